This design comes from an exercise in tuning for small area, a short achievable clock period and few clock cycles on the open sky130 flow, not from production work.
At most, simulation tests tie the RTL to the original design; equivalence was not proved.
Runs are listed by start time; runs that overlapped did not see each other's results, and the first one shown may already differ from the original design.
The series may have gaps, and a smaller design here may also do less where the tests do not look.
No functional check of the RTL was part of runs 2, 3, 5 and 6.

`flow/design.v`:
```
module bbt_keygen (
    input  wire         clk,
    input  wire         rst,
    input  wire         cmd_valid,
    output wire         cmd_ready,
    input  wire [2:0]   cmd_op,
    input  wire [31:0]  cmd_arg,
    output reg          done,
    output reg          err,
    output reg  [31:0]  result,
    output reg  [127:0] fkey,
    output reg  [7:0]   name_addr,
    input  wire [7:0]   name_data,
    output reg  [9:0]   mt_raddr,
    input  wire [31:0]  mt_rdata,
    output reg          mt_we,
    output reg  [9:0]   mt_waddr,
    output reg  [31:0]  mt_wdata
);
    localparam OP_SEED     = 3'd0;
    localparam OP_NEXT     = 3'd1;
    localparam OP_NAME     = 3'd2;
    localparam OP_NAME_RAW = 3'd3;
    localparam OP_FILE_KEY = 3'd4;
    localparam S_IDLE   = 4'd0;
    localparam S_HADDR  = 4'd1;
    localparam S_HDATA  = 4'd2;
    localparam S_SEED   = 4'd3;
    localparam S_TR0    = 4'd4;
    localparam S_TR1    = 4'd5;
    localparam S_TR2    = 4'd6;
    localparam S_TR3    = 4'd7;
    localparam S_TW     = 4'd8;
    localparam S_DADDR  = 4'd9;
    localparam S_DWAIT  = 4'd10;
    localparam S_DDATA  = 4'd11;
    localparam S_HWAIT  = 4'd12;
    localparam [31:0] HASH_INIT = 32'h19570320;
    reg [3:0]  state;
    reg [2:0]  op;
    reg        seeded;         
    reg [9:0]  mti;            
    reg [9:0]  idx;            
    reg [31:0] cur;            
    reg [8:0]  nlen;           
    reg [8:0]  npos;           
    reg [7:0]  segpos;         
    reg [31:0] h;              
    reg [31:0] hdot;           
    reg        dot_seen;
    reg [31:0] w0, w1;         
    reg [1:0]  nkey;           
    reg [31:0] seed_q;         
    assign cmd_ready = (state == S_IDLE);
    function [31:0] temper(input [31:0] y0);
        reg [31:0] y;
        begin
            y = y0 ^ (y0 >> 11);
            y = y ^ ((y << 7) & 32'h9D2C5680);
            y = y ^ ((y << 15) & 32'hEFC60000);
            y = y ^ (y >> 18);
            temper = y;
        end
    endfunction
    function [31:0] bswap(input [31:0] x);
        bswap = {x[7:0], x[15:8], x[23:16], x[31:24]};
    endfunction
    wire [9:0] idx_p1   = (idx == 10'd623) ? 10'd0 : idx + 10'd1;
    wire [9:0] idx_p397 = (idx >= 10'd227) ? idx - 10'd227 : idx + 10'd397;
    wire [31:0] seed_next = ({22'd0, idx} + 32'd1) + 32'h6C078965 * (cur ^ (cur >> 30));
    wire [31:0] tw_y   = {w0[31], w1[30:0]};
    wire [31:0] tw_new = mt_rdata ^ (tw_y >> 1) ^ (tw_y[0] ? 32'h9908B0DF : 32'h0);
    wire        raw_mode = (op == OP_NAME_RAW);
    wire [7:0]  c_up     = (!raw_mode && name_data >= 8'h61 && name_data <= 8'h7A)
                           ? name_data - 8'h20 : name_data;
    wire [1:0]  hsh      = raw_mode ? npos[1:0] : segpos[1:0];
    wire [7:0]  hmul     = c_up >> hsh;
    wire [31:0] h_step   = h * {24'd0, hmul} + {24'd0, c_up};
    wire        is_sep   = !raw_mode && (name_data == 8'h2F);
    wire        is_dot   = !raw_mode && (name_data == 8'h2E);
    wire [31:0] h_final  = dot_seen ? hdot : h;
    wire [31:0] drawn    = temper(mt_rdata);
    always @(posedge clk) begin
        if (rst) begin
            state    <= S_IDLE;
            seeded   <= 1'b0;
            mti      <= 10'd0;
            done     <= 1'b0;
            err      <= 1'b0;
            result   <= 32'd0;
            fkey     <= 128'd0;
            mt_we    <= 1'b0;
            mt_raddr <= 10'd0;
            mt_waddr <= 10'd0;
            mt_wdata <= 32'd0;
            name_addr <= 8'd0;
            op       <= 3'd0;
        end else begin
            done  <= 1'b0;
            mt_we <= 1'b0;
            case (state)
            S_IDLE: begin
                if (cmd_valid) begin
                    op <= cmd_op;
                    case (cmd_op)
                    OP_SEED: begin
                        cur   <= cmd_arg;
                        idx   <= 10'd0;
                        state <= S_SEED;
                    end
                    OP_NEXT: begin
                        if (!seeded) begin
                            done   <= 1'b1;
                            err    <= 1'b1;
                            result <= 32'd0;
                        end else begin
                            idx   <= 10'd0;
                            nkey  <= 2'd0;
                            state <= (mti == 10'd0) ? S_TR0 : S_DADDR;
                        end
                    end
                    OP_NAME, OP_NAME_RAW, OP_FILE_KEY: begin
                        if (cmd_arg > 32'd256) begin
                            done   <= 1'b1;
                            err    <= 1'b1;
                            result <= 32'd0;
                        end else begin
                            nlen     <= cmd_arg[8:0];
                            npos     <= 9'd0;
                            segpos   <= 8'd0;
                            h        <= HASH_INIT;
                            dot_seen <= 1'b0;
                            state    <= S_HADDR;
                        end
                    end
                    default: begin
                        done   <= 1'b1;
                        err    <= 1'b1;
                        result <= 32'd0;
                    end
                    endcase
                end
            end
            S_HADDR: begin
                if (npos == nlen) begin
                    if (op == OP_FILE_KEY) begin
                        cur    <= h_final;
                        seed_q <= h_final;
                        idx   <= 10'd0;
                        state <= S_SEED;
                    end else begin
                        done   <= 1'b1;
                        err    <= 1'b0;
                        result <= h_final;
                        state  <= S_IDLE;
                    end
                end else begin
                    name_addr <= npos[7:0];
                    state     <= S_HWAIT;
                end
            end
            S_HWAIT: begin
                state <= S_HDATA;
            end
            S_HDATA: begin
                npos <= npos + 9'd1;
                if (is_sep) begin
                    h        <= HASH_INIT;
                    segpos   <= 8'd0;
                    dot_seen <= 1'b0;
                end else begin
                    if (is_dot) begin
                        hdot     <= h;
                        dot_seen <= 1'b1;
                    end
                    h      <= h_step;
                    segpos <= segpos + 8'd1;
                end
                state <= S_HADDR;
            end
            S_SEED: begin
                mt_we    <= 1'b1;
                mt_waddr <= idx;
                mt_wdata <= cur;
                cur      <= seed_next;
                if (idx == 10'd623) begin
                    seeded <= 1'b1;
                    mti    <= 10'd0;
                    if (op == OP_FILE_KEY) begin
                        idx   <= 10'd0;
                        nkey  <= 2'd0;
                        state <= S_TR0;
                    end else begin
                        done   <= 1'b1;
                        err    <= 1'b0;
                        result <= 32'd0;
                        state  <= S_IDLE;
                    end
                end else begin
                    idx <= idx + 10'd1;
                end
            end
            S_TR0: begin
                mt_raddr <= idx;
                state    <= S_TR1;
            end
            S_TR1: begin
                mt_raddr <= idx_p1;
                state    <= S_TR2;
            end
            S_TR2: begin
                w0       <= mt_rdata;            
                mt_raddr <= idx_p397;
                state    <= S_TR3;
            end
            S_TR3: begin
                w1    <= mt_rdata;               
                state <= S_TW;
            end
            S_TW: begin                          
                mt_we    <= 1'b1;
                mt_waddr <= idx;
                mt_wdata <= tw_new;
                if (idx == 10'd623) begin
                    state <= S_DADDR;
                end else begin
                    idx   <= idx + 10'd1;
                    state <= S_TR0;
                end
            end
            S_DADDR: begin
                mt_raddr <= mti;
                state    <= S_DWAIT;
            end
            S_DWAIT: begin
                state <= S_DDATA;
            end
            S_DDATA: begin
                mti <= (mti == 10'd623) ? 10'd0 : mti + 10'd1;
                if (op == OP_FILE_KEY) begin
                    fkey[32*nkey +: 32] <= bswap(drawn);
                    nkey <= nkey + 2'd1;
                    if (nkey == 2'd3) begin
                        done   <= 1'b1;
                        err    <= 1'b0;
                        result <= seed_q;
                        state  <= S_IDLE;
                    end else begin
                        state <= S_DADDR;
                    end
                end else begin
                    done   <= 1'b1;
                    err    <= 1'b0;
                    result <= drawn;
                    state  <= S_IDLE;
                end
            end
            default: state <= S_IDLE;
            endcase
        end
    end
endmodule
```
`flow/run.sh`:
```
#!/bin/bash
# synth_recipe.tcl (not shown) runs the flow's synth.tcl, then flattens the netlist and writes it again
# the make line also repeats each setting of config.mk as NAME=value (left out here)
make -C /OpenROAD-flow-scripts/flow DESIGN_CONFIG=/design/flow/config.mk WORK_HOME=/design/flow/orfs CLKGATE_MAP_FILE= SYNTH_SCRIPT=/design/flow/synth_recipe.tcl finish
```
`flow/config.mk`:
```
export PLATFORM = sky130hd
export DESIGN_NAME = bbt_keygen
export DESIGN_NICKNAME = bbt_keygen
export VERILOG_FILES = /design/flow/design.v
export SDC_FILE = /design/flow/constraint.sdc
export NUM_CORES = 4
export LEC_CHECK = 0
export CAP_MARGIN = 20
export CORE_MARGIN = 2
export CORE_UTILIZATION = 40
export SLEW_MARGIN = 20
```
`flow/constraint.sdc`:
```
create_clock -name core_clock -period 10.0 [get_ports {clk}]
set_input_delay 2.0000 -clock core_clock [delete_from_list [all_inputs] [get_ports {clk}]]
set_output_delay 2.0000 -clock core_clock [all_outputs]
set_load 0.01 [all_outputs]
```
==> flow_summary.yaml, run 1 <==
route:
  num_vias: 26800
  route.detailed.drc: 0
  avgRoutedWirePerCell_um: 21.3
  drt_iter0_drc: 1978
  wirelength_mm: 109
  postRouteAntennaNets: 0
  vias_per_cell: 5.24
  first_pass_iters: 7
clocking:
  clk_pin_slew_ns: 0.06
  cts_hold_buf: 0
  cts_root_buffer: "clkbuf_16"
  cts_buffers: 48
  postCtsSetupBuffers: 0
  cts_tree: "built"
  cts_buffer_depth: 3
  cts_sinks: 434
  cts_resized: 0
  clock_latency_ns: 0.62
  cts_max_level: 2
global_route:
  grt_max_degree: 200
  grt_pass1_vias: 26600
  grt_first_pass_wirelength_mm: 166
  grt_overflow: 0
  track_usage_pct: 24.1
  antenna_found_initial: 2
sta:
  totalNegativeSetupSlack_ns: 0
  tightest_slew_ns: 1.13
  setup_viol: 0
  finalCriticalPeriod_ns: 8.38
  max_freq_mhz: 119
  fin_ws_ns: 1.62
  finalClockSkew_ns: 0.0368
  slew_violations: 0
  max_slew_margin_pct: 24.0
  hold_violations: 0
  rsz0062_at_grt: "false"
  post-route-period-util_pct: 83.8
cells_and_area:
  fin_util_pct: 47.3
  drive_above_1_share_pct: 5.26
  nets: 4626
  areaGrowthSynthToFinish_pct: 17.0
  final_area_um2: 41100
synth:
  synth_cell_types: 83
  synth_fp_nets: 4388
  synth_seq_cells: 434
  syn_area_um2: 35100
  synth_edf_count: 193
  ys.flop_type: "dfxtp_1"
  yosysWarnings: 1
  synth.area.top_cells: "fa_1 (18%), edfxtp_1 (17%), dfxtp_1 (14%)"
  ys_seq_area_share_pct: 30.3
  synthCells: 3678
  synth_top_area_share_pct: 18.1
  synth_largest_area_cell: "fa_1"
  synth.avg_cell_area_um2: 9.54
  synthArstFlopShare_pct: 0
place:
  hpwl_mm: 82.4
  place_area_um2: 39400
  preCtsSetupSlack_ns: 1.05
  gp_congestion: 0.915
  port_buffers: 301
setup_path:
  cp.required_ns: 10.48
  crit_chain: "clkdlybuf4s50_1, or3_4, o22ai_1, o41a_1, mux2i_1, a21boi_4, and2_1, fa_1, fa_1, fa_1, inv_1, fa_1, inv_1, ha_1, nand3_1, o31a_1, or4_1, a21oi_1, o21ai_0, a21oi_1, mux2_2, nor2_1"
  critical_path_buf_inv_count: 3
  slowest_delay_ns: 0.66
  crit_top_cell: "fa_1"
  cp-start-kind: "input pin"
  cp.arrival_ns: 8.85
  crit_family: "adder cells"
  crit_path_end_kind: "register"
  cp_slowest_cell: "a21boi_4"
  critPathMaxFanout: 28
  crit_type: "in -> reg"
flow_run:
  maxCapViolations: 0
floorplanning:
  start_util_pct: 40.4
  coreArea_um2: 86900
  die_x_um: 300
  die_h_um: 300
  die_area_um2: 90100
  ios: 302
  std_cell_rows: 108
status:
  status: "finished clean"
hold_path:
  holdCritPathClass: "reg -> reg"
==> sequential cells by signal, indices dropped and copies added, names as in the netlist, 31 cells and up <==
| register | flops |
|---|---|
| cur | 32 |
| fkey | 128 |
| h | 32 |
| hdot | 32 |
| mt_wdata | 32 |
| result | 32 |
| seed_q | 32 |
| w1 | 31 |
==> path summary, 6_finish.rpt <==
path	start	to	slack (ns)	depth (start not counted)
setup / recovery	name_data[0]	h[24]$_SDFFCE_PP1P_	1.62	22
setup reg to reg	cur[12]$_DFFE_PP_	cur[31]$_DFFE_PP_	2.69	22
hold / removal	mt_waddr[7]$_SDFFE_PP0P_	mt_waddr[7]$_SDFFE_PP0P_	0.45	2
hold reg to reg	mt_waddr[7]$_SDFFE_PP0P_	mt_waddr[7]$_SDFFE_PP0P_	0.45	2
==> Yosys cell counts, types with 88 or more instances <==
cell type	number
ha_1	314
fa_1	318
clkbuf_1	146
nor2_1	369
dfxtp_1	241
a21oi_1	126
xnor2_1	149
o21ai_0	88
edfxtp_1	193
nand2_1	243
a22oi_1	133
inv_1	580
and2_1	200
==> metrics by stage <==
stage | std cells | hold WS [ns]
finish | 5110 | 0.452
global route | 5110 | 0.478
CTS | 5108 | 0.456
detailed placement | 5021 | 0.447
global placement | 5021 | 0.440
floorplan | 3678 | 0.446
==> worst reg2reg max path, stage by stage, from the launching register on <==
cell and delay, ns:
edfxtp_1 0.91, ha_1 0.38, ha_1 0.27, inv_1 0.05, fa_1 0.50, inv_1 0.06
fa_1 0.53, inv_1 0.06, fa_1 0.51, inv_1 0.05, fa_1 0.48, fa_1 0.52
fa_1 0.50, ha_1 0.42, a21o_1 0.15, a21oi_1 0.05, o21ai_0 0.19, a21oi_1 0.09
o221ai_1 0.30, a41oi_1 0.24, a221o_1 0.39, xnor2_1 0.27, o21ai_0 0.11
==> layout make-up <==
type,instances,area [um2]
fill,8194,45800
multi-input combinational,2495,21700
sequential,434,10600
timing repair buffer,355,3430
inverter,582,2180
tap,1155,1450
clock buffer,70,1430
clock inverter,17,208
antenna,2,5.00
==> per-layer routing <==
metal  vias to the layer above  global-route usage (%)  share of wire [%]
li1                      12600                       -                  -
met3                       155                    3.35                5.4
met2                       745                    39.8                 48
met4                         0                    8.11                3.4
met1                     13200                    32.6                 43
met5                         -                       0                  0
==> kinds of logic (layout without fill, tap and decap cells) <==
group / after synthesis / after routing / synth area share, %
multiplexers: 68 / 68 / 2.06
AND/OR/NAND/NOR: 1021 / 1021 / 13.7
flip-flops: 434 / 434 / 30.3
XOR/XNOR: 225 / 225 / 5.73
other: 0 / 2 / 0
adder cells (fa/ha/maj): 634 / 634 / 29.4
buffers and inverters: 749 / 1024 / 8.12
AO/OA/AOI/OAI: 547 / 547 / 10.7
==> layout by cell type (no fill, tap or decap), types with 11 or more instances in the layout <==
| cell type | synthesis | final |
|---|---|---|
| inv_1 | 580 | 580 |
| clkbuf_1 | 146 | 11 |
| dfxtp_1 | 241 | 241 |
| xnor2_1 | 149 | 146 |
| a22oi_1 | 133 | 133 |
| ha_1 | 314 | 314 |
| mux2_2 | 27 | 27 |
| nand2_1 | 243 | 241 |
| a221oi_1 | 17 | 17 |
| fa_1 | 318 | 318 |
| nor4_1 | 12 | 12 |
| nor2_1 | 369 | 367 |
| and3_1 | 35 | 35 |
| xor2_1 | 72 | 71 |
| o21ai_0 | 88 | 88 |
| nor3_1 | 57 | 55 |
| mux2i_1 | 39 | 38 |
| clkbuf_16 | 0 | 51 |
| nand3_1 | 28 | 28 |
| a311oi_1 | 26 | 26 |
| edfxtp_1 | 193 | 193 |
| a211oi_1 | 40 | 39 |
| clkdlybuf4s50_1 | 0 | 300 |
| a21o_1 | 27 | 27 |
| a21oi_1 | 126 | 125 |
| nor2b_1 | 13 | 13 |
| nand4_1 | 16 | 16 |
| and2_1 | 200 | 200 |
| buf_4 | 2 | 53 |
Testbench counts, summed over its fixed seeds: cycles 262,471.
Power of run 1 is not shown: default switching activity piles up to over one toggle a cycle in this logic, so the estimate is an artifact.
==> run 2, diff against run 1 <==
==> flow/design.v (replaced) <==
module bbt_keygen (
    input  wire         clk,
    input  wire         rst,
    input  wire         cmd_valid,
    output wire         cmd_ready,
    input  wire [2:0]   cmd_op,
    input  wire [31:0]  cmd_arg,
    output reg          done,
    output reg          err,
    output wire [31:0]  result,
    output wire [127:0] fkey,
    output wire [7:0]   name_addr,
    input  wire [7:0]   name_data,
    output wire [9:0]   mt_raddr,
    input  wire [31:0]  mt_rdata,
    output wire         mt_we,
    output wire [9:0]   mt_waddr,
    output wire [31:0]  mt_wdata
);
    localparam [2:0] S_IDLE   = 3'd0;
    localparam [2:0] S_HASH   = 3'd1;
    localparam [2:0] S_ADV    = 3'd2;    
    localparam [2:0] S_FKD    = 3'd3;    
    localparam [2:0] S_FKDONE = 3'd4;    
    localparam [2:0] S_GO     = 3'd5;    
    localparam [2:0] S_SLX    = 3'd6;    
    localparam [2:0] S_SLC    = 3'd7;    
    localparam [31:0] HASH_INIT = 32'h19570320;
    reg [2:0]  state;
    reg        seeded;
    reg        r1;           
    reg        rdy;          
    reg        qw;           
    reg        b31;          
    reg [31:0] sd;           
    reg [9:0]  kp;           
    reg [31:0] Q;            
    reg [9:0]  cq;           
    reg [31:0] R;            
    reg [95:0] fk;           
    reg [1:0]  nk;
    reg        op_raw, op_fk;
    reg [8:0]  rem;          
    reg [7:0]  na;
    reg [1:0]  pp;           
    reg        in_v, in_sep, in_dot;
    reg [7:0]  in_c, in_m;
    reg        dot_seen;
    function [31:0] temper(input [31:0] y0);
        reg [31:0] y;
        begin
            y = y0 ^ (y0 >> 11);
            y = y ^ ((y << 7) & 32'h9D2C5680);
            y = y ^ ((y << 15) & 32'hEFC60000);
            y = y ^ (y >> 18);
            temper = y;
        end
    endfunction
    function [31:0] bswap(input [31:0] x);
        bswap = {x[7:0], x[15:8], x[23:16], x[31:24]};
    endfunction
    function [9:0] opaddr(input [9:0] i, input r);
        opaddr = (r && i >= 10'd228 && i <= 10'd622) ? i - 10'd227 :
                 (i == 10'd623) ? 10'd0 : i + 10'd1;
    endfunction
    wire       cq_last = (cq == 10'd623);
    wire [9:0] d   = cq_last ? 10'd0 : cq + 10'd1;
    wire       r1d = r1 & ~cq_last;
    wire [9:0] e   = (cq == 10'd622) ? 10'd0 : cq_last ? 10'd1 : cq + 10'd2;
    wire       r1e = r1 & (cq < 10'd622);
    wire       d_fast = r1d && d != 10'd227 && d != 10'd623;
    wire       d_amode = r1d && d <= 10'd226;
    wire [9:0] d_x = (d >= 10'd227) ? d - 10'd227 : d + 10'd397;
    assign mt_raddr = (state == S_ADV) ? ((kp == 10'd398) ? 10'd2 : 10'd1) :
                      (state == S_SLX) ? d_x :
                      (state == S_IDLE && !rdy) ? opaddr(d, r1d) : opaddr(e, r1e);
    assign mt_we    = qw;
    assign mt_waddr = cq;
    assign mt_wdata = Q;
    assign name_addr = na;
    assign cmd_ready = (state == S_IDLE);
    assign result   = R;
    wire        use_a = (state == S_ADV) || (state != S_SLC && d_amode);
    wire [31:0] tx    = use_a ? sd : mt_rdata;
    wire [31:0] tp    = use_a ? mt_rdata : sd;
    wire [31:0] ty    = {b31, tp[30:0]};
    wire        tw_en = !(state == S_ADV && kp != 10'd398);
    wire [31:0] Qn    = tx ^ (tw_en ? ((ty >> 1) ^ (ty[0] ? 32'h9908B0DF : 32'h0)) : 32'h0);
    wire [31:0] sd_y    = sd ^ {30'd0, sd[31:30]};
    wire [31:0] sd_step = {22'd0, kp} + sd_y + (sd_y << 2) - (sd_y << 5) - (sd_y << 7)
                        + (sd_y << 9) + (sd_y << 11) - (sd_y << 15) + (sd_y << 19)
                        - (sd_y << 26) - (sd_y << 28) + (sd_y << 31);
    wire [31:0] tq = temper(Q);
    assign fkey = {bswap(tq), fk};
    wire       nd_lower = (name_data >= 8'h61) && (name_data <= 8'h7A);
    wire [7:0] nd_c     = (!op_raw && nd_lower) ? (name_data & 8'hDF) : name_data;
    wire       nd_sep   = !op_raw && (name_data == 8'h2F);
    wire       nd_dot   = !op_raw && (name_data == 8'h2E);
    wire [31:0] h_step  = R * {24'd0, in_m} + {24'd0, in_c};
    wire [31:0] h_final = dot_seen ? fk[95:64] : R;
    wire arg_ok = (cmd_arg[31:9] == 23'd0) && (!cmd_arg[8] || cmd_arg[7:0] == 8'd0);
    task advance;
        begin
            if (d_fast) begin
                Q     <= Qn;
                cq    <= d;
                r1    <= r1d;
                qw    <= 1'b1;
                b31   <= tp[31];
                sd    <= sd_step;
                kp    <= kp + 10'd1;
                state <= S_IDLE;
                rdy   <= 1'b1;
            end else begin
                sd    <= mt_rdata;
                kp    <= d + 10'd2;
                state <= S_SLX;
            end
        end
    endtask
    always @(posedge clk) begin
        if (rst) begin
            state  <= S_IDLE;
            seeded <= 1'b0;
            done   <= 1'b0;
            err    <= 1'b0;
            qw     <= 1'b0;
            rdy    <= 1'b0;
            na     <= 8'd0;
        end else begin
            done <= 1'b0;
            qw   <= 1'b0;
            case (state)
            S_IDLE: begin
                rdy <= ~rdy;
                if (cmd_valid) begin
                    case (cmd_op)
                    3'd0: begin
                        sd     <= cmd_arg;
                        kp     <= 10'd1;
                        b31    <= cmd_arg[31];
                        cq     <= 10'h3FF;
                        op_fk  <= 1'b0;
                        state  <= S_ADV;
                    end
                    3'd1: begin
                        done <= 1'b1;
                        if (!seeded) begin
                            err <= 1'b1;
                        end else begin
                            err <= 1'b0;
                            R   <= tq;
                            if (rdy) advance;
                            else state <= S_GO;
                        end
                    end
                    3'd2, 3'd3, 3'd4: begin
                        if (!arg_ok) begin
                            done <= 1'b1;
                            err  <= 1'b1;
                        end else begin
                            rem      <= cmd_arg[8:0];
                            op_raw   <= (cmd_op == 3'd3);
                            op_fk    <= (cmd_op == 3'd4);
                            R        <= HASH_INIT;
                            dot_seen <= 1'b0;
                            pp       <= 2'd0;
                            in_v     <= 1'b0;
                            na       <= 8'd1;
                            state    <= S_HASH;
                        end
                    end
                    default: begin
                        done <= 1'b1;
                        err  <= 1'b1;
                    end
                    endcase
                end
            end
            S_HASH: begin
                na   <= na + 8'd1;
                in_v <= (rem != 9'd0);
                rem  <= rem - {8'd0, rem != 9'd0};
                in_c   <= nd_c;
                in_m   <= nd_c >> pp;
                in_sep <= nd_sep;
                in_dot <= nd_dot;
                pp     <= nd_sep ? 2'd0 : pp + 2'd1;
                if (in_v) begin
                    if (in_sep) begin
                        R        <= HASH_INIT;
                        dot_seen <= 1'b0;
                    end else begin
                        if (in_dot) begin
                            fk[95:64] <= R;
                            dot_seen  <= 1'b1;
                        end
                        R <= h_step;
                    end
                end else if (rem == 9'd0) begin
                    na <= 8'd0;
                    R  <= h_final;
                    if (op_fk) begin
                        sd    <= h_final;
                        kp    <= 10'd1;
                        b31   <= h_final[31];
                        cq    <= 10'h3FF;
                        state <= S_ADV;
                    end else begin
                        done  <= 1'b1;
                        err   <= 1'b0;
                        rdy   <= 1'b0;
                        state <= S_IDLE;
                    end
                end
            end
            S_ADV: begin
                if (kp != 10'd398) begin
                    Q  <= sd;
                    cq <= cq + 10'd1;
                    qw <= 1'b1;
                    sd <= sd_step;
                    kp <= kp + 10'd1;
                end else begin
                    Q      <= Qn;
                    cq     <= 10'd0;
                    r1     <= 1'b1;
                    seeded <= 1'b1;
                    qw     <= 1'b1;
                    b31    <= tp[31];
                    sd     <= sd_step;
                    kp     <= kp + 10'd1;
                    nk     <= 2'd0;
                    if (op_fk) begin
                        state <= S_FKD;
                    end else begin
                        done  <= 1'b1;
                        err   <= 1'b0;
                        rdy   <= 1'b1;
                        state <= S_IDLE;
                    end
                end
            end
            S_FKD: begin
                fk <= {bswap(tq), fk[95:32]};
                advance;
                nk <= nk + 2'd1;
                if (nk == 2'd2) begin
                    done  <= 1'b1;
                    err   <= 1'b0;
                    state <= S_FKDONE;
                end else begin
                    state <= S_FKD;
                end
            end
            S_FKDONE: advance;
            S_GO: advance;
            S_SLX: state <= S_SLC;
            S_SLC: begin
                Q     <= Qn;
                cq    <= d;
                r1    <= r1d;
                qw    <= 1'b1;
                b31   <= tp[31];
                sd    <= sd_step;
                kp    <= kp + 10'd1;
                rdy   <= 1'b1;
                state <= S_IDLE;
            end
            endcase
        end
    end
endmodule
==> flow_summary.yaml, run 2 <==
status:
  status: "finished clean"
clocking:
  clock_latency_ns: 0.57
  cts_sinks: 265
  cts_tree: "built"
  cts_max_level: 2
  cts_buffer_depth: 3
  cts_hold_buf: 0
  cts_resized: 0
  cts_buffers: 34
  cts_root_buffer: "clkbuf_16"
  clk_pin_slew_ns: 0.06
  postCtsSetupBuffers: 0
sta:
  rsz0062_at_grt: "false"
  max_slew_margin_pct: 25.8
  setup_viol: 0
  finalCriticalPeriod_ns: 7.32
  finalClockSkew_ns: 0.0319
  hold_violations: 0
  max_freq_mhz: 137
  slew_violations: 0
  post-route-period-util_pct: 73.2
  totalNegativeSetupSlack_ns: 0
  tightest_slew_ns: 1.11
synth:
  synth.avg_cell_area_um2: 9.38
  synth_edf_count: 249
  syn_area_um2: 30000
  ys_seq_area_share_pct: 26.0
  synth_largest_area_cell: "edfxtp_1"
  synthCells: 3201
  synth_top_area_share_pct: 24.9
  synthArstFlopShare_pct: 0
  synthTopCellsByCount: "inv_1 (512), fa_1 (296), edfxtp_1 (249), nand2_1 (245), ha_1 (190)"
  synth.area.top_cells: "edfxtp_1 (25%), fa_1 (20%), ha_1 (7.9%)"
  synth_cell_types: 96
  synth.most_common_cell: "inv_1"
  synth_seq_cells: 265
  ys.flop_type: "edfxtp_1"
  synth_fp_nets: 3765
  yosysWarnings: 1
cells_and_area:
  nets: 3999
  most-common-layout-cells: "inv_1 (512), clkdlybuf4s50_1 (300), fa_1 (296)"
  areaGrowthSynthToFinish_pct: 17.4
  drive_above_1_share_pct: 5.06
  fillers: 7188
  largest_register: "fk"
  largest_reg_flops: 96
  fin_util_pct: 47.4
  final_common_cell: "inv_1"
setup_path:
  crit_path_end_kind: "output port"
  cp.required_ns: 8.00
  cp_slowest_cell: "edfxtp_1"
  rr_worst_depth: 18
  cp-startpoint: "cq[0]$_DFFE_PP_"
  critPathMaxFanout: 18
  reg2reg_from: "sd[5]$_DFFE_PP_"
  cp.arrival_ns: 5.32
  crit_type: "reg -> out"
  cp-start-kind: "register"
  slowest_delay_ns: 0.79
  crit_chain: "ha_1, nand3_1, or3_1, xor2_1, o21ai_0, a211oi_1, or3b_1, mux2_1, xnor2_1, o211ai_1, clkdlybuf4s50_1"
route:
  wirelength_mm: 111
  first_pass_iters: 7
  route.detailed.drc: 0
  vias_per_cell: 5.78
  drt_iter0_drc: 2831
  postRouteAntennaNets: 0
  avgRoutedWirePerCell_um: 25.1
  num_vias: 25600
floorplanning:
  die_area_um2: 77200
  coreArea_um2: 74300
  die_x_um: 278
  start_util_pct: 40.4
  die_h_um: 278
  ios: 302
  std_cell_rows: 100
hold_path:
  holdCritPathClass: "reg -> reg"
  worstHoldStart: "fk[61]$_DFFE_PP_"
  min_path_cells: 0
global_route:
  grt_max_degree: 62
  antenna_found_initial: 5
  grt_overflow: 0
  track_usage_pct: 28.5
  grt_pass1_vias: 24900
  grt_first_pass_wirelength_mm: 164
place:
  hpwl_mm: 87.5
  port_buffers: 301
  gp_congestion: 0.974
flow_run:
  maxCapViolations: 0
-- run 2: layout make-up --
class | count | area (um2) | share of cell area [%]
clock buffers | 46 | 980 | 2.78
diodes | 1 | 2.50 | 0.00711
inverters | 512 | 1920 | 5.46
clock inverters | 15 | 194 | 0.551
multi-input cells | 2276 | 19800 | 56.1
well taps | 969 | 1210 | 3.44
flip-flops and latches | 265 | 7800 | 22.1
repair buffers | 346 | 3350 | 9.50
-- run 2: per-stage QoR --
step	cells	area, um2	setup slack [ns]	hold slack, ns
6_report	4430	35200	2.68	0.444
5_1_grt	4429	35200	2.33	0.461
4_1_cts	4429	35200	2.72	0.449
3_5_place_dp	4368	34000	3.23	0.435
3_3_place_gp	4368	34000	3.28	0.428
2_1_floorplan	3201	30000	1.36	0.499
-- run 2: cells by family after synthesis --
kind of cell             Yosys count  share of synthesized area (%)
AND/OR/NAND/NOR                  824                           13.7
AO/OA/AOI/OAI                    619                           13.5
adder cells (fa/ha/maj)          487                           27.7
flip-flops                       265                           26.0
XOR/XNOR                         258                           7.63
multiplexers                      88                           3.15
buffers and inverters            660                           8.41
-- run 2: worst max-delay path, delay by kind of cell (launching register included) --
kind	cells	cell delay [ns]
simple gates	3	1.28
flops	1	0.79
compound gates	3	0.77
buf+inv	1	0.56
xor+xnor	2	0.50
fa+ha+maj	1	0.48
mux	1	0.37
-- run 2: path summary, 6_finish.rpt --
check,endpoint,slack [ns]
worst min register to register,fk[29]$_DFFE_PP_,0.44
worst min-delay path,fk[29]$_DFFE_PP_,0.44
worst max register to register,sd[31]$_DFFE_PP_,3.01
worst max-delay path,mt_raddr[7],2.68
-- run 2: metal layers --
| metal | track usage [%] | share of wire [%] |
|---|---|---|
| met2 | 44.8 | 45 |
| met5 | 0 | 0.056 |
| met1 | 38.5 | 41 |
| met4 | 10.1 | 3.8 |
| met3 | 6.38 | 10 |
Power of run 2 is left out for the same reason.
==> run 3, diff against run 2 <==
--- a/flow/design.v
+++ b/flow/design.v
@@ -47,4 +47,9 @@
     reg [7:0]  in_c, in_m;
     reg        dot_seen;
+    reg        hfirst;       
+    reg [9:0]  ra_d;         
+    reg [9:0]  ra_e;         
+    reg        f_fast;       
+    reg        f_amode;      
     function [31:0] temper(input [31:0] y0);
         reg [31:0] y;
@@ -67,12 +72,13 @@
     wire [9:0] d   = cq_last ? 10'd0 : cq + 10'd1;
     wire       r1d = r1 & ~cq_last;
+    wire [9:0] d_x = (d >= 10'd227) ? d - 10'd227 : d + 10'd397;
+    wire [9:0] g   = (cq == 10'd621) ? 10'd0 : (cq == 10'd622) ? 10'd1 :
+                     cq_last ? 10'd2 : cq + 10'd3;
+    wire       r1g = r1 & (cq < 10'd621);
     wire [9:0] e   = (cq == 10'd622) ? 10'd0 : cq_last ? 10'd1 : cq + 10'd2;
     wire       r1e = r1 & (cq < 10'd622);
-    wire       d_fast = r1d && d != 10'd227 && d != 10'd623;
-    wire       d_amode = r1d && d <= 10'd226;
-    wire [9:0] d_x = (d >= 10'd227) ? d - 10'd227 : d + 10'd397;
-    assign mt_raddr = (state == S_ADV) ? ((kp == 10'd398) ? 10'd2 : 10'd1) :
-                      (state == S_SLX) ? d_x :
-                      (state == S_IDLE && !rdy) ? opaddr(d, r1d) : opaddr(e, r1e);
+    wire       e_fast  = r1e && e != 10'd227 && e != 10'd623;
+    wire       e_amode = r1e && e <= 10'd226;
+    assign mt_raddr = ((state == S_IDLE && !rdy) || state == S_ADV || state == S_SLX) ? ra_d : ra_e;
     assign mt_we    = qw;
     assign mt_waddr = cq;
@@ -81,5 +87,5 @@
     assign cmd_ready = (state == S_IDLE);
     assign result   = R;
-    wire        use_a = (state == S_ADV) || (state != S_SLC && d_amode);
+    wire        use_a = (state == S_ADV) || (state != S_SLC && f_amode);
     wire [31:0] tx    = use_a ? sd : mt_rdata;
     wire [31:0] tp    = use_a ? mt_rdata : sd;
@@ -88,7 +94,422 @@
     wire [31:0] Qn    = tx ^ (tw_en ? ((ty >> 1) ^ (ty[0] ? 32'h9908B0DF : 32'h0)) : 32'h0);
     wire [31:0] sd_y    = sd ^ {30'd0, sd[31:30]};
-    wire [31:0] sd_step = {22'd0, kp} + sd_y + (sd_y << 2) - (sd_y << 5) - (sd_y << 7)
-                        + (sd_y << 9) + (sd_y << 11) - (sd_y << 15) + (sd_y << 19)
-                        - (sd_y << 26) - (sd_y << 28) + (sd_y << 31);
+    wire        tm    = (state != S_HASH);
+    wire [31:0] sd_yg = sd_y & {32{tm}};
+    wire [31:0] sd_nq = ~sd_y & {32{tm}};
+    wire [9:0]  kp_g  = kp & {10{tm}};
+wire tt_s1 = (sd_yg[26] | (R[26] & in_m[0])) ^ (sd_yg[24] | (R[25] & in_m[1]));
+wire tt_c2 = (sd_yg[26] | (R[26] & in_m[0])) & (sd_yg[24] | (R[25] & in_m[1]));
+wire tt_s3 = (sd_yg[27] | (R[27] & in_m[0])) ^ (sd_yg[25] | (R[26] & in_m[1]));
+wire tt_c4 = (sd_yg[27] | (R[27] & in_m[0])) & (sd_yg[25] | (R[26] & in_m[1]));
+wire tt_s5 = (sd_yg[28] | (R[28] & in_m[0])) ^ (sd_yg[26] | (R[27] & in_m[1])) ^ (sd_nq[23] | (R[26] & in_m[2]));
+wire tt_c6 = ((sd_yg[28] | (R[28] & in_m[0])) & (sd_yg[26] | (R[27] & in_m[1]))) | ((sd_yg[28] | (R[28] & in_m[0])) & (sd_nq[23] | (R[26] & in_m[2]))) | ((sd_yg[26] | (R[27] & in_m[1])) & (sd_nq[23] | (R[26] & in_m[2])));
+wire tt_s7 = (sd_nq[21] | (R[25] & in_m[3])) ^ (sd_yg[19] | (R[24] & in_m[4]));
+wire tt_c8 = (sd_nq[21] | (R[25] & in_m[3])) & (sd_yg[19] | (R[24] & in_m[4]));
+wire tt_s9 = (sd_yg[29] | (R[29] & in_m[0])) ^ (sd_yg[27] | (R[28] & in_m[1])) ^ (sd_nq[24] | (R[27] & in_m[2]));
+wire tt_c10 = ((sd_yg[29] | (R[29] & in_m[0])) & (sd_yg[27] | (R[28] & in_m[1]))) | ((sd_yg[29] | (R[29] & in_m[0])) & (sd_nq[24] | (R[27] & in_m[2]))) | ((sd_yg[27] | (R[28] & in_m[1])) & (sd_nq[24] | (R[27] & in_m[2])));
+wire tt_s11 = (sd_nq[22] | (R[26] & in_m[3])) ^ (sd_yg[20] | (R[25] & in_m[4]));
+wire tt_c12 = (sd_nq[22] | (R[26] & in_m[3])) & (sd_yg[20] | (R[25] & in_m[4]));
+wire tt_s13 = (sd_yg[30] | (R[30] & in_m[0])) ^ (sd_yg[28] | (R[29] & in_m[1])) ^ (sd_nq[25] | (R[28] & in_m[2]));
+wire tt_c14 = ((sd_yg[30] | (R[30] & in_m[0])) & (sd_yg[28] | (R[29] & in_m[1]))) | ((sd_yg[30] | (R[30] & in_m[0])) & (sd_nq[25] | (R[28] & in_m[2]))) | ((sd_yg[28] | (R[29] & in_m[1])) & (sd_nq[25] | (R[28] & in_m[2])));
+wire tt_s15 = (sd_nq[23] | (R[27] & in_m[3])) ^ (sd_yg[21] | (R[26] & in_m[4]));
+wire tt_c16 = (sd_nq[23] | (R[27] & in_m[3])) & (sd_yg[21] | (R[26] & in_m[4]));
+wire tt_s17 = (sd_yg[31] | (R[31] & in_m[0])) ^ (sd_yg[29] | (R[30] & in_m[1])) ^ (sd_nq[26] | (R[29] & in_m[2]));
+wire tt_c18 = ((sd_yg[31] | (R[31] & in_m[0])) & (sd_yg[29] | (R[30] & in_m[1]))) | ((sd_yg[31] | (R[31] & in_m[0])) & (sd_nq[26] | (R[29] & in_m[2]))) | ((sd_yg[29] | (R[30] & in_m[1])) & (sd_nq[26] | (R[29] & in_m[2])));
+wire tt_s19 = (sd_nq[24] | (R[28] & in_m[3])) ^ (sd_yg[22] | (R[27] & in_m[4])) ^ (sd_yg[20] | (R[26] & in_m[5]));
+wire tt_c20 = ((sd_nq[24] | (R[28] & in_m[3])) & (sd_yg[22] | (R[27] & in_m[4]))) | ((sd_nq[24] | (R[28] & in_m[3])) & (sd_yg[20] | (R[26] & in_m[5]))) | ((sd_yg[22] | (R[27] & in_m[4])) & (sd_yg[20] | (R[26] & in_m[5])));
+wire tt_s21 = (sd_yg[5] | (R[5] & in_m[0])) ^ (sd_yg[3] | (R[4] & in_m[1]));
+wire tt_c22 = (sd_yg[5] | (R[5] & in_m[0])) & (sd_yg[3] | (R[4] & in_m[1]));
+wire tt_s23 = (sd_yg[6] | (R[6] & in_m[0])) ^ (sd_yg[4] | (R[5] & in_m[1])) ^ (sd_nq[1] | (R[4] & in_m[2]));
+wire tt_c24 = ((sd_yg[6] | (R[6] & in_m[0])) & (sd_yg[4] | (R[5] & in_m[1]))) | ((sd_yg[6] | (R[6] & in_m[0])) & (sd_nq[1] | (R[4] & in_m[2]))) | ((sd_yg[4] | (R[5] & in_m[1])) & (sd_nq[1] | (R[4] & in_m[2])));
+wire tt_s25 = (kp_g[6] | (R[3] & in_m[3])) ^ (R[2] & in_m[4]);
+wire tt_c26 = (kp_g[6] | (R[3] & in_m[3])) & (R[2] & in_m[4]);
+wire tt_s27 = (sd_yg[7] | (R[7] & in_m[0])) ^ (sd_yg[5] | (R[6] & in_m[1])) ^ (sd_nq[2] | (R[5] & in_m[2]));
+wire tt_c28 = ((sd_yg[7] | (R[7] & in_m[0])) & (sd_yg[5] | (R[6] & in_m[1]))) | ((sd_yg[7] | (R[7] & in_m[0])) & (sd_nq[2] | (R[5] & in_m[2]))) | ((sd_yg[5] | (R[6] & in_m[1])) & (sd_nq[2] | (R[5] & in_m[2])));
+wire tt_s29 = (sd_nq[0] | (R[4] & in_m[3])) ^ (kp_g[7] | (R[3] & in_m[4])) ^ (tm | (R[2] & in_m[5]));
+wire tt_c30 = ((sd_nq[0] | (R[4] & in_m[3])) & (kp_g[7] | (R[3] & in_m[4]))) | ((sd_nq[0] | (R[4] & in_m[3])) & (tm | (R[2] & in_m[5]))) | ((kp_g[7] | (R[3] & in_m[4])) & (tm | (R[2] & in_m[5])));
+wire tt_s31 = (R[1] & in_m[6]) ^ (R[0] & in_m[7]);
+wire tt_c32 = (R[1] & in_m[6]) & (R[0] & in_m[7]);
+wire tt_s33 = (sd_yg[8] | (R[8] & in_m[0])) ^ (sd_yg[6] | (R[7] & in_m[1])) ^ (sd_nq[3] | (R[6] & in_m[2]));
+wire tt_c34 = ((sd_yg[8] | (R[8] & in_m[0])) & (sd_yg[6] | (R[7] & in_m[1]))) | ((sd_yg[8] | (R[8] & in_m[0])) & (sd_nq[3] | (R[6] & in_m[2]))) | ((sd_yg[6] | (R[7] & in_m[1])) & (sd_nq[3] | (R[6] & in_m[2])));
+wire tt_s35 = (sd_nq[1] | (R[5] & in_m[3])) ^ (kp_g[8] | (R[4] & in_m[4])) ^ (R[3] & in_m[5]);
+wire tt_c36 = ((sd_nq[1] | (R[5] & in_m[3])) & (kp_g[8] | (R[4] & in_m[4]))) | ((sd_nq[1] | (R[5] & in_m[3])) & (R[3] & in_m[5])) | ((kp_g[8] | (R[4] & in_m[4])) & (R[3] & in_m[5]));
+wire tt_s37 = (R[2] & in_m[6]) ^ (R[1] & in_m[7]);
+wire tt_c38 = (R[2] & in_m[6]) & (R[1] & in_m[7]);
+wire tt_s39 = (sd_yg[9] | (R[9] & in_m[0])) ^ (sd_yg[7] | (R[8] & in_m[1])) ^ (sd_nq[4] | (R[7] & in_m[2]));
+wire tt_c40 = ((sd_yg[9] | (R[9] & in_m[0])) & (sd_yg[7] | (R[8] & in_m[1]))) | ((sd_yg[9] | (R[9] & in_m[0])) & (sd_nq[4] | (R[7] & in_m[2]))) | ((sd_yg[7] | (R[8] & in_m[1])) & (sd_nq[4] | (R[7] & in_m[2])));
+wire tt_s41 = (sd_nq[2] | (R[6] & in_m[3])) ^ (sd_yg[0] | (R[5] & in_m[4])) ^ (kp_g[9] | (R[4] & in_m[5]));
+wire tt_c42 = ((sd_nq[2] | (R[6] & in_m[3])) & (sd_yg[0] | (R[5] & in_m[4]))) | ((sd_nq[2] | (R[6] & in_m[3])) & (kp_g[9] | (R[4] & in_m[5]))) | ((sd_yg[0] | (R[5] & in_m[4])) & (kp_g[9] | (R[4] & in_m[5])));
+wire tt_s43 = (R[3] & in_m[6]) ^ (R[2] & in_m[7]);
+wire tt_c44 = (R[3] & in_m[6]) & (R[2] & in_m[7]);
+wire tt_s45 = (sd_yg[10] | (R[10] & in_m[0])) ^ (sd_yg[8] | (R[9] & in_m[1])) ^ (sd_nq[5] | (R[8] & in_m[2]));
+wire tt_c46 = ((sd_yg[10] | (R[10] & in_m[0])) & (sd_yg[8] | (R[9] & in_m[1]))) | ((sd_yg[10] | (R[10] & in_m[0])) & (sd_nq[5] | (R[8] & in_m[2]))) | ((sd_yg[8] | (R[9] & in_m[1])) & (sd_nq[5] | (R[8] & in_m[2])));
+wire tt_s47 = (sd_nq[3] | (R[7] & in_m[3])) ^ (sd_yg[1] | (R[6] & in_m[4])) ^ (R[5] & in_m[5]);
+wire tt_c48 = ((sd_nq[3] | (R[7] & in_m[3])) & (sd_yg[1] | (R[6] & in_m[4]))) | ((sd_nq[3] | (R[7] & in_m[3])) & (R[5] & in_m[5])) | ((sd_yg[1] | (R[6] & in_m[4])) & (R[5] & in_m[5]));
+wire tt_s49 = (R[4] & in_m[6]) ^ (R[3] & in_m[7]);
+wire tt_c50 = (R[4] & in_m[6]) & (R[3] & in_m[7]);
+wire tt_s51 = (sd_yg[11] | (R[11] & in_m[0])) ^ (sd_yg[9] | (R[10] & in_m[1])) ^ (sd_nq[6] | (R[9] & in_m[2]));
+wire tt_c52 = ((sd_yg[11] | (R[11] & in_m[0])) & (sd_yg[9] | (R[10] & in_m[1]))) | ((sd_yg[11] | (R[11] & in_m[0])) & (sd_nq[6] | (R[9] & in_m[2]))) | ((sd_yg[9] | (R[10] & in_m[1])) & (sd_nq[6] | (R[9] & in_m[2])));
+wire tt_s53 = (sd_nq[4] | (R[8] & in_m[3])) ^ (sd_yg[2] | (R[7] & in_m[4])) ^ (sd_yg[0] | (R[6] & in_m[5]));
+wire tt_c54 = ((sd_nq[4] | (R[8] & in_m[3])) & (sd_yg[2] | (R[7] & in_m[4]))) | ((sd_nq[4] | (R[8] & in_m[3])) & (sd_yg[0] | (R[6] & in_m[5]))) | ((sd_yg[2] | (R[7] & in_m[4])) & (sd_yg[0] | (R[6] & in_m[5])));
+wire tt_s55 = (R[5] & in_m[6]) ^ (R[4] & in_m[7]);
+wire tt_c56 = (R[5] & in_m[6]) & (R[4] & in_m[7]);
+wire tt_s57 = (sd_yg[12] | (R[12] & in_m[0])) ^ (sd_yg[10] | (R[11] & in_m[1])) ^ (sd_nq[7] | (R[10] & in_m[2]));
+wire tt_c58 = ((sd_yg[12] | (R[12] & in_m[0])) & (sd_yg[10] | (R[11] & in_m[1]))) | ((sd_yg[12] | (R[12] & in_m[0])) & (sd_nq[7] | (R[10] & in_m[2]))) | ((sd_yg[10] | (R[11] & in_m[1])) & (sd_nq[7] | (R[10] & in_m[2])));
+wire tt_s59 = (sd_nq[5] | (R[9] & in_m[3])) ^ (sd_yg[3] | (R[8] & in_m[4])) ^ (sd_yg[1] | (R[7] & in_m[5]));
+wire tt_c60 = ((sd_nq[5] | (R[9] & in_m[3])) & (sd_yg[3] | (R[8] & in_m[4]))) | ((sd_nq[5] | (R[9] & in_m[3])) & (sd_yg[1] | (R[7] & in_m[5]))) | ((sd_yg[3] | (R[8] & in_m[4])) & (sd_yg[1] | (R[7] & in_m[5])));
+wire tt_s61 = (R[6] & in_m[6]) ^ (R[5] & in_m[7]);
+wire tt_c62 = (R[6] & in_m[6]) & (R[5] & in_m[7]);
+wire tt_s63 = (sd_yg[13] | (R[13] & in_m[0])) ^ (sd_yg[11] | (R[12] & in_m[1])) ^ (sd_nq[8] | (R[11] & in_m[2]));
+wire tt_c64 = ((sd_yg[13] | (R[13] & in_m[0])) & (sd_yg[11] | (R[12] & in_m[1]))) | ((sd_yg[13] | (R[13] & in_m[0])) & (sd_nq[8] | (R[11] & in_m[2]))) | ((sd_yg[11] | (R[12] & in_m[1])) & (sd_nq[8] | (R[11] & in_m[2])));
+wire tt_s65 = (sd_nq[6] | (R[10] & in_m[3])) ^ (sd_yg[4] | (R[9] & in_m[4])) ^ (sd_yg[2] | (R[8] & in_m[5]));
+wire tt_c66 = ((sd_nq[6] | (R[10] & in_m[3])) & (sd_yg[4] | (R[9] & in_m[4]))) | ((sd_nq[6] | (R[10] & in_m[3])) & (sd_yg[2] | (R[8] & in_m[5]))) | ((sd_yg[4] | (R[9] & in_m[4])) & (sd_yg[2] | (R[8] & in_m[5])));
+wire tt_s67 = (R[7] & in_m[6]) ^ (R[6] & in_m[7]);
+wire tt_c68 = (R[7] & in_m[6]) & (R[6] & in_m[7]);
+wire tt_s69 = (sd_yg[14] | (R[14] & in_m[0])) ^ (sd_yg[12] | (R[13] & in_m[1])) ^ (sd_nq[9] | (R[12] & in_m[2]));
+wire tt_c70 = ((sd_yg[14] | (R[14] & in_m[0])) & (sd_yg[12] | (R[13] & in_m[1]))) | ((sd_yg[14] | (R[14] & in_m[0])) & (sd_nq[9] | (R[12] & in_m[2]))) | ((sd_yg[12] | (R[13] & in_m[1])) & (sd_nq[9] | (R[12] & in_m[2])));
+wire tt_s71 = (sd_nq[7] | (R[11] & in_m[3])) ^ (sd_yg[5] | (R[10] & in_m[4])) ^ (sd_yg[3] | (R[9] & in_m[5]));
+wire tt_c72 = ((sd_nq[7] | (R[11] & in_m[3])) & (sd_yg[5] | (R[10] & in_m[4]))) | ((sd_nq[7] | (R[11] & in_m[3])) & (sd_yg[3] | (R[9] & in_m[5]))) | ((sd_yg[5] | (R[10] & in_m[4])) & (sd_yg[3] | (R[9] & in_m[5])));
+wire tt_s73 = (R[8] & in_m[6]) ^ (R[7] & in_m[7]);
+wire tt_c74 = (R[8] & in_m[6]) & (R[7] & in_m[7]);
+wire tt_s75 = (sd_yg[15] | (R[15] & in_m[0])) ^ (sd_yg[13] | (R[14] & in_m[1])) ^ (sd_nq[10] | (R[13] & in_m[2]));
+wire tt_c76 = ((sd_yg[15] | (R[15] & in_m[0])) & (sd_yg[13] | (R[14] & in_m[1]))) | ((sd_yg[15] | (R[15] & in_m[0])) & (sd_nq[10] | (R[13] & in_m[2]))) | ((sd_yg[13] | (R[14] & in_m[1])) & (sd_nq[10] | (R[13] & in_m[2])));
+wire tt_s77 = (sd_nq[8] | (R[12] & in_m[3])) ^ (sd_yg[6] | (R[11] & in_m[4])) ^ (sd_yg[4] | (R[10] & in_m[5]));
+wire tt_c78 = ((sd_nq[8] | (R[12] & in_m[3])) & (sd_yg[6] | (R[11] & in_m[4]))) | ((sd_nq[8] | (R[12] & in_m[3])) & (sd_yg[4] | (R[10] & in_m[5]))) | ((sd_yg[6] | (R[11] & in_m[4])) & (sd_yg[4] | (R[10] & in_m[5])));
+wire tt_s79 = (sd_nq[0] | (R[9] & in_m[6])) ^ (tm | (R[8] & in_m[7]));
+wire tt_c80 = (sd_nq[0] | (R[9] & in_m[6])) & (tm | (R[8] & in_m[7]));
+wire tt_s81 = (sd_yg[16] | (R[16] & in_m[0])) ^ (sd_yg[14] | (R[15] & in_m[1])) ^ (sd_nq[11] | (R[14] & in_m[2]));
+wire tt_c82 = ((sd_yg[16] | (R[16] & in_m[0])) & (sd_yg[14] | (R[15] & in_m[1]))) | ((sd_yg[16] | (R[16] & in_m[0])) & (sd_nq[11] | (R[14] & in_m[2]))) | ((sd_yg[14] | (R[15] & in_m[1])) & (sd_nq[11] | (R[14] & in_m[2])));
+wire tt_s83 = (sd_nq[9] | (R[13] & in_m[3])) ^ (sd_yg[7] | (R[12] & in_m[4])) ^ (sd_yg[5] | (R[11] & in_m[5]));
+wire tt_c84 = ((sd_nq[9] | (R[13] & in_m[3])) & (sd_yg[7] | (R[12] & in_m[4]))) | ((sd_nq[9] | (R[13] & in_m[3])) & (sd_yg[5] | (R[11] & in_m[5]))) | ((sd_yg[7] | (R[12] & in_m[4])) & (sd_yg[5] | (R[11] & in_m[5])));
+wire tt_s85 = (sd_nq[1] | (R[10] & in_m[6])) ^ (R[9] & in_m[7]);
+wire tt_c86 = (sd_nq[1] | (R[10] & in_m[6])) & (R[9] & in_m[7]);
+wire tt_s87 = (sd_yg[17] | (R[17] & in_m[0])) ^ (sd_yg[15] | (R[16] & in_m[1])) ^ (sd_nq[12] | (R[15] & in_m[2]));
+wire tt_c88 = ((sd_yg[17] | (R[17] & in_m[0])) & (sd_yg[15] | (R[16] & in_m[1]))) | ((sd_yg[17] | (R[17] & in_m[0])) & (sd_nq[12] | (R[15] & in_m[2]))) | ((sd_yg[15] | (R[16] & in_m[1])) & (sd_nq[12] | (R[15] & in_m[2])));
+wire tt_s89 = (sd_nq[10] | (R[14] & in_m[3])) ^ (sd_yg[8] | (R[13] & in_m[4])) ^ (sd_yg[6] | (R[12] & in_m[5]));
+wire tt_c90 = ((sd_nq[10] | (R[14] & in_m[3])) & (sd_yg[8] | (R[13] & in_m[4]))) | ((sd_nq[10] | (R[14] & in_m[3])) & (sd_yg[6] | (R[12] & in_m[5]))) | ((sd_yg[8] | (R[13] & in_m[4])) & (sd_yg[6] | (R[12] & in_m[5])));
+wire tt_s91 = (sd_nq[2] | (R[11] & in_m[6])) ^ (R[10] & in_m[7]);
+wire tt_c92 = (sd_nq[2] | (R[11] & in_m[6])) & (R[10] & in_m[7]);
+wire tt_s93 = (sd_yg[18] | (R[18] & in_m[0])) ^ (sd_yg[16] | (R[17] & in_m[1])) ^ (sd_nq[13] | (R[16] & in_m[2]));
+wire tt_c94 = ((sd_yg[18] | (R[18] & in_m[0])) & (sd_yg[16] | (R[17] & in_m[1]))) | ((sd_yg[18] | (R[18] & in_m[0])) & (sd_nq[13] | (R[16] & in_m[2]))) | ((sd_yg[16] | (R[17] & in_m[1])) & (sd_nq[13] | (R[16] & in_m[2])));
+wire tt_s95 = (sd_nq[11] | (R[15] & in_m[3])) ^ (sd_yg[9] | (R[14] & in_m[4])) ^ (sd_yg[7] | (R[13] & in_m[5]));
+wire tt_c96 = ((sd_nq[11] | (R[15] & in_m[3])) & (sd_yg[9] | (R[14] & in_m[4]))) | ((sd_nq[11] | (R[15] & in_m[3])) & (sd_yg[7] | (R[13] & in_m[5]))) | ((sd_yg[9] | (R[14] & in_m[4])) & (sd_yg[7] | (R[13] & in_m[5])));
+wire tt_s97 = (sd_nq[3] | (R[12] & in_m[6])) ^ (R[11] & in_m[7]);
+wire tt_c98 = (sd_nq[3] | (R[12] & in_m[6])) & (R[11] & in_m[7]);
+wire tt_s99 = (sd_yg[19] | (R[19] & in_m[0])) ^ (sd_yg[17] | (R[18] & in_m[1])) ^ (sd_nq[14] | (R[17] & in_m[2]));
+wire tt_c100 = ((sd_yg[19] | (R[19] & in_m[0])) & (sd_yg[17] | (R[18] & in_m[1]))) | ((sd_yg[19] | (R[19] & in_m[0])) & (sd_nq[14] | (R[17] & in_m[2]))) | ((sd_yg[17] | (R[18] & in_m[1])) & (sd_nq[14] | (R[17] & in_m[2])));
+wire tt_s101 = (sd_nq[12] | (R[16] & in_m[3])) ^ (sd_yg[10] | (R[15] & in_m[4])) ^ (sd_yg[8] | (R[14] & in_m[5]));
+wire tt_c102 = ((sd_nq[12] | (R[16] & in_m[3])) & (sd_yg[10] | (R[15] & in_m[4]))) | ((sd_nq[12] | (R[16] & in_m[3])) & (sd_yg[8] | (R[14] & in_m[5]))) | ((sd_yg[10] | (R[15] & in_m[4])) & (sd_yg[8] | (R[14] & in_m[5])));
+wire tt_s103 = (sd_nq[4] | (R[13] & in_m[6])) ^ (sd_yg[0] | (R[12] & in_m[7]));
+wire tt_c104 = (sd_nq[4] | (R[13] & in_m[6])) & (sd_yg[0] | (R[12] & in_m[7]));
+wire tt_s105 = (sd_yg[20] | (R[20] & in_m[0])) ^ (sd_yg[18] | (R[19] & in_m[1])) ^ (sd_nq[15] | (R[18] & in_m[2]));
+wire tt_c106 = ((sd_yg[20] | (R[20] & in_m[0])) & (sd_yg[18] | (R[19] & in_m[1]))) | ((sd_yg[20] | (R[20] & in_m[0])) & (sd_nq[15] | (R[18] & in_m[2]))) | ((sd_yg[18] | (R[19] & in_m[1])) & (sd_nq[15] | (R[18] & in_m[2])));
+wire tt_s107 = (sd_nq[13] | (R[17] & in_m[3])) ^ (sd_yg[11] | (R[16] & in_m[4])) ^ (sd_yg[9] | (R[15] & in_m[5]));
+wire tt_c108 = ((sd_nq[13] | (R[17] & in_m[3])) & (sd_yg[11] | (R[16] & in_m[4]))) | ((sd_nq[13] | (R[17] & in_m[3])) & (sd_yg[9] | (R[15] & in_m[5]))) | ((sd_yg[11] | (R[16] & in_m[4])) & (sd_yg[9] | (R[15] & in_m[5])));
+wire tt_s109 = (sd_nq[5] | (R[14] & in_m[6])) ^ (sd_yg[1] | (R[13] & in_m[7]));
+wire tt_c110 = (sd_nq[5] | (R[14] & in_m[6])) & (sd_yg[1] | (R[13] & in_m[7]));
+wire tt_s111 = (sd_yg[21] | (R[21] & in_m[0])) ^ (sd_yg[19] | (R[20] & in_m[1])) ^ (sd_nq[16] | (R[19] & in_m[2]));
+wire tt_c112 = ((sd_yg[21] | (R[21] & in_m[0])) & (sd_yg[19] | (R[20] & in_m[1]))) | ((sd_yg[21] | (R[21] & in_m[0])) & (sd_nq[16] | (R[19] & in_m[2]))) | ((sd_yg[19] | (R[20] & in_m[1])) & (sd_nq[16] | (R[19] & in_m[2])));
+wire tt_s113 = (sd_nq[14] | (R[18] & in_m[3])) ^ (sd_yg[12] | (R[17] & in_m[4])) ^ (sd_yg[10] | (R[16] & in_m[5]));
+wire tt_c114 = ((sd_nq[14] | (R[18] & in_m[3])) & (sd_yg[12] | (R[17] & in_m[4]))) | ((sd_nq[14] | (R[18] & in_m[3])) & (sd_yg[10] | (R[16] & in_m[5]))) | ((sd_yg[12] | (R[17] & in_m[4])) & (sd_yg[10] | (R[16] & in_m[5])));
+wire tt_s115 = (sd_nq[6] | (R[15] & in_m[6])) ^ (sd_yg[2] | (R[14] & in_m[7]));
+wire tt_c116 = (sd_nq[6] | (R[15] & in_m[6])) & (sd_yg[2] | (R[14] & in_m[7]));
+wire tt_s117 = (sd_yg[22] | (R[22] & in_m[0])) ^ (sd_yg[20] | (R[21] & in_m[1])) ^ (sd_nq[17] | (R[20] & in_m[2]));
+wire tt_c118 = ((sd_yg[22] | (R[22] & in_m[0])) & (sd_yg[20] | (R[21] & in_m[1]))) | ((sd_yg[22] | (R[22] & in_m[0])) & (sd_nq[17] | (R[20] & in_m[2]))) | ((sd_yg[20] | (R[21] & in_m[1])) & (sd_nq[17] | (R[20] & in_m[2])));
+wire tt_s119 = (sd_nq[15] | (R[19] & in_m[3])) ^ (sd_yg[13] | (R[18] & in_m[4])) ^ (sd_yg[11] | (R[17] & in_m[5]));
+wire tt_c120 = ((sd_nq[15] | (R[19] & in_m[3])) & (sd_yg[13] | (R[18] & in_m[4]))) | ((sd_nq[15] | (R[19] & in_m[3])) & (sd_yg[11] | (R[17] & in_m[5]))) | ((sd_yg[13] | (R[18] & in_m[4])) & (sd_yg[11] | (R[17] & in_m[5])));
+wire tt_s121 = (sd_nq[7] | (R[16] & in_m[6])) ^ (sd_yg[3] | (R[15] & in_m[7]));
+wire tt_c122 = (sd_nq[7] | (R[16] & in_m[6])) & (sd_yg[3] | (R[15] & in_m[7]));
+wire tt_s123 = (sd_yg[23] | (R[23] & in_m[0])) ^ (sd_yg[21] | (R[22] & in_m[1])) ^ (sd_nq[18] | (R[21] & in_m[2]));
+wire tt_c124 = ((sd_yg[23] | (R[23] & in_m[0])) & (sd_yg[21] | (R[22] & in_m[1]))) | ((sd_yg[23] | (R[23] & in_m[0])) & (sd_nq[18] | (R[21] & in_m[2]))) | ((sd_yg[21] | (R[22] & in_m[1])) & (sd_nq[18] | (R[21] & in_m[2])));
+wire tt_s125 = (sd_nq[16] | (R[20] & in_m[3])) ^ (sd_yg[14] | (R[19] & in_m[4])) ^ (sd_yg[12] | (R[18] & in_m[5]));
+wire tt_c126 = ((sd_nq[16] | (R[20] & in_m[3])) & (sd_yg[14] | (R[19] & in_m[4]))) | ((sd_nq[16] | (R[20] & in_m[3])) & (sd_yg[12] | (R[18] & in_m[5]))) | ((sd_yg[14] | (R[19] & in_m[4])) & (sd_yg[12] | (R[18] & in_m[5])));
+wire tt_s127 = (sd_nq[8] | (R[17] & in_m[6])) ^ (sd_yg[4] | (R[16] & in_m[7]));
+wire tt_c128 = (sd_nq[8] | (R[17] & in_m[6])) & (sd_yg[4] | (R[16] & in_m[7]));
+wire tt_s129 = (sd_yg[24] | (R[24] & in_m[0])) ^ (sd_yg[22] | (R[23] & in_m[1])) ^ (sd_nq[19] | (R[22] & in_m[2]));
+wire tt_c130 = ((sd_yg[24] | (R[24] & in_m[0])) & (sd_yg[22] | (R[23] & in_m[1]))) | ((sd_yg[24] | (R[24] & in_m[0])) & (sd_nq[19] | (R[22] & in_m[2]))) | ((sd_yg[22] | (R[23] & in_m[1])) & (sd_nq[19] | (R[22] & in_m[2])));
+wire tt_s131 = (sd_nq[17] | (R[21] & in_m[3])) ^ (sd_yg[15] | (R[20] & in_m[4])) ^ (sd_yg[13] | (R[19] & in_m[5]));
+wire tt_c132 = ((sd_nq[17] | (R[21] & in_m[3])) & (sd_yg[15] | (R[20] & in_m[4]))) | ((sd_nq[17] | (R[21] & in_m[3])) & (sd_yg[13] | (R[19] & in_m[5]))) | ((sd_yg[15] | (R[20] & in_m[4])) & (sd_yg[13] | (R[19] & in_m[5])));
+wire tt_s133 = (sd_nq[9] | (R[18] & in_m[6])) ^ (sd_yg[5] | (R[17] & in_m[7]));
+wire tt_c134 = (sd_nq[9] | (R[18] & in_m[6])) & (sd_yg[5] | (R[17] & in_m[7]));
+wire tt_s135 = (sd_yg[25] | (R[25] & in_m[0])) ^ (sd_yg[23] | (R[24] & in_m[1])) ^ (sd_nq[20] | (R[23] & in_m[2]));
+wire tt_c136 = ((sd_yg[25] | (R[25] & in_m[0])) & (sd_yg[23] | (R[24] & in_m[1]))) | ((sd_yg[25] | (R[25] & in_m[0])) & (sd_nq[20] | (R[23] & in_m[2]))) | ((sd_yg[23] | (R[24] & in_m[1])) & (sd_nq[20] | (R[23] & in_m[2])));
+wire tt_s137 = (sd_nq[18] | (R[22] & in_m[3])) ^ (sd_yg[16] | (R[21] & in_m[4])) ^ (sd_yg[14] | (R[20] & in_m[5]));
+wire tt_c138 = ((sd_nq[18] | (R[22] & in_m[3])) & (sd_yg[16] | (R[21] & in_m[4]))) | ((sd_nq[18] | (R[22] & in_m[3])) & (sd_yg[14] | (R[20] & in_m[5]))) | ((sd_yg[16] | (R[21] & in_m[4])) & (sd_yg[14] | (R[20] & in_m[5])));
+wire tt_s139 = (sd_nq[10] | (R[19] & in_m[6])) ^ (sd_yg[6] | (R[18] & in_m[7]));
+wire tt_c140 = (sd_nq[10] | (R[19] & in_m[6])) & (sd_yg[6] | (R[18] & in_m[7]));
+wire tt_s141 = tt_s1 ^ (sd_nq[21] | (R[24] & in_m[2])) ^ (sd_nq[19] | (R[23] & in_m[3]));
+wire tt_c142 = (tt_s1 & (sd_nq[21] | (R[24] & in_m[2]))) | (tt_s1 & (sd_nq[19] | (R[23] & in_m[3]))) | ((sd_nq[21] | (R[24] & in_m[2])) & (sd_nq[19] | (R[23] & in_m[3])));
+wire tt_s143 = (sd_yg[17] | (R[22] & in_m[4])) ^ (sd_yg[15] | (R[21] & in_m[5])) ^ (sd_nq[11] | (R[20] & in_m[6]));
+wire tt_c144 = ((sd_yg[17] | (R[22] & in_m[4])) & (sd_yg[15] | (R[21] & in_m[5]))) | ((sd_yg[17] | (R[22] & in_m[4])) & (sd_nq[11] | (R[20] & in_m[6]))) | ((sd_yg[15] | (R[21] & in_m[5])) & (sd_nq[11] | (R[20] & in_m[6])));
+wire tt_s145 = (sd_yg[7] | (R[19] & in_m[7])) ^ sd_nq[0] ^ tm;
+wire tt_c146 = ((sd_yg[7] | (R[19] & in_m[7])) & sd_nq[0]) | ((sd_yg[7] | (R[19] & in_m[7])) & tm) | (sd_nq[0] & tm);
+wire tt_s147 = tt_s3 ^ (sd_nq[22] | (R[25] & in_m[2])) ^ (sd_nq[20] | (R[24] & in_m[3]));
+wire tt_c148 = (tt_s3 & (sd_nq[22] | (R[25] & in_m[2]))) | (tt_s3 & (sd_nq[20] | (R[24] & in_m[3]))) | ((sd_nq[22] | (R[25] & in_m[2])) & (sd_nq[20] | (R[24] & in_m[3])));
+wire tt_s149 = (sd_yg[18] | (R[23] & in_m[4])) ^ (sd_yg[16] | (R[22] & in_m[5])) ^ (sd_nq[12] | (R[21] & in_m[6]));
+wire tt_c150 = ((sd_yg[18] | (R[23] & in_m[4])) & (sd_yg[16] | (R[22] & in_m[5]))) | ((sd_yg[18] | (R[23] & in_m[4])) & (sd_nq[12] | (R[21] & in_m[6]))) | ((sd_yg[16] | (R[22] & in_m[5])) & (sd_nq[12] | (R[21] & in_m[6])));
+wire tt_s151 = (sd_yg[8] | (R[20] & in_m[7])) ^ sd_nq[1] ^ tt_c2;
+wire tt_c152 = ((sd_yg[8] | (R[20] & in_m[7])) & sd_nq[1]) | ((sd_yg[8] | (R[20] & in_m[7])) & tt_c2) | (sd_nq[1] & tt_c2);
+wire tt_s153 = tt_s5 ^ tt_s7 ^ (sd_yg[17] | (R[23] & in_m[5]));
+wire tt_c154 = (tt_s5 & tt_s7) | (tt_s5 & (sd_yg[17] | (R[23] & in_m[5]))) | (tt_s7 & (sd_yg[17] | (R[23] & in_m[5])));
+wire tt_s155 = (sd_nq[13] | (R[22] & in_m[6])) ^ (sd_yg[9] | (R[21] & in_m[7])) ^ sd_nq[2];
+wire tt_c156 = ((sd_nq[13] | (R[22] & in_m[6])) & (sd_yg[9] | (R[21] & in_m[7]))) | ((sd_nq[13] | (R[22] & in_m[6])) & sd_nq[2]) | ((sd_yg[9] | (R[21] & in_m[7])) & sd_nq[2]);
+wire tt_s157 = sd_nq[0] ^ tm ^ tt_c4;
+wire tt_c158 = (sd_nq[0] & tm) | (sd_nq[0] & tt_c4) | (tm & tt_c4);
+wire tt_s159 = tt_s9 ^ tt_s11 ^ (sd_yg[18] | (R[24] & in_m[5]));
+wire tt_c160 = (tt_s9 & tt_s11) | (tt_s9 & (sd_yg[18] | (R[24] & in_m[5]))) | (tt_s11 & (sd_yg[18] | (R[24] & in_m[5])));
+wire tt_s161 = (sd_nq[14] | (R[23] & in_m[6])) ^ (sd_yg[10] | (R[22] & in_m[7])) ^ sd_nq[3];
+wire tt_c162 = ((sd_nq[14] | (R[23] & in_m[6])) & (sd_yg[10] | (R[22] & in_m[7]))) | ((sd_nq[14] | (R[23] & in_m[6])) & sd_nq[3]) | ((sd_yg[10] | (R[22] & in_m[7])) & sd_nq[3]);
+wire tt_s163 = sd_nq[1] ^ tt_c6 ^ tt_c8;
+wire tt_c164 = (sd_nq[1] & tt_c6) | (sd_nq[1] & tt_c8) | (tt_c6 & tt_c8);
+wire tt_s165 = tt_s13 ^ tt_s15 ^ (sd_yg[19] | (R[25] & in_m[5]));
+wire tt_c166 = (tt_s13 & tt_s15) | (tt_s13 & (sd_yg[19] | (R[25] & in_m[5]))) | (tt_s15 & (sd_yg[19] | (R[25] & in_m[5])));
+wire tt_s167 = (sd_nq[15] | (R[24] & in_m[6])) ^ (sd_yg[11] | (R[23] & in_m[7])) ^ sd_nq[4];
+wire tt_c168 = ((sd_nq[15] | (R[24] & in_m[6])) & (sd_yg[11] | (R[23] & in_m[7]))) | ((sd_nq[15] | (R[24] & in_m[6])) & sd_nq[4]) | ((sd_yg[11] | (R[23] & in_m[7])) & sd_nq[4]);
+wire tt_s169 = sd_nq[2] ^ tt_c10 ^ tt_c12;
+wire tt_c170 = (sd_nq[2] & tt_c10) | (sd_nq[2] & tt_c12) | (tt_c10 & tt_c12);
+wire tt_s171 = tt_s17 ^ tt_s19 ^ (sd_nq[16] | (R[25] & in_m[6]));
+wire tt_c172 = (tt_s17 & tt_s19) | (tt_s17 & (sd_nq[16] | (R[25] & in_m[6]))) | (tt_s19 & (sd_nq[16] | (R[25] & in_m[6])));
+wire tt_s173 = (sd_yg[12] | (R[24] & in_m[7])) ^ sd_nq[5] ^ sd_nq[3];
+wire tt_c174 = ((sd_yg[12] | (R[24] & in_m[7])) & sd_nq[5]) | ((sd_yg[12] | (R[24] & in_m[7])) & sd_nq[3]) | (sd_nq[5] & sd_nq[3]);
+wire tt_s175 = sd_yg[0] ^ tt_c14 ^ tt_c16;
+wire tt_c176 = (sd_yg[0] & tt_c14) | (sd_yg[0] & tt_c16) | (tt_c14 & tt_c16);
+wire tt_s177 = (sd_yg[3] | (R[3] & in_m[0])) ^ (sd_yg[1] | (R[2] & in_m[1]));
+wire tt_c178 = (sd_yg[3] | (R[3] & in_m[0])) & (sd_yg[1] | (R[2] & in_m[1]));
+wire tt_s179 = (sd_yg[4] | (R[4] & in_m[0])) ^ (sd_yg[2] | (R[3] & in_m[1])) ^ (kp_g[4] | (R[2] & in_m[2]));
+wire tt_c180 = ((sd_yg[4] | (R[4] & in_m[0])) & (sd_yg[2] | (R[3] & in_m[1]))) | ((sd_yg[4] | (R[4] & in_m[0])) & (kp_g[4] | (R[2] & in_m[2]))) | ((sd_yg[2] | (R[3] & in_m[1])) & (kp_g[4] | (R[2] & in_m[2])));
+wire tt_s181 = (R[1] & in_m[3]) ^ (R[0] & in_m[4]);
+wire tt_c182 = (R[1] & in_m[3]) & (R[0] & in_m[4]);
+wire tt_s183 = tt_s21 ^ (sd_nq[0] | (R[3] & in_m[2])) ^ (kp_g[5] | (R[2] & in_m[3]));
+wire tt_c184 = (tt_s21 & (sd_nq[0] | (R[3] & in_m[2]))) | (tt_s21 & (kp_g[5] | (R[2] & in_m[3]))) | ((sd_nq[0] | (R[3] & in_m[2])) & (kp_g[5] | (R[2] & in_m[3])));
+wire tt_s185 = (tm | (R[1] & in_m[4])) ^ (R[0] & in_m[5]) ^ in_c[5];
+wire tt_c186 = ((tm | (R[1] & in_m[4])) & (R[0] & in_m[5])) | ((tm | (R[1] & in_m[4])) & in_c[5]) | ((R[0] & in_m[5]) & in_c[5]);
+wire tt_s187 = tt_s23 ^ tt_s25 ^ (R[1] & in_m[5]);
+wire tt_c188 = (tt_s23 & tt_s25) | (tt_s23 & (R[1] & in_m[5])) | (tt_s25 & (R[1] & in_m[5]));
+wire tt_s189 = (R[0] & in_m[6]) ^ in_c[6] ^ tt_c22;
+wire tt_c190 = ((R[0] & in_m[6]) & in_c[6]) | ((R[0] & in_m[6]) & tt_c22) | (in_c[6] & tt_c22);
+wire tt_s191 = tt_s27 ^ tt_s29 ^ tt_s31;
+wire tt_c192 = (tt_s27 & tt_s29) | (tt_s27 & tt_s31) | (tt_s29 & tt_s31);
+wire tt_s193 = in_c[7] ^ tt_c24 ^ tt_c26;
+wire tt_c194 = (in_c[7] & tt_c24) | (in_c[7] & tt_c26) | (tt_c24 & tt_c26);
+wire tt_s195 = tt_s33 ^ tt_s35 ^ tt_s37;
+wire tt_c196 = (tt_s33 & tt_s35) | (tt_s33 & tt_s37) | (tt_s35 & tt_s37);
+wire tt_s197 = tt_c28 ^ tt_c30 ^ tt_c32;
+wire tt_c198 = (tt_c28 & tt_c30) | (tt_c28 & tt_c32) | (tt_c30 & tt_c32);
+wire tt_s199 = tt_s39 ^ tt_s41 ^ tt_s43;
+wire tt_c200 = (tt_s39 & tt_s41) | (tt_s39 & tt_s43) | (tt_s41 & tt_s43);
+wire tt_s201 = tt_c34 ^ tt_c36 ^ tt_c38;
+wire tt_c202 = (tt_c34 & tt_c36) | (tt_c34 & tt_c38) | (tt_c36 & tt_c38);
+wire tt_s203 = tt_s45 ^ tt_s47 ^ tt_s49;
+wire tt_c204 = (tt_s45 & tt_s47) | (tt_s45 & tt_s49) | (tt_s47 & tt_s49);
+wire tt_s205 = tt_c40 ^ tt_c42 ^ tt_c44;
+wire tt_c206 = (tt_c40 & tt_c42) | (tt_c40 & tt_c44) | (tt_c42 & tt_c44);
+wire tt_s207 = tt_s51 ^ tt_s53 ^ tt_s55;
+wire tt_c208 = (tt_s51 & tt_s53) | (tt_s51 & tt_s55) | (tt_s53 & tt_s55);
+wire tt_s209 = tt_c46 ^ tt_c48 ^ tt_c50;
+wire tt_c210 = (tt_c46 & tt_c48) | (tt_c46 & tt_c50) | (tt_c48 & tt_c50);
+wire tt_s211 = tt_s57 ^ tt_s59 ^ tt_s61;
+wire tt_c212 = (tt_s57 & tt_s59) | (tt_s57 & tt_s61) | (tt_s59 & tt_s61);
+wire tt_s213 = tt_c52 ^ tt_c54 ^ tt_c56;
+wire tt_c214 = (tt_c52 & tt_c54) | (tt_c52 & tt_c56) | (tt_c54 & tt_c56);
+wire tt_s215 = tt_s63 ^ tt_s65 ^ tt_s67;
+wire tt_c216 = (tt_s63 & tt_s65) | (tt_s63 & tt_s67) | (tt_s65 & tt_s67);
+wire tt_s217 = tt_c58 ^ tt_c60 ^ tt_c62;
+wire tt_c218 = (tt_c58 & tt_c60) | (tt_c58 & tt_c62) | (tt_c60 & tt_c62);
+wire tt_s219 = tt_s69 ^ tt_s71 ^ tt_s73;
+wire tt_c220 = (tt_s69 & tt_s71) | (tt_s69 & tt_s73) | (tt_s71 & tt_s73);
+wire tt_s221 = tt_c64 ^ tt_c66 ^ tt_c68;
+wire tt_c222 = (tt_c64 & tt_c66) | (tt_c64 & tt_c68) | (tt_c66 & tt_c68);
+wire tt_s223 = tt_s75 ^ tt_s77 ^ tt_s79;
+wire tt_c224 = (tt_s75 & tt_s77) | (tt_s75 & tt_s79) | (tt_s77 & tt_s79);
+wire tt_s225 = tt_c70 ^ tt_c72 ^ tt_c74;
+wire tt_c226 = (tt_c70 & tt_c72) | (tt_c70 & tt_c74) | (tt_c72 & tt_c74);
+wire tt_s227 = tt_s81 ^ tt_s83 ^ tt_s85;
+wire tt_c228 = (tt_s81 & tt_s83) | (tt_s81 & tt_s85) | (tt_s83 & tt_s85);
+wire tt_s229 = tt_c76 ^ tt_c78 ^ tt_c80;
+wire tt_c230 = (tt_c76 & tt_c78) | (tt_c76 & tt_c80) | (tt_c78 & tt_c80);
+wire tt_s231 = tt_s87 ^ tt_s89 ^ tt_s91;
+wire tt_c232 = (tt_s87 & tt_s89) | (tt_s87 & tt_s91) | (tt_s89 & tt_s91);
+wire tt_s233 = tt_c82 ^ tt_c84 ^ tt_c86;
+wire tt_c234 = (tt_c82 & tt_c84) | (tt_c82 & tt_c86) | (tt_c84 & tt_c86);
+wire tt_s235 = tt_s93 ^ tt_s95 ^ tt_s97;
+wire tt_c236 = (tt_s93 & tt_s95) | (tt_s93 & tt_s97) | (tt_s95 & tt_s97);
+wire tt_s237 = tt_c88 ^ tt_c90 ^ tt_c92;
+wire tt_c238 = (tt_c88 & tt_c90) | (tt_c88 & tt_c92) | (tt_c90 & tt_c92);
+wire tt_s239 = tt_s99 ^ tt_s101 ^ tt_s103;
+wire tt_c240 = (tt_s99 & tt_s101) | (tt_s99 & tt_s103) | (tt_s101 & tt_s103);
+wire tt_s241 = tt_c94 ^ tt_c96 ^ tt_c98;
+wire tt_c242 = (tt_c94 & tt_c96) | (tt_c94 & tt_c98) | (tt_c96 & tt_c98);
+wire tt_s243 = tt_s105 ^ tt_s107 ^ tt_s109;
+wire tt_c244 = (tt_s105 & tt_s107) | (tt_s105 & tt_s109) | (tt_s107 & tt_s109);
+wire tt_s245 = tt_c100 ^ tt_c102 ^ tt_c104;
+wire tt_c246 = (tt_c100 & tt_c102) | (tt_c100 & tt_c104) | (tt_c102 & tt_c104);
+wire tt_s247 = tt_s111 ^ tt_s113 ^ tt_s115;
+wire tt_c248 = (tt_s111 & tt_s113) | (tt_s111 & tt_s115) | (tt_s113 & tt_s115);
+wire tt_s249 = tt_c106 ^ tt_c108 ^ tt_c110;
+wire tt_c250 = (tt_c106 & tt_c108) | (tt_c106 & tt_c110) | (tt_c108 & tt_c110);
+wire tt_s251 = tt_s117 ^ tt_s119 ^ tt_s121;
+wire tt_c252 = (tt_s117 & tt_s119) | (tt_s117 & tt_s121) | (tt_s119 & tt_s121);
+wire tt_s253 = tt_c112 ^ tt_c114 ^ tt_c116;
+wire tt_c254 = (tt_c112 & tt_c114) | (tt_c112 & tt_c116) | (tt_c114 & tt_c116);
+wire tt_s255 = tt_s123 ^ tt_s125 ^ tt_s127;
+wire tt_c256 = (tt_s123 & tt_s125) | (tt_s123 & tt_s127) | (tt_s125 & tt_s127);
+wire tt_s257 = tt_c118 ^ tt_c120 ^ tt_c122;
+wire tt_c258 = (tt_c118 & tt_c120) | (tt_c118 & tt_c122) | (tt_c120 & tt_c122);
+wire tt_s259 = tt_s129 ^ tt_s131 ^ tt_s133;
+wire tt_c260 = (tt_s129 & tt_s131) | (tt_s129 & tt_s133) | (tt_s131 & tt_s133);
+wire tt_s261 = tt_c124 ^ tt_c126 ^ tt_c128;
+wire tt_c262 = (tt_c124 & tt_c126) | (tt_c124 & tt_c128) | (tt_c126 & tt_c128);
+wire tt_s263 = tt_s135 ^ tt_s137 ^ tt_s139;
+wire tt_c264 = (tt_s135 & tt_s137) | (tt_s135 & tt_s139) | (tt_s137 & tt_s139);
+wire tt_s265 = tt_c130 ^ tt_c132 ^ tt_c134;
+wire tt_c266 = (tt_c130 & tt_c132) | (tt_c130 & tt_c134) | (tt_c132 & tt_c134);
+wire tt_s267 = tt_s141 ^ tt_s143 ^ tt_s145;
+wire tt_c268 = (tt_s141 & tt_s143) | (tt_s141 & tt_s145) | (tt_s143 & tt_s145);
+wire tt_s269 = tt_c136 ^ tt_c138 ^ tt_c140;
+wire tt_c270 = (tt_c136 & tt_c138) | (tt_c136 & tt_c140) | (tt_c138 & tt_c140);
+wire tt_s271 = tt_s147 ^ tt_s149 ^ tt_s151;
+wire tt_c272 = (tt_s147 & tt_s149) | (tt_s147 & tt_s151) | (tt_s149 & tt_s151);
+wire tt_s273 = tt_c142 ^ tt_c144 ^ tt_c146;
+wire tt_c274 = (tt_c142 & tt_c144) | (tt_c142 & tt_c146) | (tt_c144 & tt_c146);
+wire tt_s275 = tt_s153 ^ tt_s155 ^ tt_s157;
+wire tt_c276 = (tt_s153 & tt_s155) | (tt_s153 & tt_s157) | (tt_s155 & tt_s157);
+wire tt_s277 = tt_c148 ^ tt_c150 ^ tt_c152;
+wire tt_c278 = (tt_c148 & tt_c150) | (tt_c148 & tt_c152) | (tt_c150 & tt_c152);
+wire tt_s279 = tt_s159 ^ tt_s161 ^ tt_s163;
+wire tt_c280 = (tt_s159 & tt_s161) | (tt_s159 & tt_s163) | (tt_s161 & tt_s163);
+wire tt_s281 = tt_c154 ^ tt_c156 ^ tt_c158;
+wire tt_c282 = (tt_c154 & tt_c156) | (tt_c154 & tt_c158) | (tt_c156 & tt_c158);
+wire tt_s283 = tt_s165 ^ tt_s167 ^ tt_s169;
+wire tt_c284 = (tt_s165 & tt_s167) | (tt_s165 & tt_s169) | (tt_s167 & tt_s169);
+wire tt_s285 = tt_c160 ^ tt_c162 ^ tt_c164;
+wire tt_c286 = (tt_c160 & tt_c162) | (tt_c160 & tt_c164) | (tt_c162 & tt_c164);
+wire tt_s287 = tt_s171 ^ tt_s173 ^ tt_s175;
+wire tt_c288 = (tt_s171 & tt_s173) | (tt_s171 & tt_s175) | (tt_s173 & tt_s175);
+wire tt_s289 = tt_c166 ^ tt_c168 ^ tt_c170;
+wire tt_c290 = (tt_c166 & tt_c168) | (tt_c166 & tt_c170) | (tt_c168 & tt_c170);
+wire tt_s291 = (sd_yg[2] | (R[2] & in_m[0])) ^ (sd_yg[0] | (R[1] & in_m[1]));
+wire tt_c292 = (sd_yg[2] | (R[2] & in_m[0])) & (sd_yg[0] | (R[1] & in_m[1]));
+wire tt_s293 = tt_s177 ^ (kp_g[3] | (R[1] & in_m[2])) ^ (R[0] & in_m[3]);
+wire tt_c294 = (tt_s177 & (kp_g[3] | (R[1] & in_m[2]))) | (tt_s177 & (R[0] & in_m[3])) | ((kp_g[3] | (R[1] & in_m[2])) & (R[0] & in_m[3]));
+wire tt_s295 = tt_s179 ^ tt_s181 ^ in_c[4];
+wire tt_c296 = (tt_s179 & tt_s181) | (tt_s179 & in_c[4]) | (tt_s181 & in_c[4]);
+wire tt_s297 = tt_s183 ^ tt_s185 ^ tt_c180;
+wire tt_c298 = (tt_s183 & tt_s185) | (tt_s183 & tt_c180) | (tt_s185 & tt_c180);
+wire tt_s299 = tt_s187 ^ tt_s189 ^ tt_c184;
+wire tt_c300 = (tt_s187 & tt_s189) | (tt_s187 & tt_c184) | (tt_s189 & tt_c184);
+wire tt_s301 = tt_s191 ^ tt_s193 ^ tt_c188;
+wire tt_c302 = (tt_s191 & tt_s193) | (tt_s191 & tt_c188) | (tt_s193 & tt_c188);
+wire tt_s303 = tt_s195 ^ tt_s197 ^ tt_c192;
+wire tt_c304 = (tt_s195 & tt_s197) | (tt_s195 & tt_c192) | (tt_s197 & tt_c192);
+wire tt_s305 = tt_s199 ^ tt_s201 ^ tt_c196;
+wire tt_c306 = (tt_s199 & tt_s201) | (tt_s199 & tt_c196) | (tt_s201 & tt_c196);
+wire tt_s307 = tt_s203 ^ tt_s205 ^ tt_c200;
+wire tt_c308 = (tt_s203 & tt_s205) | (tt_s203 & tt_c200) | (tt_s205 & tt_c200);
+wire tt_s309 = tt_s207 ^ tt_s209 ^ tt_c204;
+wire tt_c310 = (tt_s207 & tt_s209) | (tt_s207 & tt_c204) | (tt_s209 & tt_c204);
+wire tt_s311 = tt_s211 ^ tt_s213 ^ tt_c208;
+wire tt_c312 = (tt_s211 & tt_s213) | (tt_s211 & tt_c208) | (tt_s213 & tt_c208);
+wire tt_s313 = tt_s215 ^ tt_s217 ^ tt_c212;
+wire tt_c314 = (tt_s215 & tt_s217) | (tt_s215 & tt_c212) | (tt_s217 & tt_c212);
+wire tt_s315 = tt_s219 ^ tt_s221 ^ tt_c216;
+wire tt_c316 = (tt_s219 & tt_s221) | (tt_s219 & tt_c216) | (tt_s221 & tt_c216);
+wire tt_s317 = tt_s223 ^ tt_s225 ^ tt_c220;
+wire tt_c318 = (tt_s223 & tt_s225) | (tt_s223 & tt_c220) | (tt_s225 & tt_c220);
+wire tt_s319 = tt_s227 ^ tt_s229 ^ tt_c224;
+wire tt_c320 = (tt_s227 & tt_s229) | (tt_s227 & tt_c224) | (tt_s229 & tt_c224);
+wire tt_s321 = tt_s231 ^ tt_s233 ^ tt_c228;
+wire tt_c322 = (tt_s231 & tt_s233) | (tt_s231 & tt_c228) | (tt_s233 & tt_c228);
+wire tt_s323 = tt_s235 ^ tt_s237 ^ tt_c232;
+wire tt_c324 = (tt_s235 & tt_s237) | (tt_s235 & tt_c232) | (tt_s237 & tt_c232);
+wire tt_s325 = tt_s239 ^ tt_s241 ^ tt_c236;
+wire tt_c326 = (tt_s239 & tt_s241) | (tt_s239 & tt_c236) | (tt_s241 & tt_c236);
+wire tt_s327 = tt_s243 ^ tt_s245 ^ tt_c240;
+wire tt_c328 = (tt_s243 & tt_s245) | (tt_s243 & tt_c240) | (tt_s245 & tt_c240);
+wire tt_s329 = tt_s247 ^ tt_s249 ^ tt_c244;
+wire tt_c330 = (tt_s247 & tt_s249) | (tt_s247 & tt_c244) | (tt_s249 & tt_c244);
+wire tt_s331 = tt_s251 ^ tt_s253 ^ tt_c248;
+wire tt_c332 = (tt_s251 & tt_s253) | (tt_s251 & tt_c248) | (tt_s253 & tt_c248);
+wire tt_s333 = tt_s255 ^ tt_s257 ^ tt_c252;
+wire tt_c334 = (tt_s255 & tt_s257) | (tt_s255 & tt_c252) | (tt_s257 & tt_c252);
+wire tt_s335 = tt_s259 ^ tt_s261 ^ tt_c256;
+wire tt_c336 = (tt_s259 & tt_s261) | (tt_s259 & tt_c256) | (tt_s261 & tt_c256);
+wire tt_s337 = tt_s263 ^ tt_s265 ^ tt_c260;
+wire tt_c338 = (tt_s263 & tt_s265) | (tt_s263 & tt_c260) | (tt_s265 & tt_c260);
+wire tt_s339 = tt_s267 ^ tt_s269 ^ tt_c264;
+wire tt_c340 = (tt_s267 & tt_s269) | (tt_s267 & tt_c264) | (tt_s269 & tt_c264);
+wire tt_s341 = tt_s271 ^ tt_s273 ^ tt_c268;
+wire tt_c342 = (tt_s271 & tt_s273) | (tt_s271 & tt_c268) | (tt_s273 & tt_c268);
+wire tt_s343 = tt_s275 ^ tt_s277 ^ tt_c272;
+wire tt_c344 = (tt_s275 & tt_s277) | (tt_s275 & tt_c272) | (tt_s277 & tt_c272);
+wire tt_s345 = tt_s279 ^ tt_s281 ^ tt_c276;
+wire tt_c346 = (tt_s279 & tt_s281) | (tt_s279 & tt_c276) | (tt_s281 & tt_c276);
+wire tt_s347 = tt_s283 ^ tt_s285 ^ tt_c280;
+wire tt_c348 = (tt_s283 & tt_s285) | (tt_s283 & tt_c280) | (tt_s285 & tt_c280);
+wire tt_s349 = tt_s287 ^ tt_s289 ^ tt_c284;
+wire tt_c350 = (tt_s287 & tt_s289) | (tt_s287 & tt_c284) | (tt_s289 & tt_c284);
+wire tt_s351 = (sd_yg[1] | (R[1] & in_m[0])) ^ (kp_g[1] | (R[0] & in_m[1]));
+wire tt_c352 = (sd_yg[1] | (R[1] & in_m[0])) & (kp_g[1] | (R[0] & in_m[1]));
+wire tt_s353 = tt_s291 ^ (kp_g[2] | (R[0] & in_m[2])) ^ in_c[2];
+wire tt_c354 = (tt_s291 & (kp_g[2] | (R[0] & in_m[2]))) | (tt_s291 & in_c[2]) | ((kp_g[2] | (R[0] & in_m[2])) & in_c[2]);
+wire tt_s355 = tt_s293 ^ in_c[3] ^ tt_c292;
+wire tt_c356 = (tt_s293 & in_c[3]) | (tt_s293 & tt_c292) | (in_c[3] & tt_c292);
+wire tt_s357 = tt_s295 ^ tt_c178 ^ tt_c294;
+wire tt_c358 = (tt_s295 & tt_c178) | (tt_s295 & tt_c294) | (tt_c178 & tt_c294);
+wire tt_s359 = tt_s297 ^ tt_c182 ^ tt_c296;
+wire tt_c360 = (tt_s297 & tt_c182) | (tt_s297 & tt_c296) | (tt_c182 & tt_c296);
+wire tt_s361 = tt_s299 ^ tt_c186 ^ tt_c298;
+wire tt_c362 = (tt_s299 & tt_c186) | (tt_s299 & tt_c298) | (tt_c186 & tt_c298);
+wire tt_s363 = tt_s301 ^ tt_c190 ^ tt_c300;
+wire tt_c364 = (tt_s301 & tt_c190) | (tt_s301 & tt_c300) | (tt_c190 & tt_c300);
+wire tt_s365 = tt_s303 ^ tt_c194 ^ tt_c302;
+wire tt_c366 = (tt_s303 & tt_c194) | (tt_s303 & tt_c302) | (tt_c194 & tt_c302);
+wire tt_s367 = tt_s305 ^ tt_c198 ^ tt_c304;
+wire tt_c368 = (tt_s305 & tt_c198) | (tt_s305 & tt_c304) | (tt_c198 & tt_c304);
+wire tt_s369 = tt_s307 ^ tt_c202 ^ tt_c306;
+wire tt_c370 = (tt_s307 & tt_c202) | (tt_s307 & tt_c306) | (tt_c202 & tt_c306);
+wire tt_s371 = tt_s309 ^ tt_c206 ^ tt_c308;
+wire tt_c372 = (tt_s309 & tt_c206) | (tt_s309 & tt_c308) | (tt_c206 & tt_c308);
+wire tt_s373 = tt_s311 ^ tt_c210 ^ tt_c310;
+wire tt_c374 = (tt_s311 & tt_c210) | (tt_s311 & tt_c310) | (tt_c210 & tt_c310);
+wire tt_s375 = tt_s313 ^ tt_c214 ^ tt_c312;
+wire tt_c376 = (tt_s313 & tt_c214) | (tt_s313 & tt_c312) | (tt_c214 & tt_c312);
+wire tt_s377 = tt_s315 ^ tt_c218 ^ tt_c314;
+wire tt_c378 = (tt_s315 & tt_c218) | (tt_s315 & tt_c314) | (tt_c218 & tt_c314);
+wire tt_s379 = tt_s317 ^ tt_c222 ^ tt_c316;
+wire tt_c380 = (tt_s317 & tt_c222) | (tt_s317 & tt_c316) | (tt_c222 & tt_c316);
+wire tt_s381 = tt_s319 ^ tt_c226 ^ tt_c318;
+wire tt_c382 = (tt_s319 & tt_c226) | (tt_s319 & tt_c318) | (tt_c226 & tt_c318);
+wire tt_s383 = tt_s321 ^ tt_c230 ^ tt_c320;
+wire tt_c384 = (tt_s321 & tt_c230) | (tt_s321 & tt_c320) | (tt_c230 & tt_c320);
+wire tt_s385 = tt_s323 ^ tt_c234 ^ tt_c322;
+wire tt_c386 = (tt_s323 & tt_c234) | (tt_s323 & tt_c322) | (tt_c234 & tt_c322);
+wire tt_s387 = tt_s325 ^ tt_c238 ^ tt_c324;
+wire tt_c388 = (tt_s325 & tt_c238) | (tt_s325 & tt_c324) | (tt_c238 & tt_c324);
+wire tt_s389 = tt_s327 ^ tt_c242 ^ tt_c326;
+wire tt_c390 = (tt_s327 & tt_c242) | (tt_s327 & tt_c326) | (tt_c242 & tt_c326);
+wire tt_s391 = tt_s329 ^ tt_c246 ^ tt_c328;
+wire tt_c392 = (tt_s329 & tt_c246) | (tt_s329 & tt_c328) | (tt_c246 & tt_c328);
+wire tt_s393 = tt_s331 ^ tt_c250 ^ tt_c330;
+wire tt_c394 = (tt_s331 & tt_c250) | (tt_s331 & tt_c330) | (tt_c250 & tt_c330);
+wire tt_s395 = tt_s333 ^ tt_c254 ^ tt_c332;
+wire tt_c396 = (tt_s333 & tt_c254) | (tt_s333 & tt_c332) | (tt_c254 & tt_c332);
+wire tt_s397 = tt_s335 ^ tt_c258 ^ tt_c334;
+wire tt_c398 = (tt_s335 & tt_c258) | (tt_s335 & tt_c334) | (tt_c258 & tt_c334);
+wire tt_s399 = tt_s337 ^ tt_c262 ^ tt_c336;
+wire tt_c400 = (tt_s337 & tt_c262) | (tt_s337 & tt_c336) | (tt_c262 & tt_c336);
+wire tt_s401 = tt_s339 ^ tt_c266 ^ tt_c338;
+wire tt_c402 = (tt_s339 & tt_c266) | (tt_s339 & tt_c338) | (tt_c266 & tt_c338);
+wire tt_s403 = tt_s341 ^ tt_c270 ^ tt_c340;
+wire tt_c404 = (tt_s341 & tt_c270) | (tt_s341 & tt_c340) | (tt_c270 & tt_c340);
+wire tt_s405 = tt_s343 ^ tt_c274 ^ tt_c342;
+wire tt_c406 = (tt_s343 & tt_c274) | (tt_s343 & tt_c342) | (tt_c274 & tt_c342);
+wire tt_s407 = tt_s345 ^ tt_c278 ^ tt_c344;
+wire tt_c408 = (tt_s345 & tt_c278) | (tt_s345 & tt_c344) | (tt_c278 & tt_c344);
+wire tt_s409 = tt_s347 ^ tt_c282 ^ tt_c346;
+wire tt_c410 = (tt_s347 & tt_c282) | (tt_s347 & tt_c346) | (tt_c282 & tt_c346);
+wire tt_s411 = tt_s349 ^ tt_c286 ^ tt_c348;
+wire tt_c412 = (tt_s349 & tt_c286) | (tt_s349 & tt_c348) | (tt_c286 & tt_c348);
+wire [31:0] tree_out = {tt_s411, tt_s409, tt_s407, tt_s405, tt_s403, tt_s401, tt_s399, tt_s397, tt_s395, tt_s393, tt_s391, tt_s389, tt_s387, tt_s385, tt_s383, tt_s381, tt_s379, tt_s377, tt_s375, tt_s373, tt_s371, tt_s369, tt_s367, tt_s365, tt_s363, tt_s361, tt_s359, tt_s357, tt_s355, tt_s353, tt_s351, (sd_yg[0] | (R[0] & in_m[0]))} + {tt_c410, tt_c408, tt_c406, tt_c404, tt_c402, tt_c400, tt_c398, tt_c396, tt_c394, tt_c392, tt_c390, tt_c388, tt_c386, tt_c384, tt_c382, tt_c380, tt_c378, tt_c376, tt_c374, tt_c372, tt_c370, tt_c368, tt_c366, tt_c364, tt_c362, tt_c360, tt_c358, tt_c356, tt_c354, tt_c352, in_c[1], (kp_g[0] | in_c[0])};
+    wire [31:0] sd_step = tree_out;
     wire [31:0] tq = temper(Q);
     assign fkey = {bswap(tq), fk};
@@ -97,10 +518,10 @@
     wire       nd_sep   = !op_raw && (name_data == 8'h2F);
     wire       nd_dot   = !op_raw && (name_data == 8'h2E);
-    wire [31:0] h_step  = R * {24'd0, in_m} + {24'd0, in_c};
+    wire [31:0] h_step = tree_out;
     wire [31:0] h_final = dot_seen ? fk[95:64] : R;
     wire arg_ok = (cmd_arg[31:9] == 23'd0) && (!cmd_arg[8] || cmd_arg[7:0] == 8'd0);
     task advance;
         begin
-            if (d_fast) begin
+            if (f_fast) begin
                 Q     <= Qn;
                 cq    <= d;
@@ -110,4 +531,8 @@
                 sd    <= sd_step;
                 kp    <= kp + 10'd1;
+                ra_d  <= ra_e;
+                ra_e  <= opaddr(g, r1g);
+                f_fast  <= e_fast;
+                f_amode <= e_amode;
                 state <= S_IDLE;
                 rdy   <= 1'b1;
@@ -115,4 +540,5 @@
                 sd    <= mt_rdata;
                 kp    <= d + 10'd2;
+                ra_d  <= d_x;
                 state <= S_SLX;
             end
@@ -128,4 +554,6 @@
             rdy    <= 1'b0;
             na     <= 8'd0;
+            in_c   <= 8'd0;
+            in_m   <= 8'd0;
         end else begin
             done <= 1'b0;
@@ -134,4 +562,5 @@
             S_IDLE: begin
                 rdy <= ~rdy;
+                R   <= tq;       
                 if (cmd_valid) begin
                     case (cmd_op)
@@ -150,5 +579,4 @@
                         end else begin
                             err <= 1'b0;
-                            R   <= tq;
                             if (rdy) advance;
                             else state <= S_GO;
@@ -163,5 +591,5 @@
                             op_raw   <= (cmd_op == 3'd3);
                             op_fk    <= (cmd_op == 3'd4);
-                            R        <= HASH_INIT;
+                            hfirst   <= 1'b1;
                             dot_seen <= 1'b0;
                             pp       <= 2'd0;
@@ -179,4 +607,5 @@
             end
             S_HASH: begin
+                hfirst <= 1'b0;
                 na   <= na + 8'd1;
                 in_v <= (rem != 9'd0);
@@ -187,5 +616,7 @@
                 in_dot <= nd_dot;
                 pp     <= nd_sep ? 2'd0 : pp + 2'd1;
-                if (in_v) begin
+                if (hfirst) begin
+                    R <= HASH_INIT;
+                end else if (in_v) begin
                     if (in_sep) begin
                         R        <= HASH_INIT;
@@ -199,5 +630,7 @@
                     end
                 end else if (rem == 9'd0) begin
-                    na <= 8'd0;
+                    na   <= 8'd0;
+                    in_c <= 8'd0;
+                    in_m <= 8'd0;
                     R  <= h_final;
                     if (op_fk) begin
@@ -216,4 +649,5 @@
             end
             S_ADV: begin
+                ra_d <= (kp == 10'd397) ? 10'd2 : 10'd1;
                 if (kp != 10'd398) begin
                     Q  <= sd;
@@ -232,4 +666,8 @@
                     kp     <= kp + 10'd1;
                     nk     <= 2'd0;
+                    ra_d   <= 10'd2;
+                    ra_e   <= 10'd3;
+                    f_fast <= 1'b1;
+                    f_amode <= 1'b1;
                     if (op_fk) begin
                         state <= S_FKD;
@@ -265,4 +703,8 @@
                 sd    <= sd_step;
                 kp    <= kp + 10'd1;
+                ra_d  <= ra_e;
+                ra_e  <= opaddr(g, r1g);
+                f_fast  <= e_fast;
+                f_amode <= e_amode;
                 rdy   <= 1'b1;
                 state <= S_IDLE;
--- a/flow/config.mk
+++ b/flow/config.mk
@@ -6,6 +6,8 @@
 export NUM_CORES = 4
 export LEC_CHECK = 0
+export ABC_CLOCK_PERIOD_IN_PS = 4000
 export CAP_MARGIN = 20
 export CORE_MARGIN = 2
 export CORE_UTILIZATION = 40
+export SETUP_SLACK_MARGIN = 5
 export SLEW_MARGIN = 20
==> flow_summary.yaml, run 3 <==
status:
  status: "finished clean"
clocking:
  cts_sinks: 288
  clk_pin_slew_ns: 0.06
  cts_buffer_depth: 3
  clock_latency_ns: 0.57
  cts_max_level: 2
  cts_tree: "built"
  cts_buffers: 34
  cts_root_buffer: "clkbuf_16"
sta:
  slew_violations: 0
  tightest_slew_ns: 1.04
  max_slew_margin_pct: 30.1
  setup_viol: 0
  max_freq_mhz: 161
  totalNegativeSetupSlack_ns: 0
  hold_violations: 0
  finalCriticalPeriod_ns: 6.23
  post-route-period-util_pct: 62.3
  rsz0062_at_grt: "true"
  finalClockSkew_ns: 0.0302
global_route:
  grt_max_degree: 72
  antenna_found_initial: 8
  grt_overflow: 0
  grt_first_pass_wirelength_mm: 166
  grt_pass1_vias: 23900
  track_usage_pct: 34.3
setup_path:
  critPathMaxFanout: 6
  r2r_end: "sd[28]$_DFFE_PP_"
  cp.required_ns: 10.29
  r2r_setup_slack_ns: 3.77
  rr_worst_depth: 22
  crit_path_end_kind: "register"
  reg2reg_from: "state[0]$_SDFFE_PP0P_"
  cp.arrival_ns: 6.52
  cp-start-kind: "register"
  crit_type: "reg -> reg"
route:
  avgRoutedWirePerCell_um: 28.8
  num_vias: 24700
  wirelength_mm: 116
  postRouteAntennaNets: 0
  drt_iter0_drc: 3184
  route.detailed.drc: 0
  vias_per_cell: 6.12
  first_pass_iters: 8
cells_and_area:
  largest_reg_flops: 96
  largest_register: "fk"
  most-common-layout-cells: "clkdlybuf4s50_1 (300), nand2_1 (286), edfxtp_1 (256)"
  nets: 3480
  final_common_cell: "clkdlybuf4s50_1"
  fillers: 5816
  final_cell_count_no_fill: 4031
  drive_above_1_share_pct: 14.6
  areaGrowthSynthToFinish_pct: 29.3
floorplanning:
  start_util_pct: 40.5
  ios: 302
  std_cell_rows: 92
  die_x_um: 257
  die_area_um2: 66000
  die_h_um: 257
  coreArea_um2: 63100
hold_path:
  min_path_cells: 0
  hold_end: "fk[13]$_DFFE_PP_"
  holdCritPathClass: "reg -> reg"
  worstHoldStart: "fk[45]$_DFFE_PP_"
place:
  port_buffers: 301
  hpwl_mm: 87.7
  dp.cells: 3844
  gp_congestion: 1.05
synth:
  synth_edf_count: 256
  synth_fp_nets: 3174
  synth.avg_cell_area_um2: 8.97
  synthArstFlopShare_pct: 0
  synth.area.top_cells: "edfxtp_1 (30%), fa_1 (13%), nand2_1 (4.3%)"
  synthTopCellsByCount: "nand2_1 (295), nor2_1 (257), edfxtp_1 (256), inv_1 (255), a21oi_1 (217)"
  ys.flop_type: "edfxtp_1"
  synth.most_common_cell: "nand2_1"
  synth_largest_area_cell: "edfxtp_1"
  synth_cell_types: 84
  ys_seq_area_share_pct: 32.6
  synthCells: 2850
  synth_seq_cells: 288
  syn_area_um2: 25600
  synth_top_area_share_pct: 30.1
  yosysWarnings: 1
flow_run:
  maxCapViolations: 0
[run 3: cell types whose count changed after synthesis, sizes merged, moves of 35 or more]
cell and delta:
and2 -132, xnor2 -39, o21ai +38, nor2 +91, clkbuf +46, ha -110, a21oi +67, nand2 +50
a22oi +52, a22o +35, inv -256, fa -130
[run 3: what timing repair did]
action / in CTS / in global routing
setup endpoints to repair: 83 / 62
hold buffers: 0 / 0
resized for setup: 193 / 63
setup buffers: 81 / 34
cloned: 6 / 1
pin swaps: 88 / 47
[run 3: cells by family after synthesis]
family	share of synthesized area, %
AO/OA/AOI/OAI	19.2
multiplexers	3.36
XOR/XNOR	7.34
flip-flops	32.6
buffers and inverters	6.85
AND/OR/NAND/NOR	13.7
adder cells (fa/ha/maj)	17.0
[run 3: worst max-delay path by stage]
stage / startpoint / endpoint / slack, ns / depth (start not counted)
CTS: state[0]$_SDFFE_PP0P_ / sd[27]$_DFFE_PP_ / 3.85 / 23
global placement: state[2]$_SDFFE_PP0P_ / R[20]$_DFFE_PP_ / 2.62 / 20
global route: state[0]$_SDFFE_PP0P_ / sd[28]$_DFFE_PP_ / 3.65 / 22
finish: state[0]$_SDFFE_PP0P_ / sd[28]$_DFFE_PP_ / 3.77 / 22
detailed placement: state[2]$_SDFFE_PP0P_ / R[20]$_DFFE_PP_ / 2.56 / 20
floorplan: state[0]$_SDFFE_PP0P_ / sd[28]$_DFFE_PP_ / 3.88 / 25
[run 3: routing by layer]
layer  vias to the layer above  routed length (um)  global-route usage (%)
met2                      1713               51800                    54.0
met1                     12000               44500                    43.7
met3                       400               13000                    9.22
met5                         -                  59                       0
li1                      10600                   -                       -
met4                        10                7010                    16.7
[run 3: cell type report]
cell class	count	area, um2	area share, %
diodes	3	7.51	0.0227
clock buffers	48	987	2.99
clock inverters	14	198	0.598
inverters	259	991	3.00
multi-input cells	2104	16900	51.0
flip-flops and latches	288	8350	25.2
well taps	846	1060	3.20
repair buffers	467	4580	13.8
repair inverters	2	32.5	0.0984
[run 3: metrics by stage]
step | util, % | setup slack [ns] | hold slack (ns) | area, um2
after floorplan | - | 3.88 | 0.465 | 25900
after global placement | 46.7 | 2.62 | 0.435 | 29500
after detailed placement | 46.7 | 2.56 | 0.437 | 29500
after CTS | 51.4 | 3.85 | 0.451 | 32500
after global routing | 52.4 | 3.65 | 0.462 | 33100
final | 52.4 | 3.77 | 0.450 | 33100
[run 3: critical path, cell delays in order, from the launching register on]
cell and delay [ns]:
dfxtp_4 0.35, nor3b_4 0.15, buf_12 0.15, buf_16 0.15, nor2_4 0.19, a21oi_4 0.06
fa_1 0.57, inv_2 0.04, fa_1 0.51, inv_1 0.05, fa_1 0.50, inv_2 0.05
fa_1 0.52, ha_4 0.21, a211o_1 0.27, or4_4 0.50, o211ai_1 0.32, o31a_1 0.29
nor4_2 0.10, or3_1 0.39, a211o_1 0.28, a22oi_1 0.19, o21ai_1 0.10
Power of run 3 is left out for the same reason.
==> run 4: too many edits to list; what changed since run 3 <==
flow/design.v: 715 -> 996 lines; modules unchanged: 0
  bbt_keygen: edited, 715 -> 996 lines, shown in part
==> module bbt_keygen as of run 4, first 57 of 996 lines <==
module bbt_keygen (
    input  wire         clk,
    input  wire         rst,
    input  wire         cmd_valid,
    output wire         cmd_ready,
    input  wire [2:0]   cmd_op,
    input  wire [31:0]  cmd_arg,
    output reg          done,
    output reg          err,
    output wire [31:0]  result,
    output wire [127:0] fkey,
    output wire [7:0]   name_addr,
    input  wire [7:0]   name_data,
    output wire [9:0]   mt_raddr,
    input  wire [31:0]  mt_rdata,
    output wire         mt_we,
    output wire [9:0]   mt_waddr,
    output wire [31:0]  mt_wdata
);
    localparam [2:0] S_IDLE   = 3'd0;
    localparam [2:0] S_HASH   = 3'd1;
    localparam [2:0] S_ADV    = 3'd2;    
    localparam [2:0] S_FKD    = 3'd3;    
    localparam [2:0] S_FKDONE = 3'd4;    
    localparam [2:0] S_GO     = 3'd5;    
    localparam [2:0] S_SLX    = 3'd6;    
    localparam [2:0] S_SLC    = 3'd7;    
    localparam [31:0] HASH_INIT = 32'h19570320;
    reg [2:0]  state;
    reg        seeded;
    reg        r1;           
    reg        rdy;          
    reg        qw;           
    reg        b31;          
    reg [31:0] sd;           
    reg [9:0]  kp;           
    reg [31:0] Q;            
    reg [9:0]  cq;           
    reg [31:0] R;            
    reg [95:0] fk;           
    reg [1:0]  nk;
    reg        op_raw, op_fk;
    reg [8:0]  rem;          
    reg [7:0]  na;
    reg [1:0]  pp;           
    reg        in_v, in_sep, in_dot;
    reg [7:0]  in_c, in_m;
    reg        dot_seen;
    reg        hfirst;       
    reg [9:0]  ra_d;         
    reg [9:0]  ra_e;         
    reg        f_fast;       
    reg        f_amode;      
    function [31:0] temper(input [31:0] y0);
        reg [31:0] y;
        begin
            y = y0 ^ (y0 >> 11);
==> flow_summary.yaml, run 4 <==
clocking:
  cts_tree: "built"
  cts_buffer_depth: 3
  cts_sinks: 288
  cts_buffers: 36
  cts_hold_buf: 0
  clock_latency_ns: 0.56
  cts_root_buffer: "clkbuf_16"
  cts_max_level: 2
  clk_pin_slew_ns: 0.07
route:
  avgRoutedWirePerCell_um: 25.2
  route.detailed.drc: 0
  drt_iter0_drc: 2791
  vias_per_cell: 5.75
  first_pass_iters: 6
  postRouteAntennaNets: 0
  wirelength_mm: 116
  num_vias: 26600
hold_path:
  worstHoldStart: "fk[43]$_DFFE_PP_"
  holdCritPathClass: "reg -> reg"
sta:
  setup_viol: 0
  post-route-period-util_pct: 52.9
  rsz0062_at_grt: "true"
  slew_violations: 0
  totalNegativeSetupSlack_ns: 0
  finalClockSkew_ns: 0.0290
  tightest_slew_ns: 1.11
  max_slew_margin_pct: 25.9
  max_freq_mhz: 189
  finalCriticalPeriod_ns: 5.29
  hold_violations: 0
cells_and_area:
  multi_input_area_um2: 20600
  most-common-layout-cells: "inv_1 (430), clkdlybuf4s50_1 (301), nand2_1 (283)"
  areaGrowthSynthToFinish_pct: 28.9
  fillers: 6751
  drive_above_1_share_pct: 17.1
  nets: 4125
  largest_register: "fk"
  largest_reg_flops: 96
  final_common_cell: "inv_1"
  seq_area_um2: 8490
setup_path:
  crit_top_cell: "fa_1"
  cp.arrival_ns: 5.57
  crit_path_end_kind: "register"
  crit_chain: "buf_6, buf_6, buf_12, buf_4, and2_1, fa_1, fa_1, fa_1, ha_4, a21oi_2, nand2b_1, nand4b_1, a2111oi_4, nor4_4, buf_4, or2_4, a31oi_4, mux2i_1, o22ai_1"
  cp.required_ns: 10.28
  r2r_setup_slack_ns: 4.71
  cp-start-kind: "register"
  rr_worst_depth: 19
  r2r_end: "R[24]$_DFFE_PP_"
  cp_slowest_cell: "fa_1"
  critPathMaxFanout: 7
  cp-startpoint: "in_m[2]$_DFFE_PP_"
  worstSetupEndpoint: "R[24]$_DFFE_PP_"
  reg2reg_from: "in_m[2]$_DFFE_PP_"
  crit_type: "reg -> reg"
  slowest_delay_ns: 0.60
global_route:
  grt_first_pass_wirelength_mm: 170
  grt_pass1_vias: 25800
  grt_overflow: 0
  grt_max_degree: 66
  track_usage_pct: 29.6
  antenna_found_initial: 5
synth:
  ys.flop_type: "edfxtp_1"
  synthArstFlopShare_pct: 0
  synthCells: 3172
  synth_largest_area_cell: "edfxtp_1"
  synth_seq_cells: 288
  synth_fp_nets: 3674
  yosysWarnings: 1
  synthTopCellsByCount: "inv_1 (456), nand2_1 (295), fa_1 (288), edfxtp_1 (272), o21ai_0 (181)"
  synth.most_common_cell: "inv_1"
  synth.area.top_cells: "edfxtp_1 (27%), fa_1 (19%), inv_1 (5.7%)"
  synth.avg_cell_area_um2: 9.43
  ys_seq_area_share_pct: 28.4
  synth_edf_count: 272
  synth_top_area_share_pct: 27.3
  synth_cell_types: 93
  syn_area_um2: 29900
place:
  port_buffers: 301
  hpwl_mm: 84.9
  gp_congestion: 0.970
status:
  status: "finished clean"
floorplanning:
  coreArea_um2: 74200
  die_h_um: 278
  ios: 302
  start_util_pct: 40.3
  std_cell_rows: 100
  die_area_um2: 77000
  die_x_um: 278
flow_run:
  maxCapViolations: 0
run 4: changes by cell type after synthesis, sizes merged, moves of 19 or more:
cell,change
clkbuf,-35
and2,+81
inv,+200
mux2,+19
ha,+56
fa,+122
a22oi,-55
nor2,-82
xnor2,+34
a21oi,-37
a22o,-32
run 4: cell families after synthesis:
logic type,synth area share (%)
xor gates and xnor gates,7.52
muxes,3.83
DFF,28.4
buffers and inverters,7.88
adders and majority gates,25.0
AOI/OAI and AO/OA,14.0
and+or+nand+nor,13.4
run 4: critical path: cells and delay by family, from the launching register on:
kind	cells	cell delay (ns)
DFF	1	0.45
adders and majority gates	4	1.80
AOI/OAI and AO/OA	4	0.95
muxes	1	0.20
buffers and inverters	5	0.73
and+or+nand+nor	5	0.87
run 4: metal layers:
metal	part of all wire (%)	track usage [%]	routed length [um]
met1	38	38.1	43900
met2	47	48.4	54300
met3	10	6.21	12000
met4	5.2	12.7	6070
met5	0.033	0	38
run 4: cell type report:
type                            instances  area share [%]
Antenna cell                            2          0.0130
Clock buffer                           48            2.67
Clock inverter                         17           0.535
Inverter                              458            4.56
Multi-Input combinational cell       2272            53.4
Sequential cell                       288            22.0
Tap cell                              969            3.14
Timing Repair Buffer                  567            13.7
run 4: timing repair:
item,4_1_cts,5_1_grt
setup endpoints to repair,65,62
pin swaps,66,98
gates resized for setup,161,141
cloned,2,1
setup buffers,145,60
endpoints found under the hold margin,0,0
run 4: stage by stage:
stage                     instance area (um2)  utilization (%)  setup WS (ns)  hold WS (ns)  instances
after floorplan                         30100                -           5.00         0.499       3172
after global placement                  34200             46.0           3.90         0.429       4346
after detailed placement                34200             46.0           3.89         0.433       4346
after CTS                               37400             50.4           4.77         0.436       4558
after global routing                    38600             52.0           4.50         0.454       4619
final                                   38600             52.0           4.71         0.437       4621
run 4: worst min path at each step:
stage	endpoint	slack (ns)	cells after the start
after floorplan	fk[0]$_DFFE_PP_	0.50	0
after global routing	fk[28]$_DFFE_PP_	0.45	0
final	fk[11]$_DFFE_PP_	0.44	0
after detailed placement	fk[11]$_DFFE_PP_	0.43	0
after CTS	fk[11]$_DFFE_PP_	0.44	0
after global placement	fk[28]$_DFFE_PP_	0.43	0
Testbench counts for the RTL of run 4, summed over its fixed seeds: cycles 30,103.
Power of run 4 is left out for the same reason.
==> run 5, diff against run 4 <==
==> flow/design.v (replaced) <==
module bbt_keygen (
    input  wire         clk,
    input  wire         rst,
    input  wire         cmd_valid,
    output wire         cmd_ready,
    input  wire [2:0]   cmd_op,
    input  wire [31:0]  cmd_arg,
    output reg          done,
    output reg          err,
    output wire [31:0]  result,
    output wire [127:0] fkey,
    output wire [7:0]   name_addr,
    input  wire [7:0]   name_data,
    output wire [9:0]   mt_raddr,
    input  wire [31:0]  mt_rdata,
    output wire         mt_we,
    output wire [9:0]   mt_waddr,
    output wire [31:0]  mt_wdata
);
    localparam [2:0] S_IDLE   = 3'd0;
    localparam [2:0] S_HASH   = 3'd1;
    localparam [2:0] S_ADV    = 3'd2;    
    localparam [2:0] S_FKD    = 3'd3;    
    localparam [2:0] S_GO     = 3'd5;    
    localparam [2:0] S_SLX    = 3'd6;    
    localparam [2:0] S_SLC    = 3'd7;    
    localparam [31:0] HASH_INIT = 32'h19570320;
    reg [2:0]  state;
    reg        seeded;
    reg        r1;           
    reg        rdy;          
    reg        qw;           
    reg        b31;          
    reg [31:0] sd;           
    reg [9:0]  kp;           
    reg [31:0] Q;            
    reg [9:0]  cq;           
    reg [31:0] R;            
    reg [127:0] fk;          
    reg        argbad;       
    reg [1:0]  nk;
    reg        op_raw, op_fk;
    reg [8:0]  rem;          
    reg [7:0]  na;
    reg [1:0]  pp;           
    reg        in_v, in_sep, in_dot;
    reg [7:0]  in_c, in_m;
    reg        dot_seen;
    reg        hfirst;       
    reg        tm;           
    reg [9:0]  ra_d;         
    reg [9:0]  ra_e;         
    reg        f_fast;       
    reg        f_amode;      
    function [31:0] temper(input [31:0] y0);
        reg [31:0] y;
        begin
            y = y0 ^ (y0 >> 11);
            y = y ^ ((y << 7) & 32'h9D2C5680);
            y = y ^ ((y << 15) & 32'hEFC60000);
            y = y ^ (y >> 18);
            temper = y;
        end
    endfunction
    function [31:0] bswap(input [31:0] x);
        bswap = {x[7:0], x[15:8], x[23:16], x[31:24]};
    endfunction
    function [9:0] opaddr(input [9:0] i, input r);
        opaddr = (r && i >= 10'd228 && i <= 10'd622) ? i - 10'd227 :
                 (i == 10'd623) ? 10'd0 : i + 10'd1;
    endfunction
    wire       cq_last = (cq == 10'd623);
    wire [9:0] d   = cq_last ? 10'd0 : cq + 10'd1;
    wire       r1d = r1 & ~cq_last;
    wire [9:0] d_x = (d >= 10'd227) ? d - 10'd227 : d + 10'd397;
    wire [9:0] g   = (cq == 10'd621) ? 10'd0 : (cq == 10'd622) ? 10'd1 :
                     cq_last ? 10'd2 : cq + 10'd3;
    wire       r1g = r1 & (cq < 10'd621);
    wire [9:0] e   = (cq == 10'd622) ? 10'd0 : cq_last ? 10'd1 : cq + 10'd2;
    wire       r1e = r1 & (cq < 10'd622);
    wire       e_fast  = r1e && e != 10'd227 && e != 10'd623;
    wire       e_amode = r1e && e <= 10'd226;
    assign mt_raddr = ((state == S_IDLE && !rdy) || state == S_ADV || state == S_SLX) ? ra_d : ra_e;
    assign mt_we    = qw;
    assign mt_waddr = cq;
    assign mt_wdata = Q;
    assign name_addr = na;
    assign cmd_ready = (state == S_IDLE);
    assign result   = R;
    wire        use_a = (state == S_ADV) || (state != S_SLC && f_amode);
    wire [31:0] tx    = use_a ? sd : mt_rdata;
    wire [31:0] tp    = use_a ? mt_rdata : sd;
    wire [31:0] ty    = {b31, tp[30:0]};
    wire        tw_en = !(state == S_ADV && kp != 10'd398);
    wire [31:0] Qn    = tx ^ (tw_en ? ((ty >> 1) ^ (ty[0] ? 32'h9908B0DF : 32'h0)) : 32'h0);
    wire [31:0] sd_y    = sd ^ {30'd0, sd[31:30]};
    wire [31:0] sd_yg = sd_y & {32{tm}};
    wire [31:0] sd_nq = ~sd_y & {32{tm}};
    wire [9:0]  kp_g  = kp & {10{tm}};
wire tt_s1 = (sd_yg[26] | (R[26] & in_m[0])) ^ (sd_yg[24] | (R[25] & in_m[1]));
wire tt_c2 = (sd_yg[26] | (R[26] & in_m[0])) & (sd_yg[24] | (R[25] & in_m[1]));
wire tt_s3 = (sd_yg[27] | (R[27] & in_m[0])) ^ (sd_yg[25] | (R[26] & in_m[1]));
wire tt_c4 = (sd_yg[27] | (R[27] & in_m[0])) & (sd_yg[25] | (R[26] & in_m[1]));
wire tt_s5 = (sd_yg[28] | (R[28] & in_m[0])) ^ (sd_yg[26] | (R[27] & in_m[1])) ^ (sd_nq[23] | (R[26] & in_m[2]));
wire tt_c6 = ((sd_yg[28] | (R[28] & in_m[0])) & (sd_yg[26] | (R[27] & in_m[1]))) | ((sd_yg[28] | (R[28] & in_m[0])) & (sd_nq[23] | (R[26] & in_m[2]))) | ((sd_yg[26] | (R[27] & in_m[1])) & (sd_nq[23] | (R[26] & in_m[2])));
wire tt_s7 = (sd_nq[21] | (R[25] & in_m[3])) ^ (sd_yg[19] | (R[24] & in_m[4]));
wire tt_c8 = (sd_nq[21] | (R[25] & in_m[3])) & (sd_yg[19] | (R[24] & in_m[4]));
wire tt_s9 = (sd_yg[29] | (R[29] & in_m[0])) ^ (sd_yg[27] | (R[28] & in_m[1])) ^ (sd_nq[24] | (R[27] & in_m[2]));
wire tt_c10 = ((sd_yg[29] | (R[29] & in_m[0])) & (sd_yg[27] | (R[28] & in_m[1]))) | ((sd_yg[29] | (R[29] & in_m[0])) & (sd_nq[24] | (R[27] & in_m[2]))) | ((sd_yg[27] | (R[28] & in_m[1])) & (sd_nq[24] | (R[27] & in_m[2])));
wire tt_s11 = (sd_nq[22] | (R[26] & in_m[3])) ^ (sd_yg[20] | (R[25] & in_m[4]));
wire tt_c12 = (sd_nq[22] | (R[26] & in_m[3])) & (sd_yg[20] | (R[25] & in_m[4]));
wire tt_s13 = (sd_yg[30] | (R[30] & in_m[0])) ^ (sd_yg[28] | (R[29] & in_m[1])) ^ (sd_nq[25] | (R[28] & in_m[2]));
wire tt_c14 = ((sd_yg[30] | (R[30] & in_m[0])) & (sd_yg[28] | (R[29] & in_m[1]))) | ((sd_yg[30] | (R[30] & in_m[0])) & (sd_nq[25] | (R[28] & in_m[2]))) | ((sd_yg[28] | (R[29] & in_m[1])) & (sd_nq[25] | (R[28] & in_m[2])));
wire tt_s15 = (sd_nq[23] | (R[27] & in_m[3])) ^ (sd_yg[21] | (R[26] & in_m[4]));
wire tt_c16 = (sd_nq[23] | (R[27] & in_m[3])) & (sd_yg[21] | (R[26] & in_m[4]));
wire tt_s17 = (sd_yg[31] | (R[31] & in_m[0])) ^ (sd_yg[29] | (R[30] & in_m[1])) ^ (sd_nq[26] | (R[29] & in_m[2]));
wire tt_c18 = ((sd_yg[31] | (R[31] & in_m[0])) & (sd_yg[29] | (R[30] & in_m[1]))) | ((sd_yg[31] | (R[31] & in_m[0])) & (sd_nq[26] | (R[29] & in_m[2]))) | ((sd_yg[29] | (R[30] & in_m[1])) & (sd_nq[26] | (R[29] & in_m[2])));
wire tt_s19 = (sd_nq[24] | (R[28] & in_m[3])) ^ (sd_yg[22] | (R[27] & in_m[4])) ^ (sd_yg[20] | (R[26] & in_m[5]));
wire tt_c20 = ((sd_nq[24] | (R[28] & in_m[3])) & (sd_yg[22] | (R[27] & in_m[4]))) | ((sd_nq[24] | (R[28] & in_m[3])) & (sd_yg[20] | (R[26] & in_m[5]))) | ((sd_yg[22] | (R[27] & in_m[4])) & (sd_yg[20] | (R[26] & in_m[5])));
wire tt_s21 = (sd_yg[5] | (R[5] & in_m[0])) ^ (sd_yg[3] | (R[4] & in_m[1]));
wire tt_c22 = (sd_yg[5] | (R[5] & in_m[0])) & (sd_yg[3] | (R[4] & in_m[1]));
wire tt_s23 = (sd_yg[6] | (R[6] & in_m[0])) ^ (sd_yg[4] | (R[5] & in_m[1])) ^ (sd_nq[1] | (R[4] & in_m[2]));
wire tt_c24 = ((sd_yg[6] | (R[6] & in_m[0])) & (sd_yg[4] | (R[5] & in_m[1]))) | ((sd_yg[6] | (R[6] & in_m[0])) & (sd_nq[1] | (R[4] & in_m[2]))) | ((sd_yg[4] | (R[5] & in_m[1])) & (sd_nq[1] | (R[4] & in_m[2])));
wire tt_s25 = (kp_g[6] | (R[3] & in_m[3])) ^ (R[2] & in_m[4]);
wire tt_c26 = (kp_g[6] | (R[3] & in_m[3])) & (R[2] & in_m[4]);
wire tt_s27 = (sd_yg[7] | (R[7] & in_m[0])) ^ (sd_yg[5] | (R[6] & in_m[1])) ^ (sd_nq[2] | (R[5] & in_m[2]));
wire tt_c28 = ((sd_yg[7] | (R[7] & in_m[0])) & (sd_yg[5] | (R[6] & in_m[1]))) | ((sd_yg[7] | (R[7] & in_m[0])) & (sd_nq[2] | (R[5] & in_m[2]))) | ((sd_yg[5] | (R[6] & in_m[1])) & (sd_nq[2] | (R[5] & in_m[2])));
wire tt_s29 = (sd_nq[0] | (R[4] & in_m[3])) ^ (kp_g[7] | (R[3] & in_m[4])) ^ (tm | (R[2] & in_m[5]));
wire tt_c30 = ((sd_nq[0] | (R[4] & in_m[3])) & (kp_g[7] | (R[3] & in_m[4]))) | ((sd_nq[0] | (R[4] & in_m[3])) & (tm | (R[2] & in_m[5]))) | ((kp_g[7] | (R[3] & in_m[4])) & (tm | (R[2] & in_m[5])));
wire tt_s31 = (R[1] & in_m[6]) ^ (R[0] & in_m[7]);
wire tt_c32 = (R[1] & in_m[6]) & (R[0] & in_m[7]);
wire tt_s33 = (sd_yg[8] | (R[8] & in_m[0])) ^ (sd_yg[6] | (R[7] & in_m[1])) ^ (sd_nq[3] | (R[6] & in_m[2]));
wire tt_c34 = ((sd_yg[8] | (R[8] & in_m[0])) & (sd_yg[6] | (R[7] & in_m[1]))) | ((sd_yg[8] | (R[8] & in_m[0])) & (sd_nq[3] | (R[6] & in_m[2]))) | ((sd_yg[6] | (R[7] & in_m[1])) & (sd_nq[3] | (R[6] & in_m[2])));
wire tt_s35 = (sd_nq[1] | (R[5] & in_m[3])) ^ (kp_g[8] | (R[4] & in_m[4])) ^ (R[3] & in_m[5]);
wire tt_c36 = ((sd_nq[1] | (R[5] & in_m[3])) & (kp_g[8] | (R[4] & in_m[4]))) | ((sd_nq[1] | (R[5] & in_m[3])) & (R[3] & in_m[5])) | ((kp_g[8] | (R[4] & in_m[4])) & (R[3] & in_m[5]));
wire tt_s37 = (R[2] & in_m[6]) ^ (R[1] & in_m[7]);
wire tt_c38 = (R[2] & in_m[6]) & (R[1] & in_m[7]);
wire tt_s39 = (sd_yg[9] | (R[9] & in_m[0])) ^ (sd_yg[7] | (R[8] & in_m[1])) ^ (sd_nq[4] | (R[7] & in_m[2]));
wire tt_c40 = ((sd_yg[9] | (R[9] & in_m[0])) & (sd_yg[7] | (R[8] & in_m[1]))) | ((sd_yg[9] | (R[9] & in_m[0])) & (sd_nq[4] | (R[7] & in_m[2]))) | ((sd_yg[7] | (R[8] & in_m[1])) & (sd_nq[4] | (R[7] & in_m[2])));
wire tt_s41 = (sd_nq[2] | (R[6] & in_m[3])) ^ (sd_yg[0] | (R[5] & in_m[4])) ^ (kp_g[9] | (R[4] & in_m[5]));
wire tt_c42 = ((sd_nq[2] | (R[6] & in_m[3])) & (sd_yg[0] | (R[5] & in_m[4]))) | ((sd_nq[2] | (R[6] & in_m[3])) & (kp_g[9] | (R[4] & in_m[5]))) | ((sd_yg[0] | (R[5] & in_m[4])) & (kp_g[9] | (R[4] & in_m[5])));
wire tt_s43 = (R[3] & in_m[6]) ^ (R[2] & in_m[7]);
wire tt_c44 = (R[3] & in_m[6]) & (R[2] & in_m[7]);
wire tt_s45 = (sd_yg[10] | (R[10] & in_m[0])) ^ (sd_yg[8] | (R[9] & in_m[1])) ^ (sd_nq[5] | (R[8] & in_m[2]));
wire tt_c46 = ((sd_yg[10] | (R[10] & in_m[0])) & (sd_yg[8] | (R[9] & in_m[1]))) | ((sd_yg[10] | (R[10] & in_m[0])) & (sd_nq[5] | (R[8] & in_m[2]))) | ((sd_yg[8] | (R[9] & in_m[1])) & (sd_nq[5] | (R[8] & in_m[2])));
wire tt_s47 = (sd_nq[3] | (R[7] & in_m[3])) ^ (sd_yg[1] | (R[6] & in_m[4])) ^ (R[5] & in_m[5]);
wire tt_c48 = ((sd_nq[3] | (R[7] & in_m[3])) & (sd_yg[1] | (R[6] & in_m[4]))) | ((sd_nq[3] | (R[7] & in_m[3])) & (R[5] & in_m[5])) | ((sd_yg[1] | (R[6] & in_m[4])) & (R[5] & in_m[5]));
wire tt_s49 = (R[4] & in_m[6]) ^ (R[3] & in_m[7]);
wire tt_c50 = (R[4] & in_m[6]) & (R[3] & in_m[7]);
wire tt_s51 = (sd_yg[11] | (R[11] & in_m[0])) ^ (sd_yg[9] | (R[10] & in_m[1])) ^ (sd_nq[6] | (R[9] & in_m[2]));
wire tt_c52 = ((sd_yg[11] | (R[11] & in_m[0])) & (sd_yg[9] | (R[10] & in_m[1]))) | ((sd_yg[11] | (R[11] & in_m[0])) & (sd_nq[6] | (R[9] & in_m[2]))) | ((sd_yg[9] | (R[10] & in_m[1])) & (sd_nq[6] | (R[9] & in_m[2])));
wire tt_s53 = (sd_nq[4] | (R[8] & in_m[3])) ^ (sd_yg[2] | (R[7] & in_m[4])) ^ (sd_yg[0] | (R[6] & in_m[5]));
wire tt_c54 = ((sd_nq[4] | (R[8] & in_m[3])) & (sd_yg[2] | (R[7] & in_m[4]))) | ((sd_nq[4] | (R[8] & in_m[3])) & (sd_yg[0] | (R[6] & in_m[5]))) | ((sd_yg[2] | (R[7] & in_m[4])) & (sd_yg[0] | (R[6] & in_m[5])));
wire tt_s55 = (R[5] & in_m[6]) ^ (R[4] & in_m[7]);
wire tt_c56 = (R[5] & in_m[6]) & (R[4] & in_m[7]);
wire tt_s57 = (sd_yg[12] | (R[12] & in_m[0])) ^ (sd_yg[10] | (R[11] & in_m[1])) ^ (sd_nq[7] | (R[10] & in_m[2]));
wire tt_c58 = ((sd_yg[12] | (R[12] & in_m[0])) & (sd_yg[10] | (R[11] & in_m[1]))) | ((sd_yg[12] | (R[12] & in_m[0])) & (sd_nq[7] | (R[10] & in_m[2]))) | ((sd_yg[10] | (R[11] & in_m[1])) & (sd_nq[7] | (R[10] & in_m[2])));
wire tt_s59 = (sd_nq[5] | (R[9] & in_m[3])) ^ (sd_yg[3] | (R[8] & in_m[4])) ^ (sd_yg[1] | (R[7] & in_m[5]));
wire tt_c60 = ((sd_nq[5] | (R[9] & in_m[3])) & (sd_yg[3] | (R[8] & in_m[4]))) | ((sd_nq[5] | (R[9] & in_m[3])) & (sd_yg[1] | (R[7] & in_m[5]))) | ((sd_yg[3] | (R[8] & in_m[4])) & (sd_yg[1] | (R[7] & in_m[5])));
wire tt_s61 = (R[6] & in_m[6]) ^ (R[5] & in_m[7]);
wire tt_c62 = (R[6] & in_m[6]) & (R[5] & in_m[7]);
wire tt_s63 = (sd_yg[13] | (R[13] & in_m[0])) ^ (sd_yg[11] | (R[12] & in_m[1])) ^ (sd_nq[8] | (R[11] & in_m[2]));
wire tt_c64 = ((sd_yg[13] | (R[13] & in_m[0])) & (sd_yg[11] | (R[12] & in_m[1]))) | ((sd_yg[13] | (R[13] & in_m[0])) & (sd_nq[8] | (R[11] & in_m[2]))) | ((sd_yg[11] | (R[12] & in_m[1])) & (sd_nq[8] | (R[11] & in_m[2])));
wire tt_s65 = (sd_nq[6] | (R[10] & in_m[3])) ^ (sd_yg[4] | (R[9] & in_m[4])) ^ (sd_yg[2] | (R[8] & in_m[5]));
wire tt_c66 = ((sd_nq[6] | (R[10] & in_m[3])) & (sd_yg[4] | (R[9] & in_m[4]))) | ((sd_nq[6] | (R[10] & in_m[3])) & (sd_yg[2] | (R[8] & in_m[5]))) | ((sd_yg[4] | (R[9] & in_m[4])) & (sd_yg[2] | (R[8] & in_m[5])));
wire tt_s67 = (R[7] & in_m[6]) ^ (R[6] & in_m[7]);
wire tt_c68 = (R[7] & in_m[6]) & (R[6] & in_m[7]);
wire tt_s69 = (sd_yg[14] | (R[14] & in_m[0])) ^ (sd_yg[12] | (R[13] & in_m[1])) ^ (sd_nq[9] | (R[12] & in_m[2]));
wire tt_c70 = ((sd_yg[14] | (R[14] & in_m[0])) & (sd_yg[12] | (R[13] & in_m[1]))) | ((sd_yg[14] | (R[14] & in_m[0])) & (sd_nq[9] | (R[12] & in_m[2]))) | ((sd_yg[12] | (R[13] & in_m[1])) & (sd_nq[9] | (R[12] & in_m[2])));
wire tt_s71 = (sd_nq[7] | (R[11] & in_m[3])) ^ (sd_yg[5] | (R[10] & in_m[4])) ^ (sd_yg[3] | (R[9] & in_m[5]));
wire tt_c72 = ((sd_nq[7] | (R[11] & in_m[3])) & (sd_yg[5] | (R[10] & in_m[4]))) | ((sd_nq[7] | (R[11] & in_m[3])) & (sd_yg[3] | (R[9] & in_m[5]))) | ((sd_yg[5] | (R[10] & in_m[4])) & (sd_yg[3] | (R[9] & in_m[5])));
wire tt_s73 = (R[8] & in_m[6]) ^ (R[7] & in_m[7]);
wire tt_c74 = (R[8] & in_m[6]) & (R[7] & in_m[7]);
wire tt_s75 = (sd_yg[15] | (R[15] & in_m[0])) ^ (sd_yg[13] | (R[14] & in_m[1])) ^ (sd_nq[10] | (R[13] & in_m[2]));
wire tt_c76 = ((sd_yg[15] | (R[15] & in_m[0])) & (sd_yg[13] | (R[14] & in_m[1]))) | ((sd_yg[15] | (R[15] & in_m[0])) & (sd_nq[10] | (R[13] & in_m[2]))) | ((sd_yg[13] | (R[14] & in_m[1])) & (sd_nq[10] | (R[13] & in_m[2])));
wire tt_s77 = (sd_nq[8] | (R[12] & in_m[3])) ^ (sd_yg[6] | (R[11] & in_m[4])) ^ (sd_yg[4] | (R[10] & in_m[5]));
wire tt_c78 = ((sd_nq[8] | (R[12] & in_m[3])) & (sd_yg[6] | (R[11] & in_m[4]))) | ((sd_nq[8] | (R[12] & in_m[3])) & (sd_yg[4] | (R[10] & in_m[5]))) | ((sd_yg[6] | (R[11] & in_m[4])) & (sd_yg[4] | (R[10] & in_m[5])));
wire tt_s79 = (sd_nq[0] | (R[9] & in_m[6])) ^ (tm | (R[8] & in_m[7]));
wire tt_c80 = (sd_nq[0] | (R[9] & in_m[6])) & (tm | (R[8] & in_m[7]));
wire tt_s81 = (sd_yg[16] | (R[16] & in_m[0])) ^ (sd_yg[14] | (R[15] & in_m[1])) ^ (sd_nq[11] | (R[14] & in_m[2]));
wire tt_c82 = ((sd_yg[16] | (R[16] & in_m[0])) & (sd_yg[14] | (R[15] & in_m[1]))) | ((sd_yg[16] | (R[16] & in_m[0])) & (sd_nq[11] | (R[14] & in_m[2]))) | ((sd_yg[14] | (R[15] & in_m[1])) & (sd_nq[11] | (R[14] & in_m[2])));
wire tt_s83 = (sd_nq[9] | (R[13] & in_m[3])) ^ (sd_yg[7] | (R[12] & in_m[4])) ^ (sd_yg[5] | (R[11] & in_m[5]));
wire tt_c84 = ((sd_nq[9] | (R[13] & in_m[3])) & (sd_yg[7] | (R[12] & in_m[4]))) | ((sd_nq[9] | (R[13] & in_m[3])) & (sd_yg[5] | (R[11] & in_m[5]))) | ((sd_yg[7] | (R[12] & in_m[4])) & (sd_yg[5] | (R[11] & in_m[5])));
wire tt_s85 = (sd_nq[1] | (R[10] & in_m[6])) ^ (R[9] & in_m[7]);
wire tt_c86 = (sd_nq[1] | (R[10] & in_m[6])) & (R[9] & in_m[7]);
wire tt_s87 = (sd_yg[17] | (R[17] & in_m[0])) ^ (sd_yg[15] | (R[16] & in_m[1])) ^ (sd_nq[12] | (R[15] & in_m[2]));
wire tt_c88 = ((sd_yg[17] | (R[17] & in_m[0])) & (sd_yg[15] | (R[16] & in_m[1]))) | ((sd_yg[17] | (R[17] & in_m[0])) & (sd_nq[12] | (R[15] & in_m[2]))) | ((sd_yg[15] | (R[16] & in_m[1])) & (sd_nq[12] | (R[15] & in_m[2])));
wire tt_s89 = (sd_nq[10] | (R[14] & in_m[3])) ^ (sd_yg[8] | (R[13] & in_m[4])) ^ (sd_yg[6] | (R[12] & in_m[5]));
wire tt_c90 = ((sd_nq[10] | (R[14] & in_m[3])) & (sd_yg[8] | (R[13] & in_m[4]))) | ((sd_nq[10] | (R[14] & in_m[3])) & (sd_yg[6] | (R[12] & in_m[5]))) | ((sd_yg[8] | (R[13] & in_m[4])) & (sd_yg[6] | (R[12] & in_m[5])));
wire tt_s91 = (sd_nq[2] | (R[11] & in_m[6])) ^ (R[10] & in_m[7]);
wire tt_c92 = (sd_nq[2] | (R[11] & in_m[6])) & (R[10] & in_m[7]);
wire tt_s93 = (sd_yg[18] | (R[18] & in_m[0])) ^ (sd_yg[16] | (R[17] & in_m[1])) ^ (sd_nq[13] | (R[16] & in_m[2]));
wire tt_c94 = ((sd_yg[18] | (R[18] & in_m[0])) & (sd_yg[16] | (R[17] & in_m[1]))) | ((sd_yg[18] | (R[18] & in_m[0])) & (sd_nq[13] | (R[16] & in_m[2]))) | ((sd_yg[16] | (R[17] & in_m[1])) & (sd_nq[13] | (R[16] & in_m[2])));
wire tt_s95 = (sd_nq[11] | (R[15] & in_m[3])) ^ (sd_yg[9] | (R[14] & in_m[4])) ^ (sd_yg[7] | (R[13] & in_m[5]));
wire tt_c96 = ((sd_nq[11] | (R[15] & in_m[3])) & (sd_yg[9] | (R[14] & in_m[4]))) | ((sd_nq[11] | (R[15] & in_m[3])) & (sd_yg[7] | (R[13] & in_m[5]))) | ((sd_yg[9] | (R[14] & in_m[4])) & (sd_yg[7] | (R[13] & in_m[5])));
wire tt_s97 = (sd_nq[3] | (R[12] & in_m[6])) ^ (R[11] & in_m[7]);
wire tt_c98 = (sd_nq[3] | (R[12] & in_m[6])) & (R[11] & in_m[7]);
wire tt_s99 = (sd_yg[19] | (R[19] & in_m[0])) ^ (sd_yg[17] | (R[18] & in_m[1])) ^ (sd_nq[14] | (R[17] & in_m[2]));
wire tt_c100 = ((sd_yg[19] | (R[19] & in_m[0])) & (sd_yg[17] | (R[18] & in_m[1]))) | ((sd_yg[19] | (R[19] & in_m[0])) & (sd_nq[14] | (R[17] & in_m[2]))) | ((sd_yg[17] | (R[18] & in_m[1])) & (sd_nq[14] | (R[17] & in_m[2])));
wire tt_s101 = (sd_nq[12] | (R[16] & in_m[3])) ^ (sd_yg[10] | (R[15] & in_m[4])) ^ (sd_yg[8] | (R[14] & in_m[5]));
wire tt_c102 = ((sd_nq[12] | (R[16] & in_m[3])) & (sd_yg[10] | (R[15] & in_m[4]))) | ((sd_nq[12] | (R[16] & in_m[3])) & (sd_yg[8] | (R[14] & in_m[5]))) | ((sd_yg[10] | (R[15] & in_m[4])) & (sd_yg[8] | (R[14] & in_m[5])));
wire tt_s103 = (sd_nq[4] | (R[13] & in_m[6])) ^ (sd_yg[0] | (R[12] & in_m[7]));
wire tt_c104 = (sd_nq[4] | (R[13] & in_m[6])) & (sd_yg[0] | (R[12] & in_m[7]));
wire tt_s105 = (sd_yg[20] | (R[20] & in_m[0])) ^ (sd_yg[18] | (R[19] & in_m[1])) ^ (sd_nq[15] | (R[18] & in_m[2]));
wire tt_c106 = ((sd_yg[20] | (R[20] & in_m[0])) & (sd_yg[18] | (R[19] & in_m[1]))) | ((sd_yg[20] | (R[20] & in_m[0])) & (sd_nq[15] | (R[18] & in_m[2]))) | ((sd_yg[18] | (R[19] & in_m[1])) & (sd_nq[15] | (R[18] & in_m[2])));
wire tt_s107 = (sd_nq[13] | (R[17] & in_m[3])) ^ (sd_yg[11] | (R[16] & in_m[4])) ^ (sd_yg[9] | (R[15] & in_m[5]));
wire tt_c108 = ((sd_nq[13] | (R[17] & in_m[3])) & (sd_yg[11] | (R[16] & in_m[4]))) | ((sd_nq[13] | (R[17] & in_m[3])) & (sd_yg[9] | (R[15] & in_m[5]))) | ((sd_yg[11] | (R[16] & in_m[4])) & (sd_yg[9] | (R[15] & in_m[5])));
wire tt_s109 = (sd_nq[5] | (R[14] & in_m[6])) ^ (sd_yg[1] | (R[13] & in_m[7]));
wire tt_c110 = (sd_nq[5] | (R[14] & in_m[6])) & (sd_yg[1] | (R[13] & in_m[7]));
wire tt_s111 = (sd_yg[21] | (R[21] & in_m[0])) ^ (sd_yg[19] | (R[20] & in_m[1])) ^ (sd_nq[16] | (R[19] & in_m[2]));
wire tt_c112 = ((sd_yg[21] | (R[21] & in_m[0])) & (sd_yg[19] | (R[20] & in_m[1]))) | ((sd_yg[21] | (R[21] & in_m[0])) & (sd_nq[16] | (R[19] & in_m[2]))) | ((sd_yg[19] | (R[20] & in_m[1])) & (sd_nq[16] | (R[19] & in_m[2])));
wire tt_s113 = (sd_nq[14] | (R[18] & in_m[3])) ^ (sd_yg[12] | (R[17] & in_m[4])) ^ (sd_yg[10] | (R[16] & in_m[5]));
wire tt_c114 = ((sd_nq[14] | (R[18] & in_m[3])) & (sd_yg[12] | (R[17] & in_m[4]))) | ((sd_nq[14] | (R[18] & in_m[3])) & (sd_yg[10] | (R[16] & in_m[5]))) | ((sd_yg[12] | (R[17] & in_m[4])) & (sd_yg[10] | (R[16] & in_m[5])));
wire tt_s115 = (sd_nq[6] | (R[15] & in_m[6])) ^ (sd_yg[2] | (R[14] & in_m[7]));
wire tt_c116 = (sd_nq[6] | (R[15] & in_m[6])) & (sd_yg[2] | (R[14] & in_m[7]));
wire tt_s117 = (sd_yg[22] | (R[22] & in_m[0])) ^ (sd_yg[20] | (R[21] & in_m[1])) ^ (sd_nq[17] | (R[20] & in_m[2]));
wire tt_c118 = ((sd_yg[22] | (R[22] & in_m[0])) & (sd_yg[20] | (R[21] & in_m[1]))) | ((sd_yg[22] | (R[22] & in_m[0])) & (sd_nq[17] | (R[20] & in_m[2]))) | ((sd_yg[20] | (R[21] & in_m[1])) & (sd_nq[17] | (R[20] & in_m[2])));
wire tt_s119 = (sd_nq[15] | (R[19] & in_m[3])) ^ (sd_yg[13] | (R[18] & in_m[4])) ^ (sd_yg[11] | (R[17] & in_m[5]));
wire tt_c120 = ((sd_nq[15] | (R[19] & in_m[3])) & (sd_yg[13] | (R[18] & in_m[4]))) | ((sd_nq[15] | (R[19] & in_m[3])) & (sd_yg[11] | (R[17] & in_m[5]))) | ((sd_yg[13] | (R[18] & in_m[4])) & (sd_yg[11] | (R[17] & in_m[5])));
wire tt_s121 = (sd_nq[7] | (R[16] & in_m[6])) ^ (sd_yg[3] | (R[15] & in_m[7]));
wire tt_c122 = (sd_nq[7] | (R[16] & in_m[6])) & (sd_yg[3] | (R[15] & in_m[7]));
wire tt_s123 = (sd_yg[23] | (R[23] & in_m[0])) ^ (sd_yg[21] | (R[22] & in_m[1])) ^ (sd_nq[18] | (R[21] & in_m[2]));
wire tt_c124 = ((sd_yg[23] | (R[23] & in_m[0])) & (sd_yg[21] | (R[22] & in_m[1]))) | ((sd_yg[23] | (R[23] & in_m[0])) & (sd_nq[18] | (R[21] & in_m[2]))) | ((sd_yg[21] | (R[22] & in_m[1])) & (sd_nq[18] | (R[21] & in_m[2])));
wire tt_s125 = (sd_nq[16] | (R[20] & in_m[3])) ^ (sd_yg[14] | (R[19] & in_m[4])) ^ (sd_yg[12] | (R[18] & in_m[5]));
wire tt_c126 = ((sd_nq[16] | (R[20] & in_m[3])) & (sd_yg[14] | (R[19] & in_m[4]))) | ((sd_nq[16] | (R[20] & in_m[3])) & (sd_yg[12] | (R[18] & in_m[5]))) | ((sd_yg[14] | (R[19] & in_m[4])) & (sd_yg[12] | (R[18] & in_m[5])));
wire tt_s127 = (sd_nq[8] | (R[17] & in_m[6])) ^ (sd_yg[4] | (R[16] & in_m[7]));
wire tt_c128 = (sd_nq[8] | (R[17] & in_m[6])) & (sd_yg[4] | (R[16] & in_m[7]));
wire tt_s129 = (sd_yg[24] | (R[24] & in_m[0])) ^ (sd_yg[22] | (R[23] & in_m[1])) ^ (sd_nq[19] | (R[22] & in_m[2]));
wire tt_c130 = ((sd_yg[24] | (R[24] & in_m[0])) & (sd_yg[22] | (R[23] & in_m[1]))) | ((sd_yg[24] | (R[24] & in_m[0])) & (sd_nq[19] | (R[22] & in_m[2]))) | ((sd_yg[22] | (R[23] & in_m[1])) & (sd_nq[19] | (R[22] & in_m[2])));
wire tt_s131 = (sd_nq[17] | (R[21] & in_m[3])) ^ (sd_yg[15] | (R[20] & in_m[4])) ^ (sd_yg[13] | (R[19] & in_m[5]));
wire tt_c132 = ((sd_nq[17] | (R[21] & in_m[3])) & (sd_yg[15] | (R[20] & in_m[4]))) | ((sd_nq[17] | (R[21] & in_m[3])) & (sd_yg[13] | (R[19] & in_m[5]))) | ((sd_yg[15] | (R[20] & in_m[4])) & (sd_yg[13] | (R[19] & in_m[5])));
wire tt_s133 = (sd_nq[9] | (R[18] & in_m[6])) ^ (sd_yg[5] | (R[17] & in_m[7]));
wire tt_c134 = (sd_nq[9] | (R[18] & in_m[6])) & (sd_yg[5] | (R[17] & in_m[7]));
wire tt_s135 = (sd_yg[25] | (R[25] & in_m[0])) ^ (sd_yg[23] | (R[24] & in_m[1])) ^ (sd_nq[20] | (R[23] & in_m[2]));
wire tt_c136 = ((sd_yg[25] | (R[25] & in_m[0])) & (sd_yg[23] | (R[24] & in_m[1]))) | ((sd_yg[25] | (R[25] & in_m[0])) & (sd_nq[20] | (R[23] & in_m[2]))) | ((sd_yg[23] | (R[24] & in_m[1])) & (sd_nq[20] | (R[23] & in_m[2])));
wire tt_s137 = (sd_nq[18] | (R[22] & in_m[3])) ^ (sd_yg[16] | (R[21] & in_m[4])) ^ (sd_yg[14] | (R[20] & in_m[5]));
wire tt_c138 = ((sd_nq[18] | (R[22] & in_m[3])) & (sd_yg[16] | (R[21] & in_m[4]))) | ((sd_nq[18] | (R[22] & in_m[3])) & (sd_yg[14] | (R[20] & in_m[5]))) | ((sd_yg[16] | (R[21] & in_m[4])) & (sd_yg[14] | (R[20] & in_m[5])));
wire tt_s139 = (sd_nq[10] | (R[19] & in_m[6])) ^ (sd_yg[6] | (R[18] & in_m[7]));
wire tt_c140 = (sd_nq[10] | (R[19] & in_m[6])) & (sd_yg[6] | (R[18] & in_m[7]));
wire tt_s141 = tt_s1 ^ (sd_nq[21] | (R[24] & in_m[2])) ^ (sd_nq[19] | (R[23] & in_m[3]));
wire tt_c142 = (tt_s1 & (sd_nq[21] | (R[24] & in_m[2]))) | (tt_s1 & (sd_nq[19] | (R[23] & in_m[3]))) | ((sd_nq[21] | (R[24] & in_m[2])) & (sd_nq[19] | (R[23] & in_m[3])));
wire tt_s143 = (sd_yg[17] | (R[22] & in_m[4])) ^ (sd_yg[15] | (R[21] & in_m[5])) ^ (sd_nq[11] | (R[20] & in_m[6]));
wire tt_c144 = ((sd_yg[17] | (R[22] & in_m[4])) & (sd_yg[15] | (R[21] & in_m[5]))) | ((sd_yg[17] | (R[22] & in_m[4])) & (sd_nq[11] | (R[20] & in_m[6]))) | ((sd_yg[15] | (R[21] & in_m[5])) & (sd_nq[11] | (R[20] & in_m[6])));
wire tt_s145 = (sd_yg[7] | (R[19] & in_m[7])) ^ sd_nq[0] ^ tm;
wire tt_c146 = ((sd_yg[7] | (R[19] & in_m[7])) & sd_nq[0]) | ((sd_yg[7] | (R[19] & in_m[7])) & tm) | (sd_nq[0] & tm);
wire tt_s147 = tt_s3 ^ (sd_nq[22] | (R[25] & in_m[2])) ^ (sd_nq[20] | (R[24] & in_m[3]));
wire tt_c148 = (tt_s3 & (sd_nq[22] | (R[25] & in_m[2]))) | (tt_s3 & (sd_nq[20] | (R[24] & in_m[3]))) | ((sd_nq[22] | (R[25] & in_m[2])) & (sd_nq[20] | (R[24] & in_m[3])));
wire tt_s149 = (sd_yg[18] | (R[23] & in_m[4])) ^ (sd_yg[16] | (R[22] & in_m[5])) ^ (sd_nq[12] | (R[21] & in_m[6]));
wire tt_c150 = ((sd_yg[18] | (R[23] & in_m[4])) & (sd_yg[16] | (R[22] & in_m[5]))) | ((sd_yg[18] | (R[23] & in_m[4])) & (sd_nq[12] | (R[21] & in_m[6]))) | ((sd_yg[16] | (R[22] & in_m[5])) & (sd_nq[12] | (R[21] & in_m[6])));
wire tt_s151 = (sd_yg[8] | (R[20] & in_m[7])) ^ sd_nq[1] ^ tt_c2;
wire tt_c152 = ((sd_yg[8] | (R[20] & in_m[7])) & sd_nq[1]) | ((sd_yg[8] | (R[20] & in_m[7])) & tt_c2) | (sd_nq[1] & tt_c2);
wire tt_s153 = tt_s5 ^ tt_s7 ^ (sd_yg[17] | (R[23] & in_m[5]));
wire tt_c154 = (tt_s5 & tt_s7) | (tt_s5 & (sd_yg[17] | (R[23] & in_m[5]))) | (tt_s7 & (sd_yg[17] | (R[23] & in_m[5])));
wire tt_s155 = (sd_nq[13] | (R[22] & in_m[6])) ^ (sd_yg[9] | (R[21] & in_m[7])) ^ sd_nq[2];
wire tt_c156 = ((sd_nq[13] | (R[22] & in_m[6])) & (sd_yg[9] | (R[21] & in_m[7]))) | ((sd_nq[13] | (R[22] & in_m[6])) & sd_nq[2]) | ((sd_yg[9] | (R[21] & in_m[7])) & sd_nq[2]);
wire tt_s157 = sd_nq[0] ^ tm ^ tt_c4;
wire tt_c158 = (sd_nq[0] & tm) | (sd_nq[0] & tt_c4) | (tm & tt_c4);
wire tt_s159 = tt_s9 ^ tt_s11 ^ (sd_yg[18] | (R[24] & in_m[5]));
wire tt_c160 = (tt_s9 & tt_s11) | (tt_s9 & (sd_yg[18] | (R[24] & in_m[5]))) | (tt_s11 & (sd_yg[18] | (R[24] & in_m[5])));
wire tt_s161 = (sd_nq[14] | (R[23] & in_m[6])) ^ (sd_yg[10] | (R[22] & in_m[7])) ^ sd_nq[3];
wire tt_c162 = ((sd_nq[14] | (R[23] & in_m[6])) & (sd_yg[10] | (R[22] & in_m[7]))) | ((sd_nq[14] | (R[23] & in_m[6])) & sd_nq[3]) | ((sd_yg[10] | (R[22] & in_m[7])) & sd_nq[3]);
wire tt_s163 = sd_nq[1] ^ tt_c6 ^ tt_c8;
wire tt_c164 = (sd_nq[1] & tt_c6) | (sd_nq[1] & tt_c8) | (tt_c6 & tt_c8);
wire tt_s165 = tt_s13 ^ tt_s15 ^ (sd_yg[19] | (R[25] & in_m[5]));
wire tt_c166 = (tt_s13 & tt_s15) | (tt_s13 & (sd_yg[19] | (R[25] & in_m[5]))) | (tt_s15 & (sd_yg[19] | (R[25] & in_m[5])));
wire tt_s167 = (sd_nq[15] | (R[24] & in_m[6])) ^ (sd_yg[11] | (R[23] & in_m[7])) ^ sd_nq[4];
wire tt_c168 = ((sd_nq[15] | (R[24] & in_m[6])) & (sd_yg[11] | (R[23] & in_m[7]))) | ((sd_nq[15] | (R[24] & in_m[6])) & sd_nq[4]) | ((sd_yg[11] | (R[23] & in_m[7])) & sd_nq[4]);
wire tt_s169 = sd_nq[2] ^ tt_c10 ^ tt_c12;
wire tt_c170 = (sd_nq[2] & tt_c10) | (sd_nq[2] & tt_c12) | (tt_c10 & tt_c12);
wire tt_s171 = tt_s17 ^ tt_s19 ^ (sd_nq[16] | (R[25] & in_m[6]));
wire tt_c172 = (tt_s17 & tt_s19) | (tt_s17 & (sd_nq[16] | (R[25] & in_m[6]))) | (tt_s19 & (sd_nq[16] | (R[25] & in_m[6])));
wire tt_s173 = (sd_yg[12] | (R[24] & in_m[7])) ^ sd_nq[5] ^ sd_nq[3];
wire tt_c174 = ((sd_yg[12] | (R[24] & in_m[7])) & sd_nq[5]) | ((sd_yg[12] | (R[24] & in_m[7])) & sd_nq[3]) | (sd_nq[5] & sd_nq[3]);
wire tt_s175 = sd_yg[0] ^ tt_c14 ^ tt_c16;
wire tt_c176 = (sd_yg[0] & tt_c14) | (sd_yg[0] & tt_c16) | (tt_c14 & tt_c16);
wire tt_s177 = (sd_yg[3] | (R[3] & in_m[0])) ^ (sd_yg[1] | (R[2] & in_m[1]));
wire tt_c178 = (sd_yg[3] | (R[3] & in_m[0])) & (sd_yg[1] | (R[2] & in_m[1]));
wire tt_s179 = (sd_yg[4] | (R[4] & in_m[0])) ^ (sd_yg[2] | (R[3] & in_m[1])) ^ (kp_g[4] | (R[2] & in_m[2]));
wire tt_c180 = ((sd_yg[4] | (R[4] & in_m[0])) & (sd_yg[2] | (R[3] & in_m[1]))) | ((sd_yg[4] | (R[4] & in_m[0])) & (kp_g[4] | (R[2] & in_m[2]))) | ((sd_yg[2] | (R[3] & in_m[1])) & (kp_g[4] | (R[2] & in_m[2])));
wire tt_s181 = (R[1] & in_m[3]) ^ (R[0] & in_m[4]);
wire tt_c182 = (R[1] & in_m[3]) & (R[0] & in_m[4]);
wire tt_s183 = tt_s21 ^ (sd_nq[0] | (R[3] & in_m[2])) ^ (kp_g[5] | (R[2] & in_m[3]));
wire tt_c184 = (tt_s21 & (sd_nq[0] | (R[3] & in_m[2]))) | (tt_s21 & (kp_g[5] | (R[2] & in_m[3]))) | ((sd_nq[0] | (R[3] & in_m[2])) & (kp_g[5] | (R[2] & in_m[3])));
wire tt_s185 = (tm | (R[1] & in_m[4])) ^ (R[0] & in_m[5]) ^ in_c[5];
wire tt_c186 = ((tm | (R[1] & in_m[4])) & (R[0] & in_m[5])) | ((tm | (R[1] & in_m[4])) & in_c[5]) | ((R[0] & in_m[5]) & in_c[5]);
wire tt_s187 = tt_s23 ^ tt_s25 ^ (R[1] & in_m[5]);
wire tt_c188 = (tt_s23 & tt_s25) | (tt_s23 & (R[1] & in_m[5])) | (tt_s25 & (R[1] & in_m[5]));
wire tt_s189 = (R[0] & in_m[6]) ^ in_c[6] ^ tt_c22;
wire tt_c190 = ((R[0] & in_m[6]) & in_c[6]) | ((R[0] & in_m[6]) & tt_c22) | (in_c[6] & tt_c22);
wire tt_s191 = tt_s27 ^ tt_s29 ^ tt_s31;
wire tt_c192 = (tt_s27 & tt_s29) | (tt_s27 & tt_s31) | (tt_s29 & tt_s31);
wire tt_s193 = in_c[7] ^ tt_c24 ^ tt_c26;
wire tt_c194 = (in_c[7] & tt_c24) | (in_c[7] & tt_c26) | (tt_c24 & tt_c26);
wire tt_s195 = tt_s33 ^ tt_s35 ^ tt_s37;
wire tt_c196 = (tt_s33 & tt_s35) | (tt_s33 & tt_s37) | (tt_s35 & tt_s37);
wire tt_s197 = tt_c28 ^ tt_c30 ^ tt_c32;
wire tt_c198 = (tt_c28 & tt_c30) | (tt_c28 & tt_c32) | (tt_c30 & tt_c32);
wire tt_s199 = tt_s39 ^ tt_s41 ^ tt_s43;
wire tt_c200 = (tt_s39 & tt_s41) | (tt_s39 & tt_s43) | (tt_s41 & tt_s43);
wire tt_s201 = tt_c34 ^ tt_c36 ^ tt_c38;
wire tt_c202 = (tt_c34 & tt_c36) | (tt_c34 & tt_c38) | (tt_c36 & tt_c38);
wire tt_s203 = tt_s45 ^ tt_s47 ^ tt_s49;
wire tt_c204 = (tt_s45 & tt_s47) | (tt_s45 & tt_s49) | (tt_s47 & tt_s49);
wire tt_s205 = tt_c40 ^ tt_c42 ^ tt_c44;
wire tt_c206 = (tt_c40 & tt_c42) | (tt_c40 & tt_c44) | (tt_c42 & tt_c44);
wire tt_s207 = tt_s51 ^ tt_s53 ^ tt_s55;
wire tt_c208 = (tt_s51 & tt_s53) | (tt_s51 & tt_s55) | (tt_s53 & tt_s55);
wire tt_s209 = tt_c46 ^ tt_c48 ^ tt_c50;
wire tt_c210 = (tt_c46 & tt_c48) | (tt_c46 & tt_c50) | (tt_c48 & tt_c50);
wire tt_s211 = tt_s57 ^ tt_s59 ^ tt_s61;
wire tt_c212 = (tt_s57 & tt_s59) | (tt_s57 & tt_s61) | (tt_s59 & tt_s61);
wire tt_s213 = tt_c52 ^ tt_c54 ^ tt_c56;
wire tt_c214 = (tt_c52 & tt_c54) | (tt_c52 & tt_c56) | (tt_c54 & tt_c56);
wire tt_s215 = tt_s63 ^ tt_s65 ^ tt_s67;
wire tt_c216 = (tt_s63 & tt_s65) | (tt_s63 & tt_s67) | (tt_s65 & tt_s67);
wire tt_s217 = tt_c58 ^ tt_c60 ^ tt_c62;
wire tt_c218 = (tt_c58 & tt_c60) | (tt_c58 & tt_c62) | (tt_c60 & tt_c62);
wire tt_s219 = tt_s69 ^ tt_s71 ^ tt_s73;
wire tt_c220 = (tt_s69 & tt_s71) | (tt_s69 & tt_s73) | (tt_s71 & tt_s73);
wire tt_s221 = tt_c64 ^ tt_c66 ^ tt_c68;
wire tt_c222 = (tt_c64 & tt_c66) | (tt_c64 & tt_c68) | (tt_c66 & tt_c68);
wire tt_s223 = tt_s75 ^ tt_s77 ^ tt_s79;
wire tt_c224 = (tt_s75 & tt_s77) | (tt_s75 & tt_s79) | (tt_s77 & tt_s79);
wire tt_s225 = tt_c70 ^ tt_c72 ^ tt_c74;
wire tt_c226 = (tt_c70 & tt_c72) | (tt_c70 & tt_c74) | (tt_c72 & tt_c74);
wire tt_s227 = tt_s81 ^ tt_s83 ^ tt_s85;
wire tt_c228 = (tt_s81 & tt_s83) | (tt_s81 & tt_s85) | (tt_s83 & tt_s85);
wire tt_s229 = tt_c76 ^ tt_c78 ^ tt_c80;
wire tt_c230 = (tt_c76 & tt_c78) | (tt_c76 & tt_c80) | (tt_c78 & tt_c80);
wire tt_s231 = tt_s87 ^ tt_s89 ^ tt_s91;
wire tt_c232 = (tt_s87 & tt_s89) | (tt_s87 & tt_s91) | (tt_s89 & tt_s91);
wire tt_s233 = tt_c82 ^ tt_c84 ^ tt_c86;
wire tt_c234 = (tt_c82 & tt_c84) | (tt_c82 & tt_c86) | (tt_c84 & tt_c86);
wire tt_s235 = tt_s93 ^ tt_s95 ^ tt_s97;
wire tt_c236 = (tt_s93 & tt_s95) | (tt_s93 & tt_s97) | (tt_s95 & tt_s97);
wire tt_s237 = tt_c88 ^ tt_c90 ^ tt_c92;
wire tt_c238 = (tt_c88 & tt_c90) | (tt_c88 & tt_c92) | (tt_c90 & tt_c92);
wire tt_s239 = tt_s99 ^ tt_s101 ^ tt_s103;
wire tt_c240 = (tt_s99 & tt_s101) | (tt_s99 & tt_s103) | (tt_s101 & tt_s103);
wire tt_s241 = tt_c94 ^ tt_c96 ^ tt_c98;
wire tt_c242 = (tt_c94 & tt_c96) | (tt_c94 & tt_c98) | (tt_c96 & tt_c98);
wire tt_s243 = tt_s105 ^ tt_s107 ^ tt_s109;
wire tt_c244 = (tt_s105 & tt_s107) | (tt_s105 & tt_s109) | (tt_s107 & tt_s109);
wire tt_s245 = tt_c100 ^ tt_c102 ^ tt_c104;
wire tt_c246 = (tt_c100 & tt_c102) | (tt_c100 & tt_c104) | (tt_c102 & tt_c104);
wire tt_s247 = tt_s111 ^ tt_s113 ^ tt_s115;
wire tt_c248 = (tt_s111 & tt_s113) | (tt_s111 & tt_s115) | (tt_s113 & tt_s115);
wire tt_s249 = tt_c106 ^ tt_c108 ^ tt_c110;
wire tt_c250 = (tt_c106 & tt_c108) | (tt_c106 & tt_c110) | (tt_c108 & tt_c110);
wire tt_s251 = tt_s117 ^ tt_s119 ^ tt_s121;
wire tt_c252 = (tt_s117 & tt_s119) | (tt_s117 & tt_s121) | (tt_s119 & tt_s121);
wire tt_s253 = tt_c112 ^ tt_c114 ^ tt_c116;
wire tt_c254 = (tt_c112 & tt_c114) | (tt_c112 & tt_c116) | (tt_c114 & tt_c116);
wire tt_s255 = tt_s123 ^ tt_s125 ^ tt_s127;
wire tt_c256 = (tt_s123 & tt_s125) | (tt_s123 & tt_s127) | (tt_s125 & tt_s127);
wire tt_s257 = tt_c118 ^ tt_c120 ^ tt_c122;
wire tt_c258 = (tt_c118 & tt_c120) | (tt_c118 & tt_c122) | (tt_c120 & tt_c122);
wire tt_s259 = tt_s129 ^ tt_s131 ^ tt_s133;
wire tt_c260 = (tt_s129 & tt_s131) | (tt_s129 & tt_s133) | (tt_s131 & tt_s133);
wire tt_s261 = tt_c124 ^ tt_c126 ^ tt_c128;
wire tt_c262 = (tt_c124 & tt_c126) | (tt_c124 & tt_c128) | (tt_c126 & tt_c128);
wire tt_s263 = tt_s135 ^ tt_s137 ^ tt_s139;
wire tt_c264 = (tt_s135 & tt_s137) | (tt_s135 & tt_s139) | (tt_s137 & tt_s139);
wire tt_s265 = tt_c130 ^ tt_c132 ^ tt_c134;
wire tt_c266 = (tt_c130 & tt_c132) | (tt_c130 & tt_c134) | (tt_c132 & tt_c134);
wire tt_s267 = tt_s141 ^ tt_s143 ^ tt_s145;
wire tt_c268 = (tt_s141 & tt_s143) | (tt_s141 & tt_s145) | (tt_s143 & tt_s145);
wire tt_s269 = tt_c136 ^ tt_c138 ^ tt_c140;
wire tt_c270 = (tt_c136 & tt_c138) | (tt_c136 & tt_c140) | (tt_c138 & tt_c140);
wire tt_s271 = tt_s147 ^ tt_s149 ^ tt_s151;
wire tt_c272 = (tt_s147 & tt_s149) | (tt_s147 & tt_s151) | (tt_s149 & tt_s151);
wire tt_s273 = tt_c142 ^ tt_c144 ^ tt_c146;
wire tt_c274 = (tt_c142 & tt_c144) | (tt_c142 & tt_c146) | (tt_c144 & tt_c146);
wire tt_s275 = tt_s153 ^ tt_s155 ^ tt_s157;
wire tt_c276 = (tt_s153 & tt_s155) | (tt_s153 & tt_s157) | (tt_s155 & tt_s157);
wire tt_s277 = tt_c148 ^ tt_c150 ^ tt_c152;
wire tt_c278 = (tt_c148 & tt_c150) | (tt_c148 & tt_c152) | (tt_c150 & tt_c152);
wire tt_s279 = tt_s159 ^ tt_s161 ^ tt_s163;
wire tt_c280 = (tt_s159 & tt_s161) | (tt_s159 & tt_s163) | (tt_s161 & tt_s163);
wire tt_s281 = tt_c154 ^ tt_c156 ^ tt_c158;
wire tt_c282 = (tt_c154 & tt_c156) | (tt_c154 & tt_c158) | (tt_c156 & tt_c158);
wire tt_s283 = tt_s165 ^ tt_s167 ^ tt_s169;
wire tt_c284 = (tt_s165 & tt_s167) | (tt_s165 & tt_s169) | (tt_s167 & tt_s169);
wire tt_s285 = tt_c160 ^ tt_c162 ^ tt_c164;
wire tt_c286 = (tt_c160 & tt_c162) | (tt_c160 & tt_c164) | (tt_c162 & tt_c164);
wire tt_s287 = tt_s171 ^ tt_s173 ^ tt_s175;
wire tt_c288 = (tt_s171 & tt_s173) | (tt_s171 & tt_s175) | (tt_s173 & tt_s175);
wire tt_s289 = tt_c166 ^ tt_c168 ^ tt_c170;
wire tt_c290 = (tt_c166 & tt_c168) | (tt_c166 & tt_c170) | (tt_c168 & tt_c170);
wire tt_s291 = (sd_yg[2] | (R[2] & in_m[0])) ^ (sd_yg[0] | (R[1] & in_m[1]));
wire tt_c292 = (sd_yg[2] | (R[2] & in_m[0])) & (sd_yg[0] | (R[1] & in_m[1]));
wire tt_s293 = tt_s177 ^ (kp_g[3] | (R[1] & in_m[2])) ^ (R[0] & in_m[3]);
wire tt_c294 = (tt_s177 & (kp_g[3] | (R[1] & in_m[2]))) | (tt_s177 & (R[0] & in_m[3])) | ((kp_g[3] | (R[1] & in_m[2])) & (R[0] & in_m[3]));
wire tt_s295 = tt_s179 ^ tt_s181 ^ in_c[4];
wire tt_c296 = (tt_s179 & tt_s181) | (tt_s179 & in_c[4]) | (tt_s181 & in_c[4]);
wire tt_s297 = tt_s183 ^ tt_s185 ^ tt_c180;
wire tt_c298 = (tt_s183 & tt_s185) | (tt_s183 & tt_c180) | (tt_s185 & tt_c180);
wire tt_s299 = tt_s187 ^ tt_s189 ^ tt_c184;
wire tt_c300 = (tt_s187 & tt_s189) | (tt_s187 & tt_c184) | (tt_s189 & tt_c184);
wire tt_s301 = tt_s191 ^ tt_s193 ^ tt_c188;
wire tt_c302 = (tt_s191 & tt_s193) | (tt_s191 & tt_c188) | (tt_s193 & tt_c188);
wire tt_s303 = tt_s195 ^ tt_s197 ^ tt_c192;
wire tt_c304 = (tt_s195 & tt_s197) | (tt_s195 & tt_c192) | (tt_s197 & tt_c192);
wire tt_s305 = tt_s199 ^ tt_s201 ^ tt_c196;
wire tt_c306 = (tt_s199 & tt_s201) | (tt_s199 & tt_c196) | (tt_s201 & tt_c196);
wire tt_s307 = tt_s203 ^ tt_s205 ^ tt_c200;
wire tt_c308 = (tt_s203 & tt_s205) | (tt_s203 & tt_c200) | (tt_s205 & tt_c200);
wire tt_s309 = tt_s207 ^ tt_s209 ^ tt_c204;
wire tt_c310 = (tt_s207 & tt_s209) | (tt_s207 & tt_c204) | (tt_s209 & tt_c204);
wire tt_s311 = tt_s211 ^ tt_s213 ^ tt_c208;
wire tt_c312 = (tt_s211 & tt_s213) | (tt_s211 & tt_c208) | (tt_s213 & tt_c208);
wire tt_s313 = tt_s215 ^ tt_s217 ^ tt_c212;
wire tt_c314 = (tt_s215 & tt_s217) | (tt_s215 & tt_c212) | (tt_s217 & tt_c212);
wire tt_s315 = tt_s219 ^ tt_s221 ^ tt_c216;
wire tt_c316 = (tt_s219 & tt_s221) | (tt_s219 & tt_c216) | (tt_s221 & tt_c216);
wire tt_s317 = tt_s223 ^ tt_s225 ^ tt_c220;
wire tt_c318 = (tt_s223 & tt_s225) | (tt_s223 & tt_c220) | (tt_s225 & tt_c220);
wire tt_s319 = tt_s227 ^ tt_s229 ^ tt_c224;
wire tt_c320 = (tt_s227 & tt_s229) | (tt_s227 & tt_c224) | (tt_s229 & tt_c224);
wire tt_s321 = tt_s231 ^ tt_s233 ^ tt_c228;
wire tt_c322 = (tt_s231 & tt_s233) | (tt_s231 & tt_c228) | (tt_s233 & tt_c228);
wire tt_s323 = tt_s235 ^ tt_s237 ^ tt_c232;
wire tt_c324 = (tt_s235 & tt_s237) | (tt_s235 & tt_c232) | (tt_s237 & tt_c232);
wire tt_s325 = tt_s239 ^ tt_s241 ^ tt_c236;
wire tt_c326 = (tt_s239 & tt_s241) | (tt_s239 & tt_c236) | (tt_s241 & tt_c236);
wire tt_s327 = tt_s243 ^ tt_s245 ^ tt_c240;
wire tt_c328 = (tt_s243 & tt_s245) | (tt_s243 & tt_c240) | (tt_s245 & tt_c240);
wire tt_s329 = tt_s247 ^ tt_s249 ^ tt_c244;
wire tt_c330 = (tt_s247 & tt_s249) | (tt_s247 & tt_c244) | (tt_s249 & tt_c244);
wire tt_s331 = tt_s251 ^ tt_s253 ^ tt_c248;
wire tt_c332 = (tt_s251 & tt_s253) | (tt_s251 & tt_c248) | (tt_s253 & tt_c248);
wire tt_s333 = tt_s255 ^ tt_s257 ^ tt_c252;
wire tt_c334 = (tt_s255 & tt_s257) | (tt_s255 & tt_c252) | (tt_s257 & tt_c252);
wire tt_s335 = tt_s259 ^ tt_s261 ^ tt_c256;
wire tt_c336 = (tt_s259 & tt_s261) | (tt_s259 & tt_c256) | (tt_s261 & tt_c256);
wire tt_s337 = tt_s263 ^ tt_s265 ^ tt_c260;
wire tt_c338 = (tt_s263 & tt_s265) | (tt_s263 & tt_c260) | (tt_s265 & tt_c260);
wire tt_s339 = tt_s267 ^ tt_s269 ^ tt_c264;
wire tt_c340 = (tt_s267 & tt_s269) | (tt_s267 & tt_c264) | (tt_s269 & tt_c264);
wire tt_s341 = tt_s271 ^ tt_s273 ^ tt_c268;
wire tt_c342 = (tt_s271 & tt_s273) | (tt_s271 & tt_c268) | (tt_s273 & tt_c268);
wire tt_s343 = tt_s275 ^ tt_s277 ^ tt_c272;
wire tt_c344 = (tt_s275 & tt_s277) | (tt_s275 & tt_c272) | (tt_s277 & tt_c272);
wire tt_s345 = tt_s279 ^ tt_s281 ^ tt_c276;
wire tt_c346 = (tt_s279 & tt_s281) | (tt_s279 & tt_c276) | (tt_s281 & tt_c276);
wire tt_s347 = tt_s283 ^ tt_s285 ^ tt_c280;
wire tt_c348 = (tt_s283 & tt_s285) | (tt_s283 & tt_c280) | (tt_s285 & tt_c280);
wire tt_s349 = tt_s287 ^ tt_s289 ^ tt_c284;
wire tt_c350 = (tt_s287 & tt_s289) | (tt_s287 & tt_c284) | (tt_s289 & tt_c284);
wire tt_s351 = (sd_yg[1] | (R[1] & in_m[0])) ^ (kp_g[1] | (R[0] & in_m[1]));
wire tt_c352 = (sd_yg[1] | (R[1] & in_m[0])) & (kp_g[1] | (R[0] & in_m[1]));
wire tt_s353 = tt_s291 ^ (kp_g[2] | (R[0] & in_m[2])) ^ in_c[2];
wire tt_c354 = (tt_s291 & (kp_g[2] | (R[0] & in_m[2]))) | (tt_s291 & in_c[2]) | ((kp_g[2] | (R[0] & in_m[2])) & in_c[2]);
wire tt_s355 = tt_s293 ^ in_c[3] ^ tt_c292;
wire tt_c356 = (tt_s293 & in_c[3]) | (tt_s293 & tt_c292) | (in_c[3] & tt_c292);
wire tt_s357 = tt_s295 ^ tt_c178 ^ tt_c294;
wire tt_c358 = (tt_s295 & tt_c178) | (tt_s295 & tt_c294) | (tt_c178 & tt_c294);
wire tt_s359 = tt_s297 ^ tt_c182 ^ tt_c296;
wire tt_c360 = (tt_s297 & tt_c182) | (tt_s297 & tt_c296) | (tt_c182 & tt_c296);
wire tt_s361 = tt_s299 ^ tt_c186 ^ tt_c298;
wire tt_c362 = (tt_s299 & tt_c186) | (tt_s299 & tt_c298) | (tt_c186 & tt_c298);
wire tt_s363 = tt_s301 ^ tt_c190 ^ tt_c300;
wire tt_c364 = (tt_s301 & tt_c190) | (tt_s301 & tt_c300) | (tt_c190 & tt_c300);
wire tt_s365 = tt_s303 ^ tt_c194 ^ tt_c302;
wire tt_c366 = (tt_s303 & tt_c194) | (tt_s303 & tt_c302) | (tt_c194 & tt_c302);
wire tt_s367 = tt_s305 ^ tt_c198 ^ tt_c304;
wire tt_c368 = (tt_s305 & tt_c198) | (tt_s305 & tt_c304) | (tt_c198 & tt_c304);
wire tt_s369 = tt_s307 ^ tt_c202 ^ tt_c306;
wire tt_c370 = (tt_s307 & tt_c202) | (tt_s307 & tt_c306) | (tt_c202 & tt_c306);
wire tt_s371 = tt_s309 ^ tt_c206 ^ tt_c308;
wire tt_c372 = (tt_s309 & tt_c206) | (tt_s309 & tt_c308) | (tt_c206 & tt_c308);
wire tt_s373 = tt_s311 ^ tt_c210 ^ tt_c310;
wire tt_c374 = (tt_s311 & tt_c210) | (tt_s311 & tt_c310) | (tt_c210 & tt_c310);
wire tt_s375 = tt_s313 ^ tt_c214 ^ tt_c312;
wire tt_c376 = (tt_s313 & tt_c214) | (tt_s313 & tt_c312) | (tt_c214 & tt_c312);
wire tt_s377 = tt_s315 ^ tt_c218 ^ tt_c314;
wire tt_c378 = (tt_s315 & tt_c218) | (tt_s315 & tt_c314) | (tt_c218 & tt_c314);
wire tt_s379 = tt_s317 ^ tt_c222 ^ tt_c316;
wire tt_c380 = (tt_s317 & tt_c222) | (tt_s317 & tt_c316) | (tt_c222 & tt_c316);
wire tt_s381 = tt_s319 ^ tt_c226 ^ tt_c318;
wire tt_c382 = (tt_s319 & tt_c226) | (tt_s319 & tt_c318) | (tt_c226 & tt_c318);
wire tt_s383 = tt_s321 ^ tt_c230 ^ tt_c320;
wire tt_c384 = (tt_s321 & tt_c230) | (tt_s321 & tt_c320) | (tt_c230 & tt_c320);
wire tt_s385 = tt_s323 ^ tt_c234 ^ tt_c322;
wire tt_c386 = (tt_s323 & tt_c234) | (tt_s323 & tt_c322) | (tt_c234 & tt_c322);
wire tt_s387 = tt_s325 ^ tt_c238 ^ tt_c324;
wire tt_c388 = (tt_s325 & tt_c238) | (tt_s325 & tt_c324) | (tt_c238 & tt_c324);
wire tt_s389 = tt_s327 ^ tt_c242 ^ tt_c326;
wire tt_c390 = (tt_s327 & tt_c242) | (tt_s327 & tt_c326) | (tt_c242 & tt_c326);
wire tt_s391 = tt_s329 ^ tt_c246 ^ tt_c328;
wire tt_c392 = (tt_s329 & tt_c246) | (tt_s329 & tt_c328) | (tt_c246 & tt_c328);
wire tt_s393 = tt_s331 ^ tt_c250 ^ tt_c330;
wire tt_c394 = (tt_s331 & tt_c250) | (tt_s331 & tt_c330) | (tt_c250 & tt_c330);
wire tt_s395 = tt_s333 ^ tt_c254 ^ tt_c332;
wire tt_c396 = (tt_s333 & tt_c254) | (tt_s333 & tt_c332) | (tt_c254 & tt_c332);
wire tt_s397 = tt_s335 ^ tt_c258 ^ tt_c334;
wire tt_c398 = (tt_s335 & tt_c258) | (tt_s335 & tt_c334) | (tt_c258 & tt_c334);
wire tt_s399 = tt_s337 ^ tt_c262 ^ tt_c336;
wire tt_c400 = (tt_s337 & tt_c262) | (tt_s337 & tt_c336) | (tt_c262 & tt_c336);
wire tt_s401 = tt_s339 ^ tt_c266 ^ tt_c338;
wire tt_c402 = (tt_s339 & tt_c266) | (tt_s339 & tt_c338) | (tt_c266 & tt_c338);
wire tt_s403 = tt_s341 ^ tt_c270 ^ tt_c340;
wire tt_c404 = (tt_s341 & tt_c270) | (tt_s341 & tt_c340) | (tt_c270 & tt_c340);
wire tt_s405 = tt_s343 ^ tt_c274 ^ tt_c342;
wire tt_c406 = (tt_s343 & tt_c274) | (tt_s343 & tt_c342) | (tt_c274 & tt_c342);
wire tt_s407 = tt_s345 ^ tt_c278 ^ tt_c344;
wire tt_c408 = (tt_s345 & tt_c278) | (tt_s345 & tt_c344) | (tt_c278 & tt_c344);
wire tt_s409 = tt_s347 ^ tt_c282 ^ tt_c346;
wire tt_c410 = (tt_s347 & tt_c282) | (tt_s347 & tt_c346) | (tt_c282 & tt_c346);
wire tt_s411 = tt_s349 ^ tt_c286 ^ tt_c348;
wire tt_c412 = (tt_s349 & tt_c286) | (tt_s349 & tt_c348) | (tt_c286 & tt_c348);
wire [31:0] tree_out = {tt_s411, tt_s409, tt_s407, tt_s405, tt_s403, tt_s401, tt_s399, tt_s397, tt_s395, tt_s393, tt_s391, tt_s389, tt_s387, tt_s385, tt_s383, tt_s381, tt_s379, tt_s377, tt_s375, tt_s373, tt_s371, tt_s369, tt_s367, tt_s365, tt_s363, tt_s361, tt_s359, tt_s357, tt_s355, tt_s353, tt_s351, (sd_yg[0] | (R[0] & in_m[0]))} + {tt_c410, tt_c408, tt_c406, tt_c404, tt_c402, tt_c400, tt_c398, tt_c396, tt_c394, tt_c392, tt_c390, tt_c388, tt_c386, tt_c384, tt_c382, tt_c380, tt_c378, tt_c376, tt_c374, tt_c372, tt_c370, tt_c368, tt_c366, tt_c364, tt_c362, tt_c360, tt_c358, tt_c356, tt_c354, tt_c352, in_c[1], (kp_g[0] | in_c[0])};
    wire [31:0] sd_step = tree_out;
    wire [31:0] tq = temper(Q);
    assign fkey = fk;
    wire       nd_lower = (name_data >= 8'h61) && (name_data <= 8'h7A);
    wire [7:0] nd_c     = (!op_raw && nd_lower) ? (name_data & 8'hDF) : name_data;
    wire       nd_sep   = !op_raw && (name_data == 8'h2F);
    wire       nd_dot   = !op_raw && (name_data == 8'h2E);
    wire [31:0] h_step = tree_out;
    wire [31:0] h_final = dot_seen ? fk[127:96] : R;
    wire arg_ok = (cmd_arg[31:9] == 23'd0) && (!cmd_arg[8] || cmd_arg[7:0] == 8'd0);
    task advance;
        begin
            if (f_fast) begin
                Q     <= Qn;
                cq    <= d;
                r1    <= r1d;
                qw    <= 1'b1;
                b31   <= tp[31];
                sd    <= sd_step;
                kp    <= kp + 10'd1;
                ra_d  <= ra_e;
                ra_e  <= opaddr(g, r1g);
                f_fast  <= e_fast;
                f_amode <= e_amode;
                state <= S_IDLE;
                rdy   <= 1'b1;
            end else begin
                sd    <= mt_rdata;
                kp    <= d + 10'd2;
                ra_d  <= d_x;
                state <= S_SLX;
            end
        end
    endtask
    always @(posedge clk) begin
        if (rst) begin
            state  <= S_IDLE;
            seeded <= 1'b0;
            done   <= 1'b0;
            err    <= 1'b0;
            qw     <= 1'b0;
            rdy    <= 1'b0;
            na     <= 8'd0;
            in_c   <= 8'd0;
            in_m   <= 8'd0;
            tm     <= 1'b1;
        end else begin
            done <= 1'b0;
            qw   <= 1'b0;
            case (state)
            S_IDLE: begin
                rdy <= ~rdy;
                R   <= tq;       
                if (cmd_valid) begin
                    case (cmd_op)
                    3'd0: begin
                        sd     <= cmd_arg;
                        kp     <= 10'd1;
                        b31    <= cmd_arg[31];
                        cq     <= 10'h3FF;
                        op_fk  <= 1'b0;
                        state  <= S_ADV;
                    end
                    3'd1: begin
                        done <= 1'b1;
                        if (!seeded) begin
                            err <= 1'b1;
                        end else begin
                            err <= 1'b0;
                            if (rdy) advance;
                            else state <= S_GO;
                        end
                    end
                    3'd2, 3'd3, 3'd4: begin
                        begin
                            argbad   <= !arg_ok;
                            rem      <= cmd_arg[8:0];
                            op_raw   <= (cmd_op == 3'd3);
                            op_fk    <= (cmd_op == 3'd4);
                            hfirst   <= 1'b1;
                            tm       <= 1'b0;
                            dot_seen <= 1'b0;
                            pp       <= 2'd0;
                            in_v     <= 1'b0;
                            na       <= 8'd1;
                            state    <= S_HASH;
                        end
                    end
                    default: begin
                        done <= 1'b1;
                        err  <= 1'b1;
                    end
                    endcase
                end
            end
            S_HASH: begin
                hfirst <= 1'b0;
                na   <= na + 8'd1;
                in_v <= (rem != 9'd0);
                rem  <= rem - {8'd0, rem != 9'd0};
                in_c   <= nd_c;
                in_m   <= nd_c >> pp;
                in_sep <= nd_sep;
                in_dot <= nd_dot;
                pp     <= nd_sep ? 2'd0 : pp + 2'd1;
                if (hfirst) begin
                    R <= HASH_INIT;
                    if (argbad) begin
                        done  <= 1'b1;
                        err   <= 1'b1;
                        rdy   <= 1'b0;
                        na    <= 8'd0;
                        tm    <= 1'b1;
                        in_c  <= 8'd0;
                        in_m  <= 8'd0;
                        state <= S_IDLE;
                    end
                end else if (in_v) begin
                    if (in_sep) begin
                        R        <= HASH_INIT;
                        dot_seen <= 1'b0;
                    end else begin
                        if (in_dot) begin
                            fk[127:96] <= R;
                            dot_seen  <= 1'b1;
                        end
                        R <= h_step;
                    end
                end else if (rem == 9'd0) begin
                    na   <= 8'd0;
                    tm   <= 1'b1;
                    in_c <= 8'd0;
                    in_m <= 8'd0;
                    R  <= h_final;
                    if (op_fk) begin
                        sd    <= h_final;
                        kp    <= 10'd1;
                        b31   <= h_final[31];
                        cq    <= 10'h3FF;
                        state <= S_ADV;
                    end else begin
                        done  <= 1'b1;
                        err   <= 1'b0;
                        rdy   <= 1'b0;
                        state <= S_IDLE;
                    end
                end
            end
            S_ADV: begin
                ra_d <= (kp == 10'd397) ? 10'd2 : 10'd1;
                if (kp != 10'd398) begin
                    Q  <= sd;
                    cq <= cq + 10'd1;
                    qw <= 1'b1;
                    sd <= sd_step;
                    kp <= kp + 10'd1;
                end else begin
                    Q      <= Qn;
                    cq     <= 10'd0;
                    r1     <= 1'b1;
                    seeded <= 1'b1;
                    qw     <= 1'b1;
                    b31    <= tp[31];
                    sd     <= sd_step;
                    kp     <= kp + 10'd1;
                    nk     <= 2'd0;
                    ra_d   <= 10'd2;
                    ra_e   <= 10'd3;
                    f_fast <= 1'b1;
                    f_amode <= 1'b1;
                    if (op_fk) begin
                        state <= S_FKD;
                    end else begin
                        done  <= 1'b1;
                        err   <= 1'b0;
                        rdy   <= 1'b1;
                        state <= S_IDLE;
                    end
                end
            end
            S_FKD: begin
                fk <= {bswap(tq), fk[127:32]};
                advance;
                nk <= nk + 2'd1;
                if (nk == 2'd3) begin
                    done  <= 1'b1;
                    err   <= 1'b0;
                end else begin
                    state <= S_FKD;
                end
            end
            S_GO: advance;
            S_SLX: state <= S_SLC;
            S_SLC: begin
                Q     <= Qn;
                cq    <= d;
                r1    <= r1d;
                qw    <= 1'b1;
                b31   <= tp[31];
                sd    <= sd_step;
                kp    <= kp + 10'd1;
                ra_d  <= ra_e;
                ra_e  <= opaddr(g, r1g);
                f_fast  <= e_fast;
                f_amode <= e_amode;
                rdy   <= 1'b1;
                state <= S_IDLE;
            end
            endcase
        end
    end
endmodule
==> flow/flow/run.sh (new file) <==
#!/bin/bash
set -euo pipefail
MARGIN=${SETUP_MARGIN_NS:-6}
echo "export SETUP_SLACK_MARGIN = $MARGIN" >> config.mk
bash standard.sh > standard.log 2>&1
==> flow/standard.sh (new file) <==
#!/bin/bash
# synth_recipe.tcl (not shown) runs the flow's synth.tcl, then flattens the netlist and writes it again
# the make line also repeats each setting of config.mk as NAME=value (left out here)
make -C /OpenROAD-flow-scripts/flow DESIGN_CONFIG=/design/flow/config.mk WORK_HOME=/design/flow/orfs CLKGATE_MAP_FILE= SYNTH_SCRIPT=/design/flow/synth_recipe.tcl "${@:-finish}"
--- a/flow/config.mk
+++ b/flow/config.mk
@@ -6,8 +6,8 @@
 export NUM_CORES = 4
 export LEC_CHECK = 0
-export ABC_CLOCK_PERIOD_IN_PS = 4000
+export ABC_CLOCK_PERIOD_IN_PS = 3500
 export CAP_MARGIN = 20
 export CORE_MARGIN = 2
 export CORE_UTILIZATION = 40
-export SETUP_SLACK_MARGIN = 5
 export SLEW_MARGIN = 20
+export SETUP_SLACK_MARGIN = 6
removed: flow/run.sh
==> flow_summary.yaml, run 5 <==
route:
  first_pass_iters: 6
  avgRoutedWirePerCell_um: 27.7
  wirelength_mm: 117
  vias_per_cell: 6.03
  postRouteAntennaNets: 0
  route.detailed.drc: 0
  num_vias: 25400
  drt_iter0_drc: 3161
setup_path:
  cp.arrival_ns: 5.90
  crit_type: "reg -> reg"
  critPathMaxFanout: 4
  cp-start-kind: "register"
  crit_path_end_kind: "register"
  cp.required_ns: 10.31
  rr_worst_depth: 21
synth:
  ys_seq_area_share_pct: 34.7
  synth_largest_area_cell: "edfxtp_1"
  synthArstFlopShare_pct: 0
  synth_top_area_share_pct: 32.2
  synth.most_common_cell: "nand2_1"
  synthTopCellsByCount: "nand2_1 (434), edfxtp_1 (289), inv_1 (214), a21oi_1 (203), nor2_1 (171)"
  synth_cell_types: 96
  synth_seq_cells: 322
  synth.area.top_cells: "edfxtp_1 (32%), fa_1 (12%), nand2_1 (6.0%)"
  synth_edf_count: 289
  syn_area_um2: 26900
  synthCells: 2899
  yosysWarnings: 1
  synth.avg_cell_area_um2: 9.29
  synth_fp_nets: 3223
  ys.flop_type: "edfxtp_1"
place:
  dp.cells: 3917
  preCtsSetupSlack_ns: 3.33
  port_buffers: 301
  hpwl_mm: 83.4
  gp_congestion: 1.01
sta:
  max_freq_mhz: 179
  setup_viol: 0
  finalClockSkew_ns: 0.0305
  fin_ws_ns: 4.42
  tightest_slew_ns: 0.964
  finalCriticalPeriod_ns: 5.58
  max_slew_margin_pct: 35.3
  post-route-period-util_pct: 55.8
  totalNegativeSetupSlack_ns: 0
  slew_violations: 0
  timing.hold.ws_ns: 0.438
  rsz0062_at_grt: "true"
  hold_violations: 0
floorplanning:
  start_util_pct: 40.2
  ios: 302
  std_cell_rows: 95
  die_x_um: 263
  die_area_um2: 69400
  coreArea_um2: 66900
  die_h_um: 263
clocking:
  cts_max_level: 2
  cts_root_buffer: "clkbuf_16"
  cts_sinks: 322
  cts_hold_buf: 0
  cts_tree: "built"
  cts_buffers: 38
  cts_buffer_depth: 3
  clock_latency_ns: 0.58
  clk_pin_slew_ns: 0.07
global_route:
  antenna_found_initial: 6
  track_usage_pct: 32.4
  grt_overflow: 0
  grt_pass1_vias: 24500
  grt_max_degree: 73
  grt_first_pass_wirelength_mm: 167
status:
  status: "finished clean"
flow_run:
  maxCapViolations: 0
hold_path:
  min_path_cells: 0
  holdCritPathClass: "reg -> reg"
cells_and_area:
  largest_register: "fk"
  largest_reg_flops: 128
  most-common-layout-cells: "nand2_1 (419), edfxtp_1 (289), clkdlybuf4s50_1 (289)"
  nets: 3626
  final_common_cell: "nand2_1"
  drive_above_1_share_pct: 19.4
  final_cell_count_no_fill: 4205
  areaGrowthSynthToFinish_pct: 32.3
## run 5: cell types whose count changed in the layout (fill, tap and decap cells not counted), moves of 33 or more
cell     before  now
buf_4       231  196
nand2_1     283  419
fa_1        282  156
ha_1         98   55
and2_1      116   38
o22ai_1      54   21
inv_1       430  195
o21ai_0     157  123
## run 5: path summary, 6_finish.rpt
check                        start                to  slack, ns
hold / removal    fk[67]$_DFFE_PP_  fk[35]$_DFFE_PP_       0.44
setup reg to reg  sd[30]$_DFFE_PP_  sd[18]$_DFFE_PP_       4.42
setup / recovery  sd[30]$_DFFE_PP_  sd[18]$_DFFE_PP_       4.42
hold reg to reg   fk[67]$_DFFE_PP_  fk[35]$_DFFE_PP_       0.44
## run 5: critical path, stage by stage, from the launching register on
cell and delay (ns):
edfxtp_1 0.50, xnor2_4 0.23, nor2_4 0.16, a21oi_2 0.06, fa_1 0.54, inv_2 0.04, fa_1 0.49, inv_1 0.05
fa_1 0.50, inv_2 0.04, fa_1 0.54, ha_4 0.23, a21o_1 0.15, a21o_1 0.21, a2111oi_4 0.33, o21ai_2 0.16
o21ai_4 0.23, buf_6 0.14, nand2_1 0.07, xor2_2 0.20, a222oi_1 0.31, o21ai_1 0.12
## run 5: layout make-up
class / count / area (um2)
antenna: 3 / 7.51
clock buffer: 50 / 1020
clock inverter: 17 / 204
fill: 5986 / 31300
inverter: 217 / 826
multi-input combinational: 2161 / 17600
sequential: 322 / 9350
tap: 873 / 1090
timing repair buffer: 562 / 5520
## run 5: cell families (layout without fill, tap and decap cells)
logic type                 count (synthesis)  count (layout)  share of synthesized area [%]
AOI/OAI and AO/OA                        699             699                           16.7
xor gates and xnor gates                 230             230                           7.56
adders and majority gates                247             247                           16.1
buffers and inverters                    417             846                           6.08
DFF                                      322             322                           34.7
muxes                                     95              95                           3.82
other                                      0               3                              0
and+or+nand+nor                          889             890                           15.0
## run 5: through the flow
| step | utilization (%) | cell area (um2) |
|---|---|---|
| 2_1_floorplan | - | 27700 |
| 3_3_place_gp | 46.5 | 31100 |
| 3_5_place_dp | 46.5 | 31100 |
| 4_1_cts | 51.8 | 34700 |
| 5_1_grt | 53.2 | 35600 |
| 6_report | 53.2 | 35600 |
## run 5: repair_timing
action	4_1_cts	5_1_grt
setup buffers	162	48
endpoints found under the setup margin	216	131
gates resized for setup	195	115
hold endpoints to repair	0	0
gates cloned	6	1
pin swaps	97	88
## run 5: layer usage
layer  global-route usage, %  share of wire [%]  vias up
met4                    19.0                7.3        8
met3                    6.73                 10      390
met5                       0              0.049        -
li1                        -                  -    10900
met2                    52.4                 46     1636
met1                    40.0                 37    12400
Power of run 5 is left out for the same reason.
==> run 6, diff against run 5 <==
==> flow/design.v (replaced) <==
module bbt_keygen (
    input  wire         clk,
    input  wire         rst,
    input  wire         cmd_valid,
    output wire         cmd_ready,
    input  wire [2:0]   cmd_op,
    input  wire [31:0]  cmd_arg,
    output reg          done,
    output reg          err,
    output wire [31:0]  result,
    output wire [127:0] fkey,
    output wire [7:0]   name_addr,
    input  wire [7:0]   name_data,
    output wire [9:0]   mt_raddr,
    input  wire [31:0]  mt_rdata,
    output wire         mt_we,
    output wire [9:0]   mt_waddr,
    output wire [31:0]  mt_wdata
);
    localparam [2:0] S_IDLE = 3'd0;
    localparam [2:0] S_HASH = 3'd1;
    localparam [2:0] S_LOAD = 3'd2;    
    localparam [2:0] S_ADV  = 3'd3;    
    localparam [2:0] S_FKD  = 3'd4;    
    localparam [2:0] S_GO   = 3'd5;    
    localparam [2:0] S_SLX  = 3'd6;    
    localparam [2:0] S_SLC  = 3'd7;    
    localparam [31:0] HASH_INIT = 32'h19570320;
    reg [2:0]   state;
    reg         seeded;
    reg         r1;          
    reg         rdy;         
    reg         qw;          
    reg         b31;         
    reg         tm;          
    reg         rsel;        
    reg [31:0]  sd;          
    reg [9:0]   kp;          
    reg [31:0]  Q;           
    reg [9:0]   cq;          
    reg [31:0]  R;           
    reg [127:0] fk;          
    reg         op_raw, op_fk;
    reg         argbad;      
    reg         hfirst;      
    reg [8:0]   rem;         
    reg [7:0]   na;
    reg [1:0]   pp;          
    reg         in_v, in_sep, in_dot;
    reg [7:0]   in_c, in_m;  
    reg         dot_seen;
    reg [9:0]   ra_d;        
    reg [9:0]   ra_e;        
    reg         f_fast;      
    reg         f_amode;     
    function [31:0] temper(input [31:0] y0);
        reg [31:0] y;
        begin
            y = y0 ^ (y0 >> 11);
            y = y ^ ((y << 7) & 32'h9D2C5680);
            y = y ^ ((y << 15) & 32'hEFC60000);
            y = y ^ (y >> 18);
            temper = y;
        end
    endfunction
    function [31:0] bswap(input [31:0] x);
        bswap = {x[7:0], x[15:8], x[23:16], x[31:24]};
    endfunction
    function [9:0] opaddr(input [9:0] i, input r);
        opaddr = (r && i >= 10'd228 && i <= 10'd622) ? i - 10'd227 :
                 (i == 10'd623) ? 10'd0 : i + 10'd1;
    endfunction
    wire       cq_last = (cq == 10'd623);
    wire [9:0] d   = cq_last ? 10'd0 : cq + 10'd1;
    wire       r1d = r1 & ~cq_last;
    wire [9:0] d_x = (d >= 10'd227) ? d - 10'd227 : d + 10'd397;
    wire [9:0] g   = (cq == 10'd621) ? 10'd0 : (cq == 10'd622) ? 10'd1 :
                     cq_last ? 10'd2 : cq + 10'd3;
    wire       r1g = r1 & (cq < 10'd621);
    wire [9:0] e   = (cq == 10'd622) ? 10'd0 : cq_last ? 10'd1 : cq + 10'd2;
    wire       r1e = r1 & (cq < 10'd622);
    wire       e_fast  = r1e && e != 10'd227 && e != 10'd623;
    wire       e_amode = r1e && e <= 10'd226;
    assign mt_raddr  = ((state == S_IDLE && !rdy) || state == S_ADV || state == S_SLX) ? ra_d : ra_e;
    assign mt_we     = qw;
    assign mt_waddr  = cq;
    assign mt_wdata  = Q;
    assign name_addr = na;
    assign cmd_ready = (state == S_IDLE);
    assign fkey      = fk;
    assign result    = rsel ? bswap(fk[127:96]) : R;
    wire adv_ok   = (state == S_IDLE) || (state == S_GO) || (state == S_FKD);
    wire slowload = adv_ok && !f_fast;    
    wire        use_a = (state == S_ADV) || (state != S_SLC && f_amode);
    wire [31:0] tx    = use_a ? sd : mt_rdata;
    wire [31:0] tp    = use_a ? mt_rdata : sd;
    wire [31:0] ty    = {b31, tp[30:0]};
    wire        tw_en = !(state == S_ADV && kp != 10'd398) && !slowload;
    wire [31:0] Qn    = tx ^ (tw_en ? ((ty >> 1) ^ (ty[0] ? 32'h9908B0DF : 32'h0)) : 32'h0);
    wire [31:0] tq = temper(Q);
    wire h_fin = (state == S_HASH) && !hfirst && !in_v && (rem == 9'd0);
    wire ld_q = (state == S_LOAD && !op_fk) || (state == S_SLX);
    wire ld_r = (state == S_LOAD && op_fk);
    wire ld_f = h_fin && dot_seen;
    wire ld_i = (state == S_HASH) && (hfirst || (in_v && in_sep));
    wire [31:0] a_row = ({22'd0, kp} & {32{tm}}) | (Q & {32{ld_q}}) | (R & {32{ld_r}}) |
                        (fk[127:96] & {32{ld_f}}) | (HASH_INIT & {32{ld_i}});
    wire [31:0] sd_y  = sd ^ {30'd0, sd[31:30]};
    wire [31:0] sd_yg = sd_y & {32{tm}};
    wire [31:0] sd_nq = ~sd_y & {32{tm}};
wire tt_s1 = (sd_yg[26] | (R[26] & in_m[0])) ^ (sd_yg[24] | (R[25] & in_m[1])) ^ (sd_nq[21] | (R[24] & in_m[2]));
wire tt_c2 = ((sd_yg[26] | (R[26] & in_m[0])) & (sd_yg[24] | (R[25] & in_m[1]))) | ((sd_yg[26] | (R[26] & in_m[0])) & (sd_nq[21] | (R[24] & in_m[2]))) | ((sd_yg[24] | (R[25] & in_m[1])) & (sd_nq[21] | (R[24] & in_m[2])));
wire tt_s3 = (sd_yg[27] | (R[27] & in_m[0])) ^ (sd_yg[25] | (R[26] & in_m[1])) ^ (sd_nq[22] | (R[25] & in_m[2]));
wire tt_c4 = ((sd_yg[27] | (R[27] & in_m[0])) & (sd_yg[25] | (R[26] & in_m[1]))) | ((sd_yg[27] | (R[27] & in_m[0])) & (sd_nq[22] | (R[25] & in_m[2]))) | ((sd_yg[25] | (R[26] & in_m[1])) & (sd_nq[22] | (R[25] & in_m[2])));
wire tt_s5 = (sd_yg[28] | (R[28] & in_m[0])) ^ (sd_yg[26] | (R[27] & in_m[1])) ^ (sd_nq[23] | (R[26] & in_m[2]));
wire tt_c6 = ((sd_yg[28] | (R[28] & in_m[0])) & (sd_yg[26] | (R[27] & in_m[1]))) | ((sd_yg[28] | (R[28] & in_m[0])) & (sd_nq[23] | (R[26] & in_m[2]))) | ((sd_yg[26] | (R[27] & in_m[1])) & (sd_nq[23] | (R[26] & in_m[2])));
wire tt_s7 = (sd_nq[21] | (R[25] & in_m[3])) ^ (sd_yg[19] | (R[24] & in_m[4])) ^ (sd_yg[17] | (R[23] & in_m[5]));
wire tt_c8 = ((sd_nq[21] | (R[25] & in_m[3])) & (sd_yg[19] | (R[24] & in_m[4]))) | ((sd_nq[21] | (R[25] & in_m[3])) & (sd_yg[17] | (R[23] & in_m[5]))) | ((sd_yg[19] | (R[24] & in_m[4])) & (sd_yg[17] | (R[23] & in_m[5])));
wire tt_s9 = (sd_yg[29] | (R[29] & in_m[0])) ^ (sd_yg[27] | (R[28] & in_m[1])) ^ (sd_nq[24] | (R[27] & in_m[2]));
wire tt_c10 = ((sd_yg[29] | (R[29] & in_m[0])) & (sd_yg[27] | (R[28] & in_m[1]))) | ((sd_yg[29] | (R[29] & in_m[0])) & (sd_nq[24] | (R[27] & in_m[2]))) | ((sd_yg[27] | (R[28] & in_m[1])) & (sd_nq[24] | (R[27] & in_m[2])));
wire tt_s11 = (sd_nq[22] | (R[26] & in_m[3])) ^ (sd_yg[20] | (R[25] & in_m[4])) ^ (sd_yg[18] | (R[24] & in_m[5]));
wire tt_c12 = ((sd_nq[22] | (R[26] & in_m[3])) & (sd_yg[20] | (R[25] & in_m[4]))) | ((sd_nq[22] | (R[26] & in_m[3])) & (sd_yg[18] | (R[24] & in_m[5]))) | ((sd_yg[20] | (R[25] & in_m[4])) & (sd_yg[18] | (R[24] & in_m[5])));
wire tt_s13 = (sd_yg[30] | (R[30] & in_m[0])) ^ (sd_yg[28] | (R[29] & in_m[1])) ^ (sd_nq[25] | (R[28] & in_m[2]));
wire tt_c14 = ((sd_yg[30] | (R[30] & in_m[0])) & (sd_yg[28] | (R[29] & in_m[1]))) | ((sd_yg[30] | (R[30] & in_m[0])) & (sd_nq[25] | (R[28] & in_m[2]))) | ((sd_yg[28] | (R[29] & in_m[1])) & (sd_nq[25] | (R[28] & in_m[2])));
wire tt_s15 = (sd_nq[23] | (R[27] & in_m[3])) ^ (sd_yg[21] | (R[26] & in_m[4])) ^ (sd_yg[19] | (R[25] & in_m[5]));
wire tt_c16 = ((sd_nq[23] | (R[27] & in_m[3])) & (sd_yg[21] | (R[26] & in_m[4]))) | ((sd_nq[23] | (R[27] & in_m[3])) & (sd_yg[19] | (R[25] & in_m[5]))) | ((sd_yg[21] | (R[26] & in_m[4])) & (sd_yg[19] | (R[25] & in_m[5])));
wire tt_s17 = (sd_yg[31] | (R[31] & in_m[0])) ^ (sd_yg[29] | (R[30] & in_m[1])) ^ (sd_nq[26] | (R[29] & in_m[2]));
wire tt_c18 = ((sd_yg[31] | (R[31] & in_m[0])) & (sd_yg[29] | (R[30] & in_m[1]))) | ((sd_yg[31] | (R[31] & in_m[0])) & (sd_nq[26] | (R[29] & in_m[2]))) | ((sd_yg[29] | (R[30] & in_m[1])) & (sd_nq[26] | (R[29] & in_m[2])));
wire tt_s19 = (sd_nq[24] | (R[28] & in_m[3])) ^ (sd_yg[22] | (R[27] & in_m[4])) ^ (sd_yg[20] | (R[26] & in_m[5]));
wire tt_c20 = ((sd_nq[24] | (R[28] & in_m[3])) & (sd_yg[22] | (R[27] & in_m[4]))) | ((sd_nq[24] | (R[28] & in_m[3])) & (sd_yg[20] | (R[26] & in_m[5]))) | ((sd_yg[22] | (R[27] & in_m[4])) & (sd_yg[20] | (R[26] & in_m[5])));
wire tt_s21 = (sd_nq[16] | (R[25] & in_m[6])) ^ (sd_yg[12] | (R[24] & in_m[7]));
wire tt_c22 = (sd_nq[16] | (R[25] & in_m[6])) & (sd_yg[12] | (R[24] & in_m[7]));
wire tt_s23 = (sd_yg[5] | (R[5] & in_m[0])) ^ (sd_yg[3] | (R[4] & in_m[1]));
wire tt_c24 = (sd_yg[5] | (R[5] & in_m[0])) & (sd_yg[3] | (R[4] & in_m[1]));
wire tt_s25 = (sd_yg[6] | (R[6] & in_m[0])) ^ (sd_yg[4] | (R[5] & in_m[1])) ^ (a_row[6] | (R[4] & in_m[2]));
wire tt_c26 = ((sd_yg[6] | (R[6] & in_m[0])) & (sd_yg[4] | (R[5] & in_m[1]))) | ((sd_yg[6] | (R[6] & in_m[0])) & (a_row[6] | (R[4] & in_m[2]))) | ((sd_yg[4] | (R[5] & in_m[1])) & (a_row[6] | (R[4] & in_m[2])));
wire tt_s27 = (sd_nq[1] | (R[3] & in_m[3])) ^ (R[2] & in_m[4]);
wire tt_c28 = (sd_nq[1] | (R[3] & in_m[3])) & (R[2] & in_m[4]);
wire tt_s29 = (sd_yg[7] | (R[7] & in_m[0])) ^ (sd_yg[5] | (R[6] & in_m[1])) ^ (sd_nq[2] | (R[5] & in_m[2]));
wire tt_c30 = ((sd_yg[7] | (R[7] & in_m[0])) & (sd_yg[5] | (R[6] & in_m[1]))) | ((sd_yg[7] | (R[7] & in_m[0])) & (sd_nq[2] | (R[5] & in_m[2]))) | ((sd_yg[5] | (R[6] & in_m[1])) & (sd_nq[2] | (R[5] & in_m[2])));
wire tt_s31 = (a_row[7] | (R[4] & in_m[3])) ^ (tm | (R[3] & in_m[4])) ^ (sd_nq[0] | (R[2] & in_m[5]));
wire tt_c32 = ((a_row[7] | (R[4] & in_m[3])) & (tm | (R[3] & in_m[4]))) | ((a_row[7] | (R[4] & in_m[3])) & (sd_nq[0] | (R[2] & in_m[5]))) | ((tm | (R[3] & in_m[4])) & (sd_nq[0] | (R[2] & in_m[5])));
wire tt_s33 = (R[1] & in_m[6]) ^ (R[0] & in_m[7]);
wire tt_c34 = (R[1] & in_m[6]) & (R[0] & in_m[7]);
wire tt_s35 = (sd_yg[8] | (R[8] & in_m[0])) ^ (sd_yg[6] | (R[7] & in_m[1])) ^ (sd_nq[3] | (R[6] & in_m[2]));
wire tt_c36 = ((sd_yg[8] | (R[8] & in_m[0])) & (sd_yg[6] | (R[7] & in_m[1]))) | ((sd_yg[8] | (R[8] & in_m[0])) & (sd_nq[3] | (R[6] & in_m[2]))) | ((sd_yg[6] | (R[7] & in_m[1])) & (sd_nq[3] | (R[6] & in_m[2])));
wire tt_s37 = (a_row[8] | (R[5] & in_m[3])) ^ (sd_nq[1] | (R[4] & in_m[4])) ^ (R[3] & in_m[5]);
wire tt_c38 = ((a_row[8] | (R[5] & in_m[3])) & (sd_nq[1] | (R[4] & in_m[4]))) | ((a_row[8] | (R[5] & in_m[3])) & (R[3] & in_m[5])) | ((sd_nq[1] | (R[4] & in_m[4])) & (R[3] & in_m[5]));
wire tt_s39 = (R[2] & in_m[6]) ^ (R[1] & in_m[7]);
wire tt_c40 = (R[2] & in_m[6]) & (R[1] & in_m[7]);
wire tt_s41 = (sd_yg[9] | (R[9] & in_m[0])) ^ (sd_yg[7] | (R[8] & in_m[1])) ^ (sd_nq[4] | (R[7] & in_m[2]));
wire tt_c42 = ((sd_yg[9] | (R[9] & in_m[0])) & (sd_yg[7] | (R[8] & in_m[1]))) | ((sd_yg[9] | (R[9] & in_m[0])) & (sd_nq[4] | (R[7] & in_m[2]))) | ((sd_yg[7] | (R[8] & in_m[1])) & (sd_nq[4] | (R[7] & in_m[2])));
wire tt_s43 = (sd_nq[2] | (R[6] & in_m[3])) ^ (a_row[9] | (R[5] & in_m[4])) ^ (sd_yg[0] | (R[4] & in_m[5]));
wire tt_c44 = ((sd_nq[2] | (R[6] & in_m[3])) & (a_row[9] | (R[5] & in_m[4]))) | ((sd_nq[2] | (R[6] & in_m[3])) & (sd_yg[0] | (R[4] & in_m[5]))) | ((a_row[9] | (R[5] & in_m[4])) & (sd_yg[0] | (R[4] & in_m[5])));
wire tt_s45 = (R[3] & in_m[6]) ^ (R[2] & in_m[7]);
wire tt_c46 = (R[3] & in_m[6]) & (R[2] & in_m[7]);
wire tt_s47 = (sd_yg[10] | (R[10] & in_m[0])) ^ (sd_yg[8] | (R[9] & in_m[1])) ^ (sd_nq[5] | (R[8] & in_m[2]));
wire tt_c48 = ((sd_yg[10] | (R[10] & in_m[0])) & (sd_yg[8] | (R[9] & in_m[1]))) | ((sd_yg[10] | (R[10] & in_m[0])) & (sd_nq[5] | (R[8] & in_m[2]))) | ((sd_yg[8] | (R[9] & in_m[1])) & (sd_nq[5] | (R[8] & in_m[2])));
wire tt_s49 = (sd_nq[3] | (R[7] & in_m[3])) ^ (a_row[10] | (R[6] & in_m[4])) ^ (sd_yg[1] | (R[5] & in_m[5]));
wire tt_c50 = ((sd_nq[3] | (R[7] & in_m[3])) & (a_row[10] | (R[6] & in_m[4]))) | ((sd_nq[3] | (R[7] & in_m[3])) & (sd_yg[1] | (R[5] & in_m[5]))) | ((a_row[10] | (R[6] & in_m[4])) & (sd_yg[1] | (R[5] & in_m[5])));
wire tt_s51 = (R[4] & in_m[6]) ^ (R[3] & in_m[7]);
wire tt_c52 = (R[4] & in_m[6]) & (R[3] & in_m[7]);
wire tt_s53 = (sd_yg[11] | (R[11] & in_m[0])) ^ (sd_yg[9] | (R[10] & in_m[1])) ^ (sd_nq[6] | (R[9] & in_m[2]));
wire tt_c54 = ((sd_yg[11] | (R[11] & in_m[0])) & (sd_yg[9] | (R[10] & in_m[1]))) | ((sd_yg[11] | (R[11] & in_m[0])) & (sd_nq[6] | (R[9] & in_m[2]))) | ((sd_yg[9] | (R[10] & in_m[1])) & (sd_nq[6] | (R[9] & in_m[2])));
wire tt_s55 = (sd_nq[4] | (R[8] & in_m[3])) ^ (sd_yg[2] | (R[7] & in_m[4])) ^ (a_row[11] | (R[6] & in_m[5]));
wire tt_c56 = ((sd_nq[4] | (R[8] & in_m[3])) & (sd_yg[2] | (R[7] & in_m[4]))) | ((sd_nq[4] | (R[8] & in_m[3])) & (a_row[11] | (R[6] & in_m[5]))) | ((sd_yg[2] | (R[7] & in_m[4])) & (a_row[11] | (R[6] & in_m[5])));
wire tt_s57 = (sd_yg[0] | (R[5] & in_m[6])) ^ (R[4] & in_m[7]);
wire tt_c58 = (sd_yg[0] | (R[5] & in_m[6])) & (R[4] & in_m[7]);
wire tt_s59 = (sd_yg[12] | (R[12] & in_m[0])) ^ (sd_yg[10] | (R[11] & in_m[1])) ^ (sd_nq[7] | (R[10] & in_m[2]));
wire tt_c60 = ((sd_yg[12] | (R[12] & in_m[0])) & (sd_yg[10] | (R[11] & in_m[1]))) | ((sd_yg[12] | (R[12] & in_m[0])) & (sd_nq[7] | (R[10] & in_m[2]))) | ((sd_yg[10] | (R[11] & in_m[1])) & (sd_nq[7] | (R[10] & in_m[2])));
wire tt_s61 = (sd_nq[5] | (R[9] & in_m[3])) ^ (sd_yg[3] | (R[8] & in_m[4])) ^ (a_row[12] | (R[7] & in_m[5]));
wire tt_c62 = ((sd_nq[5] | (R[9] & in_m[3])) & (sd_yg[3] | (R[8] & in_m[4]))) | ((sd_nq[5] | (R[9] & in_m[3])) & (a_row[12] | (R[7] & in_m[5]))) | ((sd_yg[3] | (R[8] & in_m[4])) & (a_row[12] | (R[7] & in_m[5])));
wire tt_s63 = (sd_yg[1] | (R[6] & in_m[6])) ^ (R[5] & in_m[7]);
wire tt_c64 = (sd_yg[1] | (R[6] & in_m[6])) & (R[5] & in_m[7]);
wire tt_s65 = (sd_yg[13] | (R[13] & in_m[0])) ^ (sd_yg[11] | (R[12] & in_m[1])) ^ (sd_nq[8] | (R[11] & in_m[2]));
wire tt_c66 = ((sd_yg[13] | (R[13] & in_m[0])) & (sd_yg[11] | (R[12] & in_m[1]))) | ((sd_yg[13] | (R[13] & in_m[0])) & (sd_nq[8] | (R[11] & in_m[2]))) | ((sd_yg[11] | (R[12] & in_m[1])) & (sd_nq[8] | (R[11] & in_m[2])));
wire tt_s67 = (sd_nq[6] | (R[10] & in_m[3])) ^ (sd_yg[4] | (R[9] & in_m[4])) ^ (sd_yg[2] | (R[8] & in_m[5]));
wire tt_c68 = ((sd_nq[6] | (R[10] & in_m[3])) & (sd_yg[4] | (R[9] & in_m[4]))) | ((sd_nq[6] | (R[10] & in_m[3])) & (sd_yg[2] | (R[8] & in_m[5]))) | ((sd_yg[4] | (R[9] & in_m[4])) & (sd_yg[2] | (R[8] & in_m[5])));
wire tt_s69 = (a_row[13] | (R[7] & in_m[6])) ^ (R[6] & in_m[7]);
wire tt_c70 = (a_row[13] | (R[7] & in_m[6])) & (R[6] & in_m[7]);
wire tt_s71 = (sd_yg[14] | (R[14] & in_m[0])) ^ (sd_yg[12] | (R[13] & in_m[1])) ^ (sd_nq[9] | (R[12] & in_m[2]));
wire tt_c72 = ((sd_yg[14] | (R[14] & in_m[0])) & (sd_yg[12] | (R[13] & in_m[1]))) | ((sd_yg[14] | (R[14] & in_m[0])) & (sd_nq[9] | (R[12] & in_m[2]))) | ((sd_yg[12] | (R[13] & in_m[1])) & (sd_nq[9] | (R[12] & in_m[2])));
wire tt_s73 = (sd_nq[7] | (R[11] & in_m[3])) ^ (sd_yg[5] | (R[10] & in_m[4])) ^ (sd_yg[3] | (R[9] & in_m[5]));
wire tt_c74 = ((sd_nq[7] | (R[11] & in_m[3])) & (sd_yg[5] | (R[10] & in_m[4]))) | ((sd_nq[7] | (R[11] & in_m[3])) & (sd_yg[3] | (R[9] & in_m[5]))) | ((sd_yg[5] | (R[10] & in_m[4])) & (sd_yg[3] | (R[9] & in_m[5])));
wire tt_s75 = (a_row[14] | (R[8] & in_m[6])) ^ (R[7] & in_m[7]);
wire tt_c76 = (a_row[14] | (R[8] & in_m[6])) & (R[7] & in_m[7]);
wire tt_s77 = (sd_yg[15] | (R[15] & in_m[0])) ^ (sd_yg[13] | (R[14] & in_m[1])) ^ (sd_nq[10] | (R[13] & in_m[2]));
wire tt_c78 = ((sd_yg[15] | (R[15] & in_m[0])) & (sd_yg[13] | (R[14] & in_m[1]))) | ((sd_yg[15] | (R[15] & in_m[0])) & (sd_nq[10] | (R[13] & in_m[2]))) | ((sd_yg[13] | (R[14] & in_m[1])) & (sd_nq[10] | (R[13] & in_m[2])));
wire tt_s79 = (sd_nq[8] | (R[12] & in_m[3])) ^ (sd_yg[6] | (R[11] & in_m[4])) ^ (sd_yg[4] | (R[10] & in_m[5]));
wire tt_c80 = ((sd_nq[8] | (R[12] & in_m[3])) & (sd_yg[6] | (R[11] & in_m[4]))) | ((sd_nq[8] | (R[12] & in_m[3])) & (sd_yg[4] | (R[10] & in_m[5]))) | ((sd_yg[6] | (R[11] & in_m[4])) & (sd_yg[4] | (R[10] & in_m[5])));
wire tt_s81 = (a_row[15] | (R[9] & in_m[6])) ^ (tm | (R[8] & in_m[7])) ^ sd_nq[0];
wire tt_c82 = ((a_row[15] | (R[9] & in_m[6])) & (tm | (R[8] & in_m[7]))) | ((a_row[15] | (R[9] & in_m[6])) & sd_nq[0]) | ((tm | (R[8] & in_m[7])) & sd_nq[0]);
wire tt_s83 = (sd_yg[16] | (R[16] & in_m[0])) ^ (sd_yg[14] | (R[15] & in_m[1])) ^ (sd_nq[11] | (R[14] & in_m[2]));
wire tt_c84 = ((sd_yg[16] | (R[16] & in_m[0])) & (sd_yg[14] | (R[15] & in_m[1]))) | ((sd_yg[16] | (R[16] & in_m[0])) & (sd_nq[11] | (R[14] & in_m[2]))) | ((sd_yg[14] | (R[15] & in_m[1])) & (sd_nq[11] | (R[14] & in_m[2])));
wire tt_s85 = (sd_nq[9] | (R[13] & in_m[3])) ^ (sd_yg[7] | (R[12] & in_m[4])) ^ (sd_yg[5] | (R[11] & in_m[5]));
wire tt_c86 = ((sd_nq[9] | (R[13] & in_m[3])) & (sd_yg[7] | (R[12] & in_m[4]))) | ((sd_nq[9] | (R[13] & in_m[3])) & (sd_yg[5] | (R[11] & in_m[5]))) | ((sd_yg[7] | (R[12] & in_m[4])) & (sd_yg[5] | (R[11] & in_m[5])));
wire tt_s87 = (a_row[16] | (R[10] & in_m[6])) ^ (sd_nq[1] | (R[9] & in_m[7]));
wire tt_c88 = (a_row[16] | (R[10] & in_m[6])) & (sd_nq[1] | (R[9] & in_m[7]));
wire tt_s89 = (sd_yg[17] | (R[17] & in_m[0])) ^ (sd_yg[15] | (R[16] & in_m[1])) ^ (sd_nq[12] | (R[15] & in_m[2]));
wire tt_c90 = ((sd_yg[17] | (R[17] & in_m[0])) & (sd_yg[15] | (R[16] & in_m[1]))) | ((sd_yg[17] | (R[17] & in_m[0])) & (sd_nq[12] | (R[15] & in_m[2]))) | ((sd_yg[15] | (R[16] & in_m[1])) & (sd_nq[12] | (R[15] & in_m[2])));
wire tt_s91 = (sd_nq[10] | (R[14] & in_m[3])) ^ (sd_yg[8] | (R[13] & in_m[4])) ^ (sd_yg[6] | (R[12] & in_m[5]));
wire tt_c92 = ((sd_nq[10] | (R[14] & in_m[3])) & (sd_yg[8] | (R[13] & in_m[4]))) | ((sd_nq[10] | (R[14] & in_m[3])) & (sd_yg[6] | (R[12] & in_m[5]))) | ((sd_yg[8] | (R[13] & in_m[4])) & (sd_yg[6] | (R[12] & in_m[5])));
wire tt_s93 = (sd_nq[2] | (R[11] & in_m[6])) ^ (a_row[17] | (R[10] & in_m[7]));
wire tt_c94 = (sd_nq[2] | (R[11] & in_m[6])) & (a_row[17] | (R[10] & in_m[7]));
wire tt_s95 = (sd_yg[18] | (R[18] & in_m[0])) ^ (sd_yg[16] | (R[17] & in_m[1])) ^ (sd_nq[13] | (R[16] & in_m[2]));
wire tt_c96 = ((sd_yg[18] | (R[18] & in_m[0])) & (sd_yg[16] | (R[17] & in_m[1]))) | ((sd_yg[18] | (R[18] & in_m[0])) & (sd_nq[13] | (R[16] & in_m[2]))) | ((sd_yg[16] | (R[17] & in_m[1])) & (sd_nq[13] | (R[16] & in_m[2])));
wire tt_s97 = (sd_nq[11] | (R[15] & in_m[3])) ^ (sd_yg[9] | (R[14] & in_m[4])) ^ (sd_yg[7] | (R[13] & in_m[5]));
wire tt_c98 = ((sd_nq[11] | (R[15] & in_m[3])) & (sd_yg[9] | (R[14] & in_m[4]))) | ((sd_nq[11] | (R[15] & in_m[3])) & (sd_yg[7] | (R[13] & in_m[5]))) | ((sd_yg[9] | (R[14] & in_m[4])) & (sd_yg[7] | (R[13] & in_m[5])));
wire tt_s99 = (sd_nq[3] | (R[12] & in_m[6])) ^ (a_row[18] | (R[11] & in_m[7]));
wire tt_c100 = (sd_nq[3] | (R[12] & in_m[6])) & (a_row[18] | (R[11] & in_m[7]));
wire tt_s101 = (sd_yg[19] | (R[19] & in_m[0])) ^ (sd_yg[17] | (R[18] & in_m[1])) ^ (sd_nq[14] | (R[17] & in_m[2]));
wire tt_c102 = ((sd_yg[19] | (R[19] & in_m[0])) & (sd_yg[17] | (R[18] & in_m[1]))) | ((sd_yg[19] | (R[19] & in_m[0])) & (sd_nq[14] | (R[17] & in_m[2]))) | ((sd_yg[17] | (R[18] & in_m[1])) & (sd_nq[14] | (R[17] & in_m[2])));
wire tt_s103 = (sd_nq[12] | (R[16] & in_m[3])) ^ (sd_yg[10] | (R[15] & in_m[4])) ^ (sd_yg[8] | (R[14] & in_m[5]));
wire tt_c104 = ((sd_nq[12] | (R[16] & in_m[3])) & (sd_yg[10] | (R[15] & in_m[4]))) | ((sd_nq[12] | (R[16] & in_m[3])) & (sd_yg[8] | (R[14] & in_m[5]))) | ((sd_yg[10] | (R[15] & in_m[4])) & (sd_yg[8] | (R[14] & in_m[5])));
wire tt_s105 = (sd_nq[4] | (R[13] & in_m[6])) ^ (a_row[19] | (R[12] & in_m[7])) ^ sd_yg[0];
wire tt_c106 = ((sd_nq[4] | (R[13] & in_m[6])) & (a_row[19] | (R[12] & in_m[7]))) | ((sd_nq[4] | (R[13] & in_m[6])) & sd_yg[0]) | ((a_row[19] | (R[12] & in_m[7])) & sd_yg[0]);
wire tt_s107 = (sd_yg[20] | (R[20] & in_m[0])) ^ (sd_yg[18] | (R[19] & in_m[1])) ^ (sd_nq[15] | (R[18] & in_m[2]));
wire tt_c108 = ((sd_yg[20] | (R[20] & in_m[0])) & (sd_yg[18] | (R[19] & in_m[1]))) | ((sd_yg[20] | (R[20] & in_m[0])) & (sd_nq[15] | (R[18] & in_m[2]))) | ((sd_yg[18] | (R[19] & in_m[1])) & (sd_nq[15] | (R[18] & in_m[2])));
wire tt_s109 = (sd_nq[13] | (R[17] & in_m[3])) ^ (sd_yg[11] | (R[16] & in_m[4])) ^ (sd_yg[9] | (R[15] & in_m[5]));
wire tt_c110 = ((sd_nq[13] | (R[17] & in_m[3])) & (sd_yg[11] | (R[16] & in_m[4]))) | ((sd_nq[13] | (R[17] & in_m[3])) & (sd_yg[9] | (R[15] & in_m[5]))) | ((sd_yg[11] | (R[16] & in_m[4])) & (sd_yg[9] | (R[15] & in_m[5])));
wire tt_s111 = (sd_nq[5] | (R[14] & in_m[6])) ^ (a_row[20] | (R[13] & in_m[7])) ^ sd_yg[1];
wire tt_c112 = ((sd_nq[5] | (R[14] & in_m[6])) & (a_row[20] | (R[13] & in_m[7]))) | ((sd_nq[5] | (R[14] & in_m[6])) & sd_yg[1]) | ((a_row[20] | (R[13] & in_m[7])) & sd_yg[1]);
wire tt_s113 = (sd_yg[21] | (R[21] & in_m[0])) ^ (sd_yg[19] | (R[20] & in_m[1])) ^ (sd_nq[16] | (R[19] & in_m[2]));
wire tt_c114 = ((sd_yg[21] | (R[21] & in_m[0])) & (sd_yg[19] | (R[20] & in_m[1]))) | ((sd_yg[21] | (R[21] & in_m[0])) & (sd_nq[16] | (R[19] & in_m[2]))) | ((sd_yg[19] | (R[20] & in_m[1])) & (sd_nq[16] | (R[19] & in_m[2])));
wire tt_s115 = (sd_nq[14] | (R[18] & in_m[3])) ^ (sd_yg[12] | (R[17] & in_m[4])) ^ (sd_yg[10] | (R[16] & in_m[5]));
wire tt_c116 = ((sd_nq[14] | (R[18] & in_m[3])) & (sd_yg[12] | (R[17] & in_m[4]))) | ((sd_nq[14] | (R[18] & in_m[3])) & (sd_yg[10] | (R[16] & in_m[5]))) | ((sd_yg[12] | (R[17] & in_m[4])) & (sd_yg[10] | (R[16] & in_m[5])));
wire tt_s117 = (sd_nq[6] | (R[15] & in_m[6])) ^ (sd_yg[2] | (R[14] & in_m[7])) ^ a_row[21];
wire tt_c118 = ((sd_nq[6] | (R[15] & in_m[6])) & (sd_yg[2] | (R[14] & in_m[7]))) | ((sd_nq[6] | (R[15] & in_m[6])) & a_row[21]) | ((sd_yg[2] | (R[14] & in_m[7])) & a_row[21]);
wire tt_s119 = (sd_yg[22] | (R[22] & in_m[0])) ^ (sd_yg[20] | (R[21] & in_m[1])) ^ (sd_nq[17] | (R[20] & in_m[2]));
wire tt_c120 = ((sd_yg[22] | (R[22] & in_m[0])) & (sd_yg[20] | (R[21] & in_m[1]))) | ((sd_yg[22] | (R[22] & in_m[0])) & (sd_nq[17] | (R[20] & in_m[2]))) | ((sd_yg[20] | (R[21] & in_m[1])) & (sd_nq[17] | (R[20] & in_m[2])));
wire tt_s121 = (sd_nq[15] | (R[19] & in_m[3])) ^ (sd_yg[13] | (R[18] & in_m[4])) ^ (sd_yg[11] | (R[17] & in_m[5]));
wire tt_c122 = ((sd_nq[15] | (R[19] & in_m[3])) & (sd_yg[13] | (R[18] & in_m[4]))) | ((sd_nq[15] | (R[19] & in_m[3])) & (sd_yg[11] | (R[17] & in_m[5]))) | ((sd_yg[13] | (R[18] & in_m[4])) & (sd_yg[11] | (R[17] & in_m[5])));
wire tt_s123 = (sd_nq[7] | (R[16] & in_m[6])) ^ (sd_yg[3] | (R[15] & in_m[7])) ^ a_row[22];
wire tt_c124 = ((sd_nq[7] | (R[16] & in_m[6])) & (sd_yg[3] | (R[15] & in_m[7]))) | ((sd_nq[7] | (R[16] & in_m[6])) & a_row[22]) | ((sd_yg[3] | (R[15] & in_m[7])) & a_row[22]);
wire tt_s125 = (sd_yg[23] | (R[23] & in_m[0])) ^ (sd_yg[21] | (R[22] & in_m[1])) ^ (sd_nq[18] | (R[21] & in_m[2]));
wire tt_c126 = ((sd_yg[23] | (R[23] & in_m[0])) & (sd_yg[21] | (R[22] & in_m[1]))) | ((sd_yg[23] | (R[23] & in_m[0])) & (sd_nq[18] | (R[21] & in_m[2]))) | ((sd_yg[21] | (R[22] & in_m[1])) & (sd_nq[18] | (R[21] & in_m[2])));
wire tt_s127 = (sd_nq[16] | (R[20] & in_m[3])) ^ (sd_yg[14] | (R[19] & in_m[4])) ^ (sd_yg[12] | (R[18] & in_m[5]));
wire tt_c128 = ((sd_nq[16] | (R[20] & in_m[3])) & (sd_yg[14] | (R[19] & in_m[4]))) | ((sd_nq[16] | (R[20] & in_m[3])) & (sd_yg[12] | (R[18] & in_m[5]))) | ((sd_yg[14] | (R[19] & in_m[4])) & (sd_yg[12] | (R[18] & in_m[5])));
wire tt_s129 = (sd_nq[8] | (R[17] & in_m[6])) ^ (sd_yg[4] | (R[16] & in_m[7])) ^ a_row[23];
wire tt_c130 = ((sd_nq[8] | (R[17] & in_m[6])) & (sd_yg[4] | (R[16] & in_m[7]))) | ((sd_nq[8] | (R[17] & in_m[6])) & a_row[23]) | ((sd_yg[4] | (R[16] & in_m[7])) & a_row[23]);
wire tt_s131 = (sd_yg[24] | (R[24] & in_m[0])) ^ (sd_yg[22] | (R[23] & in_m[1])) ^ (sd_nq[19] | (R[22] & in_m[2]));
wire tt_c132 = ((sd_yg[24] | (R[24] & in_m[0])) & (sd_yg[22] | (R[23] & in_m[1]))) | ((sd_yg[24] | (R[24] & in_m[0])) & (sd_nq[19] | (R[22] & in_m[2]))) | ((sd_yg[22] | (R[23] & in_m[1])) & (sd_nq[19] | (R[22] & in_m[2])));
wire tt_s133 = (sd_nq[17] | (R[21] & in_m[3])) ^ (sd_yg[15] | (R[20] & in_m[4])) ^ (sd_yg[13] | (R[19] & in_m[5]));
wire tt_c134 = ((sd_nq[17] | (R[21] & in_m[3])) & (sd_yg[15] | (R[20] & in_m[4]))) | ((sd_nq[17] | (R[21] & in_m[3])) & (sd_yg[13] | (R[19] & in_m[5]))) | ((sd_yg[15] | (R[20] & in_m[4])) & (sd_yg[13] | (R[19] & in_m[5])));
wire tt_s135 = (sd_nq[9] | (R[18] & in_m[6])) ^ (sd_yg[5] | (R[17] & in_m[7])) ^ a_row[24];
wire tt_c136 = ((sd_nq[9] | (R[18] & in_m[6])) & (sd_yg[5] | (R[17] & in_m[7]))) | ((sd_nq[9] | (R[18] & in_m[6])) & a_row[24]) | ((sd_yg[5] | (R[17] & in_m[7])) & a_row[24]);
wire tt_s137 = (sd_yg[25] | (R[25] & in_m[0])) ^ (sd_yg[23] | (R[24] & in_m[1])) ^ (sd_nq[20] | (R[23] & in_m[2]));
wire tt_c138 = ((sd_yg[25] | (R[25] & in_m[0])) & (sd_yg[23] | (R[24] & in_m[1]))) | ((sd_yg[25] | (R[25] & in_m[0])) & (sd_nq[20] | (R[23] & in_m[2]))) | ((sd_yg[23] | (R[24] & in_m[1])) & (sd_nq[20] | (R[23] & in_m[2])));
wire tt_s139 = (sd_nq[18] | (R[22] & in_m[3])) ^ (sd_yg[16] | (R[21] & in_m[4])) ^ (sd_yg[14] | (R[20] & in_m[5]));
wire tt_c140 = ((sd_nq[18] | (R[22] & in_m[3])) & (sd_yg[16] | (R[21] & in_m[4]))) | ((sd_nq[18] | (R[22] & in_m[3])) & (sd_yg[14] | (R[20] & in_m[5]))) | ((sd_yg[16] | (R[21] & in_m[4])) & (sd_yg[14] | (R[20] & in_m[5])));
wire tt_s141 = (sd_nq[10] | (R[19] & in_m[6])) ^ (sd_yg[6] | (R[18] & in_m[7])) ^ a_row[25];
wire tt_c142 = ((sd_nq[10] | (R[19] & in_m[6])) & (sd_yg[6] | (R[18] & in_m[7]))) | ((sd_nq[10] | (R[19] & in_m[6])) & a_row[25]) | ((sd_yg[6] | (R[18] & in_m[7])) & a_row[25]);
wire tt_s143 = tt_s1 ^ (sd_nq[19] | (R[23] & in_m[3])) ^ (sd_yg[17] | (R[22] & in_m[4]));
wire tt_c144 = (tt_s1 & (sd_nq[19] | (R[23] & in_m[3]))) | (tt_s1 & (sd_yg[17] | (R[22] & in_m[4]))) | ((sd_nq[19] | (R[23] & in_m[3])) & (sd_yg[17] | (R[22] & in_m[4])));
wire tt_s145 = (sd_yg[15] | (R[21] & in_m[5])) ^ (sd_nq[11] | (R[20] & in_m[6])) ^ (sd_yg[7] | (R[19] & in_m[7]));
wire tt_c146 = ((sd_yg[15] | (R[21] & in_m[5])) & (sd_nq[11] | (R[20] & in_m[6]))) | ((sd_yg[15] | (R[21] & in_m[5])) & (sd_yg[7] | (R[19] & in_m[7]))) | ((sd_nq[11] | (R[20] & in_m[6])) & (sd_yg[7] | (R[19] & in_m[7])));
wire tt_s147 = a_row[26] ^ tm ^ sd_nq[0];
wire tt_c148 = (a_row[26] & tm) | (a_row[26] & sd_nq[0]) | (tm & sd_nq[0]);
wire tt_s149 = tt_s3 ^ (sd_nq[20] | (R[24] & in_m[3])) ^ (sd_yg[18] | (R[23] & in_m[4]));
wire tt_c150 = (tt_s3 & (sd_nq[20] | (R[24] & in_m[3]))) | (tt_s3 & (sd_yg[18] | (R[23] & in_m[4]))) | ((sd_nq[20] | (R[24] & in_m[3])) & (sd_yg[18] | (R[23] & in_m[4])));
wire tt_s151 = (sd_yg[16] | (R[22] & in_m[5])) ^ (sd_nq[12] | (R[21] & in_m[6])) ^ (sd_yg[8] | (R[20] & in_m[7]));
wire tt_c152 = ((sd_yg[16] | (R[22] & in_m[5])) & (sd_nq[12] | (R[21] & in_m[6]))) | ((sd_yg[16] | (R[22] & in_m[5])) & (sd_yg[8] | (R[20] & in_m[7]))) | ((sd_nq[12] | (R[21] & in_m[6])) & (sd_yg[8] | (R[20] & in_m[7])));
wire tt_s153 = a_row[27] ^ sd_nq[1] ^ tt_c2;
wire tt_c154 = (a_row[27] & sd_nq[1]) | (a_row[27] & tt_c2) | (sd_nq[1] & tt_c2);
wire tt_s155 = tt_s5 ^ tt_s7 ^ (sd_nq[13] | (R[22] & in_m[6]));
wire tt_c156 = (tt_s5 & tt_s7) | (tt_s5 & (sd_nq[13] | (R[22] & in_m[6]))) | (tt_s7 & (sd_nq[13] | (R[22] & in_m[6])));
wire tt_s157 = (sd_yg[9] | (R[21] & in_m[7])) ^ sd_nq[2] ^ a_row[28];
wire tt_c158 = ((sd_yg[9] | (R[21] & in_m[7])) & sd_nq[2]) | ((sd_yg[9] | (R[21] & in_m[7])) & a_row[28]) | (sd_nq[2] & a_row[28]);
wire tt_s159 = tm ^ sd_nq[0] ^ tt_c4;
wire tt_c160 = (tm & sd_nq[0]) | (tm & tt_c4) | (sd_nq[0] & tt_c4);
wire tt_s161 = tt_s9 ^ tt_s11 ^ (sd_nq[14] | (R[23] & in_m[6]));
wire tt_c162 = (tt_s9 & tt_s11) | (tt_s9 & (sd_nq[14] | (R[23] & in_m[6]))) | (tt_s11 & (sd_nq[14] | (R[23] & in_m[6])));
wire tt_s163 = (sd_yg[10] | (R[22] & in_m[7])) ^ sd_nq[3] ^ a_row[29];
wire tt_c164 = ((sd_yg[10] | (R[22] & in_m[7])) & sd_nq[3]) | ((sd_yg[10] | (R[22] & in_m[7])) & a_row[29]) | (sd_nq[3] & a_row[29]);
wire tt_s165 = sd_nq[1] ^ tt_c6 ^ tt_c8;
wire tt_c166 = (sd_nq[1] & tt_c6) | (sd_nq[1] & tt_c8) | (tt_c6 & tt_c8);
wire tt_s167 = tt_s13 ^ tt_s15 ^ (sd_nq[15] | (R[24] & in_m[6]));
wire tt_c168 = (tt_s13 & tt_s15) | (tt_s13 & (sd_nq[15] | (R[24] & in_m[6]))) | (tt_s15 & (sd_nq[15] | (R[24] & in_m[6])));
wire tt_s169 = (sd_yg[11] | (R[23] & in_m[7])) ^ sd_nq[4] ^ sd_nq[2];
wire tt_c170 = ((sd_yg[11] | (R[23] & in_m[7])) & sd_nq[4]) | ((sd_yg[11] | (R[23] & in_m[7])) & sd_nq[2]) | (sd_nq[4] & sd_nq[2]);
wire tt_s171 = a_row[30] ^ tt_c10 ^ tt_c12;
wire tt_c172 = (a_row[30] & tt_c10) | (a_row[30] & tt_c12) | (tt_c10 & tt_c12);
wire tt_s173 = tt_s17 ^ tt_s19 ^ tt_s21;
wire tt_c174 = (tt_s17 & tt_s19) | (tt_s17 & tt_s21) | (tt_s19 & tt_s21);
wire tt_s175 = sd_nq[5] ^ sd_nq[3] ^ a_row[31];
wire tt_c176 = (sd_nq[5] & sd_nq[3]) | (sd_nq[5] & a_row[31]) | (sd_nq[3] & a_row[31]);
wire tt_s177 = sd_yg[0] ^ tt_c14 ^ tt_c16;
wire tt_c178 = (sd_yg[0] & tt_c14) | (sd_yg[0] & tt_c16) | (tt_c14 & tt_c16);
wire tt_s179 = (sd_yg[3] | (R[3] & in_m[0])) ^ (a_row[3] | (R[2] & in_m[1]));
wire tt_c180 = (sd_yg[3] | (R[3] & in_m[0])) & (a_row[3] | (R[2] & in_m[1]));
wire tt_s181 = (sd_yg[4] | (R[4] & in_m[0])) ^ (sd_yg[2] | (R[3] & in_m[1])) ^ (a_row[4] | (R[2] & in_m[2]));
wire tt_c182 = ((sd_yg[4] | (R[4] & in_m[0])) & (sd_yg[2] | (R[3] & in_m[1]))) | ((sd_yg[4] | (R[4] & in_m[0])) & (a_row[4] | (R[2] & in_m[2]))) | ((sd_yg[2] | (R[3] & in_m[1])) & (a_row[4] | (R[2] & in_m[2])));
wire tt_s183 = (R[1] & in_m[3]) ^ (R[0] & in_m[4]);
wire tt_c184 = (R[1] & in_m[3]) & (R[0] & in_m[4]);
wire tt_s185 = tt_s23 ^ (a_row[5] | (R[3] & in_m[2])) ^ (tm | (R[2] & in_m[3]));
wire tt_c186 = (tt_s23 & (a_row[5] | (R[3] & in_m[2]))) | (tt_s23 & (tm | (R[2] & in_m[3]))) | ((a_row[5] | (R[3] & in_m[2])) & (tm | (R[2] & in_m[3])));
wire tt_s187 = (sd_nq[0] | (R[1] & in_m[4])) ^ (R[0] & in_m[5]) ^ in_c[5];
wire tt_c188 = ((sd_nq[0] | (R[1] & in_m[4])) & (R[0] & in_m[5])) | ((sd_nq[0] | (R[1] & in_m[4])) & in_c[5]) | ((R[0] & in_m[5]) & in_c[5]);
wire tt_s189 = tt_s25 ^ tt_s27 ^ (R[1] & in_m[5]);
wire tt_c190 = (tt_s25 & tt_s27) | (tt_s25 & (R[1] & in_m[5])) | (tt_s27 & (R[1] & in_m[5]));
wire tt_s191 = (R[0] & in_m[6]) ^ in_c[6] ^ tt_c24;
wire tt_c192 = ((R[0] & in_m[6]) & in_c[6]) | ((R[0] & in_m[6]) & tt_c24) | (in_c[6] & tt_c24);
wire tt_s193 = tt_s29 ^ tt_s31 ^ tt_s33;
wire tt_c194 = (tt_s29 & tt_s31) | (tt_s29 & tt_s33) | (tt_s31 & tt_s33);
wire tt_s195 = in_c[7] ^ tt_c26 ^ tt_c28;
wire tt_c196 = (in_c[7] & tt_c26) | (in_c[7] & tt_c28) | (tt_c26 & tt_c28);
wire tt_s197 = tt_s35 ^ tt_s37 ^ tt_s39;
wire tt_c198 = (tt_s35 & tt_s37) | (tt_s35 & tt_s39) | (tt_s37 & tt_s39);
wire tt_s199 = tt_c30 ^ tt_c32 ^ tt_c34;
wire tt_c200 = (tt_c30 & tt_c32) | (tt_c30 & tt_c34) | (tt_c32 & tt_c34);
wire tt_s201 = tt_s41 ^ tt_s43 ^ tt_s45;
wire tt_c202 = (tt_s41 & tt_s43) | (tt_s41 & tt_s45) | (tt_s43 & tt_s45);
wire tt_s203 = tt_c36 ^ tt_c38 ^ tt_c40;
wire tt_c204 = (tt_c36 & tt_c38) | (tt_c36 & tt_c40) | (tt_c38 & tt_c40);
wire tt_s205 = tt_s47 ^ tt_s49 ^ tt_s51;
wire tt_c206 = (tt_s47 & tt_s49) | (tt_s47 & tt_s51) | (tt_s49 & tt_s51);
wire tt_s207 = tt_c42 ^ tt_c44 ^ tt_c46;
wire tt_c208 = (tt_c42 & tt_c44) | (tt_c42 & tt_c46) | (tt_c44 & tt_c46);
wire tt_s209 = tt_s53 ^ tt_s55 ^ tt_s57;
wire tt_c210 = (tt_s53 & tt_s55) | (tt_s53 & tt_s57) | (tt_s55 & tt_s57);
wire tt_s211 = tt_c48 ^ tt_c50 ^ tt_c52;
wire tt_c212 = (tt_c48 & tt_c50) | (tt_c48 & tt_c52) | (tt_c50 & tt_c52);
wire tt_s213 = tt_s59 ^ tt_s61 ^ tt_s63;
wire tt_c214 = (tt_s59 & tt_s61) | (tt_s59 & tt_s63) | (tt_s61 & tt_s63);
wire tt_s215 = tt_c54 ^ tt_c56 ^ tt_c58;
wire tt_c216 = (tt_c54 & tt_c56) | (tt_c54 & tt_c58) | (tt_c56 & tt_c58);
wire tt_s217 = tt_s65 ^ tt_s67 ^ tt_s69;
wire tt_c218 = (tt_s65 & tt_s67) | (tt_s65 & tt_s69) | (tt_s67 & tt_s69);
wire tt_s219 = tt_c60 ^ tt_c62 ^ tt_c64;
wire tt_c220 = (tt_c60 & tt_c62) | (tt_c60 & tt_c64) | (tt_c62 & tt_c64);
wire tt_s221 = tt_s71 ^ tt_s73 ^ tt_s75;
wire tt_c222 = (tt_s71 & tt_s73) | (tt_s71 & tt_s75) | (tt_s73 & tt_s75);
wire tt_s223 = tt_c66 ^ tt_c68 ^ tt_c70;
wire tt_c224 = (tt_c66 & tt_c68) | (tt_c66 & tt_c70) | (tt_c68 & tt_c70);
wire tt_s225 = tt_s77 ^ tt_s79 ^ tt_s81;
wire tt_c226 = (tt_s77 & tt_s79) | (tt_s77 & tt_s81) | (tt_s79 & tt_s81);
wire tt_s227 = tt_c72 ^ tt_c74 ^ tt_c76;
wire tt_c228 = (tt_c72 & tt_c74) | (tt_c72 & tt_c76) | (tt_c74 & tt_c76);
wire tt_s229 = tt_s83 ^ tt_s85 ^ tt_s87;
wire tt_c230 = (tt_s83 & tt_s85) | (tt_s83 & tt_s87) | (tt_s85 & tt_s87);
wire tt_s231 = tt_c78 ^ tt_c80 ^ tt_c82;
wire tt_c232 = (tt_c78 & tt_c80) | (tt_c78 & tt_c82) | (tt_c80 & tt_c82);
wire tt_s233 = tt_s89 ^ tt_s91 ^ tt_s93;
wire tt_c234 = (tt_s89 & tt_s91) | (tt_s89 & tt_s93) | (tt_s91 & tt_s93);
wire tt_s235 = tt_c84 ^ tt_c86 ^ tt_c88;
wire tt_c236 = (tt_c84 & tt_c86) | (tt_c84 & tt_c88) | (tt_c86 & tt_c88);
wire tt_s237 = tt_s95 ^ tt_s97 ^ tt_s99;
wire tt_c238 = (tt_s95 & tt_s97) | (tt_s95 & tt_s99) | (tt_s97 & tt_s99);
wire tt_s239 = tt_c90 ^ tt_c92 ^ tt_c94;
wire tt_c240 = (tt_c90 & tt_c92) | (tt_c90 & tt_c94) | (tt_c92 & tt_c94);
wire tt_s241 = tt_s101 ^ tt_s103 ^ tt_s105;
wire tt_c242 = (tt_s101 & tt_s103) | (tt_s101 & tt_s105) | (tt_s103 & tt_s105);
wire tt_s243 = tt_c96 ^ tt_c98 ^ tt_c100;
wire tt_c244 = (tt_c96 & tt_c98) | (tt_c96 & tt_c100) | (tt_c98 & tt_c100);
wire tt_s245 = tt_s107 ^ tt_s109 ^ tt_s111;
wire tt_c246 = (tt_s107 & tt_s109) | (tt_s107 & tt_s111) | (tt_s109 & tt_s111);
wire tt_s247 = tt_c102 ^ tt_c104 ^ tt_c106;
wire tt_c248 = (tt_c102 & tt_c104) | (tt_c102 & tt_c106) | (tt_c104 & tt_c106);
wire tt_s249 = tt_s113 ^ tt_s115 ^ tt_s117;
wire tt_c250 = (tt_s113 & tt_s115) | (tt_s113 & tt_s117) | (tt_s115 & tt_s117);
wire tt_s251 = tt_c108 ^ tt_c110 ^ tt_c112;
wire tt_c252 = (tt_c108 & tt_c110) | (tt_c108 & tt_c112) | (tt_c110 & tt_c112);
wire tt_s253 = tt_s119 ^ tt_s121 ^ tt_s123;
wire tt_c254 = (tt_s119 & tt_s121) | (tt_s119 & tt_s123) | (tt_s121 & tt_s123);
wire tt_s255 = tt_c114 ^ tt_c116 ^ tt_c118;
wire tt_c256 = (tt_c114 & tt_c116) | (tt_c114 & tt_c118) | (tt_c116 & tt_c118);
wire tt_s257 = tt_s125 ^ tt_s127 ^ tt_s129;
wire tt_c258 = (tt_s125 & tt_s127) | (tt_s125 & tt_s129) | (tt_s127 & tt_s129);
wire tt_s259 = tt_c120 ^ tt_c122 ^ tt_c124;
wire tt_c260 = (tt_c120 & tt_c122) | (tt_c120 & tt_c124) | (tt_c122 & tt_c124);
wire tt_s261 = tt_s131 ^ tt_s133 ^ tt_s135;
wire tt_c262 = (tt_s131 & tt_s133) | (tt_s131 & tt_s135) | (tt_s133 & tt_s135);
wire tt_s263 = tt_c126 ^ tt_c128 ^ tt_c130;
wire tt_c264 = (tt_c126 & tt_c128) | (tt_c126 & tt_c130) | (tt_c128 & tt_c130);
wire tt_s265 = tt_s137 ^ tt_s139 ^ tt_s141;
wire tt_c266 = (tt_s137 & tt_s139) | (tt_s137 & tt_s141) | (tt_s139 & tt_s141);
wire tt_s267 = tt_c132 ^ tt_c134 ^ tt_c136;
wire tt_c268 = (tt_c132 & tt_c134) | (tt_c132 & tt_c136) | (tt_c134 & tt_c136);
wire tt_s269 = tt_s143 ^ tt_s145 ^ tt_s147;
wire tt_c270 = (tt_s143 & tt_s145) | (tt_s143 & tt_s147) | (tt_s145 & tt_s147);
wire tt_s271 = tt_c138 ^ tt_c140 ^ tt_c142;
wire tt_c272 = (tt_c138 & tt_c140) | (tt_c138 & tt_c142) | (tt_c140 & tt_c142);
wire tt_s273 = tt_s149 ^ tt_s151 ^ tt_s153;
wire tt_c274 = (tt_s149 & tt_s151) | (tt_s149 & tt_s153) | (tt_s151 & tt_s153);
wire tt_s275 = tt_c144 ^ tt_c146 ^ tt_c148;
wire tt_c276 = (tt_c144 & tt_c146) | (tt_c144 & tt_c148) | (tt_c146 & tt_c148);
wire tt_s277 = tt_s155 ^ tt_s157 ^ tt_s159;
wire tt_c278 = (tt_s155 & tt_s157) | (tt_s155 & tt_s159) | (tt_s157 & tt_s159);
wire tt_s279 = tt_c150 ^ tt_c152 ^ tt_c154;
wire tt_c280 = (tt_c150 & tt_c152) | (tt_c150 & tt_c154) | (tt_c152 & tt_c154);
wire tt_s281 = tt_s161 ^ tt_s163 ^ tt_s165;
wire tt_c282 = (tt_s161 & tt_s163) | (tt_s161 & tt_s165) | (tt_s163 & tt_s165);
wire tt_s283 = tt_c156 ^ tt_c158 ^ tt_c160;
wire tt_c284 = (tt_c156 & tt_c158) | (tt_c156 & tt_c160) | (tt_c158 & tt_c160);
wire tt_s285 = tt_s167 ^ tt_s169 ^ tt_s171;
wire tt_c286 = (tt_s167 & tt_s169) | (tt_s167 & tt_s171) | (tt_s169 & tt_s171);
wire tt_s287 = tt_c162 ^ tt_c164 ^ tt_c166;
wire tt_c288 = (tt_c162 & tt_c164) | (tt_c162 & tt_c166) | (tt_c164 & tt_c166);
wire tt_s289 = tt_s173 ^ tt_s175 ^ tt_s177;
wire tt_c290 = (tt_s173 & tt_s175) | (tt_s173 & tt_s177) | (tt_s175 & tt_s177);
wire tt_s291 = tt_c168 ^ tt_c170 ^ tt_c172;
wire tt_c292 = (tt_c168 & tt_c170) | (tt_c168 & tt_c172) | (tt_c170 & tt_c172);
wire tt_s293 = (sd_yg[2] | (R[2] & in_m[0])) ^ (a_row[2] | (R[1] & in_m[1]));
wire tt_c294 = (sd_yg[2] | (R[2] & in_m[0])) & (a_row[2] | (R[1] & in_m[1]));
wire tt_s295 = tt_s179 ^ (sd_yg[1] | (R[1] & in_m[2])) ^ (R[0] & in_m[3]);
wire tt_c296 = (tt_s179 & (sd_yg[1] | (R[1] & in_m[2]))) | (tt_s179 & (R[0] & in_m[3])) | ((sd_yg[1] | (R[1] & in_m[2])) & (R[0] & in_m[3]));
wire tt_s297 = tt_s181 ^ tt_s183 ^ in_c[4];
wire tt_c298 = (tt_s181 & tt_s183) | (tt_s181 & in_c[4]) | (tt_s183 & in_c[4]);
wire tt_s299 = tt_s185 ^ tt_s187 ^ tt_c182;
wire tt_c300 = (tt_s185 & tt_s187) | (tt_s185 & tt_c182) | (tt_s187 & tt_c182);
wire tt_s301 = tt_s189 ^ tt_s191 ^ tt_c186;
wire tt_c302 = (tt_s189 & tt_s191) | (tt_s189 & tt_c186) | (tt_s191 & tt_c186);
wire tt_s303 = tt_s193 ^ tt_s195 ^ tt_c190;
wire tt_c304 = (tt_s193 & tt_s195) | (tt_s193 & tt_c190) | (tt_s195 & tt_c190);
wire tt_s305 = tt_s197 ^ tt_s199 ^ tt_c194;
wire tt_c306 = (tt_s197 & tt_s199) | (tt_s197 & tt_c194) | (tt_s199 & tt_c194);
wire tt_s307 = tt_s201 ^ tt_s203 ^ tt_c198;
wire tt_c308 = (tt_s201 & tt_s203) | (tt_s201 & tt_c198) | (tt_s203 & tt_c198);
wire tt_s309 = tt_s205 ^ tt_s207 ^ tt_c202;
wire tt_c310 = (tt_s205 & tt_s207) | (tt_s205 & tt_c202) | (tt_s207 & tt_c202);
wire tt_s311 = tt_s209 ^ tt_s211 ^ tt_c206;
wire tt_c312 = (tt_s209 & tt_s211) | (tt_s209 & tt_c206) | (tt_s211 & tt_c206);
wire tt_s313 = tt_s213 ^ tt_s215 ^ tt_c210;
wire tt_c314 = (tt_s213 & tt_s215) | (tt_s213 & tt_c210) | (tt_s215 & tt_c210);
wire tt_s315 = tt_s217 ^ tt_s219 ^ tt_c214;
wire tt_c316 = (tt_s217 & tt_s219) | (tt_s217 & tt_c214) | (tt_s219 & tt_c214);
wire tt_s317 = tt_s221 ^ tt_s223 ^ tt_c218;
wire tt_c318 = (tt_s221 & tt_s223) | (tt_s221 & tt_c218) | (tt_s223 & tt_c218);
wire tt_s319 = tt_s225 ^ tt_s227 ^ tt_c222;
wire tt_c320 = (tt_s225 & tt_s227) | (tt_s225 & tt_c222) | (tt_s227 & tt_c222);
wire tt_s321 = tt_s229 ^ tt_s231 ^ tt_c226;
wire tt_c322 = (tt_s229 & tt_s231) | (tt_s229 & tt_c226) | (tt_s231 & tt_c226);
wire tt_s323 = tt_s233 ^ tt_s235 ^ tt_c230;
wire tt_c324 = (tt_s233 & tt_s235) | (tt_s233 & tt_c230) | (tt_s235 & tt_c230);
wire tt_s325 = tt_s237 ^ tt_s239 ^ tt_c234;
wire tt_c326 = (tt_s237 & tt_s239) | (tt_s237 & tt_c234) | (tt_s239 & tt_c234);
wire tt_s327 = tt_s241 ^ tt_s243 ^ tt_c238;
wire tt_c328 = (tt_s241 & tt_s243) | (tt_s241 & tt_c238) | (tt_s243 & tt_c238);
wire tt_s329 = tt_s245 ^ tt_s247 ^ tt_c242;
wire tt_c330 = (tt_s245 & tt_s247) | (tt_s245 & tt_c242) | (tt_s247 & tt_c242);
wire tt_s331 = tt_s249 ^ tt_s251 ^ tt_c246;
wire tt_c332 = (tt_s249 & tt_s251) | (tt_s249 & tt_c246) | (tt_s251 & tt_c246);
wire tt_s333 = tt_s253 ^ tt_s255 ^ tt_c250;
wire tt_c334 = (tt_s253 & tt_s255) | (tt_s253 & tt_c250) | (tt_s255 & tt_c250);
wire tt_s335 = tt_s257 ^ tt_s259 ^ tt_c254;
wire tt_c336 = (tt_s257 & tt_s259) | (tt_s257 & tt_c254) | (tt_s259 & tt_c254);
wire tt_s337 = tt_s261 ^ tt_s263 ^ tt_c258;
wire tt_c338 = (tt_s261 & tt_s263) | (tt_s261 & tt_c258) | (tt_s263 & tt_c258);
wire tt_s339 = tt_s265 ^ tt_s267 ^ tt_c262;
wire tt_c340 = (tt_s265 & tt_s267) | (tt_s265 & tt_c262) | (tt_s267 & tt_c262);
wire tt_s341 = tt_s269 ^ tt_s271 ^ tt_c266;
wire tt_c342 = (tt_s269 & tt_s271) | (tt_s269 & tt_c266) | (tt_s271 & tt_c266);
wire tt_s343 = tt_s273 ^ tt_s275 ^ tt_c270;
wire tt_c344 = (tt_s273 & tt_s275) | (tt_s273 & tt_c270) | (tt_s275 & tt_c270);
wire tt_s345 = tt_s277 ^ tt_s279 ^ tt_c274;
wire tt_c346 = (tt_s277 & tt_s279) | (tt_s277 & tt_c274) | (tt_s279 & tt_c274);
wire tt_s347 = tt_s281 ^ tt_s283 ^ tt_c278;
wire tt_c348 = (tt_s281 & tt_s283) | (tt_s281 & tt_c278) | (tt_s283 & tt_c278);
wire tt_s349 = tt_s285 ^ tt_s287 ^ tt_c282;
wire tt_c350 = (tt_s285 & tt_s287) | (tt_s285 & tt_c282) | (tt_s287 & tt_c282);
wire tt_s351 = tt_s289 ^ tt_s291 ^ tt_c286;
wire tt_c352 = (tt_s289 & tt_s291) | (tt_s289 & tt_c286) | (tt_s291 & tt_c286);
wire tt_s353 = (a_row[1] | (R[1] & in_m[0])) ^ (sd_yg[1] | (R[0] & in_m[1]));
wire tt_c354 = (a_row[1] | (R[1] & in_m[0])) & (sd_yg[1] | (R[0] & in_m[1]));
wire tt_s355 = tt_s293 ^ (sd_yg[0] | (R[0] & in_m[2])) ^ in_c[2];
wire tt_c356 = (tt_s293 & (sd_yg[0] | (R[0] & in_m[2]))) | (tt_s293 & in_c[2]) | ((sd_yg[0] | (R[0] & in_m[2])) & in_c[2]);
wire tt_s357 = tt_s295 ^ in_c[3] ^ tt_c294;
wire tt_c358 = (tt_s295 & in_c[3]) | (tt_s295 & tt_c294) | (in_c[3] & tt_c294);
wire tt_s359 = tt_s297 ^ tt_c180 ^ tt_c296;
wire tt_c360 = (tt_s297 & tt_c180) | (tt_s297 & tt_c296) | (tt_c180 & tt_c296);
wire tt_s361 = tt_s299 ^ tt_c184 ^ tt_c298;
wire tt_c362 = (tt_s299 & tt_c184) | (tt_s299 & tt_c298) | (tt_c184 & tt_c298);
wire tt_s363 = tt_s301 ^ tt_c188 ^ tt_c300;
wire tt_c364 = (tt_s301 & tt_c188) | (tt_s301 & tt_c300) | (tt_c188 & tt_c300);
wire tt_s365 = tt_s303 ^ tt_c192 ^ tt_c302;
wire tt_c366 = (tt_s303 & tt_c192) | (tt_s303 & tt_c302) | (tt_c192 & tt_c302);
wire tt_s367 = tt_s305 ^ tt_c196 ^ tt_c304;
wire tt_c368 = (tt_s305 & tt_c196) | (tt_s305 & tt_c304) | (tt_c196 & tt_c304);
wire tt_s369 = tt_s307 ^ tt_c200 ^ tt_c306;
wire tt_c370 = (tt_s307 & tt_c200) | (tt_s307 & tt_c306) | (tt_c200 & tt_c306);
wire tt_s371 = tt_s309 ^ tt_c204 ^ tt_c308;
wire tt_c372 = (tt_s309 & tt_c204) | (tt_s309 & tt_c308) | (tt_c204 & tt_c308);
wire tt_s373 = tt_s311 ^ tt_c208 ^ tt_c310;
wire tt_c374 = (tt_s311 & tt_c208) | (tt_s311 & tt_c310) | (tt_c208 & tt_c310);
wire tt_s375 = tt_s313 ^ tt_c212 ^ tt_c312;
wire tt_c376 = (tt_s313 & tt_c212) | (tt_s313 & tt_c312) | (tt_c212 & tt_c312);
wire tt_s377 = tt_s315 ^ tt_c216 ^ tt_c314;
wire tt_c378 = (tt_s315 & tt_c216) | (tt_s315 & tt_c314) | (tt_c216 & tt_c314);
wire tt_s379 = tt_s317 ^ tt_c220 ^ tt_c316;
wire tt_c380 = (tt_s317 & tt_c220) | (tt_s317 & tt_c316) | (tt_c220 & tt_c316);
wire tt_s381 = tt_s319 ^ tt_c224 ^ tt_c318;
wire tt_c382 = (tt_s319 & tt_c224) | (tt_s319 & tt_c318) | (tt_c224 & tt_c318);
wire tt_s383 = tt_s321 ^ tt_c228 ^ tt_c320;
wire tt_c384 = (tt_s321 & tt_c228) | (tt_s321 & tt_c320) | (tt_c228 & tt_c320);
wire tt_s385 = tt_s323 ^ tt_c232 ^ tt_c322;
wire tt_c386 = (tt_s323 & tt_c232) | (tt_s323 & tt_c322) | (tt_c232 & tt_c322);
wire tt_s387 = tt_s325 ^ tt_c236 ^ tt_c324;
wire tt_c388 = (tt_s325 & tt_c236) | (tt_s325 & tt_c324) | (tt_c236 & tt_c324);
wire tt_s389 = tt_s327 ^ tt_c240 ^ tt_c326;
wire tt_c390 = (tt_s327 & tt_c240) | (tt_s327 & tt_c326) | (tt_c240 & tt_c326);
wire tt_s391 = tt_s329 ^ tt_c244 ^ tt_c328;
wire tt_c392 = (tt_s329 & tt_c244) | (tt_s329 & tt_c328) | (tt_c244 & tt_c328);
wire tt_s393 = tt_s331 ^ tt_c248 ^ tt_c330;
wire tt_c394 = (tt_s331 & tt_c248) | (tt_s331 & tt_c330) | (tt_c248 & tt_c330);
wire tt_s395 = tt_s333 ^ tt_c252 ^ tt_c332;
wire tt_c396 = (tt_s333 & tt_c252) | (tt_s333 & tt_c332) | (tt_c252 & tt_c332);
wire tt_s397 = tt_s335 ^ tt_c256 ^ tt_c334;
wire tt_c398 = (tt_s335 & tt_c256) | (tt_s335 & tt_c334) | (tt_c256 & tt_c334);
wire tt_s399 = tt_s337 ^ tt_c260 ^ tt_c336;
wire tt_c400 = (tt_s337 & tt_c260) | (tt_s337 & tt_c336) | (tt_c260 & tt_c336);
wire tt_s401 = tt_s339 ^ tt_c264 ^ tt_c338;
wire tt_c402 = (tt_s339 & tt_c264) | (tt_s339 & tt_c338) | (tt_c264 & tt_c338);
wire tt_s403 = tt_s341 ^ tt_c268 ^ tt_c340;
wire tt_c404 = (tt_s341 & tt_c268) | (tt_s341 & tt_c340) | (tt_c268 & tt_c340);
wire tt_s405 = tt_s343 ^ tt_c272 ^ tt_c342;
wire tt_c406 = (tt_s343 & tt_c272) | (tt_s343 & tt_c342) | (tt_c272 & tt_c342);
wire tt_s407 = tt_s345 ^ tt_c276 ^ tt_c344;
wire tt_c408 = (tt_s345 & tt_c276) | (tt_s345 & tt_c344) | (tt_c276 & tt_c344);
wire tt_s409 = tt_s347 ^ tt_c280 ^ tt_c346;
wire tt_c410 = (tt_s347 & tt_c280) | (tt_s347 & tt_c346) | (tt_c280 & tt_c346);
wire tt_s411 = tt_s349 ^ tt_c284 ^ tt_c348;
wire tt_c412 = (tt_s349 & tt_c284) | (tt_s349 & tt_c348) | (tt_c284 & tt_c348);
wire tt_s413 = tt_s351 ^ tt_c288 ^ tt_c350;
wire tt_c414 = (tt_s351 & tt_c288) | (tt_s351 & tt_c350) | (tt_c288 & tt_c350);
wire [31:0] tree_out = {tt_s413, tt_s411, tt_s409, tt_s407, tt_s405, tt_s403, tt_s401, tt_s399, tt_s397, tt_s395, tt_s393, tt_s391, tt_s389, tt_s387, tt_s385, tt_s383, tt_s381, tt_s379, tt_s377, tt_s375, tt_s373, tt_s371, tt_s369, tt_s367, tt_s365, tt_s363, tt_s361, tt_s359, tt_s357, tt_s355, tt_s353, (a_row[0] | (R[0] & in_m[0]))} + {tt_c412, tt_c410, tt_c408, tt_c406, tt_c404, tt_c402, tt_c400, tt_c398, tt_c396, tt_c394, tt_c392, tt_c390, tt_c388, tt_c386, tt_c384, tt_c382, tt_c380, tt_c378, tt_c376, tt_c374, tt_c372, tt_c370, tt_c368, tt_c366, tt_c364, tt_c362, tt_c360, tt_c358, tt_c356, tt_c354, in_c[1], (sd_yg[0] | in_c[0])};
    wire       nd_lower = (name_data >= 8'h61) && (name_data <= 8'h7A);
    wire [7:0] nd_c     = (!op_raw && nd_lower) ? (name_data & 8'hDF) : name_data;
    wire       nd_sep   = !op_raw && (name_data == 8'h2F);
    wire       nd_dot   = !op_raw && (name_data == 8'h2E);
    wire       nd_use   = (rem != 9'd0) && !nd_sep;
    wire arg_ok = (cmd_arg[31:9] == 23'd0) && (!cmd_arg[8] || cmd_arg[7:0] == 8'd0);
    task advance;
        begin
            if (f_fast) begin
                Q     <= Qn;
                cq    <= d;
                r1    <= r1d;
                qw    <= 1'b1;
                b31   <= tp[31];
                sd    <= tree_out;
                kp    <= kp + 10'd1;
                ra_d  <= ra_e;
                ra_e  <= opaddr(g, r1g);
                f_fast  <= e_fast;
                f_amode <= e_amode;
                state <= S_IDLE;
                rdy   <= 1'b1;
            end else begin
                Q     <= Qn;
                kp    <= d + 10'd2;
                ra_d  <= d_x;
                tm    <= 1'b0;
                state <= S_SLX;
            end
        end
    endtask
    always @(posedge clk) fk[95:0] <= fk[127:32];
    wire hash_byte = !rst && (state == S_HASH) && !(hfirst && argbad) && nd_use;
    always @(posedge clk) begin
        in_c <= hash_byte ? nd_c : 8'd0;
        in_m <= hash_byte ? (nd_c >> pp) : 8'd0;
    end
    always @(posedge clk) begin
        if (rst) begin
            state  <= S_IDLE;
            seeded <= 1'b0;
            done   <= 1'b0;
            err    <= 1'b0;
            qw     <= 1'b0;
            rdy    <= 1'b0;
            na     <= 8'd0;
            tm     <= 1'b1;
        end else begin
            done <= 1'b0;
            qw   <= 1'b0;
            case (state)
            S_IDLE: begin
                rdy <= ~rdy;
                fk[127:96] <= bswap(tq);     
                if (cmd_valid) begin
                    case (cmd_op)
                    3'd0: begin
                        Q      <= cmd_arg;
                        op_fk  <= 1'b0;
                        tm     <= 1'b0;
                        state  <= S_LOAD;
                    end
                    3'd1: begin
                        done <= 1'b1;
                        rsel <= 1'b1;
                        if (!seeded) begin
                            err <= 1'b1;
                        end else begin
                            err <= 1'b0;
                            if (rdy) advance;
                            else state <= S_GO;
                        end
                    end
                    3'd2, 3'd3, 3'd4: begin
                        argbad   <= !arg_ok;
                        rem      <= cmd_arg[8:0];
                        op_raw   <= (cmd_op == 3'd3);
                        op_fk    <= (cmd_op == 3'd4);
                        rsel     <= 1'b0;
                        hfirst   <= 1'b1;
                        tm       <= 1'b0;
                        dot_seen <= 1'b0;
                        pp       <= 2'd0;
                        in_v     <= 1'b0;
                        na       <= 8'd1;
                        state    <= S_HASH;
                    end
                    default: begin
                        done <= 1'b1;
                        err  <= 1'b1;
                    end
                    endcase
                end
            end
            S_HASH: begin
                hfirst <= 1'b0;
                na     <= na + 8'd1;
                in_v   <= (rem != 9'd0);
                rem    <= rem - {8'd0, rem != 9'd0};
                in_sep <= nd_sep;
                in_dot <= nd_dot;
                pp     <= nd_sep ? 2'd0 : pp + 2'd1;
                if (hfirst) begin
                    R <= tree_out;                   
                    if (argbad) begin
                        done  <= 1'b1;
                        err   <= 1'b1;
                        rdy   <= 1'b0;
                        na    <= 8'd0;
                        tm    <= 1'b1;
                        state <= S_IDLE;
                    end
                end else if (in_v) begin
                    R <= tree_out;                   
                    if (in_sep) begin
                        dot_seen <= 1'b0;
                    end else if (in_dot) begin
                        fk[127:96] <= R;
                        dot_seen   <= 1'b1;
                    end
                end else if (rem == 9'd0) begin
                    if (dot_seen) R <= tree_out;     
                    na <= 8'd0;
                    if (op_fk) begin
                        state <= S_LOAD;
                    end else begin
                        done  <= 1'b1;
                        err   <= 1'b0;
                        rdy   <= 1'b0;
                        tm    <= 1'b1;
                        state <= S_IDLE;
                    end
                end
            end
            S_LOAD: begin
                sd    <= tree_out;                   
                b31   <= op_fk ? R[31] : Q[31];
                kp    <= 10'd1;
                cq    <= 10'h3FF;
                tm    <= 1'b1;
                state <= S_ADV;
            end
            S_ADV: begin
                ra_d <= (kp == 10'd397) ? 10'd2 : 10'd1;
                if (kp != 10'd398) begin
                    Q  <= sd;
                    cq <= cq + 10'd1;
                    qw <= 1'b1;
                    sd <= tree_out;
                    kp <= kp + 10'd1;
                end else begin
                    Q       <= Qn;
                    cq      <= 10'd0;
                    r1      <= 1'b1;
                    seeded  <= 1'b1;
                    qw      <= 1'b1;
                    b31     <= tp[31];
                    sd      <= tree_out;
                    kp      <= kp + 10'd1;
                    ra_d    <= 10'd2;
                    ra_e    <= 10'd3;
                    f_fast  <= 1'b1;
                    f_amode <= 1'b1;
                    if (op_fk) begin
                        state <= S_FKD;
                    end else begin
                        done  <= 1'b1;
                        err   <= 1'b0;
                        rdy   <= 1'b1;
                        state <= S_IDLE;
                    end
                end
            end
            S_FKD: begin
                fk[127:96] <= bswap(tq);
                advance;
                if (cq == 10'd3) begin
                    done <= 1'b1;
                    err  <= 1'b0;
                end else begin
                    state <= S_FKD;
                end
            end
            S_GO: advance;
            S_SLX: begin
                sd    <= tree_out;                   
                tm    <= 1'b1;
                state <= S_SLC;
            end
            S_SLC: begin
                Q       <= Qn;
                cq      <= d;
                r1      <= r1d;
                qw      <= 1'b1;
                b31     <= tp[31];
                sd      <= tree_out;
                kp      <= kp + 10'd1;
                ra_d    <= ra_e;
                ra_e    <= opaddr(g, r1g);
                f_fast  <= e_fast;
                f_amode <= e_amode;
                rdy     <= 1'b1;
                state   <= S_IDLE;
            end
            endcase
        end
    end
endmodule
==> flow_summary.yaml, run 6 <==
status:
  status: "finished clean"
synth:
  synthCells: 2602
  synth.area.top_cells: "edfxtp_1 (23%), fa_1 (14%), dfxtp_1 (10%)"
  synth_cell_types: 92
  ys_seq_area_share_pct: 33.8
  synth_seq_cells: 321
  synth_top_area_share_pct: 23.3
  syn_area_um2: 24700
  synth.avg_cell_area_um2: 9.49
  yosysWarnings: 1
  ys.flop_type: "edfxtp_1"
  synth.most_common_cell: "nand2_1"
  synthArstFlopShare_pct: 0
  synthTopCellsByCount: "nand2_1 (375), inv_1 (212), edfxtp_1 (192), fa_1 (178), clkbuf_1 (135)"
  synth_fp_nets: 2925
  synth_largest_area_cell: "edfxtp_1"
  synth_edf_count: 192
cells_and_area:
  drive_above_1_share_pct: 16.2
  nets: 3280
  fillers: 5524
  largest_reg_flops: 128
  final_common_cell: "nand2_1"
  areaGrowthSynthToFinish_pct: 29.5
  final_area_um2: 32000
  fin_util_pct: 52.1
  largest_register: "fk"
  most-common-layout-cells: "nand2_1 (358), clkdlybuf4s50_1 (258), inv_1 (197)"
clocking:
  cts_buffers: 39
  clk_pin_slew_ns: 0.06
  cts_max_level: 2
  cts_sinks: 321
  cts_hold_buf: 0
  cts_tree: "built"
  cts_buffer_depth: 3
  cts_root_buffer: "clkbuf_16"
  clock_latency_ns: 0.58
hold_path:
  min_path_cells: 0
  hold_end: "fk[49]$_DFF_P_"
  worstHoldStart: "fk[81]$_DFF_P_"
  holdCritPathClass: "reg -> reg"
global_route:
  grt_max_degree: 69
  grt_overflow: 0
  antenna_found_initial: 4
  grt_pass1_vias: 22100
  grt_first_pass_wirelength_mm: 154
  track_usage_pct: 33.0
floorplanning:
  ios: 302
  std_cell_rows: 91
  coreArea_um2: 61400
  start_util_pct: 40.3
  die_h_um: 253
  die_area_um2: 63800
  die_x_um: 253
setup_path:
  rr_worst_depth: 25
  r2r_end: "sd[24]$_DFFE_PP_"
  crit_path_end_kind: "register"
  critPathMaxFanout: 4
  cp.arrival_ns: 6.46
  r2r_setup_slack_ns: 3.86
  crit_type: "reg -> reg"
  reg2reg_from: "rem[5]$_DFFE_PP_"
  cp.required_ns: 10.32
  cp-start-kind: "register"
sta:
  finalClockSkew_ns: 0.0289
  hold_violations: 0
  post-route-period-util_pct: 61.4
  tightest_slew_ns: 1.18
  rsz0062_at_grt: "true"
  slew_violations: 0
  totalNegativeSetupSlack_ns: 0
  max_freq_mhz: 163
  finalCriticalPeriod_ns: 6.14
  setup_viol: 0
  max_slew_margin_pct: 21.3
route:
  drt_iter0_drc: 2951
  vias_per_cell: 6.06
  first_pass_iters: 6
  route.detailed.drc: 0
  avgRoutedWirePerCell_um: 28.3
  postRouteAntennaNets: 0
  num_vias: 22900
  wirelength_mm: 107
place:
  hpwl_mm: 77.8
  gp_congestion: 1.04
  port_buffers: 301
  place_area_um2: 28500
flow_run:
  maxCapViolations: 0
## run 6: cell types whose count changed after synthesis, sizes merged, moves of 21 or more
cell / change
edfxtp: -97
dfxtp: +96
a21oi: -83
nor2: -67
nand2: -61
nor3: -21
## run 6: repair_timing
| action | CTS | global route |
|---|---|---|
| gates cloned | 2 | 2 |
| resized for setup | 237 | 58 |
| setup buffers | 103 | 40 |
| endpoints found under the hold margin | 0 | 0 |
| endpoints found under the setup margin | 136 | 139 |
| pin swaps | 74 | 33 |
## run 6: worst max-delay path, cell delays in order (launching register included)
cell      delay (ns)
edfxtp_1        0.45
nor4_4          0.35
and3_4          0.26
nand2_4         0.06
nor4_4          0.13
buf_6           0.19
buf_6           0.16
nand2_1         0.07
nand3_1         0.10
fa_1            0.45
fa_1            0.57
inv_2           0.08
fa_1            0.53
inv_1           0.05
fa_2            0.41
ha_1            0.40
o21ai_0         0.16
a21oi_2         0.21
nor2_4          0.07
o311ai_4        0.38
o31ai_4         0.11
buf_6           0.14
buf_6           0.11
o21bai_1        0.16
a21oi_1         0.10
xnor2_1         0.15
## run 6: metal layers
layer / global-route usage, % / up-vias / routed length, um
li1: - / 9737 / -
met1: 44.2 / 11200 / 41100
met2: 49.3 / 1659 / 46100
met3: 9.03 / 356 / 13400
met4: 16.0 / 2 / 6490
met5: 0 / - / 11
## run 6: through the flow
| stage | cells | setup WS, ns | hold WS [ns] |
|---|---|---|---|
| 6_report | 3780 | 3.86 | 0.346 |
| 5_1_grt | 3778 | 3.76 | 0.357 |
| 4_1_cts | 3735 | 4.04 | 0.344 |
| 3_5_place_dp | 3559 | 1.56 | 0.337 |
| 3_3_place_gp | 3559 | 1.86 | 0.336 |
| 2_1_floorplan | 2602 | 4.25 | 0.382 |
## run 6: layout make-up
type                    instances  area [um2]  share of cell area, %
clock buffers                  54        1100                   3.45
diodes                          3        7.51                 0.0235
well taps                     790         988                   3.09
inverters                     213         820                   2.56
repair inverters                1        8.76                 0.0274
flip-flops and latches        321        8370                   26.2
clock inverters                17         150                  0.469
multi-input cells            1895       15900                   49.6
repair buffers                486        4690                   14.7
## run 6: how the worst max path moves through the flow
stage               cells after the start             startpoint               end  slack [ns]
finish                                 25       rem[5]$_DFFE_PP_  sd[24]$_DFFE_PP_        3.86
global route                           25       rem[5]$_DFFE_PP_   R[30]$_DFFE_PP_        3.76
CTS                                    25       rem[7]$_DFFE_PP_   R[30]$_DFFE_PP_        4.04
detailed placement                     24  state[2]$_SDFFE_PP0P_  sd[30]$_DFFE_PP_        1.56
global placement                       24  state[2]$_SDFFE_PP0P_   R[30]$_DFFE_PP_        1.86
floorplan                              23       rem[5]$_DFFE_PP_   R[30]$_DFFE_PP_        4.25
## run 6: kinds of logic after synthesis
group / count (synthesis) / share of synthesized area [%]
fa+ha+maj: 246 / 17.9
flops: 321 / 33.8
mux: 114 / 4.92
compound gates: 584 / 16.0
buf+inv: 386 / 6.18
simple gates: 736 / 13.7
xor+xnor: 215 / 7.62
Power of run 6 is left out for the same reason.
--- run 7: outline of the changes from run 6 ---
flow/design.v: 733 -> 744 lines; modules unchanged: 0
  bbt_keygen: edited, 733 -> 744 lines, shown in part
==> module bbt_keygen, changes in run 7, first 28 of 610 lines <==
@@ -50,4 +50,6 @@
     reg [7:0]   in_c, in_m;  
     reg         dot_seen;
+    reg         h_fin;       
+    reg         a_q, a_r, a_i;   
     reg [9:0]   ra_d;        
     reg [9:0]   ra_e;        
@@ -96,105 +98,101 @@
     wire [31:0] tp    = use_a ? mt_rdata : sd;
     wire [31:0] ty    = {b31, tp[30:0]};
-    wire        tw_en = !(state == S_ADV && kp != 10'd398) && !slowload;
+    wire        tw_en = !(state == S_ADV && cq != 10'd396) && !slowload;
     wire [31:0] Qn    = tx ^ (tw_en ? ((ty >> 1) ^ (ty[0] ? 32'h9908B0DF : 32'h0)) : 32'h0);
     wire [31:0] tq = temper(Q);
-    wire h_fin = (state == S_HASH) && !hfirst && !in_v && (rem == 9'd0);
-    wire ld_q = (state == S_LOAD && !op_fk) || (state == S_SLX);
-    wire ld_r = (state == S_LOAD && op_fk);
     wire ld_f = h_fin && dot_seen;
-    wire ld_i = (state == S_HASH) && (hfirst || (in_v && in_sep));
-    wire [31:0] a_row = ({22'd0, kp} & {32{tm}}) | (Q & {32{ld_q}}) | (R & {32{ld_r}}) |
-                        (fk[127:96] & {32{ld_f}}) | (HASH_INIT & {32{ld_i}});
+    wire [31:0] a_row = ({22'd0, kp} & {32{tm}}) | (Q & {32{a_q}}) | (R & {32{a_r}}) |
+                        (fk[127:96] & {32{ld_f}}) | (HASH_INIT & {32{a_i}});
     wire [31:0] sd_y  = sd ^ {30'd0, sd[31:30]};
     wire [31:0] sd_yg = sd_y & {32{tm}};
     wire [31:0] sd_nq = ~sd_y & {32{tm}};
-wire tt_s1 = (sd_yg[26] | (R[26] & in_m[0])) ^ (sd_yg[24] | (R[25] & in_m[1])) ^ (sd_nq[21] | (R[24] & in_m[2]));
-wire tt_c2 = ((sd_yg[26] | (R[26] & in_m[0])) & (sd_yg[24] | (R[25] & in_m[1]))) | ((sd_yg[26] | (R[26] & in_m[0])) & (sd_nq[21] | (R[24] & in_m[2]))) | ((sd_yg[24] | (R[25] & in_m[1])) & (sd_nq[21] | (R[24] & in_m[2])));
==> flow/flow/run.sh (replaced) <==
#!/bin/bash
set -euo pipefail
{
  echo "export SETUP_SLACK_MARGIN = 6"
  echo "export BUFFER_PORTS_ARGS = -buffer_cell sky130_fd_sc_hd__buf_2"
} >> config.mk
bash standard.sh > standard.log 2>&1
--- a/flow/config.mk
+++ b/flow/config.mk
@@ -9,5 +9,6 @@
 export CAP_MARGIN = 20
 export CORE_MARGIN = 2
-export CORE_UTILIZATION = 40
+export CORE_UTILIZATION = 55
 export SLEW_MARGIN = 20
 export SETUP_SLACK_MARGIN = 6
+export BUFFER_PORTS_ARGS = -buffer_cell sky130_fd_sc_hd__buf_2
==> flow_summary.yaml, run 7 <==
status:
  status: "finished clean"
floorplanning:
  start_util_pct: 56.0
  die_h_um: 217
  die_x_um: 217
  die_area_um2: 47000
  std_cell_rows: 77
  ios: 302
  coreArea_um2: 44400
global_route:
  grt_pass1_vias: 23100
  track_usage_pct: 43.8
  antenna_found_initial: 5
  grt_first_pass_wirelength_mm: 151
  grt_overflow: 0
  grt_max_degree: 68
setup_path:
  crit_path_end_kind: "register"
  r2r_setup_slack_ns: 4.50
  rr_worst_depth: 16
  cp.required_ns: 10.28
  reg2reg_from: "tm$_SDFFE_PP1P_"
  r2r_end: "R[29]$_DFFE_PP_"
  cp-start-kind: "register"
  cp.arrival_ns: 5.78
  critPathMaxFanout: 7
  crit_type: "reg -> reg"
flow_run:
  maxCapViolations: 0
hold_path:
  hold_end: "fk[11]$_DFF_P_"
  worstHoldStart: "fk[43]$_DFF_P_"
  min_path_cells: 0
  holdCritPathClass: "reg -> reg"
place:
  gp_congestion: 1.00
  port_buffers: 301
  hpwl_mm: 72.9
synth:
  ys.flop_type: "edfxtp_1"
  synth_seq_cells: 325
  syn_area_um2: 24900
  synthArstFlopShare_pct: 0
  synth.most_common_cell: "nand2_1"
  synth_top_area_share_pct: 23.2
  yosysWarnings: 1
  synth_fp_nets: 3033
  synth_largest_area_cell: "edfxtp_1"
  synthTopCellsByCount: "nand2_1 (472), inv_1 (254), edfxtp_1 (192), fa_1 (180), o21ai_0 (170)"
  synth_cell_types: 89
  synth_edf_count: 192
  synth.avg_cell_area_um2: 9.18
  synthCells: 2712
  synth.area.top_cells: "edfxtp_1 (23%), fa_1 (14%), dfxtp_1 (11%)"
  ys_seq_area_share_pct: 33.9
route:
  first_pass_iters: 11
  postRouteAntennaNets: 0
  route.detailed.drc: 0
  top_layer: "met5"
  wl_met2_mm: 44.3
  drt_iter0_drc: 3532
  vias_per_cell: 6.40
  avgRoutedWirePerCell_um: 27.9
  met3_length_mm: 14.6
  wl_met1_mm: 37.9
  wirelength_mm: 105
  num_vias: 24000
clocking:
  cts_buffers: 37
  cts_hold_buf: 0
  cts_root_buffer: "clkbuf_16"
  cts_sinks: 325
  cts_tree: "built"
  clk_pin_slew_ns: 0.07
  cts_buffer_depth: 3
  clock_latency_ns: 0.61
  cts_max_level: 2
sta:
  hold_violations: 0
  finalCriticalPeriod_ns: 5.50
  tightest_slew_ns: 1.09
  post-route-period-util_pct: 55.0
  totalNegativeSetupSlack_ns: 0
  finalClockSkew_ns: 0.0532
  setup_viol: 0
  rsz0062_at_grt: "true"
  max_freq_mhz: 182
  max_slew_margin_pct: 27.4
  slew_violations: 0
cells_and_area:
  largest_reg_flops: 128
  most-common-layout-cells: "nand2_1 (449), buf_2 (293), inv_1 (238)"
  final_common_cell: "nand2_1"
  nets: 3456
  drive_above_1_share_pct: 27.6
  largest_register: "fk"
  areaGrowthSynthToFinish_pct: 26.2
[run 7: per-stage QoR]
step                      instance area [um2]  utilization [%]  setup slack, ns  hold slack, ns  instances
after floorplan                         25400                -             4.92           0.382       2712
after global placement                  27200             61.2             3.84           0.329       3471
after detailed placement                27200             61.2             3.74           0.331       3471
after CTS                               30800             69.4             4.74           0.346       3710
after global routing                    31400             70.7             4.43           0.349       3753
final                                   31400             70.7             4.50           0.338       3759
[run 7: repair_timing]
action | 4_1_cts | 5_1_grt
setup buffers | 168 | 43
gates cloned | 6 | 0
pin swaps | 101 | 40
setup endpoints to repair | 133 | 90
resized for setup | 217 | 66
[run 7: cell type report]
| class | instances | area [um2] |
|---|---|---|
| Inverter | 256 | 978 |
| Timing Repair inverter | 1 | 7.51 |
| Multi-Input combinational cell | 1961 | 16200 |
| Fill cell | 3434 | 13000 |
| Tap cell | 592 | 741 |
| Antenna cell | 6 | 15.0 |
| Clock inverter | 14 | 174 |
| Timing Repair Buffer | 553 | 3810 |
| Clock buffer | 51 | 1040 |
| Sequential cell | 325 | 8460 |
[run 7: worst max path at each step]
stage / from / endpoint / slack (ns) / depth (start not counted)
global route: tm$_SDFFE_PP1P_ / sd[29]$_DFFE_PP_ / 4.43 / 20
finish: tm$_SDFFE_PP1P_ / R[29]$_DFFE_PP_ / 4.50 / 16
CTS: R[15]$_DFFE_PP_ / R[24]$_DFFE_PP_ / 4.74 / 21
floorplan: tm$_SDFFE_PP1P_ / R[29]$_DFFE_PP_ / 4.92 / 21
global placement: tm$_SDFFE_PP1P_ / R[28]$_DFFE_PP_ / 3.84 / 19
detailed placement: tm$_SDFFE_PP1P_ / R[28]$_DFFE_PP_ / 3.74 / 19
[run 7: routing by layer]
metal  global-route usage, %  vias up
met3                    13.6      423
met2                    63.8     1881
li1                        -    10100
met1                    56.3    11600
met4                    29.0        6
met5                   0.729        -
[run 7: critical path: stages (launching register included)]
cell and delay, ns:
dfxtp_4 0.39, buf_12 0.16, buf_12 0.14, a222oi_1 0.54, nand2_1 0.33, ha_4 0.36
fa_1 0.44, fa_2 0.58, fa_1 0.45, ha_4 0.26, buf_4 0.15, nor3_2 0.22
a211oi_4 0.10, a41o_4 0.34, a221oi_4 0.39, nand2b_4 0.22, o311ai_4 0.11
[run 7: logic make-up (layout without fill, tap and decap cells)]
| kind of cell | count (synthesis) | after routing | synth area share, % |
|---|---|---|---|
| and+or+nand+nor | 855 | 855 | 15.6 |
| AOI/OAI and AO/OA | 554 | 554 | 14.7 |
| buffers and inverters | 426 | 875 | 6.56 |
| DFF | 325 | 325 | 33.9 |
| adders and majority gates | 243 | 243 | 17.6 |
| xor gates and xnor gates | 208 | 208 | 7.32 |
| muxes | 101 | 101 | 4.41 |
| other | 0 | 6 | 0 |
Testbench counts for the RTL of run 7, summed over its fixed seeds: cycles 30,159.
Power of run 7 is left out for the same reason.
## Run 8: large edit since run 7, in outline
flow/design.v: 744 -> 744 lines; modules unchanged: 0
  bbt_keygen: edited, 744 -> 744 lines, shown in part
==> module bbt_keygen as of run 8, first 57 of 744 lines <==
module bbt_keygen (
    input  wire         clk,
    input  wire         rst,
    input  wire         cmd_valid,
    output wire         cmd_ready,
    input  wire [2:0]   cmd_op,
    input  wire [31:0]  cmd_arg,
    output reg          done,
    output reg          err,
    output wire [31:0]  result,
    output wire [127:0] fkey,
    output wire [7:0]   name_addr,
    input  wire [7:0]   name_data,
    output wire [9:0]   mt_raddr,
    input  wire [31:0]  mt_rdata,
    output wire         mt_we,
    output wire [9:0]   mt_waddr,
    output wire [31:0]  mt_wdata
);
    localparam [2:0] S_IDLE = 3'd0;
    localparam [2:0] S_HASH = 3'd1;
    localparam [2:0] S_LOAD = 3'd2;    
    localparam [2:0] S_ADV  = 3'd3;    
    localparam [2:0] S_FKD  = 3'd4;    
    localparam [2:0] S_GO   = 3'd5;    
    localparam [2:0] S_SLX  = 3'd6;    
    localparam [2:0] S_SLC  = 3'd7;    
    localparam [31:0] HASH_INIT = 32'h19570320;
    reg [2:0]   state;
    reg         seeded;
    reg         r1;          
    reg         rdy;         
    reg         qw;          
    reg         b31;         
    reg         tm;          
    reg         rsel;        
    reg [31:0]  sd;          
    reg [9:0]   kp;          
    reg [31:0]  Q;           
    reg [9:0]   cq;          
    reg [31:0]  R;           
    reg [127:0] fk;          
    reg         op_raw, op_fk;
    reg         argbad;      
    reg         hfirst;      
    reg [8:0]   rem;         
    reg [7:0]   na;
    reg [1:0]   pp;          
    reg         in_v, in_sep, in_dot;
    reg [7:0]   in_c, in_m;  
    reg         dot_seen;
    reg         h_fin;       
    reg         a_q, a_r, a_i;   
    reg [9:0]   ra_d;        
    reg [9:0]   ra_e;        
    reg         f_fast;      
    reg         f_amode;     
==> flow/flow/run.sh (replaced) <==
#!/bin/bash
set -euo pipefail
MARGIN=${SETUP_MARGIN_NS:-6}
echo "export SETUP_SLACK_MARGIN = $MARGIN" >> config.mk
bash standard.sh > standard.log 2>&1
--- a/flow/config.mk
+++ b/flow/config.mk
@@ -9,6 +9,5 @@
 export CAP_MARGIN = 20
 export CORE_MARGIN = 2
-export CORE_UTILIZATION = 55
+export CORE_UTILIZATION = 40
 export SLEW_MARGIN = 20
 export SETUP_SLACK_MARGIN = 6
-export BUFFER_PORTS_ARGS = -buffer_cell sky130_fd_sc_hd__buf_2
==> flow_summary.yaml, run 8 <==
status:
  status: "finished clean"
floorplanning:
  std_cell_rows: 91
  start_util_pct: 40.3
  die_area_um2: 63900
  die_x_um: 253
  die_h_um: 253
  coreArea_um2: 61500
  ios: 302
clocking:
  clk_pin_slew_ns: 0.06
  cts_sinks: 325
  clock_latency_ns: 0.60
  cts_buffers: 40
  cts_hold_buf: 0
  cts_buffer_depth: 3
  cts_max_level: 2
  cts_tree: "built"
  cts_root_buffer: "clkbuf_16"
synth:
  synthArstFlopShare_pct: 0
  synth_edf_count: 192
  synth_top_area_share_pct: 23.3
  synth_fp_nets: 2926
  synthTopCellsByCount: "nand2_1 (427), inv_1 (195), edfxtp_1 (192), fa_1 (178), xnor2_1 (136)"
  synth_seq_cells: 325
  ys.flop_type: "edfxtp_1"
  synth.avg_cell_area_um2: 9.51
  ys_seq_area_share_pct: 34.0
  syn_area_um2: 24800
  synth_cell_types: 95
  synth.area.top_cells: "edfxtp_1 (23%), fa_1 (14%), dfxtp_1 (11%)"
  synth_largest_area_cell: "edfxtp_1"
  synthCells: 2605
  synth.most_common_cell: "nand2_1"
  yosysWarnings: 1
route:
  route.detailed.drc: 0
  num_vias: 22800
  avgRoutedWirePerCell_um: 27.4
  postRouteAntennaNets: 0
  first_pass_iters: 9
  vias_per_cell: 5.92
  wirelength_mm: 106
  drt_iter0_drc: 3099
cells_and_area:
  most-common-layout-cells: "nand2_1 (405), clkdlybuf4s50_1 (257), edfxtp_1 (192)"
  areaGrowthSynthToFinish_pct: 33.5
  largest_register: "fk"
  diodes: 0
  largest_reg_flops: 128
  final_common_cell: "nand2_1"
  nets: 3351
  drive_above_1_share_pct: 19.6
setup_path:
  crit_path_end_kind: "register"
  cp.arrival_ns: 5.79
  critical_path_buf_inv_count: 7
  critPathMaxFanout: 5
  crit_chain: "buf_4, xnor2_4, a22oi_1, fa_1, inv_1, fa_1, inv_1, fa_1, inv_1, fa_1, ha_4, nand3_2, a21oi_2, o41ai_4, a2111oi_4, o211ai_1, buf_4, a21o_1, buf_4, buf_4, xnor2_2"
  crit_type: "reg -> reg"
  cp-start-kind: "register"
  cp.required_ns: 10.34
  cp_slowest_cell: "fa_1"
  crit_family: "adder cells"
  slowest_delay_ns: 0.50
global_route:
  antenna_found_initial: 5
  grt_max_degree: 67
  grt_overflow: 0
  grt_first_pass_wirelength_mm: 151
  grt_pass1_vias: 22200
  track_usage_pct: 32.4
sta:
  max_freq_mhz: 183
  finalCriticalPeriod_ns: 5.45
  rsz0062_at_grt: "true"
  tightest_slew_ns: 1.04
  totalNegativeSetupSlack_ns: 0
  post-route-period-util_pct: 54.5
  max_slew_margin_pct: 30.5
  finalClockSkew_ns: 0.0444
  slew_violations: 0
  setup_viol: 0
  hold_violations: 0
place:
  port_buffers: 301
  gp_congestion: 0.982
  hpwl_mm: 76.3
hold_path:
  holdCritPathClass: "reg -> reg"
flow_run:
  maxCapViolations: 0
-- run 8: per-layer routing --
| layer | vias to the layer above | wire, um | track usage, % |
|---|---|---|---|
| li1 | 9828 | - | - |
| met1 | 11100 | 42000 | 42.4 |
| met5 | - | 55 | 0 |
| met2 | 1512 | 46100 | 49.4 |
| met3 | 322 | 12000 | 9.86 |
| met4 | 8 | 5490 | 14.1 |
-- run 8: logic make-up (layout without fill, tap and decap cells) --
| group | Yosys count | count (layout) | share of synthesized area [%] |
|---|---|---|---|
| XOR/XNOR | 232 | 232 | 8.37 |
| AND/OR/NAND/NOR | 798 | 799 | 14.8 |
| adder cells (fa/ha/maj) | 245 | 245 | 17.8 |
| AO/OA/AOI/OAI | 529 | 529 | 14.2 |
| multiplexers | 117 | 117 | 5.05 |
| buffers and inverters | 359 | 814 | 5.80 |
| flip-flops | 325 | 325 | 34.0 |
-- run 8: area by class of cell --
class	count	area (um2)
clock buffers	51	1110
clock inverters	22	280
fillers	5492	28400
inverters	195	744
multi-input cells	1922	16100
flip-flops and latches	325	8450
well taps	790	988
repair buffers	546	5370
-- run 8: timing repair --
item	CTS	global route
gates resized for setup	277	91
setup endpoints to repair	182	96
gates cloned	7	2
setup buffers	151	50
hold endpoints to repair	0	0
pin swaps	104	55
-- run 8: metrics by stage --
stage	utilization [%]	setup WS, ns	std cells	area, um2	hold slack (ns)
after floorplan	-	4.76	2605	25100	0.382
after global placement	46.6	3.28	3566	28600	0.334
after detailed placement	46.6	3.24	3568	28700	0.337
after CTS	52.4	4.70	3799	32200	0.348
after global routing	53.8	4.43	3851	33100	0.354
final	53.8	4.55	3851	33100	0.347
-- run 8: worst paths after layout --
path / from / depth (start not counted) / end / slack, ns
setup reg to reg: sd[30]$_DFFE_PP_ / 21 / R[25]$_DFFE_PP_ / 4.55
setup / recovery: sd[30]$_DFFE_PP_ / 21 / R[25]$_DFFE_PP_ / 4.55
hold / removal: fk[56]$_DFF_P_ / 0 / fk[24]$_DFF_P_ / 0.35
hold reg to reg: fk[56]$_DFF_P_ / 0 / fk[24]$_DFF_P_ / 0.35
-- run 8: worst reg2reg max path, stage by stage (launching register included) --
cell       delay [ns]
edfxtp_1         0.48
buf_4            0.23
xnor2_4          0.20
a22oi_1          0.12
fa_1             0.50
inv_1            0.05
fa_1             0.49
inv_1            0.05
fa_1             0.48
inv_1            0.05
fa_1             0.49
ha_4             0.36
nand3_2          0.09
a21oi_2          0.15
o41ai_4          0.16
a2111oi_4        0.39
o211ai_1         0.15
buf_4            0.19
a21o_1           0.19
buf_4            0.13
buf_4            0.13
xnor2_2          0.13
Testbench counts for the RTL of run 8, summed over its fixed seeds: cycles 30,159.
Power of run 8 is left out for the same reason.
==> run 9, diff against run 8 <==
==> flow/design.v: back to that of run 7 <==
==> flow/flow/run.sh (replaced) <==
#!/bin/bash
set -euo pipefail
{
  echo "export SETUP_SLACK_MARGIN = 4.5"
  echo "export BUFFER_PORTS_ARGS = -buffer_cell sky130_fd_sc_hd__buf_2"
} >> config.mk
bash standard.sh > standard.log 2>&1
--- a/flow/config.mk
+++ b/flow/config.mk
@@ -9,5 +9,6 @@
 export CAP_MARGIN = 20
 export CORE_MARGIN = 2
-export CORE_UTILIZATION = 40
+export CORE_UTILIZATION = 55
 export SLEW_MARGIN = 20
-export SETUP_SLACK_MARGIN = 6
+export SETUP_SLACK_MARGIN = 4.5
+export BUFFER_PORTS_ARGS = -buffer_cell sky130_fd_sc_hd__buf_2
==> flow_summary.yaml, run 9 <==
synth:
  synthMuxAreaShare_pct: 4.41
  syn_area_um2: 24900
  synth_compound_area_share_pct: 14.7
  synth.area.top_cells: "edfxtp_1 (23%), fa_1 (14%), dfxtp_1 (11%)"
  synth_edf_count: 192
  ys_seq_area_share_pct: 33.9
  synthSimpleGateAreaFrac_pct: 15.6
  synth_top_area_share_pct: 23.2
  synthXorXnorAreaFrac_pct: 7.32
  synth_comb_area_leader: "adder cells"
  synthTopCellsByCount: "nand2_1 (472), inv_1 (254), edfxtp_1 (192), fa_1 (180), o21ai_0 (170)"
  synth_cell_types: 89
  synth_fp_nets: 3033
  ys.flop_type: "edfxtp_1"
  synth_largest_area_cell: "edfxtp_1"
  yosysWarnings: 1
  synth.most_common_cell: "nand2_1"
  synth_fa_ha_area_share_pct: 17.6
  synthArstFlopShare_pct: 0
  synth_seq_cells: 325
  synth.avg_cell_area_um2: 9.18
  synthCells: 2712
clocking:
  cts_buffer_depth: 3
  cts_max_level: 2
  cts_buffers: 38
  cts_tree: "built"
  cts_sinks: 325
  clk_pin_slew_ns: 0.06
  clock_latency_ns: 0.61
  cts_root_buffer: "clkbuf_16"
global_route:
  antenna_found_initial: 5
  grt_first_pass_wirelength_mm: 143
  grt_pass1_vias: 22300
  grt_max_degree: 68
  track_usage_pct: 41.4
  grt_overflow: 0
cells_and_area:
  largest_register: "fk"
  largest_reg_flops: 128
  nets: 3364
  most-common-layout-cells: "nand2_1 (461), buf_2 (301), inv_1 (248)"
  areaGrowthSynthToFinish_pct: 19.4
  drive_above_1_share_pct: 22.0
  final_common_cell: "nand2_1"
floorplanning:
  start_util_pct: 56.0
  coreArea_um2: 44400
  std_cell_rows: 77
  ios: 302
  die_x_um: 217
  die_h_um: 217
  die_area_um2: 47000
place:
  gp_congestion: 1.02
  port_buffers: 301
  hpwl_mm: 71.9
setup_path:
  cp-start-kind: "register"
  critPathMaxFanout: 6
  crit_path_end_kind: "register"
  cp.required_ns: 10.30
  crit_type: "reg -> reg"
  cp.arrival_ns: 5.86
route:
  wl_met1_mm: 36.7
  top_layer: "met5"
  vias_per_cell: 6.39
  drt_iter0_drc: 3597
  wl_met2_mm: 41.3
  postRouteAntennaNets: 0
  num_vias: 23500
  route.detailed.drc: 0
  wirelength_mm: 99.2
  first_pass_iters: 15
  met3_length_mm: 14.1
  avgRoutedWirePerCell_um: 27.0
flow_run:
  maxCapViolations: 0
sta:
  setup_viol: 0
  max_slew_margin_pct: 30.0
  totalNegativeSetupSlack_ns: 0
  slew_violations: 0
  finalCriticalPeriod_ns: 5.56
  tightest_slew_ns: 1.05
  rsz0062_at_grt: "true"
  finalClockSkew_ns: 0.0335
  hold_violations: 0
  post-route-period-util_pct: 55.6
  max_freq_mhz: 180
hold_path:
  holdCritPathClass: "reg -> reg"
status:
  status: "finished clean"
## run 9: cell types whose count changed in the layout (fill, tap and decap cells not counted), sizes merged, moves of 6 or more
cell and delta:
o21ai +36, xor2 -20, clkdlybuf4s50 -257, diode +7, and3 +9, mux2i -18, a21oi -21, nand4 +8
nand3 -6, nand2 +44, dlygate4sd2 -25, inv +61, nor4 +6, buf +205
## run 9: kinds of logic (layout without fill, tap and decap cells)
kind of cell | after synthesis | count (layout)
AOI/OAI and AO/OA | 554 | 554
xor gates and xnor gates | 208 | 208
adders and majority gates | 243 | 243
buffers and inverters | 426 | 785
DFF | 325 | 325
muxes | 101 | 101
other | 0 | 7
and+or+nand+nor | 855 | 855
## run 9: path summary, 6_finish.rpt
check	end	cells after the start	startpoint	slack, ns
setup reg to reg	R[29]$_DFFE_PP_	19	Q[18]$_DFFE_PP_	4.44
setup / recovery	R[29]$_DFFE_PP_	19	Q[18]$_DFFE_PP_	4.44
hold / removal	fk[37]$_DFF_P_	0	fk[69]$_DFF_P_	0.33
hold reg to reg	fk[37]$_DFF_P_	0	fk[69]$_DFF_P_	0.33
## run 9: final cells by class
type | count | area, um2
Clock inverter | 18 | 235
Inverter | 256 | 965
Timing Repair inverter | 1 | 7.51
Multi-Input combinational cell | 1961 | 15400
Fill cell | 3646 | 14700
Sequential cell | 325 | 8440
Tap cell | 592 | 741
Timing Repair Buffer | 460 | 2840
Clock buffer | 50 | 1060
Antenna cell | 7 | 17.5
## run 9: per-stage QoR
stage | util [%] | setup WS, ns | hold WS, ns | area, um2 | cells
after detailed placement | 60.4 | 2.77 | 0.330 | 26800 | 3472
final | 66.9 | 4.44 | 0.330 | 29700 | 3670
after global placement | 60.4 | 2.93 | 0.327 | 26800 | 3472
after global routing | 66.9 | 4.28 | 0.349 | 29700 | 3665
after floorplan | - | 4.54 | 0.382 | 24900 | 2712
after CTS | 65.1 | 4.50 | 0.343 | 28900 | 3603
## run 9: routing by layer
layer	track usage, %	up-vias
li1	-	9947
met1	53.5	11300
met2	59.9	1828
met3	14.7	411
met4	24.8	4
met5	0	-
## run 9: repair_timing
item	in CTS	in global routing
gates cloned	2	0
endpoints found under the setup margin	46	28
hold buffers	0	0
setup buffers	61	59
pin swaps	13	27
gates resized for setup	68	65
## run 9: critical path: stages, from the launching register on
cell,delay [ns]
edfxtp_1,0.62
a222oi_1,0.44
nand2_1,0.13
ha_1,0.36
inv_1,0.07
fa_1,0.47
inv_1,0.05
fa_1,0.52
inv_1,0.05
fa_1,0.52
inv_1,0.05
ha_1,0.42
a21oi_2,0.25
nor2b_4,0.06
nor3_2,0.17
o211ai_1,0.13
a41o_4,0.31
a221oi_4,0.36
nand2b_4,0.20
o311ai_2,0.09
Testbench counts for the RTL of run 9, summed over its fixed seeds: cycles 30,159.
Power of run 9 is left out for the same reason.
==> run 10, diff against run 9 <==
==> flow/flow/run.sh (replaced) <==
#!/bin/bash
set -euo pipefail
{
  echo "export SETUP_SLACK_MARGIN = 5"
  echo "export BUFFER_PORTS_ARGS = -buffer_cell sky130_fd_sc_hd__buf_2"
} >> config.mk
bash standard.sh > standard.log 2>&1
--- a/flow/config.mk
+++ b/flow/config.mk
@@ -11,4 +11,4 @@
 export CORE_UTILIZATION = 55
 export SLEW_MARGIN = 20
-export SETUP_SLACK_MARGIN = 4.5
+export SETUP_SLACK_MARGIN = 5
 export BUFFER_PORTS_ARGS = -buffer_cell sky130_fd_sc_hd__buf_2
==> flow_summary.yaml, run 10 <==
status:
  status: "finished clean"
floorplanning:
  ios: 302
  die_h_um: 217
  coreArea_um2: 44400
  die_area_um2: 47000
  std_cell_rows: 77
  die_x_um: 217
  start_util_pct: 56.0
cells_and_area:
  nets: 3362
  most-common-layout-cells: "nand2_1 (456), buf_2 (301), inv_1 (242)"
  largest_register: "fk"
  final_common_cell: "nand2_1"
  largest_reg_flops: 128
  areaGrowthSynthToFinish_pct: 20.9
  fillers: 3551
  drive_above_1_share_pct: 23.7
clocking:
  cts_root_buffer: "clkbuf_16"
  cts_hold_buf: 0
  cts_tree: "built"
  cts_buffer_depth: 3
  clock_latency_ns: 0.59
  clk_pin_slew_ns: 0.06
  cts_buffers: 37
  cts_sinks: 325
  cts_max_level: 2
place:
  port_buffers: 301
  gp_congestion: 1.03
  hpwl_mm: 73.0
global_route:
  met3_usage_pct: 15.5
  grt_overflow: 0
  grt_first_pass_wirelength_mm: 147
  top_usage_layer: "met2"
  grtUsageMet2_pct: 62.9
  antenna_found_initial: 1
  track_usage_pct: 42.7
  grt_max_degree: 68
  grt_pass1_vias: 22500
  met1_usage_pct: 54.4
sta:
  setup_viol: 0
  max_freq_mhz: 173
  hold_violations: 0
  rsz0062_at_grt: "true"
  slew_violations: 0
  finalCriticalPeriod_ns: 5.77
  finalClockSkew_ns: 0.0299
  tightest_slew_ns: 1.09
  max_slew_margin_pct: 27.0
  post-route-period-util_pct: 57.7
  totalNegativeSetupSlack_ns: 0
setup_path:
  crit_path_end_kind: "register"
  worstSetupEndpoint: "R[29]$_DFFE_PP_"
  cp-start-kind: "register"
  cp_slowest_cell: "a222oi_1"
  cp-startpoint: "dot_seen$_SDFFCE_PN0P_"
  crit_chain: "and2_4, buf_12, a222oi_1, inv_1, fa_1, inv_2, fa_1, inv_2, fa_1, inv_1, fa_1, inv_2, ha_4, nor2b_2, o21ai_2, o211ai_1, a41o_2, a221oi_4, nand2b_4, o311ai_4"
  cp.required_ns: 10.28
  crit_type: "reg -> reg"
  reg2reg_from: "dot_seen$_SDFFCE_PN0P_"
  critPathMaxFanout: 6
  r2r_end: "R[29]$_DFFE_PP_"
  rr_worst_depth: 20
  r2r_setup_slack_ns: 4.23
  slowest_delay_ns: 0.84
  crit_top_cell: "fa_1"
  cp.arrival_ns: 6.05
synth:
  ys.flop_type: "edfxtp_1"
  synth_seq_cells: 325
  synthTopCellsByCount: "nand2_1 (472), inv_1 (254), edfxtp_1 (192), fa_1 (180), o21ai_0 (170)"
  synth.area.top_cells: "edfxtp_1 (23%), fa_1 (14%), dfxtp_1 (11%)"
  synthArstFlopShare_pct: 0
  synth_largest_area_cell: "edfxtp_1"
  syn_area_um2: 24900
  yosysWarnings: 1
  ys_seq_area_share_pct: 33.9
  synth_edf_count: 192
  synth.most_common_cell: "nand2_1"
  synthCells: 2712
  synth_fp_nets: 3033
  synth.avg_cell_area_um2: 9.18
  synth_top_area_share_pct: 23.2
  synth_cell_types: 89
flow_run:
  maxCapViolations: 0
route:
  route.detailed.drc: 0
  wirelength_mm: 102
  postRouteAntennaNets: 0
  num_vias: 23400
  vias_per_cell: 6.39
  first_pass_iters: 12
  avgRoutedWirePerCell_um: 27.8
  drt_iter0_drc: 3626
hold_path:
  min_path_cells: 0
  holdCritPathClass: "reg -> reg"
run 10: cell counts after synthesis:
No cell type changed its count.
run 10: logic make-up (layout without fill, tap and decap cells):
group	after synthesis	in the layout	share of synthesized area, %
AO/OA/AOI/OAI	554	554	14.7
XOR/XNOR	208	208	7.32
adder cells (fa/ha/maj)	243	243	17.6
buffers and inverters	426	784	6.56
flip-flops	325	325	33.9
multiplexers	101	101	4.41
other	0	4	0
AND/OR/NAND/NOR	855	855	15.6
run 10: worst min path at each step:
stage	from	endpoint	slack, ns
after floorplan	fk[32]$_DFF_P_	fk[0]$_DFF_P_	0.38
after global placement	fk[56]$_DFF_P_	fk[24]$_DFF_P_	0.33
after detailed placement	fk[73]$_DFF_P_	fk[41]$_DFF_P_	0.33
after CTS	fk[73]$_DFF_P_	fk[41]$_DFF_P_	0.34
after global routing	fk[73]$_DFF_P_	fk[41]$_DFF_P_	0.35
final	fk[73]$_DFF_P_	fk[41]$_DFF_P_	0.34
run 10: area by class of cell:
type	count	area [um2]	area share [%]
Multi-Input combinational cell	1961	15700	52.1
Timing Repair Buffer	459	2960	9.82
Antenna cell	4	10.0	0.0332
Clock inverter	20	209	0.694
Tap cell	592	741	2.46
Clock buffer	48	1090	3.62
Timing Repair inverter	1	7.51	0.0249
Inverter	256	967	3.21
Sequential cell	325	8440	28.0
run 10: critical path, delay by kind of cell, from the launching register on:
family / cells / cell delay [ns]
fa+ha+maj: 5 / 2.26
compound gates: 6 / 1.85
simple gates: 3 / 0.53
buf+inv: 6 / 0.46
flops: 1 / 0.37
run 10: metrics by stage:
| stage | utilization (%) | setup slack (ns) | instances | area [um2] | hold slack (ns) |
|---|---|---|---|---|---|
| 2_1_floorplan | - | 4.90 | 2712 | 25300 | 0.382 |
| 3_3_place_gp | 61.0 | 3.76 | 3475 | 27100 | 0.327 |
| 3_5_place_dp | 61.0 | 3.66 | 3475 | 27100 | 0.330 |
| 4_1_cts | 66.4 | 4.42 | 3623 | 29500 | 0.345 |
| 5_1_grt | 67.8 | 4.26 | 3663 | 30100 | 0.347 |
| 6_report | 67.8 | 4.23 | 3666 | 30100 | 0.344 |
run 10: what timing repair did:
action / 4_1_cts / 5_1_grt
resized for setup: 79 / 70
setup buffers: 76 / 39
endpoints found under the hold margin: 0 / 0
pin swaps: 24 / 41
endpoints found under the setup margin: 46 / 48
gates cloned: 4 / 0
run 10: metal layers:
| layer | vias up | wire (um) | part of all wire [%] |
|---|---|---|---|
| li1 | 9960 | - | - |
| met4 | 5 | 7390 | 7.3 |
| met3 | 418 | 14900 | 15 |
| met1 | 11200 | 36700 | 36 |
| met2 | 1845 | 42700 | 42 |
| met5 | - | 149 | 0.15 |
Power of run 10 is left out for the same reason.
==> run 11, diff against run 10 <==
--- a/flow/config.mk
+++ b/flow/config.mk
@@ -11,4 +11,5 @@
 export CORE_UTILIZATION = 55
 export SLEW_MARGIN = 20
+export TNS_END_PERCENT = 5
 export SETUP_SLACK_MARGIN = 5
 export BUFFER_PORTS_ARGS = -buffer_cell sky130_fd_sc_hd__buf_2
==> flow_summary.yaml, run 11 <==
global_route:
  grt_pass1_vias: 22300
  track_usage_pct: 42.3
  grt_first_pass_wirelength_mm: 146
  antenna_found_initial: 11
  grt_overflow: 0
  grt_max_degree: 68
sta:
  timing.hold.ws_ns: 0.342
  max_slew_margin_pct: 25.8
  hold_violations: 0
  finalCriticalPeriod_ns: 5.47
  setup_viol: 0
  finalClockSkew_ns: 0.0260
  post-route-period-util_pct: 54.7
  totalNegativeSetupSlack_ns: 0
  rsz0062_at_grt: "true"
  max_freq_mhz: 183
  slew_violations: 0
  tightest_slew_ns: 1.11
route:
  first_pass_iters: 9
  vias_per_cell: 6.38
  postRouteAntennaNets: 0
  drt_iter0_drc: 3566
  route.detailed.drc: 0
  avgRoutedWirePerCell_um: 27.5
  num_vias: 23300
  wirelength_mm: 100
clocking:
  clock_latency_ns: 0.59
  cts_max_level: 2
  cts_buffers: 39
  cts_sinks: 325
  cts_tree: "built"
  clk_pin_slew_ns: 0.07
  cts_hold_buf: 0
  cts_root_buffer: "clkbuf_16"
  cts_buffer_depth: 3
setup_path:
  crit_top_cell: "fa_1"
  slowest_delay_ns: 0.55
  critical_path_buf_inv_count: 3
  crit_type: "reg -> reg"
  critPathMaxFanout: 26
  cp_slowest_cell: "fa_1"
  cp-start-kind: "register"
  crit_chain: "buf_4, buf_12, a222oi_1, nand2_1, ha_1, fa_1, fa_1, fa_1, ha_4, and3_4, and3_1, a21oi_2, a211oi_4, a41o_4, a221oi_4, buf_4, o21ai_2, o311ai_4"
  cp.arrival_ns: 5.76
  crit_family: "adder cells"
  cp.required_ns: 10.29
  crit_path_end_kind: "register"
floorplanning:
  std_cell_rows: 77
  die_h_um: 217
  start_util_pct: 56.0
  die_x_um: 217
  coreArea_um2: 44400
  die_area_um2: 47000
  ios: 302
cells_and_area:
  final_common_cell: "nand2_1"
  seq_area_um2: 8440
  nets: 3350
  areaGrowthSynthToFinish_pct: 19.8
  final_cell_count_no_fill: 3658
  most-common-layout-cells: "nand2_1 (457), buf_2 (301), inv_1 (243)"
  largest_register: "fk"
  drive_above_1_share_pct: 22.7
  multi_input_area_um2: 15500
  final_area_um2: 29800
  largest_reg_flops: 128
  fillers: 3588
synth:
  ys.flop_type: "edfxtp_1"
  synth_fp_nets: 3033
  synth.avg_cell_area_um2: 9.18
  synth_fa_ha_area_share_pct: 17.6
  synth_top_area_share_pct: 23.2
  synth_largest_area_cell: "edfxtp_1"
  synth_compound_area_share_pct: 14.7
  synthArstFlopShare_pct: 0
  synth_cell_types: 89
  synth_seq_cells: 325
  synth_edf_count: 192
  ys_seq_area_share_pct: 33.9
  synthSimpleGateAreaFrac_pct: 15.6
  syn_area_um2: 24900
  synth.area.top_cells: "edfxtp_1 (23%), fa_1 (14%), dfxtp_1 (11%)"
  synth_comb_area_leader: "adder cells"
  synthTopCellsByCount: "nand2_1 (472), inv_1 (254), edfxtp_1 (192), fa_1 (180), o21ai_0 (170)"
  yosysWarnings: 1
  synth.most_common_cell: "nand2_1"
  synthXorXnorAreaFrac_pct: 7.32
  synthMuxAreaShare_pct: 4.41
  synthCells: 2712
place:
  place_area_um2: 27100
  dp.cells: 3476
  hpwl_mm: 72.8
  gp_congestion: 1.04
  port_buffers: 301
hold_path:
  holdCritPathClass: "reg -> reg"
flow_run:
  maxCapViolations: 0
status:
  status: "finished clean"
-- run 11: cell count changes in the layout (fill, tap and decap cells not counted), moves of 5 or more --
cell,before,now
buf_4,134,124
buf_6,11,5
o21ai_0,157,163
o21ai_2,9,3
xnor2_1,126,132
xnor2_2,8,2
clkinvlp_4,7,2
-- run 11: what timing repair did --
item                                   CTS  global route
setup buffers                           90            11
pin swaps                               37            33
cloned                                   3             0
setup endpoints to repair               46            48
endpoints found under the hold margin    0             0
gates resized for setup                 80            33
-- run 11: cell families (layout without fill, tap and decap cells) --
family | count (synthesis) | after routing
other | 0 | 7
adder cells (fa/ha/maj) | 243 | 243
buffers and inverters | 426 | 773
AND/OR/NAND/NOR | 855 | 855
AO/OA/AOI/OAI | 554 | 554
multiplexers | 101 | 101
XOR/XNOR | 208 | 208
flip-flops | 325 | 325
-- run 11: final timing paths --
path              startpoint                to  slack (ns)  depth (start not counted)
max          tm$_SDFFE_PP1P_  sd[29]$_DFFE_PP_        4.53                         18
min           fk[85]$_DFF_P_    fk[53]$_DFF_P_        0.34                          0
max reg2reg  tm$_SDFFE_PP1P_  sd[29]$_DFFE_PP_        4.53                         18
min reg2reg   fk[85]$_DFF_P_    fk[53]$_DFF_P_        0.34                          0
-- run 11: routing by layer --
metal  track usage [%]  share of wire, %
met1              55.1                37
met2              60.6                41
met3              14.1                14
met4              27.2               7.8
met5                 0             0.040
-- run 11: final cells by class --
class                           count  area share, %
Inverter                          256           3.23
Tap cell                          592           2.48
Antenna cell                        7         0.0587
Clock buffer                       50           3.69
Timing Repair Buffer              445           9.43
Clock inverter                     21          0.675
Timing Repair inverter              1         0.0252
Sequential cell                   325           28.3
Multi-Input combinational cell   1961           52.1
-- run 11: per-stage QoR --
stage	util [%]	setup slack [ns]
after floorplan	-	4.59
after global placement	61.0	3.70
after detailed placement	61.0	3.61
after CTS	66.5	4.62
after global routing	67.1	4.38
final	67.1	4.53
Power of run 11 is left out for the same reason.
==> run 12, diff against run 11 <==
==> flow/flow/run.sh (replaced) <==
#!/bin/bash
set -euo pipefail
{
  echo "export SETUP_SLACK_MARGIN = 5"
  echo "export BUFFER_PORTS_ARGS = -buffer_cell sky130_fd_sc_hd__buf_1"
} >> config.mk
bash standard.sh > standard.log 2>&1
--- a/flow/config.mk
+++ b/flow/config.mk
@@ -10,6 +10,7 @@
 export CORE_MARGIN = 2
 export CORE_UTILIZATION = 55
+export CTS_BUF_LIST = sky130_fd_sc_hd__clkbuf_4 sky130_fd_sc_hd__clkbuf_8
 export SLEW_MARGIN = 20
 export TNS_END_PERCENT = 5
 export SETUP_SLACK_MARGIN = 5
-export BUFFER_PORTS_ARGS = -buffer_cell sky130_fd_sc_hd__buf_2
+export BUFFER_PORTS_ARGS = -buffer_cell sky130_fd_sc_hd__buf_1
==> flow_summary.yaml, run 12 <==
synth:
  synth.area.top_cells: "edfxtp_1 (23%), fa_1 (14%), dfxtp_1 (11%)"
  synthArstFlopShare_pct: 0
  synth.most_common_cell: "nand2_1"
  synth.avg_cell_area_um2: 9.18
  yosysWarnings: 1
  synth_largest_area_cell: "edfxtp_1"
  ys.flop_type: "edfxtp_1"
  synth_edf_count: 192
  ys_seq_area_share_pct: 33.9
  syn_area_um2: 24900
  synth_cell_types: 89
  synthCells: 2712
  synth_seq_cells: 325
  synth_fp_nets: 3033
  synthTopCellsByCount: "nand2_1 (472), inv_1 (254), edfxtp_1 (192), fa_1 (180), o21ai_0 (170)"
  synth_top_area_share_pct: 23.2
setup_path:
  reg2reg_from: "dot_seen$_SDFFCE_PN0P_"
  crit_path_end_kind: "register"
  crit_type: "reg -> reg"
  critical_path_buf_inv_count: 5
  r2r_end: "sd[29]$_DFFE_PP_"
  rr_worst_depth: 19
  cp.required_ns: 10.40
  crit_top_cell: "fa_1"
  cp.arrival_ns: 5.92
  r2r_setup_slack_ns: 4.48
  critPathMaxFanout: 5
  crit_chain: "and2_4, buf_12, buf_4, buf_4, nand2_1, nand2_1, fa_1, inv_1, fa_1, inv_1, fa_1, fa_1, ha_2, o21ai_1, o211ai_1, a41o_4, a221oi_4, nand2b_4, o311ai_4"
  crit_family: "adder cells"
  slowest_delay_ns: 0.59
  cp-start-kind: "register"
  cp_slowest_cell: "fa_1"
global_route:
  antenna_found_initial: 8
  grt_pass1_vias: 22100
  grt_max_degree: 68
  grt_first_pass_wirelength_mm: 143
  grt_overflow: 0
  track_usage_pct: 41.2
sta:
  setup_viol: 0
  totalNegativeSetupSlack_ns: 0
  slew_violations: 0
  finalClockSkew_ns: 0.0460
  tightest_slew_ns: 1.12
  finalCriticalPeriod_ns: 5.52
  rsz0062_at_grt: "true"
  max_freq_mhz: 181
  post-route-period-util_pct: 55.2
  max_slew_margin_pct: 25.5
  hold_violations: 0
floorplanning:
  die_area_um2: 47000
  std_cell_rows: 77
  die_x_um: 217
  start_util_pct: 56.0
  die_h_um: 217
  ios: 302
  coreArea_um2: 44400
clocking:
  cts_buffer_depth: 3
  clk_pin_slew_ns: 0.07
  cts_buffers: 56
  cts_max_level: 2
  clock_latency_ns: 0.72
  cts_tree: "built"
  cts_hold_buf: 0
  cts_sinks: 325
  cts_root_buffer: "clkbuf_8"
cells_and_area:
  final_cell_count_no_fill: 3644
  nets: 3323
  drive_above_1_share_pct: 11.9
  final_common_cell: "nand2_1"
  areaGrowthSynthToFinish_pct: 15.8
  most-common-layout-cells: "nand2_1 (461), buf_1 (301), inv_1 (244)"
  final_area_um2: 28800
  largest_register: "fk"
  largest_reg_flops: 128
route:
  drt_iter0_drc: 3648
  num_vias: 23000
  route.detailed.drc: 0
  first_pass_iters: 9
  vias_per_cell: 6.32
  avgRoutedWirePerCell_um: 26.8
  postRouteAntennaNets: 0
  wirelength_mm: 97.8
hold_path:
  min_path_cells: 0
  holdCritPathClass: "reg -> reg"
  worstHoldStart: "fk[84]$_DFF_P_"
  hold_end: "fk[52]$_DFF_P_"
place:
  hpwl_mm: 72.2
  place_area_um2: 26700
  port_buffers: 301
  gp_congestion: 1.02
  dp.cells: 3474
flow_run:
  maxCapViolations: 0
status:
  status: "finished clean"
[run 12: cell count changes in the layout (fill, tap and decap cells not counted), sizes merged]
cell      delta
diode        -3
clkinvlp     +2
buf         -45
bufinv       +2
clkbuf      +26
clkinv      +10
bufbuf       +1
inv          -7
[run 12: cell type report]
| type | count | area, um2 |
|---|---|---|
| diodes | 4 | 10.0 |
| repair inverters | 1 | 7.51 |
| clock buffers | 76 | 965 |
| flip-flops and latches | 325 | 8430 |
| multi-input cells | 1961 | 15400 |
| well taps | 592 | 741 |
| inverters | 256 | 968 |
| repair buffers | 401 | 2020 |
| clock inverters | 28 | 263 |
| fillers | 3815 | 15600 |
[run 12: timing repair]
action | 4_1_cts | 5_1_grt
pin swaps | 24 | 31
gates cloned | 4 | 0
setup buffers | 46 | 12
resized for setup | 46 | 37
setup endpoints to repair | 56 | 52
[run 12: layer usage]
metal  wire length (um)  vias to the layer above  share of wire (%)  track usage [%]
li1                   -                     9876                  -                -
met1              36200                    11100                 37             52.8
met2              41500                     1704                 42             60.8
met3              13400                      393                 14             14.0
met4               6680                        4                6.8             24.0
met5                 24                        -              0.025                0
[run 12: how the worst max path moves through the flow]
stage / startpoint / endpoint / slack (ns) / cells past startpoint
6_report: dot_seen$_SDFFCE_PN0P_ / sd[29]$_DFFE_PP_ / 4.48 / 19
5_1_grt: dot_seen$_SDFFCE_PN0P_ / R[29]$_DFFE_PP_ / 4.37 / 21
4_1_cts: dot_seen$_SDFFCE_PN0P_ / R[30]$_DFFE_PP_ / 4.51 / 18
3_5_place_dp: tm$_SDFFE_PP1P_ / R[24]$_DFFE_PP_ / 3.63 / 18
3_3_place_gp: tm$_SDFFE_PP1P_ / R[24]$_DFFE_PP_ / 3.71 / 18
2_1_floorplan: cmd_op[1] / Q[0]$_DFFE_PP_ / 4.59 / 4
[run 12: cell families after synthesis]
logic type | synth area share (%)
AO/OA/AOI/OAI | 14.7
AND/OR/NAND/NOR | 15.6
XOR/XNOR | 7.32
adder cells (fa/ha/maj) | 17.6
buffers and inverters | 6.56
multiplexers | 4.41
flip-flops | 33.9
[run 12: through the flow]
step                      setup slack (ns)  hold slack (ns)  utilization [%]
after floorplan                       4.59            0.382                -
after global placement                3.71            0.331             60.1
after detailed placement              3.63            0.335             60.1
after CTS                             4.51            0.348             64.4
after global routing                  4.37            0.353             64.9
final                                 4.48            0.347             64.9
Power of run 12 is left out for the same reason.
==> run 13, diff against run 12 <==
==> flow/flow/run.sh (replaced) <==
#!/bin/bash
set -euo pipefail
{
  echo "export SETUP_SLACK_MARGIN = 4.5"
  echo "export BUFFER_PORTS_ARGS = -buffer_cell sky130_fd_sc_hd__buf_1"
} >> config.mk
bash standard.sh > standard.log 2>&1
--- a/flow/config.mk
+++ b/flow/config.mk
@@ -13,4 +13,4 @@
 export SLEW_MARGIN = 20
 export TNS_END_PERCENT = 5
-export SETUP_SLACK_MARGIN = 5
+export SETUP_SLACK_MARGIN = 4.5
 export BUFFER_PORTS_ARGS = -buffer_cell sky130_fd_sc_hd__buf_1
==> flow_summary.yaml, run 13 <==
route:
  avgRoutedWirePerCell_um: 26.5
  wirelength_mm: 98.1
  postRouteAntennaNets: 0
  route.detailed.drc: 0
  drt_iter0_drc: 3563
  vias_per_cell: 6.32
  first_pass_iters: 10
  num_vias: 23400
clocking:
  cts_root_buffer: "clkbuf_8"
  cts_tree: "built"
  cts_buffers: 56
  cts_buffer_depth: 3
  clk_pin_slew_ns: 0.06
  clock_latency_ns: 0.74
  cts_sinks: 325
  cts_hold_buf: 0
  cts_max_level: 2
place:
  gp_congestion: 1.01
  hpwl_mm: 70.4
  port_buffers: 301
  dp.cells: 3475
  preCtsSetupSlack_ns: 3.01
synth:
  synth.avg_cell_area_um2: 9.18
  ys.flop_type: "edfxtp_1"
  ys_seq_area_share_pct: 33.9
  synthArstFlopShare_pct: 0
  synth_fp_nets: 3033
  synth_seq_cells: 325
  syn_area_um2: 24900
  synthTopCellsByCount: "nand2_1 (472), inv_1 (254), edfxtp_1 (192), fa_1 (180), o21ai_0 (170)"
  synth_top_area_share_pct: 23.2
  synth.most_common_cell: "nand2_1"
  yosysWarnings: 1
  synth_largest_area_cell: "edfxtp_1"
  synthCells: 2712
  synth.area.top_cells: "edfxtp_1 (23%), fa_1 (14%), dfxtp_1 (11%)"
  synth_cell_types: 89
  synth_edf_count: 192
global_route:
  track_usage_pct: 40.4
  grtUsageMet2_pct: 60.4
  met3_usage_pct: 12.1
  grt_max_degree: 68
  antenna_found_initial: 2
  grt_overflow: 0
  met1_usage_pct: 53.2
  grt_first_pass_wirelength_mm: 141
  top_usage_layer: "met2"
  grt_pass1_vias: 22000
setup_path:
  cp-startpoint: "R[20]$_DFFE_PP_"
  crit_path_end_kind: "register"
  cp-start-kind: "register"
  crit_chain: "buf_6, a221oi_2, nand2_1, fa_1, inv_1, fa_1, inv_1, fa_1, inv_1, fa_1, inv_1, ha_4, a21oi_2, nor2b_1, o21ai_2, o211ai_1, a41o_4, a221oi_4, nand2b_1, o311ai_1"
  reg2reg_from: "R[20]$_DFFE_PP_"
  cp.arrival_ns: 5.89
  rr_worst_depth: 20
  critPathMaxFanout: 11
  crit_family: "adder cells"
  r2r_end: "R[29]$_DFFE_PP_"
  cp_slowest_cell: "fa_1"
  cp.required_ns: 10.39
  crit_type: "reg -> reg"
  r2r_setup_slack_ns: 4.51
  slowest_delay_ns: 0.58
  critical_path_buf_inv_count: 5
cells_and_area:
  areaGrowthSynthToFinish_pct: 17.7
  drive_above_1_share_pct: 12.9
  most-common-layout-cells: "nand2_1 (467), buf_1 (301), inv_1 (250)"
  final_cell_count_no_fill: 3705
  largest_register: "fk"
  fillers: 3722
  largest_reg_flops: 128
  nets: 3386
  final_common_cell: "nand2_1"
  multi_input_area_um2: 15300
  seq_area_um2: 8440
floorplanning:
  die_h_um: 217
  die_x_um: 217
  start_util_pct: 56.0
  ios: 302
  coreArea_um2: 44400
  die_area_um2: 47000
  std_cell_rows: 77
sta:
  totalNegativeSetupSlack_ns: 0
  finalClockSkew_ns: 0.0728
  slew_violations: 0
  fin_ws_ns: 4.51
  max_slew_margin_pct: 29.5
  setup_viol: 0
  post-route-period-util_pct: 54.9
  tightest_slew_ns: 1.05
  hold_violations: 0
  timing.hold.ws_ns: 0.347
  max_freq_mhz: 182
  rsz0062_at_grt: "true"
  finalCriticalPeriod_ns: 5.49
hold_path:
  holdCritPathClass: "reg -> reg"
  min_path_cells: 0
  worstHoldStart: "fk[40]$_DFF_P_"
  hold_end: "fk[8]$_DFF_P_"
flow_run:
  maxCapViolations: 0
status:
  status: "finished clean"
run 13: layout make-up:
class,count,area share (%)
antenna,1,0.00854
timing repair buffer,464,8.65
tap,592,2.53
timing repair inverter,1,0.0256
sequential,325,28.8
clock buffer,82,3.51
inverter,256,3.29
multi-input combinational,1961,52.2
clock inverter,23,0.957
run 13: worst max path at each step:
stage                            to  slack, ns  cells after the start
floorplan           R[31]$_DFFE_PP_       4.48                     19
global placement    R[28]$_DFFE_PP_       3.14                     19
detailed placement  R[28]$_DFFE_PP_       3.01                     17
CTS                 R[31]$_DFFE_PP_       4.49                     20
global route        R[29]$_DFFE_PP_       4.41                     20
finish              R[29]$_DFFE_PP_       4.51                     20
run 13: kinds of logic (layout without fill, tap and decap cells):
kind of cell | count (synthesis) | in the layout | synth area share, %
DFF | 325 | 325 | 33.9
adders and majority gates | 243 | 243 | 17.6
other | 0 | 1 | 0
xor gates and xnor gates | 208 | 208 | 7.32
muxes | 101 | 101 | 4.41
AOI/OAI and AO/OA | 554 | 554 | 14.7
buffers and inverters | 426 | 826 | 6.56
and+or+nand+nor | 855 | 855 | 15.6
run 13: metrics by stage:
stage | cell area, um2 | util (%)
finish | 29300 | 66.0
floorplan | 24900 | -
global route | 29300 | 66.0
global placement | 26500 | 59.6
detailed placement | 26500 | 59.6
CTS | 28400 | 64.0
run 13: repair_timing:
action | in CTS | in global routing
setup endpoints to repair | 42 | 28
setup buffers | 51 | 68
pin swaps | 10 | 35
resized for setup | 56 | 64
cloned | 2 | 3
run 13: layer usage:
metal / share of wire (%) / wire (um)
met1: 37 / 36600
met2: 43 / 41900
met3: 14 / 13300
met4: 6.3 / 6220
met5: 0.045 / 44
Power of run 13 is left out for the same reason.
==> run 14, diff against run 13 <==
==> flow/flow/run.sh (replaced) <==
#!/bin/bash
set -euo pipefail
{
  echo "export SETUP_SLACK_MARGIN = 5.5"
  echo "export BUFFER_PORTS_ARGS = -buffer_cell sky130_fd_sc_hd__buf_1"
} >> config.mk
bash standard.sh > standard.log 2>&1
--- a/flow/config.mk
+++ b/flow/config.mk
@@ -9,8 +9,8 @@
 export CAP_MARGIN = 20
 export CORE_MARGIN = 2
-export CORE_UTILIZATION = 55
+export CORE_UTILIZATION = 60
 export CTS_BUF_LIST = sky130_fd_sc_hd__clkbuf_4 sky130_fd_sc_hd__clkbuf_8
 export SLEW_MARGIN = 20
 export TNS_END_PERCENT = 5
-export SETUP_SLACK_MARGIN = 4.5
+export SETUP_SLACK_MARGIN = 5.5
 export BUFFER_PORTS_ARGS = -buffer_cell sky130_fd_sc_hd__buf_1
==> flow_summary.yaml, run 14 <==
floorplanning:
  coreArea_um2: 40900
  die_area_um2: 43100
  ios: 302
  std_cell_rows: 74
  die_h_um: 208
  start_util_pct: 60.8
  die_x_um: 208
clocking:
  cts_buffer_depth: 3
  cts_hold_buf: 0
  cts_sinks: 325
  cts_root_buffer: "clkbuf_8"
  clock_latency_ns: 0.73
  cts_max_level: 2
  cts_buffers: 55
  cts_tree: "built"
  clk_pin_slew_ns: 0.07
setup_path:
  cp-start-kind: "register"
  r2r_setup_slack_ns: 4.47
  crit_chain: "a222oi_1, inv_1, fa_2, inv_2, fa_1, inv_1, fa_1, inv_2, fa_2, inv_2, ha_4, buf_4, a21o_1, a21o_1, a21oi_4, a21oi_4, o211ai_1, o311ai_2"
  r2r_end: "sd[28]$_DFFE_PP_"
  crit_top_cell: "inv_2"
  crit_type: "reg -> reg"
  cp-startpoint: "Q[19]$_DFFE_PP_"
  rr_worst_depth: 18
  cp_slowest_cell: "edfxtp_1"
  crit_path_end_kind: "register"
  worstSetupEndpoint: "sd[28]$_DFFE_PP_"
  cp.arrival_ns: 5.92
  cp.required_ns: 10.39
  critPathMaxFanout: 4
  reg2reg_from: "Q[19]$_DFFE_PP_"
  slowest_delay_ns: 0.67
global_route:
  antenna_found_initial: 3
  grt_pass1_vias: 22600
  grt_max_degree: 68
  grt_first_pass_wirelength_mm: 143
  grt_overflow: 0
  track_usage_pct: 44.2
synth:
  synth_seq_cells: 325
  ys.flop_type: "edfxtp_1"
  synthTopCellsByCount: "nand2_1 (472), inv_1 (254), edfxtp_1 (192), fa_1 (180), o21ai_0 (170)"
  synth.avg_cell_area_um2: 9.18
  synth.area.top_cells: "edfxtp_1 (23%), fa_1 (14%), dfxtp_1 (11%)"
  ys_seq_area_share_pct: 33.9
  syn_area_um2: 24900
  synthCells: 2712
  synth_top_area_share_pct: 23.2
  synth_fp_nets: 3033
  synth_edf_count: 192
  synth_cell_types: 89
  synth.most_common_cell: "nand2_1"
  synthArstFlopShare_pct: 0
  yosysWarnings: 1
  synth_largest_area_cell: "edfxtp_1"
sta:
  max_slew_margin_pct: 29.2
  tightest_slew_ns: 1.06
  post-route-period-util_pct: 55.3
  finalClockSkew_ns: 0.0697
  slew_violations: 0
  totalNegativeSetupSlack_ns: 0
  max_freq_mhz: 181
  finalCriticalPeriod_ns: 5.53
  setup_viol: 0
  rsz0062_at_grt: "true"
  hold_violations: 0
route:
  wirelength_mm: 97.4
  route.detailed.drc: 0
  first_pass_iters: 8
  vias_per_cell: 6.55
  num_vias: 23600
  postRouteAntennaNets: 0
  drt_iter0_drc: 3256
  avgRoutedWirePerCell_um: 27.0
cells_and_area:
  areaGrowthSynthToFinish_pct: 16.3
  final_common_cell: "nand2_1"
  drive_above_1_share_pct: 12.8
  fillers: 3183
  multi_input_area_um2: 15400
  largest_register: "fk"
  nets: 3344
  largest_reg_flops: 128
  seq_area_um2: 8450
  most-common-layout-cells: "nand2_1 (460), buf_1 (301), inv_1 (238)"
flow_run:
  maxCapViolations: 0
hold_path:
  worstHoldStart: "fk[55]$_DFF_P_"
  holdCritPathClass: "reg -> reg"
place:
  hpwl_mm: 70.4
  port_buffers: 301
  gp_congestion: 1.06
status:
  status: "finished clean"
[run 14: cell counts after synthesis]
Identical to the previous run, type by type.
[run 14: kinds of logic (layout without fill, tap and decap cells)]
logic type | after synthesis | count (layout) | share of synthesized area [%]
AOI/OAI and AO/OA | 554 | 554 | 14.7
DFF | 325 | 325 | 33.9
other | 0 | 4 | 0
muxes | 101 | 101 | 4.41
adders and majority gates | 243 | 243 | 17.6
and+or+nand+nor | 855 | 855 | 15.6
buffers and inverters | 426 | 781 | 6.56
xor gates and xnor gates | 208 | 208 | 7.32
[run 14: repair_timing]
| item | in CTS | in global routing |
|---|---|---|
| setup endpoints to repair | 63 | 65 |
| pin swaps | 34 | 41 |
| resized for setup | 59 | 30 |
| setup buffers | 62 | 22 |
| cloned | 3 | 2 |
[run 14: worst min path at each step]
stage / end / slack, ns / cells past startpoint
after floorplan: fk[0]$_DFF_P_ / 0.38 / 0
after global placement: fk[56]$_DFF_P_ / 0.33 / 0
after detailed placement: fk[51]$_DFF_P_ / 0.33 / 0
after CTS: fk[50]$_DFF_P_ / 0.35 / 0
after global routing: fk[38]$_DFF_P_ / 0.35 / 0
final: fk[23]$_DFF_P_ / 0.35 / 0
[run 14: routing by layer]
layer / vias up / part of all wire, % / global-route usage [%]
met2: 1941 / 42 / 64.3
met3: 453 / 15 / 16.4
met5: - / 0.013 / 0
met1: 11300 / 36 / 56.2
li1: 9919 / - / -
met4: 2 / 7.4 / 26.4
[run 14: final cells by class]
class                      count  share of cell area (%)
inverter                     256                    3.34
timing repair inverter         1                  0.0259
multi-input combinational   1961                    53.3
clock buffer                  79                    3.52
clock inverter                22                   0.600
antenna                        4                  0.0346
sequential                   325                    29.2
timing repair buffer         423                    7.75
tap                          532                    2.30
[run 14: critical path: cells and delay by family, from the launching register on]
family / cells / cell delay, ns
adders and majority gates: 5 / 2.30
AOI/OAI and AO/OA: 7 / 1.83
buffers and inverters: 6 / 0.45
DFF: 1 / 0.67
[run 14: through the flow]
stage / cells / setup slack, ns / util (%) / area, um2 / hold WS [ns]
6_report: 3603 / 4.47 / 70.8 / 29000 / 0.349
5_1_grt: 3600 / 4.43 / 70.8 / 29000 / 0.350
4_1_cts: 3575 / 4.63 / 69.8 / 28600 / 0.348
3_5_place_dp: 3409 / 3.76 / 65.0 / 26600 / 0.333
3_3_place_gp: 3409 / 3.79 / 65.0 / 26600 / 0.330
2_1_floorplan: 2712 / 4.89 / - / 25300 / 0.382
Power of run 14 is left out for the same reason.

## re-timing with driven ports
Ports are ideal in the flow. The routed layouts listed here were re-timed in OpenROAD. Step 1 assumes that a clkbuf_16 drives the clock port and a buf_2 every other input. Step 2 times the ports against the registers' clock, not the clock port: input delays grow and output delays shrink by t, the midpoint of the rising clock arrivals with the driver on. a / b / c = ideal / step 1 / step 2; a / b = the first two.
run | t (ns) | setup WS [ns] | worst setup path after step 2 | clock arrival spread, ns
run 1 | 0.676 | 1.622 / 1.675 / 0.998 | input to register | 0.037 / 0.037
run 2 | 0.620 | 2.683 / 2.616 / 3.012 | register to register | 0.032 / 0.032
run 3 | 0.617 | 3.772 / 3.772 / 3.772 | register to register | 0.033 / 0.033
run 4 | 0.610 | 4.713 / 4.713 / 4.505 | input to register | 0.030 / 0.030
run 5 | 0.625 | 4.416 / 4.416 / 4.416 | register to register | 0.035 / 0.035
run 6 | 0.626 | 3.863 / 3.863 / 3.863 | register to register | 0.030 / 0.030
run 7 | 0.647 | 4.503 / 4.503 / 4.503 | register to register | 0.053 / 0.053
run 8 | 0.643 | 4.547 / 4.547 / 4.547 | register to register | 0.045 / 0.045
run 9 | 0.649 | 4.439 / 4.439 / 4.439 | register to register | 0.034 / 0.033
run 10 | 0.639 | 4.230 / 4.230 / 4.230 | register to register | 0.030 / 0.030
run 11 | 0.633 | 4.533 / 4.533 / 4.533 | register to register | 0.031 / 0.031
run 12 | 0.757 | 4.484 / 4.484 / 4.484 | register to register | 0.046 / 0.046
run 13 | 0.762 | 4.508 / 4.508 / 4.508 | register to register | 0.074 / 0.073
run 14 | 0.756 | 4.468 / 4.468 / 4.468 | register to register | 0.071 / 0.071
After both steps setup and hold are still met in every run listed. For run 1, which loses most, drivers alone change the setup slack by +0.053 ns; drivers and shift together by -0.624 ns.
